Source: an optimization exercise on an open RTL-to-GDS flow (aim: small area, a short achievable clock period and few clock cycles). Production flows keep margins and buffers that such runs may drop.
RTL that was checked went through simulation tests only; none was proved equivalent to the original.
Runs are listed by start time; runs that overlapped did not see each other's results, and the first one shown may already differ from the original design.
Not every run is shown, and edits may drop behaviour that the tests do not exercise.
Function not checked in runs 4 to 6, 8, 10 to 12, 17, 21, 24, 28 and 29: the RTL went through the layout flow alone.

## design.v

```verilog
module wzwave_fbs (
    input  wire        clk,
    input  wire        rst,
    input  wire        in_valid,
    input  wire [7:0]  in_data,
    output wire        in_ready,
    output wire        out_valid,
    input  wire        out_ready,
    output wire        out_hdr,
    output wire        out_last,
    output wire [3:0]  out_type,
    output wire [71:0] out_data
);
    localparam [7:0] B_SOF = 8'h01;
    localparam [7:0] B_ACK = 8'h06;
    localparam [7:0] B_NAK = 8'h15;
    localparam [7:0] B_CAN = 8'h18;
    localparam [7:0] MIN_LEN = 8'd3;        
    localparam integer BUF_LEN = 252;       
    localparam [7:0] NODE_BITS = 8'd232;    
    localparam [3:0] T_CTL      = 4'd0;
    localparam [3:0] T_DIAG_CKS = 4'd1;
    localparam [3:0] T_DIAG_LEN = 4'd2;
    localparam [3:0] T_DIAG_MAL = 4'd3;
    localparam [3:0] T_VERSION  = 4'd4;
    localparam [3:0] T_MEMID    = 4'd5;
    localparam [3:0] T_SUC      = 4'd6;
    localparam [3:0] T_INIT     = 4'd7;
    localparam [3:0] T_NPI      = 4'd8;
    localparam [3:0] T_SEND     = 4'd9;
    localparam [3:0] T_RNI      = 4'd10;
    localparam [3:0] T_APPUPD   = 4'd11;
    localparam [3:0] T_ROUTING  = 4'd12;
    localparam [3:0] T_APPCMD   = 4'd13;
    localparam [3:0] T_OPAQUE   = 4'd14;
    localparam [2:0] S_HUNT   = 3'd0;    
    localparam [2:0] S_GOTSOF = 3'd1;    
    localparam [2:0] S_BODY   = 3'd2;    
    localparam [2:0] S_BYTES  = 3'd3;    
    localparam [2:0] S_NODES  = 3'd4;    
    reg  [2:0]  state;
    reg  [7:0]  len;           
    reg  [7:0]  cnt;           
    reg  [7:0]  acc;           
    reg  [7:0]  dir;
    reg  [7:0]  fc;
    reg  [7:0]  tail0;         
    reg  [7:0]  tail1;
    reg  [7:0]  tail2;
    reg  [7:0]  pbuf [0:BUF_LEN-1];
    reg         o_valid;
    reg         o_hdr;
    reg         o_last;
    reg  [3:0]  o_type;
    reg  [71:0] o_data;
    wire        o_free = !o_valid || out_ready;
    reg  [3:0]  e_type;
    reg  [7:0]  rd_idx;
    reg  [7:0]  rd_end;
    reg  [7:0]  nidx;          
    reg         nbase3;        
    reg         pend_hdr;      
    reg  [71:0] pend_data;
    assign in_ready  = (state == S_HUNT || state == S_GOTSOF || state == S_BODY) && o_free;
    assign out_valid = o_valid;
    assign out_hdr   = o_hdr;
    assign out_last  = o_last;
    assign out_type  = o_type;
    assign out_data  = o_data;
    wire        in_fire  = in_valid && in_ready;
    wire [7:0]  n        = len - 8'd3;           
    wire        cks_byte = (cnt == len - 8'd1);
    reg  [3:0]  k_type;
    reg  [7:0]  k_nmin;
    always @(*) begin
        k_type = T_OPAQUE;
        k_nmin = 8'd0;
        if (dir == 8'h01) begin
            case (fc)
                8'h15: begin k_type = T_VERSION; k_nmin = 8'd1;  end
                8'h20: begin k_type = T_MEMID;   k_nmin = 8'd5;  end
                8'h56: begin k_type = T_SUC;     k_nmin = 8'd1;  end
                8'h02: begin k_type = T_INIT;    k_nmin = 8'd32; end
                8'h41: begin k_type = T_NPI;     k_nmin = 8'd5;  end
                8'h13: begin k_type = T_SEND;    k_nmin = 8'd1;  end
                8'h60: begin k_type = T_RNI;     k_nmin = 8'd1;  end
                8'h80: begin k_type = T_ROUTING; k_nmin = 8'd29; end
                default: ;
            endcase
        end else if (dir == 8'h00) begin
            case (fc)
                8'h13: begin k_type = T_SEND;    k_nmin = 8'd2;  end
                8'h49: begin k_type = T_APPUPD;  k_nmin = 8'd2;  end
                8'h04: begin k_type = T_APPCMD;  k_nmin = 8'd3;  end
                default: ;
            endcase
        end
    end
    wire [7:0]  p0 = pbuf[0];
    wire [7:0]  p1 = pbuf[1];
    wire [7:0]  p2 = pbuf[2];
    wire [7:0]  p3 = pbuf[3];
    wire [7:0]  p4 = pbuf[4];
    wire [1:0]  tier = p0[5:4];
    reg  [71:0] hdr_data;
    always @(*) begin
        hdr_data = 72'd0;
        case (k_type)
            T_VERSION: hdr_data[7:0] = tail0;
            T_MEMID: begin
                hdr_data[31:0]  = {p0, p1, p2, p3};
                hdr_data[39:32] = p4;
            end
            T_SUC: begin
                hdr_data[7:0] = p0;
                hdr_data[8]   = (p0 != 8'h00);
            end
            T_INIT: hdr_data[23:0] = {p2, p1, p0};
            T_NPI: begin
                hdr_data[7:0]   = p0;
                hdr_data[15:8]  = p1;
                hdr_data[16]    = p0[7];
                hdr_data[18:17] = tier;
                hdr_data[21:19] = p0[2:0];
                hdr_data[22]    = p1[3];
                hdr_data[23]    = p1[4];
                hdr_data[24]    = p1[0];
                hdr_data[25]    = (tier == 2'd0) || (tier == 2'd1);
                hdr_data[41:26] = (tier == 2'd0) ? 16'd9600 :
                                  (tier == 2'd1) ? 16'd40000 : 16'd0;
                hdr_data[49:42] = tail2;
                hdr_data[57:50] = tail1;
                hdr_data[65:58] = tail0;
            end
            T_SEND: begin
                if (dir == 8'h01) begin
                    hdr_data[7:0] = p0;
                    hdr_data[24]  = 1'b1;
                end else begin
                    hdr_data[15:8]  = p0;
                    hdr_data[23:16] = p1;
                    hdr_data[25]    = 1'b1;
                end
            end
            T_RNI: begin
                hdr_data[7:0] = p0;
                hdr_data[8]   = (p0 == 8'h01);
            end
            T_APPUPD: hdr_data[15:0] = {p1, p0};
            T_APPCMD: hdr_data[23:0] = {p2, p1, p0};
            T_OPAQUE: hdr_data[15:0] = {fc, dir};
            default: ;
        endcase
    end
    reg  [7:0]  b_start;
    reg  [7:0]  b_end;
    reg         k_bytes;
    reg         k_nodes;
    always @(*) begin
        b_start = 8'd0;
        b_end   = n;
        k_bytes = 1'b0;
        k_nodes = 1'b0;
        case (k_type)
            T_VERSION: begin k_bytes = 1'b1; b_end = n - 8'd1; end
            T_APPUPD:  begin k_bytes = 1'b1; b_start = 8'd2; end
            T_APPCMD:  begin k_bytes = 1'b1; b_start = 8'd3; end
            T_OPAQUE:  k_bytes = 1'b1;
            T_INIT:    k_nodes = 1'b1;
            T_ROUTING: k_nodes = 1'b1;
            default: ;
        endcase
    end
    wire [7:0]  nbyte_idx = {3'd0, nidx[7:3]} + (nbase3 ? 8'd3 : 8'd0);
    wire [7:0]  nbyte     = pbuf[nbyte_idx];
    wire        nbit      = nbyte[nidx[2:0]];
    always @(posedge clk) begin
        if (rst) begin
            state   <= S_HUNT;
            o_valid <= 1'b0;
        end else begin
            if (out_ready)
                o_valid <= 1'b0;
            case (state)
                S_HUNT: begin
                    if (in_fire) begin
                        if (in_data == B_ACK || in_data == B_NAK || in_data == B_CAN) begin
                            o_valid <= 1'b1;
                            o_hdr   <= 1'b1;
                            o_last  <= 1'b1;
                            o_type  <= T_CTL;
                            o_data  <= {64'd0, in_data};
                        end else if (in_data == B_SOF) begin
                            state <= S_GOTSOF;
                        end
                    end
                end
                S_GOTSOF: begin
                    if (in_fire) begin
                        if (in_data < MIN_LEN) begin
                            o_valid <= 1'b1;
                            o_hdr   <= 1'b1;
                            o_last  <= 1'b1;
                            o_type  <= T_DIAG_LEN;
                            o_data  <= {64'd0, in_data};
                            state   <= (in_data == B_SOF) ? S_GOTSOF : S_HUNT;
                        end else begin
                            len   <= in_data;
                            cnt   <= 8'd0;
                            acc   <= 8'hFF ^ in_data;
                            state <= S_BODY;
                        end
                    end
                end
                S_BODY: begin
                    if (in_fire) begin
                        if (cks_byte) begin
                            state <= S_HUNT;
                            if (acc != in_data) begin
                                o_valid <= 1'b1;
                                o_hdr   <= 1'b1;
                                o_last  <= 1'b1;
                                o_type  <= T_DIAG_CKS;
                                o_data  <= {48'd0, acc, in_data, len};
                            end else if (n < k_nmin) begin
                                o_valid <= 1'b1;
                                o_hdr   <= 1'b1;
                                o_last  <= 1'b1;
                                o_type  <= T_DIAG_MAL;
                                o_data  <= {40'd0, k_nmin, n, fc, dir};
                            end else if (k_nodes) begin
                                e_type    <= k_type;
                                pend_hdr  <= 1'b1;
                                pend_data <= hdr_data;
                                nidx      <= 8'd0;
                                nbase3    <= (k_type == T_INIT);
                                state     <= S_NODES;
                            end else begin
                                o_valid <= 1'b1;
                                o_hdr   <= 1'b1;
                                o_type  <= k_type;
                                o_data  <= hdr_data;
                                if (k_bytes && (b_start < b_end)) begin
                                    o_last <= 1'b0;
                                    e_type <= k_type;
                                    rd_idx <= b_start;
                                    rd_end <= b_end;
                                    state  <= S_BYTES;
                                end else begin
                                    o_last <= 1'b1;
                                end
                            end
                        end else begin
                            acc <= acc ^ in_data;
                            cnt <= cnt + 8'd1;
                            if (cnt == 8'd0) begin
                                dir <= in_data;
                            end else if (cnt == 8'd1) begin
                                fc <= in_data;
                            end else begin
                                pbuf[cnt - 8'd2] <= in_data;
                                tail2 <= tail1;
                                tail1 <= tail0;
                                tail0 <= in_data;
                            end
                        end
                    end
                end
                S_BYTES: begin
                    if (o_free) begin
                        o_valid <= 1'b1;
                        o_hdr   <= 1'b0;
                        o_type  <= e_type;
                        o_data  <= {64'd0, pbuf[rd_idx]};
                        o_last  <= (rd_idx + 8'd1 == rd_end);
                        rd_idx  <= rd_idx + 8'd1;
                        if (rd_idx + 8'd1 == rd_end)
                            state <= S_HUNT;
                    end
                end
                S_NODES: begin
                    if (nidx == NODE_BITS) begin
                        if (o_free) begin
                            o_valid <= 1'b1;
                            o_hdr   <= pend_hdr;
                            o_last  <= 1'b1;
                            o_type  <= e_type;
                            o_data  <= pend_data;
                            state   <= S_HUNT;
                        end
                    end else if (!nbit) begin
                        nidx <= nidx + 8'd1;
                    end else if (o_free) begin
                        o_valid   <= 1'b1;
                        o_hdr     <= pend_hdr;
                        o_last    <= 1'b0;
                        o_type    <= e_type;
                        o_data    <= pend_data;
                        pend_hdr  <= 1'b0;
                        pend_data <= {64'd0, nidx + 8'd1};
                        nidx      <= nidx + 8'd1;
                    end
                end
                default: state <= S_HUNT;
            endcase
        end
    end
endmodule
```

## run.sh

```bash
#!/bin/bash
# synth_recipe.tcl (not shown) runs the flow's synth.tcl, then flattens the netlist and writes it again
# the make line also repeats each setting of config.mk as NAME=value (left out here)
make -C /OpenROAD-flow-scripts/flow DESIGN_CONFIG=/design/flow/config.mk WORK_HOME=/design/flow/orfs CLKGATE_MAP_FILE= SYNTH_SCRIPT=/design/flow/synth_recipe.tcl finish
```

## config.mk

```make
export PLATFORM = sky130hd
export DESIGN_NAME = wzwave_fbs
export DESIGN_NICKNAME = wzwave_fbs
export VERILOG_FILES = /design/flow/design.v
export SDC_FILE = /design/flow/constraint.sdc
export NUM_CORES = 4
export LEC_CHECK = 0
export CAP_MARGIN = 20
export CORE_MARGIN = 2
export CORE_UTILIZATION = 40
export SLEW_MARGIN = 20
```

## constraint.sdc

```tcl
create_clock -name core_clock -period 10.0 [get_ports {clk}]
set_input_delay 2.0000 -clock core_clock [delete_from_list [all_inputs] [get_ports {clk}]]
set_output_delay 2.0000 -clock core_clock [all_outputs]
set_load 0.01 [all_outputs]
```

==> results.yml, run 1 <==
sta:
  slew_viol_final: 0
  max_clock_freq_ghz: 0.153
  finalSetupViolCount: 0
  hold_viol_final: 0
  setup_tns_ns: 0
  slew_headroom_pct: 24.7
  fin_crit_ns: 6.55
  tightest_slew_ns: 1.13
  rsz0062_at_grt: "false"
  post-route-period-util_pct: 65.5
  skew_ns: 0.0618
synth:
  ys_ff_latch: 2290
  async_flop_share_pct: 0
  avgSynthCellArea_um2: 20.2
  ys_types: 100
  syn-cell-area_um2: 94900
  yosysWarnings: 1
  synth_edf_count: 2278
  synthFlopType: "edfxtp_1"
  syn_inst: 4706
  seq_area_frac_synth_pct: 72.3
route:
  drt-initial-drc-count: 7657
  drc: 0
  drt_wl_total_um: 262000
  vias: 49821
  drtAntennaViolNets: 0
  avgViaCountPerCell: 6.09
  wire_per_inst_um: 32.0
  drt_first_pass_iters: 9
finish:
  final_common_cell: "edfxtp_1"
  final_cell_mix: "edfxtp_1 (2278), mux4_2 (741), nor2_1 (382)"
  layout.nets: 4867
  drive_above_1_share_pct: 25.2
  areaGrowthSynthToFinish_pct: 12.9
global_route:
  grt_pass1_vias: 48761
  grt_max_degree: 144
  grt_overflow: 0
  antenna_found_initial: 14
  grt_first_pass_wirelength_um: 377000
  grt_usage_pct: 21.5
hold_path:
  whs_path_depth: 0
  hold_path.class: "flip-flop to flip-flop"
  hp-start: "tail1[5]$_DFFE_PP_"
  holdPathEnd: "tail2[5]$_DFFE_PP_"
setup_path:
  cp-start-kind: "flip-flop"
  reg2reg_setup_slack_ns: 3.45
  reg2reg_depth: 12
  required_ns: 10.45
  end_kind: "flip-flop"
  worstReg2RegEnd: "pend_data[51]$_SDFFCE_PP0P_"
  r2r-start: "nidx[3]$_SDFFCE_PN0P_"
  critPathLaunch: "nidx[3]$_SDFFCE_PN0P_"
  worstPathArrival_ns: 6.99
  cp_max_fo: 58
  worst-setup-path-type: "flip-flop to flip-flop"
floorplanning:
  io_pins: 92
  die-area_um2: 241000
  core_area_um2: 236000
  die_h_um: 491
  die_w_um: 491
  rows: 178
  start_util_pct: 40.3
clocking:
  cts_setup_buffers: 0
  cts_tree: "built"
  numCtsBuffers: 227
  cts_resized: 0
  max-clock-path-buffers: 3
  clk_latency_ns: 0.88
  htreeDepth: 4
  cts-root-buf: "clkbuf_16"
  cts.sinks: 2290
  cts_hold_buf: 0
  clk_pin_slew_ns: 0.06
placement:
  port_buffers: 84
  dpl.hpwl_um: 165000
  gp_congestion: 0.934
run_status:
  outcome: "timing/DRC/antenna clean"
job:
  drv_cap: 0
-- critical path: stages, from the launching register on --
cell,delay (ns)
edfxtp_1,0.51
ha_4,0.22
fa_4,1.39
buf_4,0.66
mux4_2,0.32
nor2b_1,0.15
a2111oi_0,0.09
a311oi_1,0.45
o21ai_0,0.20
o211ai_1,0.33
nand2_1,0.32
a311oi_4,0.66
buf_4,0.75
-- state kept, by name, summed over array words and instances (netlist names), 3 cells and up, named ones only --
signal / cells
acc: 8
cnt: 8
dir: 8
e_type: 4
fc: 8
len: 8
nidx: 8
o_data: 65
o_type: 4
pbuf: 2048
pend_data: 65
rd_end: 8
rd_idx: 8
state: 3
tail0: 8
tail1: 8
tail2: 8
-- layout make-up --
cell class / count / area (um^2)
fill: 19727 / 129000
sequential: 2290 / 68700
timing repair buffer: 196 / 1860
tap: 3150 / 3940
clock inverter: 164 / 1700
clock buffer: 261 / 5850
inverter: 33 / 124
antenna: 1 / 2.50
multi-input combinational: 2086 / 25000
-- cells in the mapped netlist, types with 6 or more instances --
library cell / count / area share [%]
nand2_1: 159 / 0.63
mux4_2: 741 / 18
nand2b_1: 9 / 0.059
a211oi_1: 14 / 0.11
a31oi_1: 28 / 0.18
edfxtp_1: 2278 / 72
ha_1: 20 / 0.26
a21o_1: 7 / 0.055
nor2_1: 382 / 1.5
inv_1: 30 / 0.12
nand3_1: 46 / 0.24
o31ai_1: 10 / 0.079
a21oi_1: 66 / 0.35
a21boi_0: 7 / 0.055
o21ai_0: 51 / 0.27
buf_2: 84 / 0.44
or4_1: 6 / 0.047
o31a_1: 9 / 0.083
nand4_1: 16 / 0.11
o22ai_1: 21 / 0.14
and3_1: 50 / 0.33
o211ai_1: 12 / 0.095
a221o_1: 8 / 0.084
buf_1: 39 / 0.15
a22o_1: 45 / 0.42
nor2b_1: 10 / 0.066
xor2_1: 32 / 0.30
dfxtp_1: 12 / 0.25
and2_1: 14 / 0.092
a22oi_1: 23 / 0.18
buf_4: 18 / 0.14
o2111ai_1: 10 / 0.092
a222oi_1: 14 / 0.15
or3_1: 9 / 0.059
nor3_1: 30 / 0.16
clkbuf_1: 161 / 0.64
xnor2_1: 38 / 0.35
mux2_2: 8 / 0.095
nor4_1: 15 / 0.099
nand3b_1: 7 / 0.055
mux2i_1: 52 / 0.55
-- cells by family (layout without fill, tap and decap cells) --
kind of cell               Yosys count  after routing  synth area share [%]
DFF                               2290           2290                  72.3
adders and majority gates           21             21                 0.285
other                                1              8               0.00395
and+or+nand+nor                    796            796                  3.89
AOI/OAI and AO/OA                  387            387                  3.01
muxes                              803            803                  18.3
buffers and inverters              336            654                  1.52
xor gates and xnor gates            72             72                 0.694
-- how the worst max path moves through the flow --
stage                             endpoint  cells after the start  slack, ns
2_1_floorplan       pend_data[0]$_DFFE_PP_                     13       0.67
3_3_place_gp         pbuf[52][2]$_DFFE_PP_                     10       3.04
3_5_place_dp   pend_data[43]$_SDFFCE_PP0P_                     11       3.34
4_1_cts        pend_data[37]$_SDFFCE_PP0P_                     12       3.54
5_1_grt        pend_data[55]$_SDFFCE_PP0P_                     12       3.22
6_report       pend_data[51]$_SDFFCE_PP0P_                     12       3.45
-- stage by stage --
stage | cells | hold slack, ns | worst slack (ns) | area (um^2) | utilization [%]
floorplan | 4712 | 0.442 | 0.674 | 94900 | -
global placement | 7753 | 0.460 | 3.04 | 99500 | 42.2
detailed placement | 7754 | 0.467 | 3.34 | 99500 | 42.2
CTS | 8179 | 0.478 | 3.54 | 107000 | 45.4
global route | 8181 | 0.489 | 3.22 | 107000 | 45.5
finish | 8181 | 0.477 | 3.45 | 107000 | 45.5
-- metal layers --
layer	global-route usage, %	wire length (um)	up-vias
met2	32.1	119000	2919
met4	6.26	7880	14
li1	-	-	19976
met5	0	98	-
met3	5.17	26200	432
met1	31.6	109000	26480
Testbench counts, summed over its fixed seeds: cycles 92,601.
Power of run 1 is not shown: the default activity estimate is doubtful for this run.
==> inputs of run 2 (changes only) <==
==> design.v (replaced) <==
module wzwave_fbs (
    input  wire        clk,
    input  wire        rst,
    input  wire        in_valid,
    input  wire [7:0]  in_data,
    output wire        in_ready,
    output wire        out_valid,
    input  wire        out_ready,
    output wire        out_hdr,
    output wire        out_last,
    output wire [3:0]  out_type,
    output wire [71:0] out_data
);
    localparam [3:0] C_CTL  = 4'd0,  C_MIS  = 4'd1,  C_BAD  = 4'd2,  C_MAL  = 4'd3,
                     C_VER  = 4'd4,  C_MEM  = 4'd5,  C_SUC  = 4'd6,  C_INIT = 4'd7,
                     C_NPI  = 4'd8,  C_SEND = 4'd9,  C_RNI  = 4'd10, C_UPD  = 4'd11,
                     C_ROUT = 4'd12, C_CMD  = 4'd13, C_OPQ  = 4'd14, C_SCB  = 4'd15;
    localparam [3:0] A_NOP = 4'd0, A_LEN = 4'd1, A_SH0 = 4'd2, A_SH  = 4'd3,
                     A_SHP = 4'd4, A_P1  = 4'd5, A_HDR = 4'd6, A_DAT = 4'd7,
                     A_MSK = 4'd8, A_XOR = 4'd9, A_RTH = 4'd10;
    reg  [7:0]    T;
    reg  [2047:0] ring;
    wire          we;
    wire [7:0]    wd;
    reg  [7:0]    sel;
    always @(posedge clk) begin
        if (rst) T <= 8'd0;
        else     T <= T + 8'd1;
        ring <= {ring[2039:0], we ? wd : ring[2047:2040]};
    end
    wire [7:0] rdat = ring[{sel, 3'b000} +: 8];
    reg  [7:0] b, sk;
    reg        bv, skv;
    wire       take;
    assign in_ready = ~skv;
    wire in_fire = in_valid & ~skv;
    always @(posedge clk) begin
        if (rst) begin
            bv  <= 1'b0;
            skv <= 1'b0;
        end else if (take || !bv) begin
            if (skv) begin
                b   <= sk;
                bv  <= 1'b1;
                skv <= 1'b0;
            end else begin
                b   <= in_data;
                bv  <= in_fire;
            end
        end else if (in_fire) begin
            sk  <= in_data;
            skv <= 1'b1;
        end
    end
    reg  [11:0] qm [0:7];
    reg  [2:0]  qwp, qrp;
    reg  [3:0]  qn;
    wire        qpush, qpop;
    wire [11:0] qin;
    wire        qfull = qn[3];
    wire        qne   = (qn != 4'd0);
    wire [3:0]  qh_code = qm[qrp][11:8];
    wire [7:0]  qh_s    = qm[qrp][7:0];
    always @(posedge clk) begin
        if (rst) begin
            qwp <= 3'd0;
            qrp <= 3'd0;
            qn  <= 4'd0;
        end else begin
            if (qpush) begin
                qm[qwp] <= qin;
                qwp <= qwp + 3'd1;
            end
            if (qpop) qrp <= qrp + 3'd1;
            qn <= qn + {3'd0, qpush} - {3'd0, qpop};
        end
    end
    localparam [1:0] R_HUNT = 2'd0, R_SOF = 2'd1, R_BODY = 2'd2;
    reg  [1:0] rx;
    reg  [7:0] rL, rcnt, acc, rs, wa;
    reg        d0, d1;
    reg  [3:0] kcode;
    reg        kmal;
    reg        al;           
    reg        blk;          
    reg        livec;
    reg  [7:0] agec;         
    reg  [7:0] W;            
    wire is_mark = (b == 8'h06) || (b == 8'h15) || (b == 8'h18);
    wire is_sof  = (b == 8'h01);
    wire lt3     = (b < 8'd3);
    wire blast   = (rcnt == rL - 8'd1);
    wire room    = !livec || (b <= ~agec);
    reg  t_ok;
    always @(*) begin
        case (rx)
            R_HUNT:  t_ok = is_mark ? (!blk && !qfull) : 1'b1;
            R_SOF:   t_ok = !blk && !qfull && (lt3 || room);
            default: t_ok = al && !blk;
        endcase
    end
    assign take = bv && t_ok;
    assign we   = take && ((rx == R_HUNT && is_mark) || rx == R_SOF || rx == R_BODY);
    assign wd   = b;
    assign qpush = take && ((rx == R_HUNT && is_mark) || (rx == R_SOF && lt3) ||
                            (rx == R_BODY && blast));
    reg  [3:0] k_code;
    reg  [7:0] k_nmin;
    always @(*) begin
        k_code = C_OPQ;
        k_nmin = 8'd0;
        if (d1) begin
            case (b)
                8'h15: begin k_code = C_VER;  k_nmin = 8'd1;  end
                8'h20: begin k_code = C_MEM;  k_nmin = 8'd5;  end
                8'h56: begin k_code = C_SUC;  k_nmin = 8'd1;  end
                8'h02: begin k_code = C_INIT; k_nmin = 8'd32; end
                8'h41: begin k_code = C_NPI;  k_nmin = 8'd5;  end
                8'h13: begin k_code = C_SEND; k_nmin = 8'd1;  end
                8'h60: begin k_code = C_RNI;  k_nmin = 8'd1;  end
                8'h80: begin k_code = C_ROUT; k_nmin = 8'd29; end
                default: ;
            endcase
        end else if (d0) begin
            case (b)
                8'h13: begin k_code = C_SCB;  k_nmin = 8'd2;  end
                8'h49: begin k_code = C_UPD;  k_nmin = 8'd2;  end
                8'h04: begin k_code = C_CMD;  k_nmin = 8'd3;  end
                default: ;
            endcase
        end
    end
    reg [3:0] f_code;
    always @(*) begin
        if (rx == R_HUNT)       f_code = C_CTL;
        else if (rx == R_SOF)   f_code = C_BAD;
        else if (acc != b)      f_code = C_MIS;
        else if (kmal)          f_code = C_MAL;
        else                    f_code = kcode;
    end
    assign qin = {f_code, (rx == R_BODY) ? rs : T};
    always @(posedge clk) begin
        if (rst) begin
            rx <= R_HUNT;
        end else if (take) begin
            case (rx)
                R_HUNT: if (is_sof) rx <= R_SOF;
                R_SOF: begin
                    if (lt3) begin
                        rx <= is_sof ? R_SOF : R_HUNT;
                    end else begin
                        rL   <= b;
                        rcnt <= 8'd0;
                        acc  <= ~b;
                        rs   <= T;
                        rx   <= R_BODY;
                    end
                end
                default: begin
                    rcnt <= rcnt + 8'd1;
                    acc  <= acc ^ b;
                    if (rcnt == 8'd0) begin
                        d0 <= (b == 8'h00);
                        d1 <= (b == 8'h01);
                    end
                    if (rcnt == 8'd1) begin
                        kcode <= k_code;
                        kmal  <= (rL - 8'd3) < k_nmin;
                    end
                    if (blast) rx <= R_HUNT;
                end
            endcase
        end
    end
    reg        i_v;
    reg  [3:0] i_code;
    reg  [7:0] i_s;
    reg        i_ph;          
    reg  [2:0] i_h;
    reg  [7:0] i_k;
    reg  [7:0] ra;
    reg  [7:0] rq;
    reg        tq_v;
    reg  [3:0] tq_act;
    reg  [3:0] tq_code;
    reg        tq_last;
    reg  [4:0] tq_j;
    reg  [7:0] e_L;
    reg  [7:0] cacc;
    reg  [7:0] pd;
    reg  [7:0] cm;
    reg        cmv, pendh, fin;
    reg         o_valid, o_hdr, o_last;
    reg  [3:0]  o_type;
    reg  [65:0] od;
    wire        ofree = !o_valid || out_ready;
    wire [7:0] L_f = (tq_v && tq_act == A_LEN) ? rq : e_L;
    reg  [3:0] s_act;
    reg        s_last;
    reg  [4:0] s_j;
    always @(*) begin
        s_act  = A_NOP;
        s_last = 1'b0;
        s_j    = 5'd0;
        if (!i_ph) begin
            case (i_code)
                C_CTL, C_BAD, C_SUC, C_SEND, C_RNI: begin s_act = A_HDR; s_last = 1'b1; end
                C_SCB: begin s_act = (i_h == 3'd0) ? A_SH0 : A_HDR; s_last = (i_h == 3'd1); end
                C_MEM: begin
                    s_act  = (i_h == 3'd0) ? A_SH0 : (i_h == 3'd4) ? A_HDR : A_SH;
                    s_last = (i_h == 3'd4);
                end
                C_INIT: s_act = (i_h == 3'd0) ? A_SH0 : (i_h == 3'd2) ? A_SHP : A_SH;
                C_ROUT: s_act = A_RTH;
                C_UPD: begin
                    s_act  = (i_h == 3'd0) ? A_LEN : (i_h == 3'd1) ? A_SH0 : A_HDR;
                    s_last = (i_h == 3'd2) && (e_L == 8'd5);
                end
                C_CMD: begin
                    s_act  = (i_h == 3'd0) ? A_LEN : (i_h == 3'd1) ? A_SH0 :
                             (i_h == 3'd2) ? A_SH : A_HDR;
                    s_last = (i_h == 3'd3) && (e_L == 8'd6);
                end
                C_OPQ: begin
                    s_act  = (i_h == 3'd0) ? A_LEN : (i_h == 3'd1) ? A_SH0 : A_HDR;
                    s_last = (i_h == 3'd2) && (e_L == 8'd3);
                end
                C_VER: begin
                    s_act  = (i_h == 3'd0) ? A_LEN : (i_h == 3'd1) ? A_NOP : A_HDR;
                    s_last = (i_h == 3'd2) && (e_L == 8'd4);
                end
                C_NPI: begin
                    s_act  = (i_h == 3'd0) ? A_LEN : (i_h == 3'd1) ? A_P1 :
                             (i_h == 3'd2) ? A_SH0 : (i_h == 3'd5) ? A_HDR : A_SH;
                    s_last = (i_h == 3'd5);
                end
                C_MIS: s_act = A_LEN;
                C_MAL: begin
                    s_act  = (i_h == 3'd0) ? A_LEN : (i_h == 3'd1) ? A_SH0 : A_HDR;
                    s_last = (i_h == 3'd2);
                end
                default: ;
            endcase
        end else begin
            case (i_code)
                C_INIT: begin s_act = A_MSK; s_j = i_k[4:0] - 5'd6; s_last = (i_k == 8'd34); end
                C_ROUT: begin s_act = A_MSK; s_j = i_k[4:0] - 5'd3; s_last = (i_k == 8'd31); end
                C_MIS:  begin s_last = (i_k == L_f); s_act = s_last ? A_HDR : A_XOR; end
                C_VER:  begin s_act = A_DAT; s_last = (i_k == e_L - 8'd2); end
                default: begin s_act = A_DAT; s_last = (i_k == e_L - 8'd1); end
            endcase
        end
    end
    reg        n_ph;
    reg  [2:0] n_h;
    reg  [7:0] n_k;
    always @(*) begin
        n_ph = i_ph;
        n_h  = i_h + 3'd1;
        n_k  = i_k + 8'd1;
        if (!i_ph) begin
            case (i_code)
                C_INIT: if (i_h == 3'd2) begin n_ph = 1'b1; n_k = 8'd6; end
                C_ROUT: begin n_ph = 1'b1; n_k = 8'd3; end
                C_UPD:  if (i_h == 3'd2) begin n_ph = 1'b1; n_k = 8'd5; end
                C_CMD:  if (i_h == 3'd3) begin n_ph = 1'b1; n_k = 8'd6; end
                C_OPQ:  if (i_h == 3'd2) begin n_ph = 1'b1; n_k = 8'd3; end
                C_VER:  if (i_h == 3'd2) begin n_ph = 1'b1; n_k = 8'd3; end
                C_MIS:  begin n_ph = 1'b1; n_k = 8'd1; end
                default: ;
            endcase
        end
    end
    function [7:0] step_off(input [3:0] code, input ph, input [2:0] h, input [7:0] k,
                            input [7:0] L);
        begin
            step_off = k;
            if (!ph) begin
                case (code)
                    C_SUC, C_SEND, C_RNI: step_off = 8'd3;
                    C_SCB:  step_off = (h == 3'd0) ? 8'd4 : 8'd3;
                    C_MEM:  step_off = (h == 3'd0) ? 8'd7 : {5'd0, h} + 8'd2;
                    C_INIT: step_off = 8'd5 - {5'd0, h};
                    C_UPD:  step_off = (h == 3'd0) ? 8'd0 : 8'd5 - {5'd0, h};
                    C_CMD:  step_off = (h == 3'd0) ? 8'd0 : 8'd6 - {5'd0, h};
                    C_OPQ, C_MAL: step_off = (h == 3'd0) ? 8'd0 : 8'd3 - {5'd0, h};
                    C_VER:  step_off = (h == 3'd2) ? L - 8'd1 : 8'd0;
                    C_NPI:  step_off = (h == 3'd0) ? 8'd0 : (h == 3'd1) ? 8'd4 :
                                       (h == 3'd5) ? 8'd3 : L + 8'd1 - {5'd0, h};
                    default: step_off = 8'd0;
                endcase
            end
        end
    endfunction
    wire [7:0] m     = cmv ? cm : rq;
    wire       m_nz  = (m != 8'd0);
    reg  [2:0] m_i;
    always @(*) begin
        casez (m)
            8'b???????1: m_i = 3'd0;
            8'b??????10: m_i = 3'd1;
            8'b?????100: m_i = 3'd2;
            8'b????1000: m_i = 3'd3;
            8'b???10000: m_i = 3'd4;
            8'b??100000: m_i = 3'd5;
            8'b?1000000: m_i = 3'd6;
            default:     m_i = 3'd7;
        endcase
    end
    wire [7:0] m_rest = m & (m - 8'd1);
    reg c_done;       
    always @(*) begin
        c_done = 1'b1;
        if (fin) c_done = !tq_v;
        else if (tq_v) begin
            case (tq_act)
                A_NOP, A_LEN, A_P1, A_XOR: c_done = 1'b1;
                A_MSK: c_done = !m_nz || (ofree && (m_rest == 8'd0));
                default: c_done = ofree;
            endcase
        end
    end
    wire adv = c_done;
    wire ilast = !i_v || s_last;
    assign qpop = adv && ilast && qne;
    wire [7:0] ra_next = !adv ? ra :
                         ilast ? qh_s + step_off(qh_code, 1'b0, 3'd0, 8'd0, 8'd0) :
                         i_s + step_off(i_code, n_ph, n_h, n_k, L_f);
    always @(posedge clk) begin
        sel <= T - ra_next;
        ra  <= ra_next;
        if (rst) begin
            i_v  <= 1'b0;
            tq_v <= 1'b0;
        end else if (adv) begin
            rq      <= rdat;
            tq_v    <= i_v;
            tq_act  <= s_act;
            tq_code <= i_code;
            tq_last <= s_last;
            tq_j    <= s_j;
            if (ilast) begin
                i_v    <= qne;
                i_code <= qh_code;
                i_s    <= qh_s;
                i_ph   <= 1'b0;
                i_h    <= 3'd0;
                i_k    <= 8'd0;
            end else begin
                i_ph <= n_ph;
                i_h  <= n_h;
                i_k  <= n_k;
            end
        end
    end
    function [7:0] nmin_of(input [7:0] dir, input [7:0] fc);
        begin
            nmin_of = 8'd0;
            if (dir == 8'h01) begin
                case (fc)
                    8'h15, 8'h56, 8'h13, 8'h60: nmin_of = 8'd1;
                    8'h20, 8'h41: nmin_of = 8'd5;
                    8'h02: nmin_of = 8'd32;
                    8'h80: nmin_of = 8'd29;
                    default: ;
                endcase
            end else if (dir == 8'h00) begin
                case (fc)
                    8'h13, 8'h49: nmin_of = 8'd2;
                    8'h04: nmin_of = 8'd3;
                    default: ;
                endcase
            end
        end
    endfunction
    wire [1:0] tier = rq[5:4];
    reg  [65:0] hfmt;
    always @(*) begin
        hfmt = 66'd0;
        case (tq_code)
            C_MIS:  hfmt[23:0] = {cacc, rq, e_L};
            C_MAL:  hfmt[31:0] = {nmin_of(rq, od[7:0]), e_L - 8'd3, od[7:0], rq};
            C_MEM:  hfmt[39:0] = {od[31:0], rq};
            C_SUC:  hfmt[8:0]  = {(rq != 8'd0), rq};
            C_NPI: begin
                hfmt[65:42] = od[23:0];
                hfmt[7:0]   = rq;
                hfmt[15:8]  = pd;
                hfmt[16]    = rq[7];
                hfmt[18:17] = tier;
                hfmt[21:19] = rq[2:0];
                hfmt[22]    = pd[3];
                hfmt[23]    = pd[4];
                hfmt[24]    = pd[0];
                hfmt[25]    = !tier[1];
                hfmt[41:26] = (tier == 2'd0) ? 16'd9600 : (tier == 2'd1) ? 16'd40000 : 16'd0;
            end
            C_SEND: begin hfmt[7:0] = rq; hfmt[24] = 1'b1; end
            C_SCB:  begin hfmt[23:8] = {od[7:0], rq}; hfmt[25] = 1'b1; end
            C_RNI:  hfmt[8:0] = {(rq == 8'h01), rq};
            C_UPD, C_OPQ: hfmt[15:0] = {od[7:0], rq};
            C_CMD:  hfmt[23:0] = {od[15:0], rq};
            default: hfmt[7:0] = rq;
        endcase
    end
    wire [3:0] tq_type = (tq_code == C_SCB) ? C_SEND : tq_code;
    always @(posedge clk) begin
        if (rst) begin
            o_valid <= 1'b0;
            fin     <= 1'b0;
            cmv     <= 1'b0;
            pendh   <= 1'b0;
        end else begin
            if (out_ready) o_valid <= 1'b0;
            if (fin) begin
                if (ofree) begin
                    o_valid <= 1'b1;
                    o_last  <= 1'b1;
                    o_hdr   <= pendh;
                    if (!pendh) od <= {58'd0, pd + 8'd1};
                    pendh   <= 1'b0;
                    fin     <= 1'b0;
                end
            end else if (tq_v) begin
                case (tq_act)
                    A_LEN: begin e_L <= rq; cacc <= ~rq; end
                    A_XOR: cacc <= cacc ^ rq;
                    A_P1:  pd <= rq;
                    A_SH0: if (ofree) od <= {58'd0, rq};
                    A_SH:  if (ofree) od <= {od[57:0], rq};
                    A_SHP: if (ofree) begin
                        od     <= {od[57:0], rq};
                        pendh  <= 1'b1;
                        o_type <= tq_type;
                    end
                    A_RTH: if (ofree) begin
                        od     <= 66'd0;
                        pendh  <= 1'b1;
                        o_type <= tq_type;
                    end
                    A_HDR: if (ofree) begin
                        o_valid <= 1'b1;
                        o_hdr   <= 1'b1;
                        o_last  <= tq_last;
                        o_type  <= tq_type;
                        od      <= hfmt;
                    end
                    A_DAT: if (ofree) begin
                        o_valid <= 1'b1;
                        o_hdr   <= 1'b0;
                        o_last  <= tq_last;
                        o_type  <= tq_type;
                        od      <= {58'd0, rq};
                    end
                    A_MSK: begin
                        if (m_nz) begin
                            if (ofree) begin
                                o_valid <= 1'b1;
                                o_last  <= 1'b0;
                                o_hdr   <= pendh;
                                if (!pendh) od <= {58'd0, pd + 8'd1};
                                pendh   <= 1'b0;
                                pd      <= {tq_j, m_i};
                                if (m_rest == 8'd0) begin
                                    cmv <= 1'b0;
                                    fin <= tq_last;
                                end else begin
                                    cm  <= m_rest;
                                    cmv <= 1'b1;
                                end
                            end
                        end else begin
                            fin <= tq_last;
                        end
                    end
                    default: ;
                endcase
            end
        end
    end
    assign out_valid = o_valid;
    assign out_hdr   = o_hdr;
    assign out_last  = o_last;
    assign out_type  = o_type;
    assign out_data  = {6'd0, od};
    wire       live = i_v || qne || (rx == R_BODY);
    wire [7:0] H    = i_v ? i_s : qne ? qh_s : rs;
    wire [7:0] T1   = T + 8'd1;
    always @(posedge clk) begin
        if (rst) begin
            blk   <= 1'b0;
            livec <= 1'b0;
            al    <= 1'b0;
        end else begin
            if (we) begin
                W     <= T1;
                wa    <= T1;
                al    <= 1'b1;
                blk   <= live && (T1 == H);
                agec  <= live ? (T1 - H) : 8'd1;
                livec <= 1'b1;
            end else begin
                al    <= (T1 == wa);
                blk   <= live && (((T1 - H) < (W - H)) || (W == H));
                agec  <= T1 - H;
                livec <= live;
            end
        end
    end
endmodule
==> run 2 against run 1 <==
- non-clock buffer count down 53
- die area down 16%
- critical path depth up 15
- worst setup slack better by 0.32 ns
==> results.yml, run 2 <==
run_status:
  outcome: "timing/DRC/antenna clean"
global_route:
  grt_first_pass_wirelength_um: 252000
  grt_overflow: 0
  antenna_found_initial: 2
  grt_usage_pct: 15.4
  grt_max_degree: 148
  grt_pass1_vias: 43324
route:
  drt_wl_total_um: 155000
  drc: 0
  drt_first_pass_iters: 6
  avgViaCountPerCell: 5.15
  vias: 40856
  wire_per_inst_um: 19.5
  drt-initial-drc-count: 2538
  drtAntennaViolNets: 0
synth:
  ys_ff_latch: 2414
  synth_edf_count: 316
  yosysTopAreaCell: "dfxtp_1"
  yosysWarnings: 1
  synthTopCellsByArea: "dfxtp_1 (53%), mux4_2 (20%), edfxtp_1 (12%), ha_1 (1.5%), xnor2_1 (1.0%)"
  yosysMostFrequentCell: "dfxtp_1"
  synthTopCellsByCount: "dfxtp_1 (2098), mux4_2 (704), edfxtp_1 (316)"
  yosysTopAreaCellShare_pct: 53.1
  synthFlopType: "dfxtp_1"
  async_flop_share_pct: 0
  seq_area_frac_synth_pct: 65.1
  syn_inst: 5034
  syn-cell-area_um2: 79100
  avgSynthCellArea_um2: 15.7
  ys_types: 99
hold_path:
  hp-start: "ring[121]$_DFF_P_"
  hold_path.class: "flip-flop to flip-flop"
  whs_path_depth: 0
  holdPathEnd: "ring[129]$_DFF_P_"
clocking:
  clk_latency_ns: 0.83
  clk_pin_slew_ns: 0.06
  htreeDepth: 4
  cts_resized: 0
  cts-root-buf: "clkbuf_16"
  cts_hold_buf: 0
  cts_tree: "built"
  max-clock-path-buffers: 3
  numCtsBuffers: 218
  cts_setup_buffers: 0
  cts.sinks: 2414
finish:
  top_register: "ring"
  final_common_cell: "dfxtp_1"
  top_regs: "ring: 2048 flops, qm: 96 flops, od: 66 flops"
  multi_input_area_um2: 26100
  layout.nets: 5218
  areaGrowthSynthToFinish_pct: 13.9
  seq_area_um2: 51500
  diodes: 0
  final_cell_mix: "dfxtp_1 (2091), mux4_2 (704), edfxtp_1 (316)"
  largest_reg_flops: 2048
  fillerInstances: 17049
  drive_above_1_share_pct: 22.7
sta:
  setup_tns_ns: 0
  skew_ns: 0.0397
  rsz0062_at_grt: "false"
  max_clock_freq_ghz: 0.161
  hold_viol_final: 0
  finalSetupViolCount: 0
  post-route-period-util_pct: 62.2
  slew_headroom_pct: 28.4
  tightest_slew_ns: 1.07
  fin_crit_ns: 6.22
  slew_viol_final: 0
floorplanning:
  core_area_um2: 197000
  die-area_um2: 201000
  io_pins: 92
  start_util_pct: 40.2
  die_h_um: 449
  rows: 163
  die_w_um: 449
setup_path:
  worst-setup-path-type: "flip-flop to flip-flop"
  worstReg2RegEnd: "sel[7]$_DFF_P_"
  cp-start-kind: "flip-flop"
  reg2reg_setup_slack_ns: 3.78
  r2r-start: "tq_act[1]$_DFFE_PP_"
  cp_max_fo: 13
  reg2reg_depth: 27
  end_kind: "flip-flop"
  required_ns: 10.70
  worstPathArrival_ns: 6.92
placement:
  dpl.hpwl_um: 94000
  port_buffers: 85
  gp_congestion: 0.892
job:
  drv_cap: 0
==> run 2: cell types whose count changed after synthesis, sizes merged, moves of 37 or more <==
| cell | previous run | this run |
|---|---|---|
| a21oi | 68 | 122 |
| dfxtp | 12 | 2098 |
| edfxtp | 2278 | 316 |
| ha | 20 | 97 |
| inv | 32 | 112 |
| mux4 | 741 | 704 |
| nor2 | 384 | 172 |
| o21ai | 57 | 150 |
| xnor2 | 38 | 91 |
==> run 2: area by class of cell <==
type,instances,area share [%]
multi-input combinational,2212,28.9
tap,2640,3.66
timing repair buffer,143,1.52
clock inverter,102,1.31
sequential,2414,57.2
inverter,113,0.471
clock buffer,308,6.96
==> run 2: logic make-up (layout without fill, tap and decap cells) <==
| group | Yosys count | after routing | share of synthesized area [%] |
|---|---|---|---|
| flip-flops | 2414 | 2414 | 65.1 |
| AO/OA/AOI/OAI | 547 | 547 | 4.49 |
| adder cells (fa/ha/maj) | 105 | 105 | 1.72 |
| other | 1 | 6 | 0.00474 |
| AND/OR/NAND/NOR | 642 | 642 | 4.08 |
| multiplexers | 766 | 766 | 20.9 |
| XOR/XNOR | 146 | 146 | 1.63 |
| buffers and inverters | 413 | 666 | 2.12 |
==> run 2: worst max-delay path by stage <==
stage                             start  slack [ns]               to
floorplan                           rst        4.15  od[0]$_DFFE_PP_
global placement    tq_act[1]$_DFFE_PP_        3.86   sel[7]$_DFF_P_
detailed placement  tq_act[1]$_DFFE_PP_        3.83   sel[7]$_DFF_P_
CTS                 tq_act[1]$_DFFE_PP_        3.82   sel[7]$_DFF_P_
global route        tq_act[1]$_DFFE_PP_        3.21   sel[7]$_DFF_P_
finish              tq_act[1]$_DFFE_PP_        3.78   sel[7]$_DFF_P_
==> run 2: per-layer routing <==
metal  GRT usage (%)  up-vias  part of all wire (%)
li1                -    18933                     -
met4            4.21        0                   2.0
met2            24.3      858                    46
met1            22.0    20828                    47
met3            2.75      237                   4.5
met5               0        -                     0
==> run 2: stage by stage <==
stage / setup WS (ns) / cells / util, % / hold slack (ns) / instance area, um^2
after floorplan: 4.15 / 5039 / - / 0.326 / 79200
after global placement: 3.86 / 7522 / 42.0 / 0.327 / 82700
after detailed placement: 3.83 / 7522 / 42.0 / 0.331 / 82700
after CTS: 3.82 / 7932 / 45.7 / 0.315 / 90100
after global routing: 3.21 / 7932 / 45.7 / 0.324 / 90100
final: 3.78 / 7932 / 45.7 / 0.324 / 90100
==> run 2: critical path, cell delays in order (launching register included) <==
cell and delay [ns]:
edfxtp_1 0.60, or4b_4 0.66, nor2_1 0.57, a21oi_1 0.26, inv_1 0.11, ha_1 0.15
ha_1 0.20, fa_1 0.41, nor3b_1 0.15, a211oi_1 0.20, o21ai_0 0.12, a21oi_1 0.14
o22ai_1 0.11, ha_1 0.35, nor2b_1 0.14, o21ai_0 0.14, nand2b_1 0.11, a21o_1 0.18
a21oi_1 0.17, xor2_1 0.16, o21ai_1 0.07, mux2_2 0.30, inv_1 0.06, ha_1 0.17
nor2_1 0.07, o2111ai_1 0.19, o211ai_1 0.12, xor3_1 0.19
Testbench counts for the RTL of run 2, summed over its fixed seeds: cycles 32,570.
Power of run 2 is not shown: the default activity estimate is doubtful for this run.
==> inputs of run 3 (changes only) <==
--- a/config.mk
+++ b/config.mk
@@ -9,3 +9,4 @@
 export CORE_MARGIN = 2
 export CORE_UTILIZATION = 40
+export SETUP_SLACK_MARGIN = 5
 export SLEW_MARGIN = 20
==> run 3 against run 2 <==
- core utilization is 0.34 points higher
- routed wire length is 0.30% higher
- largest cell class unchanged
- cell area increased by 0.74%
- synthesized cell count did not move
- maximum frequency grew 18%
==> results.yml, run 3 <==
global_route:
  grt_overflow: 0
  antenna_found_initial: 3
  grt_usage_pct: 15.4
  grt_first_pass_wirelength_um: 250000
  grt_max_degree: 150
  grt_pass1_vias: 43287
synth:
  seq_area_frac_synth_pct: 65.1
  yosysMostFrequentCell: "dfxtp_1"
  synthFlopType: "dfxtp_1"
  synth-simple-area-share_pct: 4.08
  syn_inst: 5034
  synthTopCellsByCount: "dfxtp_1 (2098), mux4_2 (704), edfxtp_1 (316)"
  async_flop_share_pct: 0
  syn-cell-area_um2: 79100
  avgSynthCellArea_um2: 15.7
  synth_comb_area_leader: "multiplexers"
  muxShareOfSynthArea_pct: 20.9
  yosysWarnings: 1
  synth_edf_count: 316
  synthTopCellsByArea: "dfxtp_1 (53%), mux4_2 (20%), edfxtp_1 (12%), ha_1 (1.5%), xnor2_1 (1.0%)"
  synth-xor-area-share_pct: 1.63
  yosysTopAreaCell: "dfxtp_1"
  ys_types: 99
  synth_fa_ha_area_share_pct: 1.72
  synth-compound-area-share_pct: 4.49
  yosysTopAreaCellShare_pct: 53.1
  ys_ff_latch: 2414
route:
  drtAntennaViolNets: 0
  drt_first_pass_iters: 6
  drt_wl_total_um: 155000
  drt-initial-drc-count: 2815
  drc: 0
  vias: 41212
  wire_per_inst_um: 19.4
  avgViaCountPerCell: 5.16
sta:
  tightest_slew_ns: 1.06
  slew_viol_final: 0
  max_clock_freq_ghz: 0.190
  post-route-period-util_pct: 52.7
  finalSetupViolCount: 0
  skew_ns: 0.0256
  setup_tns_ns: 0
  fin_crit_ns: 5.27
  holdWs_ns: 0.324
  rsz0062_at_grt: "true"
  hold_viol_final: 0
  slew_headroom_pct: 28.4
clocking:
  max-clock-path-buffers: 3
  cts-root-buf: "clkbuf_16"
  clk_latency_ns: 0.84
  cts.sinks: 2414
  numCtsBuffers: 216
  clk_pin_slew_ns: 0.06
  cts_tree: "built"
  htreeDepth: 4
  cts_hold_buf: 0
placement:
  dpl.hpwl_um: 95200
  gp_congestion: 0.877
  port_buffers: 85
finish:
  top_regs: "ring: 2048 flops, qm: 96 flops, od: 66 flops"
  final_cell_mix: "dfxtp_1 (2091), mux4_2 (704), edfxtp_1 (316)"
  largest_reg_flops: 2048
  fillerInstances: 16930
  drive_above_1_share_pct: 24.1
  layout.nets: 5263
  areaGrowthSynthToFinish_pct: 14.7
  final_common_cell: "dfxtp_1"
  top_register: "ring"
  final_core_util_pct: 46.1
setup_path:
  r2r-start: "tq_act[1]$_DFFE_PP_"
  end_kind: "flip-flop"
  max_stage_delay_ns: 0.45
  worstPathArrival_ns: 5.97
  cp_max_fo: 3
  critPathLaunch: "tq_act[1]$_DFFE_PP_"
  slowest_stage: "fa_1"
  required_ns: 10.70
  cp-start-kind: "flip-flop"
  worst-setup-path-type: "flip-flop to flip-flop"
hold_path:
  hp-start: "ring[1794]$_DFF_P_"
  hold_path.class: "flip-flop to flip-flop"
floorplanning:
  rows: 163
  die_w_um: 449
  start_util_pct: 40.2
  core_area_um2: 197000
  io_pins: 92
  die_h_um: 449
  die-area_um2: 201000
run_status:
  outcome: "timing/DRC/antenna clean"
job:
  drv_cap: 0
-- run 3: cell counts after synthesis --
No cell type changed its count.
-- run 3: critical path: cells and delay by family, from the launching register on --
kind / cells / cell delay [ns]
xor gates and xnor gates: 2 / 0.36
buffers and inverters: 4 / 0.55
DFF: 1 / 0.39
adders and majority gates: 5 / 1.38
muxes: 1 / 0.10
AOI/OAI and AO/OA: 12 / 1.71
and+or+nand+nor: 4 / 0.65
-- run 3: cells by family after synthesis --
family          after synthesis
xor+xnor                    146
other cells                   1
mux                         766
simple gates                642
compound gates              547
buf+inv                     413
flops                      2414
fa+ha+maj                   105
-- run 3: path summary, 6_finish.rpt --
kind                                      endpoint  slack, ns  depth (start not counted)
worst max-delay path                sel[7]$_DFF_P_       4.73                         28
worst max register to register      sel[7]$_DFF_P_       4.73                         28
worst min-delay path            ring[1802]$_DFF_P_       0.32                          0
worst min register to register  ring[1802]$_DFF_P_       0.32                          0
-- run 3: cell type report --
class | count | area (um^2) | area share, %
diodes | 2 | 5.00 | 0.00551
clock buffers | 314 | 6290 | 6.92
clock inverters | 95 | 1250 | 1.38
inverters | 113 | 424 | 0.467
multi-input cells | 2213 | 26300 | 29.0
flip-flops and latches | 2414 | 51500 | 56.7
well taps | 2640 | 3300 | 3.64
repair buffers | 189 | 1730 | 1.90
-- run 3: routing by layer --
metal / vias up / routed length [um] / share of wire (%) / track usage, %
met2: 969 / 71000 / 46 / 24.0
met5: - / 0 / 0 / 0
met1: 20927 / 73600 / 47 / 22.1
li1: 19047 / - / - / -
met4: 0 / 3400 / 2.2 / 4.31
met3: 269 / 7240 / 4.7 / 2.74
-- run 3: timing repair --
action | in CTS | in global routing
pin swaps | 15 | 18
cloned | 0 | 1
setup endpoints to repair | 11 | 30
setup buffers | 28 | 12
resized for setup | 20 | 42
-- run 3: metrics by stage --
| stage | instance area, um^2 | setup slack (ns) | instances |
|---|---|---|---|
| 3_3_place_gp | 82700 | 4.20 | 7528 |
| 4_1_cts | 90500 | 4.65 | 7965 |
| 5_1_grt | 90800 | 4.44 | 7979 |
| 3_5_place_dp | 82700 | 4.15 | 7528 |
| 2_1_floorplan | 79200 | 4.97 | 5039 |
| 6_report | 90800 | 4.73 | 7980 |
Power of run 3 is not shown: the default activity estimate is doubtful for this run.
==> inputs of run 4 (changes only) <==
--- a/design.v
+++ b/design.v
@@ -12,4 +12,5 @@
     output wire [71:0] out_data
 );
+    localparam integer KB = 0;                
     localparam [3:0] C_CTL  = 4'd0,  C_MIS  = 4'd1,  C_BAD  = 4'd2,  C_MAL  = 4'd3,
                      C_VER  = 4'd4,  C_MEM  = 4'd5,  C_SUC  = 4'd6,  C_INIT = 4'd7,
@@ -17,6 +18,12 @@
                      C_ROUT = 4'd12, C_CMD  = 4'd13, C_OPQ  = 4'd14, C_SCB  = 4'd15;
     localparam [3:0] A_NOP = 4'd0, A_LEN = 4'd1, A_SH0 = 4'd2, A_SH  = 4'd3,
-                     A_SHP = 4'd4, A_P1  = 4'd5, A_HDR = 4'd6, A_DAT = 4'd7,
-                     A_MSK = 4'd8, A_XOR = 4'd9, A_RTH = 4'd10;
+                     A_SHP = 4'd4, A_HDR = 4'd6, A_DAT = 4'd7,
+                     A_MSK = 4'd8, A_XOR = 4'd9;
+    function [1:0] off0(input [3:0] code);
+        case (code)
+            C_SUC, C_SEND, C_RNI, C_SCB, C_MEM, C_INIT, C_ROUT: off0 = 2'd3;
+            default: off0 = 2'd0;
+        endcase
+    endfunction
     reg  [7:0]    T;
     reg  [2047:0] ring;
@@ -30,4 +37,5 @@
     end
     wire [7:0] rdat = ring[{sel, 3'b000} +: 8];
+    wire aligned = 1'b1;
     reg  [7:0] b, sk;
     reg        bv, skv;
@@ -53,6 +61,5 @@
         end
     end
-    reg  [11:0] qm [0:7];
-    reg  [2:0]  qwp, qrp;
+    reg  [11:0] qe [0:7];
     reg  [3:0]  qn;
     wire        qpush, qpop;
@@ -60,19 +67,21 @@
     wire        qfull = qn[3];
     wire        qne   = (qn != 4'd0);
-    wire [3:0]  qh_code = qm[qrp][11:8];
-    wire [7:0]  qh_s    = qm[qrp][7:0];
+    wire [3:0]  qh_code = qe[0][11:8];
+    wire [7:0]  qh_s    = qe[0][7:0];
+    wire [3:0]  qwi     = qn - {3'd0, qpop};
+    reg  [7:0]  hs;        
+    integer qi;
     always @(posedge clk) begin
         if (rst) begin
-            qwp <= 3'd0;
-            qrp <= 3'd0;
-            qn  <= 4'd0;
+            qn <= 4'd0;
         end else begin
-            if (qpush) begin
-                qm[qwp] <= qin;
-                qwp <= qwp + 3'd1;
-            end
-            if (qpop) qrp <= qrp + 3'd1;
             qn <= qn + {3'd0, qpush} - {3'd0, qpop};
         end
+        for (qi = 0; qi < 8; qi = qi + 1) begin
+            if (qpush && qwi == qi)
+                qe[qi] <= qin;
+            else if (qpop && qi < 7)
+                qe[qi] <= qe[qi + 1];
+        end
     end
     localparam [1:0] R_HUNT = 2'd0, R_SOF = 2'd1, R_BODY = 2'd2;
@@ -87,4 +96,6 @@
     reg  [7:0] agec;         
     reg  [7:0] W;            
+    reg  [7:0] Hr;           
+    reg        liver;
     wire is_mark = (b == 8'h06) || (b == 8'h15) || (b == 8'h18);
     wire is_sof  = (b == 8'h01);
@@ -131,13 +142,17 @@
         end
     end
-    reg [3:0] f_code;
+    wire       cks_bad = (acc != b);
+    wire [3:0] body_code = cks_bad ? C_MIS : kmal ? C_MAL : kcode;
+    reg  [3:0] f_code;
     always @(*) begin
         if (rx == R_HUNT)       f_code = C_CTL;
         else if (rx == R_SOF)   f_code = C_BAD;
-        else if (acc != b)      f_code = C_MIS;
-        else if (kmal)          f_code = C_MAL;
-        else                    f_code = kcode;
+        else                    f_code = body_code;
     end
     assign qin = {f_code, (rx == R_BODY) ? rs : T};
+    wire       k_off3 = (kcode == C_SUC) || (kcode == C_SEND) || (kcode == C_RNI) ||
+                        (kcode == C_SCB) || (kcode == C_MEM) || (kcode == C_INIT) ||
+                        (kcode == C_ROUT);
+    wire       body_off3 = !cks_bad && !kmal && k_off3;
     always @(posedge clk) begin
         if (rst) begin
@@ -178,6 +193,5 @@
     reg        i_ph;          
     reg  [2:0] i_h;
-    reg  [7:0] i_k;
-    reg  [7:0] ra;
+    reg  [7:0] i_k, i_end;
     reg  [7:0] rq;
     reg        tq_v;
@@ -196,11 +210,17 @@
     wire        ofree = !o_valid || out_ready;
     wire [7:0] L_f = (tq_v && tq_act == A_LEN) ? rq : e_L;
+    wire [7:0] seq_n_opq = e_L - 8'd3;
+    wire [7:0] seq_n_ver = e_L - 8'd4;
+    wire [7:0] seq_n_upd = e_L - 8'd5;
+    wire [7:0] seq_n_cmd = e_L - 8'd6;
     reg  [3:0] s_act;
     reg        s_last;
+    reg        s_rd;
     reg  [4:0] s_j;
     always @(*) begin
         s_act  = A_NOP;
         s_last = 1'b0;
-        s_j    = 5'd0;
+        s_rd   = 1'b1;
+        s_j    = i_k[4:0];
         if (!i_ph) begin
             case (i_code)
@@ -212,25 +232,26 @@
                 end
                 C_INIT: s_act = (i_h == 3'd0) ? A_SH0 : (i_h == 3'd2) ? A_SHP : A_SH;
-                C_ROUT: s_act = A_RTH;
+                C_ROUT: begin s_act = A_MSK; s_j = 5'd0; end
                 C_UPD: begin
                     s_act  = (i_h == 3'd0) ? A_LEN : (i_h == 3'd1) ? A_SH0 : A_HDR;
-                    s_last = (i_h == 3'd2) && (e_L == 8'd5);
+                    s_last = (i_h == 3'd2) && (seq_n_upd == 8'd0);
                 end
                 C_CMD: begin
                     s_act  = (i_h == 3'd0) ? A_LEN : (i_h == 3'd1) ? A_SH0 :
                              (i_h == 3'd2) ? A_SH : A_HDR;
-                    s_last = (i_h == 3'd3) && (e_L == 8'd6);
+                    s_last = (i_h == 3'd3) && (seq_n_cmd == 8'd0);
                 end
                 C_OPQ: begin
                     s_act  = (i_h == 3'd0) ? A_LEN : (i_h == 3'd1) ? A_SH0 : A_HDR;
-                    s_last = (i_h == 3'd2) && (e_L == 8'd3);
+                    s_last = (i_h == 3'd2) && (seq_n_opq == 8'd0);
                 end
                 C_VER: begin
                     s_act  = (i_h == 3'd0) ? A_LEN : (i_h == 3'd1) ? A_NOP : A_HDR;
-                    s_last = (i_h == 3'd2) && (e_L == 8'd4);
+                    s_rd   = (i_h != 3'd1);
+                    s_last = (i_h == 3'd2) && (seq_n_ver == 8'd0);
                 end
                 C_NPI: begin
-                    s_act  = (i_h == 3'd0) ? A_LEN : (i_h == 3'd1) ? A_P1 :
-                             (i_h == 3'd2) ? A_SH0 : (i_h == 3'd5) ? A_HDR : A_SH;
+                    s_act  = (i_h == 3'd0) ? A_LEN : (i_h == 3'd1) ? A_SH0 :
+                             (i_h == 3'd5) ? A_HDR : A_SH;
                     s_last = (i_h == 3'd5);
                 end
@@ -240,13 +261,12 @@
                     s_last = (i_h == 3'd2);
                 end
-                default: ;
+                default: s_act = A_NOP;
             endcase
         end else begin
+            s_last = (i_code == C_MIS) ? (i_k == L_f - 8'd1) : (i_k == i_end);
             case (i_code)
-                C_INIT: begin s_act = A_MSK; s_j = i_k[4:0] - 5'd6; s_last = (i_k == 8'd34); end
-                C_ROUT: begin s_act = A_MSK; s_j = i_k[4:0] - 5'd3; s_last = (i_k == 8'd31); end
-                C_MIS:  begin s_last = (i_k == L_f); s_act = s_last ? A_HDR : A_XOR; end
-                C_VER:  begin s_act = A_DAT; s_last = (i_k == e_L - 8'd2); end
-                default: begin s_act = A_DAT; s_last = (i_k == e_L - 8'd1); end
+                C_INIT, C_ROUT: s_act = A_MSK;
+                C_MIS:          s_act = s_last ? A_HDR : A_XOR;
+                default:        s_act = A_DAT;
             endcase
         end
@@ -254,43 +274,43 @@
     reg        n_ph;
     reg  [2:0] n_h;
-    reg  [7:0] n_k;
+    reg  [7:0] n_k, n_end;
+    reg  [7:0] s_dsel;
     always @(*) begin
-        n_ph = i_ph;
-        n_h  = i_h + 3'd1;
-        n_k  = i_k + 8'd1;
+        n_ph   = i_ph;
+        n_h    = i_h + 3'd1;
+        n_k    = i_k + 8'd1;
+        n_end  = i_end;
+        s_dsel = 8'd0;
         if (!i_ph) begin
+            n_k = 8'd0;
             case (i_code)
-                C_INIT: if (i_h == 3'd2) begin n_ph = 1'b1; n_k = 8'd6; end
-                C_ROUT: begin n_ph = 1'b1; n_k = 8'd3; end
-                C_UPD:  if (i_h == 3'd2) begin n_ph = 1'b1; n_k = 8'd5; end
-                C_CMD:  if (i_h == 3'd3) begin n_ph = 1'b1; n_k = 8'd6; end
-                C_OPQ:  if (i_h == 3'd2) begin n_ph = 1'b1; n_k = 8'd3; end
-                C_VER:  if (i_h == 3'd2) begin n_ph = 1'b1; n_k = 8'd3; end
-                C_MIS:  begin n_ph = 1'b1; n_k = 8'd1; end
+                C_INIT: if (i_h == 3'd2) begin n_ph = 1'b1; n_end = 8'd28; end
+                C_ROUT: begin n_ph = 1'b1; n_k = 8'd1; n_end = 8'd28; end
+                C_UPD: begin
+                    if (i_h == 3'd0) s_dsel = 8'hFE;                     
+                    if (i_h == 3'd2) begin n_ph = 1'b1; n_end = seq_n_upd - 8'd1; end
+                end
+                C_CMD: begin
+                    if (i_h == 3'd0) s_dsel = 8'hFE;
+                    if (i_h == 3'd3) begin n_ph = 1'b1; n_end = seq_n_cmd - 8'd1; end
+                end
+                C_OPQ: if (i_h == 3'd2) begin n_ph = 1'b1; n_end = seq_n_opq - 8'd1; end
+                C_VER: begin
+                    if (i_h == 3'd0) s_dsel = 8'd1;                      
+                    if (i_h == 3'd1) s_dsel = 8'd2 - L_f;                
+                    if (i_h == 3'd2) begin                               
+                        n_ph = 1'b1; n_end = seq_n_ver - 8'd1;
+                        s_dsel = e_L - 8'd3;
+                    end
+                end
+                C_NPI: begin
+                    if (i_h == 3'd0) s_dsel = 8'hFE;                     
+                    if (i_h == 3'd2) s_dsel = 8'd8 - e_L;                
+                end
+                C_MIS: n_ph = 1'b1;
                 default: ;
             endcase
         end
     end
-    function [7:0] step_off(input [3:0] code, input ph, input [2:0] h, input [7:0] k,
-                            input [7:0] L);
-        begin
-            step_off = k;
-            if (!ph) begin
-                case (code)
-                    C_SUC, C_SEND, C_RNI: step_off = 8'd3;
-                    C_SCB:  step_off = (h == 3'd0) ? 8'd4 : 8'd3;
-                    C_MEM:  step_off = (h == 3'd0) ? 8'd7 : {5'd0, h} + 8'd2;
-                    C_INIT: step_off = 8'd5 - {5'd0, h};
-                    C_UPD:  step_off = (h == 3'd0) ? 8'd0 : 8'd5 - {5'd0, h};
-                    C_CMD:  step_off = (h == 3'd0) ? 8'd0 : 8'd6 - {5'd0, h};
-                    C_OPQ, C_MAL: step_off = (h == 3'd0) ? 8'd0 : 8'd3 - {5'd0, h};
-                    C_VER:  step_off = (h == 3'd2) ? L - 8'd1 : 8'd0;
-                    C_NPI:  step_off = (h == 3'd0) ? 8'd0 : (h == 3'd1) ? 8'd4 :
-                                       (h == 3'd5) ? 8'd3 : L + 8'd1 - {5'd0, h};
-                    default: step_off = 8'd0;
-                endcase
-            end
-        end
-    endfunction
     wire [7:0] m     = cmv ? cm : rq;
     wire       m_nz  = (m != 8'd0);
@@ -309,4 +329,5 @@
     end
     wire [7:0] m_rest = m & (m - 8'd1);
+    wire       rfirst = (tq_code == C_ROUT) && (tq_j == 5'd0) && !cmv;
     reg c_done;       
     always @(*) begin
@@ -315,30 +336,32 @@
         else if (tq_v) begin
             case (tq_act)
-                A_NOP, A_LEN, A_P1, A_XOR: c_done = 1'b1;
-                A_MSK: c_done = !m_nz || (ofree && (m_rest == 8'd0));
+                A_NOP, A_LEN, A_XOR: c_done = 1'b1;
+                A_MSK: c_done = ofree && (!m_nz || (m_rest == 8'd0));
                 default: c_done = ofree;
             endcase
         end
     end
-    wire adv = c_done;
+    wire ifire = c_done && i_v && (aligned || !s_rd);
     wire ilast = !i_v || s_last;
-    assign qpop = adv && ilast && qne;
-    wire [7:0] ra_next = !adv ? ra :
-                         ilast ? qh_s + step_off(qh_code, 1'b0, 3'd0, 8'd0, 8'd0) :
-                         i_s + step_off(i_code, n_ph, n_h, n_k, L_f);
+    wire inext = c_done && (!i_v || (ifire && s_last));    
+    assign qpop = inext && qne;
     always @(posedge clk) begin
-        sel <= T - ra_next;
-        ra  <= ra_next;
+        if (inext)
+            sel <= hs;
+        else if (ifire)
+            sel <= sel + s_dsel;
+        else
+            sel <= sel + 8'd1;
         if (rst) begin
             i_v  <= 1'b0;
             tq_v <= 1'b0;
-        end else if (adv) begin
+        end else if (c_done) begin
             rq      <= rdat;
-            tq_v    <= i_v;
+            tq_v    <= ifire;
             tq_act  <= s_act;
             tq_code <= i_code;
             tq_last <= s_last;
             tq_j    <= s_j;
-            if (ilast) begin
+            if (inext) begin
                 i_v    <= qne;
                 i_code <= qh_code;
@@ -347,11 +370,24 @@
                 i_h    <= 3'd0;
                 i_k    <= 8'd0;
-            end else begin
-                i_ph <= n_ph;
-                i_h  <= n_h;
-                i_k  <= n_k;
+            end else if (ifire) begin
+                i_ph  <= n_ph;
+                i_h   <= n_h;
+                i_k   <= n_k;
+                i_end <= n_end;
             end
         end
     end
+    wire [7:0] qin_s   = (rx == R_BODY) ? rs : T;
+    wire [1:0] qin_o   = (rx == R_BODY) ? (body_off3 ? 2'd3 : 2'd0) : 2'd0;
+    wire [3:0] qe1_code = qe[1][11:8];
+    wire [7:0] qe1_s    = qe[1][7:0];
+    always @(posedge clk) begin
+        if (qpop && qn >= 4'd2)
+            hs <= T + 8'd1 - qe1_s - {6'd0, off0(qe1_code)};
+        else if ((qpop && qn == 4'd1) || !qne)
+            hs <= T + 8'd1 - qin_s - {6'd0, qin_o};
+        else
+            hs <= hs + 8'd1;
+    end
     function [7:0] nmin_of(input [7:0] dir, input [7:0] fc);
         begin
@@ -374,5 +410,7 @@
         end
     endfunction
-    wire [1:0] tier = rq[5:4];
+    wire [7:0] b0 = od[31:24];
+    wire [7:0] b1 = od[23:16];
+    wire [1:0] tier = b0[5:4];
     reg  [65:0] hfmt;
     always @(*) begin
@@ -380,25 +418,25 @@
         case (tq_code)
             C_MIS:  hfmt[23:0] = {cacc, rq, e_L};
-            C_MAL:  hfmt[31:0] = {nmin_of(rq, od[7:0]), e_L - 8'd3, od[7:0], rq};
-            C_MEM:  hfmt[39:0] = {od[31:0], rq};
+            C_MAL:  hfmt[31:0] = {nmin_of(od[7:0], rq), e_L - 8'd3, rq, od[7:0]};
+            C_MEM:  hfmt[39:0] = {rq, od[31:0]};
             C_SUC:  hfmt[8:0]  = {(rq != 8'd0), rq};
             C_NPI: begin
-                hfmt[65:42] = od[23:0];
-                hfmt[7:0]   = rq;
-                hfmt[15:8]  = pd;
-                hfmt[16]    = rq[7];
+                hfmt[65:42] = {rq, od[7:0], od[15:8]};
+                hfmt[7:0]   = b0;
+                hfmt[15:8]  = b1;
+                hfmt[16]    = b0[7];
                 hfmt[18:17] = tier;
-                hfmt[21:19] = rq[2:0];
-                hfmt[22]    = pd[3];
-                hfmt[23]    = pd[4];
-                hfmt[24]    = pd[0];
+                hfmt[21:19] = b0[2:0];
+                hfmt[22]    = b1[3];
+                hfmt[23]    = b1[4];
+                hfmt[24]    = b1[0];
                 hfmt[25]    = !tier[1];
                 hfmt[41:26] = (tier == 2'd0) ? 16'd9600 : (tier == 2'd1) ? 16'd40000 : 16'd0;
             end
             C_SEND: begin hfmt[7:0] = rq; hfmt[24] = 1'b1; end
-            C_SCB:  begin hfmt[23:8] = {od[7:0], rq}; hfmt[25] = 1'b1; end
+            C_SCB:  begin hfmt[23:8] = {rq, od[7:0]}; hfmt[25] = 1'b1; end
             C_RNI:  hfmt[8:0] = {(rq == 8'h01), rq};
-            C_UPD, C_OPQ: hfmt[15:0] = {od[7:0], rq};
-            C_CMD:  hfmt[23:0] = {od[15:0], rq};
+            C_UPD, C_OPQ: hfmt[15:0] = {rq, od[7:0]};
+            C_CMD:  hfmt[23:0] = {rq, od[7:0], od[15:8]};
             default: hfmt[7:0] = rq;
         endcase
@@ -426,14 +464,8 @@
                     A_LEN: begin e_L <= rq; cacc <= ~rq; end
                     A_XOR: cacc <= cacc ^ rq;
-                    A_P1:  pd <= rq;
                     A_SH0: if (ofree) od <= {58'd0, rq};
                     A_SH:  if (ofree) od <= {od[57:0], rq};
                     A_SHP: if (ofree) begin
-                        od     <= {od[57:0], rq};
-                        pendh  <= 1'b1;
-                        o_type <= tq_type;
-                    end
-                    A_RTH: if (ofree) begin
-                        od     <= 66'd0;
+                        od     <= {42'd0, rq, od[7:0], od[15:8]};
                         pendh  <= 1'b1;
                         o_type <= tq_type;
@@ -453,20 +485,23 @@
                         od      <= {58'd0, rq};
                     end
-                    A_MSK: begin
+                    A_MSK: if (ofree) begin
+                        o_type <= tq_type;
+                        if (rfirst) begin
+                            od    <= 66'd0;
+                            pendh <= 1'b1;
+                        end
                         if (m_nz) begin
-                            if (ofree) begin
-                                o_valid <= 1'b1;
-                                o_last  <= 1'b0;
-                                o_hdr   <= pendh;
-                                if (!pendh) od <= {58'd0, pd + 8'd1};
-                                pendh   <= 1'b0;
-                                pd      <= {tq_j, m_i};
-                                if (m_rest == 8'd0) begin
-                                    cmv <= 1'b0;
-                                    fin <= tq_last;
-                                end else begin
-                                    cm  <= m_rest;
-                                    cmv <= 1'b1;
-                                end
+                            o_valid <= 1'b1;
+                            o_last  <= 1'b0;
+                            o_hdr   <= pendh || rfirst;
+                            if (!(pendh || rfirst)) od <= {58'd0, pd + 8'd1};
+                            pendh   <= 1'b0;
+                            pd      <= {tq_j, m_i};
+                            if (m_rest == 8'd0) begin
+                                cmv <= 1'b0;
+                                fin <= tq_last;
+                            end else begin
+                                cm  <= m_rest;
+                                cmv <= 1'b1;
                             end
                         end else begin
@@ -487,22 +522,26 @@
     wire [7:0] H    = i_v ? i_s : qne ? qh_s : rs;
     wire [7:0] T1   = T + 8'd1;
+    wire       livep = liver || we;
     always @(posedge clk) begin
         if (rst) begin
             blk   <= 1'b0;
             livec <= 1'b0;
+            liver <= 1'b0;
             al    <= 1'b0;
         end else begin
+            liver <= live;
+            Hr    <= live ? H : T;
             if (we) begin
                 W     <= T1;
                 wa    <= T1;
                 al    <= 1'b1;
-                blk   <= live && (T1 == H);
-                agec  <= live ? (T1 - H) : 8'd1;
+                blk   <= liver && (T1 == Hr);
+                agec  <= liver ? (T1 - Hr) : 8'd1;
                 livec <= 1'b1;
             end else begin
                 al    <= (T1 == wa);
-                blk   <= live && (((T1 - H) < (W - H)) || (W == H));
-                agec  <= T1 - H;
-                livec <= live;
+                blk   <= liver && (((T1 - Hr) < (W - Hr)) || (W == Hr));
+                agec  <= T1 - Hr;
+                livec <= liver;
             end
         end
--- a/config.mk
+++ b/config.mk
@@ -9,4 +9,3 @@
 export CORE_MARGIN = 2
 export CORE_UTILIZATION = 40
-export SETUP_SLACK_MARGIN = 5
 export SLEW_MARGIN = 20
==> run 4 against run 3 <==
- first-iteration DRC count increased by 0.14%
- critical path depth decreased by 8
- sequential cell count increased by 8
- largest cell class unchanged
==> results.yml, run 4 <==
floorplanning:
  start_util_pct: 40.2
  die-area_um2: 204000
  rows: 164
  io_pins: 92
  core_area_um2: 200000
  die_h_um: 452
  die_w_um: 452
clocking:
  cts_hold_buf: 0
  cts_tree: "built"
  clk_pin_slew_ns: 0.06
  max-clock-path-buffers: 3
  clk_latency_ns: 0.86
  cts.sinks: 2422
  cts-root-buf: "clkbuf_16"
  htreeDepth: 4
  cts_setup_buffers: 0
  cts_resized: 0
  numCtsBuffers: 221
route:
  avgViaCountPerCell: 5.18
  drt_first_pass_iters: 7
  drtAntennaViolNets: 0
  drt-initial-drc-count: 2819
  wire_per_inst_um: 19.8
  drc: 0
  vias: 41839
  drt_wl_total_um: 160000
finish:
  largest_reg_flops: 2048
  layout.nets: 5352
  top_register: "ring"
  final_common_cell: "dfxtp_1"
  drive_above_1_share_pct: 23.3
  top_regs: "ring: 2048 flops, qe: 96 flops, od: 66 flops"
  areaGrowthSynthToFinish_pct: 13.8
  final_cell_mix: "dfxtp_1 (2083), mux4_2 (680), edfxtp_1 (332)"
setup_path:
  slowest_stage: "nand2_1"
  cp-start-kind: "flip-flop"
  critical_path.cell_chain: "nand4bb_1 > nor2_2 > a21boi_1 > ha_1 > inv_1 > a21oi_1 > o31ai_1 > xor2_1 > a2111oi_2 > o211a_4 > o21ai_4 > nand2b_1 > inv_1 > ha_1 > ha_1 > xnor2_1 > nand2_1 > nor2_1 > nand4_1 > nand2_1"
  worstPathArrival_ns: 7.17
  max_stage_delay_ns: 0.64
  end_kind: "flip-flop"
  worst-setup-path-type: "flip-flop to flip-flop"
  path_common_cell: "ha_1"
  required_ns: 10.49
  cp_max_fo: 15
global_route:
  grt_overflow: 0
  grt_pass1_vias: 43640
  grt_usage_pct: 15.7
  grt_first_pass_wirelength_um: 257000
  grt_max_degree: 156
  antenna_found_initial: 1
synth:
  avgSynthCellArea_um2: 15.6
  synth_edf_count: 332
  ys_ff_latch: 2422
  syn-cell-area_um2: 80300
  seq_area_frac_synth_pct: 64.5
  yosysTopAreaCellShare_pct: 52.1
  synthTopCellsByArea: "dfxtp_1 (52%), mux4_2 (19%), edfxtp_1 (12%), ha_1 (1.6%), mux2_2 (1.1%)"
  synthFlopType: "dfxtp_1"
  yosysMostFrequentCell: "dfxtp_1"
  yosysWarnings: 2
  syn_inst: 5157
  yosysTopAreaCell: "dfxtp_1"
  synthTopCellsByCount: "dfxtp_1 (2090), mux4_2 (680), edfxtp_1 (332)"
  ys_types: 105
  async_flop_share_pct: 0
sta:
  max_clock_freq_ghz: 0.150
  skew_ns: 0.0418
  slew_viol_final: 0
  post-route-period-util_pct: 66.9
  slew_headroom_pct: 28.2
  hold_viol_final: 0
  tightest_slew_ns: 1.08
  fin_crit_ns: 6.69
  rsz0062_at_grt: "false"
  finalSetupViolCount: 0
  setup_tns_ns: 0
placement:
  port_buffers: 85
  dpl.hpwl_um: 97700
  gp_congestion: 0.874
job:
  drv_cap: 0
run_status:
  outcome: "timing/DRC/antenna clean"
hold_path:
  hold_path.class: "flip-flop to flip-flop"
-- run 4: cell types whose count changed after synthesis, sizes merged, moves of 16 or more --
cell | previous run | this run
a21oi | 122 | 161
buf | 110 | 135
clkbuf | 190 | 166
edfxtp | 316 | 332
mux2 | 37 | 110
mux4 | 704 | 680
nand3 | 41 | 73
nor2 | 172 | 191
o21ai | 150 | 96
xor2 | 54 | 72
-- run 4: cell type report --
| cell class | count | area (um^2) |
|---|---|---|
| Antenna cell | 1 | 2.50 |
| Clock buffer | 293 | 6300 |
| Clock inverter | 123 | 1340 |
| Fill cell | 17210 | 108000 |
| Inverter | 112 | 420 |
| Multi-Input combinational cell | 2327 | 26800 |
| Sequential cell | 2422 | 51800 |
| Tap cell | 2656 | 3320 |
| Timing Repair Buffer | 145 | 1370 |
-- run 4: path summary, 6_finish.rpt --
| kind | startpoint | cells past startpoint | to | slack (ns) |
|---|---|---|---|---|
| max | tq_act[2]$_DFFE_PP_ | 20 | qe[1][9]$_DFFE_PP_ | 3.31 |
| min | ring[1486]$_DFF_P_ | 0 | ring[1494]$_DFF_P_ | 0.32 |
| max reg2reg | tq_act[2]$_DFFE_PP_ | 20 | qe[1][9]$_DFFE_PP_ | 3.31 |
| min reg2reg | ring[1486]$_DFF_P_ | 0 | ring[1494]$_DFF_P_ | 0.32 |
-- run 4: cells by family (layout without fill, tap and decap cells) --
family	after synthesis	in the layout	share of synthesized area [%]
flops	2422	2422	64.5
mux	810	810	20.9
simple gates	695	695	4.27
compound gates	527	527	4.37
buf+inv	413	673	2.18
xor+xnor	177	177	1.94
fa+ha+maj	112	112	1.82
other cells	1	7	0.00467
-- run 4: critical path, delay by kind of cell, from the launching register on --
family	cells	cell delay (ns)
flops	1	0.50
xor+xnor	2	0.45
fa+ha+maj	3	0.70
simple gates	7	3.03
compound gates	6	1.35
buf+inv	2	0.27
-- run 4: per-layer routing --
metal  vias to the layer above  GRT usage [%]  part of all wire (%)
met5                         -              0                     0
li1                      19337              -                     -
met4                         0           4.84                   2.4
met1                     21247           22.9                    47
met2                      1009           23.8                    45
met3                       246           2.75                   5.0
-- run 4: through the flow --
stage                     setup WS [ns]  cell area [um^2]  hold slack [ns]  util (%)  cells
final                              3.31             91400            0.318      45.8   8079
after global routing               2.69             91400            0.324      45.8   8079
after CTS                          2.79             91300            0.321      45.8   8077
after detailed placement           2.83             83700            0.331      41.9   7661
after global placement             2.94             83700            0.328      41.9   7661
after floorplan                    3.66             80300            0.326         -   5162
Power of run 4 is not shown: the default activity estimate is doubtful for this run.
==> inputs of run 5 (changes only) <==
--- a/design.v
+++ b/design.v
@@ -36,6 +36,7 @@
         ring <= {ring[2039:0], we ? wd : ring[2047:2040]};
     end
-    wire [7:0] rdat = ring[{sel, 3'b000} +: 8];
-    wire aligned = 1'b1;
+    wire [7:0] amask   = (8'd1 << KB) - 8'd1;
+    wire [7:0] rdat    = ring[{sel & ~amask, 3'b000} +: 8];
+    wire       aligned = ((sel & amask) == 8'd0);
     reg  [7:0] b, sk;
     reg        bv, skv;
@@ -69,5 +70,4 @@
     wire [3:0]  qh_code = qe[0][11:8];
     wire [7:0]  qh_s    = qe[0][7:0];
-    wire [3:0]  qwi     = qn - {3'd0, qpop};
     reg  [7:0]  hs;        
     integer qi;
@@ -79,8 +79,13 @@
         end
         for (qi = 0; qi < 8; qi = qi + 1) begin
-            if (qpush && qwi == qi)
-                qe[qi] <= qin;
-            else if (qpop && qi < 7)
-                qe[qi] <= qe[qi + 1];
+            if (qpop) begin
+                if (qpush && qn == qi + 1)
+                    qe[qi] <= qin;
+                else if (qi < 7)
+                    qe[qi] <= qe[qi + 1];
+            end else begin
+                if (qpush && qn == qi)
+                    qe[qi] <= qin;
+            end
         end
     end
@@ -101,5 +106,6 @@
     wire is_sof  = (b == 8'h01);
     wire lt3     = (b < 8'd3);
-    wire blast   = (rcnt == rL - 8'd1);
+    reg  [7:0] rrem;
+    wire blast   = (rrem == 8'd0);
     wire room    = !livec || (b <= ~agec);
     reg  t_ok;
@@ -167,4 +173,5 @@
                         rL   <= b;
                         rcnt <= 8'd0;
+                        rrem <= b - 8'd1;
                         acc  <= ~b;
                         rs   <= T;
@@ -174,4 +181,5 @@
                 default: begin
                     rcnt <= rcnt + 8'd1;
+                    rrem <= rrem - 8'd1;
                     acc  <= acc ^ b;
                     if (rcnt == 8'd0) begin
@@ -192,4 +200,6 @@
     reg  [7:0] i_s;
     reg        i_ph;          
+    reg        i_last;        
+    reg        i_rd;          
     reg  [2:0] i_h;
     reg  [7:0] i_k, i_end;
@@ -197,4 +207,6 @@
     reg        tq_v;
     reg  [3:0] tq_act;
+    reg        tq_nf;         
+    reg        tq_msk;
     reg  [3:0] tq_code;
     reg        tq_last;
@@ -204,5 +216,5 @@
     reg  [7:0] pd;
     reg  [7:0] cm;
-    reg        cmv, pendh, fin;
+    reg        cmv, cm_le1, pendh, fin;
     reg         o_valid, o_hdr, o_last;
     reg  [3:0]  o_type;
@@ -210,62 +222,31 @@
     wire        ofree = !o_valid || out_ready;
     wire [7:0] L_f = (tq_v && tq_act == A_LEN) ? rq : e_L;
-    wire [7:0] seq_n_opq = e_L - 8'd3;
-    wire [7:0] seq_n_ver = e_L - 8'd4;
-    wire [7:0] seq_n_upd = e_L - 8'd5;
-    wire [7:0] seq_n_cmd = e_L - 8'd6;
     reg  [3:0] s_act;
-    reg        s_last;
-    reg        s_rd;
     reg  [4:0] s_j;
     always @(*) begin
         s_act  = A_NOP;
-        s_last = 1'b0;
-        s_rd   = 1'b1;
         s_j    = i_k[4:0];
         if (!i_ph) begin
             case (i_code)
-                C_CTL, C_BAD, C_SUC, C_SEND, C_RNI: begin s_act = A_HDR; s_last = 1'b1; end
-                C_SCB: begin s_act = (i_h == 3'd0) ? A_SH0 : A_HDR; s_last = (i_h == 3'd1); end
-                C_MEM: begin
-                    s_act  = (i_h == 3'd0) ? A_SH0 : (i_h == 3'd4) ? A_HDR : A_SH;
-                    s_last = (i_h == 3'd4);
-                end
+                C_CTL, C_BAD, C_SUC, C_SEND, C_RNI: s_act = A_HDR;
+                C_SCB:  s_act = (i_h == 3'd0) ? A_SH0 : A_HDR;
+                C_MEM:  s_act = (i_h == 3'd0) ? A_SH0 : (i_h == 3'd4) ? A_HDR : A_SH;
                 C_INIT: s_act = (i_h == 3'd0) ? A_SH0 : (i_h == 3'd2) ? A_SHP : A_SH;
                 C_ROUT: begin s_act = A_MSK; s_j = 5'd0; end
-                C_UPD: begin
-                    s_act  = (i_h == 3'd0) ? A_LEN : (i_h == 3'd1) ? A_SH0 : A_HDR;
-                    s_last = (i_h == 3'd2) && (seq_n_upd == 8'd0);
-                end
-                C_CMD: begin
-                    s_act  = (i_h == 3'd0) ? A_LEN : (i_h == 3'd1) ? A_SH0 :
-                             (i_h == 3'd2) ? A_SH : A_HDR;
-                    s_last = (i_h == 3'd3) && (seq_n_cmd == 8'd0);
-                end
-                C_OPQ: begin
-                    s_act  = (i_h == 3'd0) ? A_LEN : (i_h == 3'd1) ? A_SH0 : A_HDR;
-                    s_last = (i_h == 3'd2) && (seq_n_opq == 8'd0);
-                end
-                C_VER: begin
-                    s_act  = (i_h == 3'd0) ? A_LEN : (i_h == 3'd1) ? A_NOP : A_HDR;
-                    s_rd   = (i_h != 3'd1);
-                    s_last = (i_h == 3'd2) && (seq_n_ver == 8'd0);
-                end
-                C_NPI: begin
-                    s_act  = (i_h == 3'd0) ? A_LEN : (i_h == 3'd1) ? A_SH0 :
-                             (i_h == 3'd5) ? A_HDR : A_SH;
-                    s_last = (i_h == 3'd5);
-                end
-                C_MIS: s_act = A_LEN;
-                C_MAL: begin
-                    s_act  = (i_h == 3'd0) ? A_LEN : (i_h == 3'd1) ? A_SH0 : A_HDR;
-                    s_last = (i_h == 3'd2);
-                end
+                C_UPD:  s_act = (i_h == 3'd0) ? A_LEN : (i_h == 3'd1) ? A_SH0 : A_HDR;
+                C_CMD:  s_act = (i_h == 3'd0) ? A_LEN : (i_h == 3'd1) ? A_SH0 :
+                                (i_h == 3'd2) ? A_SH : A_HDR;
+                C_OPQ:  s_act = (i_h == 3'd0) ? A_LEN : (i_h == 3'd1) ? A_SH0 : A_HDR;
+                C_VER:  s_act = (i_h == 3'd0) ? A_LEN : (i_h == 3'd1) ? A_NOP : A_HDR;
+                C_NPI:  s_act = (i_h == 3'd0) ? A_LEN : (i_h == 3'd1) ? A_SH0 :
+                                (i_h == 3'd5) ? A_HDR : A_SH;
+                C_MIS:  s_act = A_LEN;
+                C_MAL:  s_act = (i_h == 3'd0) ? A_LEN : (i_h == 3'd1) ? A_SH0 : A_HDR;
                 default: s_act = A_NOP;
             endcase
         end else begin
-            s_last = (i_code == C_MIS) ? (i_k == L_f - 8'd1) : (i_k == i_end);
             case (i_code)
                 C_INIT, C_ROUT: s_act = A_MSK;
-                C_MIS:          s_act = s_last ? A_HDR : A_XOR;
+                C_MIS:          s_act = i_last ? A_HDR : A_XOR;
                 default:        s_act = A_DAT;
             endcase
@@ -275,4 +256,5 @@
     reg  [2:0] n_h;
     reg  [7:0] n_k, n_end;
+    reg        n_last, n_rd;
     reg  [7:0] s_dsel;
     always @(*) begin
@@ -281,24 +263,43 @@
         n_k    = i_k + 8'd1;
         n_end  = i_end;
+        n_rd   = 1'b1;
         s_dsel = 8'd0;
+        n_last = (i_code == C_MIS) ? (i_k + 8'd1 == L_f - 8'd1) : (i_k + 8'd1 == i_end);
         if (!i_ph) begin
-            n_k = 8'd0;
+            n_k    = 8'd0;
+            n_last = 1'b0;
             case (i_code)
+                C_SCB: n_last = 1'b1;
+                C_MEM: n_last = (i_h == 3'd3);
                 C_INIT: if (i_h == 3'd2) begin n_ph = 1'b1; n_end = 8'd28; end
                 C_ROUT: begin n_ph = 1'b1; n_k = 8'd1; n_end = 8'd28; end
                 C_UPD: begin
                     if (i_h == 3'd0) s_dsel = 8'hFE;                     
-                    if (i_h == 3'd2) begin n_ph = 1'b1; n_end = seq_n_upd - 8'd1; end
+                    if (i_h == 3'd1) n_last = (L_f == 8'd5);
+                    if (i_h == 3'd2) begin
+                        n_ph = 1'b1; n_end = e_L - 8'd6; n_last = (e_L == 8'd6);
+                    end
                 end
                 C_CMD: begin
                     if (i_h == 3'd0) s_dsel = 8'hFE;
-                    if (i_h == 3'd3) begin n_ph = 1'b1; n_end = seq_n_cmd - 8'd1; end
+                    if (i_h == 3'd2) n_last = (L_f == 8'd6);
+                    if (i_h == 3'd3) begin
+                        n_ph = 1'b1; n_end = e_L - 8'd7; n_last = (e_L == 8'd7);
+                    end
+                end
+                C_OPQ: begin
+                    if (i_h == 3'd1) n_last = (L_f == 8'd3);
+                    if (i_h == 3'd2) begin
+                        n_ph = 1'b1; n_end = e_L - 8'd4; n_last = (e_L == 8'd4);
+                    end
                 end
-                C_OPQ: if (i_h == 3'd2) begin n_ph = 1'b1; n_end = seq_n_opq - 8'd1; end
                 C_VER: begin
-                    if (i_h == 3'd0) s_dsel = 8'd1;                      
-                    if (i_h == 3'd1) s_dsel = 8'd2 - L_f;                
+                    if (i_h == 3'd0) begin s_dsel = 8'd1; n_rd = 1'b0; end  
+                    if (i_h == 3'd1) begin                               
+                        s_dsel = 8'd2 - L_f;
+                        n_last = (L_f == 8'd4);
+                    end
                     if (i_h == 3'd2) begin                               
-                        n_ph = 1'b1; n_end = seq_n_ver - 8'd1;
+                        n_ph = 1'b1; n_end = e_L - 8'd5; n_last = (e_L == 8'd5);
                         s_dsel = e_L - 8'd3;
                     end
@@ -307,12 +308,16 @@
                     if (i_h == 3'd0) s_dsel = 8'hFE;                     
                     if (i_h == 3'd2) s_dsel = 8'd8 - e_L;                
+                    n_last = (i_h == 3'd4);
                 end
                 C_MIS: n_ph = 1'b1;
+                C_MAL: n_last = (i_h == 3'd1);
                 default: ;
             endcase
         end
     end
-    wire [7:0] m     = cmv ? cm : rq;
-    wire       m_nz  = (m != 8'd0);
+    wire [7:0] m      = cmv ? cm : rq;
+    wire       m_nz   = (m != 8'd0);
+    wire       rq_le1 = ((rq & (rq - 8'd1)) == 8'd0);
+    wire       m_le1  = cmv ? cm_le1 : rq_le1;
     reg  [2:0] m_i;
     always @(*) begin
@@ -328,29 +333,28 @@
         endcase
     end
-    wire [7:0] m_rest = m & (m - 8'd1);
-    wire       rfirst = (tq_code == C_ROUT) && (tq_j == 5'd0) && !cmv;
-    reg c_done;       
-    always @(*) begin
-        c_done = 1'b1;
-        if (fin) c_done = !tq_v;
-        else if (tq_v) begin
-            case (tq_act)
-                A_NOP, A_LEN, A_XOR: c_done = 1'b1;
-                A_MSK: c_done = ofree && (!m_nz || (m_rest == 8'd0));
-                default: c_done = ofree;
-            endcase
-        end
-    end
-    wire ifire = c_done && i_v && (aligned || !s_rd);
-    wire ilast = !i_v || s_last;
-    wire inext = c_done && (!i_v || (ifire && s_last));    
+    wire [7:0] m_rest  = m & (m - 8'd1);
+    wire       mr_le1  = ((m_rest & (m_rest - 8'd1)) == 8'd0);
+    wire       rfirst  = (tq_code == C_ROUT) && (tq_j == 5'd0) && !cmv;
+    wire c_go = fin ? !tq_v : (!tq_v || tq_nf || !tq_msk || m_le1);
+    wire c_st = fin ? !tq_v : (!tq_v || tq_nf);
+    wire c_done = ofree ? c_go : c_st;
+    wire ifire = c_done && i_v && (aligned || !i_rd);
+    wire inext = c_done && (!i_v || (ifire && i_last));    
     assign qpop = inext && qne;
+    function first_last(input [3:0] code);
+        case (code)
+            C_CTL, C_BAD, C_SUC, C_SEND, C_RNI: first_last = 1'b1;
+            default: first_last = 1'b0;
+        endcase
+    endfunction
+    wire [7:0] sel_f = sel + s_dsel;
+    wire [7:0] sel_h = sel + 8'd1;
     always @(posedge clk) begin
         if (inext)
             sel <= hs;
         else if (ifire)
-            sel <= sel + s_dsel;
+            sel <= sel_f;
         else
-            sel <= sel + 8'd1;
+            sel <= sel_h;
         if (rst) begin
             i_v  <= 1'b0;
@@ -360,6 +364,8 @@
             tq_v    <= ifire;
             tq_act  <= s_act;
+            tq_nf   <= (s_act == A_NOP) || (s_act == A_LEN) || (s_act == A_XOR);
+            tq_msk  <= (s_act == A_MSK);
             tq_code <= i_code;
-            tq_last <= s_last;
+            tq_last <= i_last;
             tq_j    <= s_j;
             if (inext) begin
@@ -370,9 +376,13 @@
                 i_h    <= 3'd0;
                 i_k    <= 8'd0;
+                i_last <= first_last(qh_code);
+                i_rd   <= 1'b1;
             end else if (ifire) begin
-                i_ph  <= n_ph;
-                i_h   <= n_h;
-                i_k   <= n_k;
-                i_end <= n_end;
+                i_ph   <= n_ph;
+                i_h    <= n_h;
+                i_k    <= n_k;
+                i_end  <= n_end;
+                i_last <= n_last;
+                i_rd   <= n_rd;
             end
         end
@@ -498,10 +508,11 @@
                             pendh   <= 1'b0;
                             pd      <= {tq_j, m_i};
-                            if (m_rest == 8'd0) begin
+                            if (m_le1) begin
                                 cmv <= 1'b0;
                                 fin <= tq_last;
                             end else begin
-                                cm  <= m_rest;
-                                cmv <= 1'b1;
+                                cm     <= m_rest;
+                                cm_le1 <= mr_le1;
+                                cmv    <= 1'b1;
                             end
                         end else begin
--- a/config.mk
+++ b/config.mk
@@ -9,3 +9,4 @@
 export CORE_MARGIN = 2
 export CORE_UTILIZATION = 40
+export SETUP_SLACK_MARGIN = 5
 export SLEW_MARGIN = 20
==> run 5 against run 4 <==
- via count up 5.0%
- critical endpoint is now sel[7]$_DFF_P_
- highest routed layer is now met5
- sequential share of layout area is 0.70 points lower
- core utilization up 0.24 points
- die area increased by 0.11%
- cell count increased by 2.7%
- clock skew up 0.015 ns
- register-to-register slack gained 2.0 ns
- cell area up 0.53%
- worst hold slack lost 0.0022 ns
- routed wire length increased by 3.9%
- count of clock-buffer cells in the layout increased by 37
- first-iteration DRC count is 25% higher
- critical path type is now input port to flip-flop
==> results.yml, run 5 <==
run_status:
  outcome: "timing/DRC/antenna clean"
sta:
  setup_tns_ns: 0
  fin_crit_ns: 4.77
  tightest_slew_ns: 1.09
  finalSetupViolCount: 0
  rsz0062_at_grt: "false"
  skew_ns: 0.0573
  post-route-period-util_pct: 47.7
  slew_headroom_pct: 26.6
  max_clock_freq_ghz: 0.210
  setup_slack_ns: 5.23
  hold_viol_final: 0
  slew_viol_final: 0
finish:
  layout.nets: 5579
  top_regs: "ring: 2048 flops, qe: 96 flops, od: 66 flops"
  largest_reg_flops: 2048
  diodes: 0
  areaGrowthSynthToFinish_pct: 14.3
  drive_above_1_share_pct: 20.6
  final_common_cell: "dfxtp_1"
  final_cell_mix: "dfxtp_1 (2157), mux4_2 (640), edfxtp_1 (272)"
  top_register: "ring"
hold_path:
  hold_path.class: "flip-flop to flip-flop"
  hp-start: "ring[256]$_DFF_P_"
  whs_path_depth: 0
  holdPathEnd: "ring[264]$_DFF_P_"
route:
  avgViaCountPerCell: 5.30
  vias: 43951
  drt-initial-drc-count: 3515
  drc: 0
  wire_per_inst_um: 20.0
  drt_first_pass_iters: 7
  drt_wl_total_um: 166000
  drtAntennaViolNets: 0
synth:
  yosysWarnings: 2
  avgSynthCellArea_um2: 15.0
  yosysTopAreaCellShare_pct: 53.8
  synth_edf_count: 272
  seq_area_frac_synth_pct: 64.0
  yosysTopAreaCell: "dfxtp_1"
  syn_inst: 5377
  synthTopCellsByArea: "dfxtp_1 (54%), mux4_2 (18%), edfxtp_1 (10%), ha_1 (1.6%), mux2i_1 (1.3%)"
  synthTopCellsByCount: "dfxtp_1 (2162), mux4_2 (640), edfxtp_1 (272)"
  ys_ff_latch: 2434
  syn-cell-area_um2: 80400
  yosysMostFrequentCell: "dfxtp_1"
  ys_types: 93
  async_flop_share_pct: 0
  synthFlopType: "dfxtp_1"
setup_path:
  cp_max_fo: 6
  critPathLaunch: "out_ready"
  worst-setup-path-type: "input port to flip-flop"
  worstPathArrival_ns: 5.49
  reg2reg_depth: 8
  cp-start-kind: "input port"
  worstReg2RegEnd: "rq[2]$_DFFE_PP_"
  end_kind: "flip-flop"
  reg2reg_setup_slack_ns: 5.31
  required_ns: 10.72
  r2r-start: "sel[1]$_DFF_P_"
clocking:
  max-clock-path-buffers: 3
  clk_pin_slew_ns: 0.06
  cts_tree: "built"
  cts_hold_buf: 0
  htreeDepth: 4
  cts.sinks: 2434
  numCtsBuffers: 225
  cts-root-buf: "clkbuf_16"
  clk_latency_ns: 0.86
global_route:
  grtUsageMet2_pct: 25.0
  grt_use_met3_pct: 2.69
  grt_usage_pct: 16.2
  use_met1_pct: 23.5
  grt_first_pass_wirelength_um: 266000
  antenna_found_initial: 2
  grt_max_degree: 123
  grt_overflow: 0
  gr-max-usage-layer: "met2"
  grt_pass1_vias: 45262
floorplanning:
  io_pins: 92
  die_w_um: 452
  start_util_pct: 40.3
  core_area_um2: 200000
  rows: 164
  die-area_um2: 205000
  die_h_um: 452
placement:
  dpl.hpwl_um: 101000
  gp_congestion: 0.870
  port_buffers: 85
  pre_cts_slack_ns: 3.68
job:
  drv_cap: 0
-- run 5: worst max-delay path by stage --
stage	endpoint
floorplan	od[0]$_DFFE_PP_
global placement	qe[0][2]$_DFFE_PP_
detailed placement	qe[0][0]$_DFFE_PP_
CTS	sel[7]$_DFF_P_
global route	hs[7]$_DFF_P_
finish	sel[7]$_DFF_P_
-- run 5: timing repair --
item                       in CTS  in global routing
resized for setup               2                  2
setup endpoints to repair      14                  4
pin swaps                       1                  0
cloned                          0                  0
setup buffers                   1                  0
-- run 5: metrics by stage --
stage	hold slack [ns]	std cells	instance area [um^2]	util, %
floorplan	0.326	5382	80400	-
global placement	0.327	7882	84100	42.1
detailed placement	0.331	7882	84100	42.1
CTS	0.319	8298	91800	46.0
global route	0.333	8298	91900	46.0
finish	0.316	8298	91900	46.0
-- run 5: cell type report --
class | instances | area, um^2
fill | 17238 | 108000
inverter | 119 | 449
clock inverter | 85 | 1190
clock buffer | 330 | 6570
tap | 2656 | 3320
multi-input combinational | 2512 | 27400
sequential | 2434 | 51500
timing repair buffer | 162 | 1530
-- run 5: metal layers --
layer	part of all wire, %	wire, um	up-vias
met5	0.0078	13	-
met4	2.2	3580	2
met3	5.1	8550	268
met2	46	76000	1128
met1	47	77900	22312
li1	-	-	20241
-- run 5: worst max-delay path, cell delays in order --
cell and delay [ns]:
clkdlybuf4s50_1 0.45, nor2b_1 0.45, nor2_1 0.11, nand2_1 0.20
nor3b_1 0.13, nand2_1 0.09, and2_1 0.20, nand3_1 0.22
ha_1 0.32, a21o_1 0.16, a21oi_1 0.21, o21ai_0 0.15
o41ai_1 0.37, xnor2_1 0.19, xnor2_1 0.13, o21ai_0 0.09
-- run 5: kinds of logic (layout without fill, tap and decap cells) --
family | count (synthesis) | in the layout | share of synthesized area [%]
compound gates | 674 | 674 | 5.83
flops | 2434 | 2434 | 64.0
other cells | 1 | 6 | 0.00466
buf+inv | 436 | 696 | 2.15
simple gates | 777 | 777 | 4.61
xor+xnor | 149 | 149 | 1.64
fa+ha+maj | 115 | 115 | 1.86
mux | 791 | 791 | 19.9
Power of run 5 is not shown: the default activity estimate is doubtful for this run.
==> inputs of run 6 (changes only) <==
==> flow/run.sh (new file) <==
#!/bin/bash
# The standard layout (standard.sh: ORFS synthesis through finish) with a
# tighter timing-repair target: repair_timing aims at a setup slack of
# SETUP_SLACK_MARGIN ns instead of 0 at the design's clock period.
set -euo pipefail
bash standard.sh SETUP_SLACK_MARGIN=6.6 finish > standard.log 2>&1
==> standard.sh (new file) <==
#!/bin/bash
# synth_recipe.tcl (not shown) runs the flow's synth.tcl, then flattens the netlist and writes it again
# the make line also repeats each setting of config.mk as NAME=value (left out here)
make -C /OpenROAD-flow-scripts/flow DESIGN_CONFIG=/design/flow/config.mk WORK_HOME=/design/flow/orfs CLKGATE_MAP_FILE= SYNTH_SCRIPT=/design/flow/synth_recipe.tcl "${@:-finish}"
--- a/config.mk
+++ b/config.mk
@@ -9,4 +9,3 @@
 export CORE_MARGIN = 2
 export CORE_UTILIZATION = 40
-export SETUP_SLACK_MARGIN = 5
 export SLEW_MARGIN = 20
removed: run.sh
==> run 6 against run 5 <==
- cell count grew 3.0%
- core utilization grew 1.9 points
- still clean
- via count grew 3.4%
- maximum frequency grew 20%
- worst hold slack gained 0.0087 ns
- largest cell class unchanged
- synthesized cell count is the same
- first-iteration DRC count grew 6.1%
- non-clock buffer count grew 234
- clock skew shrank 0.016 ns
==> results.yml, run 6 <==
run_status:
  outcome: "timing/DRC/antenna clean"
floorplanning:
  core_area_um2: 200000
  io_pins: 92
  die_w_um: 452
  start_util_pct: 40.3
  die_h_um: 452
  die-area_um2: 205000
  rows: 164
clocking:
  clk_latency_ns: 0.86
  numCtsBuffers: 225
  clk_pin_slew_ns: 0.07
  cts.sinks: 2434
  htreeDepth: 4
  cts_tree: "built"
  cts-root-buf: "clkbuf_16"
  max-clock-path-buffers: 3
setup_path:
  r2r-start: "b[3]$_DFFE_PP_"
  worst-setup-path-type: "flip-flop to flip-flop"
  reg2reg_depth: 16
  cp-start-kind: "flip-flop"
  reg2reg_setup_slack_ns: 6.04
  worstPathArrival_ns: 4.75
  max_stage_delay_ns: 0.54
  critical_path.cell_chain: "buf_12 > xor2_1 > nor4_1 > nand2_1 > or2_4 > or4_4 > fa_2 > buf_6 > fa_2 > a21o_1 > a21o_1 > a21o_1 > a21oi_2 > xnor2_1 > mux2i_1 > a21oi_1"
  path_common_cell: "a21o_1"
  end_kind: "flip-flop"
  slowest_stage: "or4_4"
  required_ns: 10.79
  worstReg2RegEnd: "hs[6]$_DFF_P_"
  cp_max_fo: 2
synth:
  yosysTopAreaCellShare_pct: 53.8
  avgSynthCellArea_um2: 15.0
  yosysWarnings: 2
  synth_fa_ha_area_share_pct: 1.86
  ys_ff_latch: 2434
  async_flop_share_pct: 0
  synth_comb_area_leader: "multiplexers"
  synth_edf_count: 272
  synthFlopType: "dfxtp_1"
  synthTopCellsByArea: "dfxtp_1 (54%), mux4_2 (18%), edfxtp_1 (10%), ha_1 (1.6%), mux2i_1 (1.3%)"
  synth-xor-area-share_pct: 1.64
  syn_inst: 5377
  ys_types: 93
  yosysTopAreaCell: "dfxtp_1"
  yosysMostFrequentCell: "dfxtp_1"
  synth-compound-area-share_pct: 5.83
  seq_area_frac_synth_pct: 64.0
  synth-simple-area-share_pct: 4.61
  syn-cell-area_um2: 80400
  muxShareOfSynthArea_pct: 19.9
  synthTopCellsByCount: "dfxtp_1 (2162), mux4_2 (640), edfxtp_1 (272)"
job:
  drv_cap: 0
route:
  drtAntennaViolNets: 0
  wire_per_inst_um: 20.9
  drt_first_pass_iters: 9
  drt_wl_total_um: 178000
  drc: 0
  avgViaCountPerCell: 5.32
  drt-initial-drc-count: 3731
  vias: 45431
placement:
  port_buffers: 85
  dpl.hpwl_um: 100000
  gp_congestion: 0.880
finish:
  layout.nets: 5822
  multi_input_area_um2: 28500
  fillerInstances: 16906
  top_register: "ring"
  final_common_cell: "dfxtp_1"
  largest_reg_flops: 2048
  drive_above_1_share_pct: 28.0
  areaGrowthSynthToFinish_pct: 19.1
  final_cell_mix: "dfxtp_1 (2150), mux4_2 (640), edfxtp_1 (272)"
  diodes: 0
  top_regs: "ring: 2048 flops, qe: 96 flops, od: 66 flops"
  seq_area_um2: 51500
hold_path:
  hp-start: "ring[814]$_DFF_P_"
  whs_path_depth: 0
  hold_path.class: "flip-flop to flip-flop"
  holdPathEnd: "ring[822]$_DFF_P_"
sta:
  setup_tns_ns: 0
  fin_crit_ns: 3.96
  max_clock_freq_ghz: 0.253
  slew_viol_final: 0
  skew_ns: 0.0416
  finalSetupViolCount: 0
  rsz0062_at_grt: "true"
  hold_viol_final: 0
  post-route-period-util_pct: 39.6
  holdWs_ns: 0.325
  slew_headroom_pct: 22.5
  tightest_slew_ns: 1.16
global_route:
  antenna_found_initial: 3
  grt_overflow: 0
  grt_max_degree: 77
  grt_usage_pct: 17.1
  grt_pass1_vias: 46798
  grt_first_pass_wirelength_um: 278000
## run 6: layout make-up
type,instances,share of cell area [%]
Sequential cell,2434,53.8
Multi-Input combinational cell,2521,29.8
Clock buffer,337,6.97
Timing Repair Buffer,396,4.35
Tap cell,2656,3.47
Clock inverter,84,1.14
Inverter,119,0.490
## run 6: layer usage
metal  GRT usage, %  wire length, um
met5              0               21
met4           5.62             4860
met3           2.88             9850
met2           26.6            81700
met1           24.3            82000
## run 6: timing repair
item                                   in CTS  in global routing
pin swaps                                  44                 31
hold buffers                                0                  0
gates cloned                               26                 11
setup buffers                             165                 52
resized for setup                         466                118
endpoints found under the hold margin       0                  0
setup endpoints to repair                 472                312
## run 6: worst max path at each step
stage,slack [ns],cells after the start,end,from
2_1_floorplan,5.56,4,od[0]$_DFFE_PP_,rst
3_3_place_gp,4.16,13,qe[6][11]$_DFF_P_,out_ready
3_5_place_dp,4.09,13,qe[6][11]$_DFF_P_,out_ready
4_1_cts,5.93,16,hs[6]$_DFF_P_,b[3]$_DFFE_PP_
5_1_grt,5.82,18,hs[7]$_DFF_P_,b[3]$_DFFE_PP_
6_report,6.04,16,hs[6]$_DFF_P_,b[3]$_DFFE_PP_
## run 6: worst max-delay path: cells and delay by family (launching register included)
family / cells / cell delay, ns
AO/OA/AOI/OAI: 5 / 0.80
XOR/XNOR: 2 / 0.28
buffers and inverters: 2 / 0.28
adder cells (fa/ha/maj): 2 / 0.75
multiplexers: 1 / 0.09
flip-flops: 1 / 0.41
AND/OR/NAND/NOR: 4 / 1.31
## run 6: per-stage QoR
step | utilization, % | instances | setup WS, ns | instance area, um^2
2_1_floorplan | - | 5382 | 5.56 | 81000
3_3_place_gp | 42.2 | 7871 | 4.16 | 84300
3_5_place_dp | 42.2 | 7872 | 4.09 | 84300
4_1_cts | 47.3 | 8484 | 5.93 | 94500
5_1_grt | 47.9 | 8547 | 5.82 | 95700
6_report | 47.9 | 8547 | 6.04 | 95700
## run 6: kinds of logic (layout without fill, tap and decap cells)
| group | Yosys count | in the layout |
|---|---|---|
| AND/OR/NAND/NOR | 777 | 783 |
| buffers and inverters | 436 | 936 |
| adder cells (fa/ha/maj) | 115 | 115 |
| XOR/XNOR | 149 | 149 |
| flip-flops | 2434 | 2434 |
| AO/OA/AOI/OAI | 674 | 677 |
| multiplexers | 791 | 791 |
| other | 1 | 6 |
Power of run 6 is not shown: the default activity estimate is doubtful for this run.
==> inputs of run 7 (changes only) <==
--- a/design.v
+++ b/design.v
@@ -62,10 +62,10 @@
         end
     end
-    reg  [11:0] qe [0:7];
-    reg  [3:0]  qn;
+    reg  [11:0] qe [0:11];
+    reg  [4:0]  qn;
     wire        qpush, qpop;
     wire [11:0] qin;
-    wire        qfull = qn[3];
-    wire        qne   = (qn != 4'd0);
+    wire        qfull = (qn == 12);
+    wire        qne   = (qn != 5'd0);
     wire [3:0]  qh_code = qe[0][11:8];
     wire [7:0]  qh_s    = qe[0][7:0];
@@ -74,13 +74,13 @@
     always @(posedge clk) begin
         if (rst) begin
-            qn <= 4'd0;
+            qn <= 5'd0;
         end else begin
-            qn <= qn + {3'd0, qpush} - {3'd0, qpop};
+            qn <= qn + {4'd0, qpush} - {4'd0, qpop};
         end
-        for (qi = 0; qi < 8; qi = qi + 1) begin
+        for (qi = 0; qi < 12; qi = qi + 1) begin
             if (qpop) begin
                 if (qpush && qn == qi + 1)
                     qe[qi] <= qin;
-                else if (qi < 7)
+                else if (qi < 11)
                     qe[qi] <= qe[qi + 1];
             end else begin
@@ -92,5 +92,6 @@
     localparam [1:0] R_HUNT = 2'd0, R_SOF = 2'd1, R_BODY = 2'd2;
     reg  [1:0] rx;
-    reg  [7:0] rL, rcnt, acc, rs, wa;
+    reg  [7:0] rL, acc, rs, wa;
+    reg  [1:0] rph;
     reg        d0, d1;
     reg  [3:0] kcode;
@@ -100,5 +101,4 @@
     reg        livec;
     reg  [7:0] agec;         
-    reg  [7:0] W;            
     reg  [7:0] Hr;           
     reg        liver;
@@ -172,5 +172,5 @@
                     end else begin
                         rL   <= b;
-                        rcnt <= 8'd0;
+                        rph  <= 2'd0;
                         rrem <= b - 8'd1;
                         acc  <= ~b;
@@ -180,12 +180,12 @@
                 end
                 default: begin
-                    rcnt <= rcnt + 8'd1;
+                    if (rph != 2'd2) rph <= rph + 2'd1;
                     rrem <= rrem - 8'd1;
                     acc  <= acc ^ b;
-                    if (rcnt == 8'd0) begin
+                    if (rph == 2'd0) begin
                         d0 <= (b == 8'h00);
                         d1 <= (b == 8'h01);
                     end
-                    if (rcnt == 8'd1) begin
+                    if (rph == 2'd1) begin
                         kcode <= k_code;
                         kmal  <= (rL - 8'd3) < k_nmin;
@@ -393,7 +393,7 @@
     wire [7:0] qe1_s    = qe[1][7:0];
     always @(posedge clk) begin
-        if (qpop && qn >= 4'd2)
+        if (qpop && qn >= 5'd2)
             hs <= T + 8'd1 - qe1_s - {6'd0, off0(qe1_code)};
-        else if ((qpop && qn == 4'd1) || !qne)
+        else if ((qpop && qn == 5'd1) || !qne)
             hs <= T + 8'd1 - qin_s - {6'd0, qin_o};
         else
@@ -544,5 +544,4 @@
             Hr    <= live ? H : T;
             if (we) begin
-                W     <= T1;
                 wa    <= T1;
                 al    <= 1'b1;
@@ -552,5 +551,5 @@
             end else begin
                 al    <= (T1 == wa);
-                blk   <= liver && (((T1 - Hr) < (W - Hr)) || (W == Hr));
+                blk   <= liver && (((T1 - Hr) < (wa - Hr)) || (wa == Hr));
                 agec  <= T1 - Hr;
                 livec <= liver;
==> run.sh (new file) <==
#!/bin/bash
# synth_recipe.tcl (not shown) runs the flow's synth.tcl, then flattens the netlist and writes it again
# the make line also repeats each setting of config.mk as NAME=value (left out here)
make -C /OpenROAD-flow-scripts/flow DESIGN_CONFIG=/design/flow/config.mk WORK_HOME=/design/flow/orfs CLKGATE_MAP_FILE= SYNTH_SCRIPT=/design/flow/synth_recipe.tcl finish
--- a/config.mk
+++ b/config.mk
@@ -9,3 +9,4 @@
 export CORE_MARGIN = 2
 export CORE_UTILIZATION = 40
+export SETUP_SLACK_MARGIN = 5
 export SLEW_MARGIN = 20
removed: flow/run.sh
removed: standard.sh
==> run 7 against run 6 <==
- core utilization shrank 1.8 points
- maximum frequency down 18%
- cell count decreased by 1.3%
- die area is 2.3% higher
- worst setup slack lost 0.84 ns
- clock skew rose by 0.026 ns
- routed wire length decreased by 7.2%
- area after synthesis is 2.3% higher
- critical path depth unchanged
==> results.yml, run 7 <==
run_status:
  outcome: "timing/DRC/antenna clean"
route:
  wire_per_inst_um: 19.6
  drt_wl_total_um: 166000
  dr.max_layer_used: "met4"
  dr_wl_met2_um: 75900
  vias: 44071
  wl_met1_um: 77800
  drt-initial-drc-count: 3162
  route.met3.wl_um: 8390
  drt_first_pass_iters: 8
  drc: 0
  avgViaCountPerCell: 5.23
  drtAntennaViolNets: 0
sta:
  finalSetupViolCount: 0
  rsz0062_at_grt: "true"
  tightest_slew_ns: 1.14
  slew_viol_final: 0
  max_clock_freq_ghz: 0.208
  slew_headroom_pct: 24.0
  post-route-period-util_pct: 48.0
  setup_tns_ns: 0
  fin_crit_ns: 4.80
  hold_viol_final: 0
  skew_ns: 0.0681
floorplanning:
  die-area_um2: 209000
  start_util_pct: 40.2
  rows: 166
  core_area_um2: 205000
  die_w_um: 458
  die_h_um: 458
  io_pins: 92
setup_path:
  end_kind: "flip-flop"
  required_ns: 10.69
  worstPathArrival_ns: 5.49
  worstReg2RegEnd: "hs[7]$_DFF_P_"
  cp_max_fo: 14
  reg2reg_setup_slack_ns: 5.20
  cp-start-kind: "flip-flop"
  r2r-start: "b[6]$_DFFE_PP_"
  worst-setup-path-type: "flip-flop to flip-flop"
  reg2reg_depth: 16
synth:
  async_flop_share_pct: 0
  avgSynthCellArea_um2: 15.1
  syn_inst: 5435
  synthTopCellsByCount: "dfxtp_1 (2211), mux4_2 (672), edfxtp_1 (266)"
  syn-cell-area_um2: 82300
  yosysTopAreaCellShare_pct: 53.8
  seq_area_frac_synth_pct: 63.5
  synthTopCellsByArea: "dfxtp_1 (54%), mux4_2 (18%), edfxtp_1 (9.7%), mux2i_1 (3.0%), ha_1 (1.7%)"
  synthFlopType: "dfxtp_1"
  synth_edf_count: 266
  yosysWarnings: 2
  ys_ff_latch: 2477
  yosysTopAreaCell: "dfxtp_1"
  ys_types: 87
  yosysMostFrequentCell: "dfxtp_1"
placement:
  gp_congestion: 0.852
  dpl.hpwl_um: 100000
  port_buffers: 85
global_route:
  grt_usage_pct: 15.8
  grt_overflow: 0
  antenna_found_initial: 5
  grt_first_pass_wirelength_um: 267000
  grt_pass1_vias: 45979
  grt_max_degree: 159
finish:
  seq_area_um2: 52300
  multi_input_area_um2: 28600
  final_common_cell: "dfxtp_1"
  areaGrowthSynthToFinish_pct: 14.8
  top_register: "ring"
  top_regs: "ring: 2048 flops, qe: 144 flops, od: 66 flops"
  final_cell_mix: "dfxtp_1 (2204), mux4_2 (672), edfxtp_1 (266)"
  drive_above_1_share_pct: 22.0
  layout.nets: 5671
  fillerInstances: 17603
  largest_reg_flops: 2048
clocking:
  clk_latency_ns: 0.86
  cts.sinks: 2477
  numCtsBuffers: 229
  cts_hold_buf: 0
  htreeDepth: 4
  cts_tree: "built"
  max-clock-path-buffers: 3
  cts-root-buf: "clkbuf_16"
  clk_pin_slew_ns: 0.06
hold_path:
  hp-start: "ring[311]$_DFF_P_"
  whs_path_depth: 0
  hold_path.class: "flip-flop to flip-flop"
  holdPathEnd: "ring[319]$_DFF_P_"
job:
  drv_cap: 0
run 7: cell types whose count changed after synthesis, moves of 9 or more:
cell	delta
a222oi_1	-34
a21o_1	-10
a22o_1	-12
mux4_2	+32
inv_1	-14
dfxtp_1	+49
a221oi_1	-15
xnor2_1	-9
o21ai_1	-12
mux2_2	+13
nor2_1	-45
a32oi_1	-17
mux2i_1	+140
run 7: cell type report:
type | instances | share of cell area, %
Tap cell | 2688 | 3.56
Timing Repair inverter | 1 | 0.00928
Timing Repair Buffer | 186 | 1.80
Sequential cell | 2477 | 55.4
Clock buffer | 348 | 7.28
Multi-Input combinational cell | 2541 | 30.3
Clock inverter | 84 | 1.24
Inverter | 103 | 0.427
Antenna cell | 4 | 0.0106
run 7: how the worst max path moves through the flow:
stage	end	slack, ns	start	cells after the start
after floorplan	sel[7]$_DFF_P_	4.75	out_ready	18
after CTS	qn[4]$_SDFF_PP0_	5.02	out_ready	16
final	hs[7]$_DFF_P_	5.20	b[6]$_DFFE_PP_	16
after global routing	hs[7]$_DFF_P_	4.92	b[2]$_DFFE_PP_	16
after global placement	qn[4]$_SDFF_PP0_	3.00	out_ready	16
after detailed placement	qn[4]$_SDFF_PP0_	2.98	out_ready	16
run 7: critical path: stages (launching register included):
cell and delay, ns:
edfxtp_1 0.36, buf_4 0.24, xor2_1 0.19, nor4_1 0.34
nand2_1 0.20, or2_2 0.33, or4_1 0.67, fa_1 0.51
ha_1 0.31, a21o_1 0.17, a21oi_1 0.23, nor2b_1 0.08
o21a_1 0.19, o41ai_1 0.44, xnor2_1 0.16, mux2i_1 0.15
a21oi_1 0.08
run 7: kinds of logic (layout without fill, tap and decap cells):
logic type	Yosys count	in the layout	synth area share, %
xor gates and xnor gates	146	146	1.55
muxes	966	966	22.0
other	1	10	0.00456
buffers and inverters	424	722	2.05
DFF	2477	2477	63.5
adders and majority gates	127	127	1.98
AOI/OAI and AO/OA	557	557	4.45
and+or+nand+nor	737	739	4.41
run 7: what timing repair did:
| action | CTS | global route |
|---|---|---|
| setup buffers | 5 | 13 |
| cloned | 3 | 0 |
| endpoints found under the setup margin | 107 | 8 |
| pin swaps | 1 | 4 |
| gates resized for setup | 18 | 10 |
run 7: metrics by stage:
stage	hold slack [ns]	utilization, %	instance area [um^2]	std cells	setup slack, ns
floorplan	0.326	-	82400	5440	4.75
global placement	0.329	42.1	86000	7973	3.00
detailed placement	0.331	42.1	86100	7974	2.98
CTS	0.304	46.1	94300	8414	5.02
global route	0.311	46.2	94400	8431	4.92
finish	0.311	46.2	94400	8432	5.20
run 7: layer usage:
metal	GRT usage [%]	vias up
met5	0	-
met4	4.44	0
met3	2.61	276
met2	24.8	1058
met1	22.7	22301
li1	-	20436
Testbench counts for the RTL of run 7, summed over its fixed seeds: cycles 31,317.
Power of run 7 is not shown: the default activity estimate is doubtful for this run.
==> inputs of run 8 (changes only) <==
--- a/design.v
+++ b/design.v
@@ -62,31 +62,29 @@
         end
     end
-    reg  [11:0] qe [0:11];
+    reg  [11:0] qm [0:11];
+    reg  [3:0]  qwp, qrp, qrp1;
     reg  [4:0]  qn;
     wire        qpush, qpop;
     wire [11:0] qin;
-    wire        qfull = (qn == 12);
+    wire        qfull = (qn == 5'd12);
     wire        qne   = (qn != 5'd0);
-    wire [3:0]  qh_code = qe[0][11:8];
-    wire [7:0]  qh_s    = qe[0][7:0];
-    reg  [7:0]  hs;        
-    integer qi;
+    wire [3:0]  qh_code = qm[qrp][11:8];
+    wire [7:0]  qh_s    = qm[qrp][7:0];
+    reg  [7:0]  hs0, hs3;  
     always @(posedge clk) begin
         if (rst) begin
-            qn <= 5'd0;
+            qn   <= 5'd0;
+            qwp  <= 4'd0;
+            qrp  <= 4'd0;
+            qrp1 <= 4'd1;
         end else begin
             qn <= qn + {4'd0, qpush} - {4'd0, qpop};
-        end
-        for (qi = 0; qi < 12; qi = qi + 1) begin
+            if (qpush) qwp <= (qwp == 4'd11) ? 4'd0 : qwp + 4'd1;
             if (qpop) begin
-                if (qpush && qn == qi + 1)
-                    qe[qi] <= qin;
-                else if (qi < 11)
-                    qe[qi] <= qe[qi + 1];
-            end else begin
-                if (qpush && qn == qi)
-                    qe[qi] <= qin;
+                qrp  <= qrp1;
+                qrp1 <= (qrp1 == 4'd11) ? 4'd0 : qrp1 + 4'd1;
             end
         end
+        if (qpush) qm[qwp] <= qin;
     end
     localparam [1:0] R_HUNT = 2'd0, R_SOF = 2'd1, R_BODY = 2'd2;
@@ -157,8 +155,4 @@
     end
     assign qin = {f_code, (rx == R_BODY) ? rs : T};
-    wire       k_off3 = (kcode == C_SUC) || (kcode == C_SEND) || (kcode == C_RNI) ||
-                        (kcode == C_SCB) || (kcode == C_MEM) || (kcode == C_INIT) ||
-                        (kcode == C_ROUT);
-    wire       body_off3 = !cks_bad && !kmal && k_off3;
     always @(posedge clk) begin
         if (rst) begin
@@ -352,5 +346,5 @@
     always @(posedge clk) begin
         if (inext)
-            sel <= hs;
+            sel <= (off0(qh_code) == 2'd3) ? hs3 : hs0;
         else if (ifire)
             sel <= sel_f;
@@ -389,14 +383,16 @@
     end
     wire [7:0] qin_s   = (rx == R_BODY) ? rs : T;
-    wire [1:0] qin_o   = (rx == R_BODY) ? (body_off3 ? 2'd3 : 2'd0) : 2'd0;
-    wire [3:0] qe1_code = qe[1][11:8];
-    wire [7:0] qe1_s    = qe[1][7:0];
+    wire [7:0] qn1_s   = qm[qrp1][7:0];
     always @(posedge clk) begin
-        if (qpop && qn >= 5'd2)
-            hs <= T + 8'd1 - qe1_s - {6'd0, off0(qe1_code)};
-        else if ((qpop && qn == 5'd1) || !qne)
-            hs <= T + 8'd1 - qin_s - {6'd0, qin_o};
-        else
-            hs <= hs + 8'd1;
+        if (qpop && qn >= 5'd2) begin
+            hs0 <= T + 8'd1 - qn1_s;
+            hs3 <= T - 8'd2 - qn1_s;
+        end else if ((qpop && qn == 5'd1) || !qne) begin
+            hs0 <= T + 8'd1 - qin_s;
+            hs3 <= T - 8'd2 - qin_s;
+        end else begin
+            hs0 <= hs0 + 8'd1;
+            hs3 <= hs3 + 8'd1;
+        end
     end
     function [7:0] nmin_of(input [7:0] dir, input [7:0] fc);
==> flow/run.sh (new file) <==
#!/bin/bash
# The standard layout (standard.sh: ORFS synthesis through finish) with a
# tighter timing-repair target: repair_timing aims at a setup slack of
# SETUP_SLACK_MARGIN ns at the design's clock period, may resize cells across
# footprints, and the port buffers start out as buf_4 cells.
set -euo pipefail
bash standard.sh SETUP_SLACK_MARGIN=6.6 MATCH_CELL_FOOTPRINT=0 \
    "BUFFER_PORTS_ARGS=-buffer_cell sky130_fd_sc_hd__buf_4" finish > standard.log 2>&1
==> standard.sh (new file) <==
#!/bin/bash
# synth_recipe.tcl (not shown) runs the flow's synth.tcl, then flattens the netlist and writes it again
# the make line also repeats each setting of config.mk as NAME=value (left out here)
make -C /OpenROAD-flow-scripts/flow DESIGN_CONFIG=/design/flow/config.mk WORK_HOME=/design/flow/orfs CLKGATE_MAP_FILE= SYNTH_SCRIPT=/design/flow/synth_recipe.tcl "${@:-finish}"
--- a/config.mk
+++ b/config.mk
@@ -9,4 +9,3 @@
 export CORE_MARGIN = 2
 export CORE_UTILIZATION = 40
-export SETUP_SLACK_MARGIN = 5
 export SLEW_MARGIN = 20
removed: run.sh
==> run 8 against run 7 <==
- non-clock buffer count rose by 145
- area after synthesis rose by 1.9%
- synthesized cell count fell by 1.0%
- critical path type unchanged
- critical endpoint is now sel[7]$_DFF_P_
- largest cell class unchanged
==> results.yml, run 8 <==
global_route:
  antenna_found_initial: 2
  grt_usage_pct: 16.6
  grt_first_pass_wirelength_um: 279000
  grt_overflow: 0
  grt_max_degree: 80
  grt_pass1_vias: 47336
finish:
  seq_area_um2: 54100
  largest_reg_flops: 2048
  drive_above_1_share_pct: 27.9
  multi_input_area_um2: 28800
  layout.nets: 5793
  final_common_cell: "dfxtp_1"
  top_regs: "ring: 2048 flops, qm: 144 flops, od: 66 flops"
  top_register: "ring"
  fillerInstances: 17804
  areaGrowthSynthToFinish_pct: 17.7
  final_cell_mix: "dfxtp_1 (2102), mux4_2 (732), edfxtp_1 (386)"
clocking:
  cts-root-buf: "clkbuf_16"
  cts.sinks: 2505
  cts_tree: "built"
  htreeDepth: 4
  clk_pin_slew_ns: 0.07
  cts_hold_buf: 0
  max-clock-path-buffers: 3
  numCtsBuffers: 232
  clk_latency_ns: 0.91
route:
  wire_per_inst_um: 20.5
  drt-initial-drc-count: 3499
  drc: 0
  drt_wl_total_um: 178000
  vias: 45214
  drtAntennaViolNets: 0
  avgViaCountPerCell: 5.22
  drt_first_pass_iters: 8
floorplanning:
  io_pins: 92
  start_util_pct: 40.1
  die_w_um: 462
  rows: 168
  die-area_um2: 213000
  die_h_um: 462
  core_area_um2: 209000
sta:
  finalSetupViolCount: 0
  skew_ns: 0.104
  holdWs_ns: 0.280
  slew_headroom_pct: 21.8
  setup_slack_ns: 6.10
  max_clock_freq_ghz: 0.257
  post-route-period-util_pct: 39.0
  tightest_slew_ns: 1.14
  hold_viol_final: 0
  fin_crit_ns: 3.90
  rsz0062_at_grt: "true"
  setup_tns_ns: 0
  slew_viol_final: 0
setup_path:
  path_common_cell: "a21oi_2"
  required_ns: 10.78
  end_kind: "flip-flop"
  r2r-start: "tq_act[2]$_DFFE_PP_"
  slowest_stage: "edfxtp_1"
  cp_max_fo: 3
  worst-setup-path-type: "flip-flop to flip-flop"
  critical_path.cell_chain: "or3b_4 > or3b_4 > buf_12 > mux2_4 > ha_4 > nand2b_4 > a21oi_2 > o22ai_1 > a21o_1 > inv_1 > ha_1 > a21o_1 > a21oi_2 > o21bai_1 > a21oi_2 > o21ai_1 > xor3_1 > mux2i_1"
  critPathLaunch: "tq_act[2]$_DFFE_PP_"
  cp-start-kind: "flip-flop"
  max_stage_delay_ns: 0.41
  worstPathArrival_ns: 4.68
synth:
  syn_inst: 5379
  synthFlopType: "dfxtp_1"
  ys_ff_latch: 2505
  synthTopCellsByArea: "dfxtp_1 (51%), mux4_2 (20%), edfxtp_1 (14%), ha_1 (1.8%), a21oi_1 (1.0%)"
  synthTopCellsByCount: "dfxtp_1 (2119), mux4_2 (732), edfxtp_1 (386)"
  syn-cell-area_um2: 83800
  yosysTopAreaCell: "dfxtp_1"
  synth_edf_count: 386
  yosysWarnings: 1
  yosysTopAreaCellShare_pct: 50.6
  async_flop_share_pct: 0
  ys_types: 95
  avgSynthCellArea_um2: 15.6
  yosysMostFrequentCell: "dfxtp_1"
  seq_area_frac_synth_pct: 64.5
placement:
  port_buffers: 85
  pre_cts_slack_ns: 4.97
  dpl.hpwl_um: 103000
  gp_congestion: 0.841
job:
  drv_cap: 0
hold_path:
  hp-start: "ring[2036]$_DFF_P_"
  hold_path.class: "flip-flop to flip-flop"
run_status:
  outcome: "timing/DRC/antenna clean"
## run 8: cell types whose count changed after synthesis, sizes merged, moves of 18 or more
cell / previous run / this run
a21oi: 151 / 176
and3: 16 / 38
clkbuf: 191 / 171
dfxtp: 2211 / 2119
edfxtp: 266 / 386
mux2: 47 / 20
mux2i: 247 / 66
mux4: 672 / 732
nand3: 78 / 43
o21ai: 120 / 151
o221ai: 20 / 2
xnor2: 75 / 95
## run 8: worst paths after layout
path | endpoint | slack (ns) | depth (start not counted)
hold / removal | ring[2044]$_DFF_P_ | 0.28 | 0
setup reg to reg | sel[7]$_DFF_P_ | 6.10 | 18
hold reg to reg | ring[2044]$_DFF_P_ | 0.28 | 0
setup / recovery | sel[7]$_DFF_P_ | 6.10 | 18
## run 8: metrics by stage
stage,std cells,utilization [%],cell area [um^2]
detailed placement,8034,41.9,87500
CTS,8595,46.8,97800
floorplan,5384,-,84000
global placement,8033,41.9,87500
finish,8656,47.2,98600
global route,8656,47.2,98600
## run 8: area by class of cell
class                           count  share of cell area (%)
Antenna cell                        2                 0.00508
Clock buffer                      340                    7.08
Clock inverter                     92                    1.36
Inverter                          108                   0.438
Multi-Input combinational cell   2472                    29.2
Sequential cell                  2505                    54.8
Tap cell                         2805                    3.56
Timing Repair Buffer              331                    3.50
Timing Repair inverter              1                 0.00508
## run 8: routing by layer
layer	track usage [%]	up-vias	wire length, um
li1	-	20725	-
met1	23.7	23115	83000
met2	25.8	1103	81600
met3	2.82	271	8760
met4	4.90	0	4160
met5	0	-	0
## run 8: worst max-delay path: cells and delay by family (launching register included)
kind            cells  cell delay [ns]
compound gates      8             1.12
simple gates        3             0.95
fa+ha+maj           2             0.46
mux                 2             0.45
flops               1             0.41
buf+inv             2             0.21
xor+xnor            1             0.18
## run 8: repair_timing
| item | in CTS | in global routing |
|---|---|---|
| setup buffers | 113 | 51 |
| cloned | 16 | 8 |
| pin swaps | 28 | 26 |
| setup endpoints to repair | 406 | 283 |
| endpoints found under the hold margin | 0 | 0 |
| resized for setup | 213 | 72 |
## run 8: cell families after synthesis
kind of cell    Yosys count  share of synthesized area (%)
fa+ha+maj               133                           2.05
mux                     818                           20.7
flops                  2505                           64.5
other cells               1                        0.00447
compound gates          624                           4.79
buf+inv                 409                           2.01
simple gates            730                           4.27
xor+xnor                159                           1.68
Power of run 8 is not shown: the default activity estimate is doubtful for this run.
==> inputs of run 9 (changes only) <==
--- a/design.v
+++ b/design.v
@@ -12,5 +12,5 @@
     output wire [71:0] out_data
 );
-    localparam integer KB = 0;                
+    localparam integer KB = 1;                
     localparam [3:0] C_CTL  = 4'd0,  C_MIS  = 4'd1,  C_BAD  = 4'd2,  C_MAL  = 4'd3,
                      C_VER  = 4'd4,  C_MEM  = 4'd5,  C_SUC  = 4'd6,  C_INIT = 4'd7,
==> run 9 against run 8 <==
- first-iteration DRC count down 8.4%
- core utilization up 0.56 points
- critical path depth down 3
- worst hold slack better by 0.0069 ns
- maximum frequency up 3.2%
- non-clock buffer count up 17
- sequential share of layout area up 4.9 points
- worst setup slack better by 0.12 ns
- die area down 9.2%
- critical path type is now input port to flip-flop
- routed wire length down 12%
==> results.yml, run 9 <==
global_route:
  grt_max_degree: 104
  grt_usage_pct: 16.0
  grt_first_pass_wirelength_um: 243000
  antenna_found_initial: 3
  grt_pass1_vias: 41313
  grt_overflow: 0
synth:
  ys_ff_latch: 2506
  seq_area_frac_synth_pct: 71.1
  avgSynthCellArea_um2: 15.2
  syn_inst: 4993
  synthTopCellsByCount: "dfxtp_1 (2119), mux4_2 (396), edfxtp_1 (387)"
  synthFlopType: "dfxtp_1"
  synthTopCellsByArea: "dfxtp_1 (56%), edfxtp_1 (15%), mux4_2 (12%), ha_1 (2.0%), nor2_1 (1.1%)"
  async_flop_share_pct: 0
  synth_edf_count: 387
  yosysMostFrequentCell: "dfxtp_1"
  syn-cell-area_um2: 76000
  yosysWarnings: 1
  yosysTopAreaCell: "dfxtp_1"
  yosysTopAreaCellShare_pct: 55.8
  ys_types: 79
run_status:
  outcome: "timing/DRC/antenna clean"
sta:
  finalSetupViolCount: 0
  fin_crit_ns: 3.78
  slew_viol_final: 0
  skew_ns: 0.0585
  setup_tns_ns: 0
  max_clock_freq_ghz: 0.265
  setup_slack_ns: 6.22
  slew_headroom_pct: 28.4
  hold_viol_final: 0
  tightest_slew_ns: 1.07
  post-route-period-util_pct: 37.8
  rsz0062_at_grt: "true"
finish:
  drive_above_1_share_pct: 23.8
  areaGrowthSynthToFinish_pct: 19.1
  largest_reg_flops: 2048
  fillerInstances: 16047
  layout.nets: 5491
  top_regs: "ring: 2048 flops, qm: 144 flops, od: 66 flops"
  final_common_cell: "dfxtp_1"
  final_cell_mix: "dfxtp_1 (2101), mux4_2 (396), edfxtp_1 (387)"
  top_register: "ring"
placement:
  gp_congestion: 0.904
  pre_cts_slack_ns: 5.06
  port_buffers: 85
  dpl.hpwl_um: 91600
setup_path:
  cp.buffers_inverters: 2
  worst-setup-path-type: "input port to flip-flop"
  critical_path.cell_chain: "buf_4 > nand2b_4 > o211ai_1 > a21o_1 > a21o_1 > inv_1 > ha_1 > a21o_1 > a21oi_2 > nor2b_1 > o21a_1 > o41ai_2 > xor2_1 > xnor2_1 > mux2i_1"
  path_common_cell: "a21o_1"
  r2r-start: "tq_act[1]$_DFFE_PP_"
  cp-start-kind: "input port"
  slowest_stage: "o211ai_1"
  worstReg2RegEnd: "sel[7]$_DFF_P_"
  worstPathArrival_ns: 4.48
  critical_path.top_delay_family: "compound AO/OA/AOI/OAI gates"
  cp_max_fo: 4
  end_kind: "flip-flop"
  reg2reg_depth: 18
  max_stage_delay_ns: 0.26
  required_ns: 10.70
  reg2reg_setup_slack_ns: 6.23
floorplanning:
  core_area_um2: 190000
  start_util_pct: 40.1
  die_h_um: 440
  die-area_um2: 194000
  io_pins: 92
  die_w_um: 440
  rows: 160
route:
  wire_per_inst_um: 19.3
  vias: 40469
  drc: 0
  drt_wl_total_um: 156000
  drt-initial-drc-count: 3205
  avgViaCountPerCell: 5.02
  drtAntennaViolNets: 0
  drt_first_pass_iters: 8
hold_path:
  holdPathEnd: "ring[1648]$_DFF_P_"
  hold_path.class: "flip-flop to flip-flop"
  whs_path_depth: 0
  hp-start: "ring[1640]$_DFF_P_"
clocking:
  cts-root-buf: "clkbuf_16"
  cts.sinks: 2506
  max-clock-path-buffers: 3
  clk_pin_slew_ns: 0.06
  clk_latency_ns: 0.87
  numCtsBuffers: 226
  htreeDepth: 4
  cts_tree: "built"
job:
  drv_cap: 0
==> run 9: changes by cell type after synthesis, sizes merged, moves of 14 or more <==
cell / previous run / this run
o21ai: 151 / 168
and3: 38 / 18
mux4: 732 / 396
buf: 130 / 88
nor3: 61 / 83
mux2: 20 / 35
a22oi: 61 / 23
a21oi: 176 / 162
nor4: 16 / 32
nor2: 191 / 226
nand2: 205 / 188
a222oi: 13 / 35
clkbuf: 171 / 138
==> run 9: logic make-up (layout without fill, tap and decap cells) <==
family	after synthesis	count (layout)	synth area share [%]
flops	2506	2506	71.1
simple gates	761	761	4.77
compound gates	594	595	5.05
mux	505	505	13.2
buf+inv	336	884	1.82
xor+xnor	160	160	1.84
fa+ha+maj	130	130	2.22
other cells	1	7	0.00493
==> run 9: final cells by class <==
type                       count  area (um^2)  share of cell area (%)
sequential                  2506        54100                    59.7
multi-input combinational   2157        21500                    23.7
clock buffer                 330         6690                    7.38
timing repair buffer         348         3430                    3.78
tap                         2511         3140                    3.47
clock inverter                96         1270                    1.40
inverter                     110          422                   0.466
antenna                        1         2.50                 0.00276
==> run 9: timing repair <==
| item | 4_1_cts | 5_1_grt |
|---|---|---|
| endpoints found under the setup margin | 329 | 228 |
| hold buffers | 0 | 0 |
| setup buffers | 145 | 54 |
| pin swaps | 48 | 37 |
| gates cloned | 5 | 3 |
| resized for setup | 198 | 78 |
==> run 9: metal layers <==
layer / track usage, % / wire [um] / vias to the layer above
met5: 0 / 0 / -
met4: 5.18 / 4050 / 0
met3: 3.14 / 8850 / 309
met2: 25.0 / 70900 / 1184
met1: 22.3 / 72000 / 20192
li1: - / - / 18784
==> run 9: per-stage QoR <==
step	cell area, um^2	utilization, %	std cells	hold slack [ns]
global placement	79600	42.0	7423	0.310
global route	90500	47.8	8058	0.293
floorplan	76400	-	4998	0.310
detailed placement	79700	42.0	7425	0.312
CTS	89700	47.3	8001	0.285
finish	90500	47.8	8059	0.287
==> run 9: how the worst max path moves through the flow <==
| stage | start | end | slack (ns) | cells after the start |
|---|---|---|---|---|
| 6_report | out_ready | sel[7]$_DFF_P_ | 6.22 | 15 |
| 4_1_cts | rq[1]$_DFFE_PP_ | sel[7]$_DFF_P_ | 6.23 | 17 |
| 5_1_grt | tq_act[1]$_DFFE_PP_ | sel[7]$_DFF_P_ | 5.93 | 19 |
| 3_5_place_dp | out_ready | qn[4]$_SDFF_PP0_ | 5.06 | 13 |
| 3_3_place_gp | out_ready | qn[4]$_SDFF_PP0_ | 5.06 | 13 |
| 2_1_floorplan | out_ready | od[0]$_DFFE_PP_ | 5.50 | 5 |
Testbench counts for the RTL of run 9, summed over its fixed seeds: cycles 32,862.
Power of run 9 is not shown: the default activity estimate is doubtful for this run.
==> inputs of run 10 (changes only) <==
--- a/design.v
+++ b/design.v
@@ -72,4 +72,9 @@
     wire [7:0]  qh_s    = qm[qrp][7:0];
     reg  [7:0]  hs0, hs3;  
+    wire [4:0] qn_p1 = qn + 5'd1;
+    wire [4:0] qn_m1 = qn - 5'd1;
+    wire [4:0] qn_nx;
+    wzwave_fbs_sel3 #(.W(5)) u_qn (.s1(qpush && !qpop), .a(qn_p1), .s2(qpop && !qpush),
+                                  .b(qn_m1), .c(qn), .y(qn_nx));
     always @(posedge clk) begin
         if (rst) begin
@@ -79,5 +84,5 @@
             qrp1 <= 4'd1;
         end else begin
-            qn <= qn + {4'd0, qpush} - {4'd0, qpop};
+            qn <= qn_nx;
             if (qpush) qwp <= (qwp == 4'd11) ? 4'd0 : qwp + 4'd1;
             if (qpop) begin
@@ -344,11 +349,10 @@
     wire [7:0] sel_f = sel + s_dsel;
     wire [7:0] sel_h = sel + 8'd1;
+    wire [7:0] sel_n = (off0(qh_code) == 2'd3) ? hs3 : hs0;
+    wire [7:0] sel_nx;
+    wzwave_fbs_sel3 #(.W(8)) u_sel (.s1(inext), .a(sel_n), .s2(ifire), .b(sel_f),
+                                   .c(sel_h), .y(sel_nx));
     always @(posedge clk) begin
-        if (inext)
-            sel <= (off0(qh_code) == 2'd3) ? hs3 : hs0;
-        else if (ifire)
-            sel <= sel_f;
-        else
-            sel <= sel_h;
+        sel <= sel_nx;
         if (rst) begin
             i_v  <= 1'b0;
@@ -384,15 +388,14 @@
     wire [7:0] qin_s   = (rx == R_BODY) ? rs : T;
     wire [7:0] qn1_s   = qm[qrp1][7:0];
+    wire       hs_a = qpop && (qn >= 5'd2);
+    wire       hs_b = (qpop && (qn == 5'd1)) || !qne;
+    wire [7:0] hs0_nx, hs3_nx;
+    wzwave_fbs_sel3 #(.W(8)) u_hs0 (.s1(hs_a), .a(T + 8'd1 - qn1_s), .s2(hs_b),
+                                   .b(T + 8'd1 - qin_s), .c(hs0 + 8'd1), .y(hs0_nx));
+    wzwave_fbs_sel3 #(.W(8)) u_hs3 (.s1(hs_a), .a(T - 8'd2 - qn1_s), .s2(hs_b),
+                                   .b(T - 8'd2 - qin_s), .c(hs3 + 8'd1), .y(hs3_nx));
     always @(posedge clk) begin
-        if (qpop && qn >= 5'd2) begin
-            hs0 <= T + 8'd1 - qn1_s;
-            hs3 <= T - 8'd2 - qn1_s;
-        end else if ((qpop && qn == 5'd1) || !qne) begin
-            hs0 <= T + 8'd1 - qin_s;
-            hs3 <= T - 8'd2 - qin_s;
-        end else begin
-            hs0 <= hs0 + 8'd1;
-            hs3 <= hs3 + 8'd1;
-        end
+        hs0 <= hs0_nx;
+        hs3 <= hs3_nx;
     end
     function [7:0] nmin_of(input [7:0] dir, input [7:0] fc);
@@ -554,2 +557,12 @@
     end
 endmodule
+module wzwave_fbs_sel3 #(parameter integer W = 8) (
+    input  wire         s1,
+    input  wire [W-1:0] a,
+    input  wire         s2,
+    input  wire [W-1:0] b,
+    input  wire [W-1:0] c,
+    output wire [W-1:0] y
+);
+    assign y = s1 ? a : s2 ? b : c;
+endmodule
--- a/config.mk
+++ b/config.mk
@@ -10,2 +10,3 @@
 export CORE_UTILIZATION = 40
 export SLEW_MARGIN = 20
+export SYNTH_HIERARCHICAL = 1
==> run 10 against run 9 <==
- via count barely moved
- still clean on timing, DRC and antenna
- sequential share of layout area rose by 0.54 points
- critical endpoint unchanged
- worst hold slack got worse by 0.0046 ns
==> results.yml, run 10 <==
synth:
  yosysTopAreaCell: "dfxtp_1"
  yosysMostFrequentCell: "dfxtp_1"
  ys_types: 98
  synthTopCellsByCount: "dfxtp_1 (2119), edfxtp_1 (387), mux4_2 (380)"
  syn-cell-area_um2: 76500
  async_flop_share_pct: 0
  synthFlopType: "dfxtp_1"
  yosysTopAreaCellShare_pct: 55.5
  avgSynthCellArea_um2: 15.2
  yosysWarnings: 7
  ys_ff_latch: 2506
  seq_area_frac_synth_pct: 70.6
  syn_inst: 5040
  synth_edf_count: 387
  synthTopCellsByArea: "dfxtp_1 (55%), edfxtp_1 (15%), mux4_2 (11%), ha_1 (1.9%), mux2i_1 (1.4%)"
global_route:
  grt_pass1_vias: 41184
  grt_usage_pct: 15.8
  antenna_found_initial: 1
  grt_max_degree: 81
  grt_first_pass_wirelength_um: 242000
  grt_overflow: 0
finish:
  layout.nets: 5457
  fin_area_um2: 89700
  diodes: 0
  areaGrowthSynthToFinish_pct: 17.3
  final_common_cell: "dfxtp_1"
  final_cell_mix: "dfxtp_1 (2099), edfxtp_1 (387), mux4_2 (380)"
  largest_reg_flops: 2048
  top_register: "ring"
  fillerInstances: 16286
  drive_above_1_share_pct: 21.9
  top_regs: "ring: 2048 flops, qm: 144 flops, od: 66 flops"
clocking:
  cts.sinks: 2506
  cts-root-buf: "clkbuf_16"
  clk_latency_ns: 0.83
  numCtsBuffers: 228
  cts_tree: "built"
  max-clock-path-buffers: 3
  htreeDepth: 4
  cts_hold_buf: 0
  clk_pin_slew_ns: 0.07
sta:
  setup_slack_ns: 6.16
  fin_crit_ns: 3.84
  slew_headroom_pct: 29.6
  finalSetupViolCount: 0
  hold_viol_final: 0
  skew_ns: 0.0457
  slew_viol_final: 0
  tightest_slew_ns: 1.05
  max_clock_freq_ghz: 0.261
  post-route-period-util_pct: 38.4
  setup_tns_ns: 0
  rsz0062_at_grt: "true"
  holdWs_ns: 0.282
route:
  drt_wl_total_um: 155000
  avgViaCountPerCell: 5.04
  drt-initial-drc-count: 3038
  wire_per_inst_um: 19.3
  drt_first_pass_iters: 10
  vias: 40474
  drtAntennaViolNets: 0
  drc: 0
placement:
  pre_cts_slack_ns: 5.44
  port_buffers: 85
  gp_congestion: 0.881
  place_area_um2: 79900
  dpl.hpwl_um: 94800
setup_path:
  end_kind: "flip-flop"
  cp-start-kind: "flip-flop"
  worstPathArrival_ns: 4.54
  cp_max_fo: 5
  required_ns: 10.70
  worst-setup-path-type: "flip-flop to flip-flop"
floorplanning:
  core_area_um2: 190000
  rows: 160
  die_h_um: 441
  die_w_um: 441
  die-area_um2: 195000
  io_pins: 92
  start_util_pct: 40.2
run_status:
  outcome: "timing/DRC/antenna clean"
hold_path:
  hold_path.class: "flip-flop to flip-flop"
job:
  drv_cap: 0
## run 10: through the flow
stage,std cells,util [%]
floorplan,5045,-
global placement,7459,42.0
detailed placement,7459,42.0
CTS,7983,46.8
global route,8023,47.2
finish,8023,47.2
## run 10: worst paths after layout
kind,from,end,slack (ns),depth (start not counted)
min,ring[846]$_DFF_P_,ring[854]$_DFF_P_,0.28,0
min reg2reg,ring[846]$_DFF_P_,ring[854]$_DFF_P_,0.28,0
max,tq_act[1]$_DFFE_PP_,sel[7]$_DFF_P_,6.16,17
max reg2reg,tq_act[1]$_DFFE_PP_,sel[7]$_DFF_P_,6.16,17
## run 10: timing repair
item / CTS / global route
endpoints found under the hold margin: 0 / 0
setup endpoints to repair: 445 / 333
pin swaps: 15 / 27
gates cloned: 2 / 1
gates resized for setup: 141 / 65
setup buffers: 101 / 39
## run 10: critical path, stage by stage, from the launching register on
cell and delay, ns:
edfxtp_1 0.42, and4bb_4 0.41, buf_12 0.12, buf_4 0.11
nand4_1 0.10, a221o_1 0.44, nand2b_4 0.18, and3_4 0.20
o31ai_4 0.22, a31oi_1 0.16, ha_1 0.38, nor3_1 0.28
nor2_2 0.09, o41ai_4 0.07, xnor2_1 0.14, xnor2_1 0.14
mux2i_1 0.15, o21ai_1 0.08
## run 10: per-layer routing
| metal | vias up | share of wire [%] | track usage, % |
|---|---|---|---|
| met2 | 1143 | 45 | 24.4 |
| li1 | 18822 | - | - |
| met5 | - | 0.0032 | 0 |
| met1 | 20243 | 47 | 22.7 |
| met3 | 264 | 5.5 | 2.74 |
| met4 | 2 | 2.3 | 4.96 |
## run 10: cell families after synthesis
group	share of synthesized area [%]
AND/OR/NAND/NOR	4.87
multiplexers	13.0
other	0.00490
buffers and inverters	1.98
flip-flops	70.6
AO/OA/AOI/OAI	5.40
adder cells (fa/ha/maj)	2.14
XOR/XNOR	1.97
## run 10: layout make-up
type                       count  area, um^2  area share, %
sequential                  2506       54100           60.3
multi-input combinational   2185       21500           23.9
clock buffer                 323        6630           7.39
tap                         2511        3140           3.50
timing repair buffer         292        2740           3.06
clock inverter                98        1200           1.34
inverter                     108         432          0.481
Power of run 10 is not shown: the default activity estimate is doubtful for this run.
==> inputs of run 11 (changes only) <==
--- a/config.mk
+++ b/config.mk
@@ -9,4 +9,5 @@
 export CORE_MARGIN = 2
 export CORE_UTILIZATION = 40
+export CTS_BUF_LIST = sky130_fd_sc_hd__clkbuf_4 sky130_fd_sc_hd__clkbuf_8
 export SLEW_MARGIN = 20
 export SYNTH_HIERARCHICAL = 1
==> run 11 against run 10 <==
- still clean on timing, DRC and antenna
- first-iteration DRC count down 2.3%
- worst setup slack improved by 0.063 ns
- cell area increased by 0.44%
==> results.yml, run 11 <==
sta:
  finalSetupViolCount: 0
  slew_headroom_pct: 33.5
  setup_slack_ns: 6.22
  fin_crit_ns: 3.78
  tightest_slew_ns: 0.994
  setup_tns_ns: 0
  rsz0062_at_grt: "true"
  slew_viol_final: 0
  hold_viol_final: 0
  post-route-period-util_pct: 37.8
  max_clock_freq_ghz: 0.265
  skew_ns: 0.0892
synth:
  yosysMostFrequentCell: "dfxtp_1"
  syn-cell-area_um2: 76500
  ys_types: 98
  yosysTopAreaCellShare_pct: 55.5
  synthFlopType: "dfxtp_1"
  seq_area_frac_synth_pct: 70.6
  avgSynthCellArea_um2: 15.2
  synthTopCellsByArea: "dfxtp_1 (55%), edfxtp_1 (15%), mux4_2 (11%), ha_1 (1.9%), mux2i_1 (1.4%)"
  synth_edf_count: 387
  yosysWarnings: 7
  yosysTopAreaCell: "dfxtp_1"
  synthTopCellsByCount: "dfxtp_1 (2119), edfxtp_1 (387), mux4_2 (380)"
  syn_inst: 5040
  ys_ff_latch: 2506
  async_flop_share_pct: 0
global_route:
  grt_first_pass_wirelength_um: 246000
  grt_max_degree: 81
  grt_usage_pct: 16.0
  grt_overflow: 0
  antenna_found_initial: 4
  grt_pass1_vias: 42616
route:
  dr_wl_met2_um: 70600
  wire_per_inst_um: 19.0
  dr.max_layer_used: "met5"
  vias: 41319
  wl_met1_um: 72900
  drtAntennaViolNets: 0
  avgViaCountPerCell: 4.99
  drt_first_pass_iters: 7
  route.met3.wl_um: 10200
  drt_wl_total_um: 157000
  drt-initial-drc-count: 2969
  drc: 0
clocking:
  cts.sinks: 2506
  clk_latency_ns: 1.04
  numCtsBuffers: 388
  max-clock-path-buffers: 4
  clk_pin_slew_ns: 0.07
  cts_tree: "built"
  cts-root-buf: "clkbuf_8"
  htreeDepth: 5
  cts_hold_buf: 0
floorplanning:
  die_h_um: 441
  die-area_um2: 195000
  start_util_pct: 40.2
  rows: 160
  io_pins: 92
  core_area_um2: 190000
  die_w_um: 441
finish:
  largest_reg_flops: 2048
  fillerInstances: 16343
  final_cell_mix: "dfxtp_1 (2100), clkbuf_8 (500), edfxtp_1 (387)"
  drive_above_1_share_pct: 25.8
  fin_area_um2: 90100
  top_register: "ring"
  final_core_util_pct: 47.4
  final_common_cell: "dfxtp_1"
  areaGrowthSynthToFinish_pct: 17.8
  top_regs: "ring: 2048 flops, qm: 144 flops, od: 66 flops"
  layout.nets: 5612
job:
  drv_cap: 0
setup_path:
  required_ns: 10.87
  cp_max_fo: 7
  end_kind: "flip-flop"
  cp-start-kind: "flip-flop"
  worstPathArrival_ns: 4.64
  worst-setup-path-type: "flip-flop to flip-flop"
placement:
  dpl.hpwl_um: 94800
  place_area_um2: 79900
  port_buffers: 85
  gp_congestion: 0.881
  pre_cts_slack_ns: 5.44
run_status:
  outcome: "timing/DRC/antenna clean"
hold_path:
  hold_path.class: "flip-flop to flip-flop"
-- run 11: cell counts after synthesis --
Identical to the previous run, type by type.
-- run 11: critical path, cell delays in order (launching register included) --
cell,delay (ns)
edfxtp_1,0.41
and4bb_4,0.39
buf_12,0.12
buf_4,0.10
nand4_1,0.10
a221o_2,0.43
nand2b_1,0.19
and3_1,0.20
o31ai_2,0.29
a31oi_1,0.17
ha_1,0.28
o41ai_2,0.41
xnor2_1,0.19
xnor2_1,0.09
mux2i_1,0.15
o21ai_1,0.08
-- run 11: worst paths after layout --
path	depth (start not counted)	slack, ns	start	endpoint
hold reg to reg	0	0.27	ring[1016]$_DFF_P_	ring[1024]$_DFF_P_
hold / removal	0	0.27	ring[1016]$_DFF_P_	ring[1024]$_DFF_P_
setup reg to reg	15	6.22	tq_act[1]$_DFFE_PP_	sel[7]$_DFF_P_
setup / recovery	15	6.22	tq_act[1]$_DFFE_PP_	sel[7]$_DFF_P_
-- run 11: logic make-up after synthesis --
logic type	Yosys count	synth area share (%)
AO/OA/AOI/OAI	604	5.40
XOR/XNOR	169	1.97
adder cells (fa/ha/maj)	127	2.14
buffers and inverters	355	1.98
flip-flops	2506	70.6
multiplexers	512	13.0
other	1	0.00490
AND/OR/NAND/NOR	766	4.87
-- run 11: timing repair --
| item | in CTS | in global routing |
|---|---|---|
| setup buffers | 105 | 30 |
| pin swaps | 16 | 8 |
| gates resized for setup | 139 | 56 |
| cloned | 2 | 1 |
| endpoints found under the setup margin | 433 | 300 |
-- run 11: metrics by stage --
step                cells  hold slack [ns]
finish               8279            0.270
global route         8279            0.279
floorplan            5045            0.310
detailed placement   7459            0.312
CTS                  8246            0.273
global placement     7459            0.309
-- run 11: final cells by class --
cell class / instances / area, um^2 / area share [%]
flip-flops and latches: 2506 / 54100 / 60.0
clock buffers: 602 / 7650 / 8.49
repair buffers: 287 / 2680 / 2.97
diodes: 2 / 5.00 / 0.00555
multi-input cells: 2185 / 21400 / 23.8
clock inverters: 78 / 689 / 0.765
inverters: 108 / 432 / 0.479
well taps: 2511 / 3140 / 3.49
-- run 11: layer usage --
layer  up-vias  GRT usage (%)
li1      19207              -
met3       298           3.57
met4         2           5.27
met1     20473           22.7
met2      1339           24.5
met5         -              0
Power of run 11 is not shown: the default activity estimate is doubtful for this run.
==> inputs of run 12 (changes only) <==
--- a/design.v
+++ b/design.v
@@ -42,7 +42,9 @@
     reg        bv, skv;
     wire       take;
-    assign in_ready = ~skv;
+    reg        irdy;          
+    assign in_ready = irdy;
     wire in_fire = in_valid & ~skv;
     always @(posedge clk) begin
+        irdy <= rst || !((take || !bv) ? 1'b0 : (skv || in_fire));
         if (rst) begin
             bv  <= 1'b0;
@@ -208,4 +210,5 @@
     reg        tq_nf;         
     reg        tq_msk;
+    reg        tq_len;
     reg  [3:0] tq_code;
     reg        tq_last;
@@ -219,6 +222,7 @@
     reg  [3:0]  o_type;
     reg  [65:0] od;
+    reg  [31:0] as;           
     wire        ofree = !o_valid || out_ready;
-    wire [7:0] L_f = (tq_v && tq_act == A_LEN) ? rq : e_L;
+    wire [7:0] L_f = (tq_v && tq_len) ? rq : e_L;
     reg  [3:0] s_act;
     reg  [4:0] s_j;
@@ -237,5 +241,5 @@
                                 (i_h == 3'd2) ? A_SH : A_HDR;
                 C_OPQ:  s_act = (i_h == 3'd0) ? A_LEN : (i_h == 3'd1) ? A_SH0 : A_HDR;
-                C_VER:  s_act = (i_h == 3'd0) ? A_LEN : (i_h == 3'd1) ? A_NOP : A_HDR;
+                C_VER:  s_act = (i_h == 3'd0) ? A_LEN : (i_h == 3'd3) ? A_HDR : A_NOP;
                 C_NPI:  s_act = (i_h == 3'd0) ? A_LEN : (i_h == 3'd1) ? A_SH0 :
                                 (i_h == 3'd5) ? A_HDR : A_SH;
@@ -294,10 +298,12 @@
                 end
                 C_VER: begin
-                    if (i_h == 3'd0) begin s_dsel = 8'd1; n_rd = 1'b0; end  
-                    if (i_h == 3'd1) begin                               
-                        s_dsel = 8'd2 - L_f;
-                        n_last = (L_f == 8'd4);
+                    if (i_h == 3'd0 || i_h == 3'd1) begin                
+                        s_dsel = 8'd1; n_rd = 1'b0;
                     end
                     if (i_h == 3'd2) begin                               
+                        s_dsel = 8'd2 - e_L;
+                        n_last = (e_L == 8'd4);
+                    end
+                    if (i_h == 3'd3) begin                               
                         n_ph = 1'b1; n_end = e_L - 8'd5; n_last = (e_L == 8'd5);
                         s_dsel = e_L - 8'd3;
@@ -362,5 +368,7 @@
             tq_v    <= ifire;
             tq_act  <= s_act;
-            tq_nf   <= (s_act == A_NOP) || (s_act == A_LEN) || (s_act == A_XOR);
+            tq_nf   <= (s_act == A_NOP) || (s_act == A_LEN) || (s_act == A_XOR) ||
+                       (s_act == A_SH0) || (s_act == A_SH);
+            tq_len  <= (s_act == A_LEN);
             tq_msk  <= (s_act == A_MSK);
             tq_code <= i_code;
@@ -419,6 +427,6 @@
         end
     endfunction
-    wire [7:0] b0 = od[31:24];
-    wire [7:0] b1 = od[23:16];
+    wire [7:0] b0 = as[31:24];
+    wire [7:0] b1 = as[23:16];
     wire [1:0] tier = b0[5:4];
     reg  [65:0] hfmt;
@@ -427,9 +435,9 @@
         case (tq_code)
             C_MIS:  hfmt[23:0] = {cacc, rq, e_L};
-            C_MAL:  hfmt[31:0] = {nmin_of(od[7:0], rq), e_L - 8'd3, rq, od[7:0]};
-            C_MEM:  hfmt[39:0] = {rq, od[31:0]};
+            C_MAL:  hfmt[31:0] = {nmin_of(as[7:0], rq), e_L - 8'd3, rq, as[7:0]};
+            C_MEM:  hfmt[39:0] = {rq, as[31:0]};
             C_SUC:  hfmt[8:0]  = {(rq != 8'd0), rq};
             C_NPI: begin
-                hfmt[65:42] = {rq, od[7:0], od[15:8]};
+                hfmt[65:42] = {rq, as[7:0], as[15:8]};
                 hfmt[7:0]   = b0;
                 hfmt[15:8]  = b1;
@@ -444,8 +452,8 @@
             end
             C_SEND: begin hfmt[7:0] = rq; hfmt[24] = 1'b1; end
-            C_SCB:  begin hfmt[23:8] = {rq, od[7:0]}; hfmt[25] = 1'b1; end
+            C_SCB:  begin hfmt[23:8] = {rq, as[7:0]}; hfmt[25] = 1'b1; end
             C_RNI:  hfmt[8:0] = {(rq == 8'h01), rq};
-            C_UPD, C_OPQ: hfmt[15:0] = {rq, od[7:0]};
-            C_CMD:  hfmt[23:0] = {rq, od[7:0], od[15:8]};
+            C_UPD, C_OPQ: hfmt[15:0] = {rq, as[7:0]};
+            C_CMD:  hfmt[23:0] = {rq, as[7:0], as[15:8]};
             default: hfmt[7:0] = rq;
         endcase
@@ -454,13 +462,10 @@
     always @(posedge clk) begin
         if (rst) begin
-            o_valid <= 1'b0;
             fin     <= 1'b0;
             cmv     <= 1'b0;
             pendh   <= 1'b0;
         end else begin
-            if (out_ready) o_valid <= 1'b0;
             if (fin) begin
                 if (ofree) begin
-                    o_valid <= 1'b1;
                     o_last  <= 1'b1;
                     o_hdr   <= pendh;
@@ -473,14 +478,13 @@
                     A_LEN: begin e_L <= rq; cacc <= ~rq; end
                     A_XOR: cacc <= cacc ^ rq;
-                    A_SH0: if (ofree) od <= {58'd0, rq};
-                    A_SH:  if (ofree) od <= {od[57:0], rq};
+                    A_SH0: as <= {24'd0, rq};
+                    A_SH:  as <= {as[23:0], rq};
                     A_SHP: if (ofree) begin
-                        od     <= {42'd0, rq, od[7:0], od[15:8]};
+                        od     <= {42'd0, rq, as[7:0], as[15:8]};
                         pendh  <= 1'b1;
                         o_type <= tq_type;
                     end
                     A_HDR: if (ofree) begin
-                        o_valid <= 1'b1;
-                        o_hdr   <= 1'b1;
+                            o_hdr   <= 1'b1;
                         o_last  <= tq_last;
                         o_type  <= tq_type;
@@ -488,6 +492,5 @@
                     end
                     A_DAT: if (ofree) begin
-                        o_valid <= 1'b1;
-                        o_hdr   <= 1'b0;
+                            o_hdr   <= 1'b0;
                         o_last  <= tq_last;
                         o_type  <= tq_type;
@@ -501,6 +504,5 @@
                         end
                         if (m_nz) begin
-                            o_valid <= 1'b1;
-                            o_last  <= 1'b0;
+                                    o_last  <= 1'b0;
                             o_hdr   <= pendh || rfirst;
                             if (!(pendh || rfirst)) od <= {58'd0, pd + 8'd1};
@@ -524,5 +526,13 @@
         end
     end
-    assign out_valid = o_valid;
+    wire emit = ofree && (fin || (tq_v && ((tq_act == A_HDR) || (tq_act == A_DAT) ||
+                                           ((tq_act == A_MSK) && m_nz))));
+    wire ov_n = emit || (o_valid && !out_ready);
+    reg  onv;                 
+    always @(posedge clk) begin
+        o_valid <= !rst && ov_n;
+        onv     <= rst || !ov_n;
+    end
+    assign out_valid = ~onv;
     assign out_hdr   = o_hdr;
     assign out_last  = o_last;
--- a/config.mk
+++ b/config.mk
@@ -9,5 +9,4 @@
 export CORE_MARGIN = 2
 export CORE_UTILIZATION = 40
-export CTS_BUF_LIST = sky130_fd_sc_hd__clkbuf_4 sky130_fd_sc_hd__clkbuf_8
 export SLEW_MARGIN = 20
 export SYNTH_HIERARCHICAL = 1
==> run 12 against run 11 <==
- register-to-register slack better by 0.38 ns
- clock skew is 0.054 ns lower
- die area is 1.2% higher
- core utilization hardly changed
- first-iteration DRC count is 0.98% higher
- sequential share of layout area is 0.47 points higher
- cell area is 1.1% higher
- worst hold slack better by 0.040 ns
- critical path depth is 14 lower
- synthesized cell count is 0.83% higher
==> results.yml, run 12 <==
run_status:
  outcome: "timing/DRC/antenna clean"
clocking:
  numCtsBuffers: 228
  htreeDepth: 4
  clk_latency_ns: 0.84
  cts.sinks: 2541
  max-clock-path-buffers: 3
  cts_hold_buf: 0
  cts_tree: "built"
  cts-root-buf: "clkbuf_16"
  clk_pin_slew_ns: 0.07
sta:
  slew_headroom_pct: 14.5
  holdWs_ns: 0.310
  max_clock_freq_ghz: 0.285
  rsz0062_at_grt: "true"
  setup_slack_ns: 6.50
  tightest_slew_ns: 1.27
  hold_viol_final: 0
  slew_viol_final: 0
  setup_tns_ns: 0
  post-route-period-util_pct: 35.0
  skew_ns: 0.0349
  finalSetupViolCount: 0
  fin_crit_ns: 3.50
finish:
  final_common_cell: "dfxtp_1"
  final_cell_mix: "dfxtp_1 (2105), edfxtp_1 (420), mux4_2 (396)"
  areaGrowthSynthToFinish_pct: 17.7
  largest_reg_flops: 2048
  layout.nets: 5522
  fillerInstances: 16456
  top_regs: "ring: 2048 flops, qm: 144 flops, od: 66 flops"
  top_register: "ring"
  drive_above_1_share_pct: 22.5
  final_core_util_pct: 47.4
setup_path:
  critical_path.top_delay_family: "flip-flops"
  reg2reg_depth: 6
  cp_max_fo: 2
  cp.buffers_inverters: 1
  critical_path.cell_chain: "buf_6"
  cp-start-kind: "flip-flop"
  slowest_stage: "edfxtp_1"
  required_ns: 8.00
  worstReg2RegEnd: "Hr[3]$_DFFE_PN_"
  reg2reg_setup_slack_ns: 6.60
  r2r-start: "qn[2]$_SDFF_PP0_"
  end_kind: "output pin"
  worstPathArrival_ns: 1.50
  worst-setup-path-type: "flip-flop to output pin"
  max_stage_delay_ns: 0.49
synth:
  synth_edf_count: 420
  yosysMostFrequentCell: "dfxtp_1"
  syn_inst: 5082
  synthTopCellsByCount: "dfxtp_1 (2121), edfxtp_1 (420), mux4_2 (396)"
  yosysTopAreaCellShare_pct: 54.8
  synth_comb_area_leader: "multiplexers"
  yosysTopAreaCell: "dfxtp_1"
  synthFlopType: "dfxtp_1"
  avgSynthCellArea_um2: 15.2
  seq_area_frac_synth_pct: 71.1
  synth-xor-area-share_pct: 1.95
  synthTopCellsByArea: "dfxtp_1 (55%), edfxtp_1 (16%), mux4_2 (12%), ha_1 (1.9%), nor2_1 (1.1%)"
  synth_fa_ha_area_share_pct: 2.14
  muxShareOfSynthArea_pct: 12.9
  ys_ff_latch: 2541
  ys_types: 85
  async_flop_share_pct: 0
  yosysWarnings: 7
  synth-simple-area-share_pct: 5.03
  syn-cell-area_um2: 77400
  synth-compound-area-share_pct: 4.88
route:
  drt_wl_total_um: 156000
  wire_per_inst_um: 19.2
  drt-initial-drc-count: 2998
  drt_first_pass_iters: 8
  drtAntennaViolNets: 0
  drc: 0
  vias: 40493
  avgViaCountPerCell: 5.00
floorplanning:
  die_h_um: 444
  die_w_um: 444
  io_pins: 92
  start_util_pct: 40.2
  rows: 161
  core_area_um2: 192000
  die-area_um2: 197000
hold_path:
  hp-start: "ring[1197]$_DFF_P_"
  whs_path_depth: 0
  hold_path.class: "flip-flop to flip-flop"
  holdPathEnd: "ring[1205]$_DFF_P_"
global_route:
  antenna_found_initial: 1
  grt_first_pass_wirelength_um: 242000
  grt_usage_pct: 15.6
  grt_overflow: 0
  grt_pass1_vias: 41192
  grt_max_degree: 73
placement:
  port_buffers: 85
  pre_cts_slack_ns: 4.91
  dpl.hpwl_um: 92600
  gp_congestion: 0.872
job:
  drv_cap: 0
## run 12: cell count changes after synthesis, moves of 11 or more
cell	before	now
mux2i_1	108	73
edfxtp_1	387	420
a22oi_1	21	52
o21ai_0	93	121
nor2_1	206	232
a222oi_1	43	20
nand2b_1	19	36
buf_2	51	35
mux4_2	380	396
mux2_2	18	33
a21o_1	35	23
nand3_1	61	49
a211oi_1	23	12
## run 12: repair_timing
action                                  CTS  global route
pin swaps                                12            25
setup buffers                           104            46
gates resized for setup                 178            80
endpoints found under the setup margin  358           402
gates cloned                              7             5
## run 12: cell type report
class | instances | area, um^2 | share of cell area, %
antenna | 1 | 2.50 | 0.00275
clock buffer | 321 | 6670 | 7.32
clock inverter | 104 | 1170 | 1.29
inverter | 115 | 445 | 0.489
multi-input combinational | 2198 | 21600 | 23.8
sequential | 2541 | 55100 | 60.5
tap | 2526 | 3160 | 3.47
timing repair buffer | 300 | 2900 | 3.18
## run 12: how the worst max path moves through the flow
stage / start / cells past startpoint / endpoint
6_report: od[48]$_SDFFCE_PP0P_ / 1 / out_data[48]
5_1_grt: od[53]$_SDFFCE_PP0P_ / 1 / out_data[53]
4_1_cts: od[53]$_SDFFCE_PP0P_ / 1 / out_data[53]
3_5_place_dp: out_ready / 10 / hs0[7]$_DFF_P_
3_3_place_gp: out_ready / 10 / hs0[5]$_DFF_P_
2_1_floorplan: rst / 3 / od[0]$_DFFE_PP_
## run 12: worst reg2reg max path, delay by kind of cell (launching register included)
| family | cells | cell delay, ns |
|---|---|---|
| AO/OA/AOI/OAI | 2 | 0.38 |
| buffers and inverters | 1 | 0.25 |
| flip-flops | 1 | 0.43 |
| AND/OR/NAND/NOR | 3 | 2.08 |
## run 12: kinds of logic (layout without fill, tap and decap cells)
| group | Yosys count | in the layout |
|---|---|---|
| DFF | 2541 | 2541 |
| and+or+nand+nor | 800 | 805 |
| AOI/OAI and AO/OA | 583 | 584 |
| muxes | 502 | 502 |
| buffers and inverters | 354 | 840 |
| xor gates and xnor gates | 172 | 172 |
| adders and majority gates | 129 | 129 |
| other | 1 | 7 |
## run 12: metrics by stage
stage / instance area [um^2] / cells
floorplan: 77600 / 5087
global placement: 80900 / 7518
detailed placement: 80900 / 7518
CTS: 90400 / 8054
global route: 91100 / 8106
finish: 91100 / 8106
## run 12: metal layers
metal / wire length [um] / part of all wire, % / global-route usage (%)
met1: 73400 / 47 / 22.3
met2: 70400 / 45 / 24.2
met3: 8190 / 5.3 / 2.67
met4: 3690 / 2.4 / 5.09
met5: 0 / 0 / 0
Power of run 12 is not shown: the default activity estimate is doubtful for this run.
==> inputs of run 13 (changes only) <==
--- a/design.v
+++ b/design.v
@@ -210,5 +210,4 @@
     reg        tq_nf;         
     reg        tq_msk;
-    reg        tq_len;
     reg  [3:0] tq_code;
     reg        tq_last;
@@ -224,5 +223,5 @@
     reg  [31:0] as;           
     wire        ofree = !o_valid || out_ready;
-    wire [7:0] L_f = (tq_v && tq_len) ? rq : e_L;
+    reg  [7:0] i_L;           
     reg  [3:0] s_act;
     reg  [4:0] s_j;
@@ -241,5 +240,5 @@
                                 (i_h == 3'd2) ? A_SH : A_HDR;
                 C_OPQ:  s_act = (i_h == 3'd0) ? A_LEN : (i_h == 3'd1) ? A_SH0 : A_HDR;
-                C_VER:  s_act = (i_h == 3'd0) ? A_LEN : (i_h == 3'd3) ? A_HDR : A_NOP;
+                C_VER:  s_act = (i_h == 3'd0) ? A_LEN : (i_h == 3'd1) ? A_NOP : A_HDR;
                 C_NPI:  s_act = (i_h == 3'd0) ? A_LEN : (i_h == 3'd1) ? A_SH0 :
                                 (i_h == 3'd5) ? A_HDR : A_SH;
@@ -268,5 +267,5 @@
         n_rd   = 1'b1;
         s_dsel = 8'd0;
-        n_last = (i_code == C_MIS) ? (i_k + 8'd1 == L_f - 8'd1) : (i_k + 8'd1 == i_end);
+        n_last = (i_code == C_MIS) ? (i_k + 8'd1 == i_L - 8'd1) : (i_k + 8'd1 == i_end);
         if (!i_ph) begin
             n_k    = 8'd0;
@@ -279,38 +278,36 @@
                 C_UPD: begin
                     if (i_h == 3'd0) s_dsel = 8'hFE;                     
-                    if (i_h == 3'd1) n_last = (L_f == 8'd5);
+                    if (i_h == 3'd1) n_last = (i_L == 8'd5);
                     if (i_h == 3'd2) begin
-                        n_ph = 1'b1; n_end = e_L - 8'd6; n_last = (e_L == 8'd6);
+                        n_ph = 1'b1; n_end = i_L - 8'd6; n_last = (i_L == 8'd6);
                     end
                 end
                 C_CMD: begin
                     if (i_h == 3'd0) s_dsel = 8'hFE;
-                    if (i_h == 3'd2) n_last = (L_f == 8'd6);
+                    if (i_h == 3'd2) n_last = (i_L == 8'd6);
                     if (i_h == 3'd3) begin
-                        n_ph = 1'b1; n_end = e_L - 8'd7; n_last = (e_L == 8'd7);
+                        n_ph = 1'b1; n_end = i_L - 8'd7; n_last = (i_L == 8'd7);
                     end
                 end
                 C_OPQ: begin
-                    if (i_h == 3'd1) n_last = (L_f == 8'd3);
+                    if (i_h == 3'd1) n_last = (i_L == 8'd3);
                     if (i_h == 3'd2) begin
-                        n_ph = 1'b1; n_end = e_L - 8'd4; n_last = (e_L == 8'd4);
+                        n_ph = 1'b1; n_end = i_L - 8'd4; n_last = (i_L == 8'd4);
                     end
                 end
                 C_VER: begin
-                    if (i_h == 3'd0 || i_h == 3'd1) begin                
-                        s_dsel = 8'd1; n_rd = 1'b0;
+                    if (i_h == 3'd0) begin s_dsel = 8'd1; n_rd = 1'b0; end  
+                    if (i_h == 3'd1) begin                               
+                        s_dsel = 8'd2 - i_L;
+                        n_last = (i_L == 8'd4);
                     end
                     if (i_h == 3'd2) begin                               
-                        s_dsel = 8'd2 - e_L;
-                        n_last = (e_L == 8'd4);
-                    end
-                    if (i_h == 3'd3) begin                               
-                        n_ph = 1'b1; n_end = e_L - 8'd5; n_last = (e_L == 8'd5);
-                        s_dsel = e_L - 8'd3;
+                        n_ph = 1'b1; n_end = i_L - 8'd5; n_last = (i_L == 8'd5);
+                        s_dsel = i_L - 8'd3;
                     end
                 end
                 C_NPI: begin
                     if (i_h == 3'd0) s_dsel = 8'hFE;                     
-                    if (i_h == 3'd2) s_dsel = 8'd8 - e_L;                
+                    if (i_h == 3'd2) s_dsel = 8'd8 - i_L;                
                     n_last = (i_h == 3'd4);
                 end
@@ -344,7 +341,17 @@
     wire c_st = fin ? !tq_v : (!tq_v || tq_nf);
     wire c_done = ofree ? c_go : c_st;
-    wire ifire = c_done && i_v && (aligned || !i_rd);
-    wire inext = c_done && (!i_v || (ifire && i_last));    
+    reg        t2_v;
+    reg  [7:0] rq2;
+    reg  [3:0] t2_act, t2_code;
+    reg        t2_nf, t2_msk, t2_last;
+    reg  [4:0] t2_j;
+    wire froom = !(tq_v && t2_v);
+    wire ifire = i_v && (i_rd ? (froom && aligned) : 1'b1);
+    wire push  = ifire && i_rd;
+    wire inext = !i_v || (ifire && i_last);                
     assign qpop = inext && qne;
+    wire hmove = !tq_v || c_done;                           
+    wire [3:0] s_nfx = {(s_act == A_NOP) || (s_act == A_LEN) || (s_act == A_XOR) ||
+                        (s_act == A_SH0) || (s_act == A_SH), (s_act == A_MSK), 2'b00};
     function first_last(input [3:0] code);
         case (code)
@@ -361,18 +368,44 @@
     always @(posedge clk) begin
         sel <= sel_nx;
+        if (ifire && s_act == A_LEN) i_L <= rdat;
         if (rst) begin
-            i_v  <= 1'b0;
             tq_v <= 1'b0;
-        end else if (c_done) begin
-            rq      <= rdat;
-            tq_v    <= ifire;
-            tq_act  <= s_act;
-            tq_nf   <= (s_act == A_NOP) || (s_act == A_LEN) || (s_act == A_XOR) ||
-                       (s_act == A_SH0) || (s_act == A_SH);
-            tq_len  <= (s_act == A_LEN);
-            tq_msk  <= (s_act == A_MSK);
-            tq_code <= i_code;
-            tq_last <= i_last;
-            tq_j    <= s_j;
+            t2_v <= 1'b0;
+        end else if (hmove) begin
+            if (t2_v) begin
+                rq      <= rq2;
+                tq_v    <= 1'b1;
+                tq_act  <= t2_act;
+                tq_nf   <= t2_nf;
+                tq_msk  <= t2_msk;
+                tq_code <= t2_code;
+                tq_last <= t2_last;
+                tq_j    <= t2_j;
+            end else begin
+                rq      <= rdat;
+                tq_v    <= push;
+                tq_act  <= s_act;
+                tq_nf   <= s_nfx[3];
+                tq_msk  <= s_nfx[2];
+                tq_code <= i_code;
+                tq_last <= i_last;
+                tq_j    <= s_j;
+            end
+            t2_v <= t2_v && push;
+        end else if (push) begin
+            t2_v <= 1'b1;
+        end
+        if ((hmove && t2_v) || (!hmove && push)) begin
+            rq2     <= rdat;
+            t2_act  <= s_act;
+            t2_nf   <= s_nfx[3];
+            t2_msk  <= s_nfx[2];
+            t2_code <= i_code;
+            t2_last <= i_last;
+            t2_j    <= s_j;
+        end
+        if (rst) begin
+            i_v  <= 1'b0;
+        end else begin
             if (inext) begin
                 i_v    <= qne;
--- a/config.mk
+++ b/config.mk
@@ -9,4 +9,6 @@
 export CORE_MARGIN = 2
 export CORE_UTILIZATION = 40
+export CTS_CLUSTER_DIAMETER = 80
+export CTS_CLUSTER_SIZE = 32
 export SLEW_MARGIN = 20
 export SYNTH_HIERARCHICAL = 1
==> run 13 against run 12 <==
- non-clock buffer count increased by 35
- sequential cell count increased by 32
- core utilization is 2.2 points lower
- die area up 1.8%
- synthesized cell count grew 5.7%
- first-iteration DRC count is 17% higher
- via count grew 2.6%
- cell count rose by 1.7%
- area after synthesis grew 1.8%
- largest cell class unchanged
==> results.yml, run 13 <==
finish:
  final_core_util_pct: 45.2
  drive_above_1_share_pct: 17.2
  final_common_cell: "dfxtp_1"
  final_cell_mix: "dfxtp_1 (2106), edfxtp_1 (451), mux4_2 (290)"
  largest_reg_flops: 2048
  layout.nets: 5694
  top_register: "ring"
  fin_cells: 8240
  top_regs: "ring: 2048 flops, qm: 144 flops, od: 66 flops"
  areaGrowthSynthToFinish_pct: 12.1
synth:
  async_flop_share_pct: 0
  seq_area_frac_synth_pct: 71.1
  synth-xor-area-share_pct: 1.91
  synthFlopType: "dfxtp_1"
  yosysWarnings: 7
  muxShareOfSynthArea_pct: 10.9
  syn_inst: 5371
  yosysMostFrequentCell: "dfxtp_1"
  synth_fa_ha_area_share_pct: 2.08
  synth-compound-area-share_pct: 6.55
  yosysTopAreaCellShare_pct: 53.9
  ys_ff_latch: 2573
  synth_edf_count: 451
  ys_types: 93
  syn-cell-area_um2: 78800
  synthTopCellsByArea: "dfxtp_1 (54%), edfxtp_1 (17%), mux4_2 (8.3%), ha_1 (1.8%), mux2i_1 (1.8%)"
  synth-simple-area-share_pct: 5.37
  avgSynthCellArea_um2: 14.7
  yosysTopAreaCell: "dfxtp_1"
  synthTopCellsByCount: "dfxtp_1 (2122), edfxtp_1 (451), mux4_2 (290)"
  synth_comb_area_leader: "multiplexers"
global_route:
  grt_use_met3_pct: 2.10
  grt_usage_pct: 16.2
  grt_first_pass_wirelength_um: 253000
  grtUsageMet2_pct: 25.7
  antenna_found_initial: 7
  grt_max_degree: 102
  use_met1_pct: 23.7
  grt_overflow: 0
  gr-max-usage-layer: "met2"
  grt_pass1_vias: 41349
sta:
  setup_tns_ns: 0
  tightest_slew_ns: 0.972
  hold_viol_final: 0
  slew_headroom_pct: 35.1
  fin_crit_ns: 3.43
  post-route-period-util_pct: 34.3
  setup_slack_ns: 6.57
  finalSetupViolCount: 0
  slew_viol_final: 0
  skew_ns: 0.0429
  max_clock_freq_ghz: 0.292
  rsz0062_at_grt: "true"
floorplanning:
  core_area_um2: 195000
  die_h_um: 448
  die_w_um: 448
  rows: 162
  die-area_um2: 201000
  start_util_pct: 40.3
  io_pins: 92
placement:
  dpl.hpwl_um: 103000
  port_buffers: 85
  gp_congestion: 0.859
  pre_cts_slack_ns: 5.33
  dp_cells: 7898
setup_path:
  reg2reg_setup_slack_ns: 6.64
  r2r-start: "T[1]$_SDFF_PP0_"
  cp.buffers_inverters: 1
  critical_path.top_delay_family: "flip-flops"
  critical_path.cell_chain: "buf_6"
  worst-setup-path-type: "flip-flop to output pin"
  required_ns: 8.00
  cp-start-kind: "flip-flop"
  worstPathArrival_ns: 1.43
  cp_max_fo: 2
  max_stage_delay_ns: 0.47
  critPathLaunch: "od[15]$_SDFFCE_PP0P_"
  slowest_stage: "edfxtp_1"
  end_kind: "output pin"
route:
  drt-initial-drc-count: 3504
  drt_wl_total_um: 166000
  drt_first_pass_iters: 8
  wire_per_inst_um: 20.2
  avgViaCountPerCell: 5.04
  vias: 41528
  drtAntennaViolNets: 0
  drc: 0
clocking:
  clk_latency_ns: 0.79
  htreeDepth: 3
  clk_pin_slew_ns: 0.12
  cts_tree: "built"
  cts.sinks: 2573
  numCtsBuffers: 106
  max-clock-path-buffers: 3
  cts-root-buf: "clkbuf_16"
hold_path:
  hold_path.class: "flip-flop to flip-flop"
  hp-start: "ring[383]$_DFF_P_"
job:
  drv_cap: 0
run_status:
  outcome: "timing/DRC/antenna clean"
[run 13: changes by cell type after synthesis, moves of 27 or more]
cell / delta
mux4_2: -106
a21oi_1: +27
edfxtp_1: +31
nand2_1: +33
mux2i_1: +68
a22oi_1: +38
[run 13: what timing repair did]
action | CTS | global route
hold buffers | 0 | 0
endpoints found under the setup margin | 430 | 430
gates cloned | 4 | 3
resized for setup | 145 | 63
pin swaps | 5 | 12
setup buffers | 89 | 81
[run 13: cells by family after synthesis]
kind of cell	count (synthesis)
flip-flops	2573
AND/OR/NAND/NOR	862
buffers and inverters	369
adder cells (fa/ha/maj)	128
multiplexers	482
AO/OA/AOI/OAI	784
other	1
XOR/XNOR	172
[run 13: path summary, 6_finish.rpt]
kind / end / depth (start not counted)
max: out_data[15] / 1
min: ring[391]$_DFF_P_ / 0
max reg2reg: blk$_SDFF_PP0_ / 15
min reg2reg: ring[391]$_DFF_P_ / 0
[run 13: final cells by class]
class | count | area (um^2)
multi-input combinational | 2436 | 21800
clock inverter | 43 | 800
clock buffer | 118 | 2790
sequential | 2573 | 56100
antenna | 4 | 10.0
fill | 17189 | 107000
inverter | 107 | 413
tap | 2624 | 3280
timing repair buffer | 335 | 3160
[run 13: through the flow]
| step | instance area, um^2 | hold WS [ns] |
|---|---|---|
| final | 88300 | 0.296 |
| after global routing | 88300 | 0.297 |
| after CTS | 87300 | 0.295 |
| after detailed placement | 82300 | 0.312 |
| after global placement | 82300 | 0.310 |
| after floorplan | 79000 | 0.310 |
[run 13: worst reg2reg max path: stages (launching register included)]
cell and delay [ns]:
dfxtp_4 0.42, ha_1 0.21, nand4_1 0.16, xor2_2 0.27
inv_1 0.20, ha_4 0.34, o21ai_0 0.09, a31o_2 0.24
nand2b_1 0.08, a21oi_1 0.07, xnor2_1 0.21, ha_1 0.28
o21a_1 0.11, o32ai_1 0.14, a21oi_1 0.09, a2111oi_1 0.36
[run 13: layer usage]
metal  vias up  part of all wire (%)
met5         -                0.0084
met4         2                   2.0
met3       206                   4.1
met2       873                    45
met1     20821                    49
li1      19626                     -
Testbench counts for the RTL of run 13, summed over its fixed seeds: cycles 31,867.
Power of run 13 is not shown: the default activity estimate is doubtful for this run.
==> inputs of run 14 (changes only) <==
--- a/config.mk
+++ b/config.mk
@@ -9,6 +9,4 @@
 export CORE_MARGIN = 2
 export CORE_UTILIZATION = 40
-export CTS_CLUSTER_DIAMETER = 80
-export CTS_CLUSTER_SIZE = 32
 export SLEW_MARGIN = 20
 export SYNTH_HIERARCHICAL = 1
==> run 14 against run 13 <==
- still clean on timing, DRC and antenna
- cell area increased by 5.2%
- non-clock buffer count down 1
- maximum frequency hardly changed
- clock skew increased by 0.032 ns
- routed wire length is 2.1% higher
- core utilization up 2.3 points
- synthesized cell count unchanged
- register-to-register slack better by 0.06 ns
- critical path depth did not move
- worst hold slack got worse by 0.019 ns
- critical path type unchanged
- critical endpoint unchanged
- highest routed layer is now met4
==> results.yml, run 14 <==
run_status:
  outcome: "timing/DRC/antenna clean"
route:
  avgViaCountPerCell: 5.01
  drt-initial-drc-count: 3522
  drt_first_pass_iters: 14
  drt_wl_total_um: 170000
  drtAntennaViolNets: 0
  drc: 0
  vias: 42682
  wire_per_inst_um: 19.9
clocking:
  cts-root-buf: "clkbuf_16"
  numCtsBuffers: 235
  cts_tree: "built"
  max-clock-path-buffers: 3
  cts_hold_buf: 0
  htreeDepth: 4
  cts.sinks: 2573
  clk_latency_ns: 0.86
  clk_pin_slew_ns: 0.06
synth:
  synthTopCellsByCount: "dfxtp_1 (2122), edfxtp_1 (451), mux4_2 (290)"
  avgSynthCellArea_um2: 14.7
  async_flop_share_pct: 0
  yosysTopAreaCell: "dfxtp_1"
  ys_ff_latch: 2573
  synthFlopType: "dfxtp_1"
  synth_edf_count: 451
  synthTopCellsByArea: "dfxtp_1 (54%), edfxtp_1 (17%), mux4_2 (8.3%), ha_1 (1.8%), mux2i_1 (1.8%)"
  ys_types: 93
  seq_area_frac_synth_pct: 71.1
  syn-cell-area_um2: 78800
  yosysTopAreaCellShare_pct: 53.9
  yosysMostFrequentCell: "dfxtp_1"
  syn_inst: 5371
  yosysWarnings: 7
sta:
  rsz0062_at_grt: "true"
  skew_ns: 0.0749
  hold_viol_final: 0
  holdWs_ns: 0.277
  slew_headroom_pct: 29.7
  post-route-period-util_pct: 34.3
  finalSetupViolCount: 0
  tightest_slew_ns: 1.05
  setup_tns_ns: 0
  max_clock_freq_ghz: 0.292
  fin_crit_ns: 3.43
  slew_viol_final: 0
global_route:
  grt_usage_pct: 16.7
  grt_overflow: 0
  antenna_found_initial: 5
  grt_pass1_vias: 43195
  grt_max_degree: 102
  grt_first_pass_wirelength_um: 260000
setup_path:
  worst-setup-path-type: "flip-flop to output pin"
  slowest_stage: "edfxtp_1"
  reg2reg_setup_slack_ns: 6.70
  required_ns: 8.00
  max_stage_delay_ns: 0.45
  reg2reg_depth: 7
  end_kind: "output pin"
  r2r-start: "sel[4]$_DFF_P_"
  critical_path.cell_chain: "buf_6"
  cp-start-kind: "flip-flop"
  worstReg2RegEnd: "rq[3]$_DFFE_PP_"
  worstPathArrival_ns: 1.43
  cp.buffers_inverters: 1
  cp_max_fo: 2
  critical_path.top_delay_family: "flip-flops"
finish:
  top_regs: "ring: 2048 flops, qm: 144 flops, od: 66 flops"
  largest_reg_flops: 2048
  layout.nets: 5822
  top_register: "ring"
  final_common_cell: "dfxtp_1"
  areaGrowthSynthToFinish_pct: 17.9
  drive_above_1_share_pct: 20.4
  final_cell_mix: "dfxtp_1 (2105), edfxtp_1 (451), mux4_2 (290)"
  fin_area_um2: 92900
job:
  drv_cap: 0
placement:
  port_buffers: 85
  gp_congestion: 0.859
  place_area_um2: 82300
  dpl.hpwl_um: 103000
floorplanning:
  core_area_um2: 195000
  die_h_um: 448
  rows: 162
  io_pins: 92
  die-area_um2: 201000
  die_w_um: 448
  start_util_pct: 40.3
hold_path:
  holdPathEnd: "ring[1766]$_DFF_P_"
  whs_path_depth: 0
  hold_path.class: "flip-flop to flip-flop"
  hp-start: "ring[1758]$_DFF_P_"
[run 14: cell counts after synthesis]
No cell type changed its count.
[run 14: repair_timing]
action                                  in CTS  in global routing
cloned                                       4                  4
endpoints found under the setup margin     425                423
gates resized for setup                    150                 76
setup buffers                               93                 75
pin swaps                                    5                 13
[run 14: layout make-up]
type	instances	area, um^2
Inverter	107	410
Sequential cell	2573	56100
Clock buffer	340	6920
Clock inverter	99	1180
Antenna cell	3	7.51
Timing Repair Buffer	334	3210
Multi-Input combinational cell	2436	21800
Fill cell	16762	103000
Tap cell	2624	3280
[run 14: metal layers]
metal	track usage [%]	up-vias	part of all wire, %
met5	0	-	0
met1	23.8	21318	48
li1	-	20045	-
met4	4.70	0	2.0
met2	26.1	1058	45
met3	2.80	261	4.6
[run 14: worst max-delay path by stage]
stage | from | to | cells after the start | slack, ns
floorplan | rst | od[0]$_DFFE_PP_ | 3 | 5.76
global placement | sel[1]$_DFF_P_ | rq[7]$_DFFE_PP_ | 8 | 5.40
detailed placement | sel[1]$_DFF_P_ | rq[7]$_DFFE_PP_ | 8 | 5.33
CTS | od[25]$_SDFFCE_PP0P_ | out_data[25] | 1 | 6.49
global route | od[25]$_SDFFCE_PP0P_ | out_data[25] | 1 | 6.50
finish | od[15]$_SDFFCE_PP0P_ | out_data[15] | 1 | 6.57
[run 14: stage by stage]
step,worst slack [ns],utilization (%),instances
2_1_floorplan,5.76,-,5376
4_1_cts,6.49,47.0,8434
6_report,6.57,47.5,8516
3_3_place_gp,5.40,42.1,7897
5_1_grt,6.50,47.5,8515
3_5_place_dp,5.33,42.1,7898
[run 14: kinds of logic (layout without fill, tap and decap cells)]
family	count (synthesis)	count (layout)	share of synthesized area, %
XOR/XNOR	172	172	1.91
flip-flops	2573	2573	71.1
AO/OA/AOI/OAI	784	785	6.55
other	1	9	0.00476
adder cells (fa/ha/maj)	128	128	2.08
multiplexers	482	482	10.9
buffers and inverters	369	880	2.11
AND/OR/NAND/NOR	862	863	5.37
Power of run 14 is not shown: the default activity estimate is doubtful for this run.
==> inputs of run 15 (changes only) <==
--- a/config.mk
+++ b/config.mk
@@ -9,4 +9,6 @@
 export CORE_MARGIN = 2
 export CORE_UTILIZATION = 40
+export CTS_CLUSTER_DIAMETER = 60
+export CTS_CLUSTER_SIZE = 24
 export SLEW_MARGIN = 20
 export SYNTH_HIERARCHICAL = 1
==> run 15 against run 14 <==
- count of clock-buffer cells in the layout fell by 164
- cell area down 3.4%
- worst hold slack better by 0.036 ns
- global-route usage decreased by 0.18 points
==> results.yml, run 15 <==
synth:
  yosysTopAreaCell: "dfxtp_1"
  syn_inst: 5371
  syn-cell-area_um2: 78800
  seq_area_frac_synth_pct: 71.1
  synthTopCellsByArea: "dfxtp_1 (54%), edfxtp_1 (17%), mux4_2 (8.3%), ha_1 (1.8%), mux2i_1 (1.8%)"
  ys_ff_latch: 2573
  synthTopCellsByCount: "dfxtp_1 (2122), edfxtp_1 (451), mux4_2 (290)"
  synth_edf_count: 451
  yosysWarnings: 7
  ys_types: 93
  yosysMostFrequentCell: "dfxtp_1"
  avgSynthCellArea_um2: 14.7
  synthFlopType: "dfxtp_1"
  yosysTopAreaCellShare_pct: 53.9
  async_flop_share_pct: 0
setup_path:
  required_ns: 8.00
  critical_path.cell_chain: "buf_6"
  worst-setup-path-type: "flip-flop to output pin"
  reg2reg_setup_slack_ns: 6.69
  end_kind: "output pin"
  cp.buffers_inverters: 1
  critical_path.top_delay_family: "flip-flops"
  max_stage_delay_ns: 0.44
  worstReg2RegEnd: "rq[6]$_DFFE_PP_"
  reg2reg_depth: 7
  worstPathArrival_ns: 1.39
  cp-start-kind: "flip-flop"
  slowest_stage: "edfxtp_1"
  cp_max_fo: 2
  r2r-start: "sel[3]$_DFF_P_"
sta:
  slew_headroom_pct: 29.5
  post-route-period-util_pct: 33.9
  skew_ns: 0.0415
  setup_tns_ns: 0
  fin_crit_ns: 3.39
  tightest_slew_ns: 1.05
  max_clock_freq_ghz: 0.295
  rsz0062_at_grt: "true"
  setup_slack_ns: 6.61
  hold_viol_final: 0
  slew_viol_final: 0
  finalSetupViolCount: 0
floorplanning:
  rows: 162
  core_area_um2: 195000
  die_w_um: 448
  die-area_um2: 201000
  die_h_um: 448
  start_util_pct: 40.3
  io_pins: 92
route:
  drt_wl_total_um: 168000
  wire_per_inst_um: 20.1
  drc: 0
  drt_first_pass_iters: 8
  drtAntennaViolNets: 0
  vias: 41900
  avgViaCountPerCell: 5.03
  drt-initial-drc-count: 3327
placement:
  place_area_um2: 82300
  dpl.hpwl_um: 103000
  gp_congestion: 0.859
  pre_cts_slack_ns: 5.33
  port_buffers: 85
global_route:
  grt_first_pass_wirelength_um: 256000
  antenna_found_initial: 7
  grt_overflow: 0
  grt_usage_pct: 16.5
  grt_pass1_vias: 42004
  grt_max_degree: 67
finish:
  layout.nets: 5744
  drive_above_1_share_pct: 18.4
  final_common_cell: "dfxtp_1"
  final_cell_mix: "dfxtp_1 (2105), edfxtp_1 (451), mux4_2 (290)"
  fillerInstances: 17082
  top_register: "ring"
  areaGrowthSynthToFinish_pct: 13.9
  largest_reg_flops: 2048
  fin_area_um2: 89700
  top_regs: "ring: 2048 flops, qm: 144 flops, od: 66 flops"
hold_path:
  holdPathEnd: "ring[1766]$_DFF_P_"
  hp-start: "ring[1758]$_DFF_P_"
  hold_path.class: "flip-flop to flip-flop"
  whs_path_depth: 0
clocking:
  cts-root-buf: "clkbuf_16"
  clk_latency_ns: 0.83
  max-clock-path-buffers: 3
  cts.sinks: 2573
  htreeDepth: 4
  numCtsBuffers: 151
  cts_tree: "built"
  clk_pin_slew_ns: 0.09
run_status:
  outcome: "timing/DRC/antenna clean"
job:
  drv_cap: 0
run 15: changes by cell type in the layout (fill, tap and decap cells not counted), moves of 7 or more:
cell / change
clkbuf_16: -90
clkbuf_1: -35
clkinv_8: +12
clkinv_2: -44
buf_4: +12
bufinv_16: -11
clkbuf_8: -39
buf_6: -8
clkinvlp_4: -7
run 15: stage by stage:
stage	hold WS [ns]	util [%]	cells
floorplan	0.310	-	5376
global placement	0.310	42.1	7897
detailed placement	0.312	42.1	7898
CTS	0.312	45.4	8238
global route	0.320	45.9	8323
finish	0.313	45.9	8324
run 15: timing repair:
item | CTS | global route
resized for setup | 152 | 70
cloned | 5 | 4
setup buffers | 93 | 80
endpoints found under the setup margin | 432 | 398
hold buffers | 0 | 0
pin swaps | 6 | 15
run 15: layout make-up:
class	instances	area, um^2	area share, %
diodes	2	5.00	0.00558
clock inverters	66	915	1.02
multi-input cells	2437	21800	24.3
flip-flops and latches	2573	56100	62.5
clock buffers	176	4000	4.45
inverters	107	413	0.460
well taps	2624	3280	3.66
repair buffers	339	3230	3.60
run 15: cell families (layout without fill, tap and decap cells):
group                      after synthesis  count (layout)  share of synthesized area, %
DFF                                   2573            2573                          71.1
and+or+nand+nor                        862             863                          5.37
AOI/OAI and AO/OA                      784             786                          6.55
muxes                                  482             482                          10.9
buffers and inverters                  369             688                          2.11
xor gates and xnor gates               172             172                          1.91
adders and majority gates              128             128                          2.08
other                                    1               8                       0.00476
run 15: how the worst max path moves through the flow:
stage                          from              end  cells after the start
2_1_floorplan                   rst  od[0]$_DFFE_PP_                      3
3_3_place_gp         sel[1]$_DFF_P_  rq[7]$_DFFE_PP_                      8
3_5_place_dp         sel[1]$_DFF_P_  rq[7]$_DFFE_PP_                      8
4_1_cts         od[9]$_SDFFCE_PP0P_      out_data[9]                      1
5_1_grt        od[10]$_SDFFCE_PP0P_     out_data[10]                      1
6_report       od[10]$_SDFFCE_PP0P_     out_data[10]                      1
run 15: layer usage:
layer	up-vias	wire length, um	GRT usage, %
met4	2	3320	4.15
li1	19777	-	-
met1	20888	80800	24.0
met2	999	75400	25.7
met5	-	15	0
met3	234	8030	2.61
Power of run 15 is not shown: the default activity estimate is doubtful for this run.
==> inputs of run 16 (changes only) <==
--- a/design.v
+++ b/design.v
@@ -97,5 +97,5 @@
     localparam [1:0] R_HUNT = 2'd0, R_SOF = 2'd1, R_BODY = 2'd2;
     reg  [1:0] rx;
-    reg  [7:0] rL, acc, rs, wa;
+    reg  [7:0] acc, rs, wa;
     reg  [1:0] rph;
     reg        d0, d1;
@@ -168,33 +168,30 @@
             case (rx)
                 R_HUNT: if (is_sof) rx <= R_SOF;
-                R_SOF: begin
-                    if (lt3) begin
-                        rx <= is_sof ? R_SOF : R_HUNT;
-                    end else begin
-                        rL   <= b;
-                        rph  <= 2'd0;
-                        rrem <= b - 8'd1;
-                        acc  <= ~b;
-                        rs   <= T;
-                        rx   <= R_BODY;
-                    end
-                end
-                default: begin
-                    if (rph != 2'd2) rph <= rph + 2'd1;
-                    rrem <= rrem - 8'd1;
-                    acc  <= acc ^ b;
-                    if (rph == 2'd0) begin
-                        d0 <= (b == 8'h00);
-                        d1 <= (b == 8'h01);
-                    end
-                    if (rph == 2'd1) begin
-                        kcode <= k_code;
-                        kmal  <= (rL - 8'd3) < k_nmin;
-                    end
-                    if (blast) rx <= R_HUNT;
-                end
+                R_SOF:  rx <= lt3 ? (is_sof ? R_SOF : R_HUNT) : R_BODY;
+                default: if (blast) rx <= R_HUNT;
             endcase
         end
     end
+    always @(posedge clk) begin
+        if (take && rx == R_SOF) begin
+            rph  <= 2'd0;
+            rrem <= b - 8'd1;
+            acc  <= ~b;
+            rs   <= T;
+        end
+        if (take && rx == R_BODY) begin
+            if (rph != 2'd2) rph <= rph + 2'd1;
+            rrem <= rrem - 8'd1;
+            acc  <= acc ^ b;
+            if (rph == 2'd0) begin
+                d0 <= (b == 8'h00);
+                d1 <= (b == 8'h01);
+            end
+            if (rph == 2'd1) begin
+                kcode <= k_code;
+                kmal  <= rrem <= k_nmin;
+            end
+        end
+    end
     reg        i_v;
     reg  [3:0] i_code;
@@ -405,9 +402,10 @@
             t2_j    <= s_j;
         end
-        if (rst) begin
-            i_v  <= 1'b0;
-        end else begin
+        if (rst)
+            i_v <= 1'b0;
+        else if (inext)
+            i_v <= qne;
+        begin
             if (inext) begin
-                i_v    <= qne;
                 i_code <= qh_code;
                 i_s    <= qh_s;
==> run 16 against run 15 <==
- die area fell by 0.17%
- core utilization down 0.28 points
- cell area is 0.72% lower
- highest routed layer is now met4
==> results.yml, run 16 <==
floorplanning:
  core_area_um2: 195000
  die_h_um: 448
  rows: 162
  io_pins: 92
  die_w_um: 448
  die-area_um2: 200000
  start_util_pct: 40.3
global_route:
  grt_max_degree: 67
  grt_usage_pct: 16.4
  grt_overflow: 0
  grt_first_pass_wirelength_um: 255000
  antenna_found_initial: 7
  grt_pass1_vias: 41941
clocking:
  clk_pin_slew_ns: 0.09
  cts.sinks: 2565
  max-clock-path-buffers: 3
  clk_latency_ns: 0.81
  cts_tree: "built"
  numCtsBuffers: 151
  htreeDepth: 4
  cts-root-buf: "clkbuf_16"
setup_path:
  worstReg2RegEnd: "rq[1]$_DFFE_PP_"
  worst-setup-path-type: "flip-flop to output pin"
  worstPathArrival_ns: 1.43
  required_ns: 8.00
  cp.buffers_inverters: 1
  r2r-start: "sel[4]$_DFF_P_"
  reg2reg_setup_slack_ns: 6.65
  reg2reg_depth: 7
  critical_path.cell_chain: "buf_6"
  cp_max_fo: 2
  slowest_stage: "edfxtp_1"
  end_kind: "output pin"
  max_stage_delay_ns: 0.46
  cp-start-kind: "flip-flop"
  critical_path.top_delay_family: "flip-flops"
sta:
  setup_tns_ns: 0
  finalSetupViolCount: 0
  slew_headroom_pct: 35.6
  setup_slack_ns: 6.57
  fin_crit_ns: 3.43
  post-route-period-util_pct: 34.3
  holdWs_ns: 0.307
  rsz0062_at_grt: "true"
  skew_ns: 0.0354
  tightest_slew_ns: 0.961
  slew_viol_final: 0
  max_clock_freq_ghz: 0.292
  hold_viol_final: 0
hold_path:
  hp-start: "ring[1758]$_DFF_P_"
  whs_path_depth: 0
  holdPathEnd: "ring[1766]$_DFF_P_"
  hold_path.class: "flip-flop to flip-flop"
finish:
  areaGrowthSynthToFinish_pct: 13.2
  seq_area_um2: 55700
  fillerInstances: 17012
  final_cell_mix: "dfxtp_1 (2122), edfxtp_1 (428), mux4_2 (321)"
  top_register: "ring"
  drive_above_1_share_pct: 17.5
  largest_reg_flops: 2048
  layout.nets: 5694
  top_regs: "ring: 2048 flops, qm: 144 flops, od: 66 flops"
  multi_input_area_um2: 22000
  final_common_cell: "dfxtp_1"
synth:
  synthTopCellsByCount: "dfxtp_1 (2137), edfxtp_1 (428), mux4_2 (321)"
  ys_ff_latch: 2565
  synth_edf_count: 428
  synthTopCellsByArea: "dfxtp_1 (54%), edfxtp_1 (16%), mux4_2 (9.2%), ha_1 (1.8%), mux2i_1 (1.6%)"
  syn-cell-area_um2: 78700
  ys_types: 95
  async_flop_share_pct: 0
  yosysWarnings: 7
  synthFlopType: "dfxtp_1"
  yosysTopAreaCell: "dfxtp_1"
  syn_inst: 5384
  avgSynthCellArea_um2: 14.6
  yosysMostFrequentCell: "dfxtp_1"
  yosysTopAreaCellShare_pct: 54.4
  seq_area_frac_synth_pct: 70.7
placement:
  port_buffers: 85
  pre_cts_slack_ns: 5.05
  dpl.hpwl_um: 103000
  gp_congestion: 0.866
route:
  drc: 0
  drt_first_pass_iters: 6
  drt-initial-drc-count: 3432
  vias: 41624
  avgViaCountPerCell: 5.03
  drtAntennaViolNets: 0
  wire_per_inst_um: 20.2
  drt_wl_total_um: 167000
run_status:
  outcome: "timing/DRC/antenna clean"
job:
  drv_cap: 0
run 16: cell count changes after synthesis, moves of 16 or more:
cell      previous run  this run
mux4_2             290       321
mux2_1               0        18
nand2_1            239       256
o21ai_0            145       124
o21ai_1             35        61
a21oi_1            170       192
mux2_2              46        30
edfxtp_1           451       428
a22oi_1             90        63
run 16: layer usage:
metal / GRT usage, % / share of wire [%] / vias to the layer above / wire length [um]
li1: - / - / 19620 / -
met1: 23.4 / 47 / 20820 / 79000
met2: 26.2 / 46 / 924 / 76600
met3: 2.35 / 4.2 / 260 / 7000
met4: 4.70 / 2.5 / 0 / 4130
met5: 0 / 0 / - / 0
run 16: metrics by stage:
stage	util, %	cell area, um^2	cells
5_1_grt	45.6	89100	8272
4_1_cts	45.3	88400	8227
3_3_place_gp	42.0	82000	7901
3_5_place_dp	42.0	82000	7901
6_report	45.6	89100	8272
2_1_floorplan	-	78800	5389
run 16: area by class of cell:
class | count | area share [%]
Inverter | 114 | 0.496
Timing Repair Buffer | 272 | 3.10
Tap cell | 2624 | 3.68
Sequential cell | 2565 | 62.5
Timing Repair inverter | 1 | 0.00562
Clock inverter | 67 | 1.03
Clock buffer | 174 | 4.50
Antenna cell | 1 | 0.00281
Multi-Input combinational cell | 2454 | 24.7
run 16: how the worst max path moves through the flow:
stage	start	to	cells past startpoint
after floorplan	rst	od[0]$_DFFE_PP_	3
after global placement	sel[1]$_DFF_P_	rq[1]$_DFFE_PP_	7
after global routing	i_code[1]$_DFFE_PN_	sel[7]$_DFF_P_	17
after CTS	od[52]$_SDFFCE_PP0P_	out_data[52]	1
after detailed placement	sel[1]$_DFF_P_	rq[1]$_DFFE_PP_	7
final	od[52]$_SDFFCE_PP0P_	out_data[52]	1
run 16: cell families (layout without fill, tap and decap cells):
| logic type | count (synthesis) | count (layout) | share of synthesized area [%] |
|---|---|---|---|
| AOI/OAI and AO/OA | 765 | 765 | 6.27 |
| xor gates and xnor gates | 168 | 168 | 1.87 |
| adders and majority gates | 130 | 130 | 2.11 |
| buffers and inverters | 370 | 628 | 2.08 |
| DFF | 2565 | 2565 | 70.7 |
| muxes | 497 | 497 | 11.5 |
| other | 1 | 7 | 0.00477 |
| and+or+nand+nor | 888 | 888 | 5.45 |
run 16: what timing repair did:
action                     4_1_cts  5_1_grt
setup buffers                   77       40
gates cloned                     8        4
hold buffers                     0        0
hold endpoints to repair         0        0
resized for setup              175       80
setup endpoints to repair      359      300
pin swaps                       13       18
Testbench counts for the RTL of run 16, summed over its fixed seeds: cycles 31,867.
Power of run 16 is not shown: the default activity estimate is doubtful for this run.
==> inputs of run 17 (changes only) <==
--- a/design.v
+++ b/design.v
@@ -36,6 +36,14 @@
         ring <= {ring[2039:0], we ? wd : ring[2047:2040]};
     end
-    wire [7:0] amask   = (8'd1 << KB) - 8'd1;
-    wire [7:0] rdat    = ring[{sel & ~amask, 3'b000} +: 8];
+    localparam integer NT = 256 >> KB;        
+    wire [7:0]    amask   = (8'd1 << KB) - 8'd1;
+    wire [NT-1:0] tap_oh  = {{(NT-1){1'b0}}, 1'b1} << (sel >> KB);
+    reg  [7:0]    rdat;
+    integer ti;
+    always @(*) begin
+        rdat = 8'd0;
+        for (ti = 0; ti < NT; ti = ti + 1)
+            rdat = rdat | (ring[(ti << KB) * 8 +: 8] & {8{tap_oh[ti]}});
+    end
     wire       aligned = ((sel & amask) == 8'd0);
     reg  [7:0] b, sk;
==> run 17 against run 16 <==
- still clean
- register-to-register slack worse by 0.14 ns
- critical path depth is 9 higher
- clock skew up 0.017 ns
- first-iteration DRC count grew 95%
- global-route usage is 8.5 points higher
- non-clock buffer count up 238
- routed wire length rose by 57%
==> results.yml, run 17 <==
clocking:
  numCtsBuffers: 156
  clk_pin_slew_ns: 0.09
  max-clock-path-buffers: 3
  clk_latency_ns: 0.86
  htreeDepth: 4
  cts_hold_buf: 0
  cts.sinks: 2565
  cts_tree: "built"
  cts-root-buf: "clkbuf_16"
synth:
  synthTopCellsByCount: "dfxtp_1 (2137), edfxtp_1 (428), nand2_1 (316)"
  seq_area_frac_synth_pct: 70.2
  avgSynthCellArea_um2: 13.1
  muxShareOfSynthArea_pct: 5.08
  syn_inst: 6046
  synth_edf_count: 428
  synth-xor-area-share_pct: 1.83
  synth_comb_area_leader: "compound AO/OA/AOI/OAI gates"
  yosysTopAreaCell: "dfxtp_1"
  synthFlopType: "dfxtp_1"
  synth_fa_ha_area_share_pct: 1.97
  synth-simple-area-share_pct: 8.19
  yosysMostFrequentCell: "dfxtp_1"
  ys_ff_latch: 2565
  yosysTopAreaCellShare_pct: 54.0
  ys_types: 93
  async_flop_share_pct: 0
  syn-cell-area_um2: 79300
  synthTopCellsByArea: "dfxtp_1 (54%), edfxtp_1 (16%), a22oi_1 (2.6%), ha_1 (1.8%), mux4_2 (1.7%)"
  yosysWarnings: 7
  synth-compound-area-share_pct: 10.3
job:
  drv_cap: 0
global_route:
  grt_max_degree: 67
  grt_usage_pct: 24.9
  use_met1_pct: 35.4
  grt_first_pass_wirelength_um: 364000
  gr-max-usage-layer: "met2"
  antenna_found_initial: 13
  grt_pass1_vias: 48815
  grt_overflow: 0
  grtUsageMet2_pct: 37.2
  grt_use_met3_pct: 4.81
route:
  drt_first_pass_iters: 8
  drt_wl_total_um: 262000
  vias: 51350
  wire_per_inst_um: 28.7
  drtAntennaViolNets: 0
  drc: 0
  avgViaCountPerCell: 5.63
  drt-initial-drc-count: 6697
setup_path:
  worst-setup-path-type: "flip-flop to flip-flop"
  cp-start-kind: "flip-flop"
  critical_path.cell_chain: "buf_16 > buf_12 > nor3b_4 > clkbuf_16 > a22oi_2 > o22ai_1 > or4_4 > or4_4 > or4_4 > mux2_4"
  cp.buffers_inverters: 3
  r2r-start: "sel[3]$_DFF_P_"
  path_common_cell: "or4_4"
  end_kind: "flip-flop"
  max_stage_delay_ns: 0.58
  worstPathArrival_ns: 4.09
  critPathLaunch: "sel[3]$_DFF_P_"
  cp_max_fo: 7
  slowest_stage: "or4_4"
  required_ns: 10.60
  critical_path.top_delay_family: "simple AND/OR/NAND/NOR gates"
finish:
  multi_input_area_um2: 22900
  top_regs: "ring: 2048 flops, qm: 144 flops, od: 66 flops"
  seq_area_um2: 55700
  final_common_cell: "dfxtp_1"
  layout.nets: 6506
  areaGrowthSynthToFinish_pct: 17.0
  top_register: "ring"
  largest_reg_flops: 2048
  final_cell_mix: "dfxtp_1 (2121), edfxtp_1 (428), buf_4 (352)"
  fillerInstances: 17413
  drive_above_1_share_pct: 18.3
floorplanning:
  rows: 163
  die_w_um: 449
  core_area_um2: 197000
  io_pins: 92
  die_h_um: 449
  die-area_um2: 202000
  start_util_pct: 40.2
placement:
  port_buffers: 85
  gp_congestion: 0.960
  dpl.hpwl_um: 170000
sta:
  fin_crit_ns: 3.49
  slew_headroom_pct: 24.6
  max_clock_freq_ghz: 0.287
  rsz0062_at_grt: "true"
  setup_tns_ns: 0
  slew_viol_final: 0
  finalSetupViolCount: 0
  post-route-period-util_pct: 34.9
  hold_viol_final: 0
  tightest_slew_ns: 1.13
  skew_ns: 0.0527
run_status:
  outcome: "timing/DRC/antenna clean"
hold_path:
  hp-start: "ring[1517]$_DFF_P_"
  hold_path.class: "flip-flop to flip-flop"
[run 17: through the flow]
stage	cells	hold slack (ns)	utilization (%)	worst slack [ns]	area [um^2]
global route	9113	0.314	47.0	6.44	92700
detailed placement	8562	0.312	42.1	5.14	83100
CTS	8972	0.295	46.0	6.41	90700
global placement	8559	0.310	42.1	5.16	83000
finish	9117	0.298	47.0	6.51	92700
floorplan	6051	0.310	-	5.77	79400
[run 17: what timing repair did]
action                     4_1_cts  5_1_grt
setup buffers                  146      129
gates resized for setup        250      164
setup endpoints to repair      407      312
gates cloned                     9       11
pin swaps                       21       58
[run 17: final cells by class]
type / count / area share (%)
Sequential cell: 2565 / 60.0
Antenna cell: 5 / 0.0135
Tap cell: 2640 / 3.56
Timing Repair Buffer: 510 / 5.52
Clock buffer: 171 / 4.36
Clock inverter: 84 / 1.33
Inverter: 108 / 0.445
Multi-Input combinational cell: 3034 / 24.7
[run 17: final timing paths]
kind,endpoint,depth (start not counted),slack (ns)
worst max-delay path,rq[5]$_DFFE_PP_,10,6.51
worst min-delay path,ring[1525]$_DFF_P_,0,0.30
worst max register to register,rq[5]$_DFFE_PP_,10,6.51
worst min register to register,ring[1525]$_DFF_P_,0,0.30
[run 17: kinds of logic after synthesis]
family,after synthesis
muxes,311
buffers and inverters,456
other,1
xor gates and xnor gates,166
adders and majority gates,121
DFF,2565
AOI/OAI and AO/OA,1169
and+or+nand+nor,1257
[run 17: per-layer routing]
layer / routed length (um) / vias up
met5: 17 / -
met4: 12900 / 4
met3: 22600 / 622
met2: 112000 / 2643
met1: 114000 / 25540
li1: - / 22541
Power of run 17 is not shown: the default activity estimate is doubtful for this run.
==> inputs of run 18 (changes only) <==
--- a/design.v
+++ b/design.v
@@ -36,14 +36,6 @@
         ring <= {ring[2039:0], we ? wd : ring[2047:2040]};
     end
-    localparam integer NT = 256 >> KB;        
-    wire [7:0]    amask   = (8'd1 << KB) - 8'd1;
-    wire [NT-1:0] tap_oh  = {{(NT-1){1'b0}}, 1'b1} << (sel >> KB);
-    reg  [7:0]    rdat;
-    integer ti;
-    always @(*) begin
-        rdat = 8'd0;
-        for (ti = 0; ti < NT; ti = ti + 1)
-            rdat = rdat | (ring[(ti << KB) * 8 +: 8] & {8{tap_oh[ti]}});
-    end
+    wire [7:0] amask   = (8'd1 << KB) - 8'd1;
+    wire [7:0] rdat    = ring[{sel & ~amask, 3'b000} +: 8];
     wire       aligned = ((sel & amask) == 8'd0);
     reg  [7:0] b, sk;
--- a/config.mk
+++ b/config.mk
@@ -8,5 +8,5 @@
 export CAP_MARGIN = 20
 export CORE_MARGIN = 2
-export CORE_UTILIZATION = 40
+export CORE_UTILIZATION = 60
 export CTS_CLUSTER_DIAMETER = 60
 export CTS_CLUSTER_SIZE = 24
==> run 18 against run 17 <==
- core utilization up 20 points
- critical path type unchanged
- count of clock-buffer cells in the layout is 7 higher
- maximum frequency is 0.30% higher
- highest routed layer is now met4
- largest cell class unchanged
- still clean on timing, DRC and antenna
==> results.yml, run 18 <==
run_status:
  outcome: "timing/DRC/antenna clean"
sta:
  rsz0062_at_grt: "true"
  skew_ns: 0.0496
  setup_tns_ns: 0
  post-route-period-util_pct: 34.8
  fin_crit_ns: 3.48
  slew_viol_final: 0
  setup_slack_ns: 6.52
  slew_headroom_pct: 34.0
  tightest_slew_ns: 0.985
  finalSetupViolCount: 0
  hold_viol_final: 0
  max_clock_freq_ghz: 0.287
finish:
  areaGrowthSynthToFinish_pct: 11.0
  drive_above_1_share_pct: 16.8
  final_common_cell: "dfxtp_1"
  largest_reg_flops: 2048
  final_cell_mix: "dfxtp_1 (2121), edfxtp_1 (428), mux4_2 (321)"
  top_regs: "ring: 2048 flops, qm: 144 flops, od: 66 flops"
  fillerInstances: 9291
  layout.nets: 5671
  top_register: "ring"
synth:
  yosysMostFrequentCell: "dfxtp_1"
  synthTopCellsByArea: "dfxtp_1 (54%), edfxtp_1 (16%), mux4_2 (9.2%), ha_1 (1.8%), mux2i_1 (1.6%)"
  avgSynthCellArea_um2: 14.6
  yosysTopAreaCell: "dfxtp_1"
  synth_comb_area_leader: "multiplexers"
  synth-simple-area-share_pct: 5.45
  seq_area_frac_synth_pct: 70.7
  syn_inst: 5384
  async_flop_share_pct: 0
  synthFlopType: "dfxtp_1"
  ys_types: 95
  muxShareOfSynthArea_pct: 11.5
  synth-xor-area-share_pct: 1.87
  yosysTopAreaCellShare_pct: 54.4
  syn-cell-area_um2: 78700
  yosysWarnings: 7
  ys_ff_latch: 2565
  synth-compound-area-share_pct: 6.27
  synth_fa_ha_area_share_pct: 2.11
  synthTopCellsByCount: "dfxtp_1 (2137), edfxtp_1 (428), mux4_2 (321)"
  synth_edf_count: 428
clocking:
  htreeDepth: 4
  clk_pin_slew_ns: 0.09
  clk_latency_ns: 0.80
  max-clock-path-buffers: 3
  cts.sinks: 2565
  cts_tree: "built"
  cts-root-buf: "clkbuf_16"
  numCtsBuffers: 148
route:
  drt-initial-drc-count: 3483
  drc: 0
  drt_first_pass_iters: 8
  drtAntennaViolNets: 0
  wire_per_inst_um: 22.0
  drt_wl_total_um: 162000
  vias: 41487
  avgViaCountPerCell: 5.63
setup_path:
  worstPathArrival_ns: 4.20
  end_kind: "flip-flop"
  cp_max_fo: 5
  required_ns: 10.72
  cp-start-kind: "flip-flop"
  worst-setup-path-type: "flip-flop to flip-flop"
placement:
  gp_congestion: 0.893
  pre_cts_slack_ns: 5.32
  dpl.hpwl_um: 100000
  port_buffers: 85
floorplanning:
  io_pins: 92
  die_h_um: 366
  die_w_um: 366
  rows: 132
  die-area_um2: 134000
  start_util_pct: 60.6
  core_area_um2: 130000
global_route:
  grt_pass1_vias: 40994
  grt_overflow: 0
  grt_first_pass_wirelength_um: 247000
  antenna_found_initial: 6
  grt_max_degree: 67
  grt_usage_pct: 23.8
hold_path:
  hold_path.class: "flip-flop to flip-flop"
job:
  drv_cap: 0
-- run 18: cells by family (layout without fill, tap and decap cells) --
family | count (synthesis) | in the layout
AND/OR/NAND/NOR | 888 | 888
other | 1 | 11
multiplexers | 497 | 497
AO/OA/AOI/OAI | 765 | 765
adder cells (fa/ha/maj) | 130 | 130
buffers and inverters | 370 | 597
flip-flops | 2565 | 2565
XOR/XNOR | 168 | 168
-- run 18: path summary, 6_finish.rpt --
path	start	to	slack (ns)	cells after the start
min reg2reg	ring[42]$_DFF_P_	ring[50]$_DFF_P_	0.31	0
max	i_code[1]$_DFFE_PN_	sel[6]$_DFF_P_	6.52	16
max reg2reg	i_code[1]$_DFFE_PN_	sel[6]$_DFF_P_	6.52	16
min	ring[42]$_DFF_P_	ring[50]$_DFF_P_	0.31	0
-- run 18: layout make-up --
cell class,instances,area (um^2),area share [%]
diodes,5,12.5,0.0143
clock buffers,178,3980,4.56
clock inverters,52,637,0.729
inverters,114,438,0.502
multi-input cells,2454,21900,25.1
flip-flops and latches,2565,55700,63.8
well taps,1742,2180,2.50
repair buffers,253,2450,2.81
-- run 18: critical path: stages (launching register included) --
cell and delay, ns:
edfxtp_1 0.45, buf_12 0.17, or4b_4 0.59, o21ai_2 0.18
o311ai_2 0.16, a311oi_4 0.30, ha_2 0.29, inv_2 0.05
fa_2 0.35, inv_2 0.05, a21o_1 0.12, a21oi_2 0.06
o21bai_1 0.13, a21oi_1 0.09, xnor2_1 0.17, mux2i_1 0.09
o21ai_1 0.13
-- run 18: layer usage --
metal,part of all wire (%),global-route usage [%]
met2,46,37.8
met3,4.5,3.04
met1,47,34.6
met4,2.5,6.87
met5,0,0
-- run 18: per-stage QoR --
stage	util (%)	hold WS [ns]	cells	instance area, um^2
finish	67.3	0.310	7363	87300
global route	67.3	0.321	7361	87300
CTS	66.6	0.314	7302	86500
detailed placement	62.4	0.312	7027	81000
global placement	62.4	0.310	7027	81000
floorplan	-	0.310	5389	78800
-- run 18: repair_timing --
item | 4_1_cts | 5_1_grt
hold buffers | 0 | 0
pin swaps | 10 | 24
endpoints found under the setup margin | 278 | 281
setup buffers | 41 | 51
cloned | 4 | 5
gates resized for setup | 133 | 86
Testbench counts for the RTL of run 18, summed over its fixed seeds: cycles 31,867.
Power of run 18 is not shown: the default activity estimate is doubtful for this run.
==> inputs of run 19 (changes only) <==
--- a/config.mk
+++ b/config.mk
@@ -6,7 +6,8 @@
 export NUM_CORES = 4
 export LEC_CHECK = 0
+export ABC_AREA = 1
 export CAP_MARGIN = 20
 export CORE_MARGIN = 2
-export CORE_UTILIZATION = 60
+export CORE_UTILIZATION = 40
 export CTS_CLUSTER_DIAMETER = 60
 export CTS_CLUSTER_SIZE = 24
==> run 19 against run 18 <==
- register-to-register slack improved by 0.12 ns
- worst setup slack got worse by 0.0070 ns
- critical endpoint is now out_data[21]
- sequential share of layout area decreased by 2.7 points
- routed wire length increased by 18%
- still clean on timing, DRC and antenna
- critical path depth decreased by 15
- cell area increased by 4.5%
- cell count increased by 48%
- sequential cell count unchanged
- maximum frequency decreased by 0.20%
- die area increased by 55%
==> results.yml, run 19 <==
placement:
  port_buffers: 85
  pre_cts_slack_ns: 5.85
  gp_congestion: 0.909
  dpl.hpwl_um: 117000
job:
  drv_cap: 0
finish:
  areaGrowthSynthToFinish_pct: 11.8
  top_regs: "ring: 2048 flops, qm: 144 flops, od: 66 flops"
  final_common_cell: "dfxtp_1"
  largest_reg_flops: 2048
  top_register: "ring"
  fillerInstances: 18764
  final_core_util_pct: 45.0
  final_cell_mix: "dfxtp_1 (2126), nand2_1 (1372), nor2_1 (1116)"
  drive_above_1_share_pct: 7.46
  layout.nets: 8292
floorplanning:
  die_h_um: 456
  die_w_um: 456
  io_pins: 92
  start_util_pct: 40.3
  core_area_um2: 203000
  die-area_um2: 208000
  rows: 165
sta:
  fin_crit_ns: 3.49
  slew_headroom_pct: 24.8
  post-route-period-util_pct: 34.9
  hold_viol_final: 0
  rsz0062_at_grt: "true"
  setup_slack_ns: 6.51
  slew_viol_final: 0
  finalSetupViolCount: 0
  skew_ns: 0.0456
  max_clock_freq_ghz: 0.287
  setup_tns_ns: 0
  tightest_slew_ns: 1.12
setup_path:
  reg2reg_setup_slack_ns: 6.64
  cp_max_fo: 2
  r2r-start: "T[0]$_SDFF_PP0_"
  end_kind: "output pin"
  worst-setup-path-type: "flip-flop to output pin"
  critical_path.top_delay_family: "flip-flops"
  reg2reg_depth: 17
  max_stage_delay_ns: 0.50
  cp.buffers_inverters: 1
  slowest_stage: "edfxtp_1"
  required_ns: 8.00
  cp-start-kind: "flip-flop"
  critical_path.cell_chain: "buf_6"
  worstReg2RegEnd: "blk$_SDFF_PP0_"
  worstPathArrival_ns: 1.49
synth:
  yosysTopAreaCell: "dfxtp_1"
  avgSynthCellArea_um2: 10.1
  synth_edf_count: 428
  yosysMostFrequentCell: "dfxtp_1"
  yosysTopAreaCellShare_pct: 52.4
  async_flop_share_pct: 0
  ys_types: 58
  yosysWarnings: 7
  synthFlopType: "dfxtp_1"
  ys_ff_latch: 2565
  synthTopCellsByArea: "dfxtp_1 (52%), edfxtp_1 (16%), nand2_1 (6.3%), nor2_1 (5.2%), o21ai_0 (4.1%)"
  syn-cell-area_um2: 81600
  seq_area_frac_synth_pct: 68.2
  synthTopCellsByCount: "dfxtp_1 (2137), nand2_1 (1376), nor2_1 (1128)"
  syn_inst: 8084
route:
  vias: 53530
  drtAntennaViolNets: 0
  drt-initial-drc-count: 4076
  avgViaCountPerCell: 4.90
  drc: 0
  drt_first_pass_iters: 7
  wire_per_inst_um: 17.5
  drt_wl_total_um: 192000
global_route:
  grt_usage_pct: 17.9
  grt_overflow: 0
  grt_max_degree: 203
  grt_pass1_vias: 51672
  antenna_found_initial: 1
  grt_first_pass_wirelength_um: 297000
clocking:
  clk_latency_ns: 0.82
  htreeDepth: 4
  max-clock-path-buffers: 3
  cts.sinks: 2565
  numCtsBuffers: 155
  cts-root-buf: "clkbuf_16"
  cts_tree: "built"
  clk_pin_slew_ns: 0.09
run_status:
  outcome: "timing/DRC/antenna clean"
hold_path:
  hp-start: "ring[601]$_DFF_P_"
  holdPathEnd: "ring[609]$_DFF_P_"
  whs_path_depth: 0
  hold_path.class: "flip-flop to flip-flop"
[run 19: cell count changes after synthesis, moves of 91 or more]
cell      before   now
nand2_1      256  1376
nor2_1       236  1128
o21ai_0      124   671
inv_1        108   539
nand3_1       56   425
mux4_2       321     0
o211ai_1      12   153
mux2i_1      128     1
a21oi_1      192   283
[run 19: worst max path at each step]
| stage | startpoint | end | slack (ns) | depth (start not counted) |
|---|---|---|---|---|
| floorplan | rst | od[0]$_DFFE_PP_ | 5.11 | 4 |
| global placement | rst | od[51]$_SDFFCE_PP0P_ | 5.89 | 5 |
| detailed placement | rst | od[57]$_SDFFCE_PP0P_ | 5.85 | 5 |
| CTS | od[21]$_SDFFCE_PP0P_ | out_data[21] | 6.43 | 1 |
| global route | T[2]$_SDFF_PP0_ | blk$_SDFF_PP0_ | 6.38 | 19 |
| finish | od[21]$_SDFFCE_PP0P_ | out_data[21] | 6.51 | 1 |
[run 19: what timing repair did]
action                     CTS  global route
setup endpoints to repair  235           358
hold buffers                 0             0
setup buffers               52            49
pin swaps                    4             9
cloned                       1             2
resized for setup          114            73
[run 19: cell type report]
| class | instances | area [um^2] | area share, % |
|---|---|---|---|
| antenna | 3 | 7.51 | 0.00823 |
| clock buffer | 173 | 4080 | 4.47 |
| clock inverter | 75 | 1010 | 1.10 |
| inverter | 563 | 2190 | 2.40 |
| multi-input combinational | 4613 | 22500 | 24.7 |
| sequential | 2565 | 55700 | 61.0 |
| tap | 2672 | 3340 | 3.67 |
| timing repair buffer | 258 | 2400 | 2.63 |
| timing repair inverter | 1 | 11.3 | 0.0123 |
[run 19: metrics by stage]
stage / cell area (um^2) / hold WS [ns] / instances
detailed placement: 84600 / 0.312 / 10568
global route: 91200 / 0.296 / 10922
floorplan: 81700 / 0.310 / 8089
global placement: 84600 / 0.310 / 10568
CTS: 90500 / 0.298 / 10869
finish: 91200 / 0.307 / 10923
[run 19: routing by layer]
layer	global-route usage, %	routed length [um]	up-vias	share of wire, %
li1	-	-	26448	-
met5	0	0	-	0
met1	25.5	91900	25447	48
met4	5.32	5090	0	2.7
met2	28.2	85400	1322	45
met3	2.60	9210	313	4.8
[run 19: logic make-up after synthesis]
logic type | share of synthesized area, %
other | 0.00460
DFF | 68.2
and+or+nand+nor | 15.3
xor gates and xnor gates | 1.31
muxes | 0.0123
AOI/OAI and AO/OA | 8.58
adders and majority gates | 1.95
buffers and inverters | 4.62
Power of run 19 is not shown: the default activity estimate is doubtful for this run.
==> inputs of run 20 (changes only) <==
--- a/design.v
+++ b/design.v
@@ -17,5 +17,5 @@
                      C_NPI  = 4'd8,  C_SEND = 4'd9,  C_RNI  = 4'd10, C_UPD  = 4'd11,
                      C_ROUT = 4'd12, C_CMD  = 4'd13, C_OPQ  = 4'd14, C_SCB  = 4'd15;
-    localparam [3:0] A_NOP = 4'd0, A_LEN = 4'd1, A_SH0 = 4'd2, A_SH  = 4'd3,
+    localparam [3:0] A_NOP = 4'd0, A_LEN = 4'd1, A_HW  = 4'd2,
                      A_SHP = 4'd4, A_HDR = 4'd6, A_DAT = 4'd7,
                      A_MSK = 4'd8, A_XOR = 4'd9;
@@ -218,5 +218,5 @@
     reg  [3:0]  o_type;
     reg  [65:0] od;
-    reg  [31:0] as;           
+    reg  [1:0]  dfl;          
     wire        ofree = !o_valid || out_ready;
     reg  [7:0] i_L;           
@@ -225,21 +225,19 @@
     always @(*) begin
         s_act  = A_NOP;
-        s_j    = i_k[4:0];
+        s_j    = i_ph ? i_k[4:0] : {2'b00, i_h};
         if (!i_ph) begin
             case (i_code)
                 C_CTL, C_BAD, C_SUC, C_SEND, C_RNI: s_act = A_HDR;
-                C_SCB:  s_act = (i_h == 3'd0) ? A_SH0 : A_HDR;
-                C_MEM:  s_act = (i_h == 3'd0) ? A_SH0 : (i_h == 3'd4) ? A_HDR : A_SH;
-                C_INIT: s_act = (i_h == 3'd0) ? A_SH0 : (i_h == 3'd2) ? A_SHP : A_SH;
+                C_SCB:  s_act = (i_h == 3'd0) ? A_HW : A_HDR;
+                C_MEM:  s_act = (i_h == 3'd4) ? A_HDR : A_HW;
+                C_INIT: s_act = (i_h == 3'd2) ? A_SHP : A_HW;
                 C_ROUT: begin s_act = A_MSK; s_j = 5'd0; end
-                C_UPD:  s_act = (i_h == 3'd0) ? A_LEN : (i_h == 3'd1) ? A_SH0 : A_HDR;
-                C_CMD:  s_act = (i_h == 3'd0) ? A_LEN : (i_h == 3'd1) ? A_SH0 :
-                                (i_h == 3'd2) ? A_SH : A_HDR;
-                C_OPQ:  s_act = (i_h == 3'd0) ? A_LEN : (i_h == 3'd1) ? A_SH0 : A_HDR;
+                C_UPD:  s_act = (i_h == 3'd0) ? A_LEN : (i_h == 3'd1) ? A_HW : A_HDR;
+                C_CMD:  s_act = (i_h == 3'd0) ? A_LEN : (i_h == 3'd3) ? A_HDR : A_HW;
+                C_OPQ:  s_act = (i_h == 3'd0) ? A_LEN : (i_h == 3'd1) ? A_HW : A_HDR;
                 C_VER:  s_act = (i_h == 3'd0) ? A_LEN : (i_h == 3'd1) ? A_NOP : A_HDR;
-                C_NPI:  s_act = (i_h == 3'd0) ? A_LEN : (i_h == 3'd1) ? A_SH0 :
-                                (i_h == 3'd5) ? A_HDR : A_SH;
+                C_NPI:  s_act = (i_h == 3'd0) ? A_LEN : (i_h == 3'd5) ? A_HDR : A_HW;
                 C_MIS:  s_act = A_LEN;
-                C_MAL:  s_act = (i_h == 3'd0) ? A_LEN : (i_h == 3'd1) ? A_SH0 : A_HDR;
+                C_MAL:  s_act = (i_h == 3'd0) ? A_LEN : (i_h == 3'd1) ? A_HW : A_HDR;
                 default: s_act = A_NOP;
             endcase
@@ -350,5 +348,5 @@
     wire hmove = !tq_v || c_done;                           
     wire [3:0] s_nfx = {(s_act == A_NOP) || (s_act == A_LEN) || (s_act == A_XOR) ||
-                        (s_act == A_SH0) || (s_act == A_SH), (s_act == A_MSK), 2'b00};
+                        1'b0, (s_act == A_MSK), 2'b00};
     function first_last(input [3:0] code);
         case (code)
@@ -438,8 +436,9 @@
         hs3 <= hs3_nx;
     end
-    function [7:0] nmin_of(input [7:0] dir, input [7:0] fc);
+    function [7:0] nmin_of(input [7:0] dir, input other, input [7:0] fc);
         begin
             nmin_of = 8'd0;
-            if (dir == 8'h01) begin
+            if (other) nmin_of = 8'd0;
+            else if (dir == 8'h01) begin
                 case (fc)
                     8'h15, 8'h56, 8'h13, 8'h60: nmin_of = 8'd1;
@@ -458,34 +457,66 @@
         end
     endfunction
-    wire [7:0] b0 = as[31:24];
-    wire [7:0] b1 = as[23:16];
-    wire [1:0] tier = b0[5:4];
-    reg  [65:0] hfmt;
+    wire [2:0] th   = tq_j[2:0];
+    wire [1:0] tier = rq[5:4];
+    reg  [65:0] hw;
     always @(*) begin
-        hfmt = 66'd0;
+        hw = od;
         case (tq_code)
-            C_MIS:  hfmt[23:0] = {cacc, rq, e_L};
-            C_MAL:  hfmt[31:0] = {nmin_of(as[7:0], rq), e_L - 8'd3, rq, as[7:0]};
-            C_MEM:  hfmt[39:0] = {rq, as[31:0]};
-            C_SUC:  hfmt[8:0]  = {(rq != 8'd0), rq};
+            C_MIS:  hw = {42'd0, cacc, rq, e_L};
+            C_SUC:  hw = {57'd0, (rq != 8'd0), rq};
+            C_SEND: hw = {41'd0, 1'b1, 16'd0, rq};
+            C_RNI:  hw = {57'd0, (rq == 8'h01), rq};
+            C_SCB: begin
+                if (th == 3'd0) begin hw = 66'd0; hw[25] = 1'b1; hw[15:8] = rq; end
+                else hw[23:16] = rq;
+            end
+            C_MEM: begin
+                case (th)
+                    3'd0: begin hw = 66'd0; hw[31:24] = rq; end
+                    3'd1: hw[23:16] = rq;
+                    3'd2: hw[15:8] = rq;
+                    3'd3: hw[7:0] = rq;
+                    default: hw[39:32] = rq;
+                endcase
+            end
+            C_INIT: begin
+                case (th)
+                    3'd0: hw = {58'd0, rq};
+                    3'd1: hw[15:8] = rq;
+                    default: hw[23:16] = rq;
+                endcase
+            end
+            C_UPD, C_OPQ: begin
+                if (th == 3'd1) hw = {58'd0, rq};
+                else hw[15:8] = rq;
+            end
+            C_CMD: begin
+                case (th)
+                    3'd1: hw = {58'd0, rq};
+                    3'd2: hw[15:8] = rq;
+                    default: hw[23:16] = rq;
+                endcase
+            end
             C_NPI: begin
-                hfmt[65:42] = {rq, as[7:0], as[15:8]};
-                hfmt[7:0]   = b0;
-                hfmt[15:8]  = b1;
-                hfmt[16]    = b0[7];
-                hfmt[18:17] = tier;
-                hfmt[21:19] = b0[2:0];
-                hfmt[22]    = b1[3];
-                hfmt[23]    = b1[4];
-                hfmt[24]    = b1[0];
-                hfmt[25]    = !tier[1];
-                hfmt[41:26] = (tier == 2'd0) ? 16'd9600 : (tier == 2'd1) ? 16'd40000 : 16'd0;
-            end
-            C_SEND: begin hfmt[7:0] = rq; hfmt[24] = 1'b1; end
-            C_SCB:  begin hfmt[23:8] = {rq, as[7:0]}; hfmt[25] = 1'b1; end
-            C_RNI:  hfmt[8:0] = {(rq == 8'h01), rq};
-            C_UPD, C_OPQ: hfmt[15:0] = {rq, as[7:0]};
-            C_CMD:  hfmt[23:0] = {rq, as[7:0], as[15:8]};
-            default: hfmt[7:0] = rq;
+                case (th)
+                    3'd1: begin
+                        hw = {58'd0, rq};
+                        hw[16]    = rq[7];
+                        hw[18:17] = tier;
+                        hw[21:19] = rq[2:0];
+                        hw[25]    = !tier[1];
+                        hw[41:26] = (tier == 2'd0) ? 16'd9600 : (tier == 2'd1) ? 16'd40000 : 16'd0;
+                    end
+                    3'd2: begin hw[15:8] = rq; hw[22] = rq[3]; hw[23] = rq[4]; hw[24] = rq[0]; end
+                    3'd3: hw[49:42] = rq;
+                    3'd4: hw[57:50] = rq;
+                    default: hw[65:58] = rq;
+                endcase
+            end
+            C_MAL: begin
+                if (th == 3'd1) hw = {58'd0, rq};
+                else hw[31:8] = {nmin_of({6'd0, dfl[1]}, !dfl[0] && !dfl[1], rq), e_L - 8'd3, rq};
+            end
+            default: hw = {58'd0, rq};
         endcase
     end
@@ -509,8 +540,10 @@
                     A_LEN: begin e_L <= rq; cacc <= ~rq; end
                     A_XOR: cacc <= cacc ^ rq;
-                    A_SH0: as <= {24'd0, rq};
-                    A_SH:  as <= {as[23:0], rq};
+                    A_HW: if (ofree) begin
+                        od <= hw;
+                        if (tq_code == C_MAL) dfl <= {(rq == 8'h01), (rq == 8'h00)};
+                    end
                     A_SHP: if (ofree) begin
-                        od     <= {42'd0, rq, as[7:0], as[15:8]};
+                        od     <= hw;
                         pendh  <= 1'b1;
                         o_type <= tq_type;
@@ -520,5 +553,5 @@
                         o_last  <= tq_last;
                         o_type  <= tq_type;
-                        od      <= hfmt;
+                        od      <= hw;
                     end
                     A_DAT: if (ofree) begin
--- a/flow/run.sh
+++ b/flow/run.sh
@@ -5,4 +5,4 @@
 # footprints, and the port buffers start out as buf_4 cells.
 set -euo pipefail
-bash standard.sh SETUP_SLACK_MARGIN=6.6 MATCH_CELL_FOOTPRINT=0 \
+bash standard.sh SETUP_SLACK_MARGIN=7.0 MATCH_CELL_FOOTPRINT=0 \
     "BUFFER_PORTS_ARGS=-buffer_cell sky130_fd_sc_hd__buf_4" finish > standard.log 2>&1
--- a/config.mk
+++ b/config.mk
@@ -6,5 +6,4 @@
 export NUM_CORES = 4
 export LEC_CHECK = 0
-export ABC_AREA = 1
 export CAP_MARGIN = 20
 export CORE_MARGIN = 2
==> run 20 against run 19 <==
- worst hold slack better by 0.010 ns
- via count is 21% lower
- sequential cell count is 30 lower
- synthesized cell count is 34% lower
==> results.yml, run 20 <==
synth:
  seq_area_frac_synth_pct: 70.7
  synthTopCellsByArea: "dfxtp_1 (55%), edfxtp_1 (15%), mux4_2 (9.1%), ha_1 (1.8%), mux2i_1 (1.8%)"
  yosysWarnings: 7
  yosysTopAreaCellShare_pct: 55.3
  yosysMostFrequentCell: "dfxtp_1"
  yosysTopAreaCell: "dfxtp_1"
  synthTopCellsByCount: "dfxtp_1 (2137), edfxtp_1 (398), mux4_2 (314)"
  syn_inst: 5296
  synthFlopType: "dfxtp_1"
  synth_edf_count: 398
  syn-cell-area_um2: 77400
  avgSynthCellArea_um2: 14.6
  async_flop_share_pct: 0
  ys_ff_latch: 2535
  ys_types: 97
route:
  vias: 42342
  drt-initial-drc-count: 3546
  drt_first_pass_iters: 8
  wire_per_inst_um: 20.8
  drc: 0
  drt_wl_total_um: 172000
  avgViaCountPerCell: 5.11
  drtAntennaViolNets: 0
setup_path:
  cp_max_fo: 2
  r2r-start: "i_L[1]$_DFFE_PP_"
  path_depth: 1
  end_kind: "output pin"
  worst-setup-path-type: "flip-flop to output pin"
  max_stage_delay_ns: 0.50
  worstPathArrival_ns: 1.49
  reg2reg_depth: 18
  cp-start-kind: "flip-flop"
  cp-endpoint: "out_data[3]"
  cp.buffers_inverters: 1
  critical_path.cell_chain: "buf_6"
  critPathLaunch: "od[3]$_DFFE_PP_"
  slowest_stage: "edfxtp_1"
  worstReg2RegEnd: "sel[5]$_DFF_P_"
  critical_path.top_delay_family: "flip-flops"
  reg2reg_setup_slack_ns: 6.95
  required_ns: 8.00
floorplanning:
  die_w_um: 444
  die-area_um2: 197000
  core_area_um2: 192000
  die_h_um: 444
  start_util_pct: 40.2
  io_pins: 92
  rows: 161
sta:
  skew_ns: 0.0568
  max_clock_freq_ghz: 0.287
  finalSetupViolCount: 0
  slew_viol_final: 0
  fin_crit_ns: 3.49
  setup_tns_ns: 0
  rsz0062_at_grt: "true"
  setup_slack_ns: 6.51
  slew_headroom_pct: 33.7
  hold_viol_final: 0
  post-route-period-util_pct: 34.9
  tightest_slew_ns: 0.991
finish:
  final_cell_mix: "dfxtp_1 (2113), edfxtp_1 (398), mux4_2 (314)"
  fillerInstances: 16352
  largest_reg_flops: 2048
  final_core_util_pct: 47.2
  drive_above_1_share_pct: 23.5
  seq_area_um2: 54800
  layout.nets: 5800
  multi_input_area_um2: 22600
  areaGrowthSynthToFinish_pct: 17.3
  final_common_cell: "dfxtp_1"
  fin_cells: 8285
  top_register: "ring"
  top_regs: "ring: 2048 flops, qm: 144 flops, od: 66 flops"
global_route:
  grt_first_pass_wirelength_um: 257000
  grt_overflow: 0
  grt_usage_pct: 16.8
  grt_pass1_vias: 41753
  antenna_found_initial: 2
  grt_max_degree: 83
placement:
  pre_cts_slack_ns: 5.69
  dpl.hpwl_um: 103000
  dp_cells: 7720
  port_buffers: 85
  gp_congestion: 0.872
hold_path:
  hold_path.class: "flip-flop to flip-flop"
  whs_path_depth: 0
clocking:
  cts.sinks: 2535
  max-clock-path-buffers: 3
  clk_latency_ns: 0.82
  clk_pin_slew_ns: 0.09
  cts_tree: "built"
  htreeDepth: 4
  cts-root-buf: "clkbuf_16"
  numCtsBuffers: 149
run_status:
  outcome: "timing/DRC/antenna clean"
job:
  drv_cap: 0
run 20: cell count changes after synthesis, sizes merged, moves of 314 or more:
| cell | delta |
|---|---|
| inv | -454 |
| nand3 | -369 |
| mux4 | +314 |
| o21ai | -549 |
| nand2 | -1122 |
| nor2 | -895 |
run 20: worst min path at each step:
stage / from / to / slack (ns)
after floorplan: ring[1000]$_DFF_P_ / ring[1008]$_DFF_P_ / 0.31
after global placement: ring[1451]$_DFF_P_ / ring[1459]$_DFF_P_ / 0.31
after detailed placement: ring[1150]$_DFF_P_ / ring[1158]$_DFF_P_ / 0.31
after CTS: ring[59]$_DFF_P_ / ring[67]$_DFF_P_ / 0.31
after global routing: ring[686]$_DFF_P_ / ring[694]$_DFF_P_ / 0.32
final: ring[1112]$_DFF_P_ / ring[1120]$_DFF_P_ / 0.32
run 20: kinds of logic after synthesis:
family,Yosys count,synth area share (%)
and+or+nand+nor,849,5.21
adders and majority gates,124,2.06
buffers and inverters,365,2.06
muxes,502,11.7
xor gates and xnor gates,170,1.92
DFF,2535,70.7
other,1,0.00485
AOI/OAI and AO/OA,750,6.36
run 20: stage by stage:
stage / hold slack, ns / cell area [um^2]
after detailed placement: 0.312 / 80800
after CTS: 0.311 / 88400
after floorplan: 0.310 / 77700
after global routing: 0.318 / 90800
final: 0.317 / 90800
after global placement: 0.309 / 80800
run 20: routing by layer:
metal  share of wire (%)  GRT usage (%)
met1                  48           24.5
met2                  45           26.5
met3                 5.0           2.39
met4                 2.0           4.15
met5                   0              0
run 20: layout make-up:
type | instances | area share (%)
Sequential cell | 2535 | 60.4
Multi-Input combinational cell | 2408 | 24.9
Timing Repair Buffer | 467 | 5.34
Clock buffer | 178 | 4.48
Tap cell | 2526 | 3.48
Clock inverter | 62 | 0.862
Inverter | 106 | 0.496
Timing Repair inverter | 1 | 0.00551
Antenna cell | 2 | 0.00551
run 20: what timing repair did:
action | 4_1_cts | 5_1_grt
endpoints found under the hold margin | 0 | 0
setup buffers | 157 | 133
pin swaps | 56 | 95
setup endpoints to repair | 511 | 427
resized for setup | 297 | 219
cloned | 18 | 15
hold buffers | 0 | 0
Testbench counts for the RTL of run 20, summed over its fixed seeds: cycles 31,867.
Power of run 20 is not shown: the default activity estimate is doubtful for this run.
==> inputs of run 21 (changes only) <==
--- a/design.v
+++ b/design.v
@@ -73,5 +73,4 @@
     wire [3:0]  qh_code = qm[qrp][11:8];
     wire [7:0]  qh_s    = qm[qrp][7:0];
-    reg  [7:0]  hs0, hs3;  
     wire [4:0] qn_p1 = qn + 5'd1;
     wire [4:0] qn_m1 = qn - 5'd1;
@@ -357,5 +356,5 @@
     wire [7:0] sel_f = sel + s_dsel;
     wire [7:0] sel_h = sel + 8'd1;
-    wire [7:0] sel_n = (off0(qh_code) == 2'd3) ? hs3 : hs0;
+    wire [7:0] sel_n = T - qh_s - {6'd0, off0(qh_code)};
     wire [7:0] sel_nx;
     wzwave_fbs_sel3 #(.W(8)) u_sel (.s1(inext), .a(sel_n), .s2(ifire), .b(sel_f),
@@ -424,16 +423,4 @@
     end
     wire [7:0] qin_s   = (rx == R_BODY) ? rs : T;
-    wire [7:0] qn1_s   = qm[qrp1][7:0];
-    wire       hs_a = qpop && (qn >= 5'd2);
-    wire       hs_b = (qpop && (qn == 5'd1)) || !qne;
-    wire [7:0] hs0_nx, hs3_nx;
-    wzwave_fbs_sel3 #(.W(8)) u_hs0 (.s1(hs_a), .a(T + 8'd1 - qn1_s), .s2(hs_b),
-                                   .b(T + 8'd1 - qin_s), .c(hs0 + 8'd1), .y(hs0_nx));
-    wzwave_fbs_sel3 #(.W(8)) u_hs3 (.s1(hs_a), .a(T - 8'd2 - qn1_s), .s2(hs_b),
-                                   .b(T - 8'd2 - qin_s), .c(hs3 + 8'd1), .y(hs3_nx));
-    always @(posedge clk) begin
-        hs0 <= hs0_nx;
-        hs3 <= hs3_nx;
-    end
     function [7:0] nmin_of(input [7:0] dir, input other, input [7:0] fc);
         begin
--- a/flow/run.sh
+++ b/flow/run.sh
@@ -5,4 +5,4 @@
 # footprints, and the port buffers start out as buf_4 cells.
 set -euo pipefail
-bash standard.sh SETUP_SLACK_MARGIN=7.0 MATCH_CELL_FOOTPRINT=0 \
+bash standard.sh SETUP_SLACK_MARGIN=6.6 MATCH_CELL_FOOTPRINT=0 \
     "BUFFER_PORTS_ARGS=-buffer_cell sky130_fd_sc_hd__buf_4" finish > standard.log 2>&1
==> run 21 against run 20 <==
- still clean
- count of clock-buffer cells in the layout decreased by 6
- sequential cell count is 20 lower
- core utilization down 1.5 points
- area after synthesis down 2.8%
- register-to-register slack worse by 0.88 ns
- largest cell class unchanged
==> results.yml, run 21 <==
run_status:
  outcome: "timing/DRC/antenna clean"
synth:
  ys_ff_latch: 2515
  synth_edf_count: 398
  synthFlopType: "dfxtp_1"
  syn_inst: 5184
  yosysMostFrequentCell: "dfxtp_1"
  avgSynthCellArea_um2: 14.5
  syn-cell-area_um2: 75200
  seq_area_frac_synth_pct: 72.2
  yosysWarnings: 7
  yosysTopAreaCellShare_pct: 56.3
  synthTopCellsByArea: "dfxtp_1 (56%), edfxtp_1 (16%), mux4_2 (7.3%), mux2i_1 (2.7%), ha_1 (1.5%)"
  ys_types: 88
  async_flop_share_pct: 0
  yosysTopAreaCell: "dfxtp_1"
  synthTopCellsByCount: "dfxtp_1 (2117), edfxtp_1 (398), nand2_1 (259)"
global_route:
  grt_overflow: 0
  grt_first_pass_wirelength_um: 240000
  antenna_found_initial: 0
  grt_pass1_vias: 39710
  grt_usage_pct: 16.1
  grt_max_degree: 76
finish:
  drive_above_1_share_pct: 17.1
  largest_reg_flops: 2048
  top_regs: "ring: 2048 flops, qm: 144 flops, od: 66 flops"
  final_cell_mix: "dfxtp_1 (2108), edfxtp_1 (398), nand2_1 (258)"
  final_common_cell: "dfxtp_1"
  layout.nets: 5487
  top_register: "ring"
  fin_area_um2: 85500
  areaGrowthSynthToFinish_pct: 13.7
floorplanning:
  die_h_um: 438
  start_util_pct: 40.1
  die-area_um2: 192000
  rows: 159
  die_w_um: 438
  io_pins: 92
  core_area_um2: 187000
sta:
  finalSetupViolCount: 0
  holdWs_ns: 0.304
  tightest_slew_ns: 1.11
  slew_viol_final: 0
  post-route-period-util_pct: 39.3
  max_clock_freq_ghz: 0.255
  fin_crit_ns: 3.93
  rsz0062_at_grt: "true"
  hold_viol_final: 0
  skew_ns: 0.0366
  slew_headroom_pct: 25.0
  setup_tns_ns: 0
job:
  drv_cap: 0
setup_path:
  cp-start-kind: "flip-flop"
  required_ns: 10.73
  cp_max_fo: 6
  end_kind: "flip-flop"
  cp.buffers_inverters: 2
  critical_path.cell_chain: "buf_12 > mux4_2 > mux2i_2 > o21ai_2 > xor2_2 > o21ai_2 > a31oi_4 > fa_1 > inv_2 > ha_4 > nor2_4 > fa_2 > nor2b_1 > o21ai_1 > nand2b_1 > a21o_1 > a21oi_2 > xnor2_1 > nand2_1 > o21ai_1"
  critical_path.top_delay_family: "adder cells"
  slowest_stage: "fa_1"
  worstPathArrival_ns: 4.65
  worst-setup-path-type: "flip-flop to flip-flop"
  max_stage_delay_ns: 0.61
route:
  vias: 39682
  route.met3.wl_um: 6720
  wl_met1_um: 73900
  wire_per_inst_um: 19.7
  drt-initial-drc-count: 3134
  dr_wl_met2_um: 73400
  dr.max_layer_used: "met4"
  drtAntennaViolNets: 0
  drt_first_pass_iters: 8
  avgViaCountPerCell: 4.98
  drc: 0
  drt_wl_total_um: 157000
placement:
  gp_congestion: 0.878
  dpl.hpwl_um: 96500
  place_area_um2: 78500
  port_buffers: 85
clocking:
  htreeDepth: 4
  cts_tree: "built"
  cts-root-buf: "clkbuf_16"
  clk_pin_slew_ns: 0.08
  cts.sinks: 2515
  numCtsBuffers: 148
  max-clock-path-buffers: 3
  clk_latency_ns: 0.81
hold_path:
  hold_path.class: "flip-flop to flip-flop"
[run 21: cell types whose count changed in the layout (fill, tap and decap cells not counted), moves of 19 or more]
cell / previous run / this run
a21oi_1: 148 / 173
a21o_1: 35 / 15
ha_4: 21 / 2
mux2i_1: 134 / 199
buf_6: 113 / 63
mux4_2: 314 / 243
buf_4: 289 / 191
[run 21: timing repair]
item                                    in CTS  in global routing
endpoints found under the setup margin     324                150
hold buffers                                 0                  0
setup buffers                               83                 45
pin swaps                                   13                 16
resized for setup                          149                 48
gates cloned                                12                  4
[run 21: worst paths after layout]
kind,start,slack [ns],cells past startpoint,to
setup reg to reg,flip-flop,6.07,20,sel[6]$_DFF_P_
hold / removal,ring[1291]$_DFF_P_,0.30,0,ring[1299]$_DFF_P_
hold reg to reg,ring[1291]$_DFF_P_,0.30,0,ring[1299]$_DFF_P_
setup / recovery,flip-flop,6.07,20,sel[6]$_DFF_P_
[run 21: cell families (layout without fill, tap and decap cells)]
| family | count (synthesis) | after routing | synth area share [%] |
|---|---|---|---|
| flip-flops | 2515 | 2515 | 72.2 |
| AND/OR/NAND/NOR | 884 | 884 | 5.68 |
| AO/OA/AOI/OAI | 708 | 709 | 6.13 |
| multiplexers | 488 | 488 | 10.6 |
| buffers and inverters | 353 | 632 | 2.07 |
| XOR/XNOR | 133 | 133 | 1.55 |
| adder cells (fa/ha/maj) | 102 | 102 | 1.73 |
| other | 1 | 7 | 0.00499 |
[run 21: through the flow]
step                      util, %  setup slack (ns)  cells
after detailed placement     41.9              5.29   7578
after global routing         45.6              5.86   7964
after global placement       41.9              5.29   7577
after CTS                    45.3              6.08   7915
after floorplan                 -              6.28   5189
final                        45.6              6.07   7965
[run 21: layout make-up]
class                   instances  area [um^2]
repair buffers                288         2930
multi-input cells            2322        19900
diodes                          1         2.50
inverters                     102          389
flip-flops and latches       2515        54400
well taps                    2495         3120
fillers                     16422       102000
clock buffers                 172         3970
clock inverters                70          892
[run 21: per-layer routing]
layer	vias up	global-route usage [%]
li1	18815	-
met1	19794	22.5
met2	844	26.0
met3	229	2.71
met4	0	3.85
met5	-	0
Power of run 21 is not shown: the default activity estimate is doubtful for this run.
==> inputs of run 22 (changes only) <==
--- a/design.v
+++ b/design.v
@@ -73,4 +73,5 @@
     wire [3:0]  qh_code = qm[qrp][11:8];
     wire [7:0]  qh_s    = qm[qrp][7:0];
+    reg  [7:0]  hs0, hs3;  
     wire [4:0] qn_p1 = qn + 5'd1;
     wire [4:0] qn_m1 = qn - 5'd1;
@@ -356,5 +357,5 @@
     wire [7:0] sel_f = sel + s_dsel;
     wire [7:0] sel_h = sel + 8'd1;
-    wire [7:0] sel_n = T - qh_s - {6'd0, off0(qh_code)};
+    wire [7:0] sel_n = (off0(qh_code) == 2'd3) ? hs3 : hs0;
     wire [7:0] sel_nx;
     wzwave_fbs_sel3 #(.W(8)) u_sel (.s1(inext), .a(sel_n), .s2(ifire), .b(sel_f),
@@ -423,4 +424,16 @@
     end
     wire [7:0] qin_s   = (rx == R_BODY) ? rs : T;
+    wire [7:0] qn1_s   = qm[qrp1][7:0];
+    wire       hs_a = qpop && (qn >= 5'd2);
+    wire       hs_b = (qpop && (qn == 5'd1)) || !qne;
+    wire [7:0] hs0_nx, hs3_nx;
+    wzwave_fbs_sel3 #(.W(8)) u_hs0 (.s1(hs_a), .a(T + 8'd1 - qn1_s), .s2(hs_b),
+                                   .b(T + 8'd1 - qin_s), .c(hs0 + 8'd1), .y(hs0_nx));
+    wzwave_fbs_sel3 #(.W(8)) u_hs3 (.s1(hs_a), .a(T - 8'd2 - qn1_s), .s2(hs_b),
+                                   .b(T - 8'd2 - qin_s), .c(hs3 + 8'd1), .y(hs3_nx));
+    always @(posedge clk) begin
+        hs0 <= hs0_nx;
+        hs3 <= hs3_nx;
+    end
     function [7:0] nmin_of(input [7:0] dir, input other, input [7:0] fc);
         begin
--- a/flow/run.sh
+++ b/flow/run.sh
@@ -5,4 +5,4 @@
 # footprints, and the port buffers start out as buf_4 cells.
 set -euo pipefail
-bash standard.sh SETUP_SLACK_MARGIN=6.6 MATCH_CELL_FOOTPRINT=0 \
+bash standard.sh SETUP_SLACK_MARGIN=6.3 MATCH_CELL_FOOTPRINT=0 \
     "BUFFER_PORTS_ARGS=-buffer_cell sky130_fd_sc_hd__buf_4" finish > standard.log 2>&1
==> run 22 against run 21 <==
- cell count barely moved
- synthesized cell count rose by 2.2%
- worst setup slack improved by 0.39 ns
- critical path depth fell by 19
- highest routed layer unchanged
- first-iteration DRC count rose by 2.2%
- register-to-register slack improved by 0.40 ns
==> results.yml, run 22 <==
setup_path:
  max_stage_delay_ns: 0.52
  cp-start-kind: "flip-flop"
  required_ns: 8.00
  cp.buffers_inverters: 1
  end_kind: "output pin"
  critical_path.cell_chain: "buf_4"
  worstPathArrival_ns: 1.54
  cp_max_fo: 2
  worst-setup-path-type: "flip-flop to output pin"
  critical_path.top_delay_family: "flip-flops"
  slowest_stage: "edfxtp_1"
floorplanning:
  io_pins: 92
  die_h_um: 444
  die-area_um2: 197000
  core_area_um2: 192000
  die_w_um: 444
  start_util_pct: 40.2
  rows: 161
finish:
  largest_reg_flops: 2048
  top_regs: "ring: 2048 flops, qm: 144 flops, od: 66 flops"
  final_common_cell: "dfxtp_1"
  layout.nets: 5492
  areaGrowthSynthToFinish_pct: 10.9
  final_cell_mix: "dfxtp_1 (2125), edfxtp_1 (398), mux4_2 (314)"
  top_register: "ring"
  drive_above_1_share_pct: 15.2
  fin_cells: 7968
global_route:
  grt_usage_pct: 15.9
  grt_max_degree: 118
  antenna_found_initial: 0
  grt_pass1_vias: 40167
  grt_overflow: 0
  grt_first_pass_wirelength_um: 244000
sta:
  max_clock_freq_ghz: 0.283
  tightest_slew_ns: 0.996
  skew_ns: 0.0397
  rsz0062_at_grt: "false"
  holdWs_ns: 0.306
  slew_viol_final: 0
  fin_crit_ns: 3.54
  setup_tns_ns: 0
  slew_headroom_pct: 33.2
  hold_viol_final: 0
  post-route-period-util_pct: 35.4
  finalSetupViolCount: 0
synth:
  ys_ff_latch: 2535
  synthFlopType: "dfxtp_1"
  yosysMostFrequentCell: "dfxtp_1"
  synth_edf_count: 398
  ys_types: 97
  synthTopCellsByCount: "dfxtp_1 (2137), edfxtp_1 (398), mux4_2 (314)"
  yosysTopAreaCellShare_pct: 55.3
  syn_inst: 5296
  yosysWarnings: 7
  yosysTopAreaCell: "dfxtp_1"
  async_flop_share_pct: 0
  avgSynthCellArea_um2: 14.6
  synthTopCellsByArea: "dfxtp_1 (55%), edfxtp_1 (15%), mux4_2 (9.1%), ha_1 (1.8%), mux2i_1 (1.8%)"
  syn-cell-area_um2: 77400
  seq_area_frac_synth_pct: 70.7
route:
  drt_wl_total_um: 159000
  vias: 40290
  drtAntennaViolNets: 0
  drc: 0
  wire_per_inst_um: 19.9
  avgViaCountPerCell: 5.06
  drt-initial-drc-count: 3202
  drt_first_pass_iters: 9
clocking:
  cts-root-buf: "clkbuf_16"
  cts_hold_buf: 0
  clk_pin_slew_ns: 0.09
  clk_latency_ns: 0.81
  cts.sinks: 2535
  cts_tree: "built"
  numCtsBuffers: 145
  htreeDepth: 4
  max-clock-path-buffers: 3
placement:
  port_buffers: 85
  dpl.hpwl_um: 100000
  dp_cells: 7712
  gp_congestion: 0.882
run_status:
  outcome: "timing/DRC/antenna clean"
hold_path:
  hold_path.class: "flip-flop to flip-flop"
job:
  drv_cap: 0
run 22: cell types whose count changed after synthesis, moves of 14 or more:
| cell | delta |
|---|---|
| a21o_1 | +22 |
| buf_2 | -23 |
| clkbuf_1 | +17 |
| nand3_1 | -15 |
| o21ai_1 | +23 |
| dfxtp_1 | +20 |
| o221ai_1 | +15 |
| xor2_1 | +24 |
| ha_1 | +20 |
| mux2i_1 | -64 |
| nor4_1 | +14 |
| mux4_2 | +71 |
run 22: layout make-up:
type,instances,area [um^2]
antenna,1,2.50
clock buffer,163,3800
clock inverter,65,888
fill,16881,107000
inverter,106,405
multi-input combinational,2401,21300
sequential,2535,54800
tap,2526,3160
timing repair buffer,171,1530
run 22: stage by stage:
stage | setup WS, ns | util (%) | area [um^2]
after detailed placement | 5.65 | 41.9 | 80600
after global routing | 6.31 | 44.6 | 85800
after global placement | 5.59 | 41.9 | 80600
after floorplan | 6.34 | - | 77400
final | 6.46 | 44.6 | 85800
after CTS | 6.30 | 44.4 | 85500
run 22: cell families after synthesis:
family | count (synthesis) | share of synthesized area [%]
adders and majority gates | 124 | 2.06
other | 1 | 0.00485
buffers and inverters | 365 | 2.06
and+or+nand+nor | 849 | 5.21
muxes | 502 | 11.7
DFF | 2535 | 70.7
AOI/OAI and AO/OA | 750 | 6.36
xor gates and xnor gates | 170 | 1.92
run 22: final timing paths:
kind                           from                end  slack [ns]  cells after the start
setup / recovery    od[4]$_DFFE_PP_        out_data[4]        6.46                      1
hold / removal    ring[888]$_DFF_P_  ring[896]$_DFF_P_        0.31                      0
setup reg to reg     sel[1]$_DFF_P_    rq[5]$_DFFE_PP_        6.47                      7
hold reg to reg   ring[888]$_DFF_P_  ring[896]$_DFF_P_        0.31                      0
run 22: what timing repair did:
action | 4_1_cts | 5_1_grt
pin swaps | 0 | 1
setup endpoints to repair | 168 | 273
setup buffers | 3 | 20
gates cloned | 2 | 2
gates resized for setup | 32 | 37
run 22: layer usage:
metal	part of all wire, %	track usage [%]	wire length [um]	vias up
met5	0	0	0	-
met4	2.0	4.08	3220	0
met3	4.6	2.62	7330	204
met2	46	24.9	72700	923
met1	48	22.8	75500	20107
li1	-	-	-	19056
Testbench counts for the RTL of run 22, summed over its fixed seeds: cycles 31,867.
Power of run 22 is not shown: the default activity estimate is doubtful for this run.
==> inputs of run 23 (changes only) <==
--- a/flow/run.sh
+++ b/flow/run.sh
@@ -5,4 +5,4 @@
 # footprints, and the port buffers start out as buf_4 cells.
 set -euo pipefail
-bash standard.sh SETUP_SLACK_MARGIN=6.3 MATCH_CELL_FOOTPRINT=0 \
+bash standard.sh SETUP_SLACK_MARGIN=6.6 MATCH_CELL_FOOTPRINT=0 \
     "BUFFER_PORTS_ARGS=-buffer_cell sky130_fd_sc_hd__buf_4" finish > standard.log 2>&1
==> run 23 against run 22 <==
- critical path type unchanged
- sequential share of layout area is 1.3 points lower
- critical endpoint is now out_data[7]
- clock skew up 0.030 ns
- highest routed layer unchanged
- core utilization grew 0.90 points
- via count up 1.8%
==> results.yml, run 23 <==
hold_path:
  hold_path.class: "flip-flop to flip-flop"
  whs_path_depth: 0
  holdPathEnd: "ring[756]$_DFF_P_"
  hp-start: "ring[748]$_DFF_P_"
setup_path:
  r2r-start: "T[1]$_SDFF_PP0_"
  worst-setup-path-type: "flip-flop to output pin"
  cp-start-kind: "flip-flop"
  max_stage_delay_ns: 0.49
  worstReg2RegEnd: "blk$_SDFF_PP0_"
  reg2reg_depth: 15
  cp.buffers_inverters: 1
  worstPathArrival_ns: 1.50
  cp_max_fo: 2
  slowest_stage: "edfxtp_1"
  reg2reg_setup_slack_ns: 6.69
  end_kind: "output pin"
  critical_path.cell_chain: "buf_6"
  required_ns: 8.00
  critical_path.top_delay_family: "flip-flops"
clocking:
  htreeDepth: 4
  cts.sinks: 2535
  numCtsBuffers: 150
  cts_tree: "built"
  cts-root-buf: "clkbuf_16"
  clk_pin_slew_ns: 0.09
  max-clock-path-buffers: 3
  clk_latency_ns: 0.84
  cts_hold_buf: 0
route:
  drt_first_pass_iters: 9
  drt_wl_total_um: 161000
  vias: 41018
  drt-initial-drc-count: 3420
  wire_per_inst_um: 19.9
  drtAntennaViolNets: 0
  drc: 0
  avgViaCountPerCell: 5.06
global_route:
  use_met1_pct: 23.1
  grtUsageMet2_pct: 24.9
  antenna_found_initial: 0
  grt_usage_pct: 16.1
  grt_pass1_vias: 40967
  gr-max-usage-layer: "met2"
  grt_first_pass_wirelength_um: 247000
  grt_overflow: 0
  grt_use_met3_pct: 2.87
  grt_max_degree: 93
finish:
  largest_reg_flops: 2048
  fin_area_um2: 87600
  top_regs: "ring: 2048 flops, qm: 144 flops, od: 66 flops"
  areaGrowthSynthToFinish_pct: 13.2
  final_common_cell: "dfxtp_1"
  final_cell_mix: "dfxtp_1 (2120), edfxtp_1 (398), mux4_2 (314)"
  layout.nets: 5615
  final_core_util_pct: 45.5
  top_register: "ring"
  drive_above_1_share_pct: 17.9
sta:
  max_clock_freq_ghz: 0.286
  finalSetupViolCount: 0
  fin_crit_ns: 3.50
  setup_slack_ns: 6.50
  skew_ns: 0.0700
  post-route-period-util_pct: 35.0
  rsz0062_at_grt: "true"
  slew_headroom_pct: 35.6
  hold_viol_final: 0
  slew_viol_final: 0
  setup_tns_ns: 0
  tightest_slew_ns: 0.963
synth:
  avgSynthCellArea_um2: 14.6
  synthTopCellsByCount: "dfxtp_1 (2137), edfxtp_1 (398), mux4_2 (314)"
  async_flop_share_pct: 0
  syn_inst: 5296
  ys_types: 97
  yosysTopAreaCell: "dfxtp_1"
  ys_ff_latch: 2535
  yosysTopAreaCellShare_pct: 55.3
  yosysMostFrequentCell: "dfxtp_1"
  seq_area_frac_synth_pct: 70.7
  synth_edf_count: 398
  syn-cell-area_um2: 77400
  yosysWarnings: 7
  synthTopCellsByArea: "dfxtp_1 (55%), edfxtp_1 (15%), mux4_2 (9.1%), ha_1 (1.8%), mux2i_1 (1.8%)"
  synthFlopType: "dfxtp_1"
placement:
  port_buffers: 85
  place_area_um2: 80600
  pre_cts_slack_ns: 5.55
  gp_congestion: 0.885
  dpl.hpwl_um: 100000
floorplanning:
  die_w_um: 444
  die-area_um2: 197000
  rows: 161
  die_h_um: 444
  io_pins: 92
  core_area_um2: 192000
  start_util_pct: 40.2
job:
  drv_cap: 0
run_status:
  outcome: "timing/DRC/antenna clean"
## run 23: layout make-up
class,instances,area (um^2)
clock buffers,174,3930
fillers,16789,105000
repair buffers,285,2710
multi-input cells,2404,21600
clock inverters,67,1000
flip-flops and latches,2535,54800
well taps,2526,3160
repair inverters,1,5.00
inverters,106,412
diodes,1,2.50
## run 23: worst reg2reg max path: stages (launching register included)
cell	delay [ns]
dfxtp_2	0.43
ha_1	0.21
nand2_1	0.09
xor2_2	0.19
inv_1	0.14
ha_1	0.34
a21boi_1	0.15
o21ai_0	0.23
nand2_1	0.11
xor2_1	0.22
ha_1	0.29
a21o_1	0.16
a211oi_1	0.22
o21ai_0	0.13
a21oi_1	0.20
a21o_1	0.15
## run 23: repair_timing
item                                    CTS  global route
pin swaps                                11             7
setup buffers                            96            45
gates cloned                              4             4
endpoints found under the setup margin  405           391
gates resized for setup                 139            74
## run 23: stage by stage
stage / hold slack [ns] / std cells
2_1_floorplan: 0.310 / 5301
3_3_place_gp: 0.310 / 7708
3_5_place_dp: 0.312 / 7708
4_1_cts: 0.311 / 8049
5_1_grt: 0.319 / 8098
6_report: 0.314 / 8099
## run 23: worst max-delay path by stage
| stage | start | endpoint | slack (ns) | cells past startpoint |
|---|---|---|---|---|
| final | od[7]$_DFFE_PP_ | out_data[7] | 6.50 | 1 |
| after global routing | T[2]$_SDFF_PP0_ | blk$_SDFF_PP0_ | 6.38 | 15 |
| after CTS | od[7]$_DFFE_PP_ | out_data[7] | 6.46 | 1 |
| after detailed placement | sel[1]$_DFF_P_ | rq[7]$_DFFE_PP_ | 5.55 | 8 |
| after global placement | sel[1]$_DFF_P_ | rq[7]$_DFFE_PP_ | 5.57 | 8 |
| after floorplan | out_ready | rq2[0]$_DFFE_PP_ | 6.50 | 4 |
## run 23: cells by family after synthesis
group / count (synthesis) / synth area share (%)
adder cells (fa/ha/maj): 124 / 2.06
AND/OR/NAND/NOR: 849 / 5.21
XOR/XNOR: 170 / 1.92
multiplexers: 502 / 11.7
AO/OA/AOI/OAI: 750 / 6.36
other: 1 / 0.00485
flip-flops: 2535 / 70.7
buffers and inverters: 365 / 2.06
## run 23: routing by layer
layer  vias to the layer above  part of all wire [%]
met5                         -                     0
met4                         0                   2.6
met1                     20409                    48
li1                      19340                     -
met2                      1015                    45
met3                       254                   5.2
Power of run 23 is not shown: the default activity estimate is doubtful for this run.
==> inputs of run 24 (changes only) <==
--- a/design.v
+++ b/design.v
@@ -215,7 +215,8 @@
     reg  [7:0] cm;
     reg        cmv, cm_le1, pendh, fin;
-    reg         o_valid, o_hdr, o_last;
-    reg  [3:0]  o_type;
-    reg  [65:0] od;
+    reg         o_valid;
+    wire        o_hdr, o_last;
+    wire [3:0]  o_type;
+    wire [65:0] od;
     reg  [1:0]  dfl;          
     wire        ofree = !o_valid || out_ready;
@@ -530,7 +531,4 @@
             if (fin) begin
                 if (ofree) begin
-                    o_last  <= 1'b1;
-                    o_hdr   <= pendh;
-                    if (!pendh) od <= {58'd0, pd + 8'd1};
                     pendh   <= 1'b0;
                     fin     <= 1'b0;
@@ -541,34 +539,10 @@
                     A_XOR: cacc <= cacc ^ rq;
                     A_HW: if (ofree) begin
-                        od <= hw;
                         if (tq_code == C_MAL) dfl <= {(rq == 8'h01), (rq == 8'h00)};
                     end
-                    A_SHP: if (ofree) begin
-                        od     <= hw;
-                        pendh  <= 1'b1;
-                        o_type <= tq_type;
-                    end
-                    A_HDR: if (ofree) begin
-                            o_hdr   <= 1'b1;
-                        o_last  <= tq_last;
-                        o_type  <= tq_type;
-                        od      <= hw;
-                    end
-                    A_DAT: if (ofree) begin
-                            o_hdr   <= 1'b0;
-                        o_last  <= tq_last;
-                        o_type  <= tq_type;
-                        od      <= {58'd0, rq};
-                    end
+                    A_SHP: if (ofree) pendh <= 1'b1;
                     A_MSK: if (ofree) begin
-                        o_type <= tq_type;
-                        if (rfirst) begin
-                            od    <= 66'd0;
-                            pendh <= 1'b1;
-                        end
+                        if (rfirst) pendh <= 1'b1;
                         if (m_nz) begin
-                                    o_last  <= 1'b0;
-                            o_hdr   <= pendh || rfirst;
-                            if (!(pendh || rfirst)) od <= {58'd0, pd + 8'd1};
                             pendh   <= 1'b0;
                             pd      <= {tq_j, m_i};
@@ -599,4 +573,52 @@
     end
     assign out_valid = ~onv;
+    reg  [65:0] od_n;
+    reg  [3:0]  ot_n;
+    reg         oh_n, ol_n;
+    always @(*) begin
+        od_n = od;
+        ot_n = o_type;
+        oh_n = o_hdr;
+        ol_n = o_last;
+        if (!rst) begin
+            if (fin) begin
+                if (ofree) begin
+                    ol_n = 1'b1;
+                    oh_n = pendh;
+                    if (!pendh) od_n = {58'd0, pd + 8'd1};
+                end
+            end else if (tq_v && ofree) begin
+                case (tq_act)
+                    A_HW:  od_n = hw;
+                    A_SHP: begin od_n = hw; ot_n = tq_type; end
+                    A_HDR: begin oh_n = 1'b1; ol_n = tq_last; ot_n = tq_type; od_n = hw; end
+                    A_DAT: begin oh_n = 1'b0; ol_n = tq_last; ot_n = tq_type; od_n = {58'd0, rq}; end
+                    A_MSK: begin
+                        ot_n = tq_type;
+                        if (rfirst) od_n = 66'd0;
+                        if (m_nz) begin
+                            ol_n = 1'b0;
+                            oh_n = pendh || rfirst;
+                            if (!(pendh || rfirst)) od_n = {58'd0, pd + 8'd1};
+                        end
+                    end
+                    default: ;
+                endcase
+            end
+        end
+    end
+    reg  [65:0] odr;
+    reg  [3:0]  otr;
+    reg         ohr, olr;
+    always @(posedge clk) begin
+        odr <= ~od_n;
+        otr <= ~ot_n;
+        ohr <= ~oh_n;
+        olr <= ~ol_n;
+    end
+    assign od     = ~odr;
+    assign o_type = ~otr;
+    assign o_hdr  = ~ohr;
+    assign o_last = ~olr;
     assign out_hdr   = o_hdr;
     assign out_last  = o_last;
--- a/flow/run.sh
+++ b/flow/run.sh
@@ -5,4 +5,4 @@
 # footprints, and the port buffers start out as buf_4 cells.
 set -euo pipefail
-bash standard.sh SETUP_SLACK_MARGIN=6.6 MATCH_CELL_FOOTPRINT=0 \
+bash standard.sh SETUP_SLACK_MARGIN=6.8 MATCH_CELL_FOOTPRINT=0 \
     "BUFFER_PORTS_ARGS=-buffer_cell sky130_fd_sc_hd__buf_4" finish > standard.log 2>&1
==> run 24 against run 23 <==
- critical path depth increased by 1
- first-iteration DRC count increased by 0.20%
- via count increased by 7.5%
- routed wire length increased by 8.1%
- sequential share of layout area decreased by 3.0 points
- non-clock buffer count increased by 173
- critical path type unchanged
- maximum frequency decreased by 0.68%
- critical endpoint is now out_data[16]
- die area increased by 2.2%
==> results.yml, run 24 <==
sta:
  rsz0062_at_grt: "true"
  finalSetupViolCount: 0
  setup_slack_ns: 6.48
  post-route-period-util_pct: 35.2
  skew_ns: 0.0379
  hold_viol_final: 0
  tightest_slew_ns: 1.08
  setup_tns_ns: 0
  slew_viol_final: 0
  max_clock_freq_ghz: 0.284
  fin_crit_ns: 3.52
  slew_headroom_pct: 27.3
synth:
  synth_fa_ha_area_share_pct: 1.99
  synthFlopType: "dfxtp_1"
  synth-xor-area-share_pct: 1.89
  synth-compound-area-share_pct: 6.95
  yosysTopAreaCellShare_pct: 54.1
  synthTopCellsByCount: "dfxtp_1 (2137), edfxtp_1 (398), mux4_2 (340)"
  ys_types: 92
  yosysMostFrequentCell: "dfxtp_1"
  avgSynthCellArea_um2: 14.2
  synth_comb_area_leader: "multiplexers"
  syn_inst: 5569
  muxShareOfSynthArea_pct: 12.1
  synthTopCellsByArea: "dfxtp_1 (54%), edfxtp_1 (15%), mux4_2 (9.7%), ha_1 (1.8%), mux2i_1 (1.7%)"
  yosysTopAreaCell: "dfxtp_1"
  synth-simple-area-share_pct: 5.52
  async_flop_share_pct: 0
  ys_ff_latch: 2535
  synth_edf_count: 398
  yosysWarnings: 7
  seq_area_frac_synth_pct: 69.2
  syn-cell-area_um2: 79100
clocking:
  clk_latency_ns: 0.83
  cts-root-buf: "clkbuf_16"
  clk_pin_slew_ns: 0.09
  max-clock-path-buffers: 3
  htreeDepth: 4
  cts.sinks: 2535
  numCtsBuffers: 153
  cts_tree: "built"
finish:
  areaGrowthSynthToFinish_pct: 16.4
  top_regs: "ring: 2048 flops, qm: 144 flops"
  fin_area_um2: 92100
  final_common_cell: "dfxtp_1"
  top_register: "ring"
  final_cell_mix: "dfxtp_1 (2120), edfxtp_1 (398), mux4_2 (340)"
  drive_above_1_share_pct: 22.6
  largest_reg_flops: 2048
  layout.nets: 6054
hold_path:
  hp-start: "ring[1870]$_DFF_P_"
  hold_path.class: "flip-flop to flip-flop"
floorplanning:
  io_pins: 92
  core_area_um2: 197000
  start_util_pct: 40.2
  die_w_um: 449
  rows: 163
  die-area_um2: 201000
  die_h_um: 449
setup_path:
  worst-setup-path-type: "flip-flop to output pin"
  critical_path.cell_chain: "inv_2 > buf_6"
  slowest_stage: "edfxtp_1"
  max_stage_delay_ns: 0.47
  required_ns: 8.00
  end_kind: "output pin"
  worstPathArrival_ns: 1.52
  cp_max_fo: 2
  cp-start-kind: "flip-flop"
global_route:
  grt_usage_pct: 16.8
  grt_pass1_vias: 44005
  grt_first_pass_wirelength_um: 267000
  grt_overflow: 0
  grt_max_degree: 61
  antenna_found_initial: 1
route:
  drc: 0
  drt_first_pass_iters: 6
  wire_per_inst_um: 20.1
  drt_wl_total_um: 174000
  drtAntennaViolNets: 0
  avgViaCountPerCell: 5.09
  vias: 44092
  drt-initial-drc-count: 3427
placement:
  place_area_um2: 82800
  pre_cts_slack_ns: 5.20
  dpl.hpwl_um: 104000
  gp_congestion: 0.909
  port_buffers: 85
run_status:
  outcome: "timing/DRC/antenna clean"
job:
  drv_cap: 0
==> run 24: cells by family (layout without fill, tap and decap cells) <==
kind of cell | after synthesis | after routing
adder cells (fa/ha/maj) | 122 | 122
AND/OR/NAND/NOR | 886 | 890
AO/OA/AOI/OAI | 870 | 870
buffers and inverters | 460 | 896
other | 1 | 9
XOR/XNOR | 169 | 169
flip-flops | 2535 | 2535
multiplexers | 526 | 527
==> run 24: path summary, 6_finish.rpt <==
check / cells past startpoint / slack, ns / end
setup / recovery: 2 / 6.48 / out_data[16]
hold / removal: 0 / 0.31 / ring[1878]$_DFF_P_
setup reg to reg: 26 / 6.51 / flip-flop
hold reg to reg: 0 / 0.31 / ring[1878]$_DFF_P_
==> run 24: per-layer routing <==
layer | GRT usage (%) | vias up | routed length [um]
met5 | 0 | - | 0
li1 | - | 20695 | -
met2 | 26.7 | 1134 | 80500
met1 | 23.9 | 21993 | 81900
met4 | 4.70 | 0 | 3780
met3 | 2.75 | 270 | 8120
==> run 24: through the flow <==
step                util, %  instances  hold slack, ns
finish                 46.7       8658           0.305
global route           46.7       8656           0.318
CTS                    46.0       8553           0.309
detailed placement     42.0       8105           0.312
global placement       42.0       8105           0.309
floorplan                 -       5574           0.310
==> run 24: timing repair <==
| action | 4_1_cts | 5_1_grt |
|---|---|---|
| pin swaps | 20 | 39 |
| hold buffers | 0 | 0 |
| setup endpoints to repair | 504 | 448 |
| setup buffers | 182 | 95 |
| gates cloned | 19 | 7 |
| gates resized for setup | 270 | 151 |
==> run 24: final cells by class <==
type	count	area [um^2]
fillers	17238	105000
multi-input cells	2584	23700
clock inverters	67	905
inverters	191	743
clock buffers	180	4050
well taps	2640	3300
repair buffers	458	4520
diodes	3	7.51
flip-flops and latches	2535	54800
==> run 24: worst max-delay path: cells and delay by family, from the launching register on <==
family                 cells  cell delay [ns]
DFF                        1             0.47
buffers and inverters      2             0.23
Power of run 24 is not shown: the default activity estimate is doubtful for this run.
==> inputs of run 25 (changes only) <==
==> design.v: back to that of run 20 <==
--- a/config.mk
+++ b/config.mk
@@ -9,6 +9,6 @@
 export CORE_MARGIN = 2
 export CORE_UTILIZATION = 40
-export CTS_CLUSTER_DIAMETER = 60
-export CTS_CLUSTER_SIZE = 24
+export CTS_CLUSTER_DIAMETER = 50
+export CTS_CLUSTER_SIZE = 30
 export SLEW_MARGIN = 20
 export SYNTH_HIERARCHICAL = 1
==> run 25 against run 24 <==
- still clean
- global-route usage is 0.51 points lower
- routed wire length shrank 6.7%
- sequential share of layout area is 1.7 points higher
- worst setup slack better by 0.047 ns
- critical path depth decreased by 1
- cell count decreased by 5.4%
- sequential cell count unchanged
- via count is 6.4% lower
- clock skew grew 0.019 ns
- synthesized cell count is 4.9% lower
- worst hold slack hardly changed
- first-iteration DRC count shrank 9.9%
- largest cell class unchanged
- highest routed layer unchanged
==> results.yml, run 25 <==
run_status:
  outcome: "timing/DRC/antenna clean"
setup_path:
  worst-setup-path-type: "flip-flop to output pin"
  cp.buffers_inverters: 1
  cp_max_fo: 2
  worstPathArrival_ns: 1.48
  end_kind: "output pin"
  slowest_stage: "edfxtp_1"
  cp-start-kind: "flip-flop"
  critical_path.cell_chain: "buf_6"
  max_stage_delay_ns: 0.49
  critical_path.top_delay_family: "flip-flops"
  reg2reg_depth: 7
  path_depth: 1
  required_ns: 8.00
synth:
  synthFlopType: "dfxtp_1"
  synthTopCellsByCount: "dfxtp_1 (2137), edfxtp_1 (398), mux4_2 (314)"
  async_flop_share_pct: 0
  yosysMostFrequentCell: "dfxtp_1"
  avgSynthCellArea_um2: 14.6
  yosysTopAreaCellShare_pct: 55.3
  synth_comb_area_leader: "multiplexers"
  seq_area_frac_synth_pct: 70.7
  muxShareOfSynthArea_pct: 11.7
  ys_ff_latch: 2535
  syn_inst: 5296
  synth_edf_count: 398
  synth_fa_ha_area_share_pct: 2.06
  synthTopCellsByArea: "dfxtp_1 (55%), edfxtp_1 (15%), mux4_2 (9.1%), ha_1 (1.8%), mux2i_1 (1.8%)"
  ys_types: 97
  syn-cell-area_um2: 77400
  synth-xor-area-share_pct: 1.92
  yosysTopAreaCell: "dfxtp_1"
  yosysWarnings: 7
  synth-compound-area-share_pct: 6.36
  synth-simple-area-share_pct: 5.21
sta:
  finalSetupViolCount: 0
  setup_tns_ns: 0
  max_clock_freq_ghz: 0.288
  skew_ns: 0.0572
  fin_crit_ns: 3.48
  rsz0062_at_grt: "true"
  tightest_slew_ns: 0.998
  slew_viol_final: 0
  slew_headroom_pct: 33.4
  hold_viol_final: 0
  post-route-period-util_pct: 34.8
finish:
  top_register: "ring"
  areaGrowthSynthToFinish_pct: 15.7
  largest_reg_flops: 2048
  drive_above_1_share_pct: 20.6
  final_cell_mix: "dfxtp_1 (2113), edfxtp_1 (398), mux4_2 (314)"
  fillerInstances: 16592
  top_regs: "ring: 2048 flops, qm: 144 flops, od: 66 flops"
  final_common_cell: "dfxtp_1"
  layout.nets: 5656
route:
  drc: 0
  drt-initial-drc-count: 3087
  vias: 41270
  drtAntennaViolNets: 0
  drt_wl_total_um: 163000
  avgViaCountPerCell: 5.04
  wire_per_inst_um: 19.9
  drt_first_pass_iters: 8
clocking:
  htreeDepth: 4
  clk_pin_slew_ns: 0.10
  max-clock-path-buffers: 3
  clk_latency_ns: 0.84
  cts_hold_buf: 0
  numCtsBuffers: 161
  cts-root-buf: "clkbuf_16"
  cts.sinks: 2535
  cts_tree: "built"
floorplanning:
  rows: 161
  die_h_um: 444
  start_util_pct: 40.2
  die_w_um: 444
  die-area_um2: 197000
  io_pins: 92
  core_area_um2: 192000
placement:
  dpl.hpwl_um: 99600
  port_buffers: 85
  gp_congestion: 0.886
global_route:
  antenna_found_initial: 2
  grt_first_pass_wirelength_um: 252000
  grt_overflow: 0
  grt_pass1_vias: 41936
  grt_usage_pct: 16.3
  grt_max_degree: 84
hold_path:
  hold_path.class: "flip-flop to flip-flop"
  whs_path_depth: 0
job:
  drv_cap: 0
==> run 25: cell count changes in the layout (fill, tap and decap cells not counted), sizes merged, moves of 24 or more <==
cell    before  now
a22oi       30   92
a21oi      210  177
nor2       211  240
buf        439  308
o21ai      260  164
inv        223  163
clkinv      30   54
mux4       340  314
==> run 25: what timing repair did <==
action,CTS,global route
setup buffers,112,57
gates cloned,8,2
endpoints found under the setup margin,399,398
pin swaps,12,22
gates resized for setup,187,112
==> run 25: area by class of cell <==
cell class / instances / area (um^2) / area share, %
Antenna cell: 3 / 7.51 / 0.00839
Clock buffer: 171 / 4180 / 4.67
Clock inverter: 127 / 1940 / 2.17
Inverter: 106 / 412 / 0.460
Multi-Input combinational cell: 2404 / 21900 / 24.5
Sequential cell: 2535 / 54800 / 61.2
Tap cell: 2526 / 3160 / 3.53
Timing Repair Buffer: 316 / 3120 / 3.49
==> run 25: cell families (layout without fill, tap and decap cells) <==
family                   after synthesis  after routing
flip-flops                          2535           2535
AO/OA/AOI/OAI                        750            751
multiplexers                         502            502
other                                  1              9
AND/OR/NAND/NOR                      849            851
buffers and inverters                365            720
XOR/XNOR                             170            170
adder cells (fa/ha/maj)              124            124
==> run 25: worst paths after layout <==
path / end / from / slack [ns]
hold / removal: ring[454]$_DFF_P_ / ring[446]$_DFF_P_ / 0.31
setup reg to reg: i_last$_DFFE_PP_ / i_L[4]$_DFFE_PP_ / 6.85
setup / recovery: out_data[3] / od[3]$_DFFE_PP_ / 6.52
hold reg to reg: ring[454]$_DFF_P_ / ring[446]$_DFF_P_ / 0.31
==> run 25: per-layer routing <==
layer | up-vias | track usage (%) | wire, um | part of all wire, %
met5 | - | 0 | 0 | 0
met2 | 976 | 25.7 | 74300 | 46
li1 | 19511 | - | - | -
met1 | 20565 | 23.4 | 77500 | 48
met3 | 218 | 2.46 | 7210 | 4.4
met4 | 0 | 4.71 | 3620 | 2.2
==> run 25: metrics by stage <==
stage	cells	utilization (%)	area [um^2]	worst slack [ns]	hold slack (ns)
CTS	8126	46.0	88600	6.45	0.303
global route	8186	46.5	89500	6.47	0.307
detailed placement	7708	41.9	80600	5.90	0.312
floorplan	5301	-	77500	6.69	0.310
global placement	7708	41.9	80600	6.00	0.310
finish	8188	46.5	89500	6.52	0.305
Testbench counts for the RTL of run 25, summed over its fixed seeds: cycles 31,867.
Power of run 25 is not shown: the default activity estimate is doubtful for this run.
==> inputs of run 26 (changes only) <==
--- a/config.mk
+++ b/config.mk
@@ -9,6 +9,6 @@
 export CORE_MARGIN = 2
 export CORE_UTILIZATION = 40
-export CTS_CLUSTER_DIAMETER = 50
-export CTS_CLUSTER_SIZE = 30
+export CTS_CLUSTER_DIAMETER = 40
+export CTS_CLUSTER_SIZE = 20
 export SLEW_MARGIN = 20
 export SYNTH_HIERARCHICAL = 1
==> run 26 against run 25 <==
- still clean on timing, DRC and antenna
- worst hold slack got worse by 0.043 ns
- non-clock buffer count increased by 15
- maximum frequency decreased by 2.6%
- worst setup slack got worse by 0.092 ns
- die area unchanged
- critical path depth unchanged
- cell count increased by 2.1%
- clock skew increased by 0.052 ns
- sequential share of layout area decreased by 1.8 points
- via count increased by 1.5%
- register-to-register slack got worse by 0.06 ns
- highest routed layer unchanged
==> results.yml, run 26 <==
setup_path:
  reg2reg_setup_slack_ns: 6.79
  cp-start-kind: "flip-flop"
  end_kind: "output pin"
  max_stage_delay_ns: 0.49
  cp_max_fo: 2
  worst-setup-path-type: "flip-flop to output pin"
  worstPathArrival_ns: 1.57
  r2r-start: "sel[6]$_DFF_P_"
  reg2reg_depth: 6
  critPathLaunch: "od[4]$_DFFE_PP_"
  worstReg2RegEnd: "rq[1]$_DFFE_PP_"
  slowest_stage: "edfxtp_1"
  critical_path.top_delay_family: "flip-flops"
  critical_path.cell_chain: "buf_6"
  cp.buffers_inverters: 1
  required_ns: 8.00
global_route:
  grt_first_pass_wirelength_um: 256000
  grt_max_degree: 84
  grt_pass1_vias: 43003
  antenna_found_initial: 4
  grt_overflow: 0
  grt_usage_pct: 16.6
finish:
  drive_above_1_share_pct: 22.7
  areaGrowthSynthToFinish_pct: 19.3
  largest_reg_flops: 2048
  top_register: "ring"
  final_cell_mix: "dfxtp_1 (2113), edfxtp_1 (398), mux4_2 (314)"
  top_regs: "ring: 2048 flops, qm: 144 flops, od: 66 flops"
  final_common_cell: "dfxtp_1"
  layout.nets: 5749
run_status:
  outcome: "timing/DRC/antenna clean"
sta:
  tightest_slew_ns: 1.06
  slew_headroom_pct: 29.2
  slew_viol_final: 0
  max_clock_freq_ghz: 0.280
  setup_tns_ns: 0
  setup_slack_ns: 6.43
  fin_crit_ns: 3.57
  rsz0062_at_grt: "true"
  post-route-period-util_pct: 35.7
  finalSetupViolCount: 0
  skew_ns: 0.109
  hold_viol_final: 0
clocking:
  cts_hold_buf: 0
  numCtsBuffers: 238
  cts-root-buf: "clkbuf_16"
  clk_pin_slew_ns: 0.08
  cts_tree: "built"
  clk_latency_ns: 0.89
  cts.sinks: 2535
  max-clock-path-buffers: 3
  htreeDepth: 4
hold_path:
  holdPathEnd: "ring[1622]$_DFF_P_"
  hold_path.class: "flip-flop to flip-flop"
  hp-start: "ring[1614]$_DFF_P_"
  whs_path_depth: 0
synth:
  yosysTopAreaCell: "dfxtp_1"
  avgSynthCellArea_um2: 14.6
  ys_ff_latch: 2535
  synthTopCellsByArea: "dfxtp_1 (55%), edfxtp_1 (15%), mux4_2 (9.1%), ha_1 (1.8%), mux2i_1 (1.8%)"
  syn_inst: 5296
  syn-cell-area_um2: 77400
  synthFlopType: "dfxtp_1"
  seq_area_frac_synth_pct: 70.7
  yosysWarnings: 7
  synth_edf_count: 398
  synthTopCellsByCount: "dfxtp_1 (2137), edfxtp_1 (398), mux4_2 (314)"
  yosysMostFrequentCell: "dfxtp_1"
  ys_types: 97
  async_flop_share_pct: 0
  yosysTopAreaCellShare_pct: 55.3
floorplanning:
  die-area_um2: 197000
  rows: 161
  start_util_pct: 40.2
  die_w_um: 444
  die_h_um: 444
  io_pins: 92
  core_area_um2: 192000
placement:
  pre_cts_slack_ns: 5.90
  port_buffers: 85
  dpl.hpwl_um: 99600
  gp_congestion: 0.886
route:
  vias: 41901
  avgViaCountPerCell: 5.01
  drt_first_pass_iters: 5
  drc: 0
  wire_per_inst_um: 19.8
  drtAntennaViolNets: 0
  drt-initial-drc-count: 3050
  drt_wl_total_um: 166000
job:
  drv_cap: 0
==> run 26: cell count changes in the layout (fill, tap and decap cells not counted), moves of 9 or more <==
cell | previous run | this run
inv_16 | 11 | 2
inv_8 | 15 | 42
bufinv_16 | 4 | 14
buf_4 | 201 | 214
clkinv_4 | 7 | 16
clkbuf_16 | 172 | 248
inv_6 | 15 | 33
inv_12 | 20 | 7
clkbuf_8 | 4 | 15
==> run 26: logic make-up after synthesis <==
group | share of synthesized area [%]
other | 0.00485
DFF | 70.7
and+or+nand+nor | 5.21
muxes | 11.7
buffers and inverters | 2.06
adders and majority gates | 2.06
AOI/OAI and AO/OA | 6.36
xor gates and xnor gates | 1.92
==> run 26: what timing repair did <==
item                                    4_1_cts  5_1_grt
endpoints found under the hold margin         0        0
setup buffers                               120       62
cloned                                        9        4
resized for setup                           185      113
endpoints found under the setup margin      401      388
pin swaps                                    14       35
==> run 26: metal layers <==
| metal | share of wire, % | global-route usage [%] | up-vias |
|---|---|---|---|
| met2 | 46 | 26.0 | 1044 |
| met5 | 0 | 0 | - |
| met4 | 2.3 | 5.17 | 0 |
| li1 | - | - | 19753 |
| met1 | 47 | 23.5 | 20829 |
| met3 | 4.7 | 2.75 | 275 |
==> run 26: layout make-up <==
| type | count | area, um^2 |
|---|---|---|
| diodes | 1 | 2.50 |
| clock buffers | 265 | 6240 |
| clock inverters | 187 | 2480 |
| fillers | 16360 | 100000 |
| inverters | 106 | 408 |
| multi-input cells | 2405 | 21900 |
| flip-flops and latches | 2535 | 54800 |
| well taps | 2526 | 3160 |
| repair buffers | 331 | 3270 |
==> run 26: metrics by stage <==
stage	util [%]	std cells	hold WS, ns	instance area (um^2)
after global routing	48.0	8356	0.268	92300
after global placement	41.9	7708	0.310	80600
final	48.0	8356	0.262	92300
after floorplan	-	5301	0.310	77500
after detailed placement	41.9	7708	0.312	80600
after CTS	47.4	8289	0.261	91300
==> run 26: worst max-delay path by stage <==
stage                               end  slack, ns  cells past startpoint
finish                      out_data[4]       6.43                      1
global route                out_data[4]       6.41                      1
CTS                         out_data[4]       6.40                      1
detailed placement  qm[3][10]$_DFFE_PP_       5.90                      9
global placement        rq[7]$_DFFE_PP_       6.00                      9
floorplan            qm[4][0]$_DFFE_PP_       6.69                     10
Power of run 26 is not shown: the default activity estimate is doubtful for this run.
==> inputs of run 27 (changes only) <==
--- a/config.mk
+++ b/config.mk
@@ -9,6 +9,6 @@
 export CORE_MARGIN = 2
 export CORE_UTILIZATION = 40
-export CTS_CLUSTER_DIAMETER = 40
-export CTS_CLUSTER_SIZE = 20
+export CTS_CLUSTER_DIAMETER = 60
+export CTS_CLUSTER_SIZE = 24
 export SLEW_MARGIN = 20
 export SYNTH_HIERARCHICAL = 1
==> run 27 against run 26 <==
- global-route usage shrank 0.35 points
- area after synthesis is the same
- synthesized cell count unchanged
- die area unchanged
- first-iteration DRC count is 2.4% higher
- clock skew is 0.072 ns lower
- critical path type unchanged
- critical endpoint is now out_data[3]
==> results.yml, run 27 <==
route:
  drt-initial-drc-count: 3124
  wire_per_inst_um: 20.0
  vias: 40992
  avgViaCountPerCell: 5.04
  drt_wl_total_um: 162000
  drt_first_pass_iters: 6
  drtAntennaViolNets: 0
  drc: 0
placement:
  dpl.hpwl_um: 99600
  place_area_um2: 80600
  dp_cells: 7708
  port_buffers: 85
  gp_congestion: 0.886
  pre_cts_slack_ns: 5.90
setup_path:
  cp-start-kind: "flip-flop"
  worstPathArrival_ns: 1.46
  cp_max_fo: 2
  cp.buffers_inverters: 1
  end_kind: "output pin"
  critical_path.cell_chain: "buf_6"
  worst-setup-path-type: "flip-flop to output pin"
  slowest_stage: "edfxtp_1"
  critical_path.top_delay_family: "flip-flops"
  required_ns: 8.00
  max_stage_delay_ns: 0.48
global_route:
  grt_max_degree: 84
  grt_usage_pct: 16.2
  grt_pass1_vias: 41670
  antenna_found_initial: 5
  grt_first_pass_wirelength_um: 250000
  grt_overflow: 0
sta:
  finalSetupViolCount: 0
  setup_slack_ns: 6.54
  setup_tns_ns: 0
  hold_viol_final: 0
  skew_ns: 0.0375
  max_clock_freq_ghz: 0.289
  fin_crit_ns: 3.46
  post-route-period-util_pct: 34.6
  slew_headroom_pct: 36.1
  tightest_slew_ns: 0.957
  slew_viol_final: 0
  rsz0062_at_grt: "true"
synth:
  muxShareOfSynthArea_pct: 11.7
  yosysTopAreaCellShare_pct: 55.3
  synth-xor-area-share_pct: 1.92
  seq_area_frac_synth_pct: 70.7
  yosysMostFrequentCell: "dfxtp_1"
  yosysTopAreaCell: "dfxtp_1"
  synth-compound-area-share_pct: 6.36
  syn_inst: 5296
  syn-cell-area_um2: 77400
  synth_comb_area_leader: "multiplexers"
  async_flop_share_pct: 0
  ys_types: 97
  synthFlopType: "dfxtp_1"
  synthTopCellsByArea: "dfxtp_1 (55%), edfxtp_1 (15%), mux4_2 (9.1%), ha_1 (1.8%), mux2i_1 (1.8%)"
  synth-simple-area-share_pct: 5.21
  synth_fa_ha_area_share_pct: 2.06
  ys_ff_latch: 2535
  avgSynthCellArea_um2: 14.6
  yosysWarnings: 7
  synthTopCellsByCount: "dfxtp_1 (2137), edfxtp_1 (398), mux4_2 (314)"
  synth_edf_count: 398
floorplanning:
  die_w_um: 444
  die-area_um2: 197000
  core_area_um2: 192000
  io_pins: 92
  die_h_um: 444
  start_util_pct: 40.2
  rows: 161
clocking:
  cts.sinks: 2535
  clk_latency_ns: 0.82
  cts_tree: "built"
  htreeDepth: 4
  cts-root-buf: "clkbuf_16"
  max-clock-path-buffers: 3
  numCtsBuffers: 146
  clk_pin_slew_ns: 0.09
finish:
  top_regs: "ring: 2048 flops, qm: 144 flops, od: 66 flops"
  layout.nets: 5652
  largest_reg_flops: 2048
  final_cell_mix: "dfxtp_1 (2115), edfxtp_1 (398), mux4_2 (314)"
  fin_area_um2: 88400
  areaGrowthSynthToFinish_pct: 14.2
  top_register: "ring"
  final_common_cell: "dfxtp_1"
  fin_cells: 8130
  drive_above_1_share_pct: 19.6
job:
  drv_cap: 0
hold_path:
  hold_path.class: "flip-flop to flip-flop"
run_status:
  outcome: "timing/DRC/antenna clean"
-- run 27: path summary, 6_finish.rpt --
kind | start | to | slack [ns] | cells after the start
setup reg to reg | sel[3]$_DFF_P_ | rq[0]$_DFFE_PP_ | 6.86 | 6
hold reg to reg | ring[24]$_DFF_P_ | ring[32]$_DFF_P_ | 0.31 | 0
setup / recovery | od[3]$_DFFE_PP_ | out_data[3] | 6.54 | 1
hold / removal | ring[24]$_DFF_P_ | ring[32]$_DFF_P_ | 0.31 | 0
-- run 27: cell type report --
type | instances | area [um^2]
clock inverters | 67 | 1060
fillers | 16719 | 104000
clock buffers | 164 | 3870
inverters | 106 | 408
repair buffers | 327 | 3210
well taps | 2526 | 3160
flip-flops and latches | 2535 | 54800
multi-input cells | 2404 | 21900
diodes | 1 | 2.50
-- run 27: what timing repair did --
action,CTS,global route
pin swaps,10,23
endpoints found under the hold margin,0,0
resized for setup,190,104
setup buffers,116,63
gates cloned,8,3
hold buffers,0,0
endpoints found under the setup margin,400,387
-- run 27: metal layers --
layer,global-route usage [%],routed length (um),up-vias
li1,-,-,19384
met1,23.3,77600,20384
met2,25.5,74000,1017
met3,2.48,7330,207
met4,4.37,3430,0
met5,0,0,-
-- run 27: logic make-up after synthesis --
| logic type | after synthesis |
|---|---|
| buf+inv | 365 |
| simple gates | 849 |
| compound gates | 750 |
| mux | 502 |
| xor+xnor | 170 |
| flops | 2535 |
| other cells | 1 |
| fa+ha+maj | 124 |
-- run 27: through the flow --
step           util [%]  hold WS [ns]
6_report           45.9         0.312
5_1_grt            45.9         0.321
4_1_cts            45.4         0.309
3_5_place_dp       41.9         0.312
3_3_place_gp       41.9         0.310
2_1_floorplan         -         0.310
Power of run 27 is not shown: the default activity estimate is doubtful for this run.
==> inputs of run 28 (changes only) <==
--- a/design.v
+++ b/design.v
@@ -104,6 +104,4 @@
     reg        al;           
     reg        blk;          
-    reg        livec;
-    reg  [7:0] agec;         
     reg  [7:0] Hr;           
     reg        liver;
@@ -113,10 +111,9 @@
     reg  [7:0] rrem;
     wire blast   = (rrem == 8'd0);
-    wire room    = !livec || (b <= ~agec);
     reg  t_ok;
     always @(*) begin
         case (rx)
             R_HUNT:  t_ok = is_mark ? (!blk && !qfull) : 1'b1;
-            R_SOF:   t_ok = !blk && !qfull && (lt3 || room);
+            R_SOF:   t_ok = !blk && !qfull;
             default: t_ok = al && !blk;
         endcase
@@ -347,6 +344,6 @@
     assign qpop = inext && qne;
     wire hmove = !tq_v || c_done;                           
-    wire [3:0] s_nfx = {(s_act == A_NOP) || (s_act == A_LEN) || (s_act == A_XOR) ||
-                        1'b0, (s_act == A_MSK), 2'b00};
+    wire [1:0] s_nfx = {(s_act == A_NOP) || (s_act == A_LEN) || (s_act == A_XOR),
+                        (s_act == A_MSK)};
     function first_last(input [3:0] code);
         case (code)
@@ -381,6 +378,6 @@
                 tq_v    <= push;
                 tq_act  <= s_act;
-                tq_nf   <= s_nfx[3];
-                tq_msk  <= s_nfx[2];
+                tq_nf   <= s_nfx[1];
+                tq_msk  <= s_nfx[0];
                 tq_code <= i_code;
                 tq_last <= i_last;
@@ -394,6 +391,6 @@
             rq2     <= rdat;
             t2_act  <= s_act;
-            t2_nf   <= s_nfx[3];
-            t2_msk  <= s_nfx[2];
+            t2_nf   <= s_nfx[1];
+            t2_msk  <= s_nfx[0];
             t2_code <= i_code;
             t2_last <= i_last;
@@ -516,5 +513,5 @@
             C_MAL: begin
                 if (th == 3'd1) hw = {58'd0, rq};
-                else hw[31:8] = {nmin_of({6'd0, dfl[1]}, !dfl[0] && !dfl[1], rq), e_L - 8'd3, rq};
+                else hw[31:8] = {nmin_of({7'd0, dfl[1]}, !dfl[0] && !dfl[1], rq), e_L - 8'd3, rq};
             end
             default: hw = {58'd0, rq};
@@ -606,9 +603,7 @@
     wire [7:0] H    = i_v ? i_s : qne ? qh_s : rs;
     wire [7:0] T1   = T + 8'd1;
-    wire       livep = liver || we;
     always @(posedge clk) begin
         if (rst) begin
             blk   <= 1'b0;
-            livec <= 1'b0;
             liver <= 1'b0;
             al    <= 1'b0;
@@ -620,11 +615,7 @@
                 al    <= 1'b1;
                 blk   <= liver && (T1 == Hr);
-                agec  <= liver ? (T1 - Hr) : 8'd1;
-                livec <= 1'b1;
             end else begin
                 al    <= (T1 == wa);
                 blk   <= liver && (((T1 - Hr) < (wa - Hr)) || (wa == Hr));
-                agec  <= T1 - Hr;
-                livec <= liver;
             end
         end
==> run 28 against run 27 <==
- still clean
- global-route usage about the same
- clock skew down 0.0058 ns
- sequential share of layout area down 0.27 points
- first-iteration DRC count up 11%
- cell count up 1.9%
- count of clock-buffer cells in the layout up 10
- routed wire length up 1.0%
- core utilization about the same
- non-clock buffer count up 17
- maximum frequency down 0.53%
- die area down 0.16%
- synthesized cell count up 2.7%
- critical path type unchanged
- highest routed layer unchanged
==> results.yml, run 28 <==
finish:
  fin_area_um2: 88300
  top_register: "ring"
  final_common_cell: "dfxtp_1"
  layout.nets: 5793
  largest_reg_flops: 2048
  top_regs: "ring: 2048 flops, qm: 144 flops, od: 66 flops"
  drive_above_1_share_pct: 18.3
  fillerInstances: 16860
  final_cell_mix: "dfxtp_1 (2119), edfxtp_1 (390), nand2_1 (271)"
  areaGrowthSynthToFinish_pct: 14.3
  fin_cells: 8285
clocking:
  cts_tree: "built"
  cts-root-buf: "clkbuf_16"
  cts.sinks: 2526
  htreeDepth: 4
  numCtsBuffers: 150
  max-clock-path-buffers: 3
  cts_hold_buf: 0
  clk_latency_ns: 0.80
  clk_pin_slew_ns: 0.09
setup_path:
  max_stage_delay_ns: 0.52
  cp_max_fo: 3
  required_ns: 8.00
  end_kind: "output pin"
  slowest_stage: "edfxtp_1"
  cp-start-kind: "flip-flop"
  cp.buffers_inverters: 1
  critical_path.top_delay_family: "flip-flops"
  worstPathArrival_ns: 1.48
  critical_path.cell_chain: "buf_6"
  reg2reg_setup_slack_ns: 6.80
  worst-setup-path-type: "flip-flop to output pin"
route:
  vias: 41582
  drtAntennaViolNets: 0
  wire_per_inst_um: 19.8
  drt-initial-drc-count: 3471
  drc: 0
  avgViaCountPerCell: 5.02
  drt_wl_total_um: 164000
  drt_first_pass_iters: 9
global_route:
  use_met1_pct: 23.3
  grt_overflow: 0
  grtUsageMet2_pct: 25.8
  antenna_found_initial: 3
  grt_usage_pct: 16.3
  grt_max_degree: 81
  grt_pass1_vias: 41357
  grt_first_pass_wirelength_um: 250000
  grt_use_met3_pct: 2.20
  gr-max-usage-layer: "met2"
placement:
  place_area_um2: 80400
  dpl.hpwl_um: 97600
  port_buffers: 85
  dp_cells: 7847
  gp_congestion: 0.846
sta:
  max_clock_freq_ghz: 0.288
  skew_ns: 0.0316
  slew_headroom_pct: 35.5
  setup_tns_ns: 0
  finalSetupViolCount: 0
  holdWs_ns: 0.314
  slew_viol_final: 0
  hold_viol_final: 0
  post-route-period-util_pct: 34.8
  tightest_slew_ns: 0.964
  rsz0062_at_grt: "true"
  fin_crit_ns: 3.48
synth:
  async_flop_share_pct: 0
  syn_inst: 5441
  synth_edf_count: 390
  ys_ff_latch: 2526
  yosysTopAreaCell: "dfxtp_1"
  seq_area_frac_synth_pct: 70.5
  avgSynthCellArea_um2: 14.2
  yosysTopAreaCellShare_pct: 55.3
  ys_types: 87
  synthTopCellsByCount: "dfxtp_1 (2136), edfxtp_1 (390), nand2_1 (277)"
  yosysMostFrequentCell: "dfxtp_1"
  syn-cell-area_um2: 77300
  synthFlopType: "dfxtp_1"
  synthTopCellsByArea: "dfxtp_1 (55%), edfxtp_1 (15%), mux4_2 (6.4%), mux2i_1 (3.3%), ha_1 (1.7%)"
  yosysWarnings: 7
floorplanning:
  die-area_um2: 197000
  die_w_um: 443
  die_h_um: 443
  rows: 161
  start_util_pct: 40.2
  core_area_um2: 192000
  io_pins: 92
hold_path:
  hold_path.class: "flip-flop to flip-flop"
run_status:
  outcome: "timing/DRC/antenna clean"
job:
  drv_cap: 0
run 28: cell types whose count changed after synthesis, moves of 27 or more:
cell     before  now
o21ai_0     122  149
mux2_2       42   72
a21oi_1     177  209
mux4_2      314  220
a22oi_1      92  128
mux2i_1     139  258
run 28: area by class of cell:
cell class	count	area [um^2]	share of cell area, %
antenna	2	5.00	0.00567
clock buffer	174	4040	4.58
clock inverter	66	896	1.01
timing repair buffer	344	3460	3.92
inverter	101	387	0.438
sequential	2526	54500	61.7
tap	2526	3160	3.58
multi-input combinational	2546	21900	24.7
run 28: timing repair:
| item | 4_1_cts | 5_1_grt |
|---|---|---|
| setup endpoints to repair | 371 | 383 |
| hold endpoints to repair | 0 | 0 |
| setup buffers | 95 | 86 |
| gates cloned | 12 | 3 |
| gates resized for setup | 191 | 88 |
| pin swaps | 9 | 16 |
run 28: worst paths after layout:
kind	from	to	depth (start not counted)
worst max-delay path	od[6]$_DFFE_PP_	out_data[6]	1
worst min-delay path	ring[188]$_DFF_P_	ring[196]$_DFF_P_	0
worst max register to register	sel[4]$_DFF_P_	rq[2]$_DFFE_PP_	8
worst min register to register	ring[188]$_DFF_P_	ring[196]$_DFF_P_	0
run 28: per-layer routing:
metal | up-vias | wire (um)
met1 | 20491 | 78500
met5 | - | 0
met4 | 0 | 3790
met3 | 265 | 7130
met2 | 1026 | 74700
li1 | 19800 | -
run 28: metrics by stage:
step	utilization, %	setup slack [ns]
global placement	41.9	5.46
global route	46.0	6.46
CTS	45.4	6.46
floorplan	-	6.30
finish	46.0	6.52
detailed placement	41.9	5.46
run 28: cell families (layout without fill, tap and decap cells):
family	Yosys count	after routing	share of synthesized area, %
simple gates	866	867	5.35
xor+xnor	174	174	1.97
compound gates	824	825	6.91
buf+inv	376	685	2.29
flops	2526	2526	70.5
other cells	1	8	0.00485
mux	561	561	11.1
fa+ha+maj	113	113	1.89
Power of run 28 is not shown: the default activity estimate is doubtful for this run.
==> inputs of run 29 (changes only) <==
--- a/design.v
+++ b/design.v
@@ -104,4 +104,6 @@
     reg        al;           
     reg        blk;          
+    reg        livec;
+    reg  [7:0] agec;         
     reg  [7:0] Hr;           
     reg        liver;
@@ -111,9 +113,10 @@
     reg  [7:0] rrem;
     wire blast   = (rrem == 8'd0);
+    wire room    = !livec || (b <= ~agec);
     reg  t_ok;
     always @(*) begin
         case (rx)
             R_HUNT:  t_ok = is_mark ? (!blk && !qfull) : 1'b1;
-            R_SOF:   t_ok = !blk && !qfull;
+            R_SOF:   t_ok = !blk && !qfull && (lt3 || room);
             default: t_ok = al && !blk;
         endcase
@@ -212,5 +215,6 @@
     reg  [7:0] cm;
     reg        cmv, cm_le1, pendh, fin;
-    reg         o_valid, o_hdr, o_last;
+    reg         o_valid;
+    reg         o_hdr, o_last;
     reg  [3:0]  o_type;
     reg  [65:0] od;
@@ -344,6 +348,6 @@
     assign qpop = inext && qne;
     wire hmove = !tq_v || c_done;                           
-    wire [1:0] s_nfx = {(s_act == A_NOP) || (s_act == A_LEN) || (s_act == A_XOR),
-                        (s_act == A_MSK)};
+    wire [3:0] s_nfx = {(s_act == A_NOP) || (s_act == A_LEN) || (s_act == A_XOR) ||
+                        1'b0, (s_act == A_MSK), 2'b00};
     function first_last(input [3:0] code);
         case (code)
@@ -378,6 +382,6 @@
                 tq_v    <= push;
                 tq_act  <= s_act;
-                tq_nf   <= s_nfx[1];
-                tq_msk  <= s_nfx[0];
+                tq_nf   <= s_nfx[3];
+                tq_msk  <= s_nfx[2];
                 tq_code <= i_code;
                 tq_last <= i_last;
@@ -391,6 +395,6 @@
             rq2     <= rdat;
             t2_act  <= s_act;
-            t2_nf   <= s_nfx[1];
-            t2_msk  <= s_nfx[0];
+            t2_nf   <= s_nfx[3];
+            t2_msk  <= s_nfx[2];
             t2_code <= i_code;
             t2_last <= i_last;
@@ -513,5 +517,5 @@
             C_MAL: begin
                 if (th == 3'd1) hw = {58'd0, rq};
-                else hw[31:8] = {nmin_of({7'd0, dfl[1]}, !dfl[0] && !dfl[1], rq), e_L - 8'd3, rq};
+                else hw[31:8] = {nmin_of({6'd0, dfl[1]}, !dfl[0] && !dfl[1], rq), e_L - 8'd3, rq};
             end
             default: hw = {58'd0, rq};
@@ -527,7 +531,4 @@
             if (fin) begin
                 if (ofree) begin
-                    o_last  <= 1'b1;
-                    o_hdr   <= pendh;
-                    if (!pendh) od <= {58'd0, pd + 8'd1};
                     pendh   <= 1'b0;
                     fin     <= 1'b0;
@@ -538,34 +539,10 @@
                     A_XOR: cacc <= cacc ^ rq;
                     A_HW: if (ofree) begin
-                        od <= hw;
                         if (tq_code == C_MAL) dfl <= {(rq == 8'h01), (rq == 8'h00)};
                     end
-                    A_SHP: if (ofree) begin
-                        od     <= hw;
-                        pendh  <= 1'b1;
-                        o_type <= tq_type;
-                    end
-                    A_HDR: if (ofree) begin
-                            o_hdr   <= 1'b1;
-                        o_last  <= tq_last;
-                        o_type  <= tq_type;
-                        od      <= hw;
-                    end
-                    A_DAT: if (ofree) begin
-                            o_hdr   <= 1'b0;
-                        o_last  <= tq_last;
-                        o_type  <= tq_type;
-                        od      <= {58'd0, rq};
-                    end
+                    A_SHP: if (ofree) pendh <= 1'b1;
                     A_MSK: if (ofree) begin
-                        o_type <= tq_type;
-                        if (rfirst) begin
-                            od    <= 66'd0;
-                            pendh <= 1'b1;
-                        end
+                        if (rfirst) pendh <= 1'b1;
                         if (m_nz) begin
-                                    o_last  <= 1'b0;
-                            o_hdr   <= pendh || rfirst;
-                            if (!(pendh || rfirst)) od <= {58'd0, pd + 8'd1};
                             pendh   <= 1'b0;
                             pd      <= {tq_j, m_i};
@@ -596,14 +573,64 @@
     end
     assign out_valid = ~onv;
-    assign out_hdr   = o_hdr;
-    assign out_last  = o_last;
-    assign out_type  = o_type;
-    assign out_data  = {6'd0, od};
+    reg  [65:0] od_n;
+    reg  [3:0]  ot_n;
+    reg         oh_n, ol_n;
+    always @(*) begin
+        od_n = od;
+        ot_n = o_type;
+        oh_n = o_hdr;
+        ol_n = o_last;
+        if (!rst) begin
+            if (fin) begin
+                if (ofree) begin
+                    ol_n = 1'b1;
+                    oh_n = pendh;
+                    if (!pendh) od_n = {58'd0, pd + 8'd1};
+                end
+            end else if (tq_v && ofree) begin
+                case (tq_act)
+                    A_HW:  od_n = hw;
+                    A_SHP: begin od_n = hw; ot_n = tq_type; end
+                    A_HDR: begin oh_n = 1'b1; ol_n = tq_last; ot_n = tq_type; od_n = hw; end
+                    A_DAT: begin oh_n = 1'b0; ol_n = tq_last; ot_n = tq_type; od_n = {58'd0, rq}; end
+                    A_MSK: begin
+                        ot_n = tq_type;
+                        if (rfirst) od_n = 66'd0;
+                        if (m_nz) begin
+                            ol_n = 1'b0;
+                            oh_n = pendh || rfirst;
+                            if (!(pendh || rfirst)) od_n = {58'd0, pd + 8'd1};
+                        end
+                    end
+                    default: ;
+                endcase
+            end
+        end
+    end
+    reg  [65:0] odr;
+    reg  [3:0]  otr;
+    reg         ohr, olr;
+    always @(posedge clk) begin
+        od     <= od_n;
+        o_type <= ot_n;
+        o_hdr  <= oh_n;
+        o_last <= ol_n;
+        odr    <= ~od_n;
+        otr    <= ~ot_n;
+        ohr    <= ~oh_n;
+        olr    <= ~ol_n;
+    end
+    assign out_hdr   = ~ohr;
+    assign out_last  = ~olr;
+    assign out_type  = ~otr;
+    assign out_data  = {6'd0, ~odr};
     wire       live = i_v || qne || (rx == R_BODY);
     wire [7:0] H    = i_v ? i_s : qne ? qh_s : rs;
     wire [7:0] T1   = T + 8'd1;
+    wire       livep = liver || we;
     always @(posedge clk) begin
         if (rst) begin
             blk   <= 1'b0;
+            livec <= 1'b0;
             liver <= 1'b0;
             al    <= 1'b0;
@@ -615,7 +642,11 @@
                 al    <= 1'b1;
                 blk   <= liver && (T1 == Hr);
+                agec  <= liver ? (T1 - Hr) : 8'd1;
+                livec <= 1'b1;
             end else begin
                 al    <= (T1 == wa);
                 blk   <= liver && (((T1 - Hr) < (wa - Hr)) || (wa == Hr));
+                agec  <= T1 - Hr;
+                livec <= liver;
             end
         end
==> run 29 against run 28 <==
- sequential cell count is 81 higher
- count of clock-buffer cells in the layout is the same
- largest cell class unchanged
- sequential share of layout area fell by 1.9 points
- via count up 10%
- worst setup slack improved by 0.11 ns
- non-clock buffer count shrank 42
==> results.yml, run 29 <==
sta:
  setup_tns_ns: 0
  skew_ns: 0.0479
  slew_viol_final: 0
  finalSetupViolCount: 0
  hold_viol_final: 0
  tightest_slew_ns: 1.17
  slew_headroom_pct: 22.0
  rsz0062_at_grt: "true"
  fin_crit_ns: 3.37
  post-route-period-util_pct: 33.7
  holdWs_ns: 0.288
  max_clock_freq_ghz: 0.297
finish:
  largest_reg_flops: 2048
  top_register: "ring"
  layout.nets: 6245
  drive_above_1_share_pct: 20.9
  multi_input_area_um2: 24900
  top_regs: "ring: 2048 flops, qm: 144 flops, odr: 66 flops"
  areaGrowthSynthToFinish_pct: 14.4
  fillerInstances: 17721
  final_cell_mix: "dfxtp_1 (2190), nand2_1 (363), edfxtp_1 (330)"
  final_common_cell: "dfxtp_1"
  seq_area_um2: 55600
hold_path:
  hp-start: "ring[189]$_DFF_P_"
  hold_path.class: "flip-flop to flip-flop"
  holdPathEnd: "ring[197]$_DFF_P_"
  whs_path_depth: 0
clocking:
  numCtsBuffers: 155
  cts-root-buf: "clkbuf_16"
  max-clock-path-buffers: 3
  cts_tree: "built"
  clk_latency_ns: 0.84
  clk_pin_slew_ns: 0.09
  htreeDepth: 4
  cts_hold_buf: 0
  cts.sinks: 2607
setup_path:
  cp_max_fo: 1
  end_kind: "output pin"
  required_ns: 8.00
  cp-start-kind: "flip-flop"
  reg2reg_setup_slack_ns: 6.82
  max_stage_delay_ns: 0.39
  worst-setup-path-type: "flip-flop to output pin"
  reg2reg_depth: 9
  critical_path.cell_chain: "inv_2 > buf_6"
  worstReg2RegEnd: "tq_last$_DFFE_PP_"
  slowest_stage: "dfxtp_4"
  worstPathArrival_ns: 1.37
  r2r-start: "rq[1]$_DFFE_PP_"
route:
  drt-initial-drc-count: 3587
  drtAntennaViolNets: 0
  drt_first_pass_iters: 6
  vias: 45768
  wire_per_inst_um: 21.0
  drt_wl_total_um: 186000
  drc: 0
  avgViaCountPerCell: 5.15
floorplanning:
  io_pins: 92
  die_w_um: 455
  rows: 165
  core_area_um2: 202000
  start_util_pct: 40.2
  die-area_um2: 207000
  die_h_um: 455
synth:
  syn-cell-area_um2: 81300
  yosysTopAreaCellShare_pct: 56.1
  avgSynthCellArea_um2: 13.7
  synthFlopType: "dfxtp_1"
  synthTopCellsByCount: "dfxtp_1 (2277), nand2_1 (371), edfxtp_1 (330)"
  yosysWarnings: 7
  yosysTopAreaCell: "dfxtp_1"
  async_flop_share_pct: 0
  ys_types: 108
  yosysMostFrequentCell: "dfxtp_1"
  synthTopCellsByArea: "dfxtp_1 (56%), edfxtp_1 (12%), mux4_2 (7.9%), mux2i_1 (2.0%), ha_1 (1.7%)"
  seq_area_frac_synth_pct: 68.3
  syn_inst: 5940
  synth_edf_count: 330
  ys_ff_latch: 2607
job:
  drv_cap: 0
global_route:
  use_met1_pct: 25.2
  grt_overflow: 0
  grt_pass1_vias: 45458
  grtUsageMet2_pct: 27.7
  grt_usage_pct: 17.6
  antenna_found_initial: 3
  grt_max_degree: 53
  grt_first_pass_wirelength_um: 281000
  grt_use_met3_pct: 2.64
  gr-max-usage-layer: "met2"
run_status:
  outcome: "timing/DRC/antenna clean"
placement:
  gp_congestion: 0.890
  dpl.hpwl_um: 116000
  port_buffers: 85
## run 29: final cells by class
type,instances,area share [%]
repair buffers,302,3.57
clock inverters,76,1.15
diodes,2,0.00538
clock buffers,174,4.27
well taps,2672,3.60
multi-input cells,2856,26.8
flip-flops and latches,2607,59.8
inverters,192,0.782
## run 29: through the flow
step                cell area (um^2)  util, %  setup WS, ns  std cells
CTS                            91700     45.4          6.55       8802
global placement               84900     42.0          5.47       8480
global route                   93000     46.0          6.56       8880
finish                         93000     46.0          6.63       8881
detailed placement             84900     42.0          5.43       8480
floorplan                      81800        -          6.58       5945
## run 29: timing repair
item                       in CTS  in global routing
setup endpoints to repair     424                356
setup buffers                  61                 69
gates cloned                   11                  8
pin swaps                      20                 38
resized for setup             335                166
## run 29: logic make-up after synthesis
kind of cell,synth area share (%)
mux,11.2
simple gates,6.23
fa+ha+maj,1.95
compound gates,7.87
xor+xnor,1.83
other cells,0.00461
buf+inv,2.62
flops,68.3
## run 29: worst max path at each step
stage          slack, ns  cells past startpoint          endpoint             from
2_1_floorplan       6.58                      6  e_L[0]$_DFFE_PP_              rst
3_3_place_gp        5.47                      9   odr[61]$_DFF_P_              rst
3_5_place_dp        5.43                      9   odr[63]$_DFF_P_              rst
4_1_cts             6.55                      2      out_data[19]  odr[19]$_DFF_P_
5_1_grt             6.56                      2      out_data[19]  odr[19]$_DFF_P_
6_report            6.63                      2      out_data[19]  odr[19]$_DFF_P_
## run 29: worst max-delay path, delay by kind of cell (launching register included)
| kind | cells | cell delay, ns |
|---|---|---|
| buf+inv | 2 | 0.15 |
| flops | 1 | 0.39 |
## run 29: routing by layer
| metal | vias to the layer above | wire [um] |
|---|---|---|
| met3 | 277 | 8430 |
| met2 | 1189 | 84700 |
| li1 | 21430 | - |
| met5 | - | 0 |
| met1 | 22872 | 88600 |
| met4 | 0 | 4610 |
Power of run 29 is not shown: the default activity estimate is doubtful for this run.
==> inputs of run 30 (changes only) <==
==> design.v: back to that of run 20 <==
--- a/config.mk
+++ b/config.mk
@@ -13,2 +13,3 @@
 export SLEW_MARGIN = 20
 export SYNTH_HIERARCHICAL = 1
+export TNS_END_PERCENT = 50
==> run 30 against run 29 <==
- still clean
- cell area is 5.3% lower
- clock skew is 0.0062 ns lower
- count of clock-buffer cells in the layout is 9 lower
==> results.yml, run 30 <==
finish:
  layout.nets: 5659
  top_register: "ring"
  final_cell_mix: "dfxtp_1 (2115), edfxtp_1 (398), mux4_2 (314)"
  final_common_cell: "dfxtp_1"
  seq_area_um2: 54800
  top_regs: "ring: 2048 flops, qm: 144 flops, od: 66 flops"
  drive_above_1_share_pct: 19.5
  fillerInstances: 16764
  multi_input_area_um2: 21900
  largest_reg_flops: 2048
  areaGrowthSynthToFinish_pct: 13.7
sta:
  rsz0062_at_grt: "true"
  setup_tns_ns: 0
  fin_crit_ns: 3.45
  tightest_slew_ns: 0.953
  skew_ns: 0.0417
  slew_viol_final: 0
  finalSetupViolCount: 0
  max_clock_freq_ghz: 0.290
  hold_viol_final: 0
  post-route-period-util_pct: 34.5
  slew_headroom_pct: 36.4
placement:
  port_buffers: 85
  gp_congestion: 0.874
  dpl.hpwl_um: 99500
synth:
  yosysWarnings: 7
  synthFlopType: "dfxtp_1"
  yosysTopAreaCellShare_pct: 55.3
  ys_types: 97
  yosysTopAreaCell: "dfxtp_1"
  synth_edf_count: 398
  synthTopCellsByCount: "dfxtp_1 (2137), edfxtp_1 (398), mux4_2 (314)"
  syn-cell-area_um2: 77400
  yosysMostFrequentCell: "dfxtp_1"
  avgSynthCellArea_um2: 14.6
  synthTopCellsByArea: "dfxtp_1 (55%), edfxtp_1 (15%), mux4_2 (9.1%), ha_1 (1.8%), mux2i_1 (1.8%)"
  ys_ff_latch: 2535
  syn_inst: 5296
  seq_area_frac_synth_pct: 70.7
  async_flop_share_pct: 0
floorplanning:
  core_area_um2: 192000
  die_h_um: 444
  rows: 161
  die-area_um2: 197000
  die_w_um: 444
  start_util_pct: 40.2
  io_pins: 92
setup_path:
  cp-start-kind: "flip-flop"
  critical_path.cell_chain: "buf_6"
  end_kind: "output pin"
  cp.buffers_inverters: 1
  worstPathArrival_ns: 1.45
  worst-setup-path-type: "flip-flop to output pin"
  max_stage_delay_ns: 0.48
  slowest_stage: "edfxtp_1"
  critical_path.top_delay_family: "flip-flops"
  required_ns: 8.00
  cp_max_fo: 2
route:
  drc: 0
  wire_per_inst_um: 19.8
  avgViaCountPerCell: 5.04
  vias: 41002
  drt-initial-drc-count: 3193
  drt_wl_total_um: 161000
  drtAntennaViolNets: 0
  drt_first_pass_iters: 6
clocking:
  clk_latency_ns: 0.81
  numCtsBuffers: 144
  cts_hold_buf: 0
  htreeDepth: 4
  cts.sinks: 2535
  clk_pin_slew_ns: 0.09
  cts_tree: "built"
  cts-root-buf: "clkbuf_16"
  max-clock-path-buffers: 3
global_route:
  grt_first_pass_wirelength_um: 247000
  antenna_found_initial: 4
  grt_overflow: 0
  grt_pass1_vias: 40658
  grt_max_degree: 110
  grt_usage_pct: 16.0
hold_path:
  hold_path.class: "flip-flop to flip-flop"
job:
  drv_cap: 0
run_status:
  outcome: "timing/DRC/antenna clean"
[run 30: path summary, 6_finish.rpt]
kind / end / startpoint / slack (ns) / cells after the start
setup / recovery: out_data[3] / od[3]$_DFFE_PP_ / 6.55 / 1
hold / removal: ring[579]$_DFF_P_ / ring[571]$_DFF_P_ / 0.31 / 0
setup reg to reg: tq_j[4]$_DFFE_PP_ / rq[5]$_DFFE_PP_ / 6.81 / 8
hold reg to reg: ring[579]$_DFF_P_ / ring[571]$_DFF_P_ / 0.31 / 0
[run 30: cell families (layout without fill, tap and decap cells)]
logic type | count (synthesis) | count (layout) | synth area share (%)
flops | 2535 | 2535 | 70.7
xor+xnor | 170 | 170 | 1.92
fa+ha+maj | 124 | 124 | 2.06
simple gates | 849 | 853 | 5.21
other cells | 1 | 9 | 0.00485
compound gates | 750 | 751 | 6.36
buf+inv | 365 | 659 | 2.06
mux | 502 | 502 | 11.7
[run 30: metrics by stage]
step           hold slack [ns]  worst slack [ns]  instance area [um^2]  std cells  utilization [%]
6_report                 0.308              6.55                 88000       8129             45.8
4_1_cts                  0.304              6.48                 86400       8005             44.9
5_1_grt                  0.318              6.49                 88000       8128             45.7
3_5_place_dp             0.312              5.54                 80600       7708             41.9
3_3_place_gp             0.310              5.56                 80600       7708             41.9
2_1_floorplan            0.310              6.69                 77500       5301                -
[run 30: worst reg2reg max path, stage by stage (launching register included)]
cell and delay (ns):
edfxtp_1 0.38, buf_4 0.27, or3_1 0.45, maj3_1 0.33, o32ai_1 0.31, a21oi_1 0.21
o31ai_4 0.24, buf_4 0.22, and2_4 0.42
[run 30: area by class of cell]
class	count	area share (%)
sequential	2535	62.3
multi-input combinational	2406	24.9
clock buffer	165	4.34
timing repair buffer	334	3.64
tap	2526	3.59
clock inverter	54	0.806
inverter	106	0.475
antenna	3	0.00853
[run 30: what timing repair did]
action	4_1_cts	5_1_grt
setup endpoints to repair	441	404
cloned	8	4
pin swaps	14	29
resized for setup	126	157
setup buffers	70	117
[run 30: layer usage]
layer	global-route usage [%]	wire length (um)	vias up
met4	4.14	3410	0
met1	22.9	76800	20468
met2	25.3	73600	944
met3	2.70	7560	229
li1	-	-	19361
met5	0	0	-
Testbench counts for the RTL of run 30, summed over its fixed seeds: cycles 31,867.
Power of run 30 is not shown: the default activity estimate is doubtful for this run.
==> inputs of run 31 (changes only) <==
--- a/flow/run.sh
+++ b/flow/run.sh
@@ -5,4 +5,4 @@
 # footprints, and the port buffers start out as buf_4 cells.
 set -euo pipefail
-bash standard.sh SETUP_SLACK_MARGIN=6.8 MATCH_CELL_FOOTPRINT=0 \
+bash standard.sh SETUP_SLACK_MARGIN=7.0 MATCH_CELL_FOOTPRINT=0 \
     "BUFFER_PORTS_ARGS=-buffer_cell sky130_fd_sc_hd__buf_4" finish > standard.log 2>&1
--- a/config.mk
+++ b/config.mk
@@ -13,3 +13,3 @@
 export SLEW_MARGIN = 20
 export SYNTH_HIERARCHICAL = 1
-export TNS_END_PERCENT = 50
+export TNS_END_PERCENT = 10
==> run 31 against run 30 <==
- count of clock-buffer cells in the layout unchanged
- worst setup slack worse by 0.0050 ns
- die area unchanged
- still clean on timing, DRC and antenna
- clock skew is 0.013 ns lower
- first-iteration DRC count down 7.2%
- critical path depth unchanged
- critical path type unchanged
- critical endpoint unchanged
- sequential share of layout area increased by 0.23 points
- core utilization down 0.17 points
==> results.yml, run 31 <==
run_status:
  outcome: "timing/DRC/antenna clean"
setup_path:
  critical_path.top_delay_family: "flip-flops"
  reg2reg_setup_slack_ns: 6.65
  cp-start-kind: "flip-flop"
  worst-setup-path-type: "flip-flop to output pin"
  critical_path.cell_chain: "buf_4"
  reg2reg_depth: 7
  max_stage_delay_ns: 0.46
  cp.buffers_inverters: 1
  end_kind: "output pin"
  worstPathArrival_ns: 1.46
  slowest_stage: "edfxtp_1"
  path_depth: 1
  required_ns: 8.00
  cp_max_fo: 2
  r2r-start: "rq[7]$_DFFE_PP_"
  worstReg2RegEnd: "t2_j[3]$_DFFE_PP_"
sta:
  post-route-period-util_pct: 34.6
  skew_ns: 0.0289
  slew_headroom_pct: 35.1
  max_clock_freq_ghz: 0.289
  hold_viol_final: 0
  fin_crit_ns: 3.46
  tightest_slew_ns: 0.965
  setup_tns_ns: 0
  finalSetupViolCount: 0
  slew_viol_final: 0
  rsz0062_at_grt: "true"
synth:
  syn-cell-area_um2: 77400
  yosysTopAreaCellShare_pct: 55.3
  synthFlopType: "dfxtp_1"
  yosysTopAreaCell: "dfxtp_1"
  synthTopCellsByCount: "dfxtp_1 (2137), edfxtp_1 (398), mux4_2 (314)"
  ys_ff_latch: 2535
  yosysWarnings: 7
  synth_edf_count: 398
  syn_inst: 5296
  yosysMostFrequentCell: "dfxtp_1"
  synthTopCellsByArea: "dfxtp_1 (55%), edfxtp_1 (15%), mux4_2 (9.1%), ha_1 (1.8%), mux2i_1 (1.8%)"
  async_flop_share_pct: 0
  avgSynthCellArea_um2: 14.6
  ys_types: 97
  seq_area_frac_synth_pct: 70.7
hold_path:
  holdPathEnd: "ring[464]$_DFF_P_"
  whs_path_depth: 0
  hold_path.class: "flip-flop to flip-flop"
  hp-start: "ring[456]$_DFF_P_"
finish:
  top_register: "ring"
  largest_reg_flops: 2048
  top_regs: "ring: 2048 flops, qm: 144 flops, od: 66 flops"
  layout.nets: 5596
  final_common_cell: "dfxtp_1"
  areaGrowthSynthToFinish_pct: 13.3
  final_cell_mix: "dfxtp_1 (2116), edfxtp_1 (398), mux4_2 (314)"
  drive_above_1_share_pct: 19.0
clocking:
  clk_pin_slew_ns: 0.09
  cts.sinks: 2535
  htreeDepth: 4
  cts_tree: "built"
  cts-root-buf: "clkbuf_16"
  max-clock-path-buffers: 3
  clk_latency_ns: 0.82
  numCtsBuffers: 147
  cts_hold_buf: 0
placement:
  dpl.hpwl_um: 99300
  port_buffers: 85
  gp_congestion: 0.856
route:
  wire_per_inst_um: 20.1
  drtAntennaViolNets: 0
  avgViaCountPerCell: 5.07
  drt_first_pass_iters: 6
  drt-initial-drc-count: 2964
  drc: 0
  vias: 40875
  drt_wl_total_um: 163000
global_route:
  use_met1_pct: 23.2
  grt_use_met3_pct: 2.44
  antenna_found_initial: 1
  gr-max-usage-layer: "met2"
  grt_max_degree: 83
  grt_pass1_vias: 40880
  grt_overflow: 0
  grt_usage_pct: 16.2
  grt_first_pass_wirelength_um: 249000
  grtUsageMet2_pct: 25.7
floorplanning:
  rows: 161
  io_pins: 92
  die_w_um: 444
  core_area_um2: 192000
  die_h_um: 444
  start_util_pct: 40.2
  die-area_um2: 197000
job:
  drv_cap: 0
## run 31: area by class of cell
cell class                 count  area [um^2]
clock buffer                 165         3870
sequential                  2535        54800
multi-input combinational   2405        22000
timing repair buffer         269         2610
antenna                        1         2.50
inverter                     106          425
tap                         2526         3160
fill                       16740       105000
clock inverter                62          833
## run 31: worst register-to-register path, stage by stage, from the launching register on
cell and delay [ns]:
edfxtp_1 0.65, or3_1 0.46, maj3_1 0.33, o32ai_1 0.26, a21oi_1 0.20, o31ai_4 0.48, nand2_1 0.28, o21ai_4 0.31
## run 31: worst max-delay path by stage
stage | start | to | slack [ns]
finish | od[3]$_DFFE_PP_ | out_data[3] | 6.54
global route | od[4]$_DFFE_PP_ | out_data[4] | 6.47
CTS | od[4]$_DFFE_PP_ | out_data[4] | 6.47
detailed placement | sel[1]$_DFF_P_ | rq[7]$_DFFE_PP_ | 5.66
global placement | sel[1]$_DFF_P_ | rq[2]$_DFFE_PP_ | 5.63
floorplan | out_ready | od[42]$_SDFFCE_PP0P_ | 6.74
## run 31: cells by family (layout without fill, tap and decap cells)
family                     count (synthesis)  after routing  synth area share (%)
muxes                                    502            502                  11.7
other                                      1              7               0.00485
buffers and inverters                    365            602                  2.06
AOI/OAI and AO/OA                        750            751                  6.36
DFF                                     2535           2535                  70.7
adders and majority gates                124            124                  2.06
xor gates and xnor gates                 170            170                  1.92
and+or+nand+nor                          849            852                  5.21
## run 31: metal layers
metal,vias to the layer above,routed length [um]
met1,20452,77200
met5,-,0
met3,206,7670
met2,951,74100
met4,0,3640
li1,19266,-
## run 31: stage by stage
step           cell area [um^2]  cells  utilization [%]  setup slack [ns]  hold slack [ns]
3_3_place_gp              80700   7710             41.9              5.63            0.310
3_5_place_dp              80700   7710             41.9              5.66            0.312
4_1_cts                   86300   7990             44.9              6.47            0.305
6_report                  87700   8069             45.6              6.54            0.312
5_1_grt                   87700   8069             45.6              6.47            0.317
2_1_floorplan             77500   5301                -              6.74            0.310
## run 31: timing repair
action,CTS,global route
pin swaps,10,61
setup endpoints to repair,529,573
setup buffers,42,75
cloned,11,3
resized for setup,83,184
Power of run 31 is not shown: the default activity estimate is doubtful for this run.
==> inputs of run 32 (changes only) <==
--- a/flow/run.sh
+++ b/flow/run.sh
@@ -5,4 +5,4 @@
 # footprints, and the port buffers start out as buf_4 cells.
 set -euo pipefail
-bash standard.sh SETUP_SLACK_MARGIN=7.0 MATCH_CELL_FOOTPRINT=0 \
+bash standard.sh SETUP_SLACK_MARGIN=6.8 MATCH_CELL_FOOTPRINT=0 \
     "BUFFER_PORTS_ARGS=-buffer_cell sky130_fd_sc_hd__buf_4" finish > standard.log 2>&1
--- a/config.mk
+++ b/config.mk
@@ -13,3 +13,3 @@
 export SLEW_MARGIN = 20
 export SYNTH_HIERARCHICAL = 1
-export TNS_END_PERCENT = 10
+export TNS_END_PERCENT = 5
==> run 32 against run 31 <==
- still clean
- critical path type unchanged
- non-clock buffer count is 43 lower
- critical path depth stayed put
- maximum frequency is 0.92% lower
- worst hold slack worse by 0.019 ns
- worst setup slack worse by 0.032 ns
- via count is 0.28% lower
- highest routed layer unchanged
- clock skew is 0.031 ns higher
- core utilization is 0.21 points lower
- count of clock-buffer cells in the layout is 13 higher
==> results.yml, run 32 <==
floorplanning:
  rows: 161
  die-area_um2: 197000
  die_w_um: 444
  start_util_pct: 40.2
  core_area_um2: 192000
  io_pins: 92
  die_h_um: 444
finish:
  top_register: "ring"
  layout.nets: 5554
  final_core_util_pct: 45.4
  areaGrowthSynthToFinish_pct: 12.8
  final_cell_mix: "dfxtp_1 (2116), edfxtp_1 (398), mux4_2 (314)"
  drive_above_1_share_pct: 17.8
  top_regs: "ring: 2048 flops, qm: 144 flops, od: 66 flops"
  final_common_cell: "dfxtp_1"
  largest_reg_flops: 2048
sta:
  fin_crit_ns: 3.49
  finalSetupViolCount: 0
  slew_viol_final: 0
  hold_viol_final: 0
  tightest_slew_ns: 1.00
  setup_tns_ns: 0
  skew_ns: 0.0597
  slew_headroom_pct: 33.0
  max_clock_freq_ghz: 0.287
  post-route-period-util_pct: 34.9
  rsz0062_at_grt: "true"
setup_path:
  worst-setup-path-type: "flip-flop to output pin"
  required_ns: 8.00
  reg2reg_depth: 7
  cp.buffers_inverters: 1
  end_kind: "output pin"
  slowest_stage: "edfxtp_1"
  max_stage_delay_ns: 0.49
  cp_max_fo: 2
  critical_path.cell_chain: "buf_6"
  r2r-start: "rq[5]$_DFFE_PP_"
  worstReg2RegEnd: "tq_last$_DFFE_PP_"
  critical_path.top_delay_family: "flip-flops"
  worstPathArrival_ns: 1.49
  reg2reg_setup_slack_ns: 6.71
  cp-start-kind: "flip-flop"
synth:
  seq_area_frac_synth_pct: 70.7
  yosysWarnings: 7
  syn_inst: 5296
  ys_types: 97
  avgSynthCellArea_um2: 14.6
  synthTopCellsByArea: "dfxtp_1 (55%), edfxtp_1 (15%), mux4_2 (9.1%), ha_1 (1.8%), mux2i_1 (1.8%)"
  async_flop_share_pct: 0
  synthFlopType: "dfxtp_1"
  yosysTopAreaCellShare_pct: 55.3
  ys_ff_latch: 2535
  synth_edf_count: 398
  yosysTopAreaCell: "dfxtp_1"
  yosysMostFrequentCell: "dfxtp_1"
  synthTopCellsByCount: "dfxtp_1 (2137), edfxtp_1 (398), mux4_2 (314)"
  syn-cell-area_um2: 77400
route:
  drtAntennaViolNets: 0
  drc: 0
  wire_per_inst_um: 20.1
  drt_first_pass_iters: 7
  drt_wl_total_um: 161000
  drt-initial-drc-count: 2864
  vias: 40760
  avgViaCountPerCell: 5.07
placement:
  dpl.hpwl_um: 99800
  port_buffers: 85
  gp_congestion: 0.860
hold_path:
  hp-start: "ring[1067]$_DFF_P_"
  whs_path_depth: 0
  holdPathEnd: "ring[1075]$_DFF_P_"
  hold_path.class: "flip-flop to flip-flop"
clocking:
  cts_hold_buf: 0
  cts-root-buf: "clkbuf_16"
  max-clock-path-buffers: 3
  clk_pin_slew_ns: 0.09
  htreeDepth: 4
  clk_latency_ns: 0.84
  cts_tree: "built"
  cts.sinks: 2535
  numCtsBuffers: 151
global_route:
  grt_overflow: 0
  grt_usage_pct: 16.2
  grt_first_pass_wirelength_um: 249000
  grt_max_degree: 84
  grt_pass1_vias: 41056
  antenna_found_initial: 2
  gr-max-usage-layer: "met2"
  grtUsageMet2_pct: 25.3
  grt_use_met3_pct: 2.30
  use_met1_pct: 23.5
job:
  drv_cap: 0
run_status:
  outcome: "timing/DRC/antenna clean"
==> run 32: timing repair <==
item | CTS | global route
hold endpoints to repair | 0 | 0
pin swaps | 6 | 16
setup buffers | 23 | 54
gates cloned | 5 | 2
setup endpoints to repair | 460 | 508
resized for setup | 102 | 120
==> run 32: worst max path at each step <==
stage / cells after the start / start / slack, ns / to
global placement: 8 / sel[1]$_DFF_P_ / 5.30 / rq[5]$_DFFE_PP_
CTS: 1 / od[3]$_DFFE_PP_ / 6.46 / out_data[3]
floorplan: 10 / b[0]$_DFFE_PP_ / 6.69 / qm[4][0]$_DFFE_PP_
detailed placement: 8 / sel[1]$_DFF_P_ / 5.31 / rq[5]$_DFFE_PP_
finish: 1 / od[3]$_DFFE_PP_ / 6.51 / out_data[3]
global route: 1 / od[3]$_DFFE_PP_ / 6.47 / out_data[3]
==> run 32: layout make-up <==
| cell class | count | area, um^2 |
|---|---|---|
| Fill cell | 16775 | 105000 |
| Sequential cell | 2535 | 54800 |
| Multi-Input combinational cell | 2401 | 21800 |
| Clock buffer | 178 | 4050 |
| Tap cell | 2526 | 3160 |
| Timing Repair Buffer | 226 | 2200 |
| Clock inverter | 63 | 871 |
| Inverter | 106 | 419 |
| Timing Repair inverter | 1 | 5.00 |
| Antenna cell | 1 | 2.50 |
==> run 32: logic make-up (layout without fill, tap and decap cells) <==
group	after synthesis	in the layout	share of synthesized area, %
compound gates	750	750	6.36
xor+xnor	170	170	1.92
fa+ha+maj	124	124	2.06
buf+inv	365	574	2.06
flops	2535	2535	70.7
mux	502	502	11.7
other cells	1	7	0.00485
simple gates	849	849	5.21
==> run 32: per-stage QoR <==
| step | instances | setup slack, ns | instance area, um^2 | hold slack [ns] |
|---|---|---|---|---|
| CTS | 7980 | 6.46 | 86400 | 0.300 |
| finish | 8037 | 6.51 | 87300 | 0.293 |
| detailed placement | 7711 | 5.31 | 80600 | 0.312 |
| global placement | 7711 | 5.30 | 80600 | 0.310 |
| floorplan | 5301 | 6.69 | 77500 | 0.310 |
| global route | 8037 | 6.47 | 87300 | 0.300 |
==> run 32: per-layer routing <==
metal  vias to the layer above  wire [um]
met5                         -          0
met4                         0       3180
met3                       216       7180
met2                       938      73100
met1                     20402      77800
li1                      19204          -
Power of run 32 is not shown: the default activity estimate is doubtful for this run.
==> inputs of run 33 (changes only) <==
--- a/config.mk
+++ b/config.mk
@@ -13,3 +13,3 @@
 export SLEW_MARGIN = 20
 export SYNTH_HIERARCHICAL = 1
-export TNS_END_PERCENT = 5
+export TNS_END_PERCENT = 20
==> run 33 against run 32 <==
- register-to-register slack better by 0.07 ns
- first-iteration DRC count rose by 16%
- cell area fell by 0.22%
- clock skew decreased by 0.015 ns
==> results.yml, run 33 <==
synth:
  syn-cell-area_um2: 77400
  synthTopCellsByArea: "dfxtp_1 (55%), edfxtp_1 (15%), mux4_2 (9.1%), ha_1 (1.8%), mux2i_1 (1.8%)"
  async_flop_share_pct: 0
  syn_inst: 5296
  synthTopCellsByCount: "dfxtp_1 (2137), edfxtp_1 (398), mux4_2 (314)"
  seq_area_frac_synth_pct: 70.7
  synthFlopType: "dfxtp_1"
  yosysWarnings: 7
  yosysTopAreaCell: "dfxtp_1"
  avgSynthCellArea_um2: 14.6
  ys_ff_latch: 2535
  synth_edf_count: 398
  yosysTopAreaCellShare_pct: 55.3
  yosysMostFrequentCell: "dfxtp_1"
  ys_types: 97
sta:
  max_clock_freq_ghz: 0.288
  rsz0062_at_grt: "true"
  setup_tns_ns: 0
  skew_ns: 0.0451
  finalSetupViolCount: 0
  slew_viol_final: 0
  tightest_slew_ns: 1.10
  hold_viol_final: 0
  setup_slack_ns: 6.53
  slew_headroom_pct: 26.6
  fin_crit_ns: 3.47
  post-route-period-util_pct: 34.7
hold_path:
  hold_path.class: "flip-flop to flip-flop"
  whs_path_depth: 0
  hp-start: "ring[1068]$_DFF_P_"
  holdPathEnd: "ring[1076]$_DFF_P_"
setup_path:
  cp_max_fo: 2
  critical_path.top_delay_family: "flip-flops"
  end_kind: "output pin"
  reg2reg_depth: 14
  r2r-start: "T[0]$_SDFF_PP0_"
  max_stage_delay_ns: 0.48
  critical_path.cell_chain: "buf_6"
  slowest_stage: "edfxtp_1"
  cp.buffers_inverters: 1
  worstReg2RegEnd: "blk$_SDFF_PP0_"
  reg2reg_setup_slack_ns: 6.78
  worst-setup-path-type: "flip-flop to output pin"
  worstPathArrival_ns: 1.47
  cp-start-kind: "flip-flop"
  required_ns: 8.00
global_route:
  grt_max_degree: 91
  grt_overflow: 0
  antenna_found_initial: 5
  grt_usage_pct: 16.3
  grt_first_pass_wirelength_um: 250000
  grt_pass1_vias: 41162
floorplanning:
  core_area_um2: 192000
  die_w_um: 444
  io_pins: 92
  rows: 161
  die_h_um: 444
  die-area_um2: 197000
  start_util_pct: 40.2
placement:
  port_buffers: 85
  dpl.hpwl_um: 101000
  gp_congestion: 0.862
  pre_cts_slack_ns: 5.26
clocking:
  clk_pin_slew_ns: 0.08
  cts_tree: "built"
  clk_latency_ns: 0.82
  cts-root-buf: "clkbuf_16"
  cts.sinks: 2535
  max-clock-path-buffers: 3
  numCtsBuffers: 147
  htreeDepth: 4
finish:
  largest_reg_flops: 2048
  areaGrowthSynthToFinish_pct: 12.5
  top_regs: "ring: 2048 flops, qm: 144 flops, od: 66 flops"
  final_common_cell: "dfxtp_1"
  drive_above_1_share_pct: 17.8
  top_register: "ring"
  layout.nets: 5557
  final_cell_mix: "dfxtp_1 (2117), edfxtp_1 (398), mux4_2 (314)"
route:
  drc: 0
  wire_per_inst_um: 20.2
  drt_first_pass_iters: 6
  avgViaCountPerCell: 5.09
  drtAntennaViolNets: 0
  drt-initial-drc-count: 3336
  drt_wl_total_um: 162000
  vias: 40908
run_status:
  outcome: "timing/DRC/antenna clean"
job:
  drv_cap: 0
run 33: cell counts after synthesis:
No cell type changed its count.
run 33: area by class of cell:
class | instances | area, um^2
Multi-Input combinational cell | 2403 | 21800
Clock inverter | 61 | 848
Sequential cell | 2535 | 54800
Tap cell | 2526 | 3160
Clock buffer | 173 | 3900
Timing Repair Buffer | 232 | 2150
Fill cell | 16840 | 105000
Inverter | 106 | 423
Antenna cell | 2 | 5.00
run 33: worst max path at each step:
stage | slack [ns] | start | depth (start not counted) | to
after floorplan | 6.69 | b[0]$_DFFE_PP_ | 10 | qm[4][0]$_DFFE_PP_
after global placement | 5.31 | sel[1]$_DFF_P_ | 8 | rq[7]$_DFFE_PP_
after detailed placement | 5.26 | sel[1]$_DFF_P_ | 8 | rq[7]$_DFFE_PP_
after CTS | 6.46 | od[3]$_DFFE_PP_ | 1 | out_data[3]
after global routing | 6.48 | od[1]$_DFFE_PP_ | 1 | out_data[1]
final | 6.53 | od[3]$_DFFE_PP_ | 1 | out_data[3]
run 33: metal layers:
| layer | up-vias | part of all wire, % | global-route usage (%) |
|---|---|---|---|
| met5 | - | 0 | 0 |
| met4 | 0 | 2.2 | 4.31 |
| met2 | 1007 | 45 | 25.5 |
| li1 | 19219 | - | - |
| met3 | 230 | 4.5 | 2.45 |
| met1 | 20452 | 48 | 23.5 |
run 33: per-stage QoR:
step                instances  hold slack [ns]  utilization (%)  cell area (um^2)
global route             8038            0.293             45.3             87100
floorplan                5301            0.310                -             77500
detailed placement       7715            0.312             41.9             80700
global placement         7715            0.310             41.9             80700
CTS                      8001            0.301             44.9             86400
finish                   8038            0.302             45.3             87100
run 33: kinds of logic after synthesis:
logic type | synth area share (%)
flip-flops | 70.7
AND/OR/NAND/NOR | 5.21
AO/OA/AOI/OAI | 6.36
multiplexers | 11.7
buffers and inverters | 2.06
XOR/XNOR | 1.92
adder cells (fa/ha/maj) | 2.06
other | 0.00485
run 33: what timing repair did:
item | CTS | global route
setup buffers | 48 | 33
hold buffers | 0 | 0
endpoints found under the setup margin | 450 | 506
resized for setup | 121 | 101
gates cloned | 4 | 2
endpoints found under the hold margin | 0 | 0
pin swaps | 10 | 25
Power of run 33 is not shown: the default activity estimate is doubtful for this run.

afterwards: timing with drivers on the ports:
No port has a modelled driver above. Below, the same layouts with a new extraction and two added sets of constraints.
Step 1 (the two cells are an assumption about what drives the block):
set clk [get_ports {clk}]
set_driving_cell -lib_cell sky130_fd_sc_hd__clkbuf_16 $clk
set_driving_cell -lib_cell sky130_fd_sc_hd__buf_2 [delete_from_list [all_inputs] $clk]
Step 2 times the ports against the registers' clock, not the clock port: input delays grow and output delays shrink by t, the midpoint of the rising clock arrivals with the driver on.
Three values: ideal ports, drivers, drivers and shift; two values: the first two.
run | t (ns) | slack for setup (ns) | worst data-port slew with drivers (ns) | cell pins on the clock port's net
run 1 | 0.944 | 3.452 / 3.452 / 3.065 | 0.08 | 1
run 2 | 0.906 | 3.776 / 3.776 / 3.776 | 0.05 | 1
run 3 | 0.911 | 4.735 / 4.735 / 4.438 | 0.04 | 1
run 4 | 0.928 | 3.312 / 3.312 / 3.312 | 0.04 | 1
run 5 | 0.920 | 5.231 / 5.296 / 4.376 | 0.03 | 1
run 6 | 0.924 | 6.041 / 6.041 / 5.600 | 0.04 | 1
run 7 | 0.915 | 5.197 / 5.197 / 4.414 | 0.03 | 1
run 8 | 0.943 | 6.104 / 6.104 / 5.496 | 0.09 | 1
run 9 | 0.917 | 6.225 / 6.233 / 5.350 | 0.04 | 1
run 10 | 0.903 | 6.162 / 6.162 / 6.024 | 0.07 | 1
run 11 | 1.067 | 6.225 / 6.212 / 6.045 | 0.07 | 1
run 12 | 0.898 | 6.495 / 6.415 / 5.820 | 0.06 | 1
run 13 | 0.855 | 6.571 / 6.489 / 5.939 | 0.05 | 1
run 14 | 0.912 | 6.573 / 6.489 / 5.867 | 0.05 | 1
run 15 | 0.893 | 6.605 / 6.519 / 5.807 | 0.05 | 1
run 16 | 0.877 | 6.571 / 6.491 / 5.904 | 0.07 | 1
run 17 | 0.912 | 6.510 / 6.449 / 5.842 | 0.08 | 1
run 18 | 0.860 | 6.520 / 6.520 / 6.044 | 0.12 | 1
run 19 | 0.878 | 6.513 / 6.433 / 5.944 | 0.04 | 1
run 20 | 0.871 | 6.512 / 6.435 / 6.274 | 0.03 | 1
run 21 | 0.871 | 6.074 / 6.074 / 5.864 | 0.03 | 1
run 22 | 0.871 | 6.463 / 6.383 / 5.678 | 0.06 | 1
run 23 | 0.884 | 6.500 / 6.419 / 5.890 | 0.07 | 1
run 24 | 0.884 | 6.476 / 6.399 / 5.999 | 0.06 | 1
run 25 | 0.887 | 6.523 / 6.442 / 6.180 | 0.05 | 1
run 26 | 0.921 | 6.431 / 6.350 / 6.154 | 0.05 | 1
run 27 | 0.886 | 6.543 / 6.462 / 6.147 | 0.05 | 1
run 28 | 0.863 | 6.524 / 6.447 / 6.005 | 0.04 | 1
run 29 | 0.902 | 6.634 / 6.553 / 5.968 | 0.04 | 1
run 30 | 0.872 | 6.548 / 6.466 / 6.170 | 0.07 | 1
run 31 | 0.882 | 6.543 / 6.465 / 5.753 | 0.06 | 1
run 32 | 0.889 | 6.511 / 6.432 / 5.949 | 0.07 | 1
run 33 | 0.881 | 6.533 / 6.449 / 5.980 | 0.07 | 1
After both steps every run listed still meets setup and hold. The setup slack of run 9, which loses most, moves by +0.008 ns with the drivers and by -0.875 ns with both steps.
